From an optimization exercise on the open Yosys and OpenROAD flow, aimed at small area, a short achievable clock period and few clock cycles; shortcuts taken in it are not production practice. RTL that was checked went through simulation tests only; none was proved equivalent to the original. The runs stand in the order in which they began. Some may have run side by side, so a run need not build on the results above it, and the first need not be the original design. The series may have gaps, and a smaller design here may also do less where the tests do not look. The RTL of runs 10 to 13 and 21 to 26 was laid out without a check of its function. The clock cells of runs 19 and 21 to 58 come from the design's own scripts or RTL, not from TritonCTS. The flow treats the clock pin as an ideal source. Dropping or thinning the clock tree relies on that and would not hold on a real chip. Power is estimated from default activity; no workload was simulated.

==> flow/design.v <==
module tslcf_deframer (
    input  wire       clk,
    input  wire       rst,
    input  wire       in_valid,
    output wire       in_ready,
    input  wire [1:0] in_kind,
    input  wire [7:0] in_data,
    output reg        op_valid,
    output reg  [1:0] op_kind,
    output reg  [7:0] op_byte
);
    localparam [1:0] K_DATA  = 2'd0,
                     K_EOS   = 2'd1,
                     K_ABORT = 2'd2;
    localparam [1:0] OP_BYTE  = 2'd0,
                     OP_END   = 2'd1,
                     OP_ABORT = 2'd2;
    localparam [7:0] ESC = 8'hFE,
                     STX = 8'h02;
    localparam [1:0] HUNT0 = 2'd0,   
                     HUNT1 = 2'd1,   
                     BODY0 = 2'd2,   
                     BODY1 = 2'd3;   
    reg  [1:0] state;
    reg        hold_valid;
    reg  [1:0] hold_kind;
    reg  [7:0] hold_byte;
    assign in_ready = !hold_valid;
    wire take = in_valid && in_ready;
    always @(posedge clk) begin
        if (rst) begin
            state      <= HUNT0;
            hold_valid <= 1'b0;
            op_valid   <= 1'b0;
        end else begin
            op_valid <= 1'b0;
            if (hold_valid) begin
                op_valid   <= 1'b1;
                op_kind    <= hold_kind;
                op_byte    <= hold_byte;
                hold_valid <= 1'b0;
            end else if (take) begin
                case (in_kind)
                    K_DATA: begin
                        case (state)
                            HUNT0: begin
                                if (in_data == ESC)
                                    state <= HUNT1;
                            end
                            HUNT1: begin
                                if (in_data == STX)
                                    state <= BODY0;
                                else if (in_data != ESC)
                                    state <= HUNT0;
                            end
                            BODY0: begin
                                if (in_data == ESC) begin
                                    state <= BODY1;
                                end else begin
                                    op_valid <= 1'b1;
                                    op_kind  <= OP_BYTE;
                                    op_byte  <= in_data;
                                end
                            end
                            BODY1: begin
                                state <= BODY0;
                                if (in_data == STX) begin
                                    op_valid <= 1'b1;
                                    op_kind  <= OP_END;
                                end else begin
                                    op_valid <= 1'b1;
                                    op_kind  <= OP_BYTE;
                                    op_byte  <= ESC;
                                    if (in_data != ESC) begin
                                        hold_valid <= 1'b1;
                                        hold_kind  <= OP_BYTE;
                                        hold_byte  <= in_data;
                                    end
                                end
                            end
                        endcase
                    end
                    K_EOS: begin
                        state <= HUNT0;
                        if (state == BODY0) begin
                            op_valid <= 1'b1;
                            op_kind  <= OP_END;
                        end else if (state == BODY1) begin
                            op_valid   <= 1'b1;
                            op_kind    <= OP_BYTE;
                            op_byte    <= ESC;
                            hold_valid <= 1'b1;
                            hold_kind  <= OP_END;
                        end
                    end
                    K_ABORT: begin
                        state <= HUNT0;
                        if (state == BODY0 || state == BODY1) begin
                            op_valid <= 1'b1;
                            op_kind  <= OP_ABORT;
                        end
                    end
                    default: ;   
                endcase
            end
        end
    end
endmodule
module tslcf_parser (
    input  wire        clk,
    input  wire        rst,
    input  wire        op_valid,
    input  wire [1:0]  op_kind,
    input  wire [7:0]  op_byte,
    output reg         out_valid,
    output reg  [3:0]  out_tag,
    output reg  [15:0] out_data
);
    localparam [1:0] OP_BYTE  = 2'd0,
                     OP_END   = 2'd1,
                     OP_ABORT = 2'd2;
    localparam [3:0] T_PBC    = 4'd1,
                     T_VERFLG = 4'd2,
                     T_SCREEN = 4'd3,
                     T_INDEX  = 4'd4,
                     T_CW     = 4'd5,
                     T_TLEN   = 4'd6,
                     T_TEXT   = 4'd7,
                     T_END    = 4'd8;
    localparam [2:0] S_OK          = 3'd0,
                     S_TOOSHORT    = 3'd1,
                     S_LENMISMATCH = 3'd2,
                     S_TRUNCATED   = 3'd3,
                     S_UNSUPPORTED = 3'd4,
                     S_ABORTED     = 3'd5;
    localparam [3:0] P_PBC0 = 4'd0,
                     P_PBC1 = 4'd1,
                     P_VER  = 4'd2,
                     P_FLG  = 4'd3,
                     P_SCR0 = 4'd4,
                     P_SCR1 = 4'd5,
                     P_IDX0 = 4'd6,
                     P_IDX1 = 4'd7,
                     P_CW0  = 4'd8,
                     P_CW1  = 4'd9,
                     P_TL0  = 4'd10,
                     P_TL1  = 4'd11,
                     P_TEXT = 4'd12,
                     P_STOP = 4'd13;
    localparam [16:0] NBYTES_MAX = 17'h1FFFF;
    reg  [3:0]  pstate;
    reg  [7:0]  lo_byte;      
    reg  [15:0] pbc;          
    reg  [16:0] nbytes;       
    reg  [15:0] text_left;    
    wire [15:0] field16 = {op_byte, lo_byte};
    reg  [2:0]  status;
    always @(*) begin
        if (op_kind == OP_ABORT)
            status = S_ABORTED;
        else if (nbytes < 17'd6)
            status = S_TOOSHORT;
        else if ({1'b0, pbc} + 17'd2 != nbytes)
            status = S_LENMISMATCH;
        else if (pstate == P_STOP)
            status = S_UNSUPPORTED;
        else if (pstate == P_IDX0)
            status = S_OK;
        else
            status = S_TRUNCATED;
    end
    always @(posedge clk) begin
        if (rst) begin
            pstate    <= P_PBC0;
            nbytes    <= 17'd0;
            out_valid <= 1'b0;
        end else begin
            out_valid <= 1'b0;
            if (op_valid) begin
                if (op_kind == OP_BYTE) begin
                    if (nbytes != NBYTES_MAX)
                        nbytes <= nbytes + 17'd1;
                    case (pstate)
                        P_PBC0: begin
                            lo_byte <= op_byte;
                            pstate  <= P_PBC1;
                        end
                        P_PBC1: begin
                            pbc       <= field16;
                            out_valid <= 1'b1;
                            out_tag   <= T_PBC;
                            out_data  <= field16;
                            pstate    <= P_VER;
                        end
                        P_VER: begin
                            lo_byte <= op_byte;
                            pstate  <= P_FLG;
                        end
                        P_FLG: begin
                            out_valid <= 1'b1;
                            out_tag   <= T_VERFLG;
                            out_data  <= field16;
                            pstate    <= P_SCR0;
                        end
                        P_SCR0: begin
                            lo_byte <= op_byte;
                            pstate  <= P_SCR1;
                        end
                        P_SCR1: begin
                            out_valid <= 1'b1;
                            out_tag   <= T_SCREEN;
                            out_data  <= field16;
                            pstate    <= P_IDX0;
                        end
                        P_IDX0: begin
                            lo_byte <= op_byte;
                            pstate  <= P_IDX1;
                        end
                        P_IDX1: begin
                            out_valid <= 1'b1;
                            out_tag   <= T_INDEX;
                            out_data  <= field16;
                            pstate    <= P_CW0;
                        end
                        P_CW0: begin
                            lo_byte <= op_byte;
                            pstate  <= P_CW1;
                        end
                        P_CW1: begin
                            out_valid <= 1'b1;
                            out_tag   <= T_CW;
                            out_data  <= field16;
                            pstate    <= op_byte[7] ? P_STOP : P_TL0;
                        end
                        P_TL0: begin
                            lo_byte <= op_byte;
                            pstate  <= P_TL1;
                        end
                        P_TL1: begin
                            out_valid <= 1'b1;
                            out_tag   <= T_TLEN;
                            out_data  <= field16;
                            text_left <= field16;
                            pstate    <= (field16 == 16'd0) ? P_IDX0 : P_TEXT;
                        end
                        P_TEXT: begin
                            out_valid <= 1'b1;
                            out_tag   <= T_TEXT;
                            out_data  <= {8'd0, op_byte};
                            text_left <= text_left - 16'd1;
                            if (text_left == 16'd1)
                                pstate <= P_IDX0;
                        end
                        default: ;   
                    endcase
                end else begin
                    out_valid <= 1'b1;
                    out_tag   <= T_END;
                    out_data  <= {13'd0, status};
                    pstate    <= P_PBC0;
                    nbytes    <= 17'd0;
                end
            end
        end
    end
endmodule
module tslcf_rx (
    input  wire        clk,
    input  wire        rst,
    input  wire        in_valid,
    output wire        in_ready,
    input  wire [1:0]  in_kind,
    input  wire [7:0]  in_data,
    output wire        out_valid,
    output wire [3:0]  out_tag,
    output wire [15:0] out_data
);
    wire       op_valid;
    wire [1:0] op_kind;
    wire [7:0] op_byte;
    tslcf_deframer u_deframer (
        .clk      (clk),
        .rst      (rst),
        .in_valid (in_valid),
        .in_ready (in_ready),
        .in_kind  (in_kind),
        .in_data  (in_data),
        .op_valid (op_valid),
        .op_kind  (op_kind),
        .op_byte  (op_byte)
    );
    tslcf_parser u_parser (
        .clk       (clk),
        .rst       (rst),
        .op_valid  (op_valid),
        .op_kind   (op_kind),
        .op_byte   (op_byte),
        .out_valid (out_valid),
        .out_tag   (out_tag),
        .out_data  (out_data)
    );
endmodule
==> flow/run.sh <==
#!/bin/bash
# synth_recipe.tcl (not shown) runs the flow's synth.tcl, then flattens the netlist and writes it again
# the make line also repeats each setting of config.mk as NAME=value (left out here)
make -C /OpenROAD-flow-scripts/flow DESIGN_CONFIG=/design/flow/config.mk WORK_HOME=/design/flow/orfs CLKGATE_MAP_FILE= SYNTH_SCRIPT=/design/flow/synth_recipe.tcl finish
==> flow/config.mk <==
export PLATFORM = sky130hd
export DESIGN_NAME = tslcf_rx
export DESIGN_NICKNAME = tslcf_rx
export VERILOG_FILES = /design/flow/design.v
export SDC_FILE = /design/flow/constraint.sdc
export NUM_CORES = 4
export LEC_CHECK = 0
export CAP_MARGIN = 20
export CORE_MARGIN = 2
export CORE_UTILIZATION = 40
export SLEW_MARGIN = 20
==> flow/constraint.sdc <==
create_clock -name core_clock -period 4.0 [get_ports {clk}]
set_input_delay 0.8000 -clock core_clock [delete_from_list [all_inputs] [get_ports {clk}]]
set_output_delay 0.8000 -clock core_clock [all_outputs]
set_load 0.01 [all_outputs]
==> flow_summary_export.csv, run 1 <==
group,metric,value,unit
run_status,status,"finished clean",
cts,cts_htree_levels,3,
placed_design,dp_hpwl,8510,µm
synth,synthAdderAreaFrac,2.09,%
sta,rsz0062_at_grt,"no",
critical_path,end_kind,"flop",
finish,multi_input_area,2360,µm²
critical_path,critPathRequiredTime,4.22,ns
floorplan,io_pins,35,
placed_design,gp_congestion,0.910,
sta,worstMarginPinSlew,0.798,ns
synth,synth_compound_area_share,12.3,%
synth,synthCells,518,
finish,drive_above_1_share,5.83,%
synth,synthXorXnorAreaFrac,7.80,%
synth,ys_ff_latch,105,
synth,ys_seq_area_share,53.8,%
synth,yosys.area.top_type,"edfxtp_1",
run,cap_violations,0,
finish,post-route-util,47.2,%
drt,drtIter0Drc,403,
synth,synth-simple-area-share,20.8,%
floorplan,die_w,120,µm
pwr,swShare,20.2,%
cts,clk_latency,0.35,ns
sta,hold_violations,0,
finish,regArea,2890,µm²
synth,syn_area,5380,µm²
drt,firstDrtPassIters,4,
drt,routed_wl,12000,µm
sta,relSlewSlack,46.6,%
finish,fin_nets,566,
pwr,internal_power,0.00174,W
sta,min_period_over_period,71.2,%
placed_design,port_buffers,34,
synth,synth_top_area_share,44.1,%
global_route,grt_use_total,17.6,%
finish,fillers,1232,
global_route,antenna_found_initial,0,
global_route,grt_pass1_vias,3872,
synth,synthArstFlopShare,0,%
cts,cts_sinks,105,
min_path,hold_path.class,"reg -> reg",
synth,ys_top_cells_by_area,"edfxtp_1 (44%), dfxtp_1 (9.7%), xnor2_1 (4.6%)",
critical_path,worstPathMaxFanout,8,
cts,cts_tree,"done",
sta,min_period,2.85,ns
critical_path,cp-start-kind,"flop",
synth,synthMuxAreaShare,0.559,%
synth,synth_comb_area_leader,"simple AND/OR/NAND/NOR gates",
floorplan,die_h,120,µm
pwr,pwr-share-comb,2.2,%
sta,skew,0.00786,ns
global_route,grt_max_degree,38,
drt,vias,4012,
synth,netlist_top_cells_count,"edfxtp_1 (79), nand2_1 (57), nor2_1 (40), o21ai_0 (31), a21oi_1 (29)",
cts,ctsRootBufferMaster,"clkbuf_16",
floorplan,rows,42,
finish,n_antenna_cell,0,
floorplan,start_util,40.8,%
synth,yosysMostFrequentCell,"edfxtp_1",
cts,numCtsBuffers,9,
global_route,overflow,0,
pwr,p_per_area,350,nW/µm²
synth,syn_nets,540,
floorplan,fp.coreArea,13200,µm²
drt,drc_errors,0,
sta,slew_violations,0,
drt,ant_nets,0,
floorplan,die_area,14400,µm²
cts,cts_buffer_depth,2,
sta,max_freq,0.351,GHz
pwr,power,0.00218,W
critical_path,arrival,3.07,ns
drt,wire_per_inst,16.5,µm
cts,clk_pin_slew_worst_paths,0.07,ns
critical_path,crit_type,"reg -> reg",
pwr,power_frac_clock,44.4,%
cts,cts_hold_buf,0,
sta,finalSetupTns,0,ns
sta,finalSetupViolations,0,
pwr,p_sw,0.000441,W
synth,netlist-cell-type-count,59,
cts,post_cts_buffers,0,
pwr,pwr-share-seq,53.3,%
finish,syn2layout_area_growth,15.9,%
synth,synth_area_per_cell,10.4,µm²
global_route,grt_pass1_wl,19800,µm
synth,synth_edf_count,79,
drt,avgViaCountPerCell,5.53,
pwr,power.leakage,2.06,nW
pwr,vdd_drop_max,248,µV
cts,cts_resized,0,
synth,ys_warn_count,2,
synth,synthFlopType,"edfxtp_1",
## layout make-up
type	count	area share, %
clock buffer	10	3.67
clock inverter	6	1.57
inverter	11	0.663
multi-input combinational	376	37.8
sequential	105	46.4
tap	176	3.53
timing repair buffer	41	6.31
## flip-flops by register name, summed over array words and instances, names as in the netlist
register and cells:
u_parser.lo_byte 8, u_deframer.op_valid 1, u_parser.pbc 16, u_parser.out_valid 1
u_deframer.hold_kind 1, u_deframer.op_kind 2, u_deframer.hold_byte 8, u_parser.out_data 16
u_deframer.hold_valid 1, u_parser.text_left 16, u_deframer.state 2, u_parser.pstate 4
u_parser.out_tag 4, u_parser.nbytes 17, u_deframer.op_byte 8
## cells in the final DEF (no fill, tap or decap), types with 3 or more instances in the layout
master	Yosys	layout
buf_4	0	7
nor2_1	40	40
xor2_1	18	18
nor3b_1	8	7
nor3_1	10	8
and2_1	5	5
nor2b_1	7	7
o21ai_0	31	31
xnor2_1	28	28
mux2i_1	3	3
a31oi_1	4	4
or3_1	5	5
nor3_2	1	3
a21oi_1	29	29
nand3_1	16	16
ha_1	9	9
edfxtp_1	79	79
nand4_1	9	9
nor4_1	12	12
nand2_1	57	57
clkdlybuf4s50_1	0	34
inv_1	11	11
o22a_1	8	8
clkbuf_16	0	9
or4_1	3	3
and3_1	17	17
dfxtp_1	26	26
a211o_1	3	3
and4_1	6	6
o22ai_1	4	4
or3b_1	3	3
## power groups by stage
stage               Sequential, W  Combinational [W]  Clock (W)
finish                    0.00116          0.0000487   0.000970
global route              0.00116          0.0000551    0.00103
CTS                       0.00116          0.0000489   0.000989
floorplan                 0.00119          0.0000286          0
detailed placement        0.00119          0.0000486          0
global placement          0.00119          0.0000476          0
## metrics by stage
step	hold slack [ns]	instance area (µm²)	setup WS [ns]	cells
2_1_floorplan	0.441	5380	1.25	518
3_3_place_gp	0.463	5900	1.07	709
3_5_place_dp	0.478	5900	0.989	709
4_1_cts	0.493	6230	1.15	725
5_1_grt	0.514	6230	0.895	725
6_report	0.503	6230	1.15	725
## critical path, stage by stage, from the launching register on
cell	delay (ns)
dfxtp_1	0.50
and4_1	0.31
nand2_1	0.09
nor4_1	0.37
ha_1	0.25
or3b_1	0.43
and3_1	0.28
or3b_1	0.27
xor2_1	0.16
nor2_1	0.06
## metal layers
metal	part of all wire, %	global-route usage [%]	vias up	wire (µm)
li1	-	-	1970	-
met1	45	21.7	1920	5360
met2	49	30.2	101	5850
met3	4.5	4.13	21	544
met4	2.0	6.10	0	235
met5	0	0	-	0
## kinds of logic (layout without fill, tap and decap cells)
kind of cell | after synthesis | in the layout
XOR/XNOR | 47 | 47
multiplexers | 3 | 3
buffers and inverters | 37 | 68
AND/OR/NAND/NOR | 212 | 212
flip-flops | 105 | 105
adder cells (fa/ha/maj) | 9 | 9
AO/OA/AOI/OAI | 105 | 105
## final timing paths
path	start	endpoint	slack [ns]	cells after the start
max	u_parser.nbytes[3]$_SDFFE_PP0P_	u_parser.nbytes[10]$_SDFFE_PP0P_	1.15	9
min	u_parser.lo_byte[1]$_DFFE_PP_	u_parser.pbc[1]$_DFFE_PP_	0.50	0
max reg2reg	u_parser.nbytes[3]$_SDFFE_PP0P_	u_parser.nbytes[10]$_SDFFE_PP0P_	1.15	9
min reg2reg	u_parser.lo_byte[1]$_DFFE_PP_	u_parser.pbc[1]$_DFFE_PP_	0.50	0
Testbench counts, summed over its fixed seeds: cycles 14,627.
==> inputs of run 2 (changes only) <==
==> flow/design.v (replaced) <==
module tslcf_deframer (
    input  wire       clk,
    input  wire       rst,
    input  wire       in_valid,
    output wire       in_ready,
    input  wire [1:0] in_kind,
    input  wire [7:0] in_data,
    output reg        b_valid,    
    output reg        e_valid,    
    output reg        a_valid,    
    output reg        fe_first,   
    output reg  [7:0] op_byte
);
    localparam [1:0] K_DATA  = 2'd0,
                     K_EOS   = 2'd1,
                     K_ABORT = 2'd2;
    localparam [1:0] HUNT0 = 2'd0,   
                     HUNT1 = 2'd1,   
                     BODY0 = 2'd2,   
                     BODY1 = 2'd3;   
    reg  [1:0] state;
    reg        pend_end;    
    assign in_ready = !fe_first;
    wire take   = in_valid && !fe_first;
    wire is_esc = (in_data == 8'hFE);
    wire is_stx = (in_data == 8'h02);
    always @(posedge clk) begin
        if (!fe_first)
            op_byte <= in_data;
    end
    always @(posedge clk) begin
        if (rst) begin
            state    <= HUNT0;
            b_valid  <= 1'b0;
            e_valid  <= 1'b0;
            a_valid  <= 1'b0;
            fe_first <= 1'b0;
        end else if (fe_first) begin
            fe_first <= 1'b0;
            b_valid  <= !pend_end;
            e_valid  <= pend_end;
        end else begin
            b_valid <= 1'b0;
            e_valid <= 1'b0;
            a_valid <= 1'b0;
            if (take) begin
                case (in_kind)
                    K_DATA: begin
                        case (state)
                            HUNT0: if (is_esc) state <= HUNT1;
                            HUNT1: begin
                                if (is_stx)
                                    state <= BODY0;
                                else if (!is_esc)
                                    state <= HUNT0;
                            end
                            BODY0: begin
                                if (is_esc)
                                    state <= BODY1;
                                else
                                    b_valid <= 1'b1;
                            end
                            BODY1: begin
                                state <= BODY0;
                                if (is_stx) begin
                                    e_valid <= 1'b1;
                                end else begin
                                    b_valid <= 1'b1;
                                    if (!is_esc) begin
                                        fe_first <= 1'b1;
                                        pend_end <= 1'b0;
                                    end
                                end
                            end
                        endcase
                    end
                    K_EOS: begin
                        state <= HUNT0;
                        if (state == BODY0) begin
                            e_valid <= 1'b1;
                        end else if (state == BODY1) begin
                            b_valid  <= 1'b1;
                            fe_first <= 1'b1;
                            pend_end <= 1'b1;
                        end
                    end
                    K_ABORT: begin
                        state <= HUNT0;
                        if (state[1])
                            a_valid <= 1'b1;
                    end
                    default: ;   
                endcase
            end
        end
    end
endmodule
module tslcf_parser (
    input  wire        clk,
    input  wire        rst,
    input  wire        b_valid,
    input  wire        e_valid,
    input  wire        a_valid,
    input  wire        fe_first,
    input  wire [7:0]  op_byte,
    output reg         out_valid,
    output reg  [3:0]  out_tag,
    output reg  [15:0] out_data
);
    localparam [3:0] T_PBC    = 4'd1,
                     T_VERFLG = 4'd2,
                     T_SCREEN = 4'd3,
                     T_INDEX  = 4'd4,
                     T_CW     = 4'd5,
                     T_TLEN   = 4'd6,
                     T_TEXT   = 4'd7,
                     T_END    = 4'd8;
    localparam [2:0] S_OK          = 3'd0,
                     S_TOOSHORT    = 3'd1,
                     S_LENMISMATCH = 3'd2,
                     S_TRUNCATED   = 3'd3,
                     S_UNSUPPORTED = 3'd4,
                     S_ABORTED     = 3'd5;
    reg         half;        
    reg  [15:0] len_left;    
    reg         len_over;    
    reg  [15:0] text_left;   
    reg         text_more;   
    wire [7:0]  byte_in = fe_first ? 8'hFE : op_byte;
    wire [15:0] field16 = {byte_in, out_data[7:0]};
    wire t_pbc  = (out_tag == T_PBC);
    wire t_ver  = (out_tag == T_VERFLG);
    wire t_scr  = (out_tag == T_SCREEN);
    wire t_idx  = (out_tag == T_INDEX);
    wire t_cw   = (out_tag == T_CW);
    wire t_msg  = (out_tag == T_TLEN) || (out_tag == T_TEXT);
    wire t_end  = out_tag[3];
    wire stopped = t_cw && out_data[15];      
    wire in_text = t_msg && text_more;        
    wire header  = t_end || t_pbc || t_ver;   
    reg  [3:0] next_tag;     
    always @(*) begin
        if (t_end)      next_tag = T_PBC;
        else if (t_pbc) next_tag = T_VERFLG;
        else if (t_ver) next_tag = T_SCREEN;
        else if (t_idx) next_tag = T_CW;
        else if (t_cw)  next_tag = T_TLEN;
        else            next_tag = T_INDEX;   
    end
    reg  [2:0]  status;
    always @(*) begin
        if (a_valid)
            status = S_ABORTED;
        else if (header)
            status = S_TOOSHORT;
        else if (len_over || len_left != 16'd0)
            status = S_LENMISMATCH;
        else if (stopped)
            status = S_UNSUPPORTED;
        else if (!half && (t_scr || (t_msg && !text_more)))
            status = S_OK;
        else
            status = S_TRUNCATED;
    end
    always @(posedge clk) begin
        if (rst) begin
            out_valid <= 1'b0;
            out_tag   <= T_END;
            half      <= 1'b0;
        end else begin
            out_valid <= 1'b0;
            if (b_valid) begin
                if (!t_end) begin
                    if (len_left == 16'd0)
                        len_over <= 1'b1;
                    len_left <= len_left - 16'd1;
                end
                if (stopped) begin
                end else if (in_text) begin
                    out_valid <= 1'b1;
                    out_tag   <= T_TEXT;
                    out_data  <= {8'd0, byte_in};
                    text_left <= text_left - 16'd1;
                    text_more <= (text_left != 16'd1);
                end else if (!half) begin
                    out_data[7:0] <= byte_in;
                    half          <= 1'b1;
                end else begin
                    out_valid      <= 1'b1;
                    out_tag        <= next_tag;
                    out_data[15:8] <= byte_in;
                    half           <= 1'b0;
                    if (t_end) begin
                        len_left <= field16;
                        len_over <= 1'b0;
                    end
                    if (t_cw) begin
                        text_left <= field16;
                        text_more <= (field16 != 16'd0);
                    end
                end
            end else if (e_valid || a_valid) begin
                out_valid <= 1'b1;
                out_tag   <= T_END;
                out_data  <= {13'd0, status};
                half      <= 1'b0;
            end
        end
    end
endmodule
module tslcf_rx (
    input  wire        clk,
    input  wire        rst,
    input  wire        in_valid,
    output wire        in_ready,
    input  wire [1:0]  in_kind,
    input  wire [7:0]  in_data,
    output wire        out_valid,
    output wire [3:0]  out_tag,
    output wire [15:0] out_data
);
    wire       b_valid;
    wire       e_valid;
    wire       a_valid;
    wire       fe_first;
    wire [7:0] op_byte;
    tslcf_deframer u_deframer (
        .clk      (clk),
        .rst      (rst),
        .in_valid (in_valid),
        .in_ready (in_ready),
        .in_kind  (in_kind),
        .in_data  (in_data),
        .b_valid  (b_valid),
        .e_valid  (e_valid),
        .a_valid  (a_valid),
        .fe_first (fe_first),
        .op_byte  (op_byte)
    );
    tslcf_parser u_parser (
        .clk       (clk),
        .rst       (rst),
        .b_valid   (b_valid),
        .e_valid   (e_valid),
        .a_valid   (a_valid),
        .fe_first  (fe_first),
        .op_byte   (op_byte),
        .out_valid (out_valid),
        .out_tag   (out_tag),
        .out_data  (out_data)
    );
endmodule
==> flow_summary_export.csv, run 2 <==
group,metric,value,unit
run_status,status,"finished clean",
cts,cts_htree_levels,3,
sta,relSlewSlack,27.6,%
finish,top_regs,"u_parser.len_left x16, u_parser.out_data x16, u_parser.text_left x16",
finish,fin_nets,425,
drt,wl_met2,4370,µm
synth,ys_warn_count,2,
finish,final_cell_mix,"edfxtp_1 (59), nor2_1 (45), clkdlybuf4s50_1 (34)",
floorplan,die_area,10500,µm²
cts,cts_hold_buf,0,
placed_design,dp_slack,1.20,ns
placed_design,port_buffers,34,
cts,cts_sinks,71,
sta,finalSetupViolations,0,
cts,clk_pin_slew_worst_paths,0.07,ns
drt,top_layer_used,"met4",
finish,syn2layout_area_growth,16.4,%
drt,wire_per_inst,17.3,µm
cts,ctsRootBufferMaster,"clkbuf_8",
floorplan,io_pins,35,
synth,ys_top_cells_by_area,"edfxtp_1 (46%), dfxtp_1 (6.2%), nor2_1 (4.3%)",
global_route,grt_use_total,18.3,%
critical_path,worstPathMaxFanout,20,
global_route,overflow,0,
cts,post_cts_buffers,0,
sta,fin_hold_ws,0.580,ns
global_route,grt_max_degree,22,
sta,rsz0062_at_grt,"no",
drt,wl_met3,379,µm
drt,drtIter0Drc,179,
cts,numCtsBuffers,9,
drt,vias,3035,
cts,cts_buffer_depth,2,
floorplan,rows,35,
finish,fin_cells,538,
critical_path,critPathRequiredTime,3.20,ns
synth,ys_ff_latch,71,
sta,min_period,2.88,ns
floorplan,start_util,41.7,%
sta,skew,0.00962,ns
placed_design,dp_hpwl,6620,µm
sta,max_freq,0.348,GHz
synth,syn_nets,393,
finish,n_antenna_cell,0,
placed_design,dp.cells,522,
synth,synthArstFlopShare,0,%
synth,netlist_top_cells_count,"edfxtp_1 (59), nor2_1 (45), nand2_1 (24), a21oi_1 (22), nor3_1 (17)",
critical_path,arrival,2.08,ns
placed_design,gp_congestion,0.841,
synth,synth_edf_count,59,
pwr,p_per_area,304,nW/µm²
sta,fin_ws,1.12,ns
floorplan,die_w,103,µm
drt,m1WireLength,4470,µm
sta,min_period_over_period,71.9,%
synth,synth_area_per_cell,10.4,µm²
finish,drive_above_1_share,7.33,%
cts,cts_tree,"done",
floorplan,fp.coreArea,9330,µm²
drt,drc_errors,0,
synth,ys_seq_area_share,51.8,%
synth,syn_area,3890,µm²
synth,yosysMostFrequentCell,"edfxtp_1",
min_path,hold_path.class,"reg -> reg",
pwr,power,0.00138,W
critical_path,cp-start-kind,"flop",
finish,final_common_cell,"edfxtp_1",
drt,routed_wl,9330,µm
synth,netlist-cell-type-count,60,
run,cap_violations,0,
global_route,grt_pass1_vias,2822,
drt,firstDrtPassIters,4,
drt,ant_nets,0,
drt,avgViaCountPerCell,5.64,
global_route,antenna_found_initial,0,
sta,hold_violations,0,
pwr,vdd_drop_max,125,µV
synth,yosys.area.top_type,"edfxtp_1",
cts,clk_latency,0.35,ns
critical_path,end_kind,"output port",
sta,slew_violations,0,
synth,synthCells,372,
synth,synth_top_area_share,45.6,%
sta,finalSetupTns,0,ns
sta,worstMarginPinSlew,1.08,ns
critical_path,crit_type,"reg -> out",
pwr,power.leakage,1.47,nW
global_route,grt_pass1_wl,14600,µm
floorplan,die_h,103,µm
finish,fillers,898,
cts,cts_resized,0,
synth,synthFlopType,"edfxtp_1",
-- run 2: final timing paths --
check	depth (start not counted)	startpoint	to	slack, ns
max	2	u_deframer.fe_first$_SDFF_PP0_	in_ready	1.12
min	2	u_deframer.pend_end$_DFFE_PP_	u_deframer.e_valid$_SDFF_PP0_	0.58
max reg2reg	3	u_parser.out_tag[3]$_SDFFE_PP1P_	u_parser.out_data[12]$_SDFFCE_PP0P_	1.33
min reg2reg	2	u_deframer.pend_end$_DFFE_PP_	u_deframer.e_valid$_SDFF_PP0_	0.58
-- run 2: power breakdown --
part	internal [W]	total (W)	switching (W)
Clock	0.000255	0.000529	0.000274
Combinational	0.0000217	0.0000448	0.0000231
Sequential	0.000796	0.000802	0.00000527
-- run 2: per-stage QoR --
step / util [%] / cell area, µm²
6_report: 48.5 / 4520
2_1_floorplan: - / 3890
3_5_place_dp: 46.6 / 4350
5_1_grt: 48.5 / 4520
3_3_place_gp: 46.6 / 4350
4_1_cts: 48.5 / 4520
-- run 2: kinds of logic (layout without fill, tap and decap cells) --
family	Yosys count	in the layout	share of synthesized area, %
simple gates	161	161	22.8
compound gates	71	71	12.0
flops	71	71	51.8
buf+inv	28	65	2.99
xor+xnor	21	21	4.73
mux	12	12	3.16
fa+ha+maj	8	8	2.58
-- run 2: worst max-delay path: stages, from the launching register on --
cell and delay (ns):
dfxtp_1 0.75, inv_1 0.40, clkdlybuf4s50_1 0.58
-- run 2: metal layers --
metal	GRT usage (%)	vias to the layer above
met3	2.64	9
li1	-	1471
met5	0	-
met1	25.9	1488
met4	7.69	0
met2	28.4	67
-- run 2: layout make-up --
cell class | instances | area, µm² | share of cell area (%)
sequential | 71 | 2010 | 44.5
multi-input combinational | 273 | 1760 | 39.0
timing repair buffer | 38 | 370 | 8.19
tap | 129 | 161 | 3.57
clock buffer | 12 | 155 | 3.43
inverter | 11 | 41.3 | 0.913
clock inverter | 4 | 20.0 | 0.443
Testbench counts for the RTL of run 2, summed over its fixed seeds: cycles 14,627.
==> inputs of run 3 (changes only) <==
--- a/flow/config.mk
+++ b/flow/config.mk
@@ -5,6 +5,7 @@
 export SDC_FILE = /design/flow/constraint.sdc
 export NUM_CORES = 4
 export LEC_CHECK = 0
+export ABC_AREA = 1
 export CAP_MARGIN = 20
 export CORE_MARGIN = 2
 export CORE_UTILIZATION = 40
==> flow_summary_export.csv, run 3 <==
group,metric,value,unit
synth,synth_edf_count,59,
drt,ant_nets,0,
cts,cts_hold_buf,0,
pwr,vdd_drop_max,162,µV
pwr,internal_power,0.00105,W
floorplan,rows,36,
pwr,power.leakage,1.76,nW
pwr,power-top-group,"registers",
synth,netlist-cell-type-count,36,
finish,top_regs,"u_parser.len_left x16, u_parser.out_data x16, u_parser.text_left x16",
sta,relSlewSlack,51.0,%
pwr,pg_seq,0.000800,W
global_route,met1_usage,25.1,%
global_route,busiest_layer,"met2",
critical_path,arrival,1.84,ns
cts,clk_pin_slew_worst_paths,0.08,ns
synth,synth_comb_area_leader,"simple AND/OR/NAND/NOR gates",
sta,min_period,2.64,ns
run,cap_violations,0,
placed_design,dp_hpwl,7030,µm
min_path,hold_path.class,"reg -> reg",
critical_path,path_cells,"inv_1, clkdlybuf4s50_1",
sta,worstMarginPinSlew,0.733,ns
drt,top_layer_used,"met4",
pwr,p_per_area,292,nW/µm²
synth,ys_top_cells_by_area,"edfxtp_1 (44%), nand2_1 (11%), nor2_1 (9.0%)",
critical_path,crit_type,"reg -> out",
synth,synthCells,495,
pwr,p_sw,0.000315,W
critical_path,critPathSlowestCell,"dfxtp_1",
floorplan,die_w,104,µm
synth,yosys.area.top_type,"edfxtp_1",
drt,routed_wl,9480,µm
run_status,status,"finished clean",
floorplan,die_h,104,µm
synth,ys_warn_count,2,
pwr,swShare,23.0,%
drt,wl_met3,392,µm
placed_design,gp_congestion,0.899,
cts,cts_buffer_depth,2,
synth,yosysMostFrequentCell,"nand2_1",
synth,synthXorXnorAreaFrac,3.49,%
synth,syn_nets,516,
drt,drtIter0Drc,226,
cts,cts_tree,"done",
global_route,antenna_found_initial,0,
synth,synth_top_area_share,44.1,%
finish,fillers,980,
synth,syn_area,4010,µm²
critical_path,worstPathMaxFanout,14,
finish,fin_nets,556,
critical_path,cp-start-kind,"flop",
floorplan,die_area,10900,µm²
finish,syn2layout_area_growth,16.7,%
global_route,grt_pass1_wl,15700,µm
cts,post_cts_buffers,0,
synth,synthArstFlopShare,0,%
synth,ys_ff_latch,71,
synth,synthFlopType,"edfxtp_1",
global_route,grt_max_degree,23,
drt,m1WireLength,4570,µm
floorplan,io_pins,35,
floorplan,start_util,41.1,%
sta,finalSetupViolations,0,
drt,wl_met2,4390,µm
finish,n_antenna_cell,0,
pwr,power_frac_clock,38.2,%
synth,netlist_top_cells_count,"nand2_1 (114), nor2_1 (96), edfxtp_1 (59), inv_1 (50), o21ai_0 (29)",
placed_design,port_buffers,34,
synth,synth_compound_area_share,8.67,%
sta,rsz0062_at_grt,"no",
global_route,met2_usage,29.1,%
finish,drive_above_1_share,6.67,%
critical_path,critPathRequiredTime,3.20,ns
drt,wire_per_inst,14.1,µm
pwr,pg_comb,0.0000456,W
finish,final_cell_mix,"nand2_1 (114), nor2_1 (96), edfxtp_1 (59)",
critical_path,end_kind,"output port",
drt,avgViaCountPerCell,4.95,
synth,synth_area_per_cell,8.11,µm²
sta,max_freq,0.379,GHz
sta,hold_violations,0,
sta,min_period_over_period,66.0,%
cts,numCtsBuffers,9,
drt,vias,3329,
cts,clk_latency,0.35,ns
cts,cts_htree_levels,3,
sta,slew_violations,0,
cts,ctsRootBufferMaster,"clkbuf_8",
pwr,pwr-share-seq,58.4,%
pwr,pwr-share-comb,3.3,%
synth,ys_seq_area_share,50.1,%
synth,synth-simple-area-share,29.0,%
cts,cts_sinks,71,
global_route,overflow,0,
pwr,clock_power,0.000523,W
finish,final_common_cell,"nand2_1",
cts,cts_resized,0,
sta,skew,0.0102,ns
synth,synthAdderAreaFrac,2.49,%
drt,firstDrtPassIters,5,
finish,post-route-util,47.9,%
critical_path,critPathMaxStageDelay,0.60,ns
floorplan,fp.coreArea,9770,µm²
synth,synthMuxAreaShare,0,%
sta,finalSetupTns,0,ns
global_route,grt_util_met3,3.45,%
global_route,grt_use_total,18.2,%
drt,drc_errors,0,
global_route,grt_pass1_vias,3235,
==> run 3: changes by cell type after synthesis, moves of 11 or more <==
cell,before,now
nand2_1,24,114
nor2_1,45,96
inv_1,10,50
nand3_1,11,28
o21ai_0,12,29
o21ai_1,0,11
==> run 3: area by class of cell <==
cell class | instances | area, µm² | share of cell area (%)
multi-input combinational | 361 | 1760 | 37.5
tap | 133 | 166 | 3.55
sequential | 71 | 2010 | 43.0
clock inverter | 6 | 36.3 | 0.775
timing repair buffer | 38 | 370 | 7.91
inverter | 54 | 203 | 4.33
clock buffer | 10 | 138 | 2.94
==> run 3: critical path: cells and delay by family (launching register included) <==
kind	cells	cell delay, ns
flops	1	0.60
buf+inv	2	0.88
==> run 3: cells by family after synthesis <==
| logic type | after synthesis |
|---|---|
| compound gates | 64 |
| simple gates | 273 |
| flops | 71 |
| xor+xnor | 16 |
| buf+inv | 63 |
| fa+ha+maj | 8 |
==> run 3: worst paths after layout <==
check / start / endpoint / slack, ns / depth (start not counted)
worst min register to register: u_deframer.a_valid$_SDFFE_PP0N_ / u_deframer.a_valid$_SDFFE_PP0N_ / 0.51 / 2
worst max register to register: u_parser.out_tag[3]$_SDFFE_PP1P_ / u_parser.out_data[9]$_SDFFCE_PP0P_ / 1.59 / 8
worst min-delay path: u_deframer.a_valid$_SDFFE_PP0N_ / u_deframer.a_valid$_SDFFE_PP0N_ / 0.51 / 2
worst max-delay path: u_deframer.fe_first$_SDFF_PP0_ / in_ready / 1.36 / 2
==> run 3: metrics by stage <==
stage / instances / total power (W) / hold WS (ns) / instance area (µm²) / setup slack, ns
after floorplan: 495 / 0.000839 / 0.471 / 4010 / 0.881
after global placement: 657 / 0.000862 / 0.510 / 4510 / 1.50
after detailed placement: 657 / 0.000863 / 0.510 / 4510 / 1.47
after CTS: 673 / 0.00138 / 0.524 / 4680 / 1.31
after global routing: 673 / 0.00142 / 0.555 / 4680 / 1.20
final: 673 / 0.00137 / 0.513 / 4680 / 1.36
==> inputs of run 4 (changes only) <==
--- a/flow/config.mk
+++ b/flow/config.mk
@@ -5,8 +5,10 @@
 export SDC_FILE = /design/flow/constraint.sdc
 export NUM_CORES = 4
 export LEC_CHECK = 0
-export ABC_AREA = 1
+export ABC_CLOCK_PERIOD_IN_PS = 1800
 export CAP_MARGIN = 20
 export CORE_MARGIN = 2
-export CORE_UTILIZATION = 40
+export CORE_UTILIZATION = 55
+export SETUP_SLACK_MARGIN = 2.2
 export SLEW_MARGIN = 20
+export TNS_END_PERCENT = 100
==> flow_summary_export.csv, run 4 <==
group,metric,value,unit
critical_path,path_cells,"nand4b_1, buf_6, a221o_2, a2111oi_4, buf_6, buf_6, buf_8",
cts,cts_hold_buf,0,
cts,cts_resized,175,
global_route,grt_pass1_vias,3383,
synth,ys_ff_latch,71,
global_route,grt_pass1_wl,17500,µm
drt,vias,3612,
sta,min_period,2.02,ns
drt,firstDrtPassIters,4,
sta,finalSetupViolations,0,
finish,num-nonclk-inverters,11,
synth,netlist-cell-type-count,60,
synth,synth_top_area_share,45.6,%
global_route,met2_usage,49.3,%
synth,syn_area,3890,µm²
global_route,overflow,0,
critical_path,critPathRequiredTime,4.08,ns
cts,cts_tree,"done",
finish,n_antenna_cell,0,
drt,wl_met2,5780,µm
placed_design,dpl-instance-area,4340,µm²
synth,yosys.area.top_type,"edfxtp_1",
synth,ys_top_cells_by_area,"edfxtp_1 (46%), dfxtp_1 (6.2%), nor2_1 (4.3%)",
synth,ys_warn_count,2,
finish,fillers,441,
cts,cts_buffer_depth,2,
drt,routed_wl,11800,µm
floorplan,well_tap_count,96,
placed_design,port_buffers,34,
drt,m1WireLength,4810,µm
finish,clock_tree_area_fraction,3.89,%
finish,sh_seq_area,37.6,%
sta,max_freq,0.495,GHz
global_route,grt_util_met3,7.45,%
critical_path,arrival,2.10,ns
finish,largest_class,"multi-input gates",
synth,syn_nets,393,
synth,synth_edf_count,59,
floorplan,die_h,88.1,µm
run_status,status,"finished clean",
global_route,met1_usage,39.1,%
global_route,grt_max_degree,22,
sta,slew_violations,0,
finish,regArea,2030,µm²
synth,yosysMostFrequentCell,"edfxtp_1",
placed_design,dp_hpwl,6340,µm
finish,final_common_cell,"buf_4",
finish,multi_input_area,2050,µm²
critical_path,cp-start-kind,"flop",
floorplan,rows,30,
sta,worstMarginPinSlew,0.730,ns
floorplan,io_pins,35,
critical_path,end_kind,"flop",
sta,finalSetupTns,0,ns
synth,synth_area_per_cell,10.4,µm²
critical_path,crit_type,"reg -> reg",
finish,top_regs,"u_parser.len_left x16, u_parser.out_data x16, u_parser.text_left x16",
finish,final_cell_mix,"buf_4 (62), edfxtp_1 (59), nor2_1 (44)",
floorplan,die_w,88.1,µm
synth,netlist_top_cells_count,"edfxtp_1 (59), nor2_1 (45), nand2_1 (24), a21oi_1 (22), nor3_1 (17)",
critical_path,critPathSlowestCell,"dfxtp_4",
finish,multiInputCombCellCount,274,
critical_path,critPathMaxStageDelay,0.36,ns
cts,cts_sinks,71,
cts,post_cts_buffers,61,
finish,fin_nets,503,
synth,synthArstFlopShare,0,%
global_route,grt_use_total,30.4,%
sta,rsz0062_at_grt,"yes",
global_route,busiest_layer,"met2",
cts,clk_pin_slew_worst_paths,0.07,ns
min_path,hold_path.class,"reg -> reg",
drt,wl_met3,850,µm
sta,hold_violations,0,
finish,area_share_nonclk_buffers,17.4,%
pwr,p_per_area,273,nW/µm²
pwr,vdd_drop_max,226,µV
cts,clk_latency,0.36,ns
drt,drc_errors,0,
sta,skew,0.0146,ns
finish,n_all_buffers,115,
drt,avgViaCountPerCell,6.21,
floorplan,start_util,56.9,%
sta,min_period_over_period,50.5,%
floorplan,die_area,7750,µm²
pwr,power.leakage,1.96,nW
finish,drive_above_1_share,38.9,%
critical_path,worstPathMaxFanout,5,
cts,cts_htree_levels,3,
sta,fin_hold_ws,0.531,ns
drt,ant_nets,0,
synth,synthFlopType,"edfxtp_1",
floorplan,fp.coreArea,6830,µm²
finish,multi_input_area_share,38.0,%
run,cap_violations,0,
finish,clock_buffers,9,
placed_design,gp_congestion,0.837,
drt,top_layer_used,"met5",
drt,drtIter0Drc,348,
synth,ys_seq_area_share,51.8,%
cts,numCtsBuffers,9,
drt,wire_per_inst,20.3,µm
synth,synthCells,372,
critical_path,crit_top_cell,"buf_6",
finish,nFlopsAndLatches,71,
finish,syn2layout_area_growth,39.0,%
cts,ctsRootBufferMaster,"clkbuf_8",
sta,relSlewSlack,51.3,%
global_route,antenna_found_initial,1,
finish,final_cell_area,5400,µm²
==> run 4: changes by cell type after synthesis, moves of 7 or more <==
cell     change
o21ai_0     -17
nor3_1      +10
or4_1        +7
nor2_1      -51
nand2_1     -90
o21ai_1     -11
inv_1       -40
a21oi_1     +10
nand3_1     -17
mux2i_1     +10
xor2_1       +7
==> run 4: through the flow <==
step,setup WS [ns],utilization (%),total power [W],instances
2_1_floorplan,1.85,-,0.000838,372
3_3_place_gp,1.37,63.5,0.000863,488
3_5_place_dp,1.35,63.5,0.000863,488
4_1_cts,1.99,75.5,0.00147,568
5_1_grt,1.92,79.1,0.00151,582
6_report,1.98,79.1,0.00148,582
==> run 4: worst max-delay path, delay by kind of cell, from the launching register on <==
| kind | cells | cell delay [ns] |
|---|---|---|
| flip-flops | 1 | 0.36 |
| AND/OR/NAND/NOR | 1 | 0.24 |
| buffers and inverters | 4 | 0.55 |
| AO/OA/AOI/OAI | 2 | 0.59 |
==> run 4: worst paths after layout <==
path / start / to / slack (ns) / cells after the start
max: u_parser.out_tag[3]$_SDFFE_PP1P_ / u_parser.text_left[2]$_DFFE_PP_ / 1.98 / 7
min reg2reg: u_parser.out_tag[0]$_SDFFE_PP0P_ / u_parser.out_tag[0]$_SDFFE_PP0P_ / 0.53 / 2
min: u_parser.out_tag[0]$_SDFFE_PP0P_ / u_parser.out_tag[0]$_SDFFE_PP0P_ / 0.53 / 2
max reg2reg: u_parser.out_tag[3]$_SDFFE_PP1P_ / u_parser.text_left[2]$_DFFE_PP_ / 1.98 / 7
==> run 4: power by group <==
part	total (W)	internal [W]	switching, W	leakage [nW]
sequential	0.000798	0.000793	0.00000555	0.643
combinational	0.0000475	0.0000219	0.0000255	1.22
clock	0.000630	0.000346	0.000283	0.105
total	0.00148	0.00116	0.000314	1.96
==> run 4: logic make-up (layout without fill, tap and decap cells) <==
kind of cell | after synthesis | count (layout) | share of synthesized area, %
buf+inv | 28 | 141 | 2.99
compound gates | 71 | 71 | 12.0
simple gates | 161 | 162 | 22.8
xor+xnor | 21 | 21 | 4.73
mux | 12 | 12 | 3.16
fa+ha+maj | 8 | 8 | 2.58
flops | 71 | 71 | 51.8
==> inputs of run 5 (changes only) <==
==> flow/design.v (replaced) <==
module tslcf_deframer (
    input  wire       clk,
    input  wire       rst,
    input  wire       in_valid,
    output wire       in_ready,
    input  wire [1:0] in_kind,
    input  wire [7:0] in_data,
    output reg        b_valid,    
    output reg        e_valid,    
    output reg        a_valid,    
    output reg        fe_first,   
    output reg  [7:0] op_byte
);
    localparam [1:0] K_DATA  = 2'd0,
                     K_EOS   = 2'd1,
                     K_ABORT = 2'd2;
    localparam [1:0] HUNT0 = 2'd0,   
                     HUNT1 = 2'd1,   
                     BODY0 = 2'd2,   
                     BODY1 = 2'd3;   
    reg  [1:0] state;
    reg        pend_end;    
    reg        rdy;         
    assign in_ready = rdy;
    wire take   = in_valid && !fe_first;
    wire is_esc = (in_data == 8'hFE);
    wire is_stx = (in_data == 8'h02);
    always @(posedge clk) begin
        if (!fe_first)
            op_byte <= in_data;
    end
    reg [1:0] state_n;
    reg       b_n, e_n, a_n, fe_n, pend_n;
    always @(*) begin
        state_n = state;
        b_n     = 1'b0;
        e_n     = 1'b0;
        a_n     = 1'b0;
        fe_n    = 1'b0;
        pend_n  = pend_end;
        if (fe_first) begin
            b_n = !pend_end;
            e_n = pend_end;
        end else if (take) begin
            case (in_kind)
                K_DATA: begin
                    case (state)
                        HUNT0: if (is_esc) state_n = HUNT1;
                        HUNT1: begin
                            if (is_stx)
                                state_n = BODY0;
                            else if (!is_esc)
                                state_n = HUNT0;
                        end
                        BODY0: begin
                            if (is_esc)
                                state_n = BODY1;
                            else
                                b_n = 1'b1;
                        end
                        BODY1: begin
                            state_n = BODY0;
                            if (is_stx) begin
                                e_n = 1'b1;
                            end else begin
                                b_n = 1'b1;
                                if (!is_esc) begin
                                    fe_n   = 1'b1;
                                    pend_n = 1'b0;
                                end
                            end
                        end
                    endcase
                end
                K_EOS: begin
                    state_n = HUNT0;
                    if (state == BODY0) begin
                        e_n = 1'b1;
                    end else if (state == BODY1) begin
                        b_n    = 1'b1;
                        fe_n   = 1'b1;
                        pend_n = 1'b1;
                    end
                end
                K_ABORT: begin
                    state_n = HUNT0;
                    a_n     = state[1];
                end
                default: ;   
            endcase
        end
    end
    always @(posedge clk) begin
        pend_end <= pend_n;
        if (rst) begin
            state    <= HUNT0;
            b_valid  <= 1'b0;
            e_valid  <= 1'b0;
            a_valid  <= 1'b0;
            fe_first <= 1'b0;
            rdy      <= 1'b1;
        end else begin
            state    <= state_n;
            b_valid  <= b_n;
            e_valid  <= e_n;
            a_valid  <= a_n;
            fe_first <= fe_n;
            rdy      <= !fe_n;
        end
    end
endmodule
module tslcf_parser (
    input  wire        clk,
    input  wire        rst,
    input  wire        b_valid,
    input  wire        e_valid,
    input  wire        a_valid,
    input  wire        fe_first,
    input  wire [7:0]  op_byte,
    output reg         out_valid,
    output reg  [3:0]  out_tag,
    output reg  [15:0] out_data
);
    localparam [2:0] F_PBC    = 3'd1,
                     F_VERFLG = 3'd2,
                     F_SCREEN = 3'd3,
                     F_INDEX  = 3'd4,
                     F_CW     = 3'd5,
                     F_TLEN   = 3'd6;
    localparam [2:0] S_OK          = 3'd0,
                     S_TOOSHORT    = 3'd1,
                     S_LENMISMATCH = 3'd2,
                     S_TRUNCATED   = 3'd3,
                     S_UNSUPPORTED = 3'd4,
                     S_ABORTED     = 3'd5;
    reg  [2:0]  field;       
    reg         half;        
    reg         text;        
    reg         stop;        
    reg  [15:0] text_left;   
    reg  [15:0] len_left;    
    reg         len_over;    
    wire [7:0]  lo_byte = out_data[7:0];      
    wire [7:0]  byte_in = fe_first ? 8'hFE : op_byte;
    wire [15:0] field16 = {byte_in, lo_byte};
    wire f_pbc  = (field == F_PBC);
    wire f_cw   = (field == F_CW);
    wire f_tlen = (field == F_TLEN);
    wire header = (field == F_PBC) || (field == F_VERFLG) || (field == F_SCREEN);
    wire ev_text = b_valid && text;
    wire ev_lo   = b_valid && !text && !stop && !half;
    wire ev_hi   = b_valid && !text && !stop && half;
    wire ev_end  = e_valid || a_valid;
    reg  [2:0]  status;
    always @(*) begin
        if (a_valid)
            status = S_ABORTED;
        else if (header)
            status = S_TOOSHORT;
        else if (len_over || len_left != 16'd0)
            status = S_LENMISMATCH;
        else if (stop)
            status = S_UNSUPPORTED;
        else if (field == F_INDEX && !half && !text)
            status = S_OK;
        else
            status = S_TRUNCATED;
    end
    always @(posedge clk) begin
        if (rst)
            out_valid <= 1'b0;
        else
            out_valid <= ev_text || ev_hi || ev_end;
        out_tag[3]     <= ev_end;
        out_tag[2:0]   <= ev_end ? 3'd0 : ev_hi ? field : 3'd7;
        out_data[15:8] <= ev_hi ? byte_in : 8'd0;
        if (ev_end)
            out_data[7:0] <= {5'd0, status};
        else if (ev_text || ev_lo)
            out_data[7:0] <= byte_in;
    end
    always @(posedge clk) begin
        if (rst || ev_end) begin
            field <= F_PBC;
            half  <= 1'b0;
            text  <= 1'b0;
            stop  <= 1'b0;
        end else if (ev_text) begin
            text <= (text_left[15:1] != 15'd0);
        end else if (ev_lo) begin
            half <= 1'b1;
        end else if (ev_hi) begin
            half <= 1'b0;
            case (field)
                F_PBC:    field <= F_VERFLG;
                F_VERFLG: field <= F_SCREEN;
                F_CW: begin
                    field <= F_TLEN;
                    stop  <= byte_in[7];
                end
                F_TLEN: begin
                    field <= F_INDEX;
                    text  <= (field16 != 16'd0);
                end
                default:  field <= field + 3'd1;    
            endcase
        end
    end
    always @(posedge clk) begin
        if (ev_text)
            text_left <= text_left - 16'd1;
        else if (ev_hi && f_tlen)
            text_left <= field16;
    end
    always @(posedge clk) begin
        if (b_valid) begin
            if (ev_hi && f_pbc) begin
                len_left <= field16;
                len_over <= 1'b0;
            end else begin
                len_left <= len_left - 16'd1;
                if (len_left == 16'd0)
                    len_over <= 1'b1;
            end
        end
    end
endmodule
module tslcf_rx (
    input  wire        clk,
    input  wire        rst,
    input  wire        in_valid,
    output wire        in_ready,
    input  wire [1:0]  in_kind,
    input  wire [7:0]  in_data,
    output wire        out_valid,
    output wire [3:0]  out_tag,
    output wire [15:0] out_data
);
    wire       b_valid;
    wire       e_valid;
    wire       a_valid;
    wire       fe_first;
    wire [7:0] op_byte;
    tslcf_deframer u_deframer (
        .clk      (clk),
        .rst      (rst),
        .in_valid (in_valid),
        .in_ready (in_ready),
        .in_kind  (in_kind),
        .in_data  (in_data),
        .b_valid  (b_valid),
        .e_valid  (e_valid),
        .a_valid  (a_valid),
        .fe_first (fe_first),
        .op_byte  (op_byte)
    );
    tslcf_parser u_parser (
        .clk       (clk),
        .rst       (rst),
        .b_valid   (b_valid),
        .e_valid   (e_valid),
        .a_valid   (a_valid),
        .fe_first  (fe_first),
        .op_byte   (op_byte),
        .out_valid (out_valid),
        .out_tag   (out_tag),
        .out_data  (out_data)
    );
endmodule
==> flow_summary_export.csv, run 5 <==
group,metric,value,unit
global_route,overflow,0,
floorplan,io_pins,35,
sta,min_period,1.88,ns
critical_path,arrival,1.97,ns
global_route,antenna_found_initial,0,
global_route,grt_pass1_wl,14400,µm
run_status,status,"finished clean",
cts,ctsRootBufferMaster,"clkbuf_8",
finish,final_cell_mix,"edfxtp_1 (45), nor2_1 (44), buf_4 (43)",
pwr,power.leakage,1.89,nW
finish,fin_nets,476,
min_path,hold_depth,1,
sta,worstMarginPinSlew,0.689,ns
min_path,hold_start,"u_deframer.pend_end$_DFFE_PP_",
global_route,grt_pass1_vias,2941,
placed_design,dp.cells,473,
floorplan,start_util,56.1,%
critical_path,critPathRequiredTime,4.09,ns
pwr,pwr-share-comb,3.8,%
synth,ys_seq_area_share,52.3,%
critical_path,path_cells,"inv_2, ha_4, or4b_4, buf_4, nor2_4, xnor2_1, o21ai_1",
pwr,power-top-group,"registers",
cts,cts_htree_levels,3,
synth,synth_edf_count,45,
synth,ys_warn_count,2,
drt,ant_nets,0,
pwr,power_frac_clock,36.0,%
pwr,p_per_area,277,nW/µm²
pwr,swShare,22.9,%
placed_design,dp_hpwl,5830,µm
drt,drtIter0Drc,148,
placed_design,dp_slack,1.45,ns
synth,synthCells,371,
sta,min_period_over_period,47.0,%
sta,finalSetupTns,0,ns
pwr,vdd_drop_max,253,µV
placed_design,dpl-instance-area,4250,µm²
finish,fin_cells,536,
global_route,grt_max_degree,33,
finish,post-route-util,74.5,%
critical_path,worst-r2r-setup-slack,2.12,ns
pwr,clock_power,0.000500,W
synth,ys_top_cells_by_area,"edfxtp_1 (36%), dfxtp_1 (16%), nor2_1 (4.8%)",
finish,final_common_cell,"edfxtp_1",
min_path,hold_path.class,"reg -> reg",
synth,synthFlopType,"edfxtp_1",
drt,firstDrtPassIters,4,
synth,syn_nets,396,
critical_path,crit_start,"u_parser.text_left[1]$_DFFE_PP_",
finish,top_regs,"u_parser.len_left x16, u_parser.out_data x16, u_parser.text_left x16",
synth,synthArstFlopShare,0,%
finish,final_cell_area,5010,µm²
sta,skew,0.0128,ns
floorplan,die_area,7540,µm²
critical_path,rr_startpoint,"u_parser.text_left[1]$_DFFE_PP_",
cts,cts_buffer_depth,2,
pwr,power,0.00139,W
drt,wire_per_inst,18.1,µm
pwr,pg_comb,0.0000530,W
floorplan,die_h,86.8,µm
critical_path,reg2reg_depth,7,
floorplan,rows,30,
placed_design,port_buffers,34,
cts,clk_latency,0.35,ns
global_route,grt_use_total,25.1,%
synth,synth_area_per_cell,10.2,µm²
sta,hold_violations,0,
sta,finalSetupViolations,0,
cts,cts_hold_buf,0,
synth,netlist_top_cells_count,"nor2_1 (48), edfxtp_1 (45), dfxtp_1 (31), a21oi_1 (25)",
drt,avgViaCountPerCell,5.84,
pwr,pg_seq,0.000835,W
critical_path,crit_type,"reg -> reg",
drt,drc_errors,0,
synth,syn_area,3770,µm²
finish,syn2layout_area_growth,32.7,%
run,cap_violations,0,
critical_path,critPathSlowestCell,"or4b_4",
min_path,min_to,"u_deframer.b_valid$_SDFF_PP0_",
pwr,internal_power,0.00107,W
sta,rsz0062_at_grt,"yes",
drt,routed_wl,9690,µm
pwr,p_sw,0.000317,W
sta,fin_hold_ws,0.478,ns
synth,yosysMostFrequentCell,"nor2_1",
cts,cts_sinks,76,
sta,fin_ws,2.12,ns
critical_path,cp_top_family,"simple AND/OR/NAND/NOR gates",
synth,synth_top_area_share,35.8,%
critical_path,cp-start-kind,"flop",
cts,cts_tree,"done",
floorplan,die_w,86.8,µm
synth,netlist-cell-type-count,53,
drt,vias,3128,
synth,ys_ff_latch,76,
pwr,pwr-share-seq,60.1,%
synth,yosys.area.top_type,"edfxtp_1",
sta,slew_violations,0,
floorplan,fp.coreArea,6720,µm²
sta,max_freq,0.532,GHz
placed_design,gp_congestion,0.818,
critical_path,critPathMaxStageDelay,0.53,ns
finish,n_antenna_cell,0,
finish,drive_above_1_share,30.7,%
critical_path,reg2reg_to,"u_parser.text_left[8]$_DFFE_PP_",
sta,relSlewSlack,53.8,%
cts,clk_pin_slew_worst_paths,0.08,ns
critical_path,path_buf_inv,2,
cts,numCtsBuffers,9,
critical_path,worstPathMaxFanout,6,
critical_path,end_kind,"flop",
## run 5: cell types whose count changed after synthesis, moves of 6 or more
| cell | delta |
|---|---|
| edfxtp_1 | -14 |
| mux2i_1 | -6 |
| dfxtp_1 | +19 |
| nand3_1 | -6 |
## run 5: how the worst max path moves through the flow
stage               cells after the start                               end  slack [ns]
floorplan                               7  u_parser.text_left[12]$_DFFE_PP_        2.08
global placement                        4        u_parser.text$_SDFFE_PP0P_        1.56
detailed placement                      4        u_parser.text$_SDFFE_PP0P_        1.45
CTS                                     6  u_parser.text_left[14]$_DFFE_PP_        2.10
global route                            7   u_parser.text_left[8]$_DFFE_PP_        2.03
finish                                  7   u_parser.text_left[8]$_DFFE_PP_        2.12
## run 5: timing repair
item,CTS,global route
pin swaps,9,18
resized for setup,81,45
setup endpoints to repair,83,55
setup buffers,23,24
endpoints found under the hold margin,0,0
## run 5: kinds of logic after synthesis
family / Yosys count / share of synthesized area (%)
and+or+nand+nor: 152 / 21.8
muxes: 4 / 1.06
adders and majority gates: 12 / 3.98
DFF: 76 / 52.3
AOI/OAI and AO/OA: 73 / 12.1
xor gates and xnor gates: 25 / 5.81
buffers and inverters: 29 / 2.95
## run 5: layout make-up
cell class | instances | area (µm²)
inverters | 15 | 56.3
well taps | 80 | 100
flip-flops and latches | 76 | 2000
clock buffers | 10 | 128
repair buffers | 83 | 678
multi-input cells | 266 | 2010
clock inverters | 6 | 31.3
fillers | 500 | 1710
## run 5: worst reg2reg max path: cells and delay by family (launching register included)
family	cells	cell delay, ns
AOI/OAI and AO/OA	1	0.08
xor gates and xnor gates	1	0.14
adders and majority gates	1	0.13
buffers and inverters	2	0.27
DFF	1	0.40
and+or+nand+nor	2	0.61
## run 5: routing by layer
layer  share of wire, %  wire length, µm  up-vias  global-route usage (%)
li1                   -                -     1535                       -
met1                 44             4300     1491                    35.2
met2                 50             4850       82                    38.2
met3                3.4              328       20                    5.05
met4                2.1              201        0                    10.4
met5                  0                0        -                       0
Testbench counts for the RTL of run 5, summed over its fixed seeds: cycles 14,627.
==> inputs of run 6 (changes only) <==
==> flow/config.mk (replaced) <==
export PLATFORM = sky130hd
export DESIGN_NAME = tslcf_rx
export DESIGN_NICKNAME = tslcf_rx
export VERILOG_FILES = /design/flow/design.v
export SDC_FILE = /design/flow/constraint.sdc
export NUM_CORES = 4
export LEC_CHECK = 0
export ABC_AREA = 1
export CAP_MARGIN = 20
export CORE_MARGIN = 2
export CORE_UTILIZATION = 55
export SETUP_SLACK_MARGIN = 2.0
export SLEW_MARGIN = 20
export TNS_END_PERCENT = 100
==> flow_summary_export.csv, run 6 <==
group,metric,value,unit
run_status,status,"finished clean",
critical_path,critPathMaxStageDelay,0.47,ns
synth,netlist-cell-type-count,32,
floorplan,start_util,56.3,%
critical_path,path_buf_inv,1,
synth,yosys.area.top_type,"edfxtp_1",
synth,ys_top_cells_by_area,"edfxtp_1 (33%), dfxtp_1 (15%), nand2_1 (12%)",
finish,post-route-util,65.4,%
placed_design,port_buffers,34,
sta,fin_ws,2.07,ns
drt,wire_per_inst,14.1,µm
floorplan,rows,31,
drt,ant_nets,0,
finish,top_regs,"u_parser.len_left x16, u_parser.out_data x16, u_parser.text_left x16",
cts,cts_sinks,76,
floorplan,die_area,8050,µm²
floorplan,fp.coreArea,7180,µm²
pwr,p_sw,0.000327,W
synth,synthFlopType,"edfxtp_1",
critical_path,cp-start-kind,"flop",
synth,synthCells,510,
cts,clk_latency,0.36,ns
critical_path,arrival,1.13,ns
drt,drc_errors,0,
finish,fin_cells,655,
pwr,pwr-share-seq,56.1,%
placed_design,dp_hpwl,6790,µm
critical_path,worstPathMaxFanout,2,
sta,worstMarginPinSlew,0.464,ns
floorplan,die_w,89.7,µm
drt,routed_wl,9260,µm
min_path,hold_depth,2,
drt,vias,3414,
pwr,internal_power,0.00115,W
critical_path,cp_top_family,"flip-flops",
synth,syn_nets,535,
sta,min_period,1.93,ns
sta,relSlewSlack,69.0,%
synth,yosysMostFrequentCell,"nand2_1",
global_route,grt_pass1_wl,14400,µm
critical_path,reg2reg_depth,8,
cts,ctsRootBufferMaster,"clkbuf_8",
synth,synth_area_per_cell,7.92,µm²
critical_path,path_cells,"dlygate4sd2_1",
cts,cts_htree_levels,3,
finish,final_cell_mix,"nand2_1 (128), nor2_1 (93), inv_1 (59)",
cts,numCtsBuffers,9,
synth,synthAdderAreaFrac,3.72,%
run,cap_violations,0,
cts,cts_tree,"done",
placed_design,dp.cells,636,
synth,synthMuxAreaShare,0,%
global_route,overflow,0,
global_route,grt_pass1_vias,2967,
placed_design,gp_congestion,0.927,
synth,syn_area,4040,µm²
sta,max_freq,0.517,GHz
synth,synthArstFlopShare,0,%
finish,final_common_cell,"nand2_1",
pwr,power.leakage,2.13,nW
critical_path,end_kind,"output port",
synth,ys_seq_area_share,48.8,%
drt,firstDrtPassIters,4,
synth,netlist_top_cells_count,"nand2_1 (129), nor2_1 (94), inv_1 (61), edfxtp_1 (45)",
floorplan,io_pins,35,
finish,fillers,633,
critical_path,critPathRequiredTime,3.20,ns
placed_design,dp_slack,1.62,ns
drt,drtIter0Drc,221,
pwr,power_frac_clock,40.6,%
sta,min_period_over_period,48.4,%
drt,avgViaCountPerCell,5.21,
global_route,antenna_found_initial,0,
floorplan,die_h,89.7,µm
global_route,grt_max_degree,29,
synth,synth_compound_area_share,9.39,%
synth,synth_comb_area_leader,"simple AND/OR/NAND/NOR gates",
synth,ys_ff_latch,76,
sta,skew,0.0129,ns
pwr,pwr-share-comb,3.3,%
placed_design,dpl-instance-area,4460,µm²
cts,cts_buffer_depth,2,
global_route,grt_use_total,24.1,%
finish,n_antenna_cell,0,
pwr,vdd_drop_max,194,µV
finish,fin_nets,576,
critical_path,critPathSlowestCell,"edfxtp_1",
pwr,p_per_area,315,nW/µm²
critical_path,path_depth,1,
sta,finalSetupViolations,0,
pwr,power,0.00148,W
synth,synthXorXnorAreaFrac,2.39,%
critical_path,crit_type,"reg -> out",
pwr,swShare,22.1,%
synth,synth_edf_count,45,
sta,finalSetupTns,0,ns
cts,clk_pin_slew_worst_paths,0.08,ns
synth,synth_top_area_share,33.5,%
finish,drive_above_1_share,7.37,%
finish,syn2layout_area_growth,16.2,%
finish,final_cell_area,4690,µm²
sta,slew_violations,0,
sta,hold_violations,0,
synth,ys_warn_count,2,
synth,synth-simple-area-share,28.6,%
sta,fin_hold_ws,0.493,ns
cts,cts_hold_buf,0,
sta,rsz0062_at_grt,"no",
min_path,hold_path.class,"reg -> reg",
[run 6: changes by cell type in the layout (fill, tap and decap cells not counted), moves of 6 or more]
cell,previous run,this run
nand2_1,21,128
inv_1,7,59
nor2_1,44,93
buf_4,43,4
nand3_1,4,26
o21ai_0,12,31
nor3_1,17,3
clkdlybuf4s50_1,1,10
dfxtp_1,19,26
xnor2_1,11,4
a21oi_1,24,18
[run 6: path summary, 6_finish.rpt]
check	start	end	slack [ns]
max reg2reg	u_deframer.b_valid$_SDFF_PP0_	u_parser.text$_SDFFE_PP0P_	2.26
min	u_parser.half$_SDFFE_PP0P_	u_parser.half$_SDFFE_PP0P_	0.49
min reg2reg	u_parser.half$_SDFFE_PP0P_	u_parser.half$_SDFFE_PP0P_	0.49
max	u_parser.out_data[2]$_DFFE_PP_	out_data[2]	2.07
[run 6: logic make-up after synthesis]
group / Yosys count
and+or+nand+nor: 270
buffers and inverters: 71
AOI/OAI and AO/OA: 70
DFF: 76
adders and majority gates: 12
xor gates and xnor gates: 11
[run 6: area by class of cell]
class,instances,area (µm²),share of cell area [%]
Sequential cell,76,1980,42.2
Multi-Input combinational cell,363,1790,38.2
Timing Repair Buffer,38,359,7.65
Inverter,63,239,5.09
Clock buffer,10,138,2.93
Tap cell,99,124,2.64
Clock inverter,6,61.3,1.31
[run 6: power groups by stage]
stage	logic, W	clock network (W)	registers [W]
floorplan	0.0000238	0	0.000847
global placement	0.0000466	0	0.000848
detailed placement	0.0000480	0	0.000848
CTS	0.0000483	0.000605	0.000830
global route	0.0000542	0.000644	0.000830
finish	0.0000483	0.000601	0.000830
[run 6: per-layer routing]
metal | vias up | global-route usage [%] | routed length (µm)
li1 | 1737 | - | -
met1 | 1569 | 32.0 | 4290
met2 | 92 | 38.6 | 4420
met3 | 16 | 5.03 | 367
met4 | 0 | 9.36 | 180
met5 | - | 0 | 0
[run 6: what timing repair did]
action	CTS	global route
pin swaps	0	0
resized for setup	25	11
endpoints found under the hold margin	0	0
setup endpoints to repair	47	23
setup buffers	3	0
==> inputs of run 7 (changes only) <==
--- a/flow/config.mk
+++ b/flow/config.mk
@@ -5,7 +5,6 @@
 export SDC_FILE = /design/flow/constraint.sdc
 export NUM_CORES = 4
 export LEC_CHECK = 0
-export ABC_AREA = 1
 export CAP_MARGIN = 20
 export CORE_MARGIN = 2
 export CORE_UTILIZATION = 55
==> flow_summary_export.csv, run 7 <==
group,metric,value,unit
min_path,hold_path.class,"reg -> reg",
placed_design,dp_slack,1.37,ns
cts,numCtsBuffers,9,
synth,yosysMostFrequentCell,"nor2_1",
critical_path,crit_type,"in -> reg",
sta,rsz0062_at_grt,"yes",
finish,n_antenna_cell,0,
cts,clk_latency,0.35,ns
synth,synth_top_area_share,35.8,%
cts,cts_tree,"done",
sta,hold_violations,0,
global_route,grt_pass1_vias,2745,
synth,synthFlopType,"edfxtp_1",
floorplan,fp.coreArea,6720,µm²
critical_path,rr_startpoint,"u_parser.text_left[0]$_DFFE_PP_",
floorplan,io_pins,35,
critical_path,arrival,2.15,ns
critical_path,worst-r2r-setup-slack,2.02,ns
run_status,status,"finished clean",
cts,clk_pin_slew_worst_paths,0.08,ns
pwr,power,0.00145,W
critical_path,reg2reg_depth,7,
placed_design,port_buffers,34,
synth,ys_ff_latch,76,
sta,skew,0.0128,ns
sta,slew_violations,0,
drt,drc_errors,0,
critical_path,crit_start,"in_data[0]",
finish,syn2layout_area_growth,24.7,%
cts,ctsRootBufferMaster,"clkbuf_8",
synth,synthArstFlopShare,0,%
finish,final_cell_area,4700,µm²
finish,drive_above_1_share,16.8,%
synth,synthCells,371,
global_route,grt_max_degree,33,
global_route,grt_pass1_wl,13900,µm
drt,routed_wl,8850,µm
sta,min_period,2.04,ns
drt,firstDrtPassIters,5,
sta,fin_ws,1.96,ns
sta,fin_hold_ws,0.476,ns
sta,worstMarginPinSlew,0.813,ns
run,cap_violations,0,
pwr,p_per_area,309,nW/µm²
floorplan,die_h,86.8,µm
synth,synth_compound_area_share,12.1,%
synth,syn_nets,396,
critical_path,reg2reg_to,"u_parser.text_left[15]$_DFFE_PP_",
finish,fin_nets,448,
min_path,min_to,"u_deframer.b_valid$_SDFF_PP0_",
sta,min_period_over_period,51.1,%
critical_path,worstPathMaxFanout,4,
finish,top_regs,"u_parser.len_left x16, u_parser.out_data x16, u_parser.text_left x16",
finish,final_common_cell,"nor2_1",
synth,netlist_top_cells_count,"nor2_1 (48), edfxtp_1 (45), dfxtp_1 (31), a21oi_1 (25)",
synth,synth-simple-area-share,21.8,%
floorplan,rows,30,
synth,synth_edf_count,45,
synth,synthAdderAreaFrac,3.98,%
global_route,grt_use_total,24.2,%
cts,cts_buffer_depth,2,
min_path,hold_start,"u_deframer.pend_end$_DFFE_PP_",
synth,synth_comb_area_leader,"simple AND/OR/NAND/NOR gates",
drt,ant_nets,0,
global_route,overflow,0,
floorplan,start_util,56.1,%
global_route,antenna_found_initial,0,
synth,synthXorXnorAreaFrac,5.81,%
cts,cts_sinks,76,
drt,avgViaCountPerCell,5.94,
min_path,hold_depth,1,
synth,ys_seq_area_share,52.3,%
critical_path,critPathRequiredTime,4.11,ns
synth,yosys.area.top_type,"edfxtp_1",
drt,drtIter0Drc,273,
cts,cts_htree_levels,3,
synth,synthMuxAreaShare,1.06,%
drt,vias,3019,
finish,final_cell_mix,"nor2_1 (46), edfxtp_1 (45), a21oi_1 (24)",
floorplan,die_w,86.8,µm
synth,netlist-cell-type-count,53,
placed_design,dpl-instance-area,4190,µm²
synth,synth_area_per_cell,10.2,µm²
critical_path,end_kind,"flop",
placed_design,gp_congestion,0.798,
critical_path,cp-start-kind,"input port",
synth,syn_area,3770,µm²
sta,finalSetupViolations,0,
sta,relSlewSlack,45.7,%
sta,max_freq,0.490,GHz
synth,ys_top_cells_by_area,"edfxtp_1 (36%), dfxtp_1 (16%), nor2_1 (4.8%)",
drt,wire_per_inst,17.4,µm
pwr,power.leakage,1.84,nW
synth,ys_warn_count,2,
pwr,vdd_drop_max,167,µV
sta,finalSetupTns,0,ns
floorplan,die_area,7540,µm²
placed_design,dp_hpwl,5770,µm
-- run 7: worst max path at each step --
stage                                       end  cells past startpoint  slack [ns]
5_1_grt           u_deframer.pend_end$_DFFE_PP_                      5        1.89
3_5_place_dp      u_deframer.pend_end$_DFFE_PP_                      4        1.37
3_3_place_gp      u_deframer.pend_end$_DFFE_PP_                      4        1.50
6_report          u_deframer.pend_end$_DFFE_PP_                      4        1.96
4_1_cts           u_deframer.pend_end$_DFFE_PP_                      6        1.87
2_1_floorplan  u_parser.text_left[12]$_DFFE_PP_                      7        2.05
-- run 7: timing repair --
action                     CTS  global route
pin swaps                    1             6
setup endpoints to repair   49            38
gates resized for setup     26            33
cloned                       0             0
setup buffers                8            10
hold buffers                 0             0
-- run 7: cell type report --
cell class | count | area [µm²]
Inverter | 15 | 56.3
Multi-Input combinational cell | 266 | 1830
Timing Repair Buffer | 55 | 532
Tap cell | 80 | 100
Clock buffer | 11 | 163
Sequential cell | 76 | 1990
Fill cell | 514 | 2020
Clock inverter | 5 | 32.5
-- run 7: per-layer routing --
metal | GRT usage (%) | vias to the layer above | part of all wire [%]
met1 | 33.6 | 1420 | 45
met4 | 9.94 | 0 | 1.9
met3 | 3.62 | 23 | 5.2
li1 | - | 1467 | -
met2 | 38.1 | 109 | 48
met5 | 0 | - | 0
-- run 7: power by group --
part | total [W] | leakage (nW) | internal [W] | switching (W)
combinational | 0.0000511 | 1.07 | 0.0000256 | 0.0000255
clock | 0.000564 | 0.101 | 0.000279 | 0.000284
sequential | 0.000836 | 0.670 | 0.000826 | 0.00000967
total | 0.00145 | 1.84 | 0.00113 | 0.000319
-- run 7: cells by family after synthesis --
logic type,Yosys count
and+or+nand+nor,152
DFF,76
AOI/OAI and AO/OA,73
buffers and inverters,29
xor gates and xnor gates,25
adders and majority gates,12
muxes,4
-- run 7: per-stage QoR --
stage	util, %	cells
2_1_floorplan	-	371
3_3_place_gp	62.4	474
3_5_place_dp	62.4	474
4_1_cts	67.0	498
5_1_grt	70.0	508
6_report	70.0	508
-- run 7: critical path, cell delays in order --
cell	delay [ns]
clkdlybuf4s50_1	0.48
nor4b_2	0.49
a21oi_2	0.14
o211a_1	0.25
==> inputs of run 8 (changes only) <==
--- a/flow/config.mk
+++ b/flow/config.mk
@@ -5,9 +5,11 @@
 export SDC_FILE = /design/flow/constraint.sdc
 export NUM_CORES = 4
 export LEC_CHECK = 0
+export ABC_AREA = 1
 export CAP_MARGIN = 20
 export CORE_MARGIN = 2
-export CORE_UTILIZATION = 55
-export SETUP_SLACK_MARGIN = 2.0
+export CORE_UTILIZATION = 70
+export PLACE_DENSITY = 0.8
+export SETUP_SLACK_MARGIN = 2.2
 export SLEW_MARGIN = 20
 export TNS_END_PERCENT = 100
==> flow_summary_export.csv, run 8 <==
group,metric,value,unit
run_status,status,"finished clean",
drt,top_layer_used,"met4",
pwr,pwr-share-seq,57.3,%
critical_path,cp-start-kind,"flop",
sta,worstMarginPinSlew,0.471,ns
sta,finalSetupTns,0,ns
synth,synthArstFlopShare,0,%
cts,cts_tree,"done",
sta,fin_ws,2.21,ns
drt,avgViaCountPerCell,5.87,
min_path,hold_path.class,"reg -> reg",
synth,syn_nets,535,
sta,min_period_over_period,44.7,%
finish,n_antenna_cell,0,
cts,cts_buffer_depth,2,
synth,yosys.area.top_type,"edfxtp_1",
pwr,p_sw,0.000311,W
synth,synthXorXnorAreaFrac,2.39,%
finish,post-route-util,85.4,%
synth,ys_warn_count,2,
finish,fin_cells,631,
critical_path,critPathSlowestCell,"dfxtp_1",
critical_path,arrival,0.99,ns
finish,syn2layout_area_growth,17.1,%
drt,drc_errors,0,
pwr,pwr-share-comb,3.8,%
pwr,power_frac_clock,38.9,%
critical_path,path_depth,1,
global_route,grt_use_total,32.5,%
cts,numCtsBuffers,9,
floorplan,io_pins,35,
critical_path,path_cells,"dlygate4sd2_1",
floorplan,die_h,80.0,µm
global_route,grt_pass1_vias,3379,
pwr,swShare,21.5,%
critical_path,reg2reg_depth,7,
synth,synthAdderAreaFrac,3.72,%
pwr,power,0.00145,W
pwr,vdd_drop_max,251,µV
sta,max_freq,0.559,GHz
sta,slew_violations,0,
floorplan,rows,27,
critical_path,critPathMaxStageDelay,0.33,ns
finish,final_cell_mix,"nand2_1 (126), nor2_1 (87), inv_1 (55)",
finish,final_common_cell,"nand2_1",
global_route,overflow,0,
critical_path,cp_top_family,"flip-flops",
cts,clk_pin_slew_worst_paths,0.07,ns
synth,synthCells,510,
drt,ant_nets,0,
synth,syn_area,4040,µm²
pwr,power.leakage,2.11,nW
placed_design,dp.cells,609,
synth,synth_compound_area_share,9.39,%
floorplan,start_util,72.9,%
synth,ys_top_cells_by_area,"edfxtp_1 (33%), dfxtp_1 (15%), nand2_1 (12%)",
cts,cts_sinks,76,
floorplan,die_w,80.0,µm
drt,drtIter0Drc,432,
synth,synth-simple-area-share,28.6,%
sta,hold_violations,0,
placed_design,dp_hpwl,6820,µm
cts,ctsRootBufferMaster,"clkbuf_8",
run,cap_violations,0,
synth,synth_area_per_cell,7.92,µm²
critical_path,end_kind,"output port",
floorplan,die_area,6390,µm²
synth,synthFlopType,"edfxtp_1",
finish,drive_above_1_share,11.8,%
global_route,antenna_found_initial,0,
placed_design,gp_congestion,0.902,
synth,synth_comb_area_leader,"simple AND/OR/NAND/NOR gates",
global_route,grt_pass1_wl,15600,µm
sta,skew,0.00955,ns
min_path,hold_depth,2,
synth,synth_top_area_share,33.5,%
synth,yosysMostFrequentCell,"nand2_1",
synth,synth_edf_count,45,
cts,cts_hold_buf,0,
pwr,p_per_area,306,nW/µm²
synth,synthMuxAreaShare,0,%
finish,top_regs,"u_parser.len_left x16, u_parser.out_data x16, u_parser.text_left x16",
drt,firstDrtPassIters,6,
floorplan,fp.coreArea,5540,µm²
cts,clk_latency,0.35,ns
sta,relSlewSlack,68.6,%
synth,netlist_top_cells_count,"nand2_1 (129), nor2_1 (94), inv_1 (61), edfxtp_1 (45)",
synth,ys_ff_latch,76,
pwr,internal_power,0.00114,W
drt,wl_met2,4990,µm
drt,m1WireLength,4020,µm
placed_design,port_buffers,34,
drt,wl_met3,711,µm
drt,wire_per_inst,16.0,µm
critical_path,critPathRequiredTime,3.20,ns
cts,cts_htree_levels,3,
critical_path,worstPathMaxFanout,1,
synth,netlist-cell-type-count,32,
global_route,grt_max_degree,28,
synth,ys_seq_area_share,48.8,%
sta,finalSetupViolations,0,
placed_design,dp_slack,1.57,ns
finish,fin_nets,580,
drt,vias,3706,
critical_path,path_buf_inv,1,
sta,rsz0062_at_grt,"yes",
sta,min_period,1.79,ns
drt,routed_wl,10100,µm
critical_path,crit_type,"reg -> out",
[run 8: cell count changes after synthesis, moves of 6 or more]
cell,previous run,this run
nor2_1,48,94
nor4_1,8,0
clkbuf_1,11,3
nor3_1,22,3
nand3_1,5,26
xor2_1,13,7
a21oi_1,25,18
inv_1,15,61
nand2_1,22,129
o21ai_0,14,31
xnor2_1,12,4
nor3b_1,6,0
[run 8: what timing repair did]
| action | CTS | global route |
|---|---|---|
| hold endpoints to repair | 0 | 0 |
| pin swaps | 0 | 3 |
| setup endpoints to repair | 49 | 34 |
| setup buffers | 4 | 3 |
| gates resized for setup | 49 | 33 |
[run 8: layer usage]
layer / GRT usage (%) / up-vias
met5: 0 / -
met4: 17.5 / 0
met3: 3.28 / 41
met2: 56.0 / 208
met1: 39.9 / 1700
li1: - / 1757
[run 8: final cells by class]
cell class	instances	area [µm²]
clock buffer	14	183
sequential	76	1980
fill	325	810
timing repair buffer	42	362
multi-input combinational	363	1860
inverter	63	243
clock inverter	1	5.00
tap	72	90.1
[run 8: final timing paths]
check / start / slack, ns / to
worst max-delay path: u_parser.out_data[12]$_SDFF_PN0_ / 2.21 / out_data[12]
worst max register to register: u_parser.text_left[0]$_DFFE_PP_ / 2.30 / u_parser.text_left[10]$_DFFE_PP_
worst min-delay path: u_parser.half$_SDFFE_PP0P_ / 0.47 / u_parser.half$_SDFFE_PP0P_
worst min register to register: u_parser.half$_SDFFE_PP0P_ / 0.47 / u_parser.half$_SDFFE_PP0P_
[run 8: power by group through the flow]
| stage | Sequential [W] | Combinational (W) | Clock (W) |
|---|---|---|---|
| finish | 0.000830 | 0.0000547 | 0.000564 |
| global route | 0.000830 | 0.0000596 | 0.000586 |
| CTS | 0.000829 | 0.0000476 | 0.000556 |
| detailed placement | 0.000848 | 0.0000471 | 0 |
| global placement | 0.000848 | 0.0000453 | 0 |
| floorplan | 0.000847 | 0.0000238 | 0 |
[run 8: stage by stage]
step / hold WS, ns / area [µm²]
2_1_floorplan: 0.433 / 4040
3_3_place_gp: 0.450 / 4430
3_5_place_dp: 0.455 / 4430
4_1_cts: 0.462 / 4640
5_1_grt: 0.475 / 4730
6_report: 0.472 / 4730
==> inputs of run 9 (changes only) <==
==> flow/flow/run.sh (new file) <==
#!/bin/bash
# Standard layout, with plain buffers (not delay cells) on the ports.
set -euo pipefail
export BUFFER_PORTS_ARGS="-buffer_cell sky130_fd_sc_hd__buf_2"
bash standard.sh > flow.log 2>&1
==> flow/standard.sh (new file) <==
#!/bin/bash
# synth_recipe.tcl (not shown) runs the flow's synth.tcl, then flattens the netlist and writes it again
# the make line also repeats each setting of config.mk as NAME=value (left out here)
make -C /OpenROAD-flow-scripts/flow DESIGN_CONFIG=/design/flow/config.mk WORK_HOME=/design/flow/orfs CLKGATE_MAP_FILE= SYNTH_SCRIPT=/design/flow/synth_recipe.tcl "${@:-finish}"
removed: flow/run.sh
==> flow_summary_export.csv, run 9 <==
group,metric,value,unit
global_route,grt_pass1_vias,3285,
run_status,status,"finished clean",
global_route,antenna_found_initial,1,
floorplan,start_util,72.9,%
drt,vias,3545,
synth,netlist-cell-type-count,32,
cts,numCtsBuffers,9,
synth,ys_top_cells_by_area,"edfxtp_1 (33%), dfxtp_1 (15%), nand2_1 (12%)",
run,cap_violations,0,
pwr,power,0.00159,W
synth,synth_area_per_cell,7.92,µm²
critical_path,cp_top_family,"flip-flops",
drt,wl_met3,768,µm
sta,relSlewSlack,65.3,%
cts,cts_hold_buf,0,
global_route,grt_pass1_wl,15200,µm
synth,synth_edf_count,45,
cts,cts_htree_levels,3,
sta,skew,0.00747,ns
critical_path,critPathSlowestCell,"edfxtp_1",
floorplan,rows,27,
synth,syn_area,4040,µm²
pwr,vdd_drop_max,264,µV
finish,drive_above_1_share,14.0,%
cts,ctsRootBufferMaster,"clkbuf_8",
min_path,hold_depth,2,
sta,worstMarginPinSlew,0.519,ns
global_route,grt_max_degree,29,
global_route,busiest_layer,"met2",
floorplan,die_area,6390,µm²
synth,ys_warn_count,2,
drt,wl_met2,4430,µm
critical_path,critPathMaxStageDelay,0.48,ns
floorplan,die_w,80.0,µm
critical_path,crit_type,"reg -> out",
floorplan,fp.coreArea,5540,µm²
drt,drtIter0Drc,411,
floorplan,io_pins,35,
drt,ant_nets,0,
sta,rsz0062_at_grt,"yes",
drt,top_layer_used,"met4",
min_path,min_to,"u_parser.half$_SDFFE_PP0P_",
finish,top_regs,"u_parser.len_left x16, u_parser.out_data x16, u_parser.text_left x16",
finish,final_cell_mix,"nand2_1 (127), nor2_1 (90), inv_1 (59)",
sta,min_period,1.82,ns
sta,max_freq,0.551,GHz
cts,cts_sinks,76,
sta,min_period_over_period,45.4,%
cts,cts_buffer_depth,2,
placed_design,port_buffers,34,
placed_design,dp_hpwl,6540,µm
global_route,met1_usage,39.5,%
finish,fin_nets,576,
global_route,grt_use_total,31.4,%
synth,yosysMostFrequentCell,"nand2_1",
drt,routed_wl,9410,µm
pwr,p_per_area,346,nW/µm²
global_route,grt_util_met3,6.22,%
critical_path,arrival,1.02,ns
min_path,hold_path.class,"reg -> reg",
critical_path,worstPathMaxFanout,4,
drt,wire_per_inst,15.0,µm
cts,post_cts_buffers,2,
critical_path,cp-start-kind,"flop",
synth,syn_nets,535,
global_route,overflow,0,
sta,finalSetupTns,0,ns
synth,netlist_top_cells_count,"nand2_1 (129), nor2_1 (94), inv_1 (61), edfxtp_1 (45)",
drt,avgViaCountPerCell,5.64,
global_route,met2_usage,52.1,%
synth,ys_seq_area_share,48.8,%
synth,synthFlopType,"edfxtp_1",
critical_path,path_buf_inv,1,
cts,clk_pin_slew_worst_paths,0.08,ns
sta,slew_violations,0,
placed_design,gp_congestion,0.899,
critical_path,rr_startpoint,"u_parser.len_left[2]$_DFFE_PP_",
critical_path,end_kind,"output port",
synth,synth_top_area_share,33.5,%
synth,ys_ff_latch,76,
finish,final_common_cell,"nand2_1",
critical_path,critPathRequiredTime,3.20,ns
cts,cts_tree,"done",
sta,hold_violations,0,
synth,synthArstFlopShare,0,%
critical_path,worst-r2r-setup-slack,2.27,ns
min_path,hold_start,"u_parser.half$_SDFFE_PP0P_",
cts,cts_resized,4,
pwr,power.leakage,2.07,nW
drt,firstDrtPassIters,5,
floorplan,die_h,80.0,µm
sta,finalSetupViolations,0,
finish,syn2layout_area_growth,13.6,%
drt,drc_errors,0,
critical_path,path_cells,"buf_2",
synth,yosys.area.top_type,"edfxtp_1",
critical_path,reg2reg_depth,8,
drt,m1WireLength,3920,µm
critical_path,reg2reg_to,"u_parser.len_left[10]$_DFFE_PP_",
cts,clk_latency,0.36,ns
synth,synthCells,510,
-- run 9: cells by family (layout without fill, tap and decap cells) --
group | Yosys count | in the layout | share of synthesized area (%)
flip-flops | 76 | 76 | 48.8
AO/OA/AOI/OAI | 70 | 70 | 9.39
other | 0 | 1 | 0
adder cells (fa/ha/maj) | 12 | 12 | 3.72
AND/OR/NAND/NOR | 270 | 270 | 28.6
buffers and inverters | 71 | 117 | 7.13
XOR/XNOR | 11 | 11 | 2.39
-- run 9: worst max path at each step --
| stage | end | slack, ns | depth (start not counted) | startpoint |
|---|---|---|---|---|
| detailed placement | u_parser.text_left[13]$_DFFE_PP_ | 1.62 | 2 | u_deframer.b_valid$_SDFF_PP0_ |
| global placement | u_parser.text_left[13]$_DFFE_PP_ | 1.69 | 2 | u_deframer.b_valid$_SDFF_PP0_ |
| finish | out_data[1] | 2.18 | 1 | u_parser.out_data[1]$_DFFE_PP_ |
| floorplan | u_deframer.pend_end$_DFFE_PP_ | 2.21 | 6 | in_kind[0] |
| CTS | out_data[1] | 2.20 | 1 | u_parser.out_data[1]$_DFFE_PP_ |
| global route | out_data[1] | 2.17 | 1 | u_parser.out_data[1]$_DFFE_PP_ |
-- run 9: where the power goes --
| part | total [W] | switching (W) | leakage [nW] | internal, W |
|---|---|---|---|---|
| logic | 0.0000417 | 0.0000273 | 1.24 | 0.0000144 |
| clock network | 0.000715 | 0.000295 | 0.132 | 0.000420 |
| registers | 0.000830 | 0.00000379 | 0.697 | 0.000826 |
-- run 9: layout make-up --
type | instances | area [µm²]
sequential | 76 | 1980
multi-input combinational | 363 | 1810
fill | 352 | 951
inverter | 63 | 246
clock buffer | 13 | 213
timing repair buffer | 38 | 204
tap | 72 | 90.1
clock inverter | 3 | 42.5
antenna | 1 | 2.50
-- run 9: stage by stage --
stage	util, %	area (µm²)	setup WS, ns	std cells	hold slack, ns
2_1_floorplan	-	4040	2.21	510	0.433
3_3_place_gp	76.7	4250	1.69	608	0.457
3_5_place_dp	76.7	4250	1.62	608	0.457
4_1_cts	81.8	4530	2.20	626	0.469
5_1_grt	82.8	4590	2.17	628	0.493
6_report	82.8	4590	2.18	629	0.478
==> inputs of run 10 (changes only) <==
--- a/flow/design.v
+++ b/flow/design.v
@@ -137,8 +137,8 @@
     reg         half;        
     reg         text;        
     reg         stop;        
-    reg  [15:0] text_left;   
-    reg  [15:0] len_left;    
+    reg  [15:0] text_nleft;  
+    reg  [15:0] len_nleft;   
     reg         len_over;    
     wire [7:0]  lo_byte = out_data[7:0];      
     wire [7:0]  byte_in = fe_first ? 8'hFE : op_byte;
@@ -157,7 +157,7 @@
             status = S_ABORTED;
         else if (header)
             status = S_TOOSHORT;
-        else if (len_over || len_left != 16'd0)
+        else if (len_over || len_nleft != 16'hFFFF)
             status = S_LENMISMATCH;
         else if (stop)
             status = S_UNSUPPORTED;
@@ -186,7 +186,7 @@
             text  <= 1'b0;
             stop  <= 1'b0;
         end else if (ev_text) begin
-            text <= (text_left[15:1] != 15'd0);
+            text <= (text_nleft[15:1] != 15'h7FFF);
         end else if (ev_lo) begin
             half <= 1'b1;
         end else if (ev_hi) begin
@@ -208,18 +208,18 @@
     end
     always @(posedge clk) begin
         if (ev_text)
-            text_left <= text_left - 16'd1;
+            text_nleft <= text_nleft + 16'd1;
         else if (ev_hi && f_tlen)
-            text_left <= field16;
+            text_nleft <= ~field16;
     end
     always @(posedge clk) begin
         if (b_valid) begin
             if (ev_hi && f_pbc) begin
-                len_left <= field16;
-                len_over <= 1'b0;
+                len_nleft <= ~field16;
+                len_over  <= 1'b0;
             end else begin
-                len_left <= len_left - 16'd1;
-                if (len_left == 16'd0)
+                len_nleft <= len_nleft + 16'd1;
+                if (len_nleft == 16'hFFFF)
                     len_over <= 1'b1;
             end
         end
--- a/flow/config.mk
+++ b/flow/config.mk
@@ -10,6 +10,6 @@
 export CORE_MARGIN = 2
 export CORE_UTILIZATION = 70
 export PLACE_DENSITY = 0.8
-export SETUP_SLACK_MARGIN = 2.2
+export SETUP_SLACK_MARGIN = 2.4
 export SLEW_MARGIN = 20
 export TNS_END_PERCENT = 100
==> flow_summary_export.csv, run 10 <==
group,metric,value,unit
cts,cts_hold_buf,0,
floorplan,die_w,78.7,µm
floorplan,fp.coreArea,5440,µm²
synth,yosys.area.top_type,"edfxtp_1",
global_route,busiest_layer,"met2",
placed_design,dp_slack,1.77,ns
finish,syn2layout_area_growth,26.9,%
global_route,met2_usage,58.6,%
cts,cts_resized,36,
critical_path,cp-start-kind,"flop",
synth,yosysMostFrequentCell,"nand2_1",
critical_path,critPathMaxStageDelay,0.37,ns
global_route,antenna_found_initial,0,
drt,wl_met3,1620,µm
sta,hold_violations,0,
finish,final_cell_mix,"nand2_1 (95), nor2_1 (58), edfxtp_1 (45)",
sta,worstMarginPinSlew,0.586,ns
drt,drtIter0Drc,870,
cts,cts_tree,"done",
drt,routed_wl,12500,µm
critical_path,path_cells,"ha_2, nand2_2, nor2_4, nand2_4, nor3_4, buf_4, xor2_1, nand2_1, nand2_1",
global_route,grt_util_met3,5.80,%
global_route,met1_usage,41.1,%
critical_path,worstPathMaxFanout,6,
finish,fin_nets,567,
finish,top_regs,"u_parser.len_nleft x16, u_parser.out_data x16, u_parser.text_nleft x16",
sta,skew,0.0200,ns
drt,top_layer_used,"met4",
placed_design,port_buffers,34,
cts,numCtsBuffers,9,
run,cap_violations,0,
cts,cts_htree_levels,3,
synth,syn_area,3910,µm²
finish,final_cell_area,4960,µm²
drt,vias,4017,
cts,clk_pin_slew_worst_paths,0.09,ns
sta,fin_ws,2.12,ns
drt,wire_per_inst,20.2,µm
pwr,vdd_drop_max,306,µV
global_route,overflow,0,
floorplan,start_util,71.9,%
drt,avgViaCountPerCell,6.49,
critical_path,critPathRequiredTime,4.23,ns
pwr,power.leakage,2.08,nW
critical_path,crit_type,"reg -> reg",
finish,n_antenna_cell,0,
sta,finalSetupViolations,0,
run_status,status,"finished clean",
synth,synth_top_area_share,34.6,%
drt,drc_errors,0,
sta,slew_violations,0,
synth,ys_ff_latch,76,
cts,clk_latency,0.37,ns
synth,ys_top_cells_by_area,"edfxtp_1 (35%), dfxtp_1 (16%), nand2_1 (9.8%)",
sta,min_period_over_period,46.9,%
finish,drive_above_1_share,28.9,%
cts,cts_buffer_depth,2,
placed_design,dp_hpwl,6460,µm
synth,netlist_top_cells_count,"nand2_1 (102), nor2_1 (66), inv_1 (52), edfxtp_1 (45), o21ai_0 (33)",
min_path,hold_path.class,"reg -> reg",
critical_path,path_buf_inv,1,
floorplan,die_area,6200,µm²
sta,finalSetupTns,0,ns
pwr,power,0.00148,W
floorplan,die_h,78.7,µm
cts,post_cts_buffers,23,
cts,ctsRootBufferMaster,"clkbuf_8",
global_route,grt_max_degree,21,
synth,netlist-cell-type-count,38,
critical_path,critPathSlowestCell,"edfxtp_1",
synth,synthCells,469,
pwr,p_per_area,299,nW/µm²
synth,synthArstFlopShare,0,%
synth,synth_edf_count,45,
floorplan,io_pins,35,
cts,cts_sinks,76,
synth,ys_seq_area_share,50.4,%
sta,rsz0062_at_grt,"yes",
synth,ys_warn_count,2,
synth,synth_area_per_cell,8.34,µm²
global_route,grt_pass1_wl,16000,µm
drt,ant_nets,0,
global_route,grt_pass1_vias,3411,
finish,final_common_cell,"nand2_1",
sta,min_period,1.88,ns
floorplan,rows,27,
sta,max_freq,0.533,GHz
placed_design,dpl-instance-area,4170,µm²
critical_path,crit_top_cell,"nand2_1",
synth,synthFlopType,"edfxtp_1",
synth,syn_nets,493,
drt,m1WireLength,3950,µm
sta,relSlewSlack,60.8,%
critical_path,arrival,2.11,ns
placed_design,gp_congestion,0.892,
global_route,grt_use_total,34.2,%
critical_path,cp_top_family,"simple AND/OR/NAND/NOR gates",
drt,firstDrtPassIters,11,
drt,wl_met2,6030,µm
critical_path,end_kind,"flop",
==> run 10: cell count changes in the layout (fill, tap and decap cells not counted), sizes merged, moves of 3 or more <==
cell and delta:
buf +33, inv -9, nand2 -25, nand4 -3, nor2 -28, nor3 +10, o21ai +12, xnor2 +6
==> run 10: stage by stage <==
step | instances | utilization, % | hold WS [ns]
after floorplan | 469 | - | 0.419
after global placement | 565 | 76.6 | 0.500
after detailed placement | 565 | 76.6 | 0.503
after CTS | 604 | 85.8 | 0.531
after global routing | 619 | 91.2 | 0.556
final | 619 | 91.2 | 0.536
==> run 10: report_power, final <==
group	switching, W	internal, W	total, W	leakage, nW
Clock	0.000283	0.000301	0.000583	0.0962
Sequential	0.00000519	0.000827	0.000832	0.681
Combinational	0.0000420	0.0000247	0.0000667	1.30
==> run 10: cells by family (layout without fill, tap and decap cells) <==
kind of cell | count (synthesis) | after routing | synth area share [%]
and+or+nand+nor | 223 | 225 | 24.9
AOI/OAI and AO/OA | 77 | 77 | 10.5
DFF | 76 | 76 | 50.4
buffers and inverters | 65 | 141 | 6.85
xor gates and xnor gates | 17 | 17 | 3.81
adders and majority gates | 11 | 11 | 3.52
==> run 10: area by class of cell <==
type                       instances  area (µm²)
clock inverter                     3        40.0
clock buffer                      12         145
tap                               72        90.1
multi-input combinational        330        1880
sequential                        76        2000
inverter                          55         248
timing repair buffer              71         562
fill                             216         478
==> run 10: worst paths after layout <==
kind,startpoint,to,slack [ns],cells after the start
setup / recovery,u_parser.len_nleft[0]$_DFFE_PP_,u_parser.len_nleft[12]$_DFFE_PP_,2.12,9
hold / removal,u_parser.field[0]$_SDFFE_PP1P_,u_parser.field[0]$_SDFFE_PP1P_,0.54,2
setup reg to reg,u_parser.len_nleft[0]$_DFFE_PP_,u_parser.len_nleft[12]$_DFFE_PP_,2.12,9
hold reg to reg,u_parser.field[0]$_SDFFE_PP1P_,u_parser.field[0]$_SDFFE_PP1P_,0.54,2
==> run 10: worst min-delay path: stages, from the launching register on <==
cell,delay (ns)
dfxtp_2,0.37
a21oi_1,0.07
o21ai_0,0.06
==> inputs of run 11 (changes only) <==
--- a/flow/design.v
+++ b/flow/design.v
@@ -140,6 +140,16 @@
     reg  [15:0] text_nleft;  
     reg  [15:0] len_nleft;   
     reg         len_over;    
+    wire [15:0] text_inc, len_inc;
+    assign text_inc[0] = !text_nleft[0];
+    assign len_inc[0]  = !len_nleft[0];
+    genvar gi;
+    generate
+        for (gi = 1; gi < 16; gi = gi + 1) begin : g_inc
+            assign text_inc[gi] = text_nleft[gi] ^ (&text_nleft[gi-1:0]);
+            assign len_inc[gi]  = len_nleft[gi]  ^ (&len_nleft[gi-1:0]);
+        end
+    endgenerate
     wire [7:0]  lo_byte = out_data[7:0];      
     wire [7:0]  byte_in = fe_first ? 8'hFE : op_byte;
     wire [15:0] field16 = {byte_in, lo_byte};
@@ -208,7 +218,7 @@
     end
     always @(posedge clk) begin
         if (ev_text)
-            text_nleft <= text_nleft + 16'd1;
+            text_nleft <= text_inc;
         else if (ev_hi && f_tlen)
             text_nleft <= ~field16;
     end
@@ -218,7 +228,7 @@
                 len_nleft <= ~field16;
                 len_over  <= 1'b0;
             end else begin
-                len_nleft <= len_nleft + 16'd1;
+                len_nleft <= len_inc;
                 if (len_nleft == 16'hFFFF)
                     len_over <= 1'b1;
             end
--- a/flow/config.mk
+++ b/flow/config.mk
@@ -8,8 +8,8 @@
 export ABC_AREA = 1
 export CAP_MARGIN = 20
 export CORE_MARGIN = 2
-export CORE_UTILIZATION = 70
-export PLACE_DENSITY = 0.8
-export SETUP_SLACK_MARGIN = 2.4
+export CORE_UTILIZATION = 65
+export PLACE_DENSITY = 0.75
+export SETUP_SLACK_MARGIN = 2.2
 export SLEW_MARGIN = 20
 export TNS_END_PERCENT = 100
==> flow_summary_export.csv, run 11 <==
group,metric,value,unit
sta,relSlewSlack,60.5,%
cts,cts_buffer_depth,2,
global_route,busiest_layer,"met2",
run,cap_violations,0,
finish,syn2layout_area_growth,14.5,%
critical_path,path_buf_inv,1,
synth,ys_seq_area_share,51.6,%
drt,drtIter0Drc,245,
global_route,overflow,0,
synth,synthArstFlopShare,0,%
global_route,grt_pass1_vias,2820,
sta,min_period_over_period,45.0,%
drt,routed_wl,8320,µm
synth,ys_top_cells_by_area,"edfxtp_1 (35%), dfxtp_1 (16%), nand2_1 (9.7%)",
pwr,power_frac_clock,39.7,%
pwr,power.leakage,1.89,nW
cts,cts_sinks,76,
synth,netlist-cell-type-count,37,
finish,n_antenna_cell,0,
sta,max_freq,0.555,GHz
drt,firstDrtPassIters,6,
finish,top_regs,"u_parser.len_nleft x16, u_parser.out_data x16, u_parser.text_nleft x16",
sta,hold_violations,0,
pwr,pwr-share-comb,3.5,%
global_route,grt_util_met3,4.72,%
sta,rsz0062_at_grt,"yes",
placed_design,dp_hpwl,5850,µm
global_route,met1_usage,32.3,%
critical_path,end_kind,"output port",
floorplan,start_util,68.1,%
cts,cts_htree_levels,3,
finish,drive_above_1_share,19.2,%
drt,m1WireLength,3480,µm
finish,final_common_cell,"nand2_1",
synth,synthFlopType,"edfxtp_1",
finish,fin_nets,519,
floorplan,fp.coreArea,5610,µm²
global_route,grt_pass1_wl,12800,µm
synth,syn_nets,472,
cts,cts_hold_buf,0,
cts,clk_pin_slew_worst_paths,0.08,ns
pwr,swShare,21.8,%
drt,wire_per_inst,14.7,µm
floorplan,io_pins,35,
global_route,met2_usage,44.6,%
placed_design,dpl-instance-area,4040,µm²
drt,wl_met3,450,µm
sta,finalSetupTns,0,ns
cts,numCtsBuffers,9,
floorplan,rows,27,
synth,synth_edf_count,45,
floorplan,die_w,80.7,µm
drt,vias,3110,
drt,ant_nets,0,
synth,synthCells,442,
drt,drc_errors,0,
critical_path,cp_top_family,"flip-flops",
global_route,grt_max_degree,21,
pwr,p_sw,0.000321,W
finish,fillers,410,
synth,yosys.area.top_type,"edfxtp_1",
critical_path,critPathSlowestCell,"edfxtp_1",
synth,syn_area,3820,µm²
placed_design,port_buffers,34,
floorplan,die_area,6510,µm²
critical_path,path_cells,"buf_2",
global_route,antenna_found_initial,0,
pwr,pwr-share-seq,56.8,%
sta,fin_hold_ws,0.494,ns
drt,wl_met2,4140,µm
drt,avgViaCountPerCell,5.49,
synth,yosysMostFrequentCell,"nand2_1",
pwr,vdd_drop_max,243,µV
global_route,grt_use_total,26.5,%
finish,final_cell_mix,"nand2_1 (98), inv_1 (53), nor2_1 (48)",
critical_path,critPathRequiredTime,3.20,ns
floorplan,die_h,80.7,µm
critical_path,arrival,1.00,ns
pwr,internal_power,0.00115,W
synth,netlist_top_cells_count,"nand2_1 (99), inv_1 (58), nor2_1 (53), edfxtp_1 (45), dfxtp_1 (31)",
synth,synth_top_area_share,35.4,%
critical_path,crit_type,"reg -> out",
synth,ys_ff_latch,76,
cts,cts_tree,"done",
sta,min_period,1.80,ns
sta,worstMarginPinSlew,0.591,ns
critical_path,cp-start-kind,"flop",
synth,ys_warn_count,2,
sta,skew,0.00767,ns
finish,final_cell_area,4370,µm²
finish,post-route-util,78.0,%
sta,slew_violations,0,
critical_path,critPathMaxStageDelay,0.47,ns
min_path,hold_path.class,"reg -> reg",
drt,top_layer_used,"met4",
pwr,p_per_area,337,nW/µm²
synth,synth_area_per_cell,8.64,µm²
sta,finalSetupViolations,0,
run_status,status,"finished clean",
critical_path,worstPathMaxFanout,4,
placed_design,gp_congestion,0.832,
cts,clk_latency,0.34,ns
cts,ctsRootBufferMaster,"clkbuf_8",
run 11: path summary, 6_finish.rpt:
path         cells past startpoint  slack [ns]                            start                               end
max                              1        2.20   u_parser.out_data[2]$_DFFE_PP_                       out_data[2]
min                              1        0.49    u_deframer.pend_end$_DFFE_PP_     u_deframer.b_valid$_SDFF_PP0_
max reg2reg                     10        2.27  u_parser.len_nleft[0]$_DFFE_PP_  u_parser.len_nleft[11]$_DFFE_PP_
min reg2reg                      1        0.49    u_deframer.pend_end$_DFFE_PP_     u_deframer.b_valid$_SDFF_PP0_
run 11: repair_timing:
action,in CTS,in global routing
endpoints found under the setup margin,55,33
cloned,0,1
setup buffers,4,7
pin swaps,2,8
resized for setup,6,13
run 11: layout make-up:
type | instances | area (µm²) | area share (%)
sequential | 76 | 1980 | 45.3
tap | 72 | 90.1 | 2.06
clock inverter | 6 | 61.3 | 1.40
inverter | 60 | 233 | 5.32
timing repair buffer | 45 | 253 | 5.78
clock buffer | 10 | 138 | 3.15
timing repair inverter | 1 | 5.00 | 0.114
multi-input combinational | 296 | 1620 | 36.9
run 11: cell families (layout without fill, tap and decap cells):
logic type | Yosys count | count (layout) | share of synthesized area [%]
AO/OA/AOI/OAI | 66 | 66 | 9.34
flip-flops | 76 | 76 | 51.6
XOR/XNOR | 12 | 12 | 2.75
AND/OR/NAND/NOR | 201 | 201 | 23.2
adder cells (fa/ha/maj) | 17 | 17 | 5.57
buffers and inverters | 70 | 122 | 7.50
run 11: metrics by stage:
step | setup WS, ns | cells | power, W
CTS | 2.20 | 558 | 0.00148
detailed placement | 1.65 | 538 | 0.000905
global placement | 1.78 | 538 | 0.000904
global route | 2.16 | 566 | 0.00152
finish | 2.20 | 566 | 0.00147
floorplan | 2.21 | 442 | 0.000882
run 11: power groups by stage:
stage / clock, W / sequential, W / combinational, W
after CTS: 0.000593 / 0.000836 / 0.0000511
after floorplan: 0 / 0.000853 / 0.0000294
final: 0.000585 / 0.000837 / 0.0000518
after detailed placement: 0 / 0.000855 / 0.0000505
after global placement: 0 / 0.000855 / 0.0000493
after global routing: 0.000623 / 0.000837 / 0.0000584
==> inputs of run 12 (changes only) <==
--- a/flow/config.mk
+++ b/flow/config.mk
@@ -5,7 +5,6 @@
 export SDC_FILE = /design/flow/constraint.sdc
 export NUM_CORES = 4
 export LEC_CHECK = 0
-export ABC_AREA = 1
 export CAP_MARGIN = 20
 export CORE_MARGIN = 2
 export CORE_UTILIZATION = 65
==> flow_summary_export.csv, run 12 <==
group,metric,value,unit
synth,synth_edf_count,45,
pwr,p_sw,0.000315,W
min_path,hold_depth,2,
synth,synth_area_per_cell,10.2,µm²
finish,fin_nets,431,
global_route,overflow,0,
critical_path,arrival,0.98,ns
placed_design,dp_hpwl,5290,µm
run,cap_violations,0,
cts,ctsRootBufferMaster,"clkbuf_8",
global_route,grt_max_degree,36,
sta,finalSetupTns,0,ns
pwr,vdd_drop_max,248,µV
synth,netlist-cell-type-count,50,
synth,synth_compound_area_share,11.1,%
synth,ys_warn_count,2,
pwr,swShare,20.3,%
critical_path,reg2reg_to,"u_parser.text$_SDFFE_PP0P_",
critical_path,rr_startpoint,"u_parser.text_nleft[5]$_DFFE_PP_",
critical_path,cp_top_family,"flip-flops",
pwr,power_frac_clock,43.6,%
run_status,status,"finished clean",
placed_design,port_buffers,34,
synth,syn_area,3610,µm²
drt,avgViaCountPerCell,5.95,
cts,cts_buffer_depth,2,
synth,ys_seq_area_share,54.6,%
synth,synth-simple-area-share,19.3,%
synth,yosysMostFrequentCell,"nor2_1",
critical_path,end_kind,"output port",
min_path,min_to,"u_parser.field[0]$_SDFFE_PP1P_",
global_route,antenna_found_initial,0,
pwr,pwr-share-seq,53.4,%
synth,synthFlopType,"edfxtp_1",
pwr,power,0.00155,W
placed_design,gp_congestion,0.818,
finish,n_antenna_cell,0,
critical_path,path_depth,1,
critical_path,crit_end,"out_data[2]",
sta,finalSetupViolations,0,
synth,netlist_top_cells_count,"nor2_1 (51), edfxtp_1 (45), nand2_1 (37), dfxtp_1 (31), o21ai_1 (25)",
synth,synthCells,355,
drt,vias,2844,
sta,hold_violations,0,
floorplan,die_w,78.5,µm
critical_path,path_buf_inv,1,
cts,clk_pin_slew_worst_paths,0.08,ns
critical_path,worst-r2r-setup-slack,2.23,ns
critical_path,path_cells,"buf_2",
sta,relSlewSlack,52.9,%
pwr,power.leakage,1.71,nW
finish,syn2layout_area_growth,20.5,%
critical_path,crit_type,"reg -> out",
synth,synthXorXnorAreaFrac,5.09,%
drt,drc_errors,0,
synth,ys_ff_latch,76,
min_path,hold_start,"u_parser.field[0]$_SDFFE_PP1P_",
synth,synth_comb_area_leader,"simple AND/OR/NAND/NOR gates",
global_route,grt_use_total,26.8,%
finish,final_cell_mix,"nor2_1 (48), edfxtp_1 (45), nand2_1 (35)",
drt,routed_wl,7950,µm
sta,min_period,1.78,ns
cts,clk_latency,0.35,ns
pwr,internal_power,0.00124,W
drt,drtIter0Drc,276,
floorplan,start_util,66.4,%
floorplan,fp.coreArea,5440,µm²
critical_path,reg2reg_depth,4,
drt,firstDrtPassIters,5,
cts,cts_hold_buf,0,
drt,wire_per_inst,16.6,µm
pwr,p_per_area,357,nW/µm²
drt,ant_nets,0,
floorplan,io_pins,35,
synth,synthMuxAreaShare,0.554,%
cts,numCtsBuffers,9,
min_path,hold_path.class,"reg -> reg",
finish,final_common_cell,"nor2_1",
critical_path,critPathSlowestCell,"edfxtp_1",
cts,cts_tree,"done",
sta,skew,0.00892,ns
floorplan,die_area,6170,µm²
critical_path,worstPathMaxFanout,3,
finish,drive_above_1_share,24.4,%
sta,worstMarginPinSlew,0.701,ns
floorplan,rows,27,
floorplan,die_h,78.5,µm
synth,yosys.area.top_type,"edfxtp_1",
synth,ys_top_cells_by_area,"edfxtp_1 (37%), dfxtp_1 (17%), ha_1 (5.9%)",
sta,max_freq,0.562,GHz
synth,synthArstFlopShare,0,%
synth,synth_top_area_share,37.4,%
critical_path,cp-start-kind,"flop",
critical_path,critPathRequiredTime,3.20,ns
finish,top_regs,"u_parser.len_nleft x16, u_parser.out_data x16, u_parser.text_nleft x16",
synth,synthAdderAreaFrac,5.89,%
pwr,pwr-share-comb,3.1,%
global_route,grt_pass1_wl,12600,µm
sta,rsz0062_at_grt,"yes",
critical_path,crit_start,"u_parser.out_data[2]$_DFFE_PP_",
critical_path,critPathMaxStageDelay,0.45,ns
sta,min_period_over_period,44.5,%
cts,cts_htree_levels,3,
sta,slew_violations,0,
synth,syn_nets,385,
cts,cts_sinks,76,
global_route,grt_pass1_vias,2641,
-- run 12: stage by stage --
step / hold WS, ns / instances / setup WS (ns) / utilization (%) / cell area, µm²
floorplan: 0.460 / 355 / 2.14 / - / 3660
global placement: 0.519 / 449 / 1.83 / 70.9 / 3860
detailed placement: 0.530 / 449 / 1.75 / 70.9 / 3860
CTS: 0.541 / 467 / 2.20 / 76.7 / 4170
global route: 0.573 / 478 / 2.14 / 80.0 / 4350
finish: 0.555 / 478 / 2.22 / 80.0 / 4350
-- run 12: cell families after synthesis --
logic type | Yosys count
simple gates | 144
compound gates | 68
flops | 76
buf+inv | 27
xor+xnor | 21
fa+ha+maj | 17
mux | 2
-- run 12: power by group through the flow --
| stage | registers, W | logic [W] | clock network [W] |
|---|---|---|---|
| 2_1_floorplan | 0.000846 | 0.0000266 | 0 |
| 3_3_place_gp | 0.000848 | 0.0000436 | 0 |
| 3_5_place_dp | 0.000848 | 0.0000443 | 0 |
| 4_1_cts | 0.000829 | 0.0000447 | 0.000682 |
| 5_1_grt | 0.000830 | 0.0000529 | 0.000711 |
| 6_report | 0.000829 | 0.0000476 | 0.000677 |
-- run 12: layer usage --
metal | up-vias | part of all wire (%) | routed length, µm | track usage (%)
li1 | 1361 | - | - | -
met1 | 1351 | 43 | 3410 | 35.2
met2 | 117 | 49 | 3880 | 43.3
met3 | 15 | 6.1 | 484 | 5.63
met4 | 0 | 2.2 | 173 | 11.4
met5 | - | 0 | 0 | 0
-- run 12: layout make-up --
| type | instances | area, µm² |
|---|---|---|
| flip-flops and latches | 76 | 1980 |
| multi-input cells | 252 | 1650 |
| fillers | 356 | 1090 |
| repair buffers | 48 | 300 |
| clock buffers | 14 | 238 |
| well taps | 72 | 90.1 |
| inverters | 14 | 75.1 |
| clock inverters | 2 | 13.8 |
-- run 12: timing repair --
item,4_1_cts,5_1_grt
setup buffers,2,11
pin swaps,1,9
endpoints found under the setup margin,48,44
resized for setup,15,21
==> inputs of run 13 (changes only) <==
--- a/flow/design.v
+++ b/flow/design.v
@@ -29,67 +29,38 @@
         if (!fe_first)
             op_byte <= in_data;
     end
+    wire k_data  = !in_kind[1] && !in_kind[0];
+    wire k_eos   = !in_kind[1] &&  in_kind[0];
+    wire k_abort =  in_kind[1] && !in_kind[0];
+    wire s_hunt1 = (state == HUNT1);
+    wire s_body0 = (state == BODY0);
+    wire s_body1 = (state == BODY1);
+    wire in_body = state[1];
+    wire t_data  = take && k_data;
+    wire t_stop  = take && (k_eos || k_abort);    
     reg [1:0] state_n;
-    reg       b_n, e_n, a_n, fe_n, pend_n;
     always @(*) begin
         state_n = state;
-        b_n     = 1'b0;
-        e_n     = 1'b0;
-        a_n     = 1'b0;
-        fe_n    = 1'b0;
-        pend_n  = pend_end;
-        if (fe_first) begin
-            b_n = !pend_end;
-            e_n = pend_end;
-        end else if (take) begin
-            case (in_kind)
-                K_DATA: begin
-                    case (state)
-                        HUNT0: if (is_esc) state_n = HUNT1;
-                        HUNT1: begin
-                            if (is_stx)
-                                state_n = BODY0;
-                            else if (!is_esc)
-                                state_n = HUNT0;
-                        end
-                        BODY0: begin
-                            if (is_esc)
-                                state_n = BODY1;
-                            else
-                                b_n = 1'b1;
-                        end
-                        BODY1: begin
-                            state_n = BODY0;
-                            if (is_stx) begin
-                                e_n = 1'b1;
-                            end else begin
-                                b_n = 1'b1;
-                                if (!is_esc) begin
-                                    fe_n   = 1'b1;
-                                    pend_n = 1'b0;
-                                end
-                            end
-                        end
-                    endcase
-                end
-                K_EOS: begin
-                    state_n = HUNT0;
-                    if (state == BODY0) begin
-                        e_n = 1'b1;
-                    end else if (state == BODY1) begin
-                        b_n    = 1'b1;
-                        fe_n   = 1'b1;
-                        pend_n = 1'b1;
-                    end
-                end
-                K_ABORT: begin
-                    state_n = HUNT0;
-                    a_n     = state[1];
-                end
-                default: ;   
+        if (t_stop)
+            state_n = HUNT0;
+        else if (t_data) begin
+            case (state)
+                HUNT0: if (is_esc) state_n = HUNT1;
+                HUNT1: if (is_stx) state_n = BODY0; else if (!is_esc) state_n = HUNT0;
+                BODY0: if (is_esc) state_n = BODY1;
+                default: state_n = BODY0;
             endcase
         end
     end
+    wire lone_x  = t_data && s_body1 && !is_esc && !is_stx;
+    wire lone_e  = take && k_eos && s_body1;
+    wire fe_n    = lone_x || lone_e;
+    wire pend_n  = fe_n ? lone_e : pend_end;
+    wire b_n     = fe_first ? !pend_end
+                 : (t_data && ((s_body0 && !is_esc) || (s_body1 && !is_stx))) || lone_e;
+    wire e_n     = fe_first ? pend_end
+                 : (t_data && s_body1 && is_stx) || (take && k_eos && s_body0);
+    wire a_n     = !fe_first && take && k_abort && in_body;
     always @(posedge clk) begin
         pend_end <= pend_n;
         if (rst) begin
@@ -137,24 +108,22 @@
     reg         half;        
     reg         text;        
     reg         stop;        
-    reg  [15:0] text_nleft;  
-    reg  [15:0] len_nleft;   
+    reg  [15:0] text_left;
+    reg  [15:0] len_left;    
     reg         len_over;    
-    wire [15:0] text_inc, len_inc;
-    assign text_inc[0] = !text_nleft[0];
-    assign len_inc[0]  = !len_nleft[0];
+    wire [7:0]  byte_in = fe_first ? 8'hFE : op_byte;
+    wire [7:0]  lo_byte = text_left[7:0];
+    wire [15:0] text_dec, len_dec;
+    assign text_dec[0] = !text_left[0];
+    assign len_dec[0]  = !len_left[0];
     genvar gi;
     generate
-        for (gi = 1; gi < 16; gi = gi + 1) begin : g_inc
-            assign text_inc[gi] = text_nleft[gi] ^ (&text_nleft[gi-1:0]);
-            assign len_inc[gi]  = len_nleft[gi]  ^ (&len_nleft[gi-1:0]);
+        for (gi = 1; gi < 16; gi = gi + 1) begin : g_dec
+            assign text_dec[gi] = text_left[gi] ^ !(|text_left[gi-1:0]);
+            assign len_dec[gi]  = len_left[gi]  ^ !(|len_left[gi-1:0]);
         end
     endgenerate
-    wire [7:0]  lo_byte = out_data[7:0];      
-    wire [7:0]  byte_in = fe_first ? 8'hFE : op_byte;
-    wire [15:0] field16 = {byte_in, lo_byte};
     wire f_pbc  = (field == F_PBC);
-    wire f_cw   = (field == F_CW);
     wire f_tlen = (field == F_TLEN);
     wire header = (field == F_PBC) || (field == F_VERFLG) || (field == F_SCREEN);
     wire ev_text = b_valid && text;
@@ -167,7 +136,7 @@
             status = S_ABORTED;
         else if (header)
             status = S_TOOSHORT;
-        else if (len_over || len_nleft != 16'hFFFF)
+        else if (len_over || len_left != 16'd0)
             status = S_LENMISMATCH;
         else if (stop)
             status = S_UNSUPPORTED;
@@ -184,10 +153,7 @@
         out_tag[3]     <= ev_end;
         out_tag[2:0]   <= ev_end ? 3'd0 : ev_hi ? field : 3'd7;
         out_data[15:8] <= ev_hi ? byte_in : 8'd0;
-        if (ev_end)
-            out_data[7:0] <= {5'd0, status};
-        else if (ev_text || ev_lo)
-            out_data[7:0] <= byte_in;
+        out_data[7:0]  <= ev_end ? {5'd0, status} : ev_hi ? lo_byte : byte_in;
     end
     always @(posedge clk) begin
         if (rst || ev_end) begin
@@ -196,7 +162,7 @@
             text  <= 1'b0;
             stop  <= 1'b0;
         end else if (ev_text) begin
-            text <= (text_nleft[15:1] != 15'h7FFF);
+            text <= (text_left[15:1] != 15'd0);
         end else if (ev_lo) begin
             half <= 1'b1;
         end else if (ev_hi) begin
@@ -204,32 +170,37 @@
             case (field)
                 F_PBC:    field <= F_VERFLG;
                 F_VERFLG: field <= F_SCREEN;
+                F_SCREEN: field <= F_INDEX;
+                F_INDEX:  field <= F_CW;
                 F_CW: begin
                     field <= F_TLEN;
                     stop  <= byte_in[7];
                 end
-                F_TLEN: begin
+                default: begin    
                     field <= F_INDEX;
-                    text  <= (field16 != 16'd0);
+                    text  <= (byte_in != 8'd0) || (lo_byte != 8'd0);
                 end
-                default:  field <= field + 3'd1;    
             endcase
         end
     end
     always @(posedge clk) begin
         if (ev_text)
-            text_nleft <= text_inc;
+            text_left <= text_dec;
+        else if (ev_lo)
+            text_left[7:0] <= byte_in;
         else if (ev_hi && f_tlen)
-            text_nleft <= ~field16;
+            text_left[15:8] <= byte_in;
     end
     always @(posedge clk) begin
         if (b_valid) begin
-            if (ev_hi && f_pbc) begin
-                len_nleft <= ~field16;
-                len_over  <= 1'b0;
+            if (f_pbc && !half) begin
+                len_left[7:0] <= byte_in;
+            end else if (f_pbc) begin
+                len_left[15:8] <= byte_in;
+                len_over       <= 1'b0;
             end else begin
-                len_nleft <= len_inc;
-                if (len_nleft == 16'hFFFF)
+                len_left <= len_dec;
+                if (len_left == 16'd0)
                     len_over <= 1'b1;
             end
         end
==> flow_summary_export.csv, run 13 <==
group,metric,value,unit
run_status,status,"finished clean",
placed_design,dpl-instance-area,3790,µm²
cts,cts_htree_levels,3,
sta,relSlewSlack,62.1,%
critical_path,path_cells,"or4_4, or3_4, nor3_2, mux2i_1, nor2b_1",
synth,netlist_top_cells_count,"nor2_1 (52), edfxtp_1 (42), dfxtp_1 (34), a21oi_1 (27), nor3_1 (21)",
sta,min_period,2.10,ns
cts,numCtsBuffers,9,
pwr,swShare,22.5,%
critical_path,reg2reg_depth,5,
critical_path,arrival,2.16,ns
finish,n_antenna_cell,0,
synth,synthCells,349,
synth,synthArstFlopShare,0,%
floorplan,die_h,78.1,µm
floorplan,start_util,68.6,%
floorplan,fp.coreArea,5200,µm²
sta,finalSetupViolations,0,
finish,multi_input_area,1690,µm²
critical_path,critPathMaxStageDelay,0.55,ns
drt,firstDrtPassIters,5,
pwr,pg_comb,0.0000555,W
min_path,hold_path.class,"reg -> reg",
pwr,vdd_drop_max,236,µV
synth,yosysMostFrequentCell,"nor2_1",
synth,syn_nets,373,
sta,max_freq,0.477,GHz
finish,final_common_cell,"nor2_1",
synth,netlist-cell-type-count,50,
sta,hold_violations,0,
global_route,grt_use_total,27.9,%
synth,synth_edf_count,42,
cts,clk_pin_slew_worst_paths,0.07,ns
critical_path,crit_type,"reg -> reg",
critical_path,worstPathMaxFanout,3,
global_route,grt_pass1_wl,13100,µm
pwr,pwr-share-seq,58.3,%
pwr,power.leakage,1.72,nW
synth,ys_warn_count,2,
finish,final_cell_mix,"nor2_1 (50), edfxtp_1 (42), buf_2 (32), dfxtp_1 (32), a21oi_1 (27)",
synth,syn_area,3570,µm²
critical_path,cp-start-kind,"flop",
critical_path,crit_end,"u_parser.len_over$_SDFFCE_PP0P_",
pwr,p_sw,0.000324,W
floorplan,rows,26,
drt,avgViaCountPerCell,6.01,
critical_path,path_depth,5,
synth,yosys.area.top_type,"edfxtp_1",
cts,clk_latency,0.35,ns
pwr,pg_seq,0.000837,W
sta,slew_violations,0,
placed_design,dp_hpwl,5220,µm
drt,routed_wl,8380,µm
synth,synthFlopType,"edfxtp_1",
cts,cts_sinks,76,
pwr,internal_power,0.00111,W
global_route,overflow,0,
critical_path,critPathRequiredTime,4.06,ns
drt,drc_errors,0,
sta,rsz0062_at_grt,"yes",
pwr,p_per_area,330,nW/µm²
synth,ys_ff_latch,76,
finish,syn2layout_area_growth,21.8,%
finish,final_cell_area,4350,µm²
pwr,power_frac_clock,37.8,%
critical_path,rr_startpoint,"u_parser.len_left[11]$_DFFE_PP_",
run,cap_violations,0,
critical_path,end_kind,"flop",
finish,fillers,291,
floorplan,die_area,6100,µm²
floorplan,io_pins,35,
pwr,pwr-share-comb,3.9,%
sta,fin_hold_ws,0.538,ns
sta,worstMarginPinSlew,0.567,ns
finish,top_regs,"u_parser.len_left x16, u_parser.out_data x16, u_parser.text_left x16",
cts,cts_tree,"done",
global_route,grt_max_degree,32,
drt,vias,2847,
placed_design,port_buffers,34,
synth,ys_seq_area_share,54.4,%
global_route,antenna_found_initial,0,
global_route,grt_pass1_vias,2700,
critical_path,crit_start,"u_parser.len_left[11]$_DFFE_PP_",
finish,fin_nets,423,
synth,synth_top_area_share,35.3,%
sta,skew,0.00901,ns
cts,cts_hold_buf,0,
floorplan,die_w,78.1,µm
pwr,power,0.00144,W
cts,ctsRootBufferMaster,"clkbuf_8",
sta,min_period_over_period,52.5,%
drt,drtIter0Drc,268,
critical_path,critPathSlowestCell,"or4_4",
sta,finalSetupTns,0,ns
placed_design,gp_congestion,0.967,
critical_path,reg2reg_to,"u_parser.len_over$_SDFFCE_PP0P_",
drt,ant_nets,0,
synth,ys_top_cells_by_area,"edfxtp_1 (35%), dfxtp_1 (19%), nor2_1 (5.5%)",
synth,synth_area_per_cell,10.2,µm²
pwr,power-top-group,"registers",
critical_path,worst-r2r-setup-slack,1.90,ns
pwr,clock_power,0.000544,W
finish,drive_above_1_share,28.2,%
finish,regArea,1940,µm²
critical_path,cp_top_family,"simple AND/OR/NAND/NOR gates",
cts,cts_buffer_depth,2,
drt,wire_per_inst,17.7,µm
critical_path,path_buf_inv,0,
[run 13: how the worst min path moves through the flow]
stage	start	slack, ns	depth (start not counted)	endpoint
floorplan	u_deframer.a_valid$_SDFF_PP0_	0.44	2	u_parser.out_data[2]$_DFF_P_
global placement	u_parser.text$_SDFFE_PP0P_	0.52	2	u_parser.text$_SDFFE_PP0P_
detailed placement	u_parser.text$_SDFFE_PP0P_	0.52	2	u_parser.text$_SDFFE_PP0P_
CTS	u_parser.text$_SDFFE_PP0P_	0.53	2	u_parser.text$_SDFFE_PP0P_
global route	u_parser.field[0]$_SDFFE_PP1P_	0.57	1	u_parser.field[0]$_SDFFE_PP1P_
finish	u_parser.text$_SDFFE_PP0P_	0.54	2	u_parser.text$_SDFFE_PP0P_
[run 13: through the flow]
step | std cells | util, % | worst slack [ns]
after floorplan | 349 | - | 1.98
after global placement | 436 | 72.9 | 1.46
after detailed placement | 436 | 72.9 | 1.35
after CTS | 469 | 80.6 | 1.93
after global routing | 474 | 83.5 | 1.80
final | 474 | 83.5 | 1.90
[run 13: what timing repair did]
| action | CTS | global route |
|---|---|---|
| pin swaps | 8 | 8 |
| endpoints found under the setup margin | 46 | 57 |
| setup buffers | 16 | 5 |
| resized for setup | 18 | 23 |
| cloned | 1 | 0 |
[run 13: logic make-up (layout without fill, tap and decap cells)]
group	Yosys count	after routing	synth area share [%]
AO/OA/AOI/OAI	74	74	12.4
XOR/XNOR	20	20	4.91
adder cells (fa/ha/maj)	11	11	3.85
buffers and inverters	34	88	3.96
flip-flops	76	76	54.4
multiplexers	4	4	1.12
AND/OR/NAND/NOR	130	131	19.3
[run 13: per-layer routing]
layer  share of wire (%)  GRT usage, %  vias up
li1                    -             -     1353
met5                   0             0        -
met4                 2.6          12.3        0
met3                 6.6          4.14       24
met1                  43          38.9     1339
met2                  47          43.8      131
[run 13: layout make-up]
class	instances	area share [%]
Sequential cell	76	44.7
Clock buffer	10	3.42
Multi-Input combinational cell	240	38.9
Inverter	16	1.47
Timing Repair Buffer	56	8.66
Clock inverter	6	0.777
Tap cell	70	2.01
==> inputs of run 14 (changes only) <==
--- a/flow/design.v
+++ b/flow/design.v
@@ -108,22 +108,24 @@
     reg         half;        
     reg         text;        
     reg         stop;        
-    reg  [15:0] text_left;
-    reg  [15:0] len_left;    
+    reg  [15:0] text_nleft;  
+    reg  [15:0] len_nleft;   
     reg         len_over;    
-    wire [7:0]  byte_in = fe_first ? 8'hFE : op_byte;
-    wire [7:0]  lo_byte = text_left[7:0];
-    wire [15:0] text_dec, len_dec;
-    assign text_dec[0] = !text_left[0];
-    assign len_dec[0]  = !len_left[0];
+    wire [15:0] text_inc, len_inc;
+    assign text_inc[0] = !text_nleft[0];
+    assign len_inc[0]  = !len_nleft[0];
     genvar gi;
     generate
-        for (gi = 1; gi < 16; gi = gi + 1) begin : g_dec
-            assign text_dec[gi] = text_left[gi] ^ !(|text_left[gi-1:0]);
-            assign len_dec[gi]  = len_left[gi]  ^ !(|len_left[gi-1:0]);
+        for (gi = 1; gi < 16; gi = gi + 1) begin : g_inc
+            assign text_inc[gi] = text_nleft[gi] ^ (&text_nleft[gi-1:0]);
+            assign len_inc[gi]  = len_nleft[gi]  ^ (&len_nleft[gi-1:0]);
         end
     endgenerate
+    wire [7:0]  lo_byte = out_data[7:0];      
+    wire [7:0]  byte_in = fe_first ? 8'hFE : op_byte;
+    wire [15:0] field16 = {byte_in, lo_byte};
     wire f_pbc  = (field == F_PBC);
+    wire f_cw   = (field == F_CW);
     wire f_tlen = (field == F_TLEN);
     wire header = (field == F_PBC) || (field == F_VERFLG) || (field == F_SCREEN);
     wire ev_text = b_valid && text;
@@ -136,7 +138,7 @@
             status = S_ABORTED;
         else if (header)
             status = S_TOOSHORT;
-        else if (len_over || len_left != 16'd0)
+        else if (len_over || len_nleft != 16'hFFFF)
             status = S_LENMISMATCH;
         else if (stop)
             status = S_UNSUPPORTED;
@@ -153,7 +155,10 @@
         out_tag[3]     <= ev_end;
         out_tag[2:0]   <= ev_end ? 3'd0 : ev_hi ? field : 3'd7;
         out_data[15:8] <= ev_hi ? byte_in : 8'd0;
-        out_data[7:0]  <= ev_end ? {5'd0, status} : ev_hi ? lo_byte : byte_in;
+        if (ev_end)
+            out_data[7:0] <= {5'd0, status};
+        else if (ev_text || ev_lo)
+            out_data[7:0] <= byte_in;
     end
     always @(posedge clk) begin
         if (rst || ev_end) begin
@@ -162,7 +167,7 @@
             text  <= 1'b0;
             stop  <= 1'b0;
         end else if (ev_text) begin
-            text <= (text_left[15:1] != 15'd0);
+            text <= (text_nleft[15:1] != 15'h7FFF);
         end else if (ev_lo) begin
             half <= 1'b1;
         end else if (ev_hi) begin
@@ -170,37 +175,33 @@
             case (field)
                 F_PBC:    field <= F_VERFLG;
                 F_VERFLG: field <= F_SCREEN;
-                F_SCREEN: field <= F_INDEX;
-                F_INDEX:  field <= F_CW;
                 F_CW: begin
                     field <= F_TLEN;
                     stop  <= byte_in[7];
                 end
-                default: begin    
+                F_TLEN: begin
                     field <= F_INDEX;
-                    text  <= (byte_in != 8'd0) || (lo_byte != 8'd0);
+                    text  <= (field16 != 16'd0);
                 end
+                F_SCREEN: field <= F_INDEX;
+                default:  field <= F_CW;            
             endcase
         end
     end
     always @(posedge clk) begin
         if (ev_text)
-            text_left <= text_dec;
-        else if (ev_lo)
-            text_left[7:0] <= byte_in;
+            text_nleft <= text_inc;
         else if (ev_hi && f_tlen)
-            text_left[15:8] <= byte_in;
+            text_nleft <= ~field16;
     end
     always @(posedge clk) begin
         if (b_valid) begin
-            if (f_pbc && !half) begin
-                len_left[7:0] <= byte_in;
-            end else if (f_pbc) begin
-                len_left[15:8] <= byte_in;
-                len_over       <= 1'b0;
+            if (ev_hi && f_pbc) begin
+                len_nleft <= ~field16;
+                len_over  <= 1'b0;
             end else begin
-                len_left <= len_dec;
-                if (len_left == 16'd0)
+                len_nleft <= len_inc;
+                if (len_nleft == 16'hFFFF)
                     len_over <= 1'b1;
             end
         end
==> flow_summary_export.csv, run 14 <==
group,metric,value,unit
synth,synthArstFlopShare,0,%
floorplan,io_pins,35,
placed_design,dp_slack,1.46,ns
synth,synth_edf_count,45,
synth,ys_ff_latch,76,
synth,synth_area_per_cell,10.2,µm²
global_route,busiest_layer,"met2",
finish,syn2layout_area_growth,21.8,%
synth,syn_nets,370,
drt,drtIter0Drc,415,
critical_path,worstPathMaxFanout,2,
sta,relSlewSlack,59.1,%
synth,ys_top_cells_by_area,"edfxtp_1 (38%), dfxtp_1 (18%), nor2_1 (6.5%)",
floorplan,die_h,77.7,µm
sta,worstMarginPinSlew,0.611,ns
pwr,vdd_drop_max,269,µV
cts,clk_pin_slew_worst_paths,0.08,ns
cts,cts_buffer_depth,2,
placed_design,port_buffers,34,
global_route,grt_max_degree,36,
sta,finalSetupTns,0,ns
critical_path,end_kind,"output port",
drt,firstDrtPassIters,5,
synth,ys_warn_count,2,
cts,cts_tree,"done",
synth,synthCells,346,
drt,vias,2850,
critical_path,critPathRequiredTime,3.20,ns
synth,ys_seq_area_share,55.8,%
cts,ctsRootBufferMaster,"clkbuf_8",
finish,n_antenna_cell,0,
critical_path,path_cells,"buf_2",
global_route,grt_pass1_wl,13300,µm
sta,fin_ws,2.22,ns
cts,cts_htree_levels,3,
drt,drc_errors,0,
drt,ant_nets,0,
placed_design,dp_hpwl,5230,µm
synth,yosys.area.top_type,"edfxtp_1",
sta,hold_violations,0,
synth,synth_top_area_share,38.2,%
global_route,antenna_found_initial,0,
cts,clk_latency,0.35,ns
pwr,p_per_area,351,nW/µm²
sta,max_freq,0.562,GHz
synth,netlist_top_cells_count,"nor2_1 (61), edfxtp_1 (45), nand2_1 (32), dfxtp_1 (31), a21oi_1 (24)",
sta,min_period_over_period,44.5,%
floorplan,rows,26,
synth,syn_area,3530,µm²
run,cap_violations,0,
global_route,met1_usage,38.6,%
cts,cts_sinks,76,
drt,wire_per_inst,18.2,µm
critical_path,critPathMaxStageDelay,0.45,ns
global_route,grt_use_total,29.1,%
cts,numCtsBuffers,9,
drt,avgViaCountPerCell,5.99,
pwr,power.leakage,1.72,nW
min_path,hold_path.class,"reg -> reg",
finish,fin_nets,425,
sta,finalSetupViolations,0,
floorplan,start_util,68.3,%
critical_path,worst-r2r-setup-slack,2.25,ns
global_route,overflow,0,
finish,drive_above_1_share,24.9,%
sta,slew_violations,0,
sta,rsz0062_at_grt,"yes",
critical_path,crit_type,"reg -> out",
finish,final_cell_mix,"nor2_1 (60), edfxtp_1 (45), nand2_1 (31), buf_2 (31), dfxtp_1 (25)",
critical_path,path_buf_inv,1,
finish,top_regs,"u_parser.len_nleft x16, u_parser.out_data x16, u_parser.text_nleft x16",
global_route,met2_usage,46.6,%
synth,yosysMostFrequentCell,"nor2_1",
finish,final_common_cell,"nor2_1",
synth,netlist-cell-type-count,48,
floorplan,die_area,6040,µm²
critical_path,arrival,0.98,ns
floorplan,die_w,77.7,µm
critical_path,cp_top_family,"flip-flops",
global_route,grt_util_met3,4.65,%
global_route,grt_pass1_vias,2708,
run_status,status,"finished clean",
drt,routed_wl,8660,µm
sta,skew,0.00748,ns
floorplan,fp.coreArea,5170,µm²
sta,min_period,1.78,ns
synth,synthFlopType,"edfxtp_1",
cts,cts_hold_buf,0,
critical_path,critPathSlowestCell,"edfxtp_1",
critical_path,cp-start-kind,"flop",
placed_design,gp_congestion,0.835,
[run 14: cell families after synthesis]
logic type	share of synthesized area (%)
muxes	1.13
xor gates and xnor gates	5.95
adders and majority gates	3.90
and+or+nand+nor	20.9
DFF	55.8
buffers and inverters	3.12
AOI/OAI and AO/OA	9.21
[run 14: worst register-to-register path, delay by kind of cell, from the launching register on]
kind	cells	cell delay [ns]
compound gates	1	0.07
flops	1	0.39
simple gates	4	1.04
[run 14: path summary, 6_finish.rpt]
path / start / endpoint / depth (start not counted)
max reg2reg: u_parser.text$_SDFFE_PP0P_ / u_parser.len_nleft[8]$_DFFE_PP_ / 5
max: u_parser.out_data[0]$_DFFE_PP_ / out_data[0] / 1
min reg2reg: u_deframer.state[1]$_SDFFE_PP0P_ / u_deframer.state[1]$_SDFFE_PP0P_ / 1
min: u_deframer.state[1]$_SDFFE_PP0P_ / u_deframer.state[1]$_SDFFE_PP0P_ / 1
[run 14: power by group]
part / total, W / internal [W] / switching, W
registers: 0.000828 / 0.000825 / 0.00000231
clock network: 0.000645 / 0.000375 / 0.000270
logic: 0.0000397 / 0.0000166 / 0.0000230
total: 0.00151 / 0.00122 / 0.000295
[run 14: layout make-up]
cell class	instances	area [µm²]
Sequential cell	76	1980
Multi-Input combinational cell	246	1560
Fill cell	291	870
Timing Repair Buffer	57	390
Clock buffer	13	190
Tap cell	70	87.6
Inverter	11	51.3
Clock inverter	3	40.0
[run 14: what timing repair did]
item,4_1_cts,5_1_grt
endpoints found under the setup margin,62,47
hold endpoints to repair,0,0
setup buffers,10,13
resized for setup,8,20
cloned,1,0
pin swaps,6,4
[run 14: per-stage QoR]
step                utilization (%)  instance area (µm²)  instances  hold slack, ns  total power, W
floorplan                         -                 3580        346           0.467        0.000862
global placement               72.8                 3760        436           0.513        0.000878
detailed placement             72.8                 3760        436           0.530        0.000878
CTS                            80.0                 4140        463           0.545         0.00150
global route                   83.2                 4300        476           0.570         0.00155
finish                         83.2                 4300        476           0.537         0.00151
[run 14: per-layer routing]
metal | routed length [µm] | part of all wire (%)
met3 | 615 | 7.1
met5 | 0 | 0
met4 | 196 | 2.3
met2 | 4320 | 50
met1 | 3530 | 41
Testbench counts for the RTL of run 14, summed over its fixed seeds: cycles 14,627.
==> inputs of run 15 (changes only) <==
--- a/flow/config.mk
+++ b/flow/config.mk
@@ -8,6 +8,8 @@
 export CAP_MARGIN = 20
 export CORE_MARGIN = 2
 export CORE_UTILIZATION = 65
+export CTS_BUF_LIST = sky130_fd_sc_hd__clkbuf_8
+export CTS_CLUSTER_SIZE = 25
 export PLACE_DENSITY = 0.75
 export SETUP_SLACK_MARGIN = 2.2
 export SLEW_MARGIN = 20
==> flow_summary_export.csv, run 15 <==
group,metric,value,unit
finish,top_regs,"u_parser.len_nleft x16, u_parser.out_data x16, u_parser.text_nleft x16",
pwr,power.leakage,1.74,nW
run_status,status,"finished clean",
critical_path,crit_start,"u_parser.out_data[0]$_DFFE_PP_",
drt,drtIter0Drc,399,
synth,synthXorXnorAreaFrac,5.95,%
sta,rsz0062_at_grt,"yes",
finish,final_common_cell,"nor2_1",
critical_path,end_kind,"output port",
synth,ys_ff_latch,76,
synth,syn_area,3530,µm²
floorplan,io_pins,35,
sta,relSlewSlack,58.5,%
global_route,overflow,0,
floorplan,die_area,6040,µm²
drt,avgViaCountPerCell,6.05,
drt,routed_wl,8750,µm
sta,min_period,1.78,ns
critical_path,cp-start-kind,"flop",
critical_path,critPathMaxStageDelay,0.45,ns
synth,synth_top_area_share,38.2,%
drt,ant_nets,0,
finish,fin_nets,427,
finish,syn2layout_area_growth,22.4,%
global_route,grt_pass1_wl,13400,µm
floorplan,die_w,77.7,µm
synth,syn_nets,370,
min_path,hold_depth,1,
drt,vias,2892,
finish,drive_above_1_share,25.5,%
critical_path,reg2reg_to,"u_parser.text$_SDFFE_PP0P_",
sta,max_freq,0.563,GHz
synth,yosysMostFrequentCell,"nor2_1",
finish,n_antenna_cell,0,
critical_path,reg2reg_depth,5,
sta,skew,0.00820,ns
critical_path,crit_type,"reg -> out",
sta,finalSetupViolations,0,
synth,synthFlopType,"edfxtp_1",
placed_design,port_buffers,34,
synth,ys_top_cells_by_area,"edfxtp_1 (38%), dfxtp_1 (18%), nor2_1 (6.5%)",
global_route,grt_use_total,29.1,%
synth,synthArstFlopShare,0,%
sta,worstMarginPinSlew,0.621,ns
sta,hold_violations,0,
critical_path,rr_startpoint,"u_parser.text$_SDFFE_PP0P_",
synth,synth_comb_area_leader,"simple AND/OR/NAND/NOR gates",
synth,yosys.area.top_type,"edfxtp_1",
floorplan,start_util,68.3,%
floorplan,fp.coreArea,5170,µm²
drt,drc_errors,0,
global_route,grt_pass1_vias,2707,
synth,synth_compound_area_share,9.21,%
cts,cts_sinks,76,
critical_path,path_cells,"buf_2",
cts,clk_pin_slew_worst_paths,0.07,ns
pwr,p_per_area,355,nW/µm²
floorplan,rows,26,
critical_path,worst-r2r-setup-slack,2.24,ns
critical_path,path_depth,1,
cts,ctsRootBufferMaster,"clkbuf_8",
synth,netlist_top_cells_count,"nor2_1 (61), edfxtp_1 (45), nand2_1 (32), dfxtp_1 (31), a21oi_1 (24)",
synth,ys_warn_count,2,
cts,cts_buffer_depth,2,
critical_path,critPathSlowestCell,"edfxtp_1",
cts,numCtsBuffers,9,
pwr,vdd_drop_max,271,µV
synth,synthAdderAreaFrac,3.90,%
global_route,grt_max_degree,36,
synth,netlist-cell-type-count,48,
drt,wire_per_inst,18.3,µm
critical_path,critPathRequiredTime,3.20,ns
synth,synth_area_per_cell,10.2,µm²
cts,cts_tree,"done",
synth,synthCells,346,
min_path,hold_start,"u_deframer.state[1]$_SDFFE_PP0P_",
placed_design,gp_congestion,0.835,
global_route,antenna_found_initial,0,
drt,firstDrtPassIters,7,
min_path,min_to,"u_deframer.state[1]$_SDFFE_PP0P_",
finish,final_cell_mix,"nor2_1 (60), edfxtp_1 (45), nand2_1 (31), buf_2 (31)",
cts,clk_latency,0.35,ns
cts,cts_htree_levels,3,
placed_design,dp_hpwl,5230,µm
synth,synth_edf_count,45,
floorplan,die_h,77.7,µm
critical_path,worstPathMaxFanout,2,
sta,finalSetupTns,0,ns
sta,slew_violations,0,
synth,synthMuxAreaShare,1.13,%
finish,post-route-util,83.6,%
cts,cts_hold_buf,0,
critical_path,cp_top_family,"flip-flops",
min_path,hold_path.class,"reg -> reg",
critical_path,crit_end,"out_data[0]",
sta,min_period_over_period,44.4,%
run,cap_violations,0,
synth,ys_seq_area_share,55.8,%
critical_path,arrival,0.98,ns
critical_path,path_buf_inv,1,
synth,synth-simple-area-share,20.9,%
-- run 15: logic make-up after synthesis --
family / Yosys count
and+or+nand+nor: 148
DFF: 76
AOI/OAI and AO/OA: 58
buffers and inverters: 25
xor gates and xnor gates: 24
adders and majority gates: 11
muxes: 4
-- run 15: layout make-up --
class	instances	area (µm²)
multi-input combinational	246	1560
timing repair buffer	59	405
inverter	11	51.3
clock inverter	4	70.1
fill	288	848
clock buffer	12	165
tap	70	87.6
sequential	76	1980
-- run 15: power breakdown --
group / switching (W) / internal [W]
Sequential: 0.00000225 / 0.000825
Combinational: 0.0000227 / 0.0000166
Clock: 0.000270 / 0.000400
-- run 15: per-layer routing --
| layer | routed length (µm) | track usage (%) | up-vias | share of wire [%] |
|---|---|---|---|---|
| met5 | 0 | 0 | - | 0 |
| met4 | 224 | 14.6 | 0 | 2.6 |
| met3 | 630 | 4.42 | 22 | 7.2 |
| met2 | 4360 | 46.8 | 152 | 50 |
| met1 | 3530 | 38.6 | 1372 | 40 |
| li1 | - | - | 1346 | - |
-- run 15: per-stage QoR --
step	cell area [µm²]	total power (W)	setup WS [ns]	hold WS (ns)	std cells
CTS	4140	0.00153	2.20	0.545	463
detailed placement	3760	0.000878	1.46	0.530	436
finish	4320	0.00154	2.22	0.537	478
global placement	3760	0.000878	1.56	0.513	436
floorplan	3580	0.000862	2.02	0.467	346
global route	4320	0.00157	2.06	0.570	478
-- run 15: what timing repair did --
item,in CTS,in global routing
setup endpoints to repair,62,53
setup buffers,10,15
resized for setup,8,21
pin swaps,6,5
cloned,1,0
==> inputs of run 16 (changes only) <==
--- a/flow/design.v
+++ b/flow/design.v
@@ -55,14 +55,13 @@
     wire lone_x  = t_data && s_body1 && !is_esc && !is_stx;
     wire lone_e  = take && k_eos && s_body1;
     wire fe_n    = lone_x || lone_e;
-    wire pend_n  = fe_n ? lone_e : pend_end;
     wire b_n     = fe_first ? !pend_end
                  : (t_data && ((s_body0 && !is_esc) || (s_body1 && !is_stx))) || lone_e;
     wire e_n     = fe_first ? pend_end
                  : (t_data && s_body1 && is_stx) || (take && k_eos && s_body0);
     wire a_n     = !fe_first && take && k_abort && in_body;
     always @(posedge clk) begin
-        pend_end <= pend_n;
+        pend_end <= lone_e;    
         if (rst) begin
             state    <= HUNT0;
             b_valid  <= 1'b0;
@@ -148,10 +147,7 @@
             status = S_TRUNCATED;
     end
     always @(posedge clk) begin
-        if (rst)
-            out_valid <= 1'b0;
-        else
-            out_valid <= ev_text || ev_hi || ev_end;
+        out_valid      <= ev_text || ev_hi || ev_end;
         out_tag[3]     <= ev_end;
         out_tag[2:0]   <= ev_end ? 3'd0 : ev_hi ? field : 3'd7;
         out_data[15:8] <= ev_hi ? byte_in : 8'd0;
--- a/flow/config.mk
+++ b/flow/config.mk
@@ -8,8 +8,6 @@
 export CAP_MARGIN = 20
 export CORE_MARGIN = 2
 export CORE_UTILIZATION = 65
-export CTS_BUF_LIST = sky130_fd_sc_hd__clkbuf_8
-export CTS_CLUSTER_SIZE = 25
 export PLACE_DENSITY = 0.75
 export SETUP_SLACK_MARGIN = 2.2
 export SLEW_MARGIN = 20
==> flow_summary_export.csv, run 16 <==
group,metric,value,unit
cts,ctsRootBufferMaster,"clkbuf_8",
synth,ys_top_cells_by_area,"edfxtp_1 (38%), dfxtp_1 (18%), nor2_1 (6.8%)",
finish,fin_cells,469,
synth,syn_area,3510,µm²
critical_path,rr_startpoint,"u_parser.text_nleft[1]$_DFFE_PP_",
critical_path,reg2reg_depth,6,
sta,finalSetupTns,0,ns
synth,synthArstFlopShare,0,%
floorplan,start_util,67.8,%
placed_design,dpl-instance-area,3720,µm²
critical_path,crit_end,"u_deframer.fe_first$_SDFF_PP0_",
cts,cts_hold_buf,0,
sta,skew,0.00964,ns
placed_design,port_buffers,34,
drt,avgViaCountPerCell,5.87,
sta,max_freq,0.542,GHz
synth,ys_warn_count,2,
placed_design,dp_hpwl,4990,µm
drt,drc_errors,0,
synth,syn_nets,371,
synth,yosys.area.top_type,"edfxtp_1",
floorplan,die_w,77.5,µm
synth,netlist-cell-type-count,44,
finish,final_cell_mix,"nor2_1 (61), edfxtp_1 (44), buf_2 (32)",
finish,drive_above_1_share,22.1,%
placed_design,gp_congestion,0.803,
drt,wire_per_inst,16.8,µm
synth,synth_comb_area_leader,"simple AND/OR/NAND/NOR gates",
floorplan,fp.coreArea,5170,µm²
cts,clk_latency,0.34,ns
synth,synth_edf_count,44,
placed_design,dp.cells,437,
critical_path,crit_start,"in_data[3]",
pwr,p_per_area,360,nW/µm²
critical_path,reg2reg_to,"u_parser.text_nleft[13]$_DFFE_PP_",
pwr,vdd_drop_max,277,µV
pwr,swShare,19.8,%
cts,cts_buffer_depth,2,
synth,ys_ff_latch,76,
cts,cts_tree,"done",
synth,netlist_top_cells_count,"nor2_1 (64), edfxtp_1 (44), dfxtp_1 (32), nand2_1 (30), a21oi_1 (25)",
pwr,clock_power,0.000639,W
pwr,internal_power,0.00121,W
finish,final_cell_area,4190,µm²
global_route,antenna_found_initial,0,
synth,synthAdderAreaFrac,3.92,%
cts,cts_sinks,76,
sta,fin_ws,2.16,ns
pwr,pg_seq,0.000829,W
synth,synthCells,347,
global_route,overflow,0,
pwr,power_frac_clock,42.4,%
run,cap_violations,0,
finish,n_antenna_cell,0,
min_path,hold_path.class,"reg -> reg",
sta,hold_violations,0,
synth,yosysMostFrequentCell,"nor2_1",
floorplan,die_h,77.5,µm
pwr,power,0.00151,W
run_status,status,"finished clean",
critical_path,worstPathMaxFanout,3,
sta,min_period_over_period,46.1,%
cts,clk_pin_slew_worst_paths,0.08,ns
drt,routed_wl,7890,µm
global_route,grt_pass1_wl,12000,µm
sta,relSlewSlack,53.9,%
synth,synth_top_area_share,37.7,%
pwr,power-top-group,"registers",
sta,slew_violations,0,
floorplan,die_area,6000,µm²
finish,post-route-util,81.0,%
floorplan,rows,26,
pwr,power.leakage,1.67,nW
sta,min_period,1.84,ns
sta,finalSetupViolations,0,
synth,synth_compound_area_share,8.88,%
global_route,grt_use_total,26.0,%
synth,synthXorXnorAreaFrac,6.24,%
synth,ys_seq_area_share,55.9,%
drt,drtIter0Drc,287,
critical_path,critPathRequiredTime,4.23,ns
critical_path,crit_type,"in -> reg",
drt,firstDrtPassIters,5,
critical_path,worst-r2r-setup-slack,2.25,ns
finish,top_regs,"u_parser.len_nleft x16, u_parser.out_data x16, u_parser.text_nleft x16",
drt,ant_nets,0,
sta,worstMarginPinSlew,0.687,ns
pwr,pg_comb,0.0000400,W
synth,synth-simple-area-share,21.3,%
finish,fin_nets,418,
global_route,grt_pass1_vias,2527,
synth,synthMuxAreaShare,1.14,%
synth,synthFlopType,"edfxtp_1",
cts,numCtsBuffers,9,
placed_design,dp_slack,1.63,ns
pwr,pwr-share-seq,55.0,%
sta,rsz0062_at_grt,"yes",
sta,fin_hold_ws,0.567,ns
finish,final_common_cell,"nor2_1",
critical_path,end_kind,"flop",
global_route,grt_max_degree,35,
synth,synth_area_per_cell,10.1,µm²
floorplan,io_pins,35,
drt,vias,2755,
critical_path,arrival,2.08,ns
pwr,pwr-share-comb,2.7,%
critical_path,cp-start-kind,"input port",
pwr,p_sw,0.000299,W
finish,syn2layout_area_growth,19.4,%
cts,cts_htree_levels,3,
## run 16: changes by cell type in the layout (fill, tap and decap cells not counted), sizes merged, moves of 3 or more
cell    before  now
nor2b        2    6
buf         59   49
nand2       33   30
nand2b       1    4
o21ai       20   23
a31oi        6    0
and3         9    4
nor2        61   65
## run 16: per-layer routing
layer | track usage [%] | wire, µm | vias to the layer above | share of wire (%)
met5 | 0 | 0 | - | 0
met4 | 10.9 | 176 | 0 | 2.2
met3 | 5.35 | 439 | 20 | 5.6
met2 | 42.4 | 3960 | 113 | 50
met1 | 34.1 | 3320 | 1301 | 42
li1 | - | - | 1321 | -
## run 16: layout make-up
class	instances	area, µm²
sequential	76	1970
multi-input combinational	249	1560
fill	329	985
timing repair buffer	50	322
clock buffer	12	145
tap	70	87.6
clock inverter	4	72.6
inverter	8	30.0
## run 16: repair_timing
| item | CTS | global route |
|---|---|---|
| setup buffers | 6 | 9 |
| cloned | 1 | 0 |
| resized for setup | 8 | 19 |
| pin swaps | 2 | 12 |
| setup endpoints to repair | 58 | 46 |
## run 16: how the worst min path moves through the flow
stage | end | from | slack, ns | depth (start not counted)
2_1_floorplan | u_parser.out_data[13]$_SDFF_PN0_ | u_deframer.op_byte[5]$_DFFE_PN_ | 0.47 | 2
3_3_place_gp | u_deframer.state[0]$_SDFFE_PP0P_ | u_deframer.state[0]$_SDFFE_PP0P_ | 0.52 | 2
3_5_place_dp | u_deframer.state[0]$_SDFFE_PP0P_ | u_deframer.state[0]$_SDFFE_PP0P_ | 0.53 | 2
4_1_cts | u_deframer.state[0]$_SDFFE_PP0P_ | u_deframer.state[0]$_SDFFE_PP0P_ | 0.54 | 2
5_1_grt | u_parser.len_nleft[1]$_DFFE_PP_ | u_deframer.b_valid$_SDFF_PP0_ | 0.60 | 0
6_report | u_parser.out_data[13]$_SDFF_PN0_ | u_deframer.op_byte[5]$_DFFE_PN_ | 0.57 | 2
## run 16: worst max-delay path, cell delays in order
cell and delay [ns]:
buf_6 0.09, or4_4 0.53, nor4_4 0.26, nand2b_1 0.17
o21ai_1 0.09, nor2b_1 0.14
Testbench counts for the RTL of run 16, summed over its fixed seeds: cycles 14,627.
==> inputs of run 17 (changes only) <==
==> flow/flow/run.sh (replaced) <==
#!/bin/bash
# Standard layout with two changes:
#  - synthesis maps the logic with ABC's own script for the delay target
#    (ABC_CLOCK_PERIOD_IN_PS) and without extracting half/full adders; the
#    registers, their names and cells are those of the standard synthesis;
#  - the ports get plain buffers instead of delay cells.
set -euo pipefail
work=$(pwd)
cat > "$work/my_synth.tcl" <<EOT
proc abc {args} {
  set out {}
  set skip 0
  foreach a \$args {
    if {\$skip} { set skip 0; continue }
    if {\$a eq "-script"} { set skip 1; continue }
    lappend out \$a
  }
  yosys abc {*}\$out
}
proc extract_fa {args} {}
source $work/synth_recipe.tcl
EOT
sed "s#SYNTH_SCRIPT=[^ ]*#SYNTH_SCRIPT=$work/my_synth.tcl#" standard.sh > my_standard.sh
grep -q "SYNTH_SCRIPT=$work/my_synth.tcl" my_standard.sh
export BUFFER_PORTS_ARGS="-buffer_cell sky130_fd_sc_hd__buf_1"
bash my_standard.sh > flow.log 2>&1
--- a/flow/config.mk
+++ b/flow/config.mk
@@ -5,9 +5,13 @@
 export SDC_FILE = /design/flow/constraint.sdc
 export NUM_CORES = 4
 export LEC_CHECK = 0
+export ABC_CLOCK_PERIOD_IN_PS = 1200
 export CAP_MARGIN = 20
 export CORE_MARGIN = 2
 export CORE_UTILIZATION = 65
+export CTS_BUF_LIST = sky130_fd_sc_hd__clkbuf_8
+export CTS_CLUSTER_DIAMETER = 200
+export CTS_CLUSTER_SIZE = 50
 export PLACE_DENSITY = 0.75
 export SETUP_SLACK_MARGIN = 2.2
 export SLEW_MARGIN = 20
==> flow_summary_export.csv, run 17 <==
group,metric,value,unit
run_status,status,"finished clean",
run,cap_violations,0,
cts,cts_sinks,76,
critical_path,worstPathMaxFanout,4,
synth,ys_top_cells_by_area,"edfxtp_1 (39%), dfxtp_1 (19%), nor2_1 (6.6%)",
floorplan,io_pins,35,
synth,netlist_top_cells_count,"nor2_1 (59), edfxtp_1 (44), dfxtp_1 (32), nand2_1 (30), o21ai_0 (26)",
synth,syn_nets,347,
cts,cts_buffer_depth,2,
synth,synthFlopType,"edfxtp_1",
sta,min_period_over_period,49.3,%
sta,max_freq,0.507,GHz
synth,synth_area_per_cell,10.1,µm²
critical_path,critPathSlowestCell,"edfxtp_1",
sta,worstMarginPinSlew,0.755,ns
critical_path,rr_startpoint,"u_parser.len_nleft[1]$_DFFE_PP_",
floorplan,die_area,5780,µm²
floorplan,rows,26,
global_route,grt_max_degree,24,
global_route,grt_pass1_vias,2734,
finish,final_common_cell,"nor2_1",
synth,synth-simple-area-share,22.4,%
finish,drive_above_1_share,28.1,%
cts,numCtsBuffers,9,
global_route,overflow,0,
drt,avgViaCountPerCell,6.11,
drt,vias,3019,
drt,ant_nets,0,
finish,top_regs,"u_parser.len_nleft x16, u_parser.out_data x16, u_parser.text_nleft x16",
cts,cts_tree,"done",
finish,final_cell_mix,"nor2_1 (52), buf_4 (44), edfxtp_1 (44)",
placed_design,gp_congestion,0.821,
synth,ys_warn_count,2,
synth,synth_edf_count,44,
finish,syn2layout_area_growth,29.7,%
synth,synthXorXnorAreaFrac,3.12,%
critical_path,critPathRequiredTime,4.21,ns
synth,yosys.area.top_type,"edfxtp_1",
sta,finalSetupViolations,0,
floorplan,fp.coreArea,5040,µm²
drt,drtIter0Drc,362,
min_path,hold_path.class,"reg -> reg",
finish,regArea,1970,µm²
sta,finalSetupTns,0,ns
pwr,swShare,20.9,%
critical_path,cp_top_family,"simple AND/OR/NAND/NOR gates",
synth,synthAdderAreaFrac,0,%
cts,cts_htree_levels,3,
floorplan,die_h,76.0,µm
critical_path,worst-r2r-setup-slack,2.03,ns
global_route,grt_use_total,28.7,%
critical_path,critPathMaxStageDelay,0.38,ns
pwr,pwr-share-seq,54.0,%
drt,routed_wl,9100,µm
critical_path,crit_top_cell,"and4_4",
pwr,p_per_area,355,nW/µm²
min_path,hold_start,"u_parser.stop$_SDFFE_PP0P_",
pwr,power,0.00155,W
cts,ctsRootBufferMaster,"clkbuf_8",
placed_design,dp_hpwl,5030,µm
pwr,power_frac_clock,43.0,%
drt,drc_errors,0,
global_route,grt_pass1_wl,13100,µm
synth,ys_ff_latch,76,
synth,synthArstFlopShare,0,%
finish,multi_input_area,1480,µm²
sta,hold_violations,0,
pwr,vdd_drop_max,389,µV
finish,fin_nets,432,
sta,min_period,1.97,ns
sta,rsz0062_at_grt,"yes",
pwr,internal_power,0.00123,W
synth,synth_top_area_share,39.2,%
critical_path,arrival,2.18,ns
critical_path,end_kind,"flop",
cts,clk_pin_slew_worst_paths,0.08,ns
placed_design,port_buffers,34,
global_route,antenna_found_initial,0,
synth,ys_seq_area_share,58.2,%
critical_path,path_cells,"and4_4, and4_4, and4_4, and4_4, nand4_4, nor3b_2, a2bb2oi_2",
sta,skew,0.0108,ns
critical_path,cp-start-kind,"flop",
critical_path,crit_type,"reg -> reg",
pwr,power.leakage,1.62,nW
critical_path,crit_start,"u_parser.len_nleft[1]$_DFFE_PP_",
synth,synth_comb_area_leader,"simple AND/OR/NAND/NOR gates",
floorplan,start_util,66.8,%
synth,synth_compound_area_share,13.3,%
pwr,p_sw,0.000325,W
pwr,pwr-share-comb,3.0,%
floorplan,die_w,76.0,µm
sta,slew_violations,0,
synth,synthCells,334,
critical_path,path_buf_inv,0,
finish,fillers,247,
sta,relSlewSlack,49.3,%
finish,n_antenna_cell,0,
synth,netlist-cell-type-count,40,
synth,yosysMostFrequentCell,"nor2_1",
cts,clk_latency,0.35,ns
drt,firstDrtPassIters,6,
synth,synthMuxAreaShare,0.891,%
synth,syn_area,3370,µm²
drt,wire_per_inst,18.4,µm
## run 17: cell types whose count changed after synthesis, moves of 5 or more
cell	delta
a211oi_1	+7
a21oi_1	-6
a31oi_1	+5
and2_1	+5
ha_1	-11
nor2_1	-5
nor2b_1	-5
nor3_1	+5
o31ai_1	+6
xor2_1	-11
## run 17: cell type report
class	count	share of cell area, %
inverters	7	0.773
well taps	70	2.00
multi-input cells	239	33.8
clock inverters	5	1.75
clock buffers	11	3.46
repair buffers	86	13.2
flip-flops and latches	76	45.1
## run 17: metal layers
metal  up-vias  share of wire [%]  wire [µm]  GRT usage, %
li1       1387                  -          -             -
met1      1494                 40       3690          37.2
met2       120                 52       4720          48.3
met3        18                5.6        514          4.86
met4         0                2.0        186          12.0
met5         -                  0          0             0
## run 17: metrics by stage
stage	hold WS, ns	std cells	setup WS, ns	util, %	area (µm²)
after floorplan	0.471	334	1.85	-	3420
after global placement	0.530	428	1.69	71.5	3610
after detailed placement	0.529	428	1.65	71.5	3610
after CTS	0.548	465	2.07	80.7	4070
after global routing	0.559	494	1.98	86.7	4370
final	0.537	494	2.03	86.7	4370
## run 17: worst paths after layout
| path | to | cells past startpoint |
|---|---|---|
| worst max-delay path | u_parser.out_data[0]$_DFFE_PP_ | 7 |
| worst min-delay path | u_parser.stop$_SDFFE_PP0P_ | 2 |
| worst max register to register | u_parser.out_data[0]$_DFFE_PP_ | 7 |
| worst min register to register | u_parser.stop$_SDFFE_PP0P_ | 2 |
## run 17: power by group through the flow
| stage | logic, W | registers (W) | clock network (W) |
|---|---|---|---|
| after detailed placement | 0.0000410 | 0.000855 | 0 |
| after CTS | 0.0000429 | 0.000838 | 0.000660 |
| after global placement | 0.0000398 | 0.000855 | 0 |
| after global routing | 0.0000504 | 0.000839 | 0.000696 |
| final | 0.0000463 | 0.000839 | 0.000668 |
| after floorplan | 0.0000216 | 0.000854 | 0 |
## run 17: repair_timing
action,in CTS,in global routing
resized for setup,25,21
pin swaps,17,14
hold buffers,0,0
gates cloned,1,1
setup buffers,20,28
setup endpoints to repair,60,31
==> inputs of run 18 (changes only) <==
--- a/flow/config.mk
+++ b/flow/config.mk
@@ -5,7 +5,7 @@
 export SDC_FILE = /design/flow/constraint.sdc
 export NUM_CORES = 4
 export LEC_CHECK = 0
-export ABC_CLOCK_PERIOD_IN_PS = 1200
+export ABC_CLOCK_PERIOD_IN_PS = 1800
 export CAP_MARGIN = 20
 export CORE_MARGIN = 2
 export CORE_UTILIZATION = 65
==> flow_summary_export.csv, run 18 <==
group,metric,value,unit
run_status,status,"finished clean",
cts,clk_pin_slew_worst_paths,0.08,ns
finish,num-nonclk-inverters,7,
finish,final_common_cell,"nor2_1",
critical_path,rr_startpoint,"u_parser.len_nleft[0]$_DFFE_PP_",
pwr,pwr-share-comb,3.3,%
sta,relSlewSlack,55.5,%
pwr,p_sw,0.000308,W
finish,fin_nets,429,
drt,vias,3055,
synth,syn_nets,347,
placed_design,dp_slack,1.29,ns
finish,top_regs,"u_parser.len_nleft x16, u_parser.out_data x16, u_parser.text_nleft x16",
finish,n_all_buffers,82,
floorplan,die_h,75.5,µm
sta,min_period,2.09,ns
synth,synthCells,334,
finish,clock_tree_area_fraction,4.04,%
global_route,antenna_found_initial,0,
synth,synth_compound_area_share,13.1,%
cts,ctsRootBufferMaster,"clkbuf_8",
synth,ys_seq_area_share,59.0,%
drt,ant_nets,0,
synth,ys_top_cells_by_area,"edfxtp_1 (40%), dfxtp_1 (19%), nor2_1 (6.7%)",
finish,sh_seq_area,46.1,%
drt,m1WireLength,3630,µm
global_route,overflow,0,
pwr,internal_power,0.00110,W
drt,wl_met3,727,µm
floorplan,io_pins,35,
cts,cts_tree,"done",
drt,wire_per_inst,18.9,µm
cts,numCtsBuffers,9,
synth,synthAdderAreaFrac,0,%
drt,top_layer_used,"met4",
finish,fillers,289,
critical_path,crit_type,"reg -> reg",
placed_design,dpl-instance-area,3540,µm²
pwr,power,0.00141,W
synth,synth_area_per_cell,9.96,µm²
cts,cts_buffer_depth,2,
critical_path,reg2reg_to,"u_parser.out_data[1]$_DFFE_PP_",
finish,n_antenna_cell,0,
synth,netlist-cell-type-count,34,
finish,regArea,1970,µm²
critical_path,critPathRequiredTime,4.09,ns
finish,nFlopsAndLatches,76,
sta,slew_violations,0,
sta,min_period_over_period,52.2,%
cts,cts_resized,28,
finish,drive_above_1_share,26.1,%
global_route,grt_pass1_vias,2605,
global_route,grt_pass1_wl,12900,µm
global_route,grt_max_degree,25,
placed_design,port_buffers,34,
drt,firstDrtPassIters,5,
global_route,grt_util_met3,8.20,%
synth,ys_warn_count,2,
cts,post_cts_buffers,29,
synth,netlist_top_cells_count,"nor2_1 (59), edfxtp_1 (44), dfxtp_1 (32), nand2_1 (30), o21ai_0 (26)",
pwr,pwr-share-seq,59.7,%
cts,clk_latency,0.35,ns
synth,synthXorXnorAreaFrac,3.16,%
sta,skew,0.0102,ns
critical_path,reg2reg_depth,7,
placed_design,dp_hpwl,4980,µm
pwr,swShare,21.9,%
sta,finalSetupViolations,0,
global_route,met1_usage,41.2,%
finish,multi_input_area,1470,µm²
pwr,power.leakage,1.59,nW
global_route,busiest_layer,"met2",
drt,drtIter0Drc,337,
drt,drc_errors,0,
finish,multi_input_area_share,34.4,%
synth,ys_ff_latch,76,
critical_path,worst-r2r-setup-slack,1.91,ns
synth,synth_comb_area_leader,"simple AND/OR/NAND/NOR gates",
cts,cts_sinks,76,
pwr,power_frac_clock,37.0,%
synth,yosysMostFrequentCell,"nor2_1",
synth,syn_area,3330,µm²
placed_design,gp_congestion,0.838,
critical_path,arrival,2.17,ns
synth,synthMuxAreaShare,0.903,%
critical_path,crit_start,"u_parser.len_nleft[0]$_DFFE_PP_",
run,cap_violations,0,
floorplan,start_util,66.4,%
pwr,vdd_drop_max,298,µV
critical_path,crit_end,"u_parser.out_data[1]$_DFFE_PP_",
finish,post-route-util,85.3,%
synth,synthFlopType,"edfxtp_1",
finish,fin_cells,491,
synth,synth_edf_count,44,
synth,yosys.area.top_type,"edfxtp_1",
floorplan,fp.coreArea,5010,µm²
synth,synthArstFlopShare,0,%
pwr,p_per_area,329,nW/µm²
drt,wl_met2,4670,µm
finish,multiInputCombCellCount,240,
drt,avgViaCountPerCell,6.22,
sta,finalSetupTns,0,ns
run 18: cell types whose count changed in the layout (fill, tap and decap cells not counted), sizes merged:
| cell | previous run | this run |
|---|---|---|
| inv | 6 | 8 |
| clkbuf | 13 | 11 |
| clkinvlp | 3 | 2 |
| clkinv | 1 | 2 |
| bufinv | 2 | 0 |
| buf | 84 | 82 |
| and2 | 6 | 7 |
run 18: critical path, cell delays in order, from the launching register on:
cell and delay [ns]:
edfxtp_1 0.39, and4_4 0.25, and4_4 0.21, and4_4 0.24
and4_4 0.22, nand4_1 0.18, nor3_1 0.23, o22ai_1 0.08
run 18: cell families (layout without fill, tap and decap cells):
| group | count (synthesis) | count (layout) |
|---|---|---|
| xor+xnor | 12 | 12 |
| mux | 3 | 3 |
| flops | 76 | 76 |
| simple gates | 151 | 152 |
| compound gates | 73 | 73 |
| buf+inv | 19 | 105 |
run 18: worst min-delay path by stage:
stage | start | end | slack [ns] | depth (start not counted)
final | u_parser.out_data[6]$_SDFFE_PN0P_ | u_parser.out_data[6]$_SDFFE_PN0P_ | 0.55 | 2
after detailed placement | u_parser.half$_SDFFE_PP0P_ | u_parser.half$_SDFFE_PP0P_ | 0.53 | 2
after CTS | u_parser.out_data[5]$_SDFFE_PN0P_ | u_parser.out_data[5]$_SDFFE_PN0P_ | 0.55 | 2
after floorplan | u_deframer.op_byte[1]$_DFFE_PN_ | u_parser.out_data[9]$_SDFF_PN0_ | 0.47 | 2
after global routing | u_parser.out_data[6]$_SDFFE_PN0P_ | u_parser.out_data[6]$_SDFFE_PN0P_ | 0.58 | 2
after global placement | u_parser.stop$_SDFFE_PP0P_ | u_parser.stop$_SDFFE_PP0P_ | 0.50 | 2
run 18: power by group through the flow:
stage | sequential (W) | combinational, W | clock (W)
2_1_floorplan | 0.000854 | 0.0000212 | 0
3_3_place_gp | 0.000855 | 0.0000398 | 0
3_5_place_dp | 0.000855 | 0.0000408 | 0
4_1_cts | 0.000838 | 0.0000434 | 0.000521
5_1_grt | 0.000839 | 0.0000512 | 0.000551
6_report | 0.000839 | 0.0000467 | 0.000520
==> inputs of run 19 (changes only) <==
==> flow/flow/run.sh (replaced) <==
#!/bin/bash
# Standard layout with two changes:
#  - the ports get plain buffers instead of delay cells;
#  - the clock tree is built by hand (flow/cts_hook.tcl, run by ORFS's cts
#    step before it would call clock_tree_synthesis): one root buffer driving
#    one buffer per cluster of registers, in place of TritonCTS's H-tree.
set -euo pipefail
work=$(pwd)
export BUFFER_PORTS_ARGS="-buffer_cell sky130_fd_sc_hd__buf_1"
export PRE_CTS_TCL="$work/flow/cts_hook.tcl"
bash standard.sh > flow.log 2>&1
==> flow/flow/cts_hook.tcl (new file) <==
# Clock tree by hand: the clock port drives K buffers, each driving a
# cluster of the registers (k-means on their placed positions).
proc manual_cts {K cbuf {rbuf ""}} {
  set block [ord::get_db_block]
  set clknet [$block findNet clk]
  set master [[ord::get_db] findMaster $cbuf]
  set sinks {}
  foreach it [$clknet getITerms] {
    set b [[$it getInst] getBBox]
    lappend sinks [list $it [expr {([$b xMin] + [$b xMax]) / 2.0}] [expr {([$b yMin] + [$b yMax]) / 2.0}]]
  }
  set sinks [lsort -real -index 1 $sinks]
  set n [llength $sinks]
  # initial centers: spread along x
  set cx {}; set cy {}
  for {set k 0} {$k < $K} {incr k} {
    set s [lindex $sinks [expr {int(($k + 0.5) * $n / $K)}]]
    lappend cx [lindex $s 1]; lappend cy [lindex $s 2]
  }
  for {set iter 0} {$iter < 30} {incr iter} {
    set sumx [lrepeat $K 0.0]; set sumy [lrepeat $K 0.0]; set cnt [lrepeat $K 0]
    set assign {}
    foreach s $sinks {
      set best 0; set bd 1e30
      for {set k 0} {$k < $K} {incr k} {
        set d [expr {abs([lindex $s 1] - [lindex $cx $k]) + abs([lindex $s 2] - [lindex $cy $k])}]
        if {$d < $bd} { set bd $d; set best $k }
      }
      lappend assign $best
      lset sumx $best [expr {[lindex $sumx $best] + [lindex $s 1]}]
      lset sumy $best [expr {[lindex $sumy $best] + [lindex $s 2]}]
      lset cnt $best [expr {[lindex $cnt $best] + 1}]
    }
    for {set k 0} {$k < $K} {incr k} {
      if {[lindex $cnt $k] > 0} {
        lset cx $k [expr {[lindex $sumx $k] / [lindex $cnt $k]}]
        lset cy $k [expr {[lindex $sumy $k] / [lindex $cnt $k]}]
      }
    }
  }
  set src $clknet
  if {$rbuf ne ""} {
    # one root buffer at the middle of the leaves
    set rinst [odb::dbInst_create $block [[ord::get_db] findMaster $rbuf] clkbuf_root]
    set src [odb::dbNet_create $block clknet_root]
    $src setSigType CLOCK
    [$rinst findITerm A] connect $clknet
    [$rinst findITerm X] connect $src
    set mx 0.0; set my 0.0
    for {set k 0} {$k < $K} {incr k} { set mx [expr {$mx + [lindex $cx $k]}]; set my [expr {$my + [lindex $cy $k]}] }
    $rinst setLocation [expr {int($mx / $K)}] [expr {int($my / $K)}]
    $rinst setPlacementStatus PLACED
  }
  for {set k 0} {$k < $K} {incr k} {
    set inst [odb::dbInst_create $block $master clkbuf_leaf_$k]
    set net [odb::dbNet_create $block clknet_leaf_$k]
    $net setSigType CLOCK
    [$inst findITerm A] connect $src
    [$inst findITerm X] connect $net
    $inst setLocation [expr {int([lindex $cx $k])}] [expr {int([lindex $cy $k])}]
    $inst setPlacementStatus PLACED
    lappend nets $net
  }
  foreach s $sinks a $assign {
    set it [lindex $s 0]
    $it disconnect
    $it connect [lindex $nets $a]
  }
  puts "manual_cts: $n sinks in $K clusters of [join $cnt { }]"
}

# ORFS's cts step calls clock_tree_synthesis: build the tree by hand instead,
# a root buffer driving one buffer per cluster of registers.
proc clock_tree_synthesis {args} {
  manual_cts 5 sky130_fd_sc_hd__clkbuf_8 sky130_fd_sc_hd__clkbuf_8
  set_propagated_clock [all_clocks]
}
==> flow/config.mk (replaced) <==
export PLATFORM = sky130hd
export DESIGN_NAME = tslcf_rx
export DESIGN_NICKNAME = tslcf_rx
export VERILOG_FILES = /design/flow/design.v
export SDC_FILE = /design/flow/constraint.sdc
export NUM_CORES = 4
export LEC_CHECK = 0
export CAP_MARGIN = 20
export CORE_MARGIN = 2
export CORE_UTILIZATION = 65
export PLACE_DENSITY = 0.75
export SETUP_SLACK_MARGIN = 2.2
export SLEW_MARGIN = 20
export TNS_END_PERCENT = 100
==> flow_summary_export.csv, run 19 <==
group,metric,value,unit
finish,post-route-util,76.6,%
finish,n_antenna_cell,0,
run_status,status,"finished clean",
sta,min_period,1.83,ns
drt,avgViaCountPerCell,5.70,
synth,netlist_top_cells_count,"nor2_1 (64), edfxtp_1 (44), dfxtp_1 (32), nand2_1 (30), a21oi_1 (25)",
synth,ys_seq_area_share,55.9,%
cts,clk_latency,0.34,ns
finish,final_common_cell,"nor2_1",
synth,yosys.area.top_type,"edfxtp_1",
placed_design,dp_hpwl,5030,µm
synth,synthArstFlopShare,0,%
floorplan,die_area,6000,µm²
finish,fillers,353,
finish,final_cell_mix,"nor2_1 (61), edfxtp_1 (44), buf_1 (31)",
synth,synthMuxAreaShare,1.14,%
drt,wire_per_inst,16.2,µm
drt,vias,2587,
floorplan,start_util,67.8,%
synth,synthFlopType,"edfxtp_1",
global_route,antenna_found_initial,0,
cts,cts_hold_buf,0,
placed_design,port_buffers,34,
synth,synthCells,347,
run,cap_violations,0,
sta,fin_hold_ws,0.552,ns
finish,regArea,1970,µm²
pwr,p_per_area,308,nW/µm²
finish,fin_nets,410,
critical_path,end_kind,"flop",
placed_design,dp_slack,1.55,ns
critical_path,rr_startpoint,"u_parser.text$_SDFFE_PP0P_",
sta,slew_violations,0,
drt,routed_wl,7330,µm
critical_path,worstPathMaxFanout,3,
critical_path,reg2reg_depth,5,
synth,synth_area_per_cell,10.1,µm²
floorplan,io_pins,35,
global_route,grt_use_total,24.4,%
pwr,power.leakage,1.49,nW
critical_path,crit_type,"in -> reg",
drt,ant_nets,0,
synth,synth_edf_count,44,
critical_path,reg2reg_to,"u_parser.len_over$_SDFFCE_PP0P_",
drt,drtIter0Drc,216,
drt,firstDrtPassIters,4,
synth,synth_compound_area_share,8.88,%
finish,top_regs,"u_parser.len_nleft x16, u_parser.out_data x16, u_parser.text_nleft x16",
synth,netlist-cell-type-count,44,
synth,synthXorXnorAreaFrac,6.24,%
critical_path,critPathMaxStageDelay,0.54,ns
synth,ys_ff_latch,76,
global_route,grt_max_degree,35,
critical_path,arrival,2.02,ns
sta,max_freq,0.546,GHz
pwr,vdd_drop_max,262,µV
finish,syn2layout_area_growth,13.0,%
synth,synthAdderAreaFrac,3.92,%
synth,synth_top_area_share,37.7,%
synth,syn_nets,371,
synth,synth-simple-area-share,21.3,%
sta,skew,0.0186,ns
sta,finalSetupTns,0,ns
global_route,grt_pass1_wl,11800,µm
sta,fin_ws,2.17,ns
drt,drc_errors,0,
sta,min_period_over_period,45.8,%
sta,hold_violations,0,
min_path,min_to,"u_parser.out_data[9]$_SDFF_PN0_",
synth,ys_top_cells_by_area,"edfxtp_1 (38%), dfxtp_1 (18%), nor2_1 (6.8%)",
sta,finalSetupViolations,0,
floorplan,fp.coreArea,5170,µm²
sta,worstMarginPinSlew,0.680,ns
critical_path,critPathSlowestCell,"or4_4",
critical_path,path_buf_inv,2,
placed_design,gp_congestion,0.779,
finish,drive_above_1_share,12.5,%
min_path,hold_start,"u_deframer.op_byte[1]$_DFFE_PN_",
finish,final_cell_area,3960,µm²
floorplan,die_h,77.5,µm
sta,relSlewSlack,54.4,%
min_path,hold_path.class,"reg -> reg",
critical_path,crit_start,"in_data[7]",
floorplan,die_w,77.5,µm
floorplan,rows,26,
synth,syn_area,3510,µm²
placed_design,dpl-instance-area,3680,µm²
synth,yosysMostFrequentCell,"nor2_1",
critical_path,cp-start-kind,"input port",
critical_path,critPathRequiredTime,4.19,ns
critical_path,worst-r2r-setup-slack,2.21,ns
cts,clk_pin_slew_worst_paths,0.10,ns
synth,ys_warn_count,2,
global_route,grt_pass1_vias,2411,
sta,rsz0062_at_grt,"yes",
critical_path,path_cells,"buf_6, or4_4, nor4_4, buf_4, o21ai_1, nand4_1, a221oi_2",
synth,synth_comb_area_leader,"simple AND/OR/NAND/NOR gates",
min_path,hold_depth,2,
critical_path,cp_top_family,"simple AND/OR/NAND/NOR gates",
finish,multi_input_area,1570,µm²
global_route,overflow,0,
[run 19: per-stage QoR]
| stage | power [W] | std cells |
|---|---|---|
| final | 0.00122 | 454 |
| after global routing | 0.00125 | 454 |
| after CTS | 0.00122 | 446 |
| after detailed placement | 0.000882 | 437 |
| after global placement | 0.000881 | 437 |
| after floorplan | 0.000865 | 347 |
[run 19: worst max path at each step]
| stage | slack [ns] | cells after the start | endpoint |
|---|---|---|---|
| finish | 2.17 | 7 | u_deframer.state[0]$_SDFFE_PP0P_ |
| global route | 2.08 | 5 | u_parser.len_over$_SDFFCE_PP0P_ |
| CTS | 2.10 | 5 | u_parser.len_over$_SDFFCE_PP0P_ |
| detailed placement | 1.55 | 2 | u_parser.text_nleft[3]$_DFFE_PP_ |
| global placement | 1.66 | 2 | u_parser.text_nleft[3]$_DFFE_PP_ |
| floorplan | 1.94 | 5 | u_deframer.fe_first$_SDFF_PP0_ |
[run 19: per-layer routing]
| metal | up-vias | wire (µm) | share of wire (%) | track usage (%) |
|---|---|---|---|---|
| li1 | 1296 | - | - | - |
| met1 | 1209 | 3260 | 44 | 34.5 |
| met2 | 67 | 3500 | 48 | 41.0 |
| met3 | 15 | 415 | 5.7 | 2.33 |
| met4 | 0 | 161 | 2.2 | 5.54 |
| met5 | - | 0 | 0 | 0 |
[run 19: where the power goes]
group	switching (W)	total, W	internal (W)	leakage, nW
logic	0.0000246	0.0000380	0.0000134	0.770
registers	0.00000418	0.000829	0.000825	0.673
clock network	0.000216	0.000352	0.000136	0.0431
[run 19: timing repair]
action / in CTS / in global routing
resized for setup: 12 / 19
setup buffers: 3 / 8
setup endpoints to repair: 61 / 49
pin swaps: 3 / 11
[run 19: tightest hold or removal path, cell delays in order, from the launching register on]
cell and delay (ns):
edfxtp_1 0.36, nor2_1 0.09, nor2_1 0.08
[run 19: cell type report]
type	count	share of cell area, %
flip-flops and latches	76	49.7
inverters	8	0.758
plain buffers	6	2.08
repair buffers	46	5.74
multi-input cells	248	39.5
well taps	70	2.21
==> inputs of run 20 (changes only) <==
==> flow/flow/run.sh (replaced) <==
#!/bin/bash
# Standard layout, with plain buffers (not delay cells) on the ports.
set -euo pipefail
export BUFFER_PORTS_ARGS="-buffer_cell sky130_fd_sc_hd__buf_1"
bash standard.sh > flow.log 2>&1
--- a/flow/config.mk
+++ b/flow/config.mk
@@ -8,6 +8,9 @@
 export CAP_MARGIN = 20
 export CORE_MARGIN = 2
 export CORE_UTILIZATION = 65
+export CTS_BUF_LIST = sky130_fd_sc_hd__clkbuf_8
+export CTS_CLUSTER_DIAMETER = 200
+export CTS_CLUSTER_SIZE = 50
 export PLACE_DENSITY = 0.75
 export SETUP_SLACK_MARGIN = 2.2
 export SLEW_MARGIN = 20
removed: flow/flow/cts_hook.tcl
==> flow_summary_export.csv, run 20 <==
group,metric,value,unit
drt,ant_nets,0,
drt,firstDrtPassIters,4,
pwr,vdd_drop_max,375,µV
finish,clock_buffers,11,
finish,regArea,1970,µm²
placed_design,dp_hpwl,5030,µm
sta,finalSetupTns,0,ns
drt,drtIter0Drc,259,
finish,sh_seq_area,48.5,%
run_status,status,"finished clean",
synth,synth_top_area_share,37.7,%
sta,fin_ws,2.16,ns
placed_design,dp.cells,437,
finish,fillers,348,
synth,ys_top_cells_by_area,"edfxtp_1 (38%), dfxtp_1 (18%), nor2_1 (6.8%)",
cts,cts_sinks,76,
placed_design,port_buffers,34,
floorplan,die_w,77.5,µm
global_route,grt_use_total,26.1,%
placed_design,dpl-instance-area,3680,µm²
synth,yosysMostFrequentCell,"nor2_1",
finish,fin_nets,412,
critical_path,crit_type,"in -> reg",
critical_path,path_cells,"buf_6, or4_4, nor4_4, nand2b_4, o21ai_2, nor2b_1",
finish,final_cell_mix,"nor2_1 (60), edfxtp_1 (44), buf_1 (32)",
critical_path,critPathSlowestCell,"or4_4",
drt,drc_errors,0,
synth,ys_ff_latch,76,
cts,cts_htree_levels,3,
finish,final_cell_area,4050,µm²
critical_path,critPathMaxStageDelay,0.53,ns
cts,clk_latency,0.33,ns
finish,fin_cells,463,
synth,synthArstFlopShare,0,%
synth,netlist-cell-type-count,44,
drt,vias,2602,
finish,top_regs,"u_parser.len_nleft x16, u_parser.out_data x16, u_parser.text_nleft x16",
floorplan,fp.coreArea,5170,µm²
placed_design,gp_congestion,0.779,
synth,synthCells,347,
drt,wl_met2,3620,µm
synth,ys_seq_area_share,55.9,%
sta,fin_hold_ws,0.543,ns
floorplan,start_util,67.8,%
cts,cts_tree,"done",
critical_path,end_kind,"flop",
cts,cts_hold_buf,0,
floorplan,well_tap_count,70,
drt,wire_per_inst,16.2,µm
synth,syn_area,3510,µm²
finish,n_all_buffers,45,
synth,synth_area_per_cell,10.1,µm²
finish,syn2layout_area_growth,15.5,%
floorplan,die_area,6000,µm²
global_route,grt_pass1_wl,12100,µm
sta,hold_violations,0,
drt,routed_wl,7510,µm
pwr,power.leakage,1.55,nW
sta,skew,0.0145,ns
floorplan,rows,26,
floorplan,io_pins,35,
sta,finalSetupViolations,0,
drt,top_layer_used,"met4",
pwr,p_per_area,355,nW/µm²
sta,worstMarginPinSlew,0.633,ns
drt,m1WireLength,3370,µm
cts,ctsRootBufferMaster,"clkbuf_8",
drt,avgViaCountPerCell,5.62,
finish,clock_tree_area_fraction,4.88,%
global_route,overflow,0,
global_route,antenna_found_initial,0,
finish,drive_above_1_share,13.2,%
critical_path,arrival,2.05,ns
cts,cts_buffer_depth,2,
sta,relSlewSlack,57.6,%
min_path,hold_path.class,"reg -> reg",
synth,yosys.area.top_type,"edfxtp_1",
sta,rsz0062_at_grt,"yes",
global_route,grt_pass1_vias,2487,
global_route,grt_max_degree,35,
sta,slew_violations,0,
sta,max_freq,0.543,GHz
finish,num-nonclk-inverters,8,
cts,clk_pin_slew_worst_paths,0.07,ns
finish,nFlopsAndLatches,76,
critical_path,worstPathMaxFanout,4,
finish,multi_input_area_share,38.0,%
synth,ys_warn_count,2,
finish,multiInputCombCellCount,248,
synth,syn_nets,371,
synth,synth_edf_count,44,
finish,multi_input_area,1540,µm²
finish,largest_class,"sequential cells",
synth,netlist_top_cells_count,"nor2_1 (64), edfxtp_1 (44), dfxtp_1 (32), nand2_1 (30), a21oi_1 (25)",
critical_path,critPathRequiredTime,4.21,ns
synth,synthFlopType,"edfxtp_1",
finish,area_share_nonclk_buffers,5.71,%
cts,numCtsBuffers,9,
finish,n_antenna_cell,0,
sta,min_period_over_period,46.1,%
run,cap_violations,0,
critical_path,cp-start-kind,"input port",
sta,min_period,1.84,ns
finish,final_common_cell,"nor2_1",
placed_design,dp_slack,1.55,ns
drt,wl_met3,398,µm
floorplan,die_h,77.5,µm
run 20: cell counts after synthesis:
Identical to the previous run, type by type.
run 20: power breakdown:
group	total (W)	leakage, nW	internal [W]	switching, W
Combinational	0.0000377	0.760	0.0000135	0.0000241
Sequential	0.000830	0.673	0.000826	0.00000413
Clock	0.000570	0.113	0.000315	0.000255
run 20: what timing repair did:
action | 4_1_cts | 5_1_grt
pin swaps | 4 | 4
gates resized for setup | 14 | 14
setup endpoints to repair | 60 | 41
setup buffers | 4 | 6
run 20: worst paths after layout:
check	start	cells after the start	endpoint	slack, ns
min reg2reg	u_deframer.state[0]$_SDFFE_PP0P_	2	u_deframer.state[0]$_SDFFE_PP0P_	0.54
max reg2reg	u_parser.text_nleft[0]$_DFFE_PP_	6	u_parser.text_nleft[13]$_DFFE_PP_	2.24
min	u_deframer.state[0]$_SDFFE_PP0P_	2	u_deframer.state[0]$_SDFFE_PP0P_	0.54
max	in_data[7]	6	u_deframer.fe_first$_SDFF_PP0_	2.16
run 20: layer usage:
| layer | GRT usage [%] | up-vias |
|---|---|---|
| met5 | 0 | - |
| met4 | 10.4 | 0 |
| met2 | 41.3 | 75 |
| met3 | 4.53 | 14 |
| met1 | 36.1 | 1209 |
| li1 | - | 1304 |
run 20: per-stage QoR:
step                      total power, W  util, %
after floorplan                 0.000865        -
after global placement          0.000881     71.1
after detailed placement        0.000882     71.1
after CTS                        0.00144     76.7
after global routing             0.00148     78.4
final                            0.00144     78.4
run 20: logic make-up (layout without fill, tap and decap cells):
family | count (synthesis) | after routing | share of synthesized area (%)
and+or+nand+nor | 152 | 152 | 21.3
DFF | 76 | 76 | 55.9
AOI/OAI and AO/OA | 56 | 56 | 8.88
xor gates and xnor gates | 25 | 25 | 6.24
buffers and inverters | 23 | 69 | 2.60
adders and majority gates | 11 | 11 | 3.92
muxes | 4 | 4 | 1.14
run 20: critical path: cells and delay by family:
kind / cells / cell delay (ns)
simple gates: 4 / 1.10
buf+inv: 1 / 0.09
compound gates: 1 / 0.05
==> inputs of run 21 (changes only) <==
--- a/flow/design.v
+++ b/flow/design.v
@@ -23,8 +23,13 @@
     reg        rdy;         
     assign in_ready = rdy;
     wire take   = in_valid && !fe_first;
-    wire is_esc = (in_data == 8'hFE);
-    wire is_stx = (in_data == 8'h02);
+    wire is_esc;
+    wire is_stx;
+    tslcf_bytecmp u_cmp (
+        .d   (in_data),
+        .esc (is_esc),
+        .stx (is_stx)
+    );
     always @(posedge clk) begin
         if (!fe_first)
             op_byte <= in_data;
@@ -78,6 +83,14 @@
             rdy      <= !fe_n;
         end
     end
+endmodule
+module tslcf_bytecmp (
+    input  wire [7:0] d,
+    output wire       esc,    
+    output wire       stx     
+);
+    assign esc = (d == 8'hFE);
+    assign stx = (d == 8'h02);
 endmodule
 module tslcf_parser (
     input  wire        clk,
==> flow/flow/run.sh (replaced) <==
#!/bin/bash
# Standard layout with two changes:
#  - the ports get plain buffers instead of delay cells;
#  - the clock tree is built by hand (flow/cts_hook.tcl, run by ORFS's cts
#    step before it would call clock_tree_synthesis): one root buffer driving
#    one buffer per cluster of registers, in place of TritonCTS's H-tree.
set -euo pipefail
work=$(pwd)
export BUFFER_PORTS_ARGS="-buffer_cell sky130_fd_sc_hd__buf_1"
export PRE_CTS_TCL="$work/flow/cts_hook.tcl"
bash standard.sh > flow.log 2>&1
==> flow/flow/cts_hook.tcl: back to that of run 19 <==
--- a/flow/config.mk
+++ b/flow/config.mk
@@ -8,10 +8,9 @@
 export CAP_MARGIN = 20
 export CORE_MARGIN = 2
 export CORE_UTILIZATION = 65
-export CTS_BUF_LIST = sky130_fd_sc_hd__clkbuf_8
-export CTS_CLUSTER_DIAMETER = 200
-export CTS_CLUSTER_SIZE = 50
 export PLACE_DENSITY = 0.75
 export SETUP_SLACK_MARGIN = 2.2
 export SLEW_MARGIN = 20
+export SYNTH_HIERARCHICAL = 1
+export SYNTH_MINIMUM_KEEP_SIZE = 0
 export TNS_END_PERCENT = 100
==> flow_summary_export.csv, run 21 <==
group,metric,value,unit
critical_path,reg2reg_depth,6,
sta,max_freq,0.565,GHz
finish,final_cell_mix,"nor2_1 (56), edfxtp_1 (44), buf_1 (34)",
synth,syn_nets,366,
placed_design,dp_slack,1.87,ns
cts,cts_hold_buf,0,
placed_design,dp_hpwl,4830,µm
drt,vias,2664,
floorplan,fp.coreArea,5200,µm²
synth,ys_seq_area_share,55.1,%
pwr,vdd_drop_max,241,µV
floorplan,start_util,68.4,%
sta,hold_violations,0,
global_route,antenna_found_initial,0,
critical_path,crit_end,"u_deframer.state[0]$_SDFFE_PP0P_",
critical_path,reg2reg_to,"u_parser.out_data[1]$_DFFE_PP_",
finish,fillers,364,
finish,fin_nets,416,
sta,skew,0.0295,ns
finish,top_regs,"u_parser.len_nleft x16, u_parser.out_data x16, u_parser.text_nleft x16",
critical_path,crit_type,"in -> reg",
critical_path,cp-start-kind,"input port",
global_route,overflow,0,
critical_path,arrival,1.98,ns
sta,rsz0062_at_grt,"yes",
synth,ys_warn_count,8,
critical_path,path_cells,"buf_1, or4_4, nor4_4, o21ai_0, nand4_1, a21oi_1",
sta,slew_violations,0,
run,cap_violations,0,
min_path,min_to,"u_deframer.e_valid$_SDFF_PP0_",
global_route,grt_max_degree,32,
synth,synthArstFlopShare,0,%
pwr,power.leakage,1.48,nW
sta,fin_hold_ws,0.523,ns
synth,yosys.area.top_type,"edfxtp_1",
global_route,grt_pass1_vias,2381,
synth,ys_top_cells_by_area,"edfxtp_1 (37%), dfxtp_1 (18%), nor2_1 (6.0%)",
global_route,grt_use_total,23.2,%
finish,final_common_cell,"nor2_1",
drt,wire_per_inst,15.7,µm
critical_path,worst-r2r-setup-slack,2.24,ns
synth,ys_ff_latch,76,
finish,syn2layout_area_growth,13.4,%
synth,netlist-cell-type-count,50,
synth,yosysMostFrequentCell,"nor2_1",
min_path,hold_path.class,"reg -> reg",
floorplan,die_w,78.0,µm
synth,syn_area,3560,µm²
critical_path,rr_startpoint,"u_parser.len_nleft[0]$_DFFE_PP_",
finish,drive_above_1_share,17.4,%
sta,relSlewSlack,51.8,%
drt,ant_nets,0,
critical_path,critPathMaxStageDelay,0.54,ns
critical_path,critPathSlowestCell,"or4_4",
critical_path,critPathRequiredTime,4.21,ns
floorplan,io_pins,35,
synth,synthFlopType,"edfxtp_1",
cts,post_cts_buffers,10,
floorplan,die_h,78.0,µm
synth,synthCells,342,
global_route,grt_pass1_wl,11400,µm
pwr,p_per_area,301,nW/µm²
sta,worstMarginPinSlew,0.718,ns
critical_path,crit_start,"in_data[4]",
sta,finalSetupViolations,0,
finish,post-route-util,77.5,%
drt,routed_wl,7210,µm
critical_path,end_kind,"flop",
min_path,hold_start,"u_deframer.pend_end$_DFF_P_",
drt,avgViaCountPerCell,5.79,
critical_path,worstPathMaxFanout,5,
sta,min_period_over_period,44.2,%
floorplan,die_area,6080,µm²
drt,drtIter0Drc,193,
sta,finalSetupTns,0,ns
sta,min_period,1.77,ns
min_path,hold_depth,2,
placed_design,port_buffers,34,
cts,clk_latency,0.33,ns
finish,n_antenna_cell,0,
sta,fin_ws,2.23,ns
synth,synth_top_area_share,37.1,%
cts,cts_resized,12,
synth,netlist_top_cells_count,"nor2_1 (57), edfxtp_1 (44), dfxtp_1 (32), nand2_1 (28)",
placed_design,gp_congestion,0.807,
floorplan,rows,26,
run_status,status,"finished clean",
drt,firstDrtPassIters,5,
drt,drc_errors,0,
synth,synth_area_per_cell,10.4,µm²
cts,clk_pin_slew_worst_paths,0.10,ns
synth,synth_edf_count,44,
pwr,power,0.00122,W
-- run 21: changes by cell type after synthesis, moves of 4 or more --
| cell | before | now |
|---|---|---|
| a21oi_1 | 25 | 21 |
| a31oi_1 | 0 | 5 |
| nor2_1 | 64 | 57 |
| o21ai_2 | 0 | 6 |
| xnor2_1 | 9 | 13 |
| xor2_1 | 16 | 11 |
-- run 21: worst max-delay path, delay by kind of cell --
family          cells  cell delay [ns]
compound gates      2             0.19
buf+inv             1             0.09
simple gates        3             0.90
-- run 21: through the flow --
step | cells | area (µm²)
6_report | 460 | 4040
5_1_grt | 460 | 4040
4_1_cts | 449 | 3920
3_5_place_dp | 433 | 3720
3_3_place_gp | 433 | 3720
2_1_floorplan | 342 | 3570
-- run 21: where the power goes --
part           leakage, nW  total [W]  internal (W)  switching, W
sequential           0.640   0.000826      0.000824    0.00000208
combinational        0.796  0.0000330     0.0000106     0.0000224
clock               0.0431   0.000357      0.000136      0.000221
total                 1.48    0.00122      0.000971      0.000245
-- run 21: modules after synthesis (local to each module, per instance), a selection --
module | copies in the design | area (µm²)
tslcf_deframer | 1 | 627
tslcf_parser | 1 | 2890
tslcf_bytecmp | 1 | 41.3
-- run 21: cell type report --
type | instances | area (µm²) | area share (%)
inverter | 9 | 36.3 | 0.899
sequential | 76 | 1980 | 49.0
multi-input combinational | 244 | 1570 | 38.9
timing repair buffer | 55 | 285 | 7.07
tap | 70 | 87.6 | 2.17
buffer | 6 | 82.6 | 2.05
-- run 21: logic make-up after synthesis --
| group | count (synthesis) | synth area share [%] |
|---|---|---|
| adders and majority gates | 11 | 3.87 |
| muxes | 3 | 0.844 |
| xor gates and xnor gates | 24 | 5.91 |
| buffers and inverters | 22 | 2.95 |
| and+or+nand+nor | 143 | 20.6 |
| DFF | 76 | 55.1 |
| AOI/OAI and AO/OA | 63 | 10.7 |
-- run 21: per-layer routing --
| metal | routed length (µm) | up-vias | GRT usage [%] |
|---|---|---|---|
| met4 | 87 | 0 | 2.63 |
| met1 | 3000 | 1238 | 32.7 |
| met2 | 3650 | 96 | 40.5 |
| li1 | - | 1318 | - |
| met5 | 0 | - | 0 |
| met3 | 478 | 12 | 2.44 |
==> inputs of run 22 (changes only) <==
--- a/flow/config.mk
+++ b/flow/config.mk
@@ -9,7 +9,7 @@
 export CORE_MARGIN = 2
 export CORE_UTILIZATION = 65
 export PLACE_DENSITY = 0.75
-export SETUP_SLACK_MARGIN = 2.2
+export SETUP_SLACK_MARGIN = 2.0
 export SLEW_MARGIN = 20
 export SYNTH_HIERARCHICAL = 1
 export SYNTH_MINIMUM_KEEP_SIZE = 0
==> flow_summary_export.csv, run 22 <==
group,metric,value,unit
sta,worstMarginPinSlew,0.676,ns
critical_path,rr_startpoint,"u_parser.len_nleft[0]$_DFFE_PP_",
synth,yosys.area.top_type,"edfxtp_1",
synth,ys_warn_count,8,
synth,synthXorXnorAreaFrac,5.91,%
sta,min_period_over_period,47.8,%
sta,rsz0062_at_grt,"no",
global_route,antenna_found_initial,0,
floorplan,start_util,68.4,%
cts,clk_pin_slew_worst_paths,0.10,ns
synth,ys_top_cells_by_area,"edfxtp_1 (37%), dfxtp_1 (18%), nor2_1 (6.0%)",
synth,synthAdderAreaFrac,3.87,%
synth,synth-simple-area-share,20.6,%
global_route,grt_pass1_wl,11400,µm
global_route,grt_pass1_vias,2357,
synth,synth_edf_count,44,
drt,ant_nets,0,
synth,synthMuxAreaShare,0.844,%
critical_path,critPathRequiredTime,4.18,ns
sta,relSlewSlack,54.6,%
drt,vias,2603,
synth,synthFlopType,"edfxtp_1",
pwr,p_per_area,314,nW/µm²
finish,fin_nets,400,
synth,ys_seq_area_share,55.1,%
synth,synthArstFlopShare,0,%
synth,netlist_top_cells_count,"nor2_1 (57), edfxtp_1 (44), dfxtp_1 (32), nand2_1 (28)",
pwr,power.leakage,1.39,nW
cts,cts_hold_buf,0,
critical_path,arrival,2.10,ns
cts,clk_latency,0.34,ns
sta,fin_ws,2.09,ns
synth,synth_comb_area_leader,"simple AND/OR/NAND/NOR gates",
sta,slew_violations,0,
synth,syn_nets,366,
global_route,overflow,0,
placed_design,gp_congestion,0.827,
global_route,grt_use_total,23.6,%
pwr,power,0.00121,W
drt,wire_per_inst,15.9,µm
floorplan,rows,26,
finish,fillers,408,
finish,n_antenna_cell,0,
synth,netlist-cell-type-count,50,
placed_design,dp_slack,1.70,ns
min_path,hold_start,"u_deframer.pend_end$_DFF_P_",
finish,syn2layout_area_growth,7.98,%
global_route,grt_max_degree,32,
placed_design,dp_hpwl,4890,µm
sta,skew,0.0404,ns
critical_path,worstPathMaxFanout,5,
critical_path,end_kind,"flop",
drt,firstDrtPassIters,5,
pwr,vdd_drop_max,267,µV
sta,finalSetupViolations,0,
finish,final_common_cell,"nor2_1",
floorplan,die_w,78.0,µm
synth,synth_area_per_cell,10.4,µm²
min_path,hold_path.class,"reg -> reg",
finish,top_regs,"u_parser.len_nleft x16, u_parser.out_data x16, u_parser.text_nleft x16",
synth,ys_ff_latch,76,
finish,final_cell_mix,"nor2_1 (57), edfxtp_1 (44), buf_1 (34)",
run,cap_violations,0,
critical_path,cp-start-kind,"input port",
synth,synth_compound_area_share,10.7,%
sta,min_period,1.91,ns
floorplan,die_h,78.0,µm
floorplan,die_area,6080,µm²
finish,drive_above_1_share,8.82,%
drt,drtIter0Drc,205,
drt,routed_wl,7040,µm
synth,synthCells,342,
critical_path,crit_type,"in -> reg",
sta,max_freq,0.523,GHz
sta,hold_violations,0,
run_status,status,"finished clean",
drt,avgViaCountPerCell,5.86,
floorplan,fp.coreArea,5200,µm²
placed_design,port_buffers,34,
floorplan,io_pins,35,
synth,yosysMostFrequentCell,"nor2_1",
sta,finalSetupTns,0,ns
synth,syn_area,3560,µm²
drt,drc_errors,0,
synth,synth_top_area_share,37.1,%
critical_path,crit_start,"in_data[4]",
[run 22: stage by stage]
stage               utilization [%]  area (µm²)  hold slack [ns]  instances
global route                   73.8        3840            0.530        444
floorplan                         -        3560            0.451        342
detailed placement             71.2        3710            0.491        433
finish                         73.8        3840            0.500        444
global placement               71.2        3710            0.489        433
CTS                            73.4        3820            0.508        443
[run 22: what timing repair did]
item	4_1_cts	5_1_grt
pin swaps	2	0
endpoints found under the setup margin	38	2
gates cloned	0	0
endpoints found under the hold margin	0	0
resized for setup	2	3
setup buffers	4	1
[run 22: where the power goes]
group	switching, W	leakage (nW)	internal [W]
Sequential	0.00000221	0.635	0.000824
Combinational	0.0000219	0.714	0.0000102
Clock	0.000213	0.0431	0.000136
[run 22: layer usage]
layer	up-vias	wire length [µm]	global-route usage, %
met5	-	0	0
met4	0	122	4.21
met3	15	440	4.07
met2	86	3370	39.2
met1	1218	3110	33.4
li1	1284	-	-
[run 22: kinds of logic (layout without fill, tap and decap cells)]
logic type	Yosys count	after routing
xor+xnor	24	24
buf+inv	22	54
flops	76	76
fa+ha+maj	11	11
compound gates	63	63
simple gates	143	143
mux	3	3
[run 22: critical path, stage by stage]
cell and delay (ns):
buf_1 0.09, or4_1 0.53, nor4_2 0.36, o21ai_0 0.14, nand4_1 0.11, a21oi_1 0.06
[run 22: layout make-up]
class / instances / area [µm²] / area share, %
inverter: 9 / 36.3 / 0.944
sequential: 76 / 1970 / 51.2
tap: 70 / 87.6 / 2.28
multi-input combinational: 244 / 1510 / 39.2
timing repair buffer: 39 / 165 / 4.30
buffer: 6 / 82.6 / 2.15
[run 22: final timing paths]
| check | endpoint | slack, ns | depth (start not counted) |
|---|---|---|---|
| hold reg to reg | u_deframer.e_valid$_SDFF_PP0_ | 0.50 | 2 |
| hold / removal | u_deframer.e_valid$_SDFF_PP0_ | 0.50 | 2 |
| setup / recovery | u_deframer.state[0]$_SDFFE_PP0P_ | 2.09 | 6 |
| setup reg to reg | u_parser.len_nleft[9]$_DFFE_PP_ | 2.09 | 7 |
==> inputs of run 23 (changes only) <==
--- a/flow/config.mk
+++ b/flow/config.mk
@@ -9,7 +9,7 @@
 export CORE_MARGIN = 2
 export CORE_UTILIZATION = 65
 export PLACE_DENSITY = 0.75
-export SETUP_SLACK_MARGIN = 2.0
+export SETUP_SLACK_MARGIN = 2.1
 export SLEW_MARGIN = 20
 export SYNTH_HIERARCHICAL = 1
 export SYNTH_MINIMUM_KEEP_SIZE = 0
==> flow_summary_export.csv, run 23 <==
group,metric,value,unit
floorplan,rows,26,
drt,drc_errors,0,
synth,synth_edf_count,44,
synth,ys_seq_area_share,55.1,%
drt,routed_wl,7480,µm
sta,skew,0.0188,ns
critical_path,path_cells,"ha_2, and3_1, and2_4, and3_1, ha_1, xnor2_1, o21ai_0",
critical_path,critPathRequiredTime,4.08,ns
synth,synthXorXnorAreaFrac,5.91,%
cts,clk_pin_slew_worst_paths,0.10,ns
pwr,p_sw,0.000244,W
finish,syn2layout_area_growth,9.42,%
synth,ys_ff_latch,76,
pwr,power_frac_clock,29.2,%
synth,yosysMostFrequentCell,"nor2_1",
run,cap_violations,0,
global_route,grt_use_total,24.7,%
synth,synth_comb_area_leader,"simple AND/OR/NAND/NOR gates",
global_route,antenna_found_initial,0,
placed_design,port_buffers,34,
sta,relSlewSlack,53.1,%
drt,wl_met3,394,µm
global_route,grt_pass1_wl,12000,µm
finish,top_regs,"u_parser.len_nleft x16, u_parser.out_data x16, u_parser.text_nleft x16",
pwr,swShare,20.1,%
synth,netlist_top_cells_count,"nor2_1 (57), edfxtp_1 (44), dfxtp_1 (32), nand2_1 (28)",
min_path,hold_path.class,"reg -> reg",
critical_path,cp-start-kind,"flop",
pwr,clock_power,0.000355,W
finish,final_common_cell,"nor2_1",
pwr,vdd_drop_max,215,µV
synth,synthCells,342,
synth,ys_top_cells_by_area,"edfxtp_1 (37%), dfxtp_1 (18%), nor2_1 (6.0%)",
sta,hold_violations,0,
sta,finalSetupViolations,0,
floorplan,die_w,78.0,µm
run_status,status,"finished clean",
drt,m1WireLength,3200,µm
floorplan,die_h,78.0,µm
synth,synth_top_area_share,37.1,%
finish,n_antenna_cell,0,
sta,finalSetupTns,0,ns
pwr,pwr-share-seq,68.0,%
drt,firstDrtPassIters,4,
drt,vias,2632,
critical_path,crit_top_cell,"and3_1",
critical_path,critPathSlowestCell,"edfxtp_1",
synth,synthFlopType,"edfxtp_1",
synth,syn_area,3560,µm²
drt,top_layer_used,"met4",
placed_design,gp_congestion,0.823,
floorplan,start_util,68.4,%
drt,drtIter0Drc,114,
synth,netlist-cell-type-count,50,
synth,synth_area_per_cell,10.4,µm²
global_route,grt_max_degree,32,
global_route,grt_pass1_vias,2541,
drt,avgViaCountPerCell,5.86,
pwr,p_per_area,312,nW/µm²
sta,max_freq,0.542,GHz
pwr,pwr-share-comb,2.8,%
synth,synth-simple-area-share,20.6,%
finish,fin_nets,405,
pwr,power-top-group,"registers",
critical_path,arrival,1.92,ns
finish,drive_above_1_share,10.8,%
placed_design,dp_hpwl,5210,µm
sta,slew_violations,0,
synth,yosys.area.top_type,"edfxtp_1",
sta,min_period,1.84,ns
finish,post-route-util,74.8,%
drt,wire_per_inst,16.7,µm
synth,syn_nets,366,
drt,ant_nets,0,
floorplan,fp.coreArea,5200,µm²
synth,ys_warn_count,8,
pwr,internal_power,0.000971,W
synth,synthAdderAreaFrac,3.87,%
cts,cts_hold_buf,0,
critical_path,critPathMaxStageDelay,0.41,ns
floorplan,die_area,6080,µm²
synth,synthMuxAreaShare,0.844,%
global_route,overflow,0,
pwr,pg_comb,0.0000337,W
critical_path,worstPathMaxFanout,3,
cts,clk_latency,0.33,ns
pwr,pg_seq,0.000826,W
synth,synth_compound_area_share,10.7,%
sta,worstMarginPinSlew,0.698,ns
sta,rsz0062_at_grt,"yes",
critical_path,end_kind,"flop",
sta,min_period_over_period,46.1,%
pwr,power.leakage,1.42,nW
critical_path,crit_type,"reg -> reg",
drt,wl_met2,3720,µm
finish,final_cell_mix,"nor2_1 (57), edfxtp_1 (44), buf_1 (34)",
synth,synthArstFlopShare,0,%
floorplan,io_pins,35,
[run 23: path summary, 6_finish.rpt]
kind,startpoint,to,slack [ns],cells past startpoint
worst max-delay path,u_parser.len_nleft[0]$_DFFE_PP_,u_parser.len_nleft[9]$_DFFE_PP_,2.16,7
worst min-delay path,u_deframer.pend_end$_DFF_P_,u_deframer.e_valid$_SDFF_PP0_,0.51,2
worst max register to register,u_parser.len_nleft[0]$_DFFE_PP_,u_parser.len_nleft[9]$_DFFE_PP_,2.16,7
worst min register to register,u_deframer.pend_end$_DFF_P_,u_deframer.e_valid$_SDFF_PP0_,0.51,2
[run 23: layout make-up]
cell class / instances / area [µm²]
flip-flops and latches: 76 / 1970
multi-input cells: 244 / 1520
fillers: 364 / 1310
repair buffers: 44 / 203
well taps: 70 / 87.6
plain buffers: 6 / 82.6
inverters: 9 / 36.3
[run 23: Yosys stat by module, one instance, submodules excluded, a selection]
module / cells / flops+latches / copies in the design
tslcf_parser: 286 / 60 / 1
tslcf_bytecmp: 6 / 0 / 1
tslcf_deframer: 50 / 16 / 1
[run 23: worst max-delay path: cells and delay by family, from the launching register on]
family / cells / cell delay (ns)
DFF: 1 / 0.41
and+or+nand+nor: 3 / 0.54
adders and majority gates: 2 / 0.40
AOI/OAI and AO/OA: 1 / 0.09
xor gates and xnor gates: 1 / 0.17
[run 23: repair_timing]
action	in CTS	in global routing
endpoints found under the setup margin	55	21
cloned	0	0
pin swaps	2	2
resized for setup	3	5
setup buffers	4	6
[run 23: layer usage]
layer	vias up	track usage (%)
met5	-	0
met4	0	8.60
met3	17	2.21
met2	71	41.3
met1	1252	34.1
li1	1292	-
[run 23: through the flow]
step	hold WS, ns	std cells	cell area, µm²	total power (W)	setup WS [ns]
2_1_floorplan	0.451	342	3570	0.000861	2.11
3_3_place_gp	0.491	433	3720	0.000877	1.78
3_5_place_dp	0.488	433	3720	0.000878	1.70
4_1_cts	0.510	443	3840	0.00122	2.03
5_1_grt	0.533	449	3890	0.00125	2.06
6_report	0.507	449	3890	0.00121	2.16
==> inputs of run 24 (changes only) <==
--- a/flow/design.v
+++ b/flow/design.v
@@ -20,8 +20,9 @@
                      BODY1 = 2'd3;   
     reg  [1:0] state;
     reg        pend_end;    
-    reg        rdy;         
-    assign in_ready = rdy;
+    reg        nfe;         
+    assign in_ready = nfe;
+    always @(*) fe_first = !nfe;
     wire take   = in_valid && !fe_first;
     wire is_esc;
     wire is_stx;
@@ -72,15 +73,13 @@
             b_valid  <= 1'b0;
             e_valid  <= 1'b0;
             a_valid  <= 1'b0;
-            fe_first <= 1'b0;
-            rdy      <= 1'b1;
+            nfe      <= 1'b1;
         end else begin
             state    <= state_n;
             b_valid  <= b_n;
             e_valid  <= e_n;
             a_valid  <= a_n;
-            fe_first <= fe_n;
-            rdy      <= !fe_n;
+            nfe      <= !fe_n;
         end
     end
 endmodule
--- a/flow/flow/cts_hook.tcl
+++ b/flow/flow/cts_hook.tcl
@@ -72,6 +72,6 @@
 # ORFS's cts step calls clock_tree_synthesis: build the tree by hand instead,
 # a root buffer driving one buffer per cluster of registers.
 proc clock_tree_synthesis {args} {
-  manual_cts 5 sky130_fd_sc_hd__clkbuf_8 sky130_fd_sc_hd__clkbuf_8
+  manual_cts 6 sky130_fd_sc_hd__clkbuf_8 sky130_fd_sc_hd__clkbuf_8
   set_propagated_clock [all_clocks]
 }
--- a/flow/config.mk
+++ b/flow/config.mk
@@ -9,7 +9,7 @@
 export CORE_MARGIN = 2
 export CORE_UTILIZATION = 65
 export PLACE_DENSITY = 0.75
-export SETUP_SLACK_MARGIN = 2.1
+export SETUP_SLACK_MARGIN = 2.2
 export SLEW_MARGIN = 20
 export SYNTH_HIERARCHICAL = 1
 export SYNTH_MINIMUM_KEEP_SIZE = 0
==> flow_summary_export.csv, run 24 <==
group,metric,value,unit
finish,post-route-util,78.8,%
finish,final_cell_mix,"nor2_1 (57), edfxtp_1 (44), buf_1 (31)",
synth,ys_warn_count,8,
floorplan,die_area,6000,µm²
synth,syn_area,3500,µm²
synth,yosys.area.top_type,"edfxtp_1",
critical_path,cp-start-kind,"input port",
critical_path,path_cells,"buf_6, or4_4, nor4_4, nor3_2, o31a_1",
global_route,grt_max_degree,32,
sta,hold_violations,0,
synth,synthFlopType,"edfxtp_1",
pwr,power.leakage,1.51,nW
global_route,busiest_layer,"met2",
synth,synth_area_per_cell,10.4,µm²
global_route,met1_usage,31.2,%
critical_path,worst-r2r-setup-slack,2.18,ns
cts,clk_pin_slew_worst_paths,0.09,ns
synth,ys_seq_area_share,55.4,%
floorplan,fp.coreArea,5140,µm²
critical_path,worstPathMaxFanout,5,
synth,synth_edf_count,44,
critical_path,critPathRequiredTime,4.24,ns
critical_path,crit_end,"u_deframer.b_valid$_SDFF_PP0_",
placed_design,dp_slack,1.80,ns
sta,min_period_over_period,46.0,%
sta,min_period,1.84,ns
critical_path,critPathSlowestCell,"or4_4",
floorplan,die_w,77.4,µm
sta,finalSetupViolations,0,
min_path,hold_start,"u_deframer.pend_end$_DFF_P_",
min_path,min_to,"u_deframer.e_valid$_SDFF_PP0_",
drt,firstDrtPassIters,4,
synth,netlist_top_cells_count,"nor2_1 (58), edfxtp_1 (44), dfxtp_1 (31), nand2_1 (29), o21ai_0 (21)",
sta,worstMarginPinSlew,0.719,ns
synth,synthCells,338,
sta,max_freq,0.543,GHz
drt,ant_nets,0,
sta,relSlewSlack,51.8,%
drt,routed_wl,7440,µm
synth,ys_top_cells_by_area,"edfxtp_1 (38%), dfxtp_1 (18%), nor2_1 (6.2%)",
sta,fin_hold_ws,0.527,ns
sta,fin_ws,2.16,ns
sta,rsz0062_at_grt,"yes",
placed_design,dpl-instance-area,3670,µm²
run_status,status,"finished clean",
finish,final_cell_area,4050,µm²
synth,yosysMostFrequentCell,"nor2_1",
global_route,overflow,0,
synth,synthArstFlopShare,0,%
drt,drtIter0Drc,239,
placed_design,gp_congestion,0.830,
critical_path,rr_startpoint,"u_parser.len_nleft[0]$_DFFE_PP_",
sta,slew_violations,0,
finish,n_antenna_cell,0,
critical_path,critPathMaxStageDelay,0.53,ns
global_route,grt_pass1_vias,2425,
drt,wire_per_inst,16.2,µm
placed_design,dp.cells,430,
drt,avgViaCountPerCell,5.82,
pwr,p_per_area,305,nW/µm²
pwr,power,0.00124,W
placed_design,dp_hpwl,4750,µm
global_route,antenna_found_initial,0,
placed_design,port_buffers,34,
synth,syn_nets,362,
floorplan,die_h,77.4,µm
finish,final_common_cell,"nor2_1",
critical_path,reg2reg_depth,6,
critical_path,crit_start,"in_data[3]",
pwr,vdd_drop_max,199,µV
finish,drive_above_1_share,19.0,%
cts,clk_latency,0.34,ns
min_path,hold_depth,2,
floorplan,start_util,68.2,%
critical_path,reg2reg_to,"u_parser.out_data[2]$_DFFE_PP_",
drt,vias,2679,
finish,top_regs,"u_parser.len_nleft x16, u_parser.out_data x16, u_parser.text_nleft x16",
run,cap_violations,0,
global_route,grt_util_met3,3.60,%
finish,syn2layout_area_growth,15.6,%
floorplan,rows,26,
global_route,met2_usage,39.8,%
synth,ys_ff_latch,75,
synth,netlist-cell-type-count,47,
critical_path,arrival,2.08,ns
min_path,hold_path.class,"reg -> reg",
finish,fin_nets,416,
global_route,grt_pass1_wl,11400,µm
critical_path,end_kind,"flop",
synth,synth_top_area_share,37.7,%
drt,drc_errors,0,
global_route,grt_use_total,23.4,%
floorplan,io_pins,35,
critical_path,crit_type,"in -> reg",
finish,fin_cells,460,
sta,finalSetupTns,0,ns
sta,skew,0.0323,ns
[run 24: changes by cell type in the layout (fill, tap and decap cells not counted), moves of 3 or more]
cell / before / now
dfxtp_1: 30 / 22
dfxtp_2: 1 / 7
buf_1: 34 / 31
o21ai_0: 20 / 17
buf_4: 10 / 23
[run 24: layout make-up]
class | count | area, µm²
sequential | 75 | 1960
multi-input combinational | 243 | 1560
inverter | 8 | 35.0
tap | 70 | 87.6
timing repair buffer | 57 | 310
fill | 359 | 1090
buffer | 7 | 96.3
[run 24: Yosys stat by module (local to each module, per instance), a selection]
module          flip-flops and latches  cell area (µm²)  copies in the design
tslcf_parser                        60             2890                     1
tslcf_deframer                      15              573                     1
tslcf_bytecmp                        0             41.3                     1
[run 24: report_power, final]
group / total [W] / internal, W / leakage (nW) / switching [W]
Sequential: 0.000818 / 0.000814 / 0.674 / 0.00000389
Clock: 0.000381 / 0.000157 / 0.0503 / 0.000224
Combinational: 0.0000368 / 0.0000134 / 0.787 / 0.0000234
Total: 0.00124 / 0.000985 / 1.51 / 0.000251
[run 24: metal layers]
metal | wire [µm] | part of all wire [%] | vias to the layer above
li1 | - | - | 1317
met1 | 3070 | 41 | 1235
met2 | 3600 | 48 | 99
met3 | 501 | 6.7 | 28
met4 | 257 | 3.5 | 0
met5 | 0 | 0 | -
[run 24: what timing repair did]
| action | 4_1_cts | 5_1_grt |
|---|---|---|
| resized for setup | 15 | 20 |
| setup endpoints to repair | 50 | 37 |
| setup buffers | 9 | 14 |
| hold buffers | 0 | 0 |
| gates cloned | 0 | 0 |
| pin swaps | 7 | 10 |
[run 24: cell families after synthesis]
kind of cell	synth area share [%]
buffers and inverters	2.75
XOR/XNOR	6.00
flip-flops	55.4
AND/OR/NAND/NOR	20.5
AO/OA/AOI/OAI	10.6
adder cells (fa/ha/maj)	3.93
multiplexers	0.857
[run 24: worst max-delay path: cells and delay by family]
kind            cells  cell delay [ns]
simple gates        3             0.95
compound gates      1             0.24
buf+inv             1             0.09
==> inputs of run 25 (changes only) <==
--- a/flow/config.mk
+++ b/flow/config.mk
@@ -9,7 +9,7 @@
 export CORE_MARGIN = 2
 export CORE_UTILIZATION = 65
 export PLACE_DENSITY = 0.75
-export SETUP_SLACK_MARGIN = 2.2
+export SETUP_SLACK_MARGIN = 2.1
 export SLEW_MARGIN = 20
 export SYNTH_HIERARCHICAL = 1
 export SYNTH_MINIMUM_KEEP_SIZE = 0
==> flow_summary_export.csv, run 25 <==
group,metric,value,unit
run_status,status,"finished clean",
synth,ys_warn_count,8,
sta,min_period,1.87,ns
finish,final_cell_mix,"nor2_1 (57), edfxtp_1 (44), buf_1 (33)",
floorplan,rows,26,
critical_path,reg2reg_to,"u_parser.len_nleft[8]$_DFFE_PP_",
critical_path,reg2reg_depth,6,
min_path,hold_start,"u_deframer.pend_end$_DFF_P_",
min_path,hold_path.class,"reg -> reg",
sta,slew_violations,0,
floorplan,die_w,77.4,µm
placed_design,dp_hpwl,5050,µm
synth,synth_top_area_share,37.7,%
critical_path,critPathRequiredTime,4.22,ns
synth,yosysMostFrequentCell,"nor2_1",
cts,post_cts_buffers,5,
drt,top_layer_used,"met4",
sta,finalSetupTns,0,ns
sta,rsz0062_at_grt,"yes",
drt,drtIter0Drc,212,
sta,hold_violations,0,
critical_path,crit_start,"in_data[3]",
synth,ys_top_cells_by_area,"edfxtp_1 (38%), dfxtp_1 (18%), nor2_1 (6.2%)",
synth,synth_edf_count,44,
floorplan,start_util,68.2,%
critical_path,end_kind,"flop",
global_route,grt_util_met3,2.44,%
drt,vias,2646,
global_route,busiest_layer,"met2",
global_route,grt_pass1_vias,2480,
sta,finalSetupViolations,0,
pwr,vdd_drop_max,228,µV
synth,netlist-cell-type-count,47,
sta,fin_hold_ws,0.487,ns
synth,syn_area,3500,µm²
global_route,grt_pass1_wl,11800,µm
min_path,hold_depth,2,
global_route,antenna_found_initial,0,
pwr,p_per_area,314,nW/µm²
min_path,min_to,"u_deframer.e_valid$_SDFF_PP0_",
sta,relSlewSlack,52.4,%
global_route,met1_usage,32.8,%
global_route,grt_use_total,24.4,%
drt,avgViaCountPerCell,5.87,
drt,routed_wl,7400,µm
drt,wl_met2,3650,µm
finish,fillers,375,
finish,n_antenna_cell,0,
synth,netlist_top_cells_count,"nor2_1 (58), edfxtp_1 (44), dfxtp_1 (31), nand2_1 (29), o21ai_0 (21)",
synth,syn_nets,362,
synth,yosys.area.top_type,"edfxtp_1",
floorplan,io_pins,35,
drt,m1WireLength,3170,µm
sta,max_freq,0.534,GHz
finish,multi_input_area,1530,µm²
floorplan,fp.coreArea,5140,µm²
drt,wl_met3,373,µm
run,cap_violations,0,
sta,fin_ws,2.13,ns
synth,ys_ff_latch,75,
placed_design,dp_slack,1.69,ns
critical_path,cp-start-kind,"input port",
finish,syn2layout_area_growth,12.2,%
critical_path,worstPathMaxFanout,5,
synth,synthCells,338,
critical_path,arrival,2.10,ns
synth,synthFlopType,"edfxtp_1",
cts,cts_resized,3,
drt,ant_nets,0,
finish,drive_above_1_share,13.6,%
cts,clk_latency,0.34,ns
drt,wire_per_inst,16.4,µm
sta,skew,0.0185,ns
finish,fin_nets,407,
finish,final_common_cell,"nor2_1",
placed_design,gp_congestion,0.835,
sta,worstMarginPinSlew,0.709,ns
finish,regArea,1950,µm²
global_route,grt_max_degree,32,
floorplan,die_area,6000,µm²
floorplan,die_h,77.4,µm
synth,synthArstFlopShare,0,%
critical_path,crit_type,"in -> reg",
drt,firstDrtPassIters,5,
global_route,met2_usage,42.3,%
global_route,overflow,0,
cts,cts_hold_buf,0,
pwr,power.leakage,1.44,nW
cts,clk_pin_slew_worst_paths,0.07,ns
sta,min_period_over_period,46.8,%
synth,synth_area_per_cell,10.4,µm²
critical_path,rr_startpoint,"u_parser.text$_SDFFE_PP0P_",
critical_path,worst-r2r-setup-slack,2.13,ns
placed_design,port_buffers,34,
finish,top_regs,"u_parser.len_nleft x16, u_parser.out_data x16, u_parser.text_nleft x16",
drt,drc_errors,0,
synth,ys_seq_area_share,55.4,%
==> run 25: cell counts after synthesis <==
Identical to the previous run, type by type.
==> run 25: kinds of logic (layout without fill, tap and decap cells) <==
group                      after synthesis  count (layout)  share of synthesized area [%]
muxes                                    3               3                          0.857
adders and majority gates               11              11                           3.93
xor gates and xnor gates                24              24                           6.00
buffers and inverters                   20              63                           2.75
AOI/OAI and AO/OA                       62              62                           10.6
DFF                                     75              75                           55.4
and+or+nand+nor                        143             143                           20.5
==> run 25: how the worst max path moves through the flow <==
stage                                        to  cells after the start
2_1_floorplan     u_deframer.b_valid$_SDFF_PP0_                      4
4_1_cts              u_parser.text$_SDFFE_PP0P_                      5
3_5_place_dp   u_parser.text_nleft[4]$_DFFE_PP_                      3
6_report          u_deframer.b_valid$_SDFF_PP0_                      6
5_1_grt         u_parser.len_nleft[8]$_DFFE_PP_                      6
3_3_place_gp   u_parser.text_nleft[4]$_DFFE_PP_                      3
==> run 25: area by class of cell <==
class / instances / share of cell area [%]
plain buffers: 7 / 2.45
repair buffers: 48 / 6.11
flip-flops and latches: 75 / 49.6
well taps: 70 / 2.23
multi-input cells: 243 / 38.8
inverters: 8 / 0.827
==> run 25: report_power, final <==
part | switching, W | total [W] | internal, W
sequential | 0.00000381 | 0.000818 | 0.000814
combinational | 0.0000223 | 0.0000344 | 0.0000121
clock | 0.000224 | 0.000381 | 0.000158
total | 0.000250 | 0.00123 | 0.000984
==> run 25: per-module statistics from Yosys (local to each module, per instance), excerpt <==
module / cells / flip-flops and latches
tslcf_parser: 286 / 60
tslcf_deframer: 46 / 15
tslcf_bytecmp: 6 / 0
==> run 25: stage by stage <==
stage | cell area, µm² | total power (W) | util, % | instances
final | 3930 | 0.00123 | 76.5 | 451
after global routing | 3930 | 0.00126 | 76.5 | 451
after CTS | 3810 | 0.00124 | 74.1 | 442
after detailed placement | 3670 | 0.000870 | 71.4 | 430
after global placement | 3670 | 0.000869 | 71.4 | 430
after floorplan | 3520 | 0.000853 | - | 338
==> run 25: worst max-delay path: stages <==
cell	delay, ns
buf_6	0.10
or4_4	0.53
nor4_4	0.21
buf_4	0.18
nor3_2	0.04
o31a_1	0.24
==> inputs of run 26 (changes only) <==
--- a/flow/design.v
+++ b/flow/design.v
@@ -23,49 +23,47 @@
     reg        nfe;         
     assign in_ready = nfe;
     always @(*) fe_first = !nfe;
-    wire take   = in_valid && !fe_first;
-    wire is_esc;
-    wire is_stx;
-    tslcf_bytecmp u_cmp (
-        .d   (in_data),
-        .esc (is_esc),
-        .stx (is_stx)
+    wire c_esc, c_stx, c_oth, c_eos, c_abt;
+    tslcf_tokclass u_class (
+        .valid (in_valid),
+        .kind  (in_kind),
+        .d     (in_data),
+        .esc   (c_esc),
+        .stx   (c_stx),
+        .oth   (c_oth),
+        .eos   (c_eos),
+        .abt   (c_abt)
     );
     always @(posedge clk) begin
         if (!fe_first)
             op_byte <= in_data;
     end
-    wire k_data  = !in_kind[1] && !in_kind[0];
-    wire k_eos   = !in_kind[1] &&  in_kind[0];
-    wire k_abort =  in_kind[1] && !in_kind[0];
+    wire s_hunt0 = (state == HUNT0);
     wire s_hunt1 = (state == HUNT1);
     wire s_body0 = (state == BODY0);
     wire s_body1 = (state == BODY1);
     wire in_body = state[1];
-    wire t_data  = take && k_data;
-    wire t_stop  = take && (k_eos || k_abort);    
     reg [1:0] state_n;
     always @(*) begin
         state_n = state;
-        if (t_stop)
-            state_n = HUNT0;
-        else if (t_data) begin
-            case (state)
-                HUNT0: if (is_esc) state_n = HUNT1;
-                HUNT1: if (is_stx) state_n = BODY0; else if (!is_esc) state_n = HUNT0;
-                BODY0: if (is_esc) state_n = BODY1;
-                default: state_n = BODY0;
+        if (!fe_first) begin
+            if (c_eos || c_abt)
+                state_n = HUNT0;
+            else case (state)
+                HUNT0: if (c_esc) state_n = HUNT1;
+                HUNT1: if (c_stx) state_n = BODY0; else if (c_oth) state_n = HUNT0;
+                BODY0: if (c_esc) state_n = BODY1;
+                default: if (c_esc || c_stx || c_oth) state_n = BODY0;
             endcase
         end
     end
-    wire lone_x  = t_data && s_body1 && !is_esc && !is_stx;
-    wire lone_e  = take && k_eos && s_body1;
-    wire fe_n    = lone_x || lone_e;
+    wire lone_e  = !fe_first && s_body1 && c_eos;
+    wire fe_n    = !fe_first && s_body1 && (c_oth || c_eos);
     wire b_n     = fe_first ? !pend_end
-                 : (t_data && ((s_body0 && !is_esc) || (s_body1 && !is_stx))) || lone_e;
+                 : (s_body0 && (c_stx || c_oth)) || (s_body1 && (c_esc || c_oth || c_eos));
     wire e_n     = fe_first ? pend_end
-                 : (t_data && s_body1 && is_stx) || (take && k_eos && s_body0);
-    wire a_n     = !fe_first && take && k_abort && in_body;
+                 : (s_body1 && c_stx) || (s_body0 && c_eos);
+    wire a_n     = !fe_first && in_body && c_abt;
     always @(posedge clk) begin
         pend_end <= lone_e;    
         if (rst) begin
@@ -83,13 +81,24 @@
         end
     end
 endmodule
-module tslcf_bytecmp (
+module tslcf_tokclass (
+    input  wire       valid,
+    input  wire [1:0] kind,
     input  wire [7:0] d,
-    output wire       esc,    
-    output wire       stx     
-);
-    assign esc = (d == 8'hFE);
-    assign stx = (d == 8'h02);
+    output wire       esc,
+    output wire       stx,
+    output wire       oth,
+    output wire       eos,
+    output wire       abt
+);
+    wire is_data = valid && (kind == 2'd0);
+    wire d_esc   = (d == 8'hFE);
+    wire d_stx   = (d == 8'h02);
+    assign esc = is_data && d_esc;
+    assign stx = is_data && d_stx;
+    assign oth = is_data && !d_esc && !d_stx;
+    assign eos = valid && (kind == 2'd1);
+    assign abt = valid && (kind == 2'd2);
 endmodule
 module tslcf_parser (
     input  wire        clk,
@@ -108,7 +117,8 @@
                      F_SCREEN = 3'd3,
                      F_INDEX  = 3'd4,
                      F_CW     = 3'd5,
-                     F_TLEN   = 3'd6;
+                     F_TLEN   = 3'd6,
+                     F_STOP   = 3'd7;    
     localparam [2:0] S_OK          = 3'd0,
                      S_TOOSHORT    = 3'd1,
                      S_LENMISMATCH = 3'd2,
@@ -118,7 +128,6 @@
     reg  [2:0]  field;       
     reg         half;        
     reg         text;        
-    reg         stop;        
     reg  [15:0] text_nleft;  
     reg  [15:0] len_nleft;   
     reg         len_over;    
@@ -139,6 +148,7 @@
     wire f_cw   = (field == F_CW);
     wire f_tlen = (field == F_TLEN);
     wire header = (field == F_PBC) || (field == F_VERFLG) || (field == F_SCREEN);
+    wire stop   = (field == F_STOP);
     wire ev_text = b_valid && text;
     wire ev_lo   = b_valid && !text && !stop && !half;
     wire ev_hi   = b_valid && !text && !stop && half;
@@ -173,7 +183,6 @@
             field <= F_PBC;
             half  <= 1'b0;
             text  <= 1'b0;
-            stop  <= 1'b0;
         end else if (ev_text) begin
             text <= (text_nleft[15:1] != 15'h7FFF);
         end else if (ev_lo) begin
@@ -183,10 +192,7 @@
             case (field)
                 F_PBC:    field <= F_VERFLG;
                 F_VERFLG: field <= F_SCREEN;
-                F_CW: begin
-                    field <= F_TLEN;
-                    stop  <= byte_in[7];
-                end
+                F_CW:     field <= byte_in[7] ? F_STOP : F_TLEN;
                 F_TLEN: begin
                     field <= F_INDEX;
                     text  <= (field16 != 16'd0);
--- a/flow/config.mk
+++ b/flow/config.mk
@@ -9,7 +9,7 @@
 export CORE_MARGIN = 2
 export CORE_UTILIZATION = 65
 export PLACE_DENSITY = 0.75
-export SETUP_SLACK_MARGIN = 2.1
+export SETUP_SLACK_MARGIN = 2.2
 export SLEW_MARGIN = 20
 export SYNTH_HIERARCHICAL = 1
 export SYNTH_MINIMUM_KEEP_SIZE = 0
==> flow_summary_export.csv, run 26 <==
group,metric,value,unit
finish,multi_input_area,1740,µm²
critical_path,path_buf_inv,1,
critical_path,path_cells,"buf_6, or4_4, nor4_4, nor3_2, o41ai_2",
pwr,vdd_drop_max,223,µV
global_route,met2_usage,44.7,%
run_status,status,"finished clean",
critical_path,end_kind,"flop",
floorplan,die_area,5970,µm²
finish,syn2layout_area_growth,24.3,%
sta,min_period_over_period,47.6,%
cts,clk_pin_slew_worst_paths,0.09,ns
critical_path,critPathSlowestCell,"or4_4",
global_route,busiest_layer,"met2",
sta,fin_hold_ws,0.492,ns
critical_path,critPathMaxStageDelay,0.57,ns
floorplan,rows,26,
placed_design,port_buffers,34,
finish,drive_above_1_share,28.0,%
floorplan,die_w,77.3,µm
placed_design,dpl-instance-area,3660,µm²
synth,synth_area_per_cell,10.1,µm²
sta,finalSetupTns,0,ns
placed_design,gp_congestion,0.797,
finish,fillers,283,
global_route,met1_usage,36.2,%
synth,yosys.area.top_type,"edfxtp_1",
cts,clk_latency,0.34,ns
synth,synthArstFlopShare,0,%
drt,routed_wl,9040,µm
synth,yosysMostFrequentCell,"nor2_1",
synth,syn_area,3490,µm²
run,cap_violations,0,
sta,relSlewSlack,62.1,%
synth,synth_top_area_share,37.8,%
synth,ys_warn_count,8,
finish,final_common_cell,"nor2_1",
pwr,power,0.00124,W
critical_path,worstPathMaxFanout,3,
finish,fin_nets,430,
synth,ys_seq_area_share,55.0,%
global_route,overflow,0,
synth,synth_edf_count,44,
floorplan,start_util,67.9,%
pwr,power.leakage,1.60,nW
critical_path,arrival,2.14,ns
global_route,grt_util_met3,2.59,%
critical_path,crit_type,"in -> reg",
drt,drtIter0Drc,359,
min_path,hold_path.class,"reg -> reg",
critical_path,rr_startpoint,"u_parser.len_nleft[0]$_DFFE_PP_",
synth,syn_nets,366,
synth,ys_ff_latch,74,
synth,ys_top_cells_by_area,"edfxtp_1 (38%), dfxtp_1 (17%), nor2_1 (6.6%)",
sta,max_freq,0.525,GHz
min_path,hold_start,"u_deframer.pend_end$_DFF_P_",
floorplan,io_pins,35,
global_route,antenna_found_initial,0,
finish,post-route-util,84.4,%
floorplan,die_h,77.3,µm
sta,hold_violations,0,
synth,netlist_top_cells_count,"nor2_1 (61), edfxtp_1 (44), nand2_1 (33), dfxtp_1 (30), a21oi_1 (19)",
sta,skew,0.0351,ns
finish,final_cell_area,4340,µm²
sta,rsz0062_at_grt,"yes",
drt,ant_nets,0,
drt,avgViaCountPerCell,6.18,
global_route,grt_use_total,26.2,%
placed_design,dp.cells,434,
synth,synthCells,345,
critical_path,crit_start,"in_data[5]",
finish,fin_cells,477,
finish,regArea,1940,µm²
global_route,grt_pass1_vias,2623,
pwr,p_per_area,286,nW/µm²
drt,wire_per_inst,18.9,µm
drt,vias,2947,
cts,cts_hold_buf,0,
drt,drc_errors,0,
placed_design,dp_slack,1.44,ns
finish,top_regs,"u_parser.len_nleft x16, u_parser.out_data x16, u_parser.text_nleft x16",
sta,slew_violations,0,
finish,final_cell_mix,"nor2_1 (51), edfxtp_1 (44), buf_1 (31)",
critical_path,critPathRequiredTime,4.23,ns
synth,synthFlopType,"edfxtp_1",
placed_design,dp_hpwl,5060,µm
global_route,grt_max_degree,18,
global_route,grt_pass1_wl,12800,µm
floorplan,fp.coreArea,5140,µm²
sta,worstMarginPinSlew,0.567,ns
critical_path,cp-start-kind,"input port",
sta,fin_ws,2.10,ns
sta,min_period,1.90,ns
sta,finalSetupViolations,0,
critical_path,worst-r2r-setup-slack,2.10,ns
synth,netlist-cell-type-count,51,
finish,n_antenna_cell,0,
critical_path,cp_top_family,"simple AND/OR/NAND/NOR gates",
drt,firstDrtPassIters,5,
## run 26: cell types whose count changed after synthesis, sizes merged, moves of 3 or more
| cell | change |
|---|---|
| a211oi | +6 |
| xor2 | -3 |
| or2 | +4 |
| o21ai | -8 |
| nand4 | -6 |
| buf | +3 |
| ha | -3 |
| nand2b | +3 |
## run 26: what timing repair did
action,in CTS,in global routing
setup buffers,17,16
endpoints found under the setup margin,53,38
cloned,1,2
resized for setup,18,61
pin swaps,8,15
## run 26: kinds of logic after synthesis
family | after synthesis | synth area share (%)
muxes | 5 | 1.47
AOI/OAI and AO/OA | 59 | 9.89
and+or+nand+nor | 155 | 22.3
DFF | 74 | 55.0
buffers and inverters | 22 | 2.94
adders and majority gates | 8 | 2.87
xor gates and xnor gates | 22 | 5.52
## run 26: area by class of cell
class | instances | share of cell area (%)
Buffer | 7 | 2.22
Inverter | 6 | 0.606
Multi-Input combinational cell | 251 | 40.0
Sequential cell | 74 | 44.8
Tap cell | 70 | 2.02
Timing Repair Buffer | 69 | 10.3
## run 26: Yosys stat by module (local to each module, per instance), excerpt
| module | area (µm²) | times used | cells inside |
|---|---|---|---|
| tslcf_deframer | 533 | 1 | 40 |
| tslcf_parser | 2860 | 1 | 291 |
| tslcf_tokclass | 101 | 1 | 14 |
## run 26: path summary, 6_finish.rpt
check,endpoint,cells past startpoint
worst min-delay path,u_deframer.e_valid$_SDFF_PP0_,2
worst max register to register,u_parser.len_nleft[11]$_DFFE_PP_,8
worst min register to register,u_deframer.e_valid$_SDFF_PP0_,2
worst max-delay path,u_deframer.b_valid$_SDFF_PP0_,5
## run 26: worst min-delay path, stage by stage (launching register included)
cell and delay, ns:
dfxtp_1 0.32, nand2_1 0.08, a21oi_2 0.05
## run 26: power breakdown
part	internal, W	switching (W)	leakage (nW)
Sequential	0.000805	0.00000742	0.655
Combinational	0.0000164	0.0000288	0.893
Clock	0.000158	0.000225	0.0503
Total	0.000980	0.000262	1.60
## run 26: layer usage
metal  vias up  wire (µm)
met5         -          0
met4         0        329
met3        35        704
met2       150       4550
met1      1406       3450
li1       1356          -
==> inputs of run 27 (changes only) <==
--- a/flow/design.v
+++ b/flow/design.v
@@ -23,47 +23,49 @@
     reg        nfe;         
     assign in_ready = nfe;
     always @(*) fe_first = !nfe;
-    wire c_esc, c_stx, c_oth, c_eos, c_abt;
-    tslcf_tokclass u_class (
-        .valid (in_valid),
-        .kind  (in_kind),
-        .d     (in_data),
-        .esc   (c_esc),
-        .stx   (c_stx),
-        .oth   (c_oth),
-        .eos   (c_eos),
-        .abt   (c_abt)
+    wire take   = in_valid && !fe_first;
+    wire is_esc;
+    wire is_stx;
+    tslcf_bytecmp u_cmp (
+        .d   (in_data),
+        .esc (is_esc),
+        .stx (is_stx)
     );
     always @(posedge clk) begin
         if (!fe_first)
             op_byte <= in_data;
     end
-    wire s_hunt0 = (state == HUNT0);
+    wire k_data  = !in_kind[1] && !in_kind[0];
+    wire k_eos   = !in_kind[1] &&  in_kind[0];
+    wire k_abort =  in_kind[1] && !in_kind[0];
     wire s_hunt1 = (state == HUNT1);
     wire s_body0 = (state == BODY0);
     wire s_body1 = (state == BODY1);
     wire in_body = state[1];
+    wire t_data  = take && k_data;
+    wire t_stop  = take && (k_eos || k_abort);    
     reg [1:0] state_n;
     always @(*) begin
         state_n = state;
-        if (!fe_first) begin
-            if (c_eos || c_abt)
-                state_n = HUNT0;
-            else case (state)
-                HUNT0: if (c_esc) state_n = HUNT1;
-                HUNT1: if (c_stx) state_n = BODY0; else if (c_oth) state_n = HUNT0;
-                BODY0: if (c_esc) state_n = BODY1;
-                default: if (c_esc || c_stx || c_oth) state_n = BODY0;
+        if (t_stop)
+            state_n = HUNT0;
+        else if (t_data) begin
+            case (state)
+                HUNT0: if (is_esc) state_n = HUNT1;
+                HUNT1: if (is_stx) state_n = BODY0; else if (!is_esc) state_n = HUNT0;
+                BODY0: if (is_esc) state_n = BODY1;
+                default: state_n = BODY0;
             endcase
         end
     end
-    wire lone_e  = !fe_first && s_body1 && c_eos;
-    wire fe_n    = !fe_first && s_body1 && (c_oth || c_eos);
+    wire lone_x  = t_data && s_body1 && !is_esc && !is_stx;
+    wire lone_e  = take && k_eos && s_body1;
+    wire fe_n    = lone_x || lone_e;
     wire b_n     = fe_first ? !pend_end
-                 : (s_body0 && (c_stx || c_oth)) || (s_body1 && (c_esc || c_oth || c_eos));
+                 : (t_data && ((s_body0 && !is_esc) || (s_body1 && !is_stx))) || lone_e;
     wire e_n     = fe_first ? pend_end
-                 : (s_body1 && c_stx) || (s_body0 && c_eos);
-    wire a_n     = !fe_first && in_body && c_abt;
+                 : (t_data && s_body1 && is_stx) || (take && k_eos && s_body0);
+    wire a_n     = !fe_first && take && k_abort && in_body;
     always @(posedge clk) begin
         pend_end <= lone_e;    
         if (rst) begin
@@ -81,24 +83,13 @@
         end
     end
 endmodule
-module tslcf_tokclass (
-    input  wire       valid,
-    input  wire [1:0] kind,
+module tslcf_bytecmp (
     input  wire [7:0] d,
-    output wire       esc,
-    output wire       stx,
-    output wire       oth,
-    output wire       eos,
-    output wire       abt
-);
-    wire is_data = valid && (kind == 2'd0);
-    wire d_esc   = (d == 8'hFE);
-    wire d_stx   = (d == 8'h02);
-    assign esc = is_data && d_esc;
-    assign stx = is_data && d_stx;
-    assign oth = is_data && !d_esc && !d_stx;
-    assign eos = valid && (kind == 2'd1);
-    assign abt = valid && (kind == 2'd2);
+    output wire       esc,    
+    output wire       stx     
+);
+    assign esc = (d == 8'hFE);
+    assign stx = (d == 8'h02);
 endmodule
 module tslcf_parser (
     input  wire        clk,
==> flow_summary_export.csv, run 27 <==
group,metric,value,unit
floorplan,die_area,5940,µm²
finish,multi_input_area,1580,µm²
drt,drc_errors,0,
pwr,power.leakage,1.54,nW
drt,ant_nets,0,
sta,fin_hold_ws,0.513,ns
min_path,hold_start,"u_deframer.nfe$_SDFF_PP1_",
finish,final_common_cell,"nor2_1",
global_route,overflow,0,
sta,fin_ws,2.21,ns
critical_path,worst-r2r-setup-slack,2.23,ns
synth,synthCells,343,
sta,skew,0.0270,ns
global_route,met1_usage,35.5,%
synth,synth_area_per_cell,10.1,µm²
finish,multi_input_area_share,38.5,%
global_route,busiest_layer,"met2",
pwr,p_per_area,299,nW/µm²
critical_path,worstPathMaxFanout,4,
floorplan,die_h,77.1,µm
critical_path,end_kind,"flop",
sta,relSlewSlack,69.7,%
critical_path,critPathRequiredTime,4.25,ns
critical_path,reg2reg_depth,5,
sta,finalSetupViolations,0,
sta,rsz0062_at_grt,"yes",
critical_path,crit_type,"in -> reg",
global_route,met2_usage,41.8,%
synth,ys_warn_count,8,
finish,fin_nets,423,
synth,synth_top_area_share,38.1,%
placed_design,dpl-instance-area,3660,µm²
run_status,status,"finished clean",
placed_design,dp_hpwl,4880,µm
finish,top_regs,"u_parser.len_nleft x16, u_parser.out_data x16, u_parser.text_nleft x16",
synth,yosysMostFrequentCell,"nor2_1",
finish,regArea,1940,µm²
cts,clk_latency,0.34,ns
finish,sh_seq_area,47.1,%
synth,syn_area,3470,µm²
synth,ys_ff_latch,74,
drt,drtIter0Drc,191,
floorplan,fp.coreArea,5140,µm²
synth,synth_edf_count,44,
global_route,antenna_found_initial,0,
cts,clk_pin_slew_worst_paths,0.09,ns
cts,cts_hold_buf,0,
min_path,hold_depth,0,
synth,yosys.area.top_type,"edfxtp_1",
global_route,grt_pass1_vias,2499,
finish,drive_above_1_share,20.2,%
sta,max_freq,0.559,GHz
sta,slew_violations,0,
finish,syn2layout_area_growth,18.4,%
run,cap_violations,0,
finish,final_cell_area,4110,µm²
critical_path,reg2reg_to,"u_parser.len_over$_SDFFCE_PP0P_",
pwr,vdd_drop_max,270,µV
finish,num-nonclk-inverters,8,
finish,post-route-util,80.0,%
synth,netlist_top_cells_count,"nor2_1 (59), edfxtp_1 (44), nand2_1 (32), dfxtp_1 (30), a21oi_1 (20)",
placed_design,dp.cells,433,
placed_design,dp_slack,1.47,ns
finish,final_cell_mix,"nor2_1 (52), edfxtp_1 (44), nand2_1 (32)",
drt,routed_wl,7650,µm
sta,finalSetupTns,0,ns
placed_design,gp_congestion,0.846,
critical_path,rr_startpoint,"u_parser.field[0]$_SDFFE_PP1P_",
floorplan,io_pins,35,
critical_path,cp-start-kind,"input port",
finish,fillers,340,
drt,wire_per_inst,16.4,µm
sta,min_period,1.79,ns
drt,top_layer_used,"met4",
drt,m1WireLength,3200,µm
sta,hold_violations,0,
synth,netlist-cell-type-count,46,
drt,vias,2695,
sta,worstMarginPinSlew,0.453,ns
floorplan,start_util,67.6,%
min_path,min_to,"u_deframer.op_byte[6]$_DFFE_PP_",
finish,largest_class,"sequential cells",
synth,ys_seq_area_share,55.4,%
floorplan,die_w,77.1,µm
floorplan,rows,26,
finish,multiInputCombCellCount,247,
drt,avgViaCountPerCell,5.77,
finish,nFlopsAndLatches,74,
global_route,grt_max_degree,34,
global_route,grt_util_met3,2.59,%
critical_path,arrival,2.04,ns
synth,synthArstFlopShare,0,%
drt,wl_met2,3780,µm
pwr,power,0.00123,W
synth,ys_top_cells_by_area,"edfxtp_1 (38%), dfxtp_1 (17%), nor2_1 (6.4%)",
sta,min_period_over_period,44.8,%
drt,wl_met3,505,µm
drt,firstDrtPassIters,4,
global_route,grt_pass1_wl,12100,µm
synth,syn_nets,367,
synth,synthFlopType,"edfxtp_1",
global_route,grt_use_total,25.1,%
placed_design,port_buffers,34,
finish,n_antenna_cell,0,
floorplan,well_tap_count,70,
min_path,hold_path.class,"reg -> reg",
finish,fin_cells,467,
run 27: cell count changes after synthesis, sizes merged, moves of 2 or more:
| cell | before | now |
|---|---|---|
| ha | 8 | 11 |
| inv | 6 | 8 |
| nand2 | 34 | 32 |
| nand4 | 6 | 8 |
| nor2 | 61 | 59 |
| nor3b | 2 | 0 |
| or3 | 4 | 2 |
run 27: power breakdown:
| group | total [W] | leakage, nW | internal (W) | switching, W |
|---|---|---|---|---|
| combinational | 0.0000392 | 0.830 | 0.0000150 | 0.0000242 |
| sequential | 0.000813 | 0.657 | 0.000806 | 0.00000705 |
| clock | 0.000378 | 0.0503 | 0.000158 | 0.000220 |
run 27: worst max path at each step:
stage                                                 end  slack, ns                     startpoint
final                       u_deframer.e_valid$_SDFF_PP0_       2.21                     in_data[4]
after global routing        u_deframer.e_valid$_SDFF_PP0_       2.13                     in_data[3]
after CTS                   u_deframer.e_valid$_SDFF_PP0_       2.13                     in_data[4]
after detailed placement  u_parser.len_over$_SDFFCE_PP0P_       1.47  u_deframer.b_valid$_SDFF_PP0_
after global placement    u_parser.len_over$_SDFFCE_PP0P_       1.50  u_deframer.b_valid$_SDFF_PP0_
after floorplan             u_deframer.b_valid$_SDFF_PP0_       1.99                     in_data[4]
run 27: kinds of logic after synthesis:
family | share of synthesized area (%)
AOI/OAI and AO/OA | 10.3
xor gates and xnor gates | 5.55
adders and majority gates | 3.96
buffers and inverters | 2.85
DFF | 55.4
muxes | 1.15
and+or+nand+nor | 20.9
run 27: critical path, stage by stage:
cell and delay, ns:
buf_6 0.09, or4_4 0.54, nor4_4 0.17, buf_4 0.17
nand4_1 0.11, a31oi_1 0.16
run 27: repair_timing:
item / CTS / global route
setup endpoints to repair: 49 / 33
setup buffers: 18 / 8
pin swaps: 10 / 9
gates cloned: 1 / 0
resized for setup: 19 / 21
hold endpoints to repair: 0 / 0
run 27: per-module statistics from Yosys, one instance, submodules excluded, a selection:
module | cell area, µm² | copies in the design
tslcf_bytecmp | 41.3 | 1
tslcf_parser | 2860 | 1
tslcf_deframer | 573 | 1
Testbench counts for the RTL of run 27, summed over its fixed seeds: cycles 14,627.
==> inputs of run 28 (changes only) <==
--- a/flow/config.mk
+++ b/flow/config.mk
@@ -13,4 +13,4 @@
 export SLEW_MARGIN = 20
 export SYNTH_HIERARCHICAL = 1
 export SYNTH_MINIMUM_KEEP_SIZE = 0
-export TNS_END_PERCENT = 100
+export TNS_END_PERCENT = 0
==> flow_summary_export.csv, run 28 <==
group,metric,value,unit
critical_path,critPathMaxStageDelay,0.54,ns
finish,num-nonclk-inverters,8,
min_path,min_to,"u_deframer.state[0]$_SDFFE_PP0P_",
global_route,grt_max_degree,31,
synth,synth_area_per_cell,10.1,µm²
synth,netlist_top_cells_count,"nor2_1 (59), edfxtp_1 (44), nand2_1 (32), dfxtp_1 (30), a21oi_1 (20)",
critical_path,reg2reg_to,"u_parser.len_over$_SDFFCE_PP0P_",
drt,ant_nets,0,
synth,ys_seq_area_share,55.4,%
critical_path,arrival,2.14,ns
run,cap_violations,0,
sta,finalSetupTns,0,ns
critical_path,worst-r2r-setup-slack,2.15,ns
placed_design,port_buffers,34,
pwr,power.leakage,1.47,nW
synth,yosys.area.top_type,"edfxtp_1",
min_path,hold_depth,2,
critical_path,cp-start-kind,"input port",
finish,final_cell_mix,"nor2_1 (57), edfxtp_1 (44), nand2_1 (32)",
synth,ys_warn_count,8,
pwr,p_per_area,310,nW/µm²
drt,wire_per_inst,16.4,µm
finish,top_regs,"u_parser.len_nleft x16, u_parser.out_data x16, u_parser.text_nleft x16",
finish,sh_seq_area,48.7,%
placed_design,dp_slack,1.31,ns
critical_path,cp_top_family,"simple AND/OR/NAND/NOR gates",
global_route,grt_util_met3,3.06,%
drt,routed_wl,7480,µm
sta,fin_ws,2.12,ns
pwr,vdd_drop_max,324,µV
finish,multiInputCombCellCount,247,
global_route,grt_pass1_wl,11400,µm
floorplan,die_h,77.1,µm
finish,multi_input_area,1520,µm²
critical_path,worstPathMaxFanout,5,
cts,cts_hold_buf,0,
synth,syn_nets,367,
cts,cts_resized,4,
drt,top_layer_used,"met4",
cts,post_cts_buffers,6,
finish,n_antenna_cell,0,
sta,finalSetupViolations,0,
synth,synth_edf_count,44,
drt,wl_met2,3720,µm
floorplan,rows,26,
floorplan,well_tap_count,70,
placed_design,dp_hpwl,4840,µm
global_route,busiest_layer,"met2",
floorplan,die_area,5940,µm²
sta,fin_hold_ws,0.532,ns
sta,worstMarginPinSlew,0.536,ns
synth,synth_top_area_share,38.1,%
synth,synthArstFlopShare,0,%
critical_path,reg2reg_depth,5,
finish,nFlopsAndLatches,74,
critical_path,critPathSlowestCell,"or4_4",
drt,vias,2679,
synth,synthFlopType,"edfxtp_1",
global_route,met1_usage,33.2,%
synth,ys_top_cells_by_area,"edfxtp_1 (38%), dfxtp_1 (17%), nor2_1 (6.4%)",
global_route,grt_use_total,23.5,%
sta,slew_violations,0,
min_path,hold_path.class,"reg -> reg",
placed_design,gp_congestion,0.790,
synth,netlist-cell-type-count,46,
finish,fin_nets,413,
drt,avgViaCountPerCell,5.86,
sta,relSlewSlack,64.1,%
finish,regArea,1930,µm²
drt,firstDrtPassIters,4,
global_route,overflow,0,
finish,final_common_cell,"nor2_1",
floorplan,fp.coreArea,5140,µm²
sta,min_period,1.88,ns
floorplan,start_util,67.6,%
floorplan,io_pins,35,
sta,max_freq,0.532,GHz
finish,fillers,358,
drt,wl_met3,575,µm
critical_path,end_kind,"flop",
synth,syn_area,3470,µm²
finish,syn2layout_area_growth,14.4,%
sta,min_period_over_period,47.0,%
global_route,antenna_found_initial,0,
synth,synthCells,343,
cts,clk_latency,0.35,ns
floorplan,die_w,77.1,µm
critical_path,path_cells,"buf_6, or4_4, nor4_4, nand4_1, a31oi_1",
global_route,met2_usage,39.0,%
synth,ys_ff_latch,74,
drt,drtIter0Drc,185,
critical_path,rr_startpoint,"u_deframer.b_valid$_SDFF_PP0_",
drt,drc_errors,0,
sta,rsz0062_at_grt,"yes",
min_path,hold_start,"u_deframer.state[0]$_SDFFE_PP0P_",
critical_path,path_buf_inv,1,
finish,multi_input_area_share,38.3,%
critical_path,crit_type,"in -> reg",
finish,largest_class,"sequential cells",
cts,clk_pin_slew_worst_paths,0.09,ns
run_status,status,"finished clean",
synth,yosysMostFrequentCell,"nor2_1",
global_route,grt_pass1_vias,2327,
sta,hold_violations,0,
critical_path,critPathRequiredTime,4.27,ns
finish,drive_above_1_share,14.2,%
sta,skew,0.0192,ns
drt,m1WireLength,3060,µm
-- run 28: cells by family (layout without fill, tap and decap cells) --
| logic type | after synthesis | count (layout) | share of synthesized area (%) |
|---|---|---|---|
| DFF | 74 | 74 | 55.4 |
| adders and majority gates | 11 | 11 | 3.96 |
| AOI/OAI and AO/OA | 61 | 61 | 10.3 |
| buffers and inverters | 23 | 66 | 2.85 |
| and+or+nand+nor | 148 | 149 | 20.9 |
| muxes | 4 | 4 | 1.15 |
| xor gates and xnor gates | 22 | 22 | 5.55 |
-- run 28: power breakdown --
group / switching, W / internal [W]
sequential: 0.00000656 / 0.000806
clock: 0.000223 / 0.000158
combinational: 0.0000244 / 0.0000155
-- run 28: metrics by stage --
step	cells	instance area, µm²	utilization [%]	total power (W)
3_5_place_dp	433	3650	71.0	0.000868
5_1_grt	457	3970	77.3	0.00127
2_1_floorplan	343	3500	-	0.000848
3_3_place_gp	433	3650	71.0	0.000866
6_report	457	3970	77.3	0.00123
4_1_cts	447	3840	74.7	0.00123
-- run 28: how the worst max path moves through the flow --
| stage | start | endpoint | slack (ns) | depth (start not counted) |
|---|---|---|---|---|
| 6_report | in_data[4] | u_deframer.e_valid$_SDFF_PP0_ | 2.12 | 5 |
| 5_1_grt | in_data[4] | u_deframer.e_valid$_SDFF_PP0_ | 2.04 | 5 |
| 4_1_cts | u_deframer.nfe$_SDFF_PP1_ | u_parser.text$_SDFFE_PP0P_ | 2.04 | 6 |
| 3_5_place_dp | u_deframer.b_valid$_SDFF_PP0_ | u_parser.len_over$_SDFFCE_PP0P_ | 1.31 | 5 |
| 3_3_place_gp | u_deframer.b_valid$_SDFF_PP0_ | u_parser.len_over$_SDFFCE_PP0P_ | 1.37 | 5 |
| 2_1_floorplan | in_data[4] | u_deframer.b_valid$_SDFF_PP0_ | 1.94 | 4 |
-- run 28: per-module statistics from Yosys (local to each module, per instance), excerpt --
module,copies in the design,cell area (µm²),flip-flops and latches,cells inside
tslcf_deframer,1,573,15,46
tslcf_bytecmp,1,41.3,0,6
tslcf_parser,1,2860,59,291
==> inputs of run 29 (changes only) <==
--- a/flow/config.mk
+++ b/flow/config.mk
@@ -13,4 +13,4 @@
 export SLEW_MARGIN = 20
 export SYNTH_HIERARCHICAL = 1
 export SYNTH_MINIMUM_KEEP_SIZE = 0
-export TNS_END_PERCENT = 0
+export TNS_END_PERCENT = 20
==> flow_summary_export.csv, run 29 <==
group,metric,value,unit
run_status,status,"finished clean",
synth,ys_top_cells_by_area,"edfxtp_1 (38%), dfxtp_1 (17%), nor2_1 (6.4%)",
floorplan,die_h,77.1,µm
synth,synthFlopType,"edfxtp_1",
sta,hold_violations,0,
sta,relSlewSlack,67.9,%
synth,synthAdderAreaFrac,3.96,%
finish,final_cell_area,4110,µm²
critical_path,worstPathMaxFanout,4,
pwr,p_per_area,301,nW/µm²
critical_path,critPathSlowestCell,"edfxtp_1",
drt,vias,2794,
synth,synthMuxAreaShare,1.15,%
sta,max_freq,0.544,GHz
finish,drive_above_1_share,18.2,%
global_route,grt_pass1_vias,2524,
synth,synth_area_per_cell,10.1,µm²
placed_design,dp_hpwl,5080,µm
drt,wire_per_inst,17.0,µm
pwr,vdd_drop_max,297,µV
synth,netlist_top_cells_count,"nor2_1 (59), edfxtp_1 (44), nand2_1 (32), dfxtp_1 (30), a21oi_1 (20)",
finish,syn2layout_area_growth,18.5,%
sta,finalSetupTns,0,ns
drt,avgViaCountPerCell,6.01,
synth,synth-simple-area-share,20.9,%
synth,synth_edf_count,44,
drt,routed_wl,7920,µm
floorplan,io_pins,35,
pwr,power,0.00124,W
floorplan,start_util,67.6,%
finish,fin_nets,421,
pwr,power.leakage,1.54,nW
drt,ant_nets,0,
critical_path,critPathMaxStageDelay,0.52,ns
finish,post-route-util,80.0,%
synth,netlist-cell-type-count,46,
placed_design,dp.cells,433,
global_route,antenna_found_initial,0,
critical_path,cp_top_family,"flip-flops",
drt,firstDrtPassIters,5,
synth,synth_comb_area_leader,"simple AND/OR/NAND/NOR gates",
sta,fin_ws,2.16,ns
finish,regArea,1940,µm²
critical_path,path_cells,"buf_1",
run,cap_violations,0,
finish,multi_input_area,1570,µm²
synth,ys_ff_latch,74,
sta,rsz0062_at_grt,"yes",
synth,syn_nets,367,
critical_path,worst-r2r-setup-slack,2.19,ns
placed_design,gp_congestion,0.820,
global_route,grt_pass1_wl,12200,µm
finish,top_regs,"u_parser.len_nleft x16, u_parser.out_data x16, u_parser.text_nleft x16",
sta,slew_violations,0,
sta,min_period,1.84,ns
critical_path,path_buf_inv,1,
synth,synthCells,343,
sta,min_period_over_period,46.0,%
synth,synthArstFlopShare,0,%
critical_path,arrival,1.04,ns
global_route,grt_max_degree,21,
global_route,overflow,0,
finish,final_cell_mix,"nor2_1 (50), edfxtp_1 (44), buf_1 (32)",
synth,yosysMostFrequentCell,"nor2_1",
synth,synth_compound_area_share,10.3,%
cts,cts_hold_buf,0,
critical_path,crit_type,"reg -> out",
synth,yosys.area.top_type,"edfxtp_1",
floorplan,die_w,77.1,µm
drt,drc_errors,0,
placed_design,dpl-instance-area,3650,µm²
placed_design,dp_slack,1.44,ns
finish,n_antenna_cell,0,
min_path,hold_path.class,"reg -> reg",
critical_path,critPathRequiredTime,3.20,ns
floorplan,fp.coreArea,5140,µm²
finish,fillers,340,
finish,final_common_cell,"nor2_1",
finish,fin_cells,465,
sta,finalSetupViolations,0,
critical_path,cp-start-kind,"flop",
cts,clk_pin_slew_worst_paths,0.08,ns
placed_design,port_buffers,34,
cts,clk_latency,0.34,ns
synth,syn_area,3470,µm²
synth,synth_top_area_share,38.1,%
floorplan,rows,26,
synth,synthXorXnorAreaFrac,5.55,%
floorplan,die_area,5940,µm²
critical_path,end_kind,"output port",
sta,fin_hold_ws,0.544,ns
synth,ys_seq_area_share,55.4,%
sta,worstMarginPinSlew,0.479,ns
global_route,grt_use_total,25.6,%
synth,ys_warn_count,8,
drt,drtIter0Drc,197,
sta,skew,0.0145,ns
==> run 29: final cells by class <==
class                   instances  share of cell area [%]
flip-flops and latches         74                    47.1
multi-input cells             247                    38.3
repair buffers                 59                    9.34
plain buffers                   7                    2.34
well taps                      70                    2.13
inverters                       8                   0.821
==> run 29: repair_timing <==
item | in CTS | in global routing
pin swaps | 7 | 7
cloned | 1 | 1
setup buffers | 14 | 9
setup endpoints to repair | 48 | 39
resized for setup | 19 | 21
==> run 29: per-module statistics from Yosys, one instance, submodules excluded, excerpt <==
module,cell area (µm²),copies in the design
tslcf_parser,2860,1
tslcf_deframer,573,1
tslcf_bytecmp,41.3,1
==> run 29: per-layer routing <==
layer,vias up,wire length (µm),track usage [%]
met5,-,0,0
met4,0,160,5.89
met3,19,523,2.47
met2,119,4060,46.9
met1,1333,3170,32.8
li1,1323,-,-
==> run 29: logic make-up (layout without fill, tap and decap cells) <==
kind of cell    count (synthesis)  in the layout
compound gates                 61             61
xor+xnor                       22             22
fa+ha+maj                      11             11
buf+inv                        23             74
flops                          74             74
mux                             4              4
simple gates                  148            149
==> run 29: tightest hold or removal path: cells and delay by family, from the launching register on <==
kind               cells  cell delay (ns)
AOI/OAI and AO/OA      1             0.06
DFF                    1             0.37
and+or+nand+nor        1             0.08
==> run 29: worst paths after layout <==
check | from | to | cells after the start
worst min-delay path | u_deframer.state[0]$_SDFFE_PP0P_ | u_deframer.state[0]$_SDFFE_PP0P_ | 2
worst max-delay path | u_parser.out_data[2]$_DFFE_PP_ | out_data[2] | 1
worst max register to register | u_parser.len_nleft[0]$_DFFE_PP_ | u_parser.len_nleft[9]$_DFFE_PP_ | 7
worst min register to register | u_deframer.state[0]$_SDFFE_PP0P_ | u_deframer.state[0]$_SDFFE_PP0P_ | 2
==> run 29: where the power goes <==
group	internal [W]	total [W]	switching [W]	leakage (nW)
Sequential	0.000805	0.000812	0.00000683	0.656
Clock	0.000158	0.000384	0.000227	0.0503
Combinational	0.0000155	0.0000406	0.0000251	0.833
==> inputs of run 30 (changes only) <==
==> flow/flow/run.sh (replaced) <==
#!/bin/bash
# Standard layout with these changes:
#  - the ports get plain buffers instead of delay cells;
#  - the clock tree is built by hand (flow/cts_hook.tcl, run by ORFS's cts
#    step before it would call clock_tree_synthesis): one root buffer driving
#    one buffer per cluster of registers, in place of TritonCTS's H-tree;
#  - the slow wide OR/NOR cells in flow/dont_use.txt are added to the
#    platform's don't-use list (synthesis maps the same registers).
set -euo pipefail
work=$(pwd)
{
  echo "include $work/config.mk"
  echo "export DONT_USE_CELLS = $(cat "$work/flow/dont_use.txt")"
} > "$work/my_config.mk"
sed "s#DESIGN_CONFIG=[^ ]*#DESIGN_CONFIG=$work/my_config.mk#" standard.sh > my_standard.sh
grep -q "DESIGN_CONFIG=$work/my_config.mk" my_standard.sh
export BUFFER_PORTS_ARGS="-buffer_cell sky130_fd_sc_hd__buf_1"
export PRE_CTS_TCL="$work/flow/cts_hook.tcl"
bash my_standard.sh > flow.log 2>&1
==> flow/flow/dont_use.txt (new file) <==
sky130_fd_sc_hd__or4_1 sky130_fd_sc_hd__or4_2 sky130_fd_sc_hd__or4_4 sky130_fd_sc_hd__or4b_1 sky130_fd_sc_hd__or4b_2 sky130_fd_sc_hd__or4b_4 sky130_fd_sc_hd__or4bb_1 sky130_fd_sc_hd__or4bb_2 sky130_fd_sc_hd__or4bb_4 sky130_fd_sc_hd__or3_4 sky130_fd_sc_hd__or3b_4 sky130_fd_sc_hd__nor4_4 sky130_fd_sc_hd__nor3_4
--- a/flow/config.mk
+++ b/flow/config.mk
@@ -13,4 +13,4 @@
 export SLEW_MARGIN = 20
 export SYNTH_HIERARCHICAL = 1
 export SYNTH_MINIMUM_KEEP_SIZE = 0
-export TNS_END_PERCENT = 20
+export TNS_END_PERCENT = 100
==> flow_summary_export.csv, run 30 <==
group,metric,value,unit
synth,synth_area_per_cell,10.4,µm²
sta,hold_violations,0,
critical_path,reg2reg_to,"u_parser.text_nleft[10]$_DFFE_PP_",
critical_path,worstPathMaxFanout,6,
critical_path,critPathMaxStageDelay,0.53,ns
pwr,power.leakage,1.50,nW
synth,netlist_top_cells_count,"nor2_1 (46), edfxtp_1 (44), nand2_1 (36), dfxtp_1 (30)",
critical_path,end_kind,"flop",
synth,synthFlopType,"edfxtp_1",
finish,final_cell_mix,"nor2_1 (44), edfxtp_1 (44), nand2_1 (35)",
critical_path,rr_startpoint,"u_parser.text_nleft[1]$_DFFE_PP_",
sta,max_freq,0.541,GHz
pwr,p_sw,0.000246,W
finish,sh_seq_area,47.4,%
run_status,status,"finished clean",
critical_path,critPathRequiredTime,4.08,ns
synth,ys_top_cells_by_area,"edfxtp_1 (37%), dfxtp_1 (17%), nor2_1 (4.9%)",
sta,skew,0.0240,ns
sta,finalSetupTns,0,ns
finish,multiInputCombCellCount,244,
pwr,p_per_area,299,nW/µm²
sta,min_period_over_period,46.2,%
drt,m1WireLength,3310,µm
synth,synth_edf_count,44,
pwr,pwr-share-comb,3.1,%
global_route,overflow,0,
synth,syn_nets,365,
synth,ys_ff_latch,74,
finish,fillers,346,
placed_design,dp_hpwl,5060,µm
sta,finalSetupViolations,0,
floorplan,start_util,68.3,%
finish,syn2layout_area_growth,15.8,%
floorplan,fp.coreArea,5170,µm²
drt,wl_met3,310,µm
pwr,swShare,20.1,%
synth,synth_top_area_share,37.4,%
drt,wl_met2,3890,µm
critical_path,reg2reg_depth,6,
synth,synthCells,341,
placed_design,gp_congestion,0.853,
critical_path,cp-start-kind,"flop",
critical_path,crit_start,"u_parser.text_nleft[1]$_DFFE_PP_",
pwr,internal_power,0.000978,W
drt,top_layer_used,"met4",
critical_path,crit_end,"u_parser.text_nleft[10]$_DFFE_PP_",
critical_path,path_cells,"ha_2, nand3_4, or3_1, buf_4, xnor2_2, o21ai_1",
run,cap_violations,0,
drt,drtIter0Drc,156,
synth,yosys.area.top_type,"edfxtp_1",
finish,largest_class,"sequential cells",
synth,ys_warn_count,8,
finish,nFlopsAndLatches,74,
drt,drc_errors,0,
drt,vias,2676,
placed_design,port_buffers,34,
finish,top_regs,"u_parser.len_nleft x16, u_parser.out_data x16, u_parser.text_nleft x16",
critical_path,critPathSlowestCell,"or3_1",
floorplan,die_w,77.7,µm
cts,clk_pin_slew_worst_paths,0.08,ns
finish,multi_input_area,1620,µm²
drt,firstDrtPassIters,4,
critical_path,crit_type,"reg -> reg",
drt,avgViaCountPerCell,5.80,
pwr,pwr-share-seq,66.5,%
synth,syn_area,3530,µm²
sta,worstMarginPinSlew,0.437,ns
cts,clk_latency,0.33,ns
global_route,antenna_found_initial,0,
drt,ant_nets,0,
synth,synthArstFlopShare,0,%
global_route,grt_pass1_vias,2344,
cts,cts_hold_buf,0,
finish,fin_nets,417,
finish,num-nonclk-inverters,10,
pwr,power,0.00122,W
sta,min_period,1.85,ns
finish,post-route-util,79.1,%
sta,rsz0062_at_grt,"yes",
floorplan,well_tap_count,70,
floorplan,die_area,6040,µm²
synth,netlist-cell-type-count,48,
synth,ys_seq_area_share,54.4,%
critical_path,path_buf_inv,1,
pwr,power_frac_clock,30.4,%
floorplan,io_pins,35,
finish,regArea,1940,µm²
drt,wire_per_inst,16.4,µm
drt,routed_wl,7560,µm
finish,multi_input_area_share,39.7,%
finish,drive_above_1_share,20.2,%
finish,final_cell_area,4090,µm²
critical_path,cp_top_family,"simple AND/OR/NAND/NOR gates",
min_path,hold_path.class,"reg -> reg",
finish,n_antenna_cell,0,
global_route,grt_pass1_wl,11400,µm
critical_path,worst-r2r-setup-slack,2.15,ns
synth,yosysMostFrequentCell,"nor2_1",
placed_design,dpl-instance-area,3710,µm²
floorplan,rows,26,
global_route,grt_max_degree,34,
global_route,grt_use_total,23.6,%
floorplan,die_h,77.7,µm
critical_path,path_depth,6,
critical_path,arrival,1.93,ns
pwr,vdd_drop_max,304,µV
sta,relSlewSlack,70.6,%
sta,slew_violations,0,
run 30: timing repair:
item / CTS / global route
gates resized for setup: 10 / 20
endpoints found under the setup margin: 46 / 41
setup buffers: 4 / 18
gates cloned: 0 / 0
pin swaps: 4 / 13
run 30: how the worst min path moves through the flow:
| stage | startpoint | end | depth (start not counted) |
|---|---|---|---|
| after floorplan | u_deframer.pend_end$_DFF_P_ | u_deframer.e_valid$_SDFF_PP0_ | 2 |
| after global placement | u_deframer.pend_end$_DFF_P_ | u_deframer.e_valid$_SDFF_PP0_ | 2 |
| after detailed placement | u_deframer.pend_end$_DFF_P_ | u_deframer.e_valid$_SDFF_PP0_ | 2 |
| after CTS | u_deframer.pend_end$_DFF_P_ | u_deframer.e_valid$_SDFF_PP0_ | 2 |
| after global routing | u_deframer.pend_end$_DFF_P_ | u_deframer.e_valid$_SDFF_PP0_ | 2 |
| final | u_deframer.pend_end$_DFF_P_ | u_deframer.e_valid$_SDFF_PP0_ | 2 |
run 30: per-module statistics from Yosys, one instance, submodules excluded, excerpt:
module,flip-flops and latches,copies in the design,area (µm²),cells inside
tslcf_bytecmp,0,1,42.5,6
tslcf_deframer,15,1,573,46
tslcf_parser,59,1,2920,289
run 30: power by group through the flow:
stage                     registers (W)  logic (W)  clock network (W)
after CTS                      0.000813  0.0000373           0.000378
final                          0.000813  0.0000383           0.000372
after detailed placement       0.000831  0.0000368                  0
after global routing           0.000814  0.0000424           0.000403
after global placement         0.000831  0.0000357                  0
after floorplan                0.000829  0.0000193                  0
run 30: layer usage:
layer  GRT usage, %  vias to the layer above
li1               -                     1313
met1           32.2                     1286
met2           42.4                       73
met3           2.09                        4
met4           2.50                        0
met5              0                        -
run 30: stage by stage:
step	hold WS [ns]	setup slack [ns]	std cells
2_1_floorplan	0.444	2.20	341
3_3_place_gp	0.480	1.76	432
3_5_place_dp	0.475	1.68	432
4_1_cts	0.494	2.21	443
5_1_grt	0.517	2.08	461
6_report	0.504	2.15	461
run 30: cells by family after synthesis:
logic type,synth area share [%]
xor gates and xnor gates,5.46
and+or+nand+nor,21.3
muxes,1.13
DFF,54.4
buffers and inverters,3.05
AOI/OAI and AO/OA,10.7
adders and majority gates,3.90
==> inputs of run 31 (changes only) <==
--- a/flow/config.mk
+++ b/flow/config.mk
@@ -13,4 +13,4 @@
 export SLEW_MARGIN = 20
 export SYNTH_HIERARCHICAL = 1
 export SYNTH_MINIMUM_KEEP_SIZE = 0
-export TNS_END_PERCENT = 100
+export TNS_END_PERCENT = 0
==> flow_summary_export.csv, run 31 <==
group,metric,value,unit
run_status,status,"finished clean",
critical_path,cp-start-kind,"flop",
sta,max_freq,0.546,GHz
critical_path,rr_startpoint,"u_parser.text_nleft[1]$_DFFE_PP_",
drt,ant_nets,0,
global_route,antenna_found_initial,0,
floorplan,io_pins,35,
synth,yosys.area.top_type,"edfxtp_1",
finish,multi_input_area,1550,µm²
finish,final_cell_area,3960,µm²
synth,syn_area,3530,µm²
global_route,overflow,0,
floorplan,fp.coreArea,5170,µm²
synth,syn_nets,365,
drt,drc_errors,0,
synth,ys_top_cells_by_area,"edfxtp_1 (37%), dfxtp_1 (17%), nor2_1 (4.9%)",
sta,relSlewSlack,68.6,%
finish,multi_input_area_share,39.2,%
sta,hold_violations,0,
synth,netlist-cell-type-count,48,
critical_path,reg2reg_depth,6,
cts,cts_resized,9,
critical_path,worstPathMaxFanout,6,
synth,synthCells,341,
finish,top_regs,"u_parser.len_nleft x16, u_parser.out_data x16, u_parser.text_nleft x16",
floorplan,start_util,68.3,%
critical_path,arrival,1.91,ns
critical_path,critPathSlowestCell,"or3_1",
floorplan,die_w,77.7,µm
cts,clk_latency,0.33,ns
finish,num-nonclk-inverters,10,
placed_design,dp_hpwl,4980,µm
drt,routed_wl,7230,µm
finish,largest_class,"sequential cells",
critical_path,crit_type,"reg -> reg",
sta,finalSetupViolations,0,
critical_path,critPathMaxStageDelay,0.51,ns
sta,min_period_over_period,45.8,%
synth,synth_edf_count,44,
synth,ys_seq_area_share,54.4,%
pwr,p_sw,0.000245,W
pwr,p_per_area,309,nW/µm²
finish,nFlopsAndLatches,74,
critical_path,path_buf_inv,1,
critical_path,cp_top_family,"simple AND/OR/NAND/NOR gates",
finish,syn2layout_area_growth,12.1,%
pwr,swShare,20.1,%
synth,yosysMostFrequentCell,"nor2_1",
sta,skew,0.0156,ns
cts,post_cts_buffers,4,
drt,vias,2620,
pwr,internal_power,0.000977,W
cts,clk_pin_slew_worst_paths,0.08,ns
pwr,power.leakage,1.45,nW
finish,fillers,369,
sta,fin_ws,2.17,ns
finish,post-route-util,76.5,%
pwr,power,0.00122,W
min_path,min_to,"u_deframer.e_valid$_SDFF_PP0_",
finish,fin_nets,410,
finish,drive_above_1_share,14.8,%
min_path,hold_depth,2,
floorplan,die_h,77.7,µm
finish,final_cell_mix,"nor2_1 (44), edfxtp_1 (44), nand2_1 (35)",
sta,finalSetupTns,0,ns
floorplan,die_area,6040,µm²
synth,synthFlopType,"edfxtp_1",
global_route,grt_max_degree,22,
drt,wire_per_inst,15.9,µm
finish,fin_cells,454,
finish,regArea,1930,µm²
placed_design,port_buffers,34,
placed_design,gp_congestion,0.813,
pwr,pwr-share-seq,66.5,%
cts,cts_hold_buf,0,
finish,n_antenna_cell,0,
drt,avgViaCountPerCell,5.77,
floorplan,well_tap_count,70,
critical_path,critPathRequiredTime,4.08,ns
pwr,vdd_drop_max,302,µV
drt,drtIter0Drc,220,
placed_design,dp_slack,1.40,ns
min_path,hold_path.class,"reg -> reg",
finish,sh_seq_area,48.8,%
global_route,grt_pass1_vias,2407,
critical_path,end_kind,"flop",
sta,min_period,1.83,ns
synth,synth_area_per_cell,10.4,µm²
run,cap_violations,0,
critical_path,reg2reg_to,"u_parser.text_nleft[10]$_DFFE_PP_",
global_route,grt_use_total,24.0,%
sta,slew_violations,0,
synth,synth_top_area_share,37.4,%
min_path,hold_start,"u_deframer.pend_end$_DFF_P_",
placed_design,dp.cells,433,
sta,worstMarginPinSlew,0.470,ns
synth,ys_warn_count,8,
pwr,power_frac_clock,30.6,%
critical_path,path_cells,"ha_2, nand3_2, or3_1, buf_4, xnor2_1, o21ai_0",
global_route,grt_pass1_wl,11800,µm
floorplan,rows,26,
critical_path,worst-r2r-setup-slack,2.17,ns
pwr,pwr-share-comb,2.9,%
sta,fin_hold_ws,0.487,ns
finish,multiInputCombCellCount,244,
synth,netlist_top_cells_count,"nor2_1 (46), edfxtp_1 (44), nand2_1 (36), dfxtp_1 (30)",
synth,ys_ff_latch,74,
placed_design,dpl-instance-area,3700,µm²
synth,synthArstFlopShare,0,%
sta,rsz0062_at_grt,"yes",
drt,firstDrtPassIters,4,
run 31: changes by cell type in the layout (fill, tap and decap cells not counted), moves of 2 or more:
cell,delta
buf_4,-7
dfxtp_1,+6
dfxtp_2,-6
a21oi_1,+2
a21oi_2,-2
o21ai_0,+2
xnor2_1,+2
xnor2_2,-2
run 31: how the worst max path moves through the flow:
stage	to	slack (ns)	start	depth (start not counted)
CTS	u_parser.text$_SDFFE_PP0P_	2.13	u_deframer.nfe$_SDFF_PP1_	6
finish	u_parser.text_nleft[10]$_DFFE_PP_	2.17	u_parser.text_nleft[1]$_DFFE_PP_	6
detailed placement	u_parser.text_nleft[5]$_DFFE_PP_	1.40	u_deframer.b_valid$_SDFF_PP0_	3
global route	u_parser.text_nleft[13]$_DFFE_PP_	2.08	u_parser.text_nleft[1]$_DFFE_PP_	6
global placement	u_parser.text_nleft[1]$_DFFE_PP_	1.50	u_deframer.b_valid$_SDFF_PP0_	3
floorplan	u_parser.text_nleft[0]$_DFFE_PP_	2.13	u_deframer.b_valid$_SDFF_PP0_	3
run 31: routing by layer:
layer	wire length [µm]	share of wire [%]	up-vias	GRT usage, %
met2	3520	49	85	40.4
met1	3300	46	1224	34.6
met4	73	1.0	0	4.46
met5	0	0	-	0
met3	344	4.8	9	1.86
li1	-	-	1302	-
run 31: cell families after synthesis:
logic type	after synthesis	synth area share [%]
simple gates	148	21.3
flops	74	54.4
compound gates	59	10.7
buf+inv	23	3.05
xor+xnor	22	5.46
fa+ha+maj	11	3.90
mux	4	1.13
run 31: worst reg2reg max path, cell delays in order (launching register included):
cell and delay [ns]:
edfxtp_1 0.37, ha_2 0.20, nand3_2 0.10, or3_1 0.51
buf_4 0.20, xnor2_1 0.11, o21ai_0 0.09
run 31: power groups by stage:
stage / combinational (W) / clock, W / sequential, W
after floorplan: 0.0000189 / 0 / 0.000829
after global placement: 0.0000347 / 0 / 0.000831
after detailed placement: 0.0000351 / 0 / 0.000831
after CTS: 0.0000353 / 0.000379 / 0.000813
after global routing: 0.0000402 / 0.000407 / 0.000814
final: 0.0000352 / 0.000374 / 0.000813
==> inputs of run 32 (changes only) <==
==> flow/flow/dont_use.txt (replaced) <==
sky130_fd_sc_hd__or4_1 sky130_fd_sc_hd__or4_2 sky130_fd_sc_hd__or4_4 sky130_fd_sc_hd__or4b_1 sky130_fd_sc_hd__or4b_2 sky130_fd_sc_hd__or4b_4 sky130_fd_sc_hd__or4bb_1 sky130_fd_sc_hd__or4bb_2 sky130_fd_sc_hd__or4bb_4 sky130_fd_sc_hd__or3_4 sky130_fd_sc_hd__or3b_4 sky130_fd_sc_hd__nor4_4 sky130_fd_sc_hd__nor3_4 sky130_fd_sc_hd__nor4_1 sky130_fd_sc_hd__nor4_2 sky130_fd_sc_hd__nor4b_1 sky130_fd_sc_hd__nor4b_2 sky130_fd_sc_hd__nor4b_4 sky130_fd_sc_hd__nor4bb_1 sky130_fd_sc_hd__nor4bb_2 sky130_fd_sc_hd__nor4bb_4 sky130_fd_sc_hd__nor3_1 sky130_fd_sc_hd__nor3_2 sky130_fd_sc_hd__nor3b_1 sky130_fd_sc_hd__nor3b_2 sky130_fd_sc_hd__nor3b_4
==> flow_summary_export.csv, run 32 <==
group,metric,value,unit
sta,min_period,1.82,ns
synth,synthArstFlopShare,0,%
floorplan,rows,26,
critical_path,end_kind,"flop",
global_route,grt_pass1_vias,2473,
sta,worstMarginPinSlew,0.591,ns
finish,syn2layout_area_growth,11.7,%
critical_path,path_buf_inv,0,
run,cap_violations,0,
synth,netlist-cell-type-count,46,
floorplan,io_pins,35,
drt,ant_nets,0,
sta,finalSetupViolations,0,
floorplan,die_w,77.7,µm
sta,hold_violations,0,
synth,synth_top_area_share,37.4,%
sta,max_freq,0.549,GHz
critical_path,arrival,1.92,ns
critical_path,crit_top_cell,"and3_4",
synth,synth_edf_count,44,
synth,synthFlopType,"edfxtp_1",
synth,ys_seq_area_share,54.4,%
placed_design,gp_congestion,0.868,
synth,synth_area_per_cell,10.3,µm²
synth,ys_warn_count,8,
critical_path,reg2reg_depth,7,
placed_design,port_buffers,34,
cts,clk_pin_slew_worst_paths,0.10,ns
global_route,overflow,0,
sta,rsz0062_at_grt,"yes",
min_path,hold_path.class,"reg -> reg",
critical_path,path_cells,"ha_2, and3_4, and3_4, and3_4, ha_4, xnor2_2, o21ai_1",
synth,yosys.area.top_type,"edfxtp_1",
finish,n_antenna_cell,0,
drt,drtIter0Drc,260,
run_status,status,"finished clean",
global_route,grt_pass1_wl,11800,µm
synth,yosysMostFrequentCell,"nor2_1",
sta,fin_ws,2.18,ns
min_path,hold_depth,2,
critical_path,cp-start-kind,"flop",
placed_design,dp.cells,431,
sta,relSlewSlack,60.5,%
drt,drc_errors,0,
synth,ys_top_cells_by_area,"edfxtp_1 (37%), dfxtp_1 (17%), nor2_1 (5.4%)",
finish,drive_above_1_share,13.2,%
sta,finalSetupTns,0,ns
critical_path,critPathSlowestCell,"edfxtp_1",
cts,cts_hold_buf,0,
pwr,power.leakage,1.38,nW
cts,post_cts_buffers,4,
synth,syn_nets,366,
placed_design,dp_hpwl,4990,µm
synth,syn_area,3530,µm²
finish,final_common_cell,"nor2_1",
floorplan,start_util,68.3,%
critical_path,worstPathMaxFanout,3,
global_route,grt_max_degree,34,
synth,ys_ff_latch,74,
finish,fin_cells,449,
synth,netlist_top_cells_count,"nor2_1 (51), edfxtp_1 (44), nand2_1 (37), dfxtp_1 (30), o21ai_0 (19)",
floorplan,die_h,77.7,µm
global_route,antenna_found_initial,0,
critical_path,crit_type,"reg -> reg",
drt,wire_per_inst,16.4,µm
drt,vias,2687,
finish,fin_nets,405,
finish,top_regs,"u_parser.len_nleft x16, u_parser.out_data x16, u_parser.text_nleft x16",
pwr,vdd_drop_max,257,µV
placed_design,dp_slack,1.82,ns
cts,clk_latency,0.35,ns
sta,min_period_over_period,45.6,%
synth,synthCells,342,
sta,skew,0.0270,ns
global_route,grt_use_total,24.3,%
finish,final_cell_mix,"nor2_1 (48), edfxtp_1 (44), nand2_1 (36)",
pwr,p_per_area,308,nW/µm²
sta,slew_violations,0,
floorplan,die_area,6040,µm²
drt,avgViaCountPerCell,5.98,
floorplan,fp.coreArea,5170,µm²
critical_path,cp_top_family,"simple AND/OR/NAND/NOR gates",
critical_path,critPathRequiredTime,4.09,ns
drt,routed_wl,7340,µm
drt,firstDrtPassIters,5,
cts,cts_resized,10,
critical_path,critPathMaxStageDelay,0.42,ns
critical_path,path_depth,7,
## run 32: cell type report
cell class,count,area (µm²)
inverters,8,36.3
fillers,384,1230
flip-flops and latches,74,1930
plain buffers,7,96.3
multi-input cells,245,1570
repair buffers,45,223
well taps,70,87.6
## run 32: through the flow
step                      total power, W  instance area, µm²  hold WS, ns  util, %
after global placement          0.000854                3680        0.499     71.1
after global routing             0.00125                3950        0.550     76.3
final                            0.00121                3950        0.512     76.3
after CTS                        0.00122                3850        0.510     74.4
after detailed placement        0.000854                3680        0.497     71.1
after floorplan                 0.000840                3550        0.459        -
## run 32: power by group
| group | switching [W] | internal [W] | total [W] |
|---|---|---|---|
| Combinational | 0.0000210 | 0.0000107 | 0.0000318 |
| Sequential | 0.00000262 | 0.000803 | 0.000806 |
| Clock | 0.000219 | 0.000158 | 0.000377 |
| Total | 0.000243 | 0.000972 | 0.00121 |
## run 32: routing by layer
metal	routed length (µm)	part of all wire, %	global-route usage [%]
met5	0	0	0
met4	163	2.2	5.00
met3	397	5.4	2.33
met2	3490	48	40.9
met1	3290	45	34.3
## run 32: worst min-delay path, stage by stage, from the launching register on
cell and delay, ns:
dfxtp_1 0.30, nand2b_1 0.08, a31oi_1 0.08
## run 32: logic make-up (layout without fill, tap and decap cells)
family | count (synthesis) | in the layout | synth area share (%)
xor gates and xnor gates | 22 | 22 | 5.46
buffers and inverters | 23 | 60 | 3.33
and+or+nand+nor | 149 | 149 | 21.3
AOI/OAI and AO/OA | 59 | 59 | 10.5
muxes | 4 | 4 | 1.13
adders and majority gates | 11 | 11 | 3.90
DFF | 74 | 74 | 54.4
## run 32: path summary, 6_finish.rpt
path | end | start | slack, ns
setup / recovery | u_parser.text_nleft[9]$_DFFE_PP_ | u_parser.text_nleft[0]$_DFFE_PP_ | 2.18
hold / removal | u_deframer.e_valid$_SDFF_PP0_ | u_deframer.pend_end$_DFF_P_ | 0.51
setup reg to reg | u_parser.text_nleft[9]$_DFFE_PP_ | u_parser.text_nleft[0]$_DFFE_PP_ | 2.18
hold reg to reg | u_deframer.e_valid$_SDFF_PP0_ | u_deframer.pend_end$_DFF_P_ | 0.51
==> inputs of run 33 (changes only) <==
--- a/flow/config.mk
+++ b/flow/config.mk
@@ -13,4 +13,4 @@
 export SLEW_MARGIN = 20
 export SYNTH_HIERARCHICAL = 1
 export SYNTH_MINIMUM_KEEP_SIZE = 0
-export TNS_END_PERCENT = 0
+export TNS_END_PERCENT = 100
==> flow_summary_export.csv, run 33 <==
group,metric,value,unit
run_status,status,"finished clean",
drt,drc_errors,0,
sta,min_period_over_period,45.3,%
cts,clk_pin_slew_worst_paths,0.08,ns
placed_design,port_buffers,34,
sta,slew_violations,0,
global_route,grt_pass1_wl,12300,µm
critical_path,end_kind,"flop",
pwr,power.leakage,1.43,nW
sta,rsz0062_at_grt,"yes",
floorplan,die_area,6040,µm²
sta,max_freq,0.552,GHz
floorplan,die_w,77.7,µm
critical_path,worst-r2r-setup-slack,2.19,ns
drt,avgViaCountPerCell,5.84,
pwr,power,0.00121,W
synth,netlist-cell-type-count,46,
finish,drive_above_1_share,16.2,%
synth,yosys.area.top_type,"edfxtp_1",
finish,top_regs,"u_parser.len_nleft x16, u_parser.out_data x16, u_parser.text_nleft x16",
floorplan,io_pins,35,
drt,routed_wl,7620,µm
critical_path,crit_start,"u_parser.text_nleft[0]$_DFFE_PP_",
critical_path,reg2reg_to,"u_parser.text_nleft[9]$_DFFE_PP_",
placed_design,dp_hpwl,5080,µm
floorplan,start_util,68.3,%
drt,wl_met3,447,µm
synth,ys_ff_latch,74,
critical_path,reg2reg_depth,7,
finish,fin_nets,409,
synth,ys_warn_count,8,
placed_design,dp_slack,1.82,ns
synth,syn_nets,366,
sta,fin_hold_ws,0.515,ns
drt,firstDrtPassIters,5,
critical_path,worstPathMaxFanout,3,
drt,wire_per_inst,16.8,µm
critical_path,crit_type,"reg -> reg",
drt,vias,2646,
sta,worstMarginPinSlew,0.590,ns
sta,finalSetupViolations,0,
sta,min_period,1.81,ns
drt,m1WireLength,3270,µm
finish,final_cell_mix,"nor2_1 (48), edfxtp_1 (44), nand2_1 (36)",
sta,finalSetupTns,0,ns
synth,ys_seq_area_share,54.4,%
synth,synth_edf_count,44,
critical_path,crit_end,"u_parser.text_nleft[9]$_DFFE_PP_",
synth,ys_top_cells_by_area,"edfxtp_1 (37%), dfxtp_1 (17%), nor2_1 (5.4%)",
drt,top_layer_used,"met4",
pwr,p_per_area,301,nW/µm²
global_route,grt_util_met3,3.60,%
drt,wl_met2,3750,µm
critical_path,cp-start-kind,"flop",
synth,synth_top_area_share,37.4,%
sta,skew,0.0162,ns
sta,fin_ws,2.19,ns
critical_path,rr_startpoint,"u_parser.text_nleft[0]$_DFFE_PP_",
synth,netlist_top_cells_count,"nor2_1 (51), edfxtp_1 (44), nand2_1 (37), dfxtp_1 (30), o21ai_0 (19)",
global_route,grt_pass1_vias,2505,
finish,final_cell_area,4020,µm²
min_path,hold_path.class,"reg -> reg",
run,cap_violations,0,
drt,ant_nets,0,
synth,syn_area,3530,µm²
global_route,grt_max_degree,34,
synth,synthArstFlopShare,0,%
critical_path,critPathRequiredTime,4.06,ns
placed_design,gp_congestion,0.866,
global_route,grt_use_total,25.1,%
floorplan,rows,26,
synth,synthFlopType,"edfxtp_1",
synth,synthCells,342,
global_route,antenna_found_initial,0,
placed_design,dpl-instance-area,3680,µm²
global_route,busiest_layer,"met2",
floorplan,die_h,77.7,µm
cts,clk_latency,0.33,ns
global_route,overflow,0,
synth,synth_area_per_cell,10.3,µm²
global_route,met2_usage,42.8,%
finish,fillers,360,
finish,final_common_cell,"nor2_1",
finish,syn2layout_area_growth,13.9,%
synth,yosysMostFrequentCell,"nor2_1",
drt,drtIter0Drc,214,
floorplan,fp.coreArea,5170,µm²
pwr,vdd_drop_max,283,µV
critical_path,arrival,1.88,ns
global_route,met1_usage,34.6,%
sta,relSlewSlack,60.5,%
sta,hold_violations,0,
finish,n_antenna_cell,0,
[run 33: critical path, cell delays in order, from the launching register on]
cell and delay (ns):
edfxtp_1 0.41, ha_2 0.21, and3_4 0.18, and3_4 0.18, and3_4 0.18, ha_4 0.16
xnor2_2 0.14, o21ai_1 0.09
[run 33: final cells by class]
class	instances	area, µm²	share of cell area, %
Timing Repair Buffer	49	267	6.63
Sequential cell	74	1940	48.1
Tap cell	70	87.6	2.18
Multi-Input combinational cell	245	1600	39.8
Buffer	7	96.3	2.40
Inverter	8	32.5	0.809
[run 33: how the worst min path moves through the flow]
stage	start	cells past startpoint	end
floorplan	u_deframer.pend_end$_DFF_P_	2	u_deframer.e_valid$_SDFF_PP0_
global placement	u_deframer.pend_end$_DFF_P_	2	u_deframer.e_valid$_SDFF_PP0_
detailed placement	u_deframer.pend_end$_DFF_P_	2	u_deframer.e_valid$_SDFF_PP0_
CTS	u_deframer.pend_end$_DFF_P_	2	u_deframer.e_valid$_SDFF_PP0_
global route	u_deframer.pend_end$_DFF_P_	2	u_deframer.e_valid$_SDFF_PP0_
finish	u_deframer.pend_end$_DFF_P_	2	u_deframer.e_valid$_SDFF_PP0_
[run 33: metrics by stage]
stage                     util, %  cells
final                        77.8    453
after global routing         77.8    453
after CTS                    75.5    445
after detailed placement     71.1    431
after global placement       71.1    431
after floorplan                 -    342
[run 33: power by group]
part / switching, W / leakage, nW / internal, W / total (W)
logic: 0.0000212 / 0.758 / 0.0000108 / 0.0000320
registers: 0.00000287 / 0.621 / 0.000803 / 0.000806
clock network: 0.000217 / 0.0503 / 0.000157 / 0.000374
total: 0.000241 / 1.43 / 0.000972 / 0.00121
[run 33: cells by family after synthesis]
group | synth area share [%]
xor+xnor | 5.46
buf+inv | 3.33
fa+ha+maj | 3.90
mux | 1.13
flops | 54.4
simple gates | 21.3
compound gates | 10.5
[run 33: what timing repair did]
| item | 4_1_cts | 5_1_grt |
|---|---|---|
| gates cloned | 0 | 0 |
| pin swaps | 6 | 6 |
| resized for setup | 20 | 14 |
| hold buffers | 0 | 0 |
| setup buffers | 7 | 8 |
| setup endpoints to repair | 48 | 23 |
==> inputs of run 34 (changes only) <==
==> flow/flow/dont_use.txt (replaced) <==
sky130_fd_sc_hd__or4_1 sky130_fd_sc_hd__or4_2 sky130_fd_sc_hd__or4_4 sky130_fd_sc_hd__or4b_1 sky130_fd_sc_hd__or4b_2 sky130_fd_sc_hd__or4b_4 sky130_fd_sc_hd__or4bb_1 sky130_fd_sc_hd__or4bb_2 sky130_fd_sc_hd__or4bb_4 sky130_fd_sc_hd__or3_4 sky130_fd_sc_hd__or3b_4 sky130_fd_sc_hd__nor4_4 sky130_fd_sc_hd__nor3_4 sky130_fd_sc_hd__nor4_1 sky130_fd_sc_hd__nor4_2 sky130_fd_sc_hd__nor4b_1 sky130_fd_sc_hd__nor4b_2 sky130_fd_sc_hd__nor4b_4 sky130_fd_sc_hd__nor4bb_1 sky130_fd_sc_hd__nor4bb_2 sky130_fd_sc_hd__nor4bb_4 sky130_fd_sc_hd__nor3_1 sky130_fd_sc_hd__nor3_2 sky130_fd_sc_hd__nor3b_1 sky130_fd_sc_hd__nor3b_2 sky130_fd_sc_hd__nor3b_4 sky130_fd_sc_hd__or3_1 sky130_fd_sc_hd__or3_2 sky130_fd_sc_hd__or3b_1 sky130_fd_sc_hd__or3b_2
--- a/flow/config.mk
+++ b/flow/config.mk
@@ -7,10 +7,10 @@
 export LEC_CHECK = 0
 export CAP_MARGIN = 20
 export CORE_MARGIN = 2
-export CORE_UTILIZATION = 65
-export PLACE_DENSITY = 0.75
+export CORE_UTILIZATION = 72
+export PLACE_DENSITY = 0.82
 export SETUP_SLACK_MARGIN = 2.2
 export SLEW_MARGIN = 20
 export SYNTH_HIERARCHICAL = 1
 export SYNTH_MINIMUM_KEEP_SIZE = 0
-export TNS_END_PERCENT = 100
+export TNS_END_PERCENT = 0
==> flow_summary_export.csv, run 34 <==
group,metric,value,unit
sta,min_period,1.82,ns
pwr,power.leakage,1.37,nW
pwr,p_per_area,311,nW/µm²
global_route,overflow,0,
min_path,hold_path.class,"reg -> reg",
cts,cts_resized,3,
synth,ys_ff_latch,74,
floorplan,io_pins,35,
finish,final_cell_area,3910,µm²
drt,drtIter0Drc,203,
synth,syn_area,3530,µm²
synth,netlist-cell-type-count,45,
drt,wire_per_inst,16.9,µm
synth,netlist_top_cells_count,"nor2_1 (49), edfxtp_1 (44), nand2_1 (35), dfxtp_1 (30), o21ai_0 (18)",
floorplan,die_h,74.0,µm
critical_path,path_cells,"buf_1",
cts,clk_pin_slew_worst_paths,0.09,ns
global_route,grt_pass1_wl,11100,µm
global_route,grt_use_total,26.4,%
critical_path,end_kind,"output port",
synth,synth_area_per_cell,10.4,µm²
sta,finalSetupViolations,0,
floorplan,die_w,74.0,µm
cts,post_cts_buffers,4,
drt,routed_wl,7400,µm
placed_design,dp.cells,424,
critical_path,cp-start-kind,"flop",
sta,hold_violations,0,
run,cap_violations,0,
drt,firstDrtPassIters,4,
pwr,vdd_drop_max,345,µV
placed_design,dpl-instance-area,3660,µm²
critical_path,worstPathMaxFanout,5,
synth,synthCells,338,
synth,synthArstFlopShare,0,%
synth,yosys.area.top_type,"edfxtp_1",
sta,finalSetupTns,0,ns
synth,synthXorXnorAreaFrac,5.46,%
sta,rsz0062_at_grt,"yes",
finish,post-route-util,82.7,%
placed_design,gp_congestion,0.853,
placed_design,port_buffers,34,
finish,final_common_cell,"nor2_1",
sta,skew,0.0186,ns
drt,ant_nets,0,
cts,clk_latency,0.34,ns
finish,fin_nets,398,
critical_path,critPathSlowestCell,"dfxtp_1",
synth,synth_comb_area_leader,"simple AND/OR/NAND/NOR gates",
critical_path,critPathMaxStageDelay,0.48,ns
sta,fin_hold_ws,0.505,ns
synth,synthMuxAreaShare,1.14,%
finish,top_regs,"u_parser.len_nleft x16, u_parser.out_data x16, u_parser.text_nleft x16",
global_route,antenna_found_initial,0,
sta,min_period_over_period,45.6,%
finish,fillers,296,
critical_path,arrival,1.02,ns
finish,final_cell_mix,"nor2_1 (46), edfxtp_1 (44), nand2_1 (34), buf_1 (34), dfxtp_1 (28)",
critical_path,path_buf_inv,1,
synth,yosysMostFrequentCell,"nor2_1",
critical_path,worst-r2r-setup-slack,2.18,ns
drt,avgViaCountPerCell,6.00,
synth,synthAdderAreaFrac,3.90,%
critical_path,critPathRequiredTime,3.20,ns
finish,n_antenna_cell,0,
floorplan,die_area,5470,µm²
synth,ys_warn_count,8,
drt,drc_errors,0,
critical_path,cp_top_family,"flip-flops",
placed_design,dp_slack,1.79,ns
drt,vias,2634,
global_route,grt_pass1_vias,2365,
sta,fin_ws,2.18,ns
synth,synth_compound_area_share,10.7,%
floorplan,rows,25,
synth,ys_seq_area_share,54.5,%
sta,slew_violations,0,
synth,synthFlopType,"edfxtp_1",
synth,synth_top_area_share,37.5,%
synth,synth_edf_count,44,
run_status,status,"finished clean",
cts,cts_hold_buf,0,
synth,syn_nets,362,
sta,max_freq,0.548,GHz
synth,synth-simple-area-share,20.8,%
critical_path,crit_type,"reg -> out",
placed_design,dp_hpwl,5030,µm
synth,ys_top_cells_by_area,"edfxtp_1 (37%), dfxtp_1 (17%), nor2_1 (5.2%)",
finish,fin_cells,439,
sta,worstMarginPinSlew,0.597,ns
finish,syn2layout_area_growth,10.7,%
global_route,grt_max_degree,34,
floorplan,fp.coreArea,4720,µm²
sta,relSlewSlack,60.1,%
pwr,power,0.00122,W
finish,drive_above_1_share,11.8,%
floorplan,start_util,74.7,%
run 34: changes by cell type in the layout (fill, tap and decap cells not counted), moves of 2 or more:
cell,previous run,this run
and4_1,6,9
or3_1,3,0
dfxtp_2,6,0
nor2_4,3,1
dfxtp_1,22,28
nor2_1,48,46
nand2_1,36,34
xnor2_1,2,4
nor2_2,1,3
buf_4,13,6
run 34: where the power goes:
group / internal, W / switching [W] / total [W]
logic: 0.0000104 / 0.0000201 / 0.0000305
clock network: 0.000158 / 0.000221 / 0.000379
registers: 0.000803 / 0.00000265 / 0.000806
total: 0.000971 / 0.000244 / 0.00122
run 34: modules after synthesis, one instance, submodules excluded, excerpt:
module	cells	times used	flip-flops and latches	cell area (µm²)
tslcf_bytecmp	7	1	0	43.8
tslcf_deframer	47	1	15	591
tslcf_parser	284	1	59	2890
run 34: cell families after synthesis:
kind of cell / Yosys count
muxes: 4
xor gates and xnor gates: 22
AOI/OAI and AO/OA: 59
and+or+nand+nor: 145
DFF: 74
buffers and inverters: 23
adders and majority gates: 11
run 34: path summary, 6_finish.rpt:
path | from | to | depth (start not counted)
setup reg to reg | u_parser.text_nleft[1]$_DFFE_PP_ | u_parser.text_nleft[9]$_DFFE_PP_ | 7
hold reg to reg | u_deframer.pend_end$_DFF_P_ | u_deframer.e_valid$_SDFF_PP0_ | 2
hold / removal | u_deframer.pend_end$_DFF_P_ | u_deframer.e_valid$_SDFF_PP0_ | 2
setup / recovery | u_parser.out_data[7]$_SDFFE_PN0P_ | out_data[7] | 1
run 34: per-layer routing:
layer / vias to the layer above / global-route usage, % / part of all wire (%)
met5: - / 0 / 0
li1: 1288 / - / -
met1: 1233 / 36.8 / 42
met2: 90 / 42.8 / 49
met4: 0 / 10.9 / 2.9
met3: 23 / 2.85 / 6.5
run 34: area by class of cell:
cell class              count  area, µm²  share of cell area, %
plain buffers               7       96.3                   2.47
well taps                  67       83.8                   2.15
repair buffers             42        204                   5.22
flip-flops and latches     74       1930                   49.4
multi-input cells         241       1560                   39.9
inverters                   8       32.5                  0.833
==> inputs of run 35 (changes only) <==
--- a/flow/config.mk
+++ b/flow/config.mk
@@ -7,8 +7,8 @@
 export LEC_CHECK = 0
 export CAP_MARGIN = 20
 export CORE_MARGIN = 2
-export CORE_UTILIZATION = 72
-export PLACE_DENSITY = 0.82
+export CORE_UTILIZATION = 65
+export PLACE_DENSITY = 0.75
 export SETUP_SLACK_MARGIN = 2.2
 export SLEW_MARGIN = 20
 export SYNTH_HIERARCHICAL = 1
==> flow_summary_export.csv, run 35 <==
group,metric,value,unit
floorplan,die_area,6030,µm²
global_route,antenna_found_initial,0,
sta,fin_ws,2.19,ns
run,cap_violations,0,
drt,routed_wl,7430,µm
sta,hold_violations,0,
global_route,grt_max_degree,34,
floorplan,start_util,68.2,%
finish,fillers,372,
placed_design,port_buffers,34,
pwr,power-top-group,"registers",
sta,relSlewSlack,59.3,%
critical_path,cp-start-kind,"flop",
synth,ys_top_cells_by_area,"edfxtp_1 (37%), dfxtp_1 (17%), nor2_1 (5.2%)",
floorplan,fp.coreArea,5170,µm²
critical_path,arrival,1.89,ns
synth,synth_edf_count,44,
finish,fin_cells,444,
pwr,power.leakage,1.39,nW
sta,skew,0.0158,ns
global_route,grt_use_total,24.6,%
placed_design,dp_slack,1.75,ns
synth,ys_seq_area_share,54.5,%
critical_path,critPathRequiredTime,4.08,ns
pwr,swShare,19.9,%
placed_design,gp_congestion,0.842,
finish,final_common_cell,"nor2_1",
pwr,power_frac_clock,31.1,%
pwr,p_sw,0.000241,W
finish,syn2layout_area_growth,11.5,%
cts,clk_pin_slew_worst_paths,0.09,ns
min_path,hold_path.class,"reg -> reg",
synth,yosys.area.top_type,"edfxtp_1",
pwr,pwr-share-seq,66.4,%
pwr,internal_power,0.000971,W
placed_design,dp.cells,427,
drt,firstDrtPassIters,5,
synth,ys_ff_latch,74,
global_route,grt_pass1_wl,12000,µm
synth,netlist_top_cells_count,"nor2_1 (49), edfxtp_1 (44), nand2_1 (35), dfxtp_1 (30), o21ai_0 (18)",
finish,final_cell_area,3930,µm²
pwr,pg_comb,0.0000299,W
finish,post-route-util,76.0,%
finish,multi_input_area,1560,µm²
critical_path,end_kind,"flop",
sta,finalSetupViolations,0,
floorplan,io_pins,35,
global_route,grt_pass1_vias,2426,
synth,netlist-cell-type-count,45,
finish,regArea,1930,µm²
critical_path,worstPathMaxFanout,3,
floorplan,die_w,77.7,µm
synth,synth_top_area_share,37.5,%
run_status,status,"finished clean",
placed_design,dp_hpwl,5160,µm
finish,fin_nets,400,
synth,ys_warn_count,8,
floorplan,rows,26,
critical_path,worst-r2r-setup-slack,2.19,ns
sta,min_period,1.81,ns
drt,vias,2579,
synth,syn_area,3530,µm²
cts,clk_latency,0.33,ns
drt,avgViaCountPerCell,5.81,
sta,slew_violations,0,
drt,wire_per_inst,16.7,µm
synth,syn_nets,362,
pwr,p_per_area,308,nW/µm²
pwr,vdd_drop_max,279,µV
finish,n_antenna_cell,0,
synth,synthArstFlopShare,0,%
drt,drtIter0Drc,162,
critical_path,crit_type,"reg -> reg",
pwr,power,0.00121,W
sta,finalSetupTns,0,ns
finish,top_regs,"u_parser.len_nleft x16, u_parser.out_data x16, u_parser.text_nleft x16",
sta,max_freq,0.552,GHz
drt,ant_nets,0,
finish,final_cell_mix,"nor2_1 (48), edfxtp_1 (44), nand2_1 (34), buf_1 (34), dfxtp_1 (27)",
sta,fin_hold_ws,0.517,ns
drt,drc_errors,0,
floorplan,die_h,77.7,µm
sta,worstMarginPinSlew,0.608,ns
synth,synthFlopType,"edfxtp_1",
pwr,clock_power,0.000377,W
sta,min_period_over_period,45.3,%
sta,rsz0062_at_grt,"yes",
pwr,pwr-share-comb,2.5,%
synth,synthCells,338,
global_route,overflow,0,
placed_design,dpl-instance-area,3670,µm²
finish,drive_above_1_share,13.1,%
synth,yosysMostFrequentCell,"nor2_1",
cts,cts_hold_buf,0,
synth,synth_area_per_cell,10.4,µm²
pwr,pg_seq,0.000806,W
[run 35: cell count changes in the layout (fill, tap and decap cells not counted), sizes merged]
| cell | delta |
|---|---|
| buf | +1 |
| clkbuf | +1 |
[run 35: Yosys stat by module, one instance, submodules excluded, excerpt]
module          times used  flip-flops and latches  cells inside
tslcf_bytecmp            1                       0             7
tslcf_deframer           1                      15            47
tslcf_parser             1                      59           284
[run 35: layer usage]
layer | wire, µm | up-vias | global-route usage (%) | share of wire (%)
met2 | 3500 | 89 | 42.2 | 47
met5 | 0 | - | 0 | 0
met1 | 3280 | 1202 | 33.3 | 44
met4 | 200 | 0 | 6.61 | 2.7
met3 | 443 | 16 | 2.79 | 6.0
li1 | - | 1272 | - | -
[run 35: kinds of logic (layout without fill, tap and decap cells)]
family	after synthesis	count (layout)	synth area share, %
and+or+nand+nor	145	145	20.8
DFF	74	74	54.5
AOI/OAI and AO/OA	59	59	10.7
buffers and inverters	23	59	3.55
xor gates and xnor gates	22	22	5.46
adders and majority gates	11	11	3.90
muxes	4	4	1.14
[run 35: area by class of cell]
cell class              count  share of cell area, %
flip-flops and latches     74                   49.1
multi-input cells         241                   39.8
repair buffers             44                   5.63
plain buffers               7                   2.45
well taps                  70                   2.23
inverters                   8                  0.827
[run 35: worst max-delay path, stage by stage (launching register included)]
cell and delay (ns):
edfxtp_1 0.41, ha_2 0.20, and3_4 0.18, and3_4 0.18
and3_4 0.17, ha_2 0.18, xnor2_2 0.16, o21ai_1 0.07
[run 35: repair_timing]
action                     CTS  global route
gates resized for setup      4            19
setup endpoints to repair   43            52
setup buffers                6             4
pin swaps                    3             6
[run 35: path summary, 6_finish.rpt]
path / from / end / cells past startpoint
hold / removal: u_deframer.pend_end$_DFF_P_ / u_deframer.b_valid$_SDFF_PP0_ / 3
setup reg to reg: u_parser.text_nleft[1]$_DFFE_PP_ / u_parser.text_nleft[9]$_DFFE_PP_ / 7
hold reg to reg: u_deframer.pend_end$_DFF_P_ / u_deframer.b_valid$_SDFF_PP0_ / 3
setup / recovery: u_parser.text_nleft[1]$_DFFE_PP_ / u_parser.text_nleft[9]$_DFFE_PP_ / 7
==> inputs of run 36 (changes only) <==
--- a/flow/design.v
+++ b/flow/design.v
@@ -128,8 +128,8 @@
     genvar gi;
     generate
         for (gi = 1; gi < 16; gi = gi + 1) begin : g_inc
-            assign text_inc[gi] = text_nleft[gi] ^ (&text_nleft[gi-1:0]);
-            assign len_inc[gi]  = len_nleft[gi]  ^ (&len_nleft[gi-1:0]);
+            assign text_inc[gi] = (&text_nleft[gi-1:0]) ? !text_nleft[gi] : text_nleft[gi];
+            assign len_inc[gi]  = (&len_nleft[gi-1:0])  ? !len_nleft[gi]  : len_nleft[gi];
         end
     endgenerate
     wire [7:0]  lo_byte = out_data[7:0];      
@@ -166,7 +166,7 @@
         out_data[15:8] <= ev_hi ? byte_in : 8'd0;
         if (ev_end)
             out_data[7:0] <= {5'd0, status};
-        else if (ev_text || ev_lo)
+        else if (!half)
             out_data[7:0] <= byte_in;
     end
     always @(posedge clk) begin
@@ -194,14 +194,16 @@
         end
     end
     always @(posedge clk) begin
-        if (ev_text)
-            text_nleft <= text_inc;
-        else if (ev_hi && f_tlen)
-            text_nleft <= ~field16;
-    end
-    always @(posedge clk) begin
         if (b_valid) begin
-            if (ev_hi && f_pbc) begin
+            if (f_tlen && half)
+                text_nleft <= ~field16;
+            else
+                text_nleft <= text_inc;
+        end
+    end
+    always @(posedge clk) begin
+        if (b_valid) begin
+            if (f_pbc && half) begin
                 len_nleft <= ~field16;
                 len_over  <= 1'b0;
             end else begin
==> flow_summary_export.csv, run 36 <==
group,metric,value,unit
pwr,power.leakage,1.46,nW
synth,netlist-cell-type-count,42,
finish,fin_nets,390,
pwr,p_per_area,335,nW/µm²
global_route,grt_use_total,24.6,%
global_route,overflow,0,
critical_path,critPathRequiredTime,4.06,ns
synth,ys_ff_latch,74,
synth,ys_seq_area_share,56.0,%
synth,synth_area_per_cell,9.96,µm²
placed_design,gp_congestion,0.828,
sta,fin_hold_ws,0.504,ns
global_route,grt_pass1_vias,2459,
critical_path,path_cells,"nor2b_1, and3b_4, inv_4, a21bo_1, a21oi_1",
pwr,power-top-group,"registers",
pwr,vdd_drop_max,206,µV
pwr,swShare,20.7,%
pwr,pwr-share-seq,66.3,%
synth,synthFlopType,"edfxtp_1",
sta,relSlewSlack,56.5,%
run,cap_violations,0,
pwr,internal_power,0.000978,W
critical_path,critPathMaxStageDelay,0.44,ns
finish,final_cell_mix,"nor2_1 (89), edfxtp_1 (44), a21oi_1 (38)",
finish,top_regs,"u_parser.len_nleft x16, u_parser.out_data x16, u_parser.text_nleft x16",
floorplan,die_h,76.7,µm
critical_path,cp-start-kind,"flop",
pwr,pg_seq,0.000817,W
sta,finalSetupViolations,0,
pwr,clock_power,0.000378,W
global_route,met2_usage,41.2,%
sta,skew,0.0364,ns
synth,synth_edf_count,44,
placed_design,port_buffers,34,
global_route,met1_usage,35.8,%
pwr,p_sw,0.000255,W
finish,drive_above_1_share,5.65,%
global_route,grt_max_degree,25,
sta,fin_ws,2.19,ns
synth,ys_warn_count,8,
critical_path,arrival,1.87,ns
global_route,antenna_found_initial,0,
pwr,pg_comb,0.0000375,W
floorplan,start_util,67.2,%
synth,synthArstFlopShare,0,%
drt,wire_per_inst,16.1,µm
drt,drc_errors,0,
critical_path,critPathSlowestCell,"dfxtp_1",
synth,synth_top_area_share,38.5,%
synth,synthCells,345,
cts,clk_pin_slew_worst_paths,0.10,ns
sta,min_period_over_period,45.3,%
drt,avgViaCountPerCell,5.81,
cts,cts_resized,1,
drt,vias,2569,
floorplan,rows,26,
sta,min_period,1.81,ns
synth,syn_nets,361,
synth,ys_top_cells_by_area,"edfxtp_1 (38%), dfxtp_1 (17%), nor2_1 (9.7%)",
drt,firstDrtPassIters,4,
sta,finalSetupTns,0,ns
sta,slew_violations,0,
finish,n_antenna_cell,0,
drt,drtIter0Drc,226,
synth,syn_area,3430,µm²
floorplan,die_area,5880,µm²
synth,yosys.area.top_type,"edfxtp_1",
placed_design,dp_hpwl,5110,µm
drt,routed_wl,7130,µm
critical_path,crit_type,"reg -> reg",
cts,cts_hold_buf,0,
sta,hold_violations,0,
global_route,grt_pass1_wl,11800,µm
drt,ant_nets,0,
critical_path,end_kind,"flop",
floorplan,die_w,76.7,µm
pwr,power,0.00123,W
drt,wl_met2,3480,µm
critical_path,worstPathMaxFanout,24,
min_path,hold_path.class,"reg -> reg",
sta,rsz0062_at_grt,"yes",
global_route,busiest_layer,"met2",
cts,clk_latency,0.34,ns
sta,worstMarginPinSlew,0.652,ns
finish,final_common_cell,"nor2_1",
run_status,status,"finished clean",
placed_design,dp_slack,1.73,ns
drt,m1WireLength,3150,µm
floorplan,io_pins,35,
synth,netlist_top_cells_count,"nor2_1 (89), edfxtp_1 (44), a21oi_1 (38), dfxtp_1 (30), mux2i_1 (15)",
pwr,pwr-share-comb,3.0,%
pwr,power_frac_clock,30.7,%
sta,max_freq,0.552,GHz
floorplan,fp.coreArea,5110,µm²
drt,top_layer_used,"met4",
drt,wl_met3,355,µm
finish,syn2layout_area_growth,7.21,%
synth,yosysMostFrequentCell,"nor2_1",
cts,post_cts_buffers,3,
global_route,grt_util_met3,1.65,%
[run 36: changes by cell type in the layout (fill, tap and decap cells not counted), sizes merged, moves of 6 or more]
| cell | change |
|---|---|
| ha | -8 |
| a21oi | +27 |
| nor2 | +39 |
| mux2i | +11 |
| xor2 | -16 |
| nand2 | -28 |
| inv | +6 |
| o21ai | -14 |
[run 36: critical path: cells and delay by family, from the launching register on]
family / cells / cell delay (ns)
simple gates: 2 / 0.54
buf+inv: 1 / 0.17
flops: 1 / 0.44
compound gates: 2 / 0.38
[run 36: final cells by class]
cell class / instances / area [µm²]
sequential: 74 / 1930
fill: 414 / 1430
multi-input combinational: 239 / 1360
timing repair buffer: 38 / 158
buffer: 7 / 96.3
tap: 70 / 87.6
inverter: 14 / 55.1
[run 36: metrics by stage]
stage / util, % / cell area, µm² / std cells
2_1_floorplan: - / 3430 / 345
3_3_place_gp: 69.4 / 3550 / 432
3_5_place_dp: 69.4 / 3550 / 432
4_1_cts: 71.8 / 3670 / 442
5_1_grt: 72.1 / 3680 / 442
6_report: 72.1 / 3680 / 442
[run 36: cells by family after synthesis]
logic type	Yosys count	synth area share (%)
flip-flops	74	56.0
adder cells (fa/ha/maj)	3	1.09
AO/OA/AOI/OAI	73	12.9
AND/OR/NAND/NOR	147	20.6
buffers and inverters	32	4.85
multiplexers	15	4.37
XOR/XNOR	1	0.255
[run 36: worst paths after layout]
kind | from | endpoint | slack [ns] | cells past startpoint
setup / recovery | u_parser.field[1]$_SDFFE_PP0P_ | u_parser.len_nleft[11]$_DFFE_PP_ | 2.19 | 5
hold / removal | u_deframer.pend_end$_DFF_P_ | u_deframer.e_valid$_SDFF_PP0_ | 0.50 | 2
setup reg to reg | u_parser.field[1]$_SDFFE_PP0P_ | u_parser.len_nleft[11]$_DFFE_PP_ | 2.19 | 5
hold reg to reg | u_deframer.pend_end$_DFF_P_ | u_deframer.e_valid$_SDFF_PP0_ | 0.50 | 2
[run 36: modules after synthesis (local to each module, per instance), a selection]
module	flip-flops and latches	cell area (µm²)
tslcf_parser	59	2800
tslcf_deframer	15	591
tslcf_bytecmp	0	43.8
Testbench counts for the RTL of run 36, summed over its fixed seeds: cycles 14,627.
==> inputs of run 37 (changes only) <==
--- a/flow/design.v
+++ b/flow/design.v
@@ -166,7 +166,7 @@
         out_data[15:8] <= ev_hi ? byte_in : 8'd0;
         if (ev_end)
             out_data[7:0] <= {5'd0, status};
-        else if (!half)
+        else if (ev_text || ev_lo)
             out_data[7:0] <= byte_in;
     end
     always @(posedge clk) begin
@@ -194,16 +194,14 @@
         end
     end
     always @(posedge clk) begin
+        if (ev_text)
+            text_nleft <= text_inc;
+        else if (ev_hi && f_tlen)
+            text_nleft <= ~field16;
+    end
+    always @(posedge clk) begin
         if (b_valid) begin
-            if (f_tlen && half)
-                text_nleft <= ~field16;
-            else
-                text_nleft <= text_inc;
-        end
-    end
-    always @(posedge clk) begin
-        if (b_valid) begin
-            if (f_pbc && half) begin
+            if (ev_hi && f_pbc) begin
                 len_nleft <= ~field16;
                 len_over  <= 1'b0;
             end else begin
==> flow_summary_export.csv, run 37 <==
group,metric,value,unit
run_status,status,"finished clean",
synth,synth_comb_area_leader,"simple AND/OR/NAND/NOR gates",
pwr,swShare,20.2,%
critical_path,crit_end,"u_parser.text_nleft[15]$_DFFE_PP_",
drt,avgViaCountPerCell,5.83,
synth,netlist_top_cells_count,"nor2_1 (60), edfxtp_1 (44), dfxtp_1 (30), nand2_1 (30), a21oi_1 (21)",
global_route,grt_pass1_wl,11400,µm
finish,drive_above_1_share,5.99,%
min_path,hold_path.class,"reg -> reg",
critical_path,worst-r2r-setup-slack,2.13,ns
pwr,power.leakage,1.46,nW
critical_path,crit_type,"reg -> reg",
finish,final_cell_mix,"nor2_1 (60), edfxtp_1 (44), buf_1 (34)",
global_route,grt_pass1_vias,2350,
sta,finalSetupViolations,0,
drt,wire_per_inst,16.1,µm
placed_design,dp_slack,1.76,ns
placed_design,dp_hpwl,4980,µm
min_path,hold_depth,2,
pwr,p_per_area,332,nW/µm²
floorplan,start_util,67.1,%
floorplan,die_w,76.6,µm
critical_path,reg2reg_depth,4,
min_path,hold_start,"u_deframer.pend_end$_DFF_P_",
global_route,grt_use_total,23.7,%
synth,yosysMostFrequentCell,"nor2_1",
synth,synthFlopType,"edfxtp_1",
pwr,internal_power,0.000972,W
drt,ant_nets,0,
finish,fillers,403,
sta,max_freq,0.535,GHz
finish,syn2layout_area_growth,6.90,%
floorplan,die_area,5870,µm²
critical_path,worstPathMaxFanout,9,
synth,yosys.area.top_type,"edfxtp_1",
floorplan,rows,26,
synth,synth-simple-area-share,20.2,%
synth,syn_nets,355,
pwr,power_frac_clock,31.3,%
critical_path,critPathRequiredTime,4.03,ns
sta,rsz0062_at_grt,"yes",
synth,synth_compound_area_share,12.6,%
critical_path,rr_startpoint,"u_parser.text$_SDFFE_PP0P_",
sta,finalSetupTns,0,ns
critical_path,arrival,1.90,ns
synth,synthAdderAreaFrac,1.09,%
drt,firstDrtPassIters,5,
finish,multi_input_area,1320,µm²
sta,min_period_over_period,46.7,%
cts,clk_latency,0.34,ns
cts,clk_pin_slew_worst_paths,0.08,ns
sta,slew_violations,0,
global_route,antenna_found_initial,0,
pwr,power,0.00122,W
synth,ys_top_cells_by_area,"edfxtp_1 (39%), dfxtp_1 (18%), nor2_1 (6.6%)",
min_path,min_to,"u_deframer.e_valid$_SDFF_PP0_",
synth,synthCells,339,
synth,synthMuxAreaShare,4.38,%
critical_path,cp-start-kind,"flop",
finish,regArea,1930,µm²
pwr,pwr-share-comb,2.6,%
placed_design,gp_congestion,0.845,
run,cap_violations,0,
global_route,grt_max_degree,31,
floorplan,fp.coreArea,5110,µm²
pwr,pwr-share-seq,66.2,%
drt,routed_wl,7030,µm
pwr,vdd_drop_max,289,µV
finish,n_antenna_cell,0,
finish,fin_nets,385,
synth,ys_seq_area_share,56.1,%
synth,ys_ff_latch,74,
sta,relSlewSlack,60.2,%
synth,synth_area_per_cell,10.1,µm²
drt,drc_errors,0,
sta,worstMarginPinSlew,0.594,ns
sta,fin_ws,2.13,ns
synth,synthArstFlopShare,0,%
placed_design,port_buffers,34,
finish,final_common_cell,"nor2_1",
critical_path,reg2reg_to,"u_parser.text_nleft[15]$_DFFE_PP_",
global_route,overflow,0,
synth,synth_top_area_share,38.5,%
finish,top_regs,"u_parser.len_nleft x16, u_parser.out_data x16, u_parser.text_nleft x16",
synth,syn_area,3430,µm²
pwr,p_sw,0.000246,W
drt,vias,2547,
sta,min_period,1.87,ns
synth,netlist-cell-type-count,41,
sta,hold_violations,0,
critical_path,end_kind,"flop",
drt,drtIter0Drc,138,
synth,synth_edf_count,44,
cts,cts_hold_buf,0,
floorplan,die_h,76.6,µm
synth,ys_warn_count,8,
critical_path,crit_start,"u_parser.text$_SDFFE_PP0P_",
synth,synthXorXnorAreaFrac,0.255,%
floorplan,io_pins,35,
finish,post-route-util,71.8,%
sta,skew,0.00987,ns
-- run 37: area by class of cell --
cell class / instances / area share, %
Sequential cell: 74 / 52.6
Multi-Input combinational cell: 231 / 36.1
Timing Repair Buffer: 39 / 4.51
Inverter: 16 / 1.78
Buffer: 7 / 2.63
Tap cell: 70 / 2.39
-- run 37: kinds of logic after synthesis --
kind of cell    Yosys count
compound gates           71
simple gates            141
flops                    74
fa+ha+maj                 3
buf+inv                  34
mux                      15
xor+xnor                  1
-- run 37: timing repair --
| action | 4_1_cts | 5_1_grt |
|---|---|---|
| resized for setup | 4 | 0 |
| setup endpoints to repair | 65 | 29 |
| pin swaps | 1 | 0 |
| setup buffers | 5 | 0 |
-- run 37: Yosys stat by module (local to each module, per instance), a selection --
| module | cells inside | cell area [µm²] | flops+latches | times used |
|---|---|---|---|---|
| tslcf_bytecmp | 7 | 43.8 | 0 | 1 |
| tslcf_deframer | 47 | 591 | 15 | 1 |
| tslcf_parser | 285 | 2790 | 59 | 1 |
-- run 37: per-layer routing --
layer / global-route usage [%] / vias to the layer above / routed length [µm]
met2: 39.6 / 75 / 3380
li1: - / 1252 / -
met3: 2.84 / 9 / 380
met1: 33.5 / 1211 / 3170
met5: 0 / - / 0
met4: 4.91 / 0 / 99
-- run 37: worst max-delay path, stage by stage, from the launching register on --
cell and delay, ns:
dfxtp_1 0.52, nand3_2 0.17, or2_4 0.30, or2_4 0.28, o31ai_1 0.28
-- run 37: through the flow --
stage	cells	hold slack (ns)	area [µm²]
6_report	437	0.533	3660
4_1_cts	437	0.536	3660
3_5_place_dp	425	0.512	3520
3_3_place_gp	425	0.490	3520
5_1_grt	437	0.556	3660
2_1_floorplan	339	0.459	3430
-- run 37: power by group through the flow --
stage               Sequential, W  Combinational (W)  Clock [W]
floorplan                0.000824          0.0000169          0
global route             0.000806          0.0000352   0.000414
CTS                      0.000806          0.0000315   0.000385
detailed placement       0.000824          0.0000312          0
finish                   0.000806          0.0000313   0.000381
global placement         0.000824          0.0000304          0
Testbench counts for the RTL of run 37, summed over its fixed seeds: cycles 14,627.
==> inputs of run 38 (changes only) <==
--- a/flow/design.v
+++ b/flow/design.v
@@ -166,7 +166,7 @@
         out_data[15:8] <= ev_hi ? byte_in : 8'd0;
         if (ev_end)
             out_data[7:0] <= {5'd0, status};
-        else if (ev_text || ev_lo)
+        else if (!half)
             out_data[7:0] <= byte_in;
     end
     always @(posedge clk) begin
@@ -194,14 +194,16 @@
         end
     end
     always @(posedge clk) begin
-        if (ev_text)
-            text_nleft <= text_inc;
-        else if (ev_hi && f_tlen)
-            text_nleft <= ~field16;
-    end
-    always @(posedge clk) begin
         if (b_valid) begin
-            if (ev_hi && f_pbc) begin
+            if (f_tlen && half)
+                text_nleft <= ~field16;
+            else
+                text_nleft <= text_inc;
+        end
+    end
+    always @(posedge clk) begin
+        if (b_valid) begin
+            if (f_pbc && half) begin
                 len_nleft <= ~field16;
                 len_over  <= 1'b0;
             end else begin
--- a/flow/config.mk
+++ b/flow/config.mk
@@ -7,8 +7,8 @@
 export LEC_CHECK = 0
 export CAP_MARGIN = 20
 export CORE_MARGIN = 2
-export CORE_UTILIZATION = 65
-export PLACE_DENSITY = 0.75
+export CORE_UTILIZATION = 72
+export PLACE_DENSITY = 0.82
 export SETUP_SLACK_MARGIN = 2.2
 export SLEW_MARGIN = 20
 export SYNTH_HIERARCHICAL = 1
==> flow_summary_export.csv, run 38 <==
group,metric,value,unit
placed_design,dpl-instance-area,3530,µm²
drt,top_layer_used,"met4",
sta,skew,0.0120,ns
critical_path,critPathSlowestCell,"dfxtp_1",
global_route,grt_pass1_vias,2373,
synth,synthFlopType,"edfxtp_1",
global_route,grt_util_met3,2.90,%
cts,cts_resized,6,
synth,ys_warn_count,8,
placed_design,gp_congestion,0.865,
floorplan,fp.coreArea,4660,µm²
finish,final_cell_mix,"nor2_1 (89), edfxtp_1 (44), a21oi_1 (38)",
floorplan,rows,25,
finish,final_common_cell,"nor2_1",
critical_path,critPathRequiredTime,4.20,ns
run_status,status,"finished clean",
pwr,power-top-group,"registers",
floorplan,die_h,73.1,µm
pwr,pg_comb,0.0000372,W
drt,ant_nets,0,
critical_path,cp_top_family,"flip-flops",
synth,synth_edf_count,44,
synth,synthAdderAreaFrac,1.09,%
synth,synthMuxAreaShare,4.37,%
pwr,pg_seq,0.000817,W
drt,avgViaCountPerCell,6.18,
cts,clk_latency,0.33,ns
global_route,busiest_layer,"met2",
synth,yosys.area.top_type,"edfxtp_1",
critical_path,cp-start-kind,"flop",
critical_path,path_buf_inv,0,
placed_design,port_buffers,34,
drt,drc_errors,0,
drt,vias,2657,
sta,finalSetupViolations,0,
sta,relSlewSlack,55.4,%
pwr,swShare,20.3,%
synth,synth_area_per_cell,9.96,µm²
critical_path,path_cells,"nand4b_2, o21ai_0, nand3_1",
critical_path,end_kind,"flop",
synth,netlist_top_cells_count,"nor2_1 (89), edfxtp_1 (44), a21oi_1 (38), dfxtp_1 (30), mux2i_1 (15)",
synth,ys_top_cells_by_area,"edfxtp_1 (38%), dfxtp_1 (17%), nor2_1 (9.7%)",
drt,routed_wl,7060,µm
sta,max_freq,0.547,GHz
floorplan,start_util,73.7,%
synth,netlist-cell-type-count,42,
pwr,clock_power,0.000372,W
synth,synthArstFlopShare,0,%
cts,post_cts_buffers,1,
critical_path,worstPathMaxFanout,17,
synth,syn_area,3430,µm²
pwr,power.leakage,1.48,nW
min_path,hold_path.class,"reg -> reg",
pwr,pwr-share-comb,3.0,%
pwr,p_per_area,333,nW/µm²
finish,post-route-util,79.0,%
global_route,grt_use_total,26.6,%
finish,top_regs,"u_parser.len_nleft x16, u_parser.out_data x16, u_parser.text_nleft x16",
floorplan,die_area,5340,µm²
synth,ys_ff_latch,74,
synth,synth_comb_area_leader,"simple AND/OR/NAND/NOR gates",
placed_design,dp.cells,416,
floorplan,io_pins,35,
global_route,antenna_found_initial,0,
drt,firstDrtPassIters,6,
critical_path,critPathMaxStageDelay,0.75,ns
global_route,grt_max_degree,25,
critical_path,arrival,2.03,ns
synth,ys_seq_area_share,56.0,%
synth,yosysMostFrequentCell,"nor2_1",
finish,fin_cells,430,
cts,clk_pin_slew_worst_paths,0.08,ns
sta,min_period,1.83,ns
finish,drive_above_1_share,6.65,%
synth,synth_compound_area_share,12.9,%
cts,cts_hold_buf,0,
pwr,power_frac_clock,30.4,%
synth,synth_top_area_share,38.5,%
drt,wl_met3,433,µm
sta,min_period_over_period,45.7,%
pwr,internal_power,0.000978,W
floorplan,die_w,73.1,µm
global_route,met2_usage,44.1,%
drt,drtIter0Drc,221,
global_route,overflow,0,
global_route,grt_pass1_wl,11300,µm
finish,fillers,294,
pwr,p_sw,0.000249,W
finish,syn2layout_area_growth,7.25,%
synth,synthCells,345,
pwr,vdd_drop_max,298,µV
synth,syn_nets,361,
placed_design,dp_hpwl,4940,µm
finish,fin_nets,394,
finish,final_cell_area,3680,µm²
critical_path,crit_type,"reg -> reg",
sta,finalSetupTns,0,ns
pwr,pwr-share-seq,66.6,%
sta,slew_violations,0,
synth,synth-simple-area-share,20.6,%
run,cap_violations,0,
synth,synthXorXnorAreaFrac,0.255,%
sta,worstMarginPinSlew,0.668,ns
drt,wl_met2,3380,µm
sta,hold_violations,0,
drt,wire_per_inst,16.4,µm
global_route,met1_usage,38.5,%
finish,n_antenna_cell,0,
drt,m1WireLength,3150,µm
sta,rsz0062_at_grt,"yes",
sta,fin_hold_ws,0.517,ns
## run 38: changes by cell type after synthesis, sizes merged, moves of 4 or more
cell | previous run | this run
a211oi | 5 | 0
nor2 | 60 | 89
o21ai | 21 | 11
nand2 | 30 | 8
a21oi | 21 | 38
o31ai | 5 | 1
## run 38: cells by family (layout without fill, tap and decap cells)
| group | Yosys count | in the layout |
|---|---|---|
| xor gates and xnor gates | 1 | 1 |
| buffers and inverters | 32 | 63 |
| DFF | 74 | 74 |
| and+or+nand+nor | 147 | 147 |
| AOI/OAI and AO/OA | 73 | 73 |
| muxes | 15 | 15 |
| adders and majority gates | 3 | 3 |
## run 38: layout make-up
type / instances / area [µm²] / area share, %
flip-flops and latches: 74 / 1930 / 52.3
multi-input cells: 239 / 1350 / 36.7
repair buffers: 42 / 188 / 5.10
plain buffers: 7 / 96.3 / 2.62
well taps: 54 / 67.6 / 1.83
inverters: 14 / 55.1 / 1.49
## run 38: modules after synthesis (local to each module, per instance), excerpt
| module | cells inside | times used |
|---|---|---|
| tslcf_parser | 291 | 1 |
| tslcf_deframer | 47 | 1 |
| tslcf_bytecmp | 7 | 1 |
## run 38: path summary, 6_finish.rpt
| check | startpoint | to | slack, ns | cells past startpoint |
|---|---|---|---|---|
| setup reg to reg | u_deframer.b_valid$_SDFF_PP0_ | u_parser.field[0]$_SDFFE_PP1P_ | 2.17 | 3 |
| setup / recovery | u_deframer.b_valid$_SDFF_PP0_ | u_parser.field[0]$_SDFFE_PP1P_ | 2.17 | 3 |
| hold reg to reg | u_deframer.pend_end$_DFF_P_ | u_deframer.e_valid$_SDFF_PP0_ | 0.52 | 2 |
| hold / removal | u_deframer.pend_end$_DFF_P_ | u_deframer.e_valid$_SDFF_PP0_ | 0.52 | 2 |
## run 38: stage by stage
step	worst slack, ns	total power [W]
2_1_floorplan	2.35	0.000851
6_report	2.17	0.00123
3_5_place_dp	1.63	0.000871
4_1_cts	2.16	0.00123
3_3_place_gp	1.74	0.000870
5_1_grt	2.07	0.00125
## run 38: worst reg2reg max path, stage by stage (launching register included)
cell,delay [ns]
dfxtp_1,0.75
nand4b_2,0.54
o21ai_0,0.31
nand3_1,0.10
Testbench counts for the RTL of run 38, summed over its fixed seeds: cycles 14,627.
==> inputs of run 39 (changes only) <==
--- a/flow/config.mk
+++ b/flow/config.mk
@@ -7,9 +7,9 @@
 export LEC_CHECK = 0
 export CAP_MARGIN = 20
 export CORE_MARGIN = 2
-export CORE_UTILIZATION = 72
-export PLACE_DENSITY = 0.82
-export SETUP_SLACK_MARGIN = 2.2
+export CORE_UTILIZATION = 65
+export PLACE_DENSITY = 0.75
+export SETUP_SLACK_MARGIN = 2.4
 export SLEW_MARGIN = 20
 export SYNTH_HIERARCHICAL = 1
 export SYNTH_MINIMUM_KEEP_SIZE = 0
==> flow_summary_export.csv, run 39 <==
group,metric,value,unit
critical_path,reg2reg_to,"u_parser.len_nleft[11]$_DFFE_PP_",
finish,regArea,1940,µm²
sta,min_period,1.77,ns
sta,rsz0062_at_grt,"yes",
critical_path,path_cells,"clkbuf_2",
synth,ys_ff_latch,74,
sta,fin_hold_ws,0.517,ns
critical_path,end_kind,"output port",
sta,worstMarginPinSlew,0.493,ns
finish,fillers,395,
pwr,power.leakage,1.50,nW
synth,synthCells,345,
pwr,p_sw,0.000260,W
sta,min_period_over_period,44.2,%
synth,synth_top_area_share,38.5,%
placed_design,dp_slack,1.71,ns
floorplan,start_util,67.2,%
run_status,status,"finished clean",
finish,final_cell_mix,"nor2_1 (89), edfxtp_1 (44), a21oi_1 (38)",
global_route,grt_max_degree,25,
critical_path,cp-start-kind,"flop",
finish,top_regs,"u_parser.len_nleft x16, u_parser.out_data x16, u_parser.text_nleft x16",
pwr,pg_seq,0.000816,W
finish,multi_input_area,1360,µm²
drt,avgViaCountPerCell,5.88,
floorplan,rows,26,
pwr,internal_power,0.000980,W
finish,drive_above_1_share,10.3,%
pwr,pg_comb,0.0000405,W
pwr,pwr-share-comb,3.3,%
drt,ant_nets,0,
pwr,power,0.00124,W
min_path,hold_depth,2,
pwr,p_per_area,330,nW/µm²
pwr,pwr-share-seq,65.9,%
cts,clk_latency,0.34,ns
critical_path,path_buf_inv,1,
synth,synthArstFlopShare,0,%
synth,synth_area_per_cell,9.96,µm²
sta,fin_ws,2.23,ns
synth,synthFlopType,"edfxtp_1",
finish,n_antenna_cell,0,
placed_design,dp.cells,432,
finish,post-route-util,73.5,%
global_route,grt_pass1_wl,12400,µm
placed_design,port_buffers,34,
synth,ys_warn_count,8,
synth,ys_seq_area_share,56.0,%
pwr,power_frac_clock,30.9,%
critical_path,cp_top_family,"flip-flops",
drt,vias,2646,
global_route,overflow,0,
drt,drc_errors,0,
pwr,vdd_drop_max,230,µV
critical_path,worstPathMaxFanout,4,
synth,synth_edf_count,44,
sta,skew,0.0153,ns
synth,netlist-cell-type-count,42,
placed_design,dpl-instance-area,3550,µm²
critical_path,arrival,0.97,ns
critical_path,critPathRequiredTime,3.20,ns
synth,ys_top_cells_by_area,"edfxtp_1 (38%), dfxtp_1 (17%), nor2_1 (9.7%)",
min_path,min_to,"u_deframer.e_valid$_SDFF_PP0_",
critical_path,worst-r2r-setup-slack,2.35,ns
global_route,antenna_found_initial,0,
synth,netlist_top_cells_count,"nor2_1 (89), edfxtp_1 (44), a21oi_1 (38), dfxtp_1 (30), mux2i_1 (15)",
pwr,swShare,21.0,%
drt,drtIter0Drc,190,
synth,yosys.area.top_type,"edfxtp_1",
finish,fin_nets,398,
sta,finalSetupTns,0,ns
floorplan,io_pins,35,
placed_design,dp_hpwl,5030,µm
critical_path,crit_type,"reg -> out",
pwr,power-top-group,"registers",
floorplan,die_w,76.7,µm
floorplan,fp.coreArea,5110,µm²
floorplan,die_h,76.7,µm
drt,routed_wl,7280,µm
global_route,grt_pass1_vias,2611,
min_path,hold_path.class,"reg -> reg",
sta,finalSetupViolations,0,
sta,relSlewSlack,67.0,%
min_path,hold_start,"u_deframer.pend_end$_DFF_P_",
pwr,clock_power,0.000383,W
synth,syn_area,3430,µm²
critical_path,critPathSlowestCell,"edfxtp_1",
drt,wire_per_inst,16.2,µm
finish,fin_cells,450,
drt,firstDrtPassIters,5,
run,cap_violations,0,
sta,max_freq,0.565,GHz
critical_path,reg2reg_depth,5,
synth,yosysMostFrequentCell,"nor2_1",
critical_path,critPathMaxStageDelay,0.46,ns
placed_design,gp_congestion,0.834,
finish,syn2layout_area_growth,9.25,%
sta,slew_violations,0,
finish,final_common_cell,"nor2_1",
floorplan,die_area,5880,µm²
sta,hold_violations,0,
synth,syn_nets,361,
cts,clk_pin_slew_worst_paths,0.09,ns
global_route,grt_use_total,25.6,%
finish,final_cell_area,3750,µm²
critical_path,rr_startpoint,"u_parser.field[0]$_SDFFE_PP1P_",
-- run 39: layout make-up --
type | count | area share [%]
timing repair buffer | 46 | 5.84
sequential | 74 | 51.7
multi-input combinational | 239 | 36.1
inverter | 14 | 1.47
buffer | 7 | 2.57
tap | 70 | 2.33
-- run 39: how the worst max path moves through the flow --
stage / slack, ns / cells after the start / start / to
5_1_grt: 2.20 / 1 / u_parser.out_data[1]$_DFFE_PP_ / out_data[1]
3_5_place_dp: 1.71 / 4 / u_parser.half$_SDFFE_PP0P_ / u_parser.len_nleft[11]$_DFFE_PP_
6_report: 2.23 / 1 / u_parser.out_data[1]$_DFFE_PP_ / out_data[1]
4_1_cts: 2.22 / 1 / u_parser.out_data[6]$_SDFFE_PN0N_ / out_data[6]
2_1_floorplan: 2.38 / 5 / in_data[1] / u_deframer.nfe$_SDFF_PP1_
3_3_place_gp: 1.77 / 4 / u_parser.half$_SDFFE_PP0P_ / u_parser.len_nleft[11]$_DFFE_PP_
-- run 39: modules after synthesis (local to each module, per instance), excerpt --
module / copies in the design / area (µm²) / flip-flops and latches
tslcf_bytecmp: 1 / 43.8 / 0
tslcf_parser: 1 / 2800 / 59
tslcf_deframer: 1 / 591 / 15
-- run 39: cell families (layout without fill, tap and decap cells) --
| group | count (synthesis) | in the layout | share of synthesized area, % |
|---|---|---|---|
| DFF | 74 | 74 | 56.0 |
| xor gates and xnor gates | 1 | 1 | 0.255 |
| buffers and inverters | 32 | 67 | 4.85 |
| muxes | 15 | 15 | 4.37 |
| adders and majority gates | 3 | 3 | 1.09 |
| and+or+nand+nor | 147 | 147 | 20.6 |
| AOI/OAI and AO/OA | 73 | 73 | 12.9 |
-- run 39: worst register-to-register path: stages (launching register included) --
cell and delay [ns]:
dfxtp_2 0.44, nor2b_1 0.16, and3b_4 0.24, inv_4 0.12, a21bo_1 0.23, a21oi_1 0.15
-- run 39: timing repair --
action                     CTS  global route
hold buffers                 0             0
setup endpoints to repair   98            69
pin swaps                    1             0
gates resized for setup      9             8
setup buffers                9             2
-- run 39: layer usage --
metal	GRT usage (%)	share of wire (%)
met5	0	0
met4	5.27	1.4
met3	2.35	5.2
met2	43.2	49
met1	36.5	44
==> inputs of run 40 (changes only) <==
--- a/flow/flow/run.sh
+++ b/flow/flow/run.sh
@@ -1,6 +1,7 @@
 #!/bin/bash
 # Standard layout with these changes:
-#  - the ports get plain buffers instead of delay cells;
+#  - the ports get plain buffers instead of delay cells (flow/place_hook.tcl):
+#    buf_1 on the inputs, buf_2 on the outputs;
 #  - the clock tree is built by hand (flow/cts_hook.tcl, run by ORFS's cts
 #    step before it would call clock_tree_synthesis): one root buffer driving
 #    one buffer per cluster of registers, in place of TritonCTS's H-tree;
@@ -14,6 +15,6 @@
 } > "$work/my_config.mk"
 sed "s#DESIGN_CONFIG=[^ ]*#DESIGN_CONFIG=$work/my_config.mk#" standard.sh > my_standard.sh
 grep -q "DESIGN_CONFIG=$work/my_config.mk" my_standard.sh
-export BUFFER_PORTS_ARGS="-buffer_cell sky130_fd_sc_hd__buf_1"
+export PRE_GLOBAL_PLACE_TCL="$work/flow/place_hook.tcl"
 export PRE_CTS_TCL="$work/flow/cts_hook.tcl"
 bash my_standard.sh > flow.log 2>&1
==> flow/flow/place_hook.tcl (new file) <==
# ORFS's global placement step calls buffer_ports: buffer the inputs with
# buf_1 and the outputs (each driving its port's load) with buf_2.
rename buffer_ports my_buffer_ports_orig
proc buffer_ports {args} {
  my_buffer_ports_orig -inputs -buffer_cell sky130_fd_sc_hd__buf_1
  my_buffer_ports_orig -outputs -buffer_cell sky130_fd_sc_hd__buf_2
}
==> flow_summary_export.csv, run 40 <==
group,metric,value,unit
run_status,status,"finished clean",
placed_design,gp_congestion,0.845,
critical_path,critPathMaxStageDelay,0.46,ns
synth,synth_edf_count,44,
drt,routed_wl,7100,µm
pwr,internal_power,0.000978,W
pwr,power,0.00124,W
drt,m1WireLength,3340,µm
run,cap_violations,0,
synth,synth_area_per_cell,9.96,µm²
pwr,swShare,20.9,%
critical_path,arrival,0.98,ns
finish,final_cell_mix,"nor2_1 (89), edfxtp_1 (44), a21oi_1 (38)",
synth,synthArstFlopShare,0,%
sta,hold_violations,0,
cts,clk_pin_slew_worst_paths,0.09,ns
global_route,grt_max_degree,25,
pwr,power.leakage,1.56,nW
finish,syn2layout_area_growth,9.44,%
critical_path,worstPathMaxFanout,4,
global_route,grt_use_total,24.3,%
synth,synthFlopType,"edfxtp_1",
sta,max_freq,0.563,GHz
sta,finalSetupViolations,0,
sta,min_period,1.78,ns
drt,ant_nets,0,
critical_path,cp_top_family,"flip-flops",
critical_path,end_kind,"output port",
sta,worstMarginPinSlew,0.498,ns
critical_path,critPathSlowestCell,"edfxtp_1",
placed_design,dp_hpwl,4990,µm
synth,synthCells,345,
synth,ys_seq_area_share,56.0,%
global_route,antenna_found_initial,0,
min_path,hold_path.class,"reg -> reg",
pwr,pwr-share-seq,65.9,%
pwr,p_sw,0.000259,W
critical_path,path_cells,"buf_2",
floorplan,fp.coreArea,5110,µm²
sta,rsz0062_at_grt,"yes",
synth,netlist-cell-type-count,42,
sta,finalSetupTns,0,ns
sta,skew,0.0214,ns
synth,syn_nets,361,
synth,ys_warn_count,8,
placed_design,port_buffers,34,
drt,firstDrtPassIters,4,
sta,min_period_over_period,44.4,%
cts,clk_latency,0.34,ns
pwr,pwr-share-comb,3.3,%
drt,drtIter0Drc,218,
floorplan,rows,26,
sta,slew_violations,0,
drt,top_layer_used,"met4",
floorplan,start_util,67.2,%
synth,ys_top_cells_by_area,"edfxtp_1 (38%), dfxtp_1 (17%), nor2_1 (9.7%)",
drt,avgViaCountPerCell,5.74,
synth,synth_top_area_share,38.5,%
floorplan,die_h,76.7,µm
drt,wl_met2,3260,µm
finish,top_regs,"u_parser.len_nleft x16, u_parser.out_data x16, u_parser.text_nleft x16",
min_path,hold_start,"u_deframer.pend_end$_DFF_P_",
critical_path,cp-start-kind,"flop",
synth,netlist_top_cells_count,"nor2_1 (89), edfxtp_1 (44), a21oi_1 (38), dfxtp_1 (30), mux2i_1 (15)",
sta,relSlewSlack,66.7,%
global_route,met2_usage,38.7,%
finish,n_antenna_cell,0,
critical_path,crit_type,"reg -> out",
critical_path,critPathRequiredTime,3.20,ns
cts,cts_hold_buf,0,
finish,regArea,1940,µm²
global_route,grt_util_met3,1.76,%
finish,drive_above_1_share,14.3,%
global_route,met1_usage,36.4,%
finish,fin_nets,396,
global_route,overflow,0,
floorplan,die_w,76.7,µm
critical_path,rr_startpoint,"u_parser.half$_SDFFE_PP0P_",
floorplan,io_pins,35,
synth,ys_ff_latch,74,
critical_path,path_buf_inv,1,
synth,yosys.area.top_type,"edfxtp_1",
synth,syn_area,3430,µm²
drt,wl_met3,336,µm
pwr,power_frac_clock,30.8,%
drt,drc_errors,0,
finish,fillers,396,
pwr,p_per_area,329,nW/µm²
global_route,grt_pass1_vias,2413,
critical_path,crit_start,"u_parser.out_data[1]$_DFFE_PP_",
synth,yosysMostFrequentCell,"nor2_1",
global_route,busiest_layer,"met2",
finish,multi_input_area,1350,µm²
drt,wire_per_inst,15.8,µm
drt,vias,2573,
global_route,grt_pass1_wl,11800,µm
finish,final_common_cell,"nor2_1",
pwr,vdd_drop_max,258,µV
floorplan,die_area,5880,µm²
==> run 40: what timing repair did <==
item                                   in CTS  in global routing
endpoints found under the hold margin       0                  0
setup buffers                               3                  6
resized for setup                           9                  3
setup endpoints to repair                  91                 74
pin swaps                                   1                  0
==> run 40: logic make-up (layout without fill, tap and decap cells) <==
family	after synthesis	count (layout)	synth area share [%]
simple gates	147	147	20.6
buf+inv	32	65	4.85
xor+xnor	1	1	0.255
flops	74	74	56.0
mux	15	15	4.37
fa+ha+maj	3	3	1.09
compound gates	73	73	12.9
==> run 40: cell type report <==
class | instances | share of cell area (%)
Buffer | 7 | 2.56
Inverter | 14 | 1.46
Multi-Input combinational cell | 239 | 36.0
Sequential cell | 74 | 51.5
Tap cell | 70 | 2.33
Timing Repair Buffer | 44 | 6.13
==> run 40: per-module statistics from Yosys (local to each module, per instance), a selection <==
module          area, µm²  flops+latches  cells inside
tslcf_parser         2800             59           291
tslcf_deframer        591             15            47
tslcf_bytecmp        43.8              0             7
==> run 40: power groups by stage <==
stage	clock [W]	combinational [W]	sequential (W)
final	0.000381	0.0000404	0.000815
after detailed placement	0	0.0000384	0.000834
after global routing	0.000415	0.0000452	0.000816
after CTS	0.000389	0.0000400	0.000816
after floorplan	0	0.0000177	0.000833
after global placement	0	0.0000374	0.000834
==> run 40: through the flow <==
stage / instances / util [%] / setup slack [ns] / area [µm²] / hold WS (ns)
floorplan: 345 / - / 2.38 / 3440 / 0.459
global placement: 432 / 70.0 / 1.79 / 3580 / 0.488
detailed placement: 432 / 70.0 / 1.75 / 3580 / 0.494
CTS: 442 / 72.6 / 2.21 / 3710 / 0.507
global route: 448 / 73.6 / 2.19 / 3760 / 0.542
finish: 448 / 73.6 / 2.22 / 3760 / 0.504
==> run 40: worst paths after layout <==
path                                                    endpoint  cells past startpoint  slack (ns)
worst min register to register     u_deframer.e_valid$_SDFF_PP0_                      2        0.50
worst max-delay path                                 out_data[1]                      1        2.22
worst max register to register  u_parser.len_nleft[11]$_DFFE_PP_                      4        2.30
worst min-delay path               u_deframer.e_valid$_SDFF_PP0_                      2        0.50
==> inputs of run 41 (changes only) <==
==> flow/flow/run.sh (replaced) <==
#!/bin/bash
# Standard layout with these changes:
#  - the ports get plain buffers instead of delay cells;
#  - the clock tree is built by hand (flow/cts_hook.tcl, run by ORFS's cts
#    step before it would call clock_tree_synthesis): one root buffer driving
#    one buffer per cluster of registers, in place of TritonCTS's H-tree;
#  - the slow wide OR/NOR cells in flow/dont_use.txt are added to the
#    platform's don't-use list (synthesis maps the same registers).
set -euo pipefail
work=$(pwd)
{
  echo "include $work/config.mk"
  echo "export DONT_USE_CELLS = $(cat "$work/flow/dont_use.txt")"
} > "$work/my_config.mk"
sed "s#DESIGN_CONFIG=[^ ]*#DESIGN_CONFIG=$work/my_config.mk#" standard.sh > my_standard.sh
grep -q "DESIGN_CONFIG=$work/my_config.mk" my_standard.sh
export BUFFER_PORTS_ARGS="-buffer_cell sky130_fd_sc_hd__buf_1"
export PRE_CTS_TCL="$work/flow/cts_hook.tcl"
bash my_standard.sh > flow.log 2>&1
--- a/flow/config.mk
+++ b/flow/config.mk
@@ -9,7 +9,7 @@
 export CORE_MARGIN = 2
 export CORE_UTILIZATION = 65
 export PLACE_DENSITY = 0.75
-export SETUP_SLACK_MARGIN = 2.4
+export SETUP_SLACK_MARGIN = 2.3
 export SLEW_MARGIN = 20
 export SYNTH_HIERARCHICAL = 1
 export SYNTH_MINIMUM_KEEP_SIZE = 0
removed: flow/flow/place_hook.tcl
==> flow_summary_export.csv, run 41 <==
group,metric,value,unit
run_status,status,"finished clean",
cts,clk_latency,0.34,ns
synth,netlist-cell-type-count,42,
finish,syn2layout_area_growth,10.1,%
run,cap_violations,0,
placed_design,port_buffers,34,
sta,min_period_over_period,43.2,%
drt,ant_nets,0,
pwr,power.leakage,1.51,nW
finish,post-route-util,74.1,%
critical_path,end_kind,"output port",
sta,relSlewSlack,57.2,%
sta,min_period,1.73,ns
critical_path,path_buf_inv,1,
placed_design,dp_hpwl,5110,µm
finish,final_cell_mix,"nor2_1 (89), edfxtp_1 (44), a21oi_1 (38)",
pwr,pwr-share-comb,3.3,%
pwr,p_per_area,327,nW/µm²
critical_path,crit_start,"u_parser.out_data[5]$_SDFFE_PN0N_",
global_route,grt_max_degree,25,
drt,firstDrtPassIters,4,
synth,synth_area_per_cell,9.96,µm²
pwr,power-top-group,"registers",
pwr,pg_seq,0.000817,W
critical_path,rr_startpoint,"u_parser.field[0]$_SDFFE_PP1P_",
sta,max_freq,0.579,GHz
synth,syn_nets,361,
sta,finalSetupTns,0,ns
floorplan,io_pins,35,
global_route,overflow,0,
drt,avgViaCountPerCell,5.75,
drt,drc_errors,0,
sta,fin_hold_ws,0.506,ns
critical_path,cp_top_family,"flip-flops",
drt,wire_per_inst,16.1,µm
finish,n_antenna_cell,0,
sta,slew_violations,0,
global_route,grt_pass1_vias,2459,
drt,drtIter0Drc,248,
cts,cts_hold_buf,0,
critical_path,worstPathMaxFanout,5,
finish,fin_nets,400,
floorplan,die_h,76.7,µm
critical_path,arrival,0.93,ns
synth,synth_edf_count,44,
synth,ys_seq_area_share,56.0,%
placed_design,gp_congestion,0.828,
global_route,grt_util_met3,1.65,%
pwr,internal_power,0.000980,W
critical_path,crit_type,"reg -> out",
critical_path,critPathRequiredTime,3.20,ns
global_route,busiest_layer,"met2",
sta,rsz0062_at_grt,"yes",
floorplan,fp.coreArea,5110,µm²
cts,clk_pin_slew_worst_paths,0.10,ns
synth,synthCells,345,
global_route,met1_usage,35.8,%
pwr,clock_power,0.000379,W
global_route,grt_use_total,24.6,%
min_path,hold_start,"u_deframer.pend_end$_DFF_P_",
pwr,pg_comb,0.0000405,W
global_route,antenna_found_initial,0,
finish,fin_cells,452,
drt,vias,2597,
sta,finalSetupViolations,0,
pwr,power_frac_clock,30.7,%
pwr,swShare,20.8,%
floorplan,die_w,76.7,µm
synth,synth_top_area_share,38.5,%
synth,yosysMostFrequentCell,"nor2_1",
floorplan,rows,26,
sta,worstMarginPinSlew,0.641,ns
pwr,pwr-share-seq,66.1,%
min_path,hold_path.class,"reg -> reg",
pwr,vdd_drop_max,207,µV
global_route,met2_usage,41.2,%
critical_path,critPathMaxStageDelay,0.43,ns
critical_path,cp-start-kind,"flop",
synth,netlist_top_cells_count,"nor2_1 (89), edfxtp_1 (44), a21oi_1 (38), dfxtp_1 (30), mux2i_1 (15)",
finish,top_regs,"u_parser.len_nleft x16, u_parser.out_data x16, u_parser.text_nleft x16",
synth,yosys.area.top_type,"edfxtp_1",
sta,hold_violations,0,
floorplan,start_util,67.2,%
synth,synthArstFlopShare,0,%
synth,syn_area,3430,µm²
finish,final_common_cell,"nor2_1",
synth,synthFlopType,"edfxtp_1",
synth,ys_top_cells_by_area,"edfxtp_1 (38%), dfxtp_1 (17%), nor2_1 (9.7%)",
floorplan,die_area,5880,µm²
synth,ys_warn_count,8,
critical_path,critPathSlowestCell,"dfxtp_1",
global_route,grt_pass1_wl,11800,µm
pwr,p_sw,0.000257,W
sta,skew,0.0332,ns
drt,routed_wl,7280,µm
synth,ys_ff_latch,74,
placed_design,dp.cells,432,
finish,drive_above_1_share,9.69,%
critical_path,path_cells,"buf_1",
[run 41: cell counts after synthesis]
No cell type changed its count.
[run 41: logic make-up after synthesis]
| family | after synthesis | synth area share, % |
|---|---|---|
| xor gates and xnor gates | 1 | 0.255 |
| and+or+nand+nor | 147 | 20.6 |
| DFF | 74 | 56.0 |
| buffers and inverters | 32 | 4.85 |
| adders and majority gates | 3 | 1.09 |
| AOI/OAI and AO/OA | 73 | 12.9 |
| muxes | 15 | 4.37 |
[run 41: path summary, 6_finish.rpt]
kind	to	slack [ns]	cells past startpoint
hold / removal	u_deframer.e_valid$_SDFF_PP0_	0.51	2
hold reg to reg	u_deframer.e_valid$_SDFF_PP0_	0.51	2
setup / recovery	out_data[5]	2.27	1
setup reg to reg	u_parser.len_nleft[11]$_DFFE_PP_	2.30	5
[run 41: Yosys stat by module, one instance, submodules excluded, a selection]
module	cells inside	cell area, µm²	flip-flops and latches
tslcf_bytecmp	7	43.8	0
tslcf_deframer	47	591	15
tslcf_parser	291	2800	59
[run 41: tightest hold or removal path, delay by kind of cell (launching register included)]
family | cells | cell delay, ns
and+or+nand+nor | 1 | 0.09
DFF | 1 | 0.31
AOI/OAI and AO/OA | 1 | 0.08
[run 41: layer usage]
metal | up-vias | share of wire (%)
met5 | - | 0
met3 | 6 | 4.6
met2 | 67 | 50
met4 | 0 | 1.2
li1 | 1293 | -
met1 | 1231 | 44
[run 41: stage by stage]
step	cell area [µm²]	worst slack, ns	total power [W]
after floorplan	3430	2.35	0.000851
after CTS	3670	2.01	0.00124
after detailed placement	3550	1.73	0.000872
after global routing	3780	2.22	0.00127
after global placement	3550	1.77	0.000871
final	3780	2.27	0.00124
[run 41: cell type report]
| type | instances | area (µm²) |
|---|---|---|
| Buffer | 7 | 96.3 |
| Fill cell | 401 | 1330 |
| Inverter | 14 | 55.1 |
| Multi-Input combinational cell | 239 | 1360 |
| Sequential cell | 74 | 1940 |
| Tap cell | 70 | 87.6 |
| Timing Repair Buffer | 48 | 245 |
[run 41: repair_timing]
action	in CTS	in global routing
endpoints found under the setup margin	82	86
cloned	0	0
setup buffers	3	10
pin swaps	1	0
gates resized for setup	1	14
==> inputs of run 42 (changes only) <==
--- a/flow/config.mk
+++ b/flow/config.mk
@@ -7,7 +7,7 @@
 export LEC_CHECK = 0
 export CAP_MARGIN = 20
 export CORE_MARGIN = 2
-export CORE_UTILIZATION = 65
+export CORE_UTILIZATION = 58
 export PLACE_DENSITY = 0.75
 export SETUP_SLACK_MARGIN = 2.3
 export SLEW_MARGIN = 20
==> flow_summary_export.csv, run 42 <==
group,metric,value,unit
sta,slew_violations,0,
critical_path,crit_start,"u_parser.out_data[0]$_DFFE_PP_",
pwr,power_frac_clock,31.0,%
pwr,swShare,21.0,%
sta,min_period_over_period,43.4,%
drt,top_layer_used,"met4",
sta,finalSetupTns,0,ns
sta,hold_violations,0,
pwr,power,0.00124,W
floorplan,fp.coreArea,5820,µm²
critical_path,cp-start-kind,"flop",
global_route,antenna_found_initial,0,
synth,syn_area,3430,µm²
finish,final_common_cell,"nor2_1",
synth,netlist-cell-type-count,42,
floorplan,die_h,81.0,µm
critical_path,critPathRequiredTime,3.20,ns
pwr,pg_comb,0.0000398,W
pwr,p_sw,0.000261,W
global_route,grt_pass1_vias,2433,
floorplan,io_pins,35,
placed_design,port_buffers,34,
finish,syn2layout_area_growth,10.9,%
floorplan,start_util,59.1,%
critical_path,worst-r2r-setup-slack,2.34,ns
finish,top_regs,"u_parser.len_nleft x16, u_parser.out_data x16, u_parser.text_nleft x16",
global_route,grt_use_total,21.9,%
synth,synthFlopType,"edfxtp_1",
cts,clk_latency,0.34,ns
sta,rsz0062_at_grt,"yes",
pwr,clock_power,0.000384,W
drt,drtIter0Drc,150,
pwr,pg_seq,0.000816,W
critical_path,reg2reg_to,"u_parser.len_nleft[11]$_DFFE_PP_",
synth,ys_ff_latch,74,
critical_path,arrival,0.94,ns
floorplan,rows,28,
sta,finalSetupViolations,0,
sta,min_period,1.74,ns
critical_path,critPathMaxStageDelay,0.45,ns
sta,max_freq,0.576,GHz
synth,synthCells,345,
placed_design,dp_hpwl,5030,µm
global_route,grt_pass1_wl,11400,µm
synth,yosysMostFrequentCell,"nor2_1",
synth,synth_top_area_share,38.5,%
pwr,pwr-share-seq,65.8,%
floorplan,die_w,81.0,µm
finish,fin_nets,404,
critical_path,path_buf_inv,1,
finish,post-route-util,65.5,%
synth,yosys.area.top_type,"edfxtp_1",
drt,firstDrtPassIters,5,
run,cap_violations,0,
synth,synthArstFlopShare,0,%
pwr,pwr-share-comb,3.2,%
drt,m1WireLength,3290,µm
critical_path,path_depth,1,
critical_path,crit_type,"reg -> out",
critical_path,reg2reg_depth,5,
pwr,p_per_area,326,nW/µm²
global_route,grt_util_met3,2.11,%
min_path,hold_path.class,"reg -> reg",
critical_path,rr_startpoint,"u_parser.field[0]$_SDFFE_PP1P_",
critical_path,path_cells,"buf_1",
synth,synth_edf_count,44,
synth,ys_seq_area_share,56.0,%
global_route,grt_max_degree,25,
synth,ys_top_cells_by_area,"edfxtp_1 (38%), dfxtp_1 (17%), nor2_1 (9.7%)",
drt,wl_met3,367,µm
drt,vias,2623,
finish,n_antenna_cell,0,
drt,wl_met2,3440,µm
cts,clk_pin_slew_worst_paths,0.07,ns
synth,netlist_top_cells_count,"nor2_1 (89), edfxtp_1 (44), a21oi_1 (38), dfxtp_1 (30), mux2i_1 (15)",
critical_path,crit_end,"out_data[0]",
run_status,status,"finished clean",
synth,ys_warn_count,8,
pwr,vdd_drop_max,246,µV
global_route,met1_usage,30.6,%
finish,final_cell_mix,"nor2_1 (89), edfxtp_1 (44), a21oi_1 (38)",
global_route,met2_usage,38.3,%
drt,drc_errors,0,
finish,drive_above_1_share,10.9,%
drt,ant_nets,0,
drt,avgViaCountPerCell,5.69,
sta,skew,0.0248,ns
global_route,overflow,0,
critical_path,end_kind,"output port",
synth,syn_nets,361,
drt,wire_per_inst,15.6,µm
drt,routed_wl,7170,µm
sta,worstMarginPinSlew,0.468,ns
pwr,power.leakage,1.53,nW
critical_path,critPathSlowestCell,"edfxtp_1",
critical_path,worstPathMaxFanout,4,
global_route,busiest_layer,"met2",
sta,relSlewSlack,68.7,%
pwr,internal_power,0.000979,W
placed_design,gp_congestion,0.809,
synth,synth_area_per_cell,9.96,µm²
pwr,power-top-group,"registers",
floorplan,die_area,6550,µm²
critical_path,cp_top_family,"flip-flops",
-- run 42: Yosys stat by module (local to each module, per instance), excerpt --
module	cell area, µm²	cells	flops+latches	copies in the design
tslcf_parser	2800	291	59	1
tslcf_bytecmp	43.8	7	0	1
tslcf_deframer	591	47	15	1
-- run 42: stage by stage --
| stage | setup WS [ns] | instance area, µm² | hold WS [ns] | cells |
|---|---|---|---|---|
| final | 2.26 | 3810 | 0.502 | 461 |
| after global routing | 2.23 | 3810 | 0.539 | 461 |
| after CTS | 2.21 | 3680 | 0.512 | 445 |
| after detailed placement | 1.69 | 3550 | 0.501 | 437 |
| after global placement | 1.78 | 3550 | 0.494 | 437 |
| after floorplan | 2.35 | 3430 | 0.459 | 345 |
-- run 42: worst min-delay path by stage --
stage / from / to / slack (ns) / depth (start not counted)
after floorplan: u_deframer.pend_end$_DFF_P_ / u_deframer.e_valid$_SDFF_PP0_ / 0.46 / 2
after CTS: u_deframer.pend_end$_DFF_P_ / u_deframer.e_valid$_SDFF_PP0_ / 0.51 / 2
after global placement: u_deframer.pend_end$_DFF_P_ / u_deframer.e_valid$_SDFF_PP0_ / 0.49 / 2
after detailed placement: u_deframer.pend_end$_DFF_P_ / u_deframer.e_valid$_SDFF_PP0_ / 0.50 / 2
final: u_deframer.pend_end$_DFF_P_ / u_deframer.e_valid$_SDFF_PP0_ / 0.50 / 2
after global routing: u_deframer.pend_end$_DFF_P_ / u_deframer.e_valid$_SDFF_PP0_ / 0.54 / 2
-- run 42: timing repair --
action,4_1_cts,5_1_grt
hold buffers,0,0
endpoints found under the setup margin,80,36
setup buffers,1,16
pin swaps,1,0
resized for setup,8,8
-- run 42: logic make-up after synthesis --
logic type,Yosys count,synth area share (%)
compound gates,73,12.9
mux,15,4.37
fa+ha+maj,3,1.09
buf+inv,32,4.85
xor+xnor,1,0.255
simple gates,147,20.6
flops,74,56.0
-- run 42: final cells by class --
type / count / area, µm²
buffer: 7 / 96.3
fill: 490 / 2010
inverter: 14 / 55.1
multi-input combinational: 239 / 1360
sequential: 74 / 1940
tap: 75 / 93.8
timing repair buffer: 52 / 263
==> inputs of run 43 (changes only) <==
--- a/flow/config.mk
+++ b/flow/config.mk
@@ -7,10 +7,10 @@
 export LEC_CHECK = 0
 export CAP_MARGIN = 20
 export CORE_MARGIN = 2
-export CORE_UTILIZATION = 58
+export CORE_UTILIZATION = 65
 export PLACE_DENSITY = 0.75
 export SETUP_SLACK_MARGIN = 2.3
 export SLEW_MARGIN = 20
 export SYNTH_HIERARCHICAL = 1
 export SYNTH_MINIMUM_KEEP_SIZE = 0
-export TNS_END_PERCENT = 0
+export TNS_END_PERCENT = 100
==> flow_summary_export.csv, run 43 <==
group,metric,value,unit
run_status,status,"finished clean",
finish,final_cell_mix,"nor2_1 (85), edfxtp_1 (44), a21oi_1 (38)",
pwr,pwr-share-seq,65.9,%
critical_path,reg2reg_depth,5,
sta,fin_hold_ws,0.508,ns
floorplan,io_pins,35,
finish,drive_above_1_share,13.1,%
pwr,power,0.00124,W
pwr,internal_power,0.000980,W
finish,n_antenna_cell,0,
sta,finalSetupViolations,0,
placed_design,dp_slack,1.73,ns
sta,worstMarginPinSlew,0.487,ns
pwr,swShare,20.8,%
drt,avgViaCountPerCell,5.86,
synth,syn_area,3430,µm²
cts,clk_pin_slew_worst_paths,0.10,ns
sta,fin_ws,2.30,ns
synth,synth_edf_count,44,
critical_path,reg2reg_to,"u_parser.len_nleft[11]$_DFFE_PP_",
global_route,overflow,0,
finish,post-route-util,74.4,%
pwr,p_per_area,326,nW/µm²
drt,routed_wl,7420,µm
critical_path,critPathSlowestCell,"edfxtp_1",
synth,syn_nets,361,
pwr,p_sw,0.000258,W
global_route,grt_use_total,25.6,%
critical_path,cp-start-kind,"flop",
critical_path,arrival,0.90,ns
critical_path,worstPathMaxFanout,2,
pwr,pwr-share-comb,3.5,%
pwr,power_frac_clock,30.6,%
cts,clk_latency,0.34,ns
drt,drc_errors,0,
synth,ys_top_cells_by_area,"edfxtp_1 (38%), dfxtp_1 (17%), nor2_1 (9.7%)",
sta,max_freq,0.587,GHz
run,cap_violations,0,
min_path,hold_start,"u_deframer.pend_end$_DFF_P_",
global_route,grt_pass1_wl,12300,µm
sta,min_period,1.70,ns
synth,synthCells,345,
min_path,hold_depth,2,
min_path,min_to,"u_deframer.e_valid$_SDFF_PP0_",
critical_path,critPathRequiredTime,3.20,ns
synth,synth_area_per_cell,9.96,µm²
finish,fin_cells,453,
sta,hold_violations,0,
synth,synthArstFlopShare,0,%
sta,relSlewSlack,67.4,%
critical_path,path_depth,1,
global_route,grt_max_degree,25,
finish,top_regs,"u_parser.len_nleft x16, u_parser.out_data x16, u_parser.text_nleft x16",
floorplan,die_h,76.7,µm
global_route,antenna_found_initial,0,
critical_path,critPathMaxStageDelay,0.43,ns
finish,fin_nets,401,
synth,synth_top_area_share,38.5,%
sta,min_period_over_period,42.6,%
finish,fillers,402,
placed_design,dp_hpwl,5110,µm
drt,vias,2653,
pwr,power.leakage,1.53,nW
placed_design,dp.cells,432,
global_route,grt_pass1_vias,2584,
floorplan,die_w,76.7,µm
finish,final_cell_area,3800,µm²
synth,yosysMostFrequentCell,"nor2_1",
synth,ys_seq_area_share,56.0,%
placed_design,dpl-instance-area,3550,µm²
floorplan,start_util,67.2,%
synth,netlist-cell-type-count,42,
critical_path,end_kind,"output port",
critical_path,worst-r2r-setup-slack,2.38,ns
critical_path,crit_end,"out_data[2]",
sta,rsz0062_at_grt,"yes",
critical_path,rr_startpoint,"u_parser.field[0]$_SDFFE_PP1P_",
sta,skew,0.0347,ns
synth,yosys.area.top_type,"edfxtp_1",
drt,ant_nets,0,
synth,netlist_top_cells_count,"nor2_1 (89), edfxtp_1 (44), a21oi_1 (38), dfxtp_1 (30), mux2i_1 (15)",
sta,slew_violations,0,
finish,syn2layout_area_growth,10.7,%
floorplan,fp.coreArea,5110,µm²
drt,wire_per_inst,16.4,µm
pwr,vdd_drop_max,205,µV
floorplan,die_area,5880,µm²
floorplan,rows,26,
critical_path,cp_top_family,"flip-flops",
critical_path,crit_start,"u_parser.out_data[2]$_DFFE_PP_",
sta,finalSetupTns,0,ns
placed_design,gp_congestion,0.828,
synth,synthFlopType,"edfxtp_1",
drt,firstDrtPassIters,4,
critical_path,path_cells,"clkbuf_2",
critical_path,path_buf_inv,1,
synth,ys_warn_count,8,
synth,ys_ff_latch,74,
placed_design,port_buffers,34,
min_path,hold_path.class,"reg -> reg",
finish,final_common_cell,"nor2_1",
drt,drtIter0Drc,321,
cts,cts_hold_buf,0,
critical_path,crit_type,"reg -> out",
[run 43: per-layer routing]
| layer | GRT usage [%] | part of all wire (%) | wire, µm |
|---|---|---|---|
| met1 | 36.1 | 43 | 3160 |
| met5 | 0 | 0 | 0 |
| met3 | 1.65 | 6.0 | 445 |
| met4 | 5.64 | 2.0 | 152 |
| met2 | 44.1 | 49 | 3670 |
[run 43: cell type report]
| class | instances | area, µm² | area share, % |
|---|---|---|---|
| multi-input cells | 239 | 1370 | 36.1 |
| well taps | 70 | 87.6 | 2.30 |
| inverters | 14 | 55.1 | 1.45 |
| repair buffers | 49 | 248 | 6.52 |
| plain buffers | 7 | 96.3 | 2.53 |
| flip-flops and latches | 74 | 1940 | 51.1 |
[run 43: repair_timing]
item,CTS,global route
endpoints found under the setup margin,82,36
setup buffers,13,1
gates resized for setup,17,13
hold endpoints to repair,0,0
pin swaps,1,1
[run 43: power by group through the flow]
| stage | registers [W] | clock network [W] | logic (W) |
|---|---|---|---|
| 2_1_floorplan | 0.000833 | 0 | 0.0000176 |
| 3_3_place_gp | 0.000834 | 0 | 0.0000362 |
| 3_5_place_dp | 0.000835 | 0 | 0.0000374 |
| 4_1_cts | 0.000817 | 0.000381 | 0.0000414 |
| 5_1_grt | 0.000817 | 0.000408 | 0.0000481 |
| 6_report | 0.000816 | 0.000379 | 0.0000432 |
[run 43: cell families (layout without fill, tap and decap cells)]
group,Yosys count,in the layout,share of synthesized area [%]
XOR/XNOR,1,1,0.255
flip-flops,74,74,56.0
adder cells (fa/ha/maj),3,3,1.09
AO/OA/AOI/OAI,73,73,12.9
buffers and inverters,32,70,4.85
multiplexers,15,15,4.37
AND/OR/NAND/NOR,147,147,20.6
[run 43: modules after synthesis, one instance, submodules excluded, a selection]
module | copies in the design | flip-flops and latches | cell area (µm²)
tslcf_parser | 1 | 59 | 2800
tslcf_deframer | 1 | 15 | 591
tslcf_bytecmp | 1 | 0 | 43.8
==> inputs of run 44 (changes only) <==
--- a/flow/flow/run.sh
+++ b/flow/flow/run.sh
@@ -2,8 +2,8 @@
 # Standard layout with these changes:
 #  - the ports get plain buffers instead of delay cells;
 #  - the clock tree is built by hand (flow/cts_hook.tcl, run by ORFS's cts
-#    step before it would call clock_tree_synthesis): one root buffer driving
-#    one buffer per cluster of registers, in place of TritonCTS's H-tree;
+#    step before it would call clock_tree_synthesis): the clock port drives
+#    one buffer per cluster of registers (4 clusters), in place of TritonCTS's H-tree;
 #  - the slow wide OR/NOR cells in flow/dont_use.txt are added to the
 #    platform's don't-use list (synthesis maps the same registers).
 set -euo pipefail
--- a/flow/flow/cts_hook.tcl
+++ b/flow/flow/cts_hook.tcl
@@ -70,8 +70,8 @@
 }
 
 # ORFS's cts step calls clock_tree_synthesis: build the tree by hand instead,
-# a root buffer driving one buffer per cluster of registers.
+# the clock port driving one buffer per cluster of registers.
 proc clock_tree_synthesis {args} {
-  manual_cts 6 sky130_fd_sc_hd__clkbuf_8 sky130_fd_sc_hd__clkbuf_8
+  manual_cts 4 sky130_fd_sc_hd__clkbuf_16
   set_propagated_clock [all_clocks]
 }
--- a/flow/config.mk
+++ b/flow/config.mk
@@ -13,4 +13,4 @@
 export SLEW_MARGIN = 20
 export SYNTH_HIERARCHICAL = 1
 export SYNTH_MINIMUM_KEEP_SIZE = 0
-export TNS_END_PERCENT = 100
+export TNS_END_PERCENT = 0
==> flow_summary_export.csv, run 44 <==
group,metric,value,unit
pwr,power.leakage,1.48,nW
synth,synth_edf_count,44,
synth,ys_ff_latch,74,
drt,firstDrtPassIters,4,
global_route,grt_pass1_wl,11800,µm
floorplan,fp.coreArea,5110,µm²
critical_path,reg2reg_depth,3,
global_route,grt_max_degree,25,
finish,fin_nets,391,
cts,cts_hold_buf,0,
placed_design,port_buffers,34,
critical_path,path_buf_inv,0,
pwr,clock_power,0.000362,W
finish,final_cell_mix,"nor2_1 (86), edfxtp_1 (44), a21oi_1 (38)",
floorplan,die_h,76.7,µm
cts,clk_latency,0.15,ns
synth,synth_top_area_share,38.5,%
sta,hold_violations,0,
critical_path,path_depth,3,
pwr,pg_comb,0.0000380,W
pwr,swShare,17.8,%
critical_path,worst-r2r-setup-slack,2.24,ns
synth,ys_top_cells_by_area,"edfxtp_1 (38%), dfxtp_1 (17%), nor2_1 (9.7%)",
critical_path,arrival,1.79,ns
synth,ys_seq_area_share,56.0,%
synth,netlist-cell-type-count,42,
floorplan,start_util,67.2,%
drt,wire_per_inst,16.1,µm
finish,fillers,409,
pwr,pg_seq,0.000817,W
critical_path,crit_type,"reg -> reg",
floorplan,rows,26,
critical_path,cp-start-kind,"flop",
run,cap_violations,0,
drt,vias,2553,
sta,rsz0062_at_grt,"yes",
synth,netlist_top_cells_count,"nor2_1 (89), edfxtp_1 (44), a21oi_1 (38), dfxtp_1 (30), mux2i_1 (15)",
synth,synth_area_per_cell,9.96,µm²
sta,slew_violations,0,
run_status,status,"finished clean",
synth,syn_nets,361,
global_route,grt_use_total,24.6,%
finish,syn2layout_area_growth,8.16,%
critical_path,worstPathMaxFanout,17,
sta,min_period_over_period,44.1,%
placed_design,dp_hpwl,5110,µm
min_path,min_to,"u_deframer.e_valid$_SDFF_PP0_",
pwr,p_per_area,328,nW/µm²
finish,post-route-util,72.7,%
synth,synthArstFlopShare,0,%
drt,drc_errors,0,
pwr,power-top-group,"registers",
drt,routed_wl,7150,µm
min_path,hold_path.class,"reg -> reg",
drt,drtIter0Drc,197,
sta,finalSetupViolations,0,
synth,synthCells,345,
finish,final_common_cell,"nor2_1",
critical_path,reg2reg_to,"u_parser.field[0]$_SDFFE_PP1P_",
placed_design,gp_congestion,0.828,
pwr,pwr-share-seq,67.1,%
sta,worstMarginPinSlew,0.622,ns
global_route,grt_pass1_vias,2442,
pwr,p_sw,0.000217,W
cts,cts_resized,7,
critical_path,critPathSlowestCell,"dfxtp_1",
synth,ys_warn_count,8,
critical_path,path_cells,"nand4b_2, o21ai_0, nand3_1",
finish,n_antenna_cell,0,
synth,yosysMostFrequentCell,"nor2_1",
synth,yosys.area.top_type,"edfxtp_1",
critical_path,rr_startpoint,"u_deframer.b_valid$_SDFF_PP0_",
pwr,power_frac_clock,29.8,%
min_path,hold_start,"u_deframer.pend_end$_DFF_P_",
sta,relSlewSlack,58.5,%
pwr,internal_power,0.00100,W
sta,skew,0.0160,ns
drt,ant_nets,0,
global_route,overflow,0,
floorplan,die_w,76.7,µm
critical_path,end_kind,"flop",
cts,post_cts_buffers,7,
sta,max_freq,0.567,GHz
critical_path,critPathMaxStageDelay,0.72,ns
cts,clk_pin_slew_worst_paths,0.08,ns
finish,top_regs,"u_parser.len_nleft x16, u_parser.out_data x16, u_parser.text_nleft x16",
floorplan,io_pins,35,
sta,fin_hold_ws,0.529,ns
drt,avgViaCountPerCell,5.76,
critical_path,cp_top_family,"flip-flops",
sta,finalSetupTns,0,ns
sta,min_period,1.76,ns
floorplan,die_area,5880,µm²
pwr,vdd_drop_max,262,µV
synth,synthFlopType,"edfxtp_1",
global_route,antenna_found_initial,0,
min_path,hold_depth,2,
critical_path,critPathRequiredTime,4.02,ns
synth,syn_area,3430,µm²
pwr,pwr-share-comb,3.1,%
finish,drive_above_1_share,6.70,%
-- run 44: cell count changes in the layout (fill, tap and decap cells not counted), sizes merged --
cell and delta:
clkbuf -9, buf -1
-- run 44: cells by family (layout without fill, tap and decap cells) --
family          after synthesis  after routing  share of synthesized area, %
fa+ha+maj                     3              3                          1.09
compound gates               73             73                          12.9
xor+xnor                      1              1                         0.255
flops                        74             74                          56.0
buf+inv                      32             60                          4.85
mux                          15             15                          4.37
simple gates                147            147                          20.6
-- run 44: worst reg2reg max path, cell delays in order (launching register included) --
cell	delay, ns
dfxtp_1	0.72
nand4b_2	0.54
o21ai_0	0.30
nand3_1	0.10
-- run 44: worst max path at each step --
stage,from,end,slack [ns]
floorplan,in_data[1],u_deframer.nfe$_SDFF_PP1_,2.35
global placement,u_parser.half$_SDFFE_PP0P_,u_parser.len_nleft[11]$_DFFE_PP_,1.77
detailed placement,u_parser.half$_SDFFE_PP0P_,u_parser.len_nleft[11]$_DFFE_PP_,1.73
CTS,u_deframer.nfe$_SDFF_PP1_,u_parser.text$_SDFFE_PP0P_,2.22
global route,u_deframer.b_valid$_SDFF_PP0_,u_parser.field[0]$_SDFFE_PP1P_,2.08
finish,u_deframer.b_valid$_SDFF_PP0_,u_parser.field[0]$_SDFFE_PP1P_,2.24
-- run 44: stage by stage --
stage	cells	power (W)	cell area [µm²]	setup slack [ns]
6_report	443	0.00122	3710	2.24
5_1_grt	443	0.00125	3710	2.08
4_1_cts	443	0.00122	3710	2.22
3_5_place_dp	432	0.000872	3550	1.73
3_3_place_gp	432	0.000871	3550	1.77
2_1_floorplan	345	0.000851	3430	2.35
-- run 44: final cells by class --
cell class | count | area, µm² | share of cell area, %
Inverter | 14 | 55.1 | 1.48
Tap cell | 70 | 87.6 | 2.36
Buffer | 4 | 100 | 2.69
Sequential cell | 74 | 1930 | 51.8
Multi-Input combinational cell | 239 | 1360 | 36.6
Timing Repair Buffer | 42 | 188 | 5.05
-- run 44: routing by layer --
layer	share of wire, %	vias up	GRT usage, %
li1	-	1278	-
met1	43	1209	35.8
met2	50	58	41.5
met4	1.4	0	3.45
met5	0	-	0
met3	5.5	8	2.24
==> inputs of run 45 (changes only) <==
--- a/flow/config.mk
+++ b/flow/config.mk
@@ -9,8 +9,8 @@
 export CORE_MARGIN = 2
 export CORE_UTILIZATION = 65
 export PLACE_DENSITY = 0.75
-export SETUP_SLACK_MARGIN = 2.3
+export SETUP_SLACK_MARGIN = 2.45
 export SLEW_MARGIN = 20
 export SYNTH_HIERARCHICAL = 1
 export SYNTH_MINIMUM_KEEP_SIZE = 0
-export TNS_END_PERCENT = 0
+export TNS_END_PERCENT = 100
==> flow_summary_export.csv, run 45 <==
group,metric,value,unit
run_status,status,"finished clean",
placed_design,port_buffers,34,
cts,cts_hold_buf,0,
run,cap_violations,0,
finish,post-route-util,78.8,%
drt,wire_per_inst,17.4,µm
sta,hold_violations,0,
pwr,power,0.00123,W
drt,m1WireLength,3340,µm
critical_path,arrival,1.67,ns
finish,n_antenna_cell,0,
critical_path,cp-start-kind,"input port",
finish,final_cell_mix,"nor2_1 (83), edfxtp_1 (44), a21oi_1 (34)",
drt,avgViaCountPerCell,6.06,
sta,min_period_over_period,40.5,%
finish,fin_nets,413,
synth,ys_warn_count,8,
cts,clk_pin_slew_worst_paths,0.08,ns
cts,cts_resized,20,
floorplan,die_w,76.7,µm
floorplan,die_h,76.7,µm
global_route,antenna_found_initial,0,
pwr,p_per_area,305,nW/µm²
placed_design,dpl-instance-area,3570,µm²
synth,synthFlopType,"edfxtp_1",
critical_path,crit_type,"in -> reg",
placed_design,gp_congestion,0.796,
global_route,grt_pass1_vias,2623,
synth,synth_area_per_cell,9.96,µm²
sta,finalSetupViolations,0,
cts,clk_latency,0.15,ns
finish,final_cell_area,4020,µm²
sta,finalSetupTns,0,ns
drt,wl_met3,478,µm
sta,max_freq,0.618,GHz
critical_path,critPathRequiredTime,4.05,ns
global_route,overflow,0,
sta,relSlewSlack,67.1,%
global_route,grt_pass1_wl,12500,µm
drt,vias,2819,
cts,post_cts_buffers,14,
finish,syn2layout_area_growth,17.2,%
placed_design,dp_hpwl,5070,µm
floorplan,fp.coreArea,5110,µm²
drt,ant_nets,0,
global_route,grt_use_total,25.9,%
pwr,vdd_drop_max,292,µV
critical_path,worstPathMaxFanout,4,
floorplan,rows,26,
synth,netlist_top_cells_count,"nor2_1 (89), edfxtp_1 (44), a21oi_1 (38), dfxtp_1 (30), mux2i_1 (15)",
finish,multi_input_area,1450,µm²
finish,drive_above_1_share,22.0,%
sta,min_period,1.62,ns
synth,yosysMostFrequentCell,"nor2_1",
finish,final_common_cell,"nor2_1",
synth,ys_ff_latch,74,
finish,fillers,355,
synth,syn_area,3430,µm²
finish,top_regs,"u_parser.len_nleft x16, u_parser.out_data x16, u_parser.text_nleft x16",
sta,slew_violations,0,
synth,syn_nets,361,
synth,ys_top_cells_by_area,"edfxtp_1 (38%), dfxtp_1 (17%), nor2_1 (9.7%)",
finish,regArea,1950,µm²
placed_design,dp_slack,1.68,ns
synth,synth_edf_count,44,
floorplan,die_area,5880,µm²
sta,worstMarginPinSlew,0.492,ns
synth,synthArstFlopShare,0,%
synth,synth_top_area_share,38.5,%
floorplan,io_pins,35,
synth,synthCells,345,
drt,top_layer_used,"met4",
pwr,power.leakage,1.62,nW
drt,drtIter0Drc,273,
sta,skew,0.0159,ns
synth,yosys.area.top_type,"edfxtp_1",
global_route,grt_max_degree,25,
synth,netlist-cell-type-count,42,
min_path,hold_path.class,"reg -> reg",
critical_path,end_kind,"flop",
synth,ys_seq_area_share,56.0,%
sta,rsz0062_at_grt,"yes",
drt,firstDrtPassIters,5,
drt,routed_wl,8110,µm
drt,wl_met2,4170,µm
sta,fin_ws,2.38,ns
floorplan,start_util,67.2,%
drt,drc_errors,0,
==> run 45: worst max-delay path: stages <==
cell and delay [ns]:
buf_6 0.10, nor2b_4 0.12, and4_4 0.15, and3b_1 0.24
nand3b_1 0.09, a21o_1 0.18
==> run 45: power by group <==
group,leakage [nW],switching [W],internal (W),total (W)
Sequential,0.749,0.00000861,0.000805,0.000813
Combinational,0.825,0.0000306,0.0000194,0.0000500
Clock,0.0493,0.000184,0.000181,0.000366
==> run 45: path summary, 6_finish.rpt <==
check,depth (start not counted),start,slack (ns),end
worst max-delay path,6,in_data[1],2.38,u_deframer.nfe$_SDFF_PP1_
worst min-delay path,3,u_deframer.pend_end$_DFF_P_,0.52,u_deframer.b_valid$_SDFF_PP0_
worst max register to register,4,u_parser.field[2]$_SDFFE_PP0P_,2.42,u_parser.text_nleft[14]$_DFFE_PP_
worst min register to register,3,u_deframer.pend_end$_DFF_P_,0.52,u_deframer.b_valid$_SDFF_PP0_
==> run 45: modules after synthesis (local to each module, per instance), a selection <==
module          cell area (µm²)  cells inside  copies in the design  flip-flops and latches
tslcf_deframer              591            47                     1                      15
tslcf_bytecmp              43.8             7                     1                       0
tslcf_parser               2800           291                     1                      59
==> run 45: cell type report <==
class                   count  share of cell area, %
well taps                  70                   2.18
multi-input cells         239                   36.1
inverters                  14                   1.55
plain buffers               4                   2.49
flip-flops and latches     74                   48.4
repair buffers             64                   9.27
==> run 45: metrics by stage <==
stage	std cells	hold slack [ns]
2_1_floorplan	345	0.459
3_3_place_gp	432	0.494
3_5_place_dp	432	0.509
4_1_cts	450	0.521
5_1_grt	465	0.567
6_report	465	0.523
==> run 45: logic make-up after synthesis <==
| group | synth area share, % |
|---|---|
| AND/OR/NAND/NOR | 20.6 |
| flip-flops | 56.0 |
| AO/OA/AOI/OAI | 12.9 |
| buffers and inverters | 4.85 |
| multiplexers | 4.37 |
| adder cells (fa/ha/maj) | 1.09 |
| XOR/XNOR | 0.255 |
==> run 45: metal layers <==
layer	track usage [%]	vias to the layer above
li1	-	1324
met1	35.6	1349
met2	46.9	133
met3	1.06	13
met4	3.64	0
met5	0	-
==> inputs of run 46 (changes only) <==
--- a/flow/config.mk
+++ b/flow/config.mk
@@ -9,7 +9,7 @@
 export CORE_MARGIN = 2
 export CORE_UTILIZATION = 65
 export PLACE_DENSITY = 0.75
-export SETUP_SLACK_MARGIN = 2.45
+export SETUP_SLACK_MARGIN = 2.3
 export SLEW_MARGIN = 20
 export SYNTH_HIERARCHICAL = 1
 export SYNTH_MINIMUM_KEEP_SIZE = 0
==> flow_summary_export.csv, run 46 <==
group,metric,value,unit
pwr,power.leakage,1.48,nW
floorplan,start_util,67.2,%
drt,avgViaCountPerCell,5.81,
synth,synth_area_per_cell,9.96,µm²
cts,clk_pin_slew_worst_paths,0.07,ns
placed_design,dp_hpwl,5110,µm
sta,hold_violations,0,
critical_path,cp-start-kind,"input port",
synth,ys_warn_count,8,
finish,fin_cells,443,
drt,ant_nets,0,
drt,vias,2572,
critical_path,reg2reg_depth,5,
finish,fillers,403,
placed_design,gp_congestion,0.828,
floorplan,fp.coreArea,5110,µm²
run,cap_violations,0,
sta,worstMarginPinSlew,0.482,ns
pwr,pwr-share-seq,67.1,%
global_route,overflow,0,
finish,sh_seq_area,51.6,%
finish,final_common_cell,"nor2_1",
run_status,status,"finished clean",
floorplan,io_pins,35,
finish,syn2layout_area_growth,9.07,%
sta,slew_violations,0,
global_route,grt_use_total,24.8,%
critical_path,critPathRequiredTime,4.02,ns
pwr,power_frac_clock,29.7,%
finish,multi_input_area_share,36.8,%
synth,ys_seq_area_share,56.0,%
finish,multi_input_area,1380,µm²
cts,cts_hold_buf,0,
cts,clk_latency,0.15,ns
drt,drc_errors,0,
synth,netlist_top_cells_count,"nor2_1 (89), edfxtp_1 (44), a21oi_1 (38), dfxtp_1 (30), mux2i_1 (15)",
sta,max_freq,0.608,GHz
floorplan,die_w,76.7,µm
finish,largest_class,"sequential cells",
finish,top_regs,"u_parser.len_nleft x16, u_parser.out_data x16, u_parser.text_nleft x16",
sta,min_period_over_period,41.2,%
critical_path,crit_type,"in -> reg",
floorplan,rows,26,
drt,wire_per_inst,16.2,µm
synth,synth_edf_count,44,
drt,firstDrtPassIters,4,
critical_path,arrival,1.66,ns
placed_design,dp_slack,1.73,ns
synth,netlist-cell-type-count,42,
synth,ys_top_cells_by_area,"edfxtp_1 (38%), dfxtp_1 (17%), nor2_1 (9.7%)",
sta,fin_ws,2.35,ns
pwr,vdd_drop_max,262,µV
global_route,grt_pass1_vias,2451,
finish,post-route-util,73.3,%
synth,syn_nets,361,
synth,synthFlopType,"edfxtp_1",
placed_design,port_buffers,34,
global_route,antenna_found_initial,0,
drt,drtIter0Drc,249,
floorplan,well_tap_count,70,
synth,ys_ff_latch,74,
finish,nFlopsAndLatches,74,
pwr,internal_power,0.00100,W
sta,min_period,1.65,ns
floorplan,die_area,5880,µm²
synth,yosysMostFrequentCell,"nor2_1",
finish,regArea,1930,µm²
placed_design,dp.cells,432,
pwr,power,0.00122,W
critical_path,end_kind,"flop",
finish,num-nonclk-inverters,14,
synth,yosys.area.top_type,"edfxtp_1",
min_path,hold_depth,2,
synth,synth_top_area_share,38.5,%
pwr,p_per_area,325,nW/µm²
sta,skew,0.0139,ns
global_route,grt_pass1_wl,11900,µm
pwr,swShare,17.8,%
min_path,hold_path.class,"reg -> reg",
pwr,pwr-share-comb,3.2,%
finish,drive_above_1_share,8.85,%
sta,rsz0062_at_grt,"no",
finish,fin_nets,391,
global_route,grt_max_degree,25,
sta,finalSetupViolations,0,
finish,final_cell_mix,"nor2_1 (86), edfxtp_1 (44), a21oi_1 (38)",
finish,multiInputCombCellCount,239,
sta,relSlewSlack,67.7,%
sta,finalSetupTns,0,ns
finish,final_cell_area,3750,µm²
synth,synthCells,345,
synth,syn_area,3430,µm²
floorplan,die_h,76.7,µm
sta,fin_hold_ws,0.529,ns
finish,n_antenna_cell,0,
pwr,p_sw,0.000216,W
placed_design,dpl-instance-area,3550,µm²
critical_path,worstPathMaxFanout,4,
synth,synthArstFlopShare,0,%
drt,routed_wl,7180,µm
## run 46: cell count changes in the layout (fill, tap and decap cells not counted), sizes merged
cell | before | now
buf | 56 | 40
clkbuf | 12 | 6
## run 46: worst paths after layout
path                                       start                                to  slack [ns]
setup / recovery                      in_data[1]     u_deframer.b_valid$_SDFF_PP0_        2.35
hold / removal       u_deframer.pend_end$_DFF_P_     u_deframer.e_valid$_SDFF_PP0_        0.53
setup reg to reg  u_parser.field[0]$_SDFFE_PP1P_  u_parser.len_nleft[11]$_DFFE_PP_        2.41
hold reg to reg      u_deframer.pend_end$_DFF_P_     u_deframer.e_valid$_SDFF_PP0_        0.53
## run 46: critical path: stages
cell and delay, ns:
buf_1 0.08, nor2b_1 0.20, and4_4 0.25, and3b_1 0.19, nand2_1 0.07, a31oi_1 0.08
## run 46: what timing repair did
action                                  in CTS  in global routing
cloned                                       0                  0
endpoints found under the setup margin      74                 28
pin swaps                                    1                  1
resized for setup                           10                 12
setup buffers                                7                  0
## run 46: per-module statistics from Yosys (local to each module, per instance), excerpt
| module | copies in the design | cells inside | cell area, µm² |
|---|---|---|---|
| tslcf_bytecmp | 1 | 7 | 43.8 |
| tslcf_deframer | 1 | 47 | 591 |
| tslcf_parser | 1 | 291 | 2800 |
## run 46: per-layer routing
metal,vias up,part of all wire [%],wire length [µm],GRT usage (%)
li1,1281,-,-,-
met1,1216,44,3130,36.1
met2,67,49,3550,42.0
met3,8,5.7,408,2.24
met4,0,1.4,99,3.09
met5,-,0,0,0
## run 46: power by group through the flow
stage               combinational (W)  sequential, W  clock, W
floorplan                   0.0000176       0.000833         0
global placement            0.0000362       0.000834         0
detailed placement          0.0000374       0.000835         0
CTS                         0.0000381       0.000817  0.000363
global route                0.0000439       0.000817  0.000392
finish                      0.0000391       0.000816  0.000361
## run 46: cell families after synthesis
group                      synth area share (%)
buffers and inverters                      4.85
muxes                                      4.37
adders and majority gates                  1.09
and+or+nand+nor                            20.6
AOI/OAI and AO/OA                          12.9
xor gates and xnor gates                  0.255
DFF                                        56.0
==> inputs of run 47 (changes only) <==
--- a/flow/flow/run.sh
+++ b/flow/flow/run.sh
@@ -3,7 +3,7 @@
 #  - the ports get plain buffers instead of delay cells;
 #  - the clock tree is built by hand (flow/cts_hook.tcl, run by ORFS's cts
 #    step before it would call clock_tree_synthesis): the clock port drives
-#    one buffer per cluster of registers (4 clusters), in place of TritonCTS's H-tree;
+#    one buffer per cluster of registers (3 clusters), in place of TritonCTS's H-tree;
 #  - the slow wide OR/NOR cells in flow/dont_use.txt are added to the
 #    platform's don't-use list (synthesis maps the same registers).
 set -euo pipefail
--- a/flow/flow/cts_hook.tcl
+++ b/flow/flow/cts_hook.tcl
@@ -72,6 +72,6 @@
 # ORFS's cts step calls clock_tree_synthesis: build the tree by hand instead,
 # the clock port driving one buffer per cluster of registers.
 proc clock_tree_synthesis {args} {
-  manual_cts 4 sky130_fd_sc_hd__clkbuf_16
+  manual_cts 3 sky130_fd_sc_hd__clkbuf_16
   set_propagated_clock [all_clocks]
 }
--- a/flow/config.mk
+++ b/flow/config.mk
@@ -8,7 +8,7 @@
 export CAP_MARGIN = 20
 export CORE_MARGIN = 2
 export CORE_UTILIZATION = 65
-export PLACE_DENSITY = 0.75
+export PLACE_DENSITY = 0.85
 export SETUP_SLACK_MARGIN = 2.3
 export SLEW_MARGIN = 20
 export SYNTH_HIERARCHICAL = 1
==> flow_summary_export.csv, run 47 <==
group,metric,value,unit
run_status,status,"finished clean",
synth,yosysMostFrequentCell,"nor2_1",
drt,firstDrtPassIters,4,
synth,synth_edf_count,44,
synth,netlist-cell-type-count,42,
drt,drtIter0Drc,187,
synth,synth_area_per_cell,9.96,µm²
min_path,hold_depth,2,
synth,netlist_top_cells_count,"nor2_1 (89), edfxtp_1 (44), a21oi_1 (38), dfxtp_1 (30), mux2i_1 (15)",
critical_path,critPathRequiredTime,3.87,ns
finish,syn2layout_area_growth,10.5,%
synth,ys_warn_count,8,
sta,fin_ws,2.34,ns
finish,final_cell_area,3800,µm²
finish,final_cell_mix,"nor2_1 (84), edfxtp_1 (44), a21oi_1 (35)",
drt,drc_errors,0,
critical_path,end_kind,"flop",
finish,sh_seq_area,51.0,%
floorplan,die_area,5880,µm²
pwr,vdd_drop_max,359,µV
global_route,grt_use_total,23.5,%
finish,final_common_cell,"nor2_1",
floorplan,fp.coreArea,5110,µm²
sta,skew,0.0127,ns
finish,multi_input_area,1400,µm²
finish,multi_input_area_share,36.8,%
critical_path,cp_top_family,"simple AND/OR/NAND/NOR gates",
cts,clk_latency,0.16,ns
critical_path,reg2reg_to,"u_parser.text_nleft[14]$_DFFE_PP_",
placed_design,dp.cells,432,
finish,drive_above_1_share,11.5,%
finish,fillers,373,
placed_design,dp_slack,1.71,ns
run,cap_violations,0,
floorplan,die_w,76.7,µm
floorplan,well_tap_count,70,
global_route,antenna_found_initial,0,
drt,ant_nets,0,
critical_path,rr_startpoint,"u_parser.field[0]$_SDFFE_PP1P_",
sta,finalSetupTns,0,ns
min_path,hold_path.class,"reg -> reg",
sta,min_period,1.66,ns
sta,worstMarginPinSlew,0.477,ns
synth,ys_ff_latch,74,
critical_path,cp-start-kind,"flop",
critical_path,worst-r2r-setup-slack,2.34,ns
critical_path,critPathMaxStageDelay,0.39,ns
sta,min_period_over_period,41.4,%
synth,syn_area,3430,µm²
floorplan,rows,26,
synth,synth_top_area_share,38.5,%
floorplan,start_util,67.2,%
finish,nFlopsAndLatches,74,
cts,cts_resized,10,
placed_design,port_buffers,34,
drt,vias,2652,
cts,cts_hold_buf,0,
finish,fin_nets,393,
global_route,grt_pass1_vias,2466,
critical_path,arrival,1.52,ns
sta,rsz0062_at_grt,"yes",
drt,avgViaCountPerCell,5.96,
drt,routed_wl,7220,µm
sta,hold_violations,0,
synth,synthCells,345,
cts,clk_pin_slew_worst_paths,0.09,ns
critical_path,reg2reg_depth,5,
finish,fin_cells,445,
floorplan,die_h,76.7,µm
placed_design,dp_hpwl,4990,µm
min_path,hold_start,"u_deframer.pend_end$_DFF_P_",
sta,slew_violations,0,
critical_path,critPathSlowestCell,"dfxtp_2",
finish,regArea,1940,µm²
finish,num-nonclk-inverters,14,
finish,top_regs,"u_parser.len_nleft x16, u_parser.out_data x16, u_parser.text_nleft x16",
sta,relSlewSlack,68.1,%
finish,largest_class,"sequential cells",
synth,yosys.area.top_type,"edfxtp_1",
critical_path,path_cells,"nand4b_1, buf_12, o21ai_0, nand2_2, a21oi_2",
critical_path,path_depth,5,
finish,post-route-util,74.3,%
pwr,power,0.00118,W
pwr,power.leakage,1.52,nW
critical_path,path_buf_inv,1,
critical_path,crit_type,"reg -> reg",
sta,fin_hold_ws,0.513,ns
synth,synthArstFlopShare,0,%
finish,multiInputCombCellCount,239,
min_path,min_to,"u_deframer.e_valid$_SDFF_PP0_",
critical_path,worstPathMaxFanout,13,
synth,ys_top_cells_by_area,"edfxtp_1 (38%), dfxtp_1 (17%), nor2_1 (9.7%)",
drt,wire_per_inst,16.2,µm
synth,synthFlopType,"edfxtp_1",
sta,finalSetupViolations,0,
global_route,grt_max_degree,30,
placed_design,dpl-instance-area,3550,µm²
finish,n_antenna_cell,0,
pwr,p_per_area,310,nW/µm²
synth,syn_nets,361,
synth,ys_seq_area_share,56.0,%
cts,post_cts_buffers,4,
floorplan,io_pins,35,
global_route,overflow,0,
global_route,grt_pass1_wl,11500,µm
placed_design,gp_congestion,0.892,
sta,max_freq,0.604,GHz
==> run 47: cell counts after synthesis <==
No cell type changed its count.
==> run 47: cells by family (layout without fill, tap and decap cells) <==
group / count (synthesis) / in the layout / synth area share [%]
xor+xnor: 1 / 1 / 0.255
buf+inv: 32 / 62 / 4.85
flops: 74 / 74 / 56.0
simple gates: 147 / 147 / 20.6
compound gates: 73 / 73 / 12.9
mux: 15 / 15 / 4.37
fa+ha+maj: 3 / 3 / 1.09
==> run 47: metal layers <==
layer / wire length (µm) / track usage, % / share of wire, % / up-vias
li1: - / - / - / 1283
met4: 117 / 4.36 / 1.6 / 0
met3: 411 / 2.12 / 5.7 / 10
met2: 3600 / 42.1 / 50 / 101
met1: 3090 / 31.6 / 43 / 1258
met5: 0 / 0 / 0 / -
==> run 47: tightest hold or removal path: cells and delay by family (launching register included) <==
kind | cells | cell delay [ns]
compound gates | 1 | 0.07
flops | 1 | 0.31
simple gates | 1 | 0.08
==> run 47: report_power, final <==
group / total [W] / switching, W / internal, W / leakage [nW]
sequential: 0.000815 / 0.00000954 / 0.000806 / 0.748
combinational: 0.0000393 / 0.0000259 / 0.0000134 / 0.733
clock: 0.000324 / 0.000186 / 0.000138 / 0.0370
==> run 47: worst max path at each step <==
stage	slack, ns	endpoint	start
after global placement	1.79	u_parser.len_nleft[11]$_DFFE_PP_	u_parser.half$_SDFFE_PP0P_
after global routing	2.26	u_parser.text_nleft[14]$_DFFE_PP_	u_parser.field[0]$_SDFFE_PP1P_
final	2.34	u_parser.text_nleft[14]$_DFFE_PP_	u_parser.field[0]$_SDFFE_PP1P_
after detailed placement	1.71	u_parser.len_nleft[11]$_DFFE_PP_	u_parser.half$_SDFFE_PP0P_
after floorplan	2.35	u_deframer.nfe$_SDFF_PP1_	in_data[1]
after CTS	2.24	u_parser.text_nleft[11]$_DFFE_PP_	u_parser.half$_SDFFE_PP0P_
==> run 47: per-module statistics from Yosys (local to each module, per instance), a selection <==
| module | flops+latches | times used | cell area (µm²) |
|---|---|---|---|
| tslcf_bytecmp | 0 | 1 | 43.8 |
| tslcf_deframer | 15 | 1 | 591 |
| tslcf_parser | 59 | 1 | 2800 |
==> inputs of run 48 (changes only) <==
--- a/flow/config.mk
+++ b/flow/config.mk
@@ -8,7 +8,7 @@
 export CAP_MARGIN = 20
 export CORE_MARGIN = 2
 export CORE_UTILIZATION = 65
-export PLACE_DENSITY = 0.85
+export PLACE_DENSITY = 0.75
 export SETUP_SLACK_MARGIN = 2.3
 export SLEW_MARGIN = 20
 export SYNTH_HIERARCHICAL = 1
==> flow_summary_export.csv, run 48 <==
group,metric,value,unit
sta,slew_violations,0,
finish,syn2layout_area_growth,7.98,%
global_route,antenna_found_initial,0,
critical_path,end_kind,"output port",
critical_path,worst-r2r-setup-slack,2.43,ns
synth,ys_top_cells_by_area,"edfxtp_1 (38%), dfxtp_1 (17%), nor2_1 (9.7%)",
cts,clk_pin_slew_worst_paths,0.10,ns
finish,final_cell_mix,"nor2_1 (86), edfxtp_1 (44), a21oi_1 (38)",
finish,sh_seq_area,52.2,%
global_route,grt_use_total,24.4,%
cts,clk_latency,0.16,ns
critical_path,reg2reg_depth,3,
finish,multi_input_area_share,36.9,%
synth,netlist_top_cells_count,"nor2_1 (89), edfxtp_1 (44), a21oi_1 (38), dfxtp_1 (30), mux2i_1 (15)",
floorplan,die_area,5880,µm²
drt,vias,2580,
drt,drc_errors,0,
finish,fin_nets,390,
run,cap_violations,0,
finish,top_regs,"u_parser.len_nleft x16, u_parser.out_data x16, u_parser.text_nleft x16",
finish,final_common_cell,"nor2_1",
floorplan,rows,26,
critical_path,critPathSlowestCell,"edfxtp_1",
critical_path,crit_type,"reg -> out",
floorplan,fp.coreArea,5110,µm²
global_route,met1_usage,35.5,%
sta,fin_ws,2.36,ns
pwr,power.leakage,1.47,nW
min_path,hold_path.class,"reg -> reg",
pwr,vdd_drop_max,370,µV
synth,synth_edf_count,44,
finish,largest_class,"sequential cells",
cts,cts_hold_buf,0,
run_status,status,"finished clean",
global_route,overflow,0,
drt,routed_wl,7140,µm
critical_path,arrival,0.84,ns
critical_path,rr_startpoint,"u_parser.half$_SDFFE_PP0P_",
finish,drive_above_1_share,8.06,%
finish,fillers,406,
sta,min_period,1.64,ns
drt,wire_per_inst,16.2,µm
global_route,grt_max_degree,27,
min_path,hold_depth,2,
finish,multi_input_area,1370,µm²
floorplan,die_h,76.7,µm
synth,ys_seq_area_share,56.0,%
critical_path,cp-start-kind,"flop",
sta,relSlewSlack,67.7,%
global_route,grt_pass1_vias,2445,
placed_design,dp_slack,1.73,ns
floorplan,die_w,76.7,µm
synth,ys_ff_latch,74,
critical_path,reg2reg_to,"u_parser.text_nleft[3]$_DFFE_PP_",
drt,firstDrtPassIters,4,
sta,finalSetupViolations,0,
sta,fin_hold_ws,0.535,ns
synth,syn_nets,361,
global_route,met2_usage,42.2,%
critical_path,path_cells,"buf_1",
synth,yosys.area.top_type,"edfxtp_1",
synth,netlist-cell-type-count,42,
floorplan,well_tap_count,70,
sta,worstMarginPinSlew,0.483,ns
placed_design,gp_congestion,0.828,
sta,skew,0.0104,ns
min_path,hold_start,"u_deframer.pend_end$_DFF_P_",
synth,synthArstFlopShare,0,%
floorplan,start_util,67.2,%
critical_path,worstPathMaxFanout,4,
synth,synthCells,345,
critical_path,critPathRequiredTime,3.20,ns
critical_path,cp_top_family,"flip-flops",
critical_path,critPathMaxStageDelay,0.51,ns
finish,num-nonclk-inverters,14,
synth,synth_top_area_share,38.5,%
placed_design,dp_hpwl,5110,µm
global_route,busiest_layer,"met2",
synth,synthFlopType,"edfxtp_1",
drt,ant_nets,0,
drt,drtIter0Drc,157,
finish,nFlopsAndLatches,74,
floorplan,io_pins,35,
min_path,min_to,"u_deframer.e_valid$_SDFF_PP0_",
finish,multiInputCombCellCount,239,
synth,syn_area,3430,µm²
sta,min_period_over_period,41.0,%
sta,rsz0062_at_grt,"no",
synth,yosysMostFrequentCell,"nor2_1",
pwr,p_per_area,318,nW/µm²
finish,regArea,1930,µm²
sta,hold_violations,0,
critical_path,path_buf_inv,1,
synth,synth_area_per_cell,9.96,µm²
sta,max_freq,0.609,GHz
placed_design,port_buffers,34,
sta,finalSetupTns,0,ns
global_route,grt_pass1_wl,11800,µm
finish,n_antenna_cell,0,
synth,ys_warn_count,8,
drt,avgViaCountPerCell,5.84,
global_route,grt_util_met3,1.65,%
-- run 48: cell counts after synthesis --
No cell type changed its count.
-- run 48: where the power goes --
group / total [W] / switching (W) / leakage (nW) / internal, W
Sequential: 0.000816 / 0.00000993 / 0.748 / 0.000806
Combinational: 0.0000385 / 0.0000255 / 0.685 / 0.0000131
Clock: 0.000324 / 0.000186 / 0.0370 / 0.000138
-- run 48: what timing repair did --
action                                  4_1_cts  5_1_grt
setup buffers                                 7        0
pin swaps                                     1        0
endpoints found under the setup margin       75       27
gates resized for setup                       9       10
-- run 48: worst max path at each step --
stage	to	startpoint	slack [ns]	cells after the start
after global routing	u_deframer.nfe$_SDFF_PP1_	in_data[2]	2.29	6
final	out_data[2]	u_parser.out_data[2]$_DFFE_PP_	2.36	1
after global placement	u_parser.len_nleft[11]$_DFFE_PP_	u_parser.half$_SDFFE_PP0P_	1.77	4
after floorplan	u_deframer.nfe$_SDFF_PP1_	in_data[1]	2.35	5
after CTS	u_deframer.nfe$_SDFF_PP1_	in_data[5]	2.35	6
after detailed placement	u_parser.len_nleft[11]$_DFFE_PP_	u_parser.half$_SDFFE_PP0P_	1.73	4
-- run 48: routing by layer --
metal / vias to the layer above / part of all wire, %
met2: 53 / 49
li1: 1282 / -
met1: 1239 / 46
met3: 6 / 3.3
met5: - / 0
met4: 0 / 1.2
-- run 48: stage by stage --
stage / utilization, % / std cells / area [µm²] / total power [W]
after global routing: 72.6 / 442 / 3710 / 0.00121
after floorplan: - / 345 / 3430 / 0.000851
after global placement: 69.4 / 432 / 3550 / 0.000871
after CTS: 72.2 / 442 / 3690 / 0.00118
after detailed placement: 69.4 / 432 / 3550 / 0.000872
final: 72.6 / 442 / 3710 / 0.00118
-- run 48: cell families after synthesis --
family                     after synthesis  share of synthesized area (%)
AOI/OAI and AO/OA                       73                           12.9
xor gates and xnor gates                 1                          0.255
DFF                                     74                           56.0
and+or+nand+nor                        147                           20.6
adders and majority gates                3                           1.09
buffers and inverters                   32                           4.85
muxes                                   15                           4.37
==> inputs of run 49 (changes only) <==
--- a/flow/config.mk
+++ b/flow/config.mk
@@ -8,6 +8,7 @@
 export CAP_MARGIN = 20
 export CORE_MARGIN = 2
 export CORE_UTILIZATION = 65
+export GPL_TIMING_DRIVEN = 1
 export PLACE_DENSITY = 0.75
 export SETUP_SLACK_MARGIN = 2.3
 export SLEW_MARGIN = 20
==> flow_summary_export.csv, run 49 <==
group,metric,value,unit
floorplan,start_util,67.2,%
synth,yosys.area.top_type,"edfxtp_1",
critical_path,cp_top_family,"flip-flops",
sta,slew_violations,0,
drt,top_layer_used,"met4",
cts,clk_pin_slew_worst_paths,0.10,ns
synth,synth_area_per_cell,9.96,µm²
critical_path,crit_type,"reg -> out",
global_route,grt_max_degree,27,
synth,ys_warn_count,8,
critical_path,critPathSlowestCell,"edfxtp_1",
global_route,met2_usage,42.2,%
synth,synthArstFlopShare,0,%
synth,ys_top_cells_by_area,"edfxtp_1 (38%), dfxtp_1 (17%), nor2_1 (9.7%)",
drt,ant_nets,0,
finish,n_antenna_cell,0,
finish,syn2layout_area_growth,7.98,%
critical_path,path_cells,"buf_1",
sta,fin_hold_ws,0.535,ns
floorplan,fp.coreArea,5110,µm²
run_status,status,"finished clean",
sta,max_freq,0.609,GHz
drt,wl_met2,3500,µm
placed_design,dp_slack,1.73,ns
run,cap_violations,0,
synth,synthFlopType,"edfxtp_1",
synth,ys_seq_area_share,56.0,%
global_route,grt_use_total,24.4,%
pwr,p_per_area,318,nW/µm²
cts,clk_latency,0.16,ns
critical_path,worstPathMaxFanout,4,
finish,post-route-util,72.6,%
min_path,hold_path.class,"reg -> reg",
pwr,vdd_drop_max,370,µV
global_route,busiest_layer,"met2",
synth,synth_edf_count,44,
finish,fin_nets,390,
critical_path,arrival,0.84,ns
drt,drc_errors,0,
finish,fillers,406,
critical_path,critPathRequiredTime,3.20,ns
sta,min_period,1.64,ns
drt,vias,2580,
drt,wire_per_inst,16.2,µm
synth,netlist_top_cells_count,"nor2_1 (89), edfxtp_1 (44), a21oi_1 (38), dfxtp_1 (30), mux2i_1 (15)",
sta,skew,0.0104,ns
critical_path,cp-start-kind,"flop",
drt,firstDrtPassIters,4,
drt,routed_wl,7140,µm
global_route,overflow,0,
synth,syn_area,3430,µm²
floorplan,io_pins,35,
global_route,grt_pass1_wl,11800,µm
drt,m1WireLength,3310,µm
synth,syn_nets,361,
synth,netlist-cell-type-count,42,
drt,avgViaCountPerCell,5.84,
floorplan,die_w,76.7,µm
sta,rsz0062_at_grt,"no",
cts,cts_hold_buf,0,
global_route,grt_pass1_vias,2445,
pwr,power.leakage,1.47,nW
sta,hold_violations,0,
sta,relSlewSlack,67.7,%
placed_design,dp_hpwl,5110,µm
global_route,grt_util_met3,1.65,%
global_route,met1_usage,35.5,%
finish,drive_above_1_share,8.06,%
synth,yosysMostFrequentCell,"nor2_1",
placed_design,gp_congestion,0.828,
critical_path,path_buf_inv,1,
floorplan,die_h,76.7,µm
synth,synthCells,345,
global_route,antenna_found_initial,0,
sta,min_period_over_period,41.0,%
synth,ys_ff_latch,74,
critical_path,critPathMaxStageDelay,0.51,ns
finish,top_regs,"u_parser.len_nleft x16, u_parser.out_data x16, u_parser.text_nleft x16",
synth,synth_top_area_share,38.5,%
floorplan,rows,26,
finish,final_common_cell,"nor2_1",
finish,final_cell_mix,"nor2_1 (86), edfxtp_1 (44), a21oi_1 (38)",
critical_path,end_kind,"output port",
sta,fin_ws,2.36,ns
placed_design,port_buffers,34,
sta,finalSetupViolations,0,
drt,drtIter0Drc,157,
floorplan,die_area,5880,µm²
drt,wl_met3,239,µm
sta,finalSetupTns,0,ns
sta,worstMarginPinSlew,0.483,ns
## run 49: cell counts after synthesis
Identical to the previous run, type by type.
## run 49: timing repair
item                                    4_1_cts  5_1_grt
pin swaps                                     1        0
endpoints found under the setup margin       75       27
resized for setup                             9       10
setup buffers                                 7        0
## run 49: path summary, 6_finish.rpt
| path | start | slack [ns] | end | cells past startpoint |
|---|---|---|---|---|
| min reg2reg | u_deframer.pend_end$_DFF_P_ | 0.54 | u_deframer.e_valid$_SDFF_PP0_ | 2 |
| max reg2reg | u_parser.half$_SDFFE_PP0P_ | 2.43 | u_parser.text_nleft[3]$_DFFE_PP_ | 3 |
| max | u_parser.out_data[2]$_DFFE_PP_ | 2.36 | out_data[2] | 1 |
| min | u_deframer.pend_end$_DFF_P_ | 0.54 | u_deframer.e_valid$_SDFF_PP0_ | 2 |
## run 49: power breakdown
group	internal (W)	switching, W
clock	0.000138	0.000186
combinational	0.0000131	0.0000255
sequential	0.000806	0.00000993
total	0.000957	0.000221
## run 49: per-module statistics from Yosys (local to each module, per instance), a selection
| module | copies in the design | flip-flops and latches |
|---|---|---|
| tslcf_bytecmp | 1 | 0 |
| tslcf_deframer | 1 | 15 |
| tslcf_parser | 1 | 59 |
## run 49: cell type report
| cell class | count | area (µm²) | area share [%] |
|---|---|---|---|
| flip-flops and latches | 74 | 1930 | 52.2 |
| plain buffers | 3 | 75.1 | 2.02 |
| well taps | 70 | 87.6 | 2.36 |
| repair buffers | 42 | 189 | 5.09 |
| inverters | 14 | 55.1 | 1.48 |
| multi-input cells | 239 | 1370 | 36.9 |
## run 49: stage by stage
step	std cells	cell area, µm²	total power, W
after floorplan	345	3430	0.000851
after global placement	432	3550	0.000871
after detailed placement	432	3550	0.000872
after CTS	442	3690	0.00118
after global routing	442	3710	0.00121
final	442	3710	0.00118
## run 49: logic make-up after synthesis
kind of cell / after synthesis / share of synthesized area (%)
simple gates: 147 / 20.6
mux: 15 / 4.37
buf+inv: 32 / 4.85
fa+ha+maj: 3 / 1.09
flops: 74 / 56.0
compound gates: 73 / 12.9
xor+xnor: 1 / 0.255
==> inputs of run 50 (changes only) <==
--- a/flow/config.mk
+++ b/flow/config.mk
@@ -8,9 +8,8 @@
 export CAP_MARGIN = 20
 export CORE_MARGIN = 2
 export CORE_UTILIZATION = 65
-export GPL_TIMING_DRIVEN = 1
 export PLACE_DENSITY = 0.75
-export SETUP_SLACK_MARGIN = 2.3
+export SETUP_SLACK_MARGIN = 2.25
 export SLEW_MARGIN = 20
 export SYNTH_HIERARCHICAL = 1
 export SYNTH_MINIMUM_KEEP_SIZE = 0
==> flow_summary_export.csv, run 50 <==
group,metric,value,unit
critical_path,reg2reg_depth,5,
placed_design,dp_slack,1.73,ns
synth,syn_nets,361,
pwr,vdd_drop_max,371,µV
pwr,p_per_area,319,nW/µm²
min_path,hold_start,"u_deframer.pend_end$_DFF_P_",
sta,slew_violations,0,
synth,synthAdderAreaFrac,1.09,%
synth,synth_edf_count,44,
global_route,grt_pass1_wl,11800,µm
sta,max_freq,0.605,GHz
finish,top_regs,"u_parser.len_nleft x16, u_parser.out_data x16, u_parser.text_nleft x16",
synth,synth_compound_area_share,12.9,%
drt,routed_wl,7070,µm
finish,final_common_cell,"nor2_1",
drt,ant_nets,0,
synth,synthFlopType,"edfxtp_1",
placed_design,gp_congestion,0.828,
global_route,antenna_found_initial,0,
floorplan,die_area,5880,µm²
min_path,min_to,"u_deframer.e_valid$_SDFF_PP0_",
critical_path,crit_type,"in -> reg",
synth,yosys.area.top_type,"edfxtp_1",
synth,synth-simple-area-share,20.6,%
floorplan,die_w,76.7,µm
sta,fin_ws,2.35,ns
synth,synthXorXnorAreaFrac,0.255,%
synth,synth_top_area_share,38.5,%
floorplan,fp.coreArea,5110,µm²
sta,fin_hold_ws,0.531,ns
critical_path,crit_end,"u_deframer.nfe$_SDFF_PP1_",
floorplan,rows,26,
cts,cts_hold_buf,0,
pwr,power.leakage,1.47,nW
synth,synth_area_per_cell,9.96,µm²
sta,min_period,1.65,ns
critical_path,crit_start,"in_data[5]",
synth,yosysMostFrequentCell,"nor2_1",
placed_design,dp_hpwl,5110,µm
synth,synth_comb_area_leader,"simple AND/OR/NAND/NOR gates",
placed_design,dpl-instance-area,3550,µm²
sta,hold_violations,0,
min_path,hold_depth,2,
finish,fin_nets,390,
run,cap_violations,0,
sta,rsz0062_at_grt,"no",
floorplan,die_h,76.7,µm
sta,skew,0.0104,ns
drt,vias,2545,
critical_path,cp-start-kind,"input port",
min_path,hold_path.class,"reg -> reg",
critical_path,worstPathMaxFanout,4,
cts,clk_pin_slew_worst_paths,0.10,ns
synth,ys_seq_area_share,56.0,%
critical_path,end_kind,"flop",
global_route,grt_pass1_vias,2447,
synth,ys_warn_count,8,
synth,netlist-cell-type-count,42,
global_route,grt_use_total,24.4,%
global_route,overflow,0,
sta,min_period_over_period,41.3,%
synth,synthArstFlopShare,0,%
sta,worstMarginPinSlew,0.500,ns
drt,avgViaCountPerCell,5.76,
critical_path,critPathRequiredTime,4.06,ns
finish,drive_above_1_share,6.99,%
synth,netlist_top_cells_count,"nor2_1 (89), edfxtp_1 (44), a21oi_1 (38), dfxtp_1 (30), mux2i_1 (15)",
synth,synthMuxAreaShare,4.37,%
drt,wire_per_inst,16.0,µm
floorplan,io_pins,35,
global_route,grt_max_degree,27,
drt,drc_errors,0,
finish,final_cell_area,3690,µm²
drt,firstDrtPassIters,5,
floorplan,start_util,67.2,%
finish,final_cell_mix,"nor2_1 (87), edfxtp_1 (44), a21oi_1 (38)",
synth,ys_ff_latch,74,
sta,finalSetupViolations,0,
pwr,power,0.00118,W
critical_path,worst-r2r-setup-slack,2.39,ns
sta,finalSetupTns,0,ns
drt,drtIter0Drc,183,
run_status,status,"finished clean",
sta,relSlewSlack,66.6,%
critical_path,reg2reg_to,"u_parser.len_nleft[11]$_DFFE_PP_",
critical_path,arrival,1.71,ns
placed_design,port_buffers,34,
cts,clk_latency,0.16,ns
synth,synthCells,345,
critical_path,rr_startpoint,"u_parser.field[0]$_SDFFE_PP1P_",
finish,n_antenna_cell,0,
synth,ys_top_cells_by_area,"edfxtp_1 (38%), dfxtp_1 (17%), nor2_1 (9.7%)",
synth,syn_area,3430,µm²
finish,syn2layout_area_growth,7.54,%
[run 50: modules after synthesis, one instance, submodules excluded, excerpt]
module | cell area, µm² | times used | flops+latches
tslcf_bytecmp | 43.8 | 1 | 0
tslcf_deframer | 591 | 1 | 15
tslcf_parser | 2800 | 1 | 59
[run 50: layer usage]
layer	up-vias	share of wire (%)	track usage, %
met4	0	1.2	2.91
met5	-	0	0
met1	1206	46	35.3
met3	6	3.8	1.65
met2	57	49	42.1
li1	1276	-	-
[run 50: layout make-up]
class | instances | area, µm²
Tap cell | 70 | 87.6
Timing Repair Buffer | 42 | 188
Buffer | 3 | 75.1
Sequential cell | 74 | 1930
Multi-Input combinational cell | 239 | 1360
Fill cell | 407 | 1410
Inverter | 14 | 55.1
[run 50: timing repair]
item,4_1_cts,5_1_grt
setup endpoints to repair,66,9
setup buffers,7,0
gates resized for setup,8,4
pin swaps,1,0
[run 50: metrics by stage]
step	instances	utilization, %
2_1_floorplan	345	-
3_3_place_gp	432	69.4
3_5_place_dp	432	69.4
4_1_cts	442	72.2
5_1_grt	442	72.3
6_report	442	72.3
[run 50: where the power goes]
| group | leakage [nW] | switching, W | internal (W) |
|---|---|---|---|
| registers | 0.747 | 0.00000957 | 0.000808 |
| logic | 0.684 | 0.0000252 | 0.0000124 |
| clock network | 0.0370 | 0.000186 | 0.000138 |
| total | 1.47 | 0.000220 | 0.000958 |
[run 50: kinds of logic after synthesis]
logic type | Yosys count
AOI/OAI and AO/OA | 73
xor gates and xnor gates | 1
muxes | 15
and+or+nand+nor | 147
buffers and inverters | 32
DFF | 74
adders and majority gates | 3
[run 50: critical path: stages]
cell and delay, ns:
buf_1 0.13, nor2_1 0.06, and4_1 0.23, and3b_1 0.24, nand3b_1 0.08, a21o_1 0.18
==> inputs of run 51 (changes only) <==
--- a/flow/config.mk
+++ b/flow/config.mk
@@ -9,7 +9,7 @@
 export CORE_MARGIN = 2
 export CORE_UTILIZATION = 65
 export PLACE_DENSITY = 0.75
-export SETUP_SLACK_MARGIN = 2.25
+export SETUP_SLACK_MARGIN = 2.35
 export SLEW_MARGIN = 20
 export SYNTH_HIERARCHICAL = 1
 export SYNTH_MINIMUM_KEEP_SIZE = 0
==> flow_summary_export.csv, run 51 <==
group,metric,value,unit
run_status,status,"finished clean",
floorplan,start_util,67.2,%
synth,synthArstFlopShare,0,%
synth,yosys.area.top_type,"edfxtp_1",
finish,fin_nets,393,
critical_path,crit_type,"reg -> out",
floorplan,rows,26,
finish,n_antenna_cell,0,
finish,fillers,407,
synth,syn_nets,361,
critical_path,path_cells,"buf_1",
sta,skew,0.0131,ns
global_route,grt_max_degree,27,
placed_design,gp_congestion,0.828,
placed_design,port_buffers,34,
critical_path,cp-start-kind,"flop",
critical_path,critPathSlowestCell,"dfxtp_1",
sta,finalSetupViolations,0,
drt,vias,2589,
synth,ys_warn_count,8,
floorplan,fp.coreArea,5110,µm²
synth,ys_top_cells_by_area,"edfxtp_1 (38%), dfxtp_1 (17%), nor2_1 (9.7%)",
synth,synth_edf_count,44,
sta,hold_violations,0,
critical_path,end_kind,"output port",
synth,netlist_top_cells_count,"nor2_1 (89), edfxtp_1 (44), a21oi_1 (38), dfxtp_1 (30), mux2i_1 (15)",
run,cap_violations,0,
synth,yosysMostFrequentCell,"nor2_1",
finish,post-route-util,73.4,%
finish,fin_cells,445,
global_route,grt_use_total,24.4,%
critical_path,arrival,0.82,ns
critical_path,worst-r2r-setup-slack,2.45,ns
finish,syn2layout_area_growth,9.14,%
cts,clk_latency,0.16,ns
synth,synth_area_per_cell,9.96,µm²
finish,top_regs,"u_parser.len_nleft x16, u_parser.out_data x16, u_parser.text_nleft x16",
critical_path,rr_startpoint,"u_parser.field[1]$_SDFFE_PP0P_",
critical_path,critPathMaxStageDelay,0.48,ns
synth,netlist-cell-type-count,42,
pwr,p_per_area,316,nW/µm²
global_route,grt_pass1_wl,11800,µm
drt,wire_per_inst,16.1,µm
min_path,hold_path.class,"reg -> reg",
min_path,hold_depth,2,
min_path,min_to,"u_deframer.e_valid$_SDFF_PP0_",
placed_design,dp_hpwl,5110,µm
sta,rsz0062_at_grt,"yes",
finish,final_common_cell,"nor2_1",
synth,ys_seq_area_share,56.0,%
critical_path,worstPathMaxFanout,5,
drt,avgViaCountPerCell,5.82,
sta,min_period,1.62,ns
critical_path,reg2reg_depth,4,
drt,routed_wl,7170,µm
critical_path,critPathRequiredTime,3.20,ns
sta,finalSetupTns,0,ns
cts,cts_hold_buf,0,
drt,drtIter0Drc,207,
pwr,vdd_drop_max,377,µV
critical_path,cp_top_family,"flip-flops",
finish,final_cell_mix,"nor2_1 (86), edfxtp_1 (44), a21oi_1 (38)",
floorplan,io_pins,35,
synth,synthFlopType,"edfxtp_1",
synth,syn_area,3430,µm²
sta,max_freq,0.617,GHz
drt,drc_errors,0,
floorplan,die_h,76.7,µm
floorplan,die_w,76.7,µm
global_route,antenna_found_initial,0,
critical_path,path_depth,1,
placed_design,dp.cells,432,
global_route,grt_pass1_vias,2445,
synth,ys_ff_latch,74,
pwr,power,0.00118,W
critical_path,crit_start,"u_parser.out_data[3]$_SDFFE_PN0N_",
global_route,overflow,0,
min_path,hold_start,"u_deframer.pend_end$_DFF_P_",
drt,firstDrtPassIters,4,
synth,synth_top_area_share,38.5,%
sta,fin_hold_ws,0.531,ns
floorplan,die_area,5880,µm²
critical_path,path_buf_inv,1,
finish,drive_above_1_share,10.1,%
sta,min_period_over_period,40.5,%
sta,slew_violations,0,
sta,worstMarginPinSlew,0.471,ns
pwr,power.leakage,1.49,nW
critical_path,crit_end,"out_data[3]",
cts,clk_pin_slew_worst_paths,0.09,ns
synth,synthCells,345,
sta,relSlewSlack,68.5,%
critical_path,reg2reg_to,"u_parser.out_data[1]$_DFFE_PP_",
drt,ant_nets,0,
==> run 51: changes by cell type in the layout (fill, tap and decap cells not counted), moves of 2 or more <==
cell / change
buf_4: +3
dfxtp_4: +3
and3_1: -2
and4_1: -2
buf_1: -2
clkbuf_2: +2
dfxtp_2: -2
==> run 51: metrics by stage <==
step	setup WS (ns)	cell area (µm²)
finish	2.38	3750
global route	2.30	3750
CTS	2.35	3690
detailed placement	1.73	3550
global placement	1.77	3550
floorplan	2.35	3430
==> run 51: metal layers <==
layer / part of all wire, % / track usage (%) / up-vias / wire length [µm]
li1: - / - / 1290 / -
met1: 45 / 35.5 / 1232 / 3210
met2: 49 / 42.2 / 61 / 3550
met3: 4.6 / 1.65 / 6 / 327
met4: 1.2 / 2.55 / 0 / 85
met5: 0 / 0 / - / 0
==> run 51: final cells by class <==
cell class / instances / area, µm² / share of cell area [%]
plain buffers: 3 / 75.1 / 2.00
inverters: 14 / 55.1 / 1.47
multi-input cells: 239 / 1380 / 36.8
flip-flops and latches: 74 / 1940 / 51.7
well taps: 70 / 87.6 / 2.34
repair buffers: 45 / 213 / 5.67
==> run 51: kinds of logic (layout without fill, tap and decap cells) <==
group,after synthesis,count (layout),synth area share (%)
buffers and inverters,32,62,4.85
XOR/XNOR,1,1,0.255
adder cells (fa/ha/maj),3,3,1.09
AND/OR/NAND/NOR,147,147,20.6
multiplexers,15,15,4.37
flip-flops,74,74,56.0
AO/OA/AOI/OAI,73,73,12.9
==> run 51: repair_timing <==
item | CTS | global route
pin swaps | 1 | 1
resized for setup | 9 | 17
setup endpoints to repair | 80 | 42
setup buffers | 7 | 3
==> run 51: where the power goes <==
part           leakage (nW)  internal (W)  switching, W
logic                 0.704     0.0000146     0.0000265
registers             0.748      0.000806    0.00000962
clock network        0.0370      0.000138      0.000188
==> run 51: per-module statistics from Yosys (local to each module, per instance), a selection <==
module	copies in the design	cell area (µm²)	cells
tslcf_parser	1	2800	291
tslcf_deframer	1	591	47
tslcf_bytecmp	1	43.8	7
==> inputs of run 52 (changes only) <==
==> flow/flow/run.sh (replaced) <==
#!/bin/bash
# Standard layout with these changes:
#  - the ports get plain buffers instead of delay cells;
#  - the clock tree is built by hand (flow/cts_hook.tcl, run by ORFS's cts
#    step before it would call clock_tree_synthesis): the clock port drives
#    one buffer per cluster of registers (3 clusters), in place of TritonCTS's H-tree;
#  - the slow wide OR/NOR cells in flow/dont_use.txt are added to the
#    platform's don't-use list;
#  - synthesis is the standard one with the changes in flow/synth_hook.tcl
#    (it maps the same registers, with the same names and cells).
set -euo pipefail
work=$(pwd)
{
  echo "include $work/config.mk"
  echo "export DONT_USE_CELLS = $(cat "$work/flow/dont_use.txt")"
} > "$work/my_config.mk"
{
  cat "$work/flow/synth_hook.tcl"
  echo "source $work/synth_recipe.tcl"
} > "$work/my_synth.tcl"
sed -e "s#DESIGN_CONFIG=[^ ]*#DESIGN_CONFIG=$work/my_config.mk#" \
    -e "s#SYNTH_SCRIPT=[^ ]*#SYNTH_SCRIPT=$work/my_synth.tcl#" standard.sh > my_standard.sh
grep -q "DESIGN_CONFIG=$work/my_config.mk" my_standard.sh
grep -q "SYNTH_SCRIPT=$work/my_synth.tcl" my_standard.sh
export BUFFER_PORTS_ARGS="-buffer_cell sky130_fd_sc_hd__buf_1"
export PRE_CTS_TCL="$work/flow/cts_hook.tcl"
bash my_standard.sh > flow.log 2>&1
==> flow/flow/synth_hook.tcl (new file) <==
# Synthesis as the standard one (synth_recipe.tcl in the work folder), but
# without Yosys's extraction of half/full adders, which turns the counters'
# carry logic into ripple chains of adder cells that ABC cannot restructure.
proc extract_fa {args} {}
--- a/flow/config.mk
+++ b/flow/config.mk
@@ -9,7 +9,7 @@
 export CORE_MARGIN = 2
 export CORE_UTILIZATION = 65
 export PLACE_DENSITY = 0.75
-export SETUP_SLACK_MARGIN = 2.35
+export SETUP_SLACK_MARGIN = 2.3
 export SLEW_MARGIN = 20
 export SYNTH_HIERARCHICAL = 1
 export SYNTH_MINIMUM_KEEP_SIZE = 0
==> flow_summary_export.csv, run 52 <==
group,metric,value,unit
sta,finalSetupViolations,0,
synth,yosysMostFrequentCell,"nor2_1",
sta,slew_violations,0,
floorplan,io_pins,35,
drt,firstDrtPassIters,4,
synth,ys_seq_area_share,56.6,%
critical_path,critPathRequiredTime,4.04,ns
run,cap_violations,0,
synth,syn_area,3400,µm²
run_status,status,"finished clean",
synth,synth_area_per_cell,10.0,µm²
min_path,hold_depth,2,
finish,fin_nets,384,
sta,skew,0.0176,ns
critical_path,worst-r2r-setup-slack,2.41,ns
drt,routed_wl,7290,µm
finish,multi_input_area_share,36.5,%
cts,clk_pin_slew_worst_paths,0.08,ns
critical_path,path_depth,6,
pwr,vdd_drop_max,239,µV
placed_design,port_buffers,34,
finish,regArea,1930,µm²
synth,synthMuxAreaShare,4.72,%
critical_path,path_buf_inv,1,
pwr,p_per_area,311,nW/µm²
finish,largest_class,"sequential cells",
synth,ys_ff_latch,74,
sta,min_period_over_period,43.2,%
global_route,grt_pass1_wl,12300,µm
synth,synthArstFlopShare,0,%
finish,nFlopsAndLatches,74,
synth,synthXorXnorAreaFrac,0.516,%
global_route,antenna_found_initial,0,
global_route,grt_pass1_vias,2500,
critical_path,crit_type,"in -> reg",
critical_path,cp_top_family,"simple AND/OR/NAND/NOR gates",
critical_path,reg2reg_depth,4,
critical_path,cp-start-kind,"input port",
finish,fillers,406,
synth,ys_warn_count,8,
finish,multi_input_area,1380,µm²
critical_path,path_cells,"clkbuf_2, nor2_2, and4_4, mux2i_1, and3_1, o311a_1",
finish,n_antenna_cell,0,
global_route,grt_use_total,25.7,%
synth,synthAdderAreaFrac,0,%
finish,final_cell_area,3780,µm²
synth,syn_nets,352,
sta,min_period,1.73,ns
finish,sh_seq_area,51.1,%
floorplan,die_area,5820,µm²
synth,synth_comb_area_leader,"simple AND/OR/NAND/NOR gates",
floorplan,die_h,76.3,µm
cts,cts_hold_buf,0,
placed_design,dp_hpwl,5110,µm
drt,avgViaCountPerCell,5.89,
finish,drive_above_1_share,13.8,%
floorplan,die_w,76.3,µm
synth,netlist_top_cells_count,"nor2_1 (90), edfxtp_1 (44), a21oi_1 (39), dfxtp_1 (30), mux2i_1 (16)",
sta,worstMarginPinSlew,0.411,ns
sta,hold_violations,0,
drt,wire_per_inst,16.6,µm
critical_path,end_kind,"flop",
floorplan,start_util,66.9,%
sta,rsz0062_at_grt,"yes",
critical_path,critPathSlowestCell,"o311a_1",
drt,ant_nets,0,
pwr,power,0.00117,W
global_route,overflow,0,
sta,max_freq,0.579,GHz
sta,relSlewSlack,72.6,%
drt,vias,2585,
placed_design,gp_congestion,0.835,
min_path,hold_path.class,"reg -> reg",
critical_path,arrival,1.77,ns
synth,synthCells,339,
critical_path,critPathMaxStageDelay,0.27,ns
finish,final_common_cell,"nor2_1",
synth,yosys.area.top_type,"edfxtp_1",
cts,clk_latency,0.16,ns
floorplan,well_tap_count,70,
finish,syn2layout_area_growth,11.2,%
floorplan,rows,26,
finish,num-nonclk-inverters,12,
finish,top_regs,"u_parser.len_nleft x16, u_parser.out_data x16, u_parser.text_nleft x16",
finish,multiInputCombCellCount,236,
synth,ys_top_cells_by_area,"edfxtp_1 (39%), dfxtp_1 (18%), nor2_1 (9.9%)",
floorplan,fp.coreArea,5070,µm²
synth,synth-simple-area-share,20.7,%
finish,final_cell_mix,"nor2_1 (83), edfxtp_1 (44), a21oi_1 (38)",
pwr,power.leakage,1.49,nW
critical_path,worstPathMaxFanout,3,
global_route,grt_max_degree,29,
synth,netlist-cell-type-count,47,
drt,drc_errors,0,
synth,synthFlopType,"edfxtp_1",
synth,synth_compound_area_share,13.0,%
drt,drtIter0Drc,161,
synth,synth_edf_count,44,
placed_design,dpl-instance-area,3510,µm²
synth,synth_top_area_share,38.9,%
sta,finalSetupTns,0,ns
==> run 52: modules after synthesis, one instance, submodules excluded, excerpt <==
module / times used / flip-flops and latches / cells / cell area, µm²
tslcf_parser: 1 / 59 / 291 / 2800
tslcf_deframer: 1 / 15 / 41 / 552
tslcf_bytecmp: 1 / 0 / 7 / 43.8
==> run 52: power by group <==
part / switching, W / internal (W) / leakage [nW] / total [W]
registers: 0.00000993 / 0.000807 / 0.753 / 0.000817
logic: 0.0000260 / 0.0000185 / 0.704 / 0.0000445
clock network: 0.000176 / 0.000137 / 0.0370 / 0.000313
==> run 52: path summary, 6_finish.rpt <==
check | start | endpoint
max | in_data[5] | u_deframer.b_valid$_SDFF_PP0_
min reg2reg | u_deframer.pend_end$_DFF_P_ | u_deframer.e_valid$_SDFF_PP0_
min | u_deframer.pend_end$_DFF_P_ | u_deframer.e_valid$_SDFF_PP0_
max reg2reg | u_deframer.nfe$_SDFF_PP1_ | u_parser.out_data[0]$_DFFE_PP_
==> run 52: routing by layer <==
| metal | vias up | part of all wire, % | track usage [%] |
|---|---|---|---|
| li1 | 1268 | - | - |
| met1 | 1236 | 42 | 36.4 |
| met2 | 72 | 51 | 44.4 |
| met3 | 9 | 5.6 | 1.90 |
| met4 | 0 | 1.3 | 4.73 |
| met5 | - | 0 | 0 |
==> run 52: metrics by stage <==
| stage | util (%) | hold slack, ns | setup WS, ns | std cells |
|---|---|---|---|---|
| final | 74.4 | 0.489 | 2.27 | 439 |
| after global routing | 74.4 | 0.522 | 2.23 | 439 |
| after CTS | 73.4 | 0.484 | 2.27 | 439 |
| after detailed placement | 69.3 | 0.471 | 1.75 | 427 |
| after global placement | 69.3 | 0.463 | 1.79 | 427 |
| after floorplan | - | 0.442 | 2.25 | 339 |
==> run 52: what timing repair did <==
item,CTS,global route
resized for setup,27,21
pin swaps,2,2
setup buffers,9,0
endpoints found under the setup margin,76,27
==> run 52: worst register-to-register path: cells and delay by family, from the launching register on <==
| kind | cells | cell delay, ns |
|---|---|---|
| AOI/OAI and AO/OA | 1 | 0.28 |
| buffers and inverters | 1 | 0.26 |
| DFF | 1 | 0.48 |
| and+or+nand+nor | 2 | 0.45 |
==> inputs of run 53 (changes only) <==
==> flow/flow/synth_hook.tcl (replaced) <==
# Synthesis as the standard one (synth_recipe.tcl in the work folder), but
#  - without Yosys's extraction of half/full adders, which turns the
#    counters' carry logic into ripple chains of adder cells;
#  - with ABC's own mapping script for the delay target
#    (ABC_CLOCK_PERIOD_IN_PS) in place of ORFS's.
proc extract_fa {args} {}
proc abc {args} {
  set out {}
  set skip 0
  foreach a $args {
    if {$skip} { set skip 0; continue }
    if {$a eq "-script"} { set skip 1; continue }
    lappend out $a
  }
  yosys abc {*}$out
}
--- a/flow/config.mk
+++ b/flow/config.mk
@@ -5,6 +5,7 @@
 export SDC_FILE = /design/flow/constraint.sdc
 export NUM_CORES = 4
 export LEC_CHECK = 0
+export ABC_CLOCK_PERIOD_IN_PS = 1700
 export CAP_MARGIN = 20
 export CORE_MARGIN = 2
 export CORE_UTILIZATION = 65
==> flow_summary_export.csv, run 53 <==
group,metric,value,unit
floorplan,die_w,75.2,µm
global_route,grt_max_degree,28,
critical_path,critPathSlowestCell,"dfxtp_4",
drt,wl_met2,4140,µm
synth,ys_warn_count,8,
sta,worstMarginPinSlew,0.572,ns
pwr,power.leakage,1.54,nW
global_route,grt_use_total,27.8,%
drt,drtIter0Drc,174,
critical_path,cp_top_family,"simple AND/OR/NAND/NOR gates",
synth,synthCells,320,
sta,fin_hold_ws,0.533,ns
sta,min_period,1.74,ns
finish,drive_above_1_share,21.2,%
sta,slew_violations,0,
finish,final_cell_mix,"nor2_1 (59), edfxtp_1 (44), buf_1 (29)",
finish,fillers,301,
finish,syn2layout_area_growth,21.6,%
synth,synthArstFlopShare,0,%
sta,hold_violations,0,
synth,synth_top_area_share,40.1,%
critical_path,arrival,1.59,ns
drt,firstDrtPassIters,5,
critical_path,worstPathMaxFanout,8,
pwr,power,0.00117,W
placed_design,gp_congestion,0.910,
sta,skew,0.0146,ns
critical_path,critPathMaxStageDelay,0.40,ns
cts,post_cts_buffers,20,
synth,syn_area,3300,µm²
finish,n_antenna_cell,0,
global_route,met2_usage,50.0,%
finish,fin_nets,392,
global_route,met1_usage,37.4,%
critical_path,crit_type,"reg -> reg",
synth,yosysMostFrequentCell,"nor2_1",
pwr,p_per_area,293,nW/µm²
drt,drc_errors,0,
cts,clk_latency,0.16,ns
global_route,grt_util_met3,1.20,%
synth,ys_top_cells_by_area,"edfxtp_1 (40%), dfxtp_1 (18%), nor2_1 (7.7%)",
placed_design,dp_hpwl,4960,µm
drt,top_layer_used,"met4",
floorplan,die_h,75.2,µm
critical_path,cp-start-kind,"flop",
floorplan,io_pins,35,
synth,synthFlopType,"edfxtp_1",
synth,yosys.area.top_type,"edfxtp_1",
global_route,overflow,0,
floorplan,start_util,68.5,%
placed_design,port_buffers,34,
finish,fin_cells,444,
floorplan,die_area,5660,µm²
sta,finalSetupViolations,0,
sta,min_period_over_period,43.6,%
finish,final_common_cell,"nor2_1",
synth,netlist-cell-type-count,37,
run,cap_violations,0,
critical_path,critPathRequiredTime,3.85,ns
synth,synth_area_per_cell,10.3,µm²
cts,clk_pin_slew_worst_paths,0.10,ns
global_route,antenna_found_initial,0,
drt,avgViaCountPerCell,6.17,
global_route,busiest_layer,"met2",
cts,cts_hold_buf,0,
global_route,grt_pass1_wl,12000,µm
drt,wire_per_inst,18.2,µm
synth,synth_edf_count,44,
floorplan,fp.coreArea,4820,µm²
sta,finalSetupTns,0,ns
synth,ys_seq_area_share,58.3,%
min_path,hold_path.class,"reg -> reg",
synth,syn_nets,333,
synth,ys_ff_latch,74,
critical_path,path_buf_inv,2,
drt,m1WireLength,3170,µm
drt,routed_wl,8100,µm
drt,ant_nets,0,
floorplan,rows,25,
global_route,grt_pass1_vias,2467,
sta,max_freq,0.574,GHz
sta,rsz0062_at_grt,"yes",
critical_path,path_cells,"nor2b_4, nand2_2, nor2_4, clkinvlp_4, buf_6, a211oi_1",
finish,top_regs,"u_parser.len_nleft x16, u_parser.out_data x16, u_parser.text_nleft x16",
placed_design,dp.cells,410,
drt,wl_met3,582,µm
pwr,vdd_drop_max,282,µV
critical_path,end_kind,"flop",
finish,final_cell_area,4010,µm²
placed_design,dpl-instance-area,3500,µm²
cts,cts_resized,21,
drt,vias,2739,
sta,relSlewSlack,61.7,%
synth,netlist_top_cells_count,"nor2_1 (68), edfxtp_1 (44), dfxtp_1 (30), a21oi_1 (23), nand2_1 (19)",
run_status,status,"finished clean",
run 53: cell types whose count changed after synthesis, sizes merged, moves of 5 or more:
| cell | previous run | this run |
|---|---|---|
| a21oi | 39 | 23 |
| o21bai | 0 | 5 |
| buf | 14 | 0 |
| nand3 | 10 | 5 |
| a21o | 1 | 6 |
| nor2b | 4 | 13 |
| nand2 | 9 | 19 |
| nor2 | 90 | 68 |
| clkbuf | 3 | 12 |
run 53: where the power goes:
part	leakage [nW]	internal [W]	switching (W)
combinational	0.812	0.0000144	0.0000248
sequential	0.694	0.000805	0.00000995
clock	0.0370	0.000138	0.000182
run 53: stage by stage:
stage / setup WS [ns] / utilization, %
6_report: 2.26 / 83.2
5_1_grt: 2.22 / 83.2
4_1_cts: 2.29 / 78.7
3_5_place_dp: 1.58 / 72.6
3_3_place_gp: 1.66 / 72.6
2_1_floorplan: 2.27 / -
run 53: final cells by class:
class / instances / area (µm²) / area share [%]
timing repair buffer: 63 / 388 / 9.67
buffer: 3 / 75.1 / 1.87
sequential: 74 / 1940 / 48.4
timing repair inverter: 2 / 12.5 / 0.312
inverter: 10 / 46.3 / 1.15
tap: 67 / 83.8 / 2.09
multi-input combinational: 225 / 1470 / 36.5
run 53: modules after synthesis (local to each module, per instance), excerpt:
module          flops+latches  cell area [µm²]  cells inside  copies in the design
tslcf_parser               59             2710           272                     1
tslcf_deframer             15              546            41                     1
tslcf_bytecmp               0             43.8             7                     1
run 53: final timing paths:
path | from | end | slack, ns | cells past startpoint
worst min register to register | u_deframer.pend_end$_DFF_P_ | u_deframer.e_valid$_SDFF_PP0_ | 0.53 | 2
worst min-delay path | u_deframer.pend_end$_DFF_P_ | u_deframer.e_valid$_SDFF_PP0_ | 0.53 | 2
worst max-delay path | u_parser.field[0]$_SDFFE_PP1P_ | u_parser.len_nleft[3]$_DFFE_PP_ | 2.26 | 6
worst max register to register | u_parser.field[0]$_SDFFE_PP1P_ | u_parser.len_nleft[3]$_DFFE_PP_ | 2.26 | 6
run 53: cell families after synthesis:
logic type / share of synthesized area [%]
compound gates: 13.3
buf+inv: 2.50
flops: 58.3
mux: 3.95
simple gates: 22.0
==> inputs of run 54 (changes only) <==
==> flow/flow/run.sh (replaced) <==
#!/bin/bash
# Standard layout with these changes:
#  - the ports get plain buffers instead of delay cells;
#  - the clock tree is built by hand (flow/cts_hook.tcl, run by ORFS's cts
#    step before it would call clock_tree_synthesis): the clock port drives
#    one buffer per cluster of registers (3 clusters), in place of TritonCTS's H-tree;
#  - the slow wide OR/NOR cells in flow/dont_use.txt are added to the
#    platform's don't-use list (synthesis maps the same registers).
set -euo pipefail
work=$(pwd)
{
  echo "include $work/config.mk"
  echo "export DONT_USE_CELLS = $(cat "$work/flow/dont_use.txt")"
} > "$work/my_config.mk"
sed "s#DESIGN_CONFIG=[^ ]*#DESIGN_CONFIG=$work/my_config.mk#" standard.sh > my_standard.sh
grep -q "DESIGN_CONFIG=$work/my_config.mk" my_standard.sh
export BUFFER_PORTS_ARGS="-buffer_cell sky130_fd_sc_hd__buf_1"
export PRE_CTS_TCL="$work/flow/cts_hook.tcl"
bash my_standard.sh > flow.log 2>&1
--- a/flow/config.mk
+++ b/flow/config.mk
@@ -5,8 +5,9 @@
 export SDC_FILE = /design/flow/constraint.sdc
 export NUM_CORES = 4
 export LEC_CHECK = 0
-export ABC_CLOCK_PERIOD_IN_PS = 1700
 export CAP_MARGIN = 20
+export CELL_PAD_IN_SITES_DETAIL_PLACEMENT = 0
+export CELL_PAD_IN_SITES_GLOBAL_PLACEMENT = 0
 export CORE_MARGIN = 2
 export CORE_UTILIZATION = 65
 export PLACE_DENSITY = 0.75
removed: flow/flow/synth_hook.tcl
==> flow_summary_export.csv, run 54 <==
group,metric,value,unit
synth,ys_seq_area_share,56.0,%
sta,slew_violations,0,
min_path,hold_depth,2,
placed_design,dpl-instance-area,3550,µm²
drt,wire_per_inst,16.2,µm
drt,firstDrtPassIters,4,
floorplan,fp.coreArea,5110,µm²
drt,ant_nets,0,
pwr,pg_comb,0.0000385,W
synth,ys_warn_count,8,
drt,vias,2580,
pwr,power,0.00118,W
run_status,status,"finished clean",
critical_path,path_depth,1,
global_route,grt_pass1_wl,11800,µm
synth,yosysMostFrequentCell,"nor2_1",
global_route,grt_use_total,24.4,%
floorplan,io_pins,35,
critical_path,path_buf_inv,1,
finish,syn2layout_area_growth,7.98,%
synth,ys_ff_latch,74,
min_path,hold_path.class,"reg -> reg",
pwr,p_per_area,318,nW/µm²
sta,finalSetupViolations,0,
pwr,pwr-share-comb,3.3,%
sta,relSlewSlack,67.7,%
critical_path,arrival,0.84,ns
synth,netlist_top_cells_count,"nor2_1 (89), edfxtp_1 (44), a21oi_1 (38), dfxtp_1 (30), mux2i_1 (15)",
floorplan,die_h,76.7,µm
synth,synth_edf_count,44,
drt,drtIter0Drc,157,
floorplan,die_area,5880,µm²
floorplan,rows,26,
critical_path,critPathRequiredTime,3.20,ns
finish,final_cell_mix,"nor2_1 (86), edfxtp_1 (44), a21oi_1 (38)",
finish,final_common_cell,"nor2_1",
pwr,power-top-group,"registers",
finish,fin_cells,442,
finish,top_regs,"u_parser.len_nleft x16, u_parser.out_data x16, u_parser.text_nleft x16",
finish,final_cell_area,3710,µm²
critical_path,worstPathMaxFanout,4,
sta,skew,0.0104,ns
drt,routed_wl,7140,µm
global_route,grt_pass1_vias,2445,
synth,yosys.area.top_type,"edfxtp_1",
synth,ys_top_cells_by_area,"edfxtp_1 (38%), dfxtp_1 (17%), nor2_1 (9.7%)",
global_route,antenna_found_initial,0,
pwr,power.leakage,1.47,nW
finish,n_antenna_cell,0,
synth,synth_top_area_share,38.5,%
placed_design,gp_congestion,0.828,
critical_path,path_cells,"buf_1",
synth,synthCells,345,
synth,synthFlopType,"edfxtp_1",
drt,drc_errors,0,
synth,netlist-cell-type-count,42,
critical_path,reg2reg_depth,3,
pwr,pwr-share-seq,69.3,%
floorplan,start_util,67.2,%
sta,hold_violations,0,
cts,cts_hold_buf,0,
pwr,p_sw,0.000221,W
synth,syn_area,3430,µm²
pwr,vdd_drop_max,370,µV
critical_path,end_kind,"output port",
sta,fin_hold_ws,0.535,ns
placed_design,dp.cells,432,
sta,min_period_over_period,41.0,%
sta,fin_ws,2.36,ns
pwr,internal_power,0.000957,W
critical_path,cp_top_family,"flip-flops",
run,cap_violations,0,
floorplan,die_w,76.7,µm
pwr,pg_seq,0.000816,W
pwr,swShare,18.8,%
sta,max_freq,0.609,GHz
sta,min_period,1.64,ns
cts,clk_pin_slew_worst_paths,0.10,ns
sta,finalSetupTns,0,ns
finish,drive_above_1_share,8.06,%
cts,clk_latency,0.16,ns
critical_path,crit_type,"reg -> out",
placed_design,dp_slack,1.73,ns
drt,avgViaCountPerCell,5.84,
critical_path,critPathSlowestCell,"edfxtp_1",
critical_path,cp-start-kind,"flop",
pwr,power_frac_clock,27.5,%
global_route,overflow,0,
finish,fin_nets,390,
synth,syn_nets,361,
global_route,grt_max_degree,27,
sta,worstMarginPinSlew,0.483,ns
finish,post-route-util,72.6,%
placed_design,port_buffers,34,
sta,rsz0062_at_grt,"no",
critical_path,critPathMaxStageDelay,0.51,ns
pwr,clock_power,0.000324,W
synth,synthArstFlopShare,0,%
synth,synth_area_per_cell,9.96,µm²
placed_design,dp_hpwl,5110,µm
run 54: cell types whose count changed in the layout (fill, tap and decap cells not counted), sizes merged, moves of 5 or more:
cell	delta
inv	+7
nor2	+20
buf	-17
nand3	+6
a21oi	+15
o21bai	-5
nand2	-11
nor2b	-10
run 54: cell type report:
class                      count  area (µm²)
timing repair buffer          42         189
sequential                    74        1930
buffer                         3        75.1
tap                           70        87.6
fill                         406        1400
multi-input combinational    239        1370
inverter                      14        55.1
run 54: per-module statistics from Yosys, one instance, submodules excluded, a selection:
module          area, µm²  flops+latches  copies in the design  cells
tslcf_parser         2800             59                     1    291
tslcf_deframer        591             15                     1     47
tslcf_bytecmp        43.8              0                     1      7
run 54: repair_timing:
item,4_1_cts,5_1_grt
resized for setup,9,10
setup buffers,7,0
pin swaps,1,0
endpoints found under the hold margin,0,0
setup endpoints to repair,75,27
run 54: worst paths after layout:
check,startpoint,slack [ns],to
setup / recovery,u_parser.out_data[2]$_DFFE_PP_,2.36,out_data[2]
hold / removal,u_deframer.pend_end$_DFF_P_,0.54,u_deframer.e_valid$_SDFF_PP0_
setup reg to reg,u_parser.half$_SDFFE_PP0P_,2.43,u_parser.text_nleft[3]$_DFFE_PP_
hold reg to reg,u_deframer.pend_end$_DFF_P_,0.54,u_deframer.e_valid$_SDFF_PP0_
run 54: cells by family after synthesis:
family	Yosys count	share of synthesized area, %
and+or+nand+nor	147	20.6
DFF	74	56.0
AOI/OAI and AO/OA	73	12.9
buffers and inverters	32	4.85
muxes	15	4.37
adders and majority gates	3	1.09
xor gates and xnor gates	1	0.255
run 54: metal layers:
layer / wire length, µm / GRT usage [%]
met1: 3310 / 35.5
met3: 239 / 1.65
met4: 85 / 2.55
met2: 3500 / 42.2
met5: 0 / 0
run 54: worst register-to-register path: cells and delay by family, from the launching register on:
kind,cells,cell delay [ns]
AO/OA/AOI/OAI,1,0.18
flip-flops,1,0.51
AND/OR/NAND/NOR,2,0.59
==> inputs of run 55 (changes only) <==
--- a/flow/flow/run.sh
+++ b/flow/flow/run.sh
@@ -4,7 +4,7 @@
 #  - the clock tree is built by hand (flow/cts_hook.tcl, run by ORFS's cts
 #    step before it would call clock_tree_synthesis): the clock port drives
 #    one buffer per cluster of registers (3 clusters), in place of TritonCTS's H-tree;
-#  - the slow wide OR/NOR cells in flow/dont_use.txt are added to the
+#  - the slow wide OR/NOR/AND cells in flow/dont_use.txt are added to the
 #    platform's don't-use list (synthesis maps the same registers).
 set -euo pipefail
 work=$(pwd)
==> flow/flow/dont_use.txt (replaced) <==
sky130_fd_sc_hd__or4_1 sky130_fd_sc_hd__or4_2 sky130_fd_sc_hd__or4_4 sky130_fd_sc_hd__or4b_1 sky130_fd_sc_hd__or4b_2 sky130_fd_sc_hd__or4b_4 sky130_fd_sc_hd__or4bb_1 sky130_fd_sc_hd__or4bb_2 sky130_fd_sc_hd__or4bb_4 sky130_fd_sc_hd__or3_4 sky130_fd_sc_hd__or3b_4 sky130_fd_sc_hd__nor4_4 sky130_fd_sc_hd__nor3_4 sky130_fd_sc_hd__nor4_1 sky130_fd_sc_hd__nor4_2 sky130_fd_sc_hd__nor4b_1 sky130_fd_sc_hd__nor4b_2 sky130_fd_sc_hd__nor4b_4 sky130_fd_sc_hd__nor4bb_1 sky130_fd_sc_hd__nor4bb_2 sky130_fd_sc_hd__nor4bb_4 sky130_fd_sc_hd__nor3_1 sky130_fd_sc_hd__nor3_2 sky130_fd_sc_hd__nor3b_1 sky130_fd_sc_hd__nor3b_2 sky130_fd_sc_hd__nor3b_4 sky130_fd_sc_hd__or3_1 sky130_fd_sc_hd__or3_2 sky130_fd_sc_hd__or3b_1 sky130_fd_sc_hd__or3b_2 sky130_fd_sc_hd__and4_1 sky130_fd_sc_hd__and4_2 sky130_fd_sc_hd__and4_4 sky130_fd_sc_hd__and4b_1 sky130_fd_sc_hd__and4b_2 sky130_fd_sc_hd__and4b_4 sky130_fd_sc_hd__and4bb_1 sky130_fd_sc_hd__and4bb_2 sky130_fd_sc_hd__and4bb_4
--- a/flow/config.mk
+++ b/flow/config.mk
@@ -6,8 +6,6 @@
 export NUM_CORES = 4
 export LEC_CHECK = 0
 export CAP_MARGIN = 20
-export CELL_PAD_IN_SITES_DETAIL_PLACEMENT = 0
-export CELL_PAD_IN_SITES_GLOBAL_PLACEMENT = 0
 export CORE_MARGIN = 2
 export CORE_UTILIZATION = 65
 export PLACE_DENSITY = 0.75
==> flow_summary_export.csv, run 55 <==
group,metric,value,unit
floorplan,die_h,77.3,µm
sta,hold_violations,0,
synth,synth_top_area_share,37.8,%
finish,fillers,398,
drt,firstDrtPassIters,4,
placed_design,gp_congestion,0.834,
finish,n_antenna_cell,0,
drt,ant_nets,0,
sta,finalSetupTns,0,ns
synth,yosys.area.top_type,"edfxtp_1",
floorplan,rows,26,
synth,synthArstFlopShare,0,%
synth,ys_ff_latch,74,
critical_path,crit_start,"u_parser.out_data[1]$_DFFE_PP_",
run,cap_violations,0,
placed_design,dp.cells,433,
finish,multi_input_area,1440,µm²
global_route,antenna_found_initial,0,
floorplan,die_w,77.3,µm
pwr,p_sw,0.000222,W
pwr,pwr-share-seq,69.3,%
critical_path,path_depth,1,
critical_path,critPathRequiredTime,3.20,ns
finish,drive_above_1_share,10.5,%
pwr,power_frac_clock,27.3,%
floorplan,die_area,5980,µm²
synth,synth_edf_count,44,
floorplan,start_util,68.0,%
synth,synth_area_per_cell,10.1,µm²
sta,skew,0.0144,ns
finish,final_cell_mix,"nor2_1 (84), edfxtp_1 (44), a21oi_1 (36)",
synth,syn_nets,363,
drt,avgViaCountPerCell,5.88,
pwr,internal_power,0.000958,W
min_path,hold_start,"u_deframer.pend_end$_DFF_P_",
sta,min_period,1.65,ns
critical_path,critPathSlowestCell,"edfxtp_1",
global_route,grt_use_total,24.7,%
pwr,power,0.00118,W
finish,syn2layout_area_growth,8.20,%
sta,finalSetupViolations,0,
critical_path,cp_top_family,"flip-flops",
critical_path,path_buf_inv,1,
pwr,vdd_drop_max,306,µV
drt,routed_wl,7460,µm
global_route,grt_pass1_wl,11900,µm
synth,ys_top_cells_by_area,"edfxtp_1 (38%), dfxtp_1 (17%), nor2_1 (9.5%)",
pwr,pwr-share-comb,3.4,%
critical_path,reg2reg_depth,4,
finish,regArea,1930,µm²
synth,ys_seq_area_share,55.0,%
placed_design,port_buffers,34,
placed_design,dp_hpwl,5050,µm
finish,final_common_cell,"nor2_1",
pwr,p_per_area,312,nW/µm²
sta,fin_hold_ws,0.498,ns
synth,syn_area,3490,µm²
floorplan,fp.coreArea,5140,µm²
sta,rsz0062_at_grt,"yes",
sta,max_freq,0.604,GHz
drt,wire_per_inst,16.8,µm
drt,drc_errors,0,
critical_path,rr_startpoint,"u_parser.len_nleft[2]$_DFFE_PP_",
sta,slew_violations,0,
synth,synthCells,347,
drt,vias,2604,
min_path,hold_path.class,"reg -> reg",
critical_path,critPathMaxStageDelay,0.52,ns
critical_path,arrival,0.85,ns
run_status,status,"finished clean",
global_route,grt_max_degree,30,
sta,min_period_over_period,41.4,%
critical_path,crit_type,"reg -> out",
synth,synthFlopType,"edfxtp_1",
cts,clk_latency,0.16,ns
cts,cts_hold_buf,0,
min_path,hold_depth,2,
pwr,power.leakage,1.53,nW
synth,yosysMostFrequentCell,"nor2_1",
sta,relSlewSlack,60.4,%
critical_path,path_cells,"buf_1",
finish,fin_nets,391,
critical_path,cp-start-kind,"flop",
synth,netlist-cell-type-count,46,
floorplan,io_pins,35,
sta,worstMarginPinSlew,0.591,ns
finish,top_regs,"u_parser.len_nleft x16, u_parser.out_data x16, u_parser.text_nleft x16",
critical_path,end_kind,"output port",
critical_path,worstPathMaxFanout,4,
pwr,swShare,18.8,%
synth,netlist_top_cells_count,"nor2_1 (88), edfxtp_1 (44), a21oi_1 (36), dfxtp_1 (30)",
finish,fin_cells,443,
drt,drtIter0Drc,221,
global_route,grt_pass1_vias,2384,
synth,ys_warn_count,8,
global_route,overflow,0,
finish,post-route-util,73.6,%
cts,clk_pin_slew_worst_paths,0.09,ns
## run 55: cell type report
class / instances / area share, %
sequential: 74 / 51.1
multi-input combinational: 238 / 38.2
timing repair buffer: 40 / 4.50
tap: 70 / 2.32
buffer: 3 / 1.99
inverter: 18 / 1.92
## run 55: kinds of logic after synthesis
logic type	count (synthesis)	share of synthesized area, %
XOR/XNOR	1	0.251
multiplexers	16	4.58
buffers and inverters	36	5.30
flip-flops	74	55.0
AND/OR/NAND/NOR	146	20.6
adder cells (fa/ha/maj)	3	1.07
AO/OA/AOI/OAI	71	13.2
## run 55: path summary, 6_finish.rpt
| check | endpoint | slack [ns] |
|---|---|---|
| max | out_data[1] | 2.35 |
| min | u_deframer.e_valid$_SDFF_PP0_ | 0.50 |
| max reg2reg | u_parser.out_data[1]$_DFFE_PP_ | 2.35 |
| min reg2reg | u_deframer.e_valid$_SDFF_PP0_ | 0.50 |
## run 55: what timing repair did
item | CTS | global route
setup endpoints to repair | 72 | 17
setup buffers | 2 | 4
resized for setup | 13 | 5
pin swaps | 1 | 2
hold endpoints to repair | 0 | 0
cloned | 1 | 0
## run 55: per-module statistics from Yosys, one instance, submodules excluded, excerpt
module | copies in the design | flops+latches | cell area, µm²
tslcf_parser | 1 | 59 | 2860
tslcf_deframer | 1 | 15 | 594
tslcf_bytecmp | 1 | 0 | 45.0
## run 55: through the flow
stage,worst slack (ns),instance area [µm²]
3_3_place_gp,1.87,3600
5_1_grt,2.27,3780
2_1_floorplan,2.31,3500
3_5_place_dp,1.79,3600
6_report,2.35,3780
4_1_cts,2.31,3740
## run 55: power groups by stage
stage	sequential (W)	clock, W	combinational [W]
floorplan	0.000833	0	0.0000187
global placement	0.000835	0	0.0000386
detailed placement	0.000835	0	0.0000393
CTS	0.000817	0.000327	0.0000397
global route	0.000818	0.000350	0.0000448
finish	0.000817	0.000322	0.0000403
## run 55: layer usage
metal / GRT usage (%) / part of all wire [%] / wire length, µm / vias up
li1: - / - / - / 1281
met1: 36.1 / 43 / 3210 / 1217
met2: 40.2 / 48 / 3560 / 92
met3: 2.24 / 7.3 / 544 / 14
met4: 6.25 / 2.1 / 156 / 0
met5: 0 / 0 / 0 / -
==> inputs of run 56 (changes only) <==
--- a/flow/flow/run.sh
+++ b/flow/flow/run.sh
@@ -4,7 +4,7 @@
 #  - the clock tree is built by hand (flow/cts_hook.tcl, run by ORFS's cts
 #    step before it would call clock_tree_synthesis): the clock port drives
 #    one buffer per cluster of registers (3 clusters), in place of TritonCTS's H-tree;
-#  - the slow wide OR/NOR/AND cells in flow/dont_use.txt are added to the
+#  - the slow wide OR/NOR cells in flow/dont_use.txt are added to the
 #    platform's don't-use list (synthesis maps the same registers).
 set -euo pipefail
 work=$(pwd)
==> flow/flow/dont_use.txt (replaced) <==
sky130_fd_sc_hd__or4_1 sky130_fd_sc_hd__or4_2 sky130_fd_sc_hd__or4_4 sky130_fd_sc_hd__or4b_1 sky130_fd_sc_hd__or4b_2 sky130_fd_sc_hd__or4b_4 sky130_fd_sc_hd__or4bb_1 sky130_fd_sc_hd__or4bb_2 sky130_fd_sc_hd__or4bb_4 sky130_fd_sc_hd__or3_4 sky130_fd_sc_hd__or3b_4 sky130_fd_sc_hd__nor4_4 sky130_fd_sc_hd__nor3_4 sky130_fd_sc_hd__nor4_1 sky130_fd_sc_hd__nor4_2 sky130_fd_sc_hd__nor4b_1 sky130_fd_sc_hd__nor4b_2 sky130_fd_sc_hd__nor4b_4 sky130_fd_sc_hd__nor4bb_1 sky130_fd_sc_hd__nor4bb_2 sky130_fd_sc_hd__nor4bb_4 sky130_fd_sc_hd__nor3_1 sky130_fd_sc_hd__nor3_2 sky130_fd_sc_hd__nor3b_1 sky130_fd_sc_hd__nor3b_2 sky130_fd_sc_hd__nor3b_4 sky130_fd_sc_hd__or3_1 sky130_fd_sc_hd__or3_2 sky130_fd_sc_hd__or3b_1 sky130_fd_sc_hd__or3b_2
--- a/flow/config.mk
+++ b/flow/config.mk
@@ -11,6 +11,4 @@
 export PLACE_DENSITY = 0.75
 export SETUP_SLACK_MARGIN = 2.3
 export SLEW_MARGIN = 20
-export SYNTH_HIERARCHICAL = 1
-export SYNTH_MINIMUM_KEEP_SIZE = 0
 export TNS_END_PERCENT = 100
==> flow_summary_export.csv, run 56 <==
group,metric,value,unit
critical_path,crit_end,"u_deframer.b_valid$_SDFF_PP0_",
run,cap_violations,0,
synth,netlist-cell-type-count,54,
sta,skew,0.0152,ns
synth,synth_area_per_cell,9.92,µm²
critical_path,critPathSlowestCell,"o311a_1",
synth,netlist_top_cells_count,"nor2_1 (83), edfxtp_1 (44), a21oi_1 (34), dfxtp_1 (30), nand2_1 (21)",
critical_path,crit_start,"in_kind[1]",
placed_design,port_buffers,34,
critical_path,worstPathMaxFanout,3,
floorplan,die_w,77.1,µm
critical_path,arrival,1.74,ns
sta,relSlewSlack,64.6,%
sta,finalSetupViolations,0,
global_route,grt_pass1_vias,2457,
critical_path,reg2reg_depth,5,
finish,n_antenna_cell,0,
critical_path,critPathMaxStageDelay,0.37,ns
sta,max_freq,0.601,GHz
synth,ys_warn_count,2,
synth,synth_edf_count,44,
drt,ant_nets,0,
critical_path,crit_type,"in -> reg",
global_route,grt_use_total,23.7,%
cts,cts_hold_buf,0,
drt,routed_wl,7110,µm
critical_path,end_kind,"flop",
sta,finalSetupTns,0,ns
finish,fin_nets,392,
drt,avgViaCountPerCell,5.79,
critical_path,rr_startpoint,"u_parser.text_nleft[7]$_DFFE_PP_",
synth,syn_area,3470,µm²
placed_design,gp_congestion,0.808,
finish,syn2layout_area_growth,8.14,%
global_route,grt_max_degree,28,
drt,drc_errors,0,
floorplan,die_h,77.1,µm
sta,min_period,1.66,ns
sta,min_period_over_period,41.6,%
pwr,vdd_drop_max,321,µV
synth,ys_ff_latch,74,
synth,synth_top_area_share,38.0,%
critical_path,reg2reg_to,"u_parser.text_nleft[15]$_DFFE_PP_",
finish,drive_above_1_share,10.4,%
drt,firstDrtPassIters,5,
cts,clk_latency,0.16,ns
synth,synthArstFlopShare,0,%
synth,yosys.area.top_type,"edfxtp_1",
drt,wire_per_inst,16.0,µm
finish,top_regs,"u_parser.len_nleft x16, u_parser.out_data x16, u_parser.text_nleft x16",
critical_path,worst-r2r-setup-slack,2.37,ns
min_path,min_to,"u_parser.text$_SDFFE_PP0P_",
run_status,status,"finished clean",
floorplan,rows,26,
floorplan,fp.coreArea,5140,µm²
min_path,hold_path.class,"reg -> reg",
synth,yosysMostFrequentCell,"nor2_1",
sta,worstMarginPinSlew,0.530,ns
floorplan,io_pins,35,
synth,synthFlopType,"edfxtp_1",
cts,clk_pin_slew_worst_paths,0.09,ns
synth,ys_top_cells_by_area,"edfxtp_1 (38%), dfxtp_1 (17%), nor2_1 (9.0%)",
critical_path,critPathRequiredTime,4.08,ns
synth,syn_nets,366,
critical_path,cp-start-kind,"input port",
placed_design,dp_hpwl,5140,µm
drt,drtIter0Drc,205,
critical_path,path_cells,"buf_1, inv_2, ha_4, nand3_4, o311a_1, a211oi_2",
pwr,power.leakage,1.47,nW
global_route,grt_pass1_wl,11600,µm
min_path,hold_depth,1,
global_route,overflow,0,
finish,final_common_cell,"nor2_1",
min_path,hold_start,"u_parser.text_nleft[15]$_DFFE_PP_",
sta,rsz0062_at_grt,"yes",
sta,slew_violations,0,
global_route,antenna_found_initial,0,
synth,ys_seq_area_share,55.3,%
pwr,p_per_area,314,nW/µm²
finish,final_cell_mix,"nor2_1 (80), edfxtp_1 (44), a21oi_1 (34)",
floorplan,start_util,67.6,%
sta,hold_violations,0,
drt,vias,2571,
sta,fin_hold_ws,0.534,ns
floorplan,die_area,5940,µm²
synth,synthCells,350,
[run 56: cell types whose count changed after synthesis, sizes merged, moves of 5 or more]
cell / before / now
a21oi: 39 / 34
and4: 0 / 7
nand2: 9 / 21
a21boi: 1 / 6
nor2b: 1 / 13
nand2b: 5 / 0
inv: 18 / 12
nand4b: 7 / 2
nand4: 11 / 3
[run 56: final cells by class]
type | count | area [µm²]
well taps | 70 | 87.6
multi-input cells | 244 | 1430
inverters | 13 | 51.3
fillers | 410 | 1380
plain buffers | 3 | 75.1
repair buffers | 40 | 176
flip-flops and latches | 74 | 1930
[run 56: cell families after synthesis]
kind of cell / after synthesis / share of synthesized area (%)
AO/OA/AOI/OAI: 70 / 12.5
buffers and inverters: 32 / 4.90
AND/OR/NAND/NOR: 155 / 21.6
flip-flops: 74 / 55.3
adder cells (fa/ha/maj): 3 / 1.08
multiplexers: 15 / 4.32
XOR/XNOR: 1 / 0.252
[run 56: report_power, final]
part	internal (W)	total [W]	switching, W
combinational	0.0000149	0.0000430	0.0000282
sequential	0.000806	0.000816	0.00000949
clock	0.000138	0.000321	0.000183
[run 56: what timing repair did]
action                                  in CTS  in global routing
pin swaps                                    0                  6
endpoints found under the setup margin      55                 21
resized for setup                            8                 20
setup buffers                                2                  2
[run 56: critical path, delay by kind of cell]
kind | cells | cell delay [ns]
adder cells (fa/ha/maj) | 1 | 0.14
buffers and inverters | 2 | 0.17
AO/OA/AOI/OAI | 2 | 0.56
AND/OR/NAND/NOR | 1 | 0.08
[run 56: per-layer routing]
metal  GRT usage (%)  wire [µm]
met1            32.8       3070
met2            41.4       3560
met3            1.29        293
met4            5.89        188
met5               0          0
[run 56: metrics by stage]
| step | std cells | setup WS, ns | cell area, µm² | util, % | total power (W) |
|---|---|---|---|---|---|
| final | 444 | 2.34 | 3760 | 73.1 | 0.00118 |
| after floorplan | 350 | 2.30 | 3470 | - | 0.000851 |
| after global routing | 444 | 2.29 | 3760 | 73.1 | 0.00121 |
| after CTS | 442 | 2.30 | 3690 | 71.8 | 0.00118 |
| after detailed placement | 437 | 1.75 | 3580 | 69.7 | 0.000874 |
| after global placement | 437 | 1.85 | 3580 | 69.7 | 0.000872 |
==> inputs of run 57 (changes only) <==
--- a/flow/config.mk
+++ b/flow/config.mk
@@ -5,10 +5,12 @@
 export SDC_FILE = /design/flow/constraint.sdc
 export NUM_CORES = 4
 export LEC_CHECK = 0
-export CAP_MARGIN = 20
+export CAP_MARGIN = 5
 export CORE_MARGIN = 2
 export CORE_UTILIZATION = 65
 export PLACE_DENSITY = 0.75
 export SETUP_SLACK_MARGIN = 2.3
-export SLEW_MARGIN = 20
+export SLEW_MARGIN = 5
+export SYNTH_HIERARCHICAL = 1
+export SYNTH_MINIMUM_KEEP_SIZE = 0
 export TNS_END_PERCENT = 100
==> flow_summary_export.csv, run 57 <==
group,metric,value,unit
run_status,status,"finished clean",
placed_design,dp_slack,1.73,ns
placed_design,port_buffers,34,
sta,finalSetupViolations,0,
synth,synth_area_per_cell,9.96,µm²
pwr,power,0.00118,W
cts,cts_resized,9,
critical_path,crit_type,"reg -> out",
global_route,grt_use_total,24.4,%
critical_path,critPathRequiredTime,3.20,ns
drt,drc_errors,0,
floorplan,io_pins,35,
finish,final_cell_mix,"nor2_1 (86), edfxtp_1 (44), a21oi_1 (38)",
cts,clk_latency,0.16,ns
synth,ys_top_cells_by_area,"edfxtp_1 (38%), dfxtp_1 (17%), nor2_1 (9.7%)",
placed_design,dp_hpwl,5110,µm
finish,num-nonclk-inverters,14,
synth,netlist-cell-type-count,42,
finish,n_antenna_cell,0,
global_route,grt_pass1_wl,11800,µm
floorplan,die_area,5880,µm²
run,cap_violations,0,
global_route,grt_max_degree,27,
pwr,power.leakage,1.47,nW
synth,synth_top_area_share,38.5,%
critical_path,cp_top_family,"flip-flops",
sta,rsz0062_at_grt,"no",
finish,fin_nets,390,
finish,regArea,1930,µm²
sta,hold_violations,0,
synth,yosys.area.top_type,"edfxtp_1",
finish,final_cell_area,3710,µm²
drt,routed_wl,7140,µm
sta,max_freq,0.609,GHz
cts,cts_hold_buf,0,
floorplan,start_util,67.2,%
drt,vias,2580,
floorplan,rows,26,
finish,top_regs,"u_parser.len_nleft x16, u_parser.out_data x16, u_parser.text_nleft x16",
cts,clk_pin_slew_worst_paths,0.10,ns
synth,ys_warn_count,8,
critical_path,worstPathMaxFanout,4,
drt,avgViaCountPerCell,5.84,
pwr,vdd_drop_max,370,µV
finish,post-route-util,72.6,%
synth,ys_ff_latch,74,
drt,drtIter0Drc,157,
synth,syn_area,3430,µm²
synth,synthArstFlopShare,0,%
critical_path,critPathMaxStageDelay,0.51,ns
finish,multi_input_area_share,36.9,%
floorplan,well_tap_count,70,
global_route,grt_pass1_vias,2445,
critical_path,cp-start-kind,"flop",
sta,worstMarginPinSlew,0.483,ns
cts,post_cts_buffers,7,
synth,yosysMostFrequentCell,"nor2_1",
finish,sh_seq_area,52.2,%
critical_path,path_cells,"buf_1",
floorplan,fp.coreArea,5110,µm²
global_route,overflow,0,
sta,min_period,1.64,ns
synth,synthFlopType,"edfxtp_1",
finish,multiInputCombCellCount,239,
floorplan,die_h,76.7,µm
critical_path,critPathSlowestCell,"edfxtp_1",
placed_design,gp_congestion,0.828,
sta,fin_hold_ws,0.535,ns
sta,relSlewSlack,67.7,%
floorplan,die_w,76.7,µm
finish,multi_input_area,1370,µm²
critical_path,path_buf_inv,1,
drt,wire_per_inst,16.2,µm
finish,largest_class,"sequential cells",
finish,nFlopsAndLatches,74,
finish,fin_cells,442,
finish,fillers,406,
global_route,antenna_found_initial,0,
min_path,hold_path.class,"reg -> reg",
placed_design,dp.cells,432,
critical_path,arrival,0.84,ns
drt,ant_nets,0,
sta,slew_violations,0,
critical_path,end_kind,"output port",
sta,finalSetupTns,0,ns
synth,netlist_top_cells_count,"nor2_1 (89), edfxtp_1 (44), a21oi_1 (38), dfxtp_1 (30), mux2i_1 (15)",
synth,synth_edf_count,44,
finish,syn2layout_area_growth,7.98,%
sta,min_period_over_period,41.0,%
synth,synthCells,345,
synth,ys_seq_area_share,56.0,%
placed_design,dpl-instance-area,3550,µm²
pwr,p_per_area,318,nW/µm²
drt,firstDrtPassIters,4,
finish,drive_above_1_share,8.06,%
finish,final_common_cell,"nor2_1",
sta,skew,0.0104,ns
synth,syn_nets,361,
sta,fin_ws,2.36,ns
-- run 57: cell count changes in the layout (fill, tap and decap cells not counted), moves of 3 or more --
cell,change
nor2b_1,-10
o21ai_1,-5
o21a_1,+3
o21ai_0,+7
inv_1,+4
nand4_1,+6
nor2_1,+6
nand2b_1,+5
a21boi_1,-4
nand2_1,-13
a21oi_1,+4
and4_1,+3
-- run 57: where the power goes --
part	switching, W	internal (W)	total, W
clock network	0.000186	0.000138	0.000324
registers	0.00000993	0.000806	0.000816
logic	0.0000255	0.0000131	0.0000385
total	0.000221	0.000957	0.00118
-- run 57: worst paths after layout --
check | start | endpoint | slack, ns | cells past startpoint
hold / removal | u_deframer.pend_end$_DFF_P_ | u_deframer.e_valid$_SDFF_PP0_ | 0.54 | 2
setup reg to reg | u_parser.half$_SDFFE_PP0P_ | u_parser.text_nleft[3]$_DFFE_PP_ | 2.43 | 3
setup / recovery | u_parser.out_data[2]$_DFFE_PP_ | out_data[2] | 2.36 | 1
hold reg to reg | u_deframer.pend_end$_DFF_P_ | u_deframer.e_valid$_SDFF_PP0_ | 0.54 | 2
-- run 57: cell families after synthesis --
group,after synthesis,share of synthesized area (%)
DFF,74,56.0
buffers and inverters,32,4.85
muxes,15,4.37
adders and majority gates,3,1.09
AOI/OAI and AO/OA,73,12.9
xor gates and xnor gates,1,0.255
and+or+nand+nor,147,20.6
-- run 57: routing by layer --
| metal | track usage (%) | up-vias | routed length (µm) |
|---|---|---|---|
| met5 | 0 | - | 0 |
| met1 | 35.5 | 1239 | 3310 |
| li1 | - | 1282 | - |
| met3 | 1.65 | 6 | 239 |
| met2 | 42.2 | 53 | 3500 |
| met4 | 2.55 | 0 | 85 |
-- run 57: modules after synthesis (local to each module, per instance), a selection --
| module | flip-flops and latches | times used | area, µm² | cells inside |
|---|---|---|---|---|
| tslcf_bytecmp | 0 | 1 | 43.8 | 7 |
| tslcf_parser | 59 | 1 | 2800 | 291 |
| tslcf_deframer | 15 | 1 | 591 | 47 |
-- run 57: worst min-delay path, cell delays in order, from the launching register on --
cell,delay (ns)
dfxtp_1,0.31
nand2b_1,0.09
a31oi_1,0.08
==> inputs of run 58 (changes only) <==
--- a/flow/flow/run.sh
+++ b/flow/flow/run.sh
@@ -5,7 +5,9 @@
 #    step before it would call clock_tree_synthesis): the clock port drives
 #    one buffer per cluster of registers (3 clusters), in place of TritonCTS's H-tree;
 #  - the slow wide OR/NOR cells in flow/dont_use.txt are added to the
-#    platform's don't-use list (synthesis maps the same registers).
+#    platform's don't-use list (synthesis maps the same registers);
+#  - after global routing, gates on paths with more slack than the setup
+#    margin are sized down (flow/grt_hook.tcl).
 set -euo pipefail
 work=$(pwd)
 {
@@ -16,4 +18,5 @@
 grep -q "DESIGN_CONFIG=$work/my_config.mk" my_standard.sh
 export BUFFER_PORTS_ARGS="-buffer_cell sky130_fd_sc_hd__buf_1"
 export PRE_CTS_TCL="$work/flow/cts_hook.tcl"
+export PRE_GLOBAL_ROUTE_TCL="$work/flow/grt_hook.tcl"
 bash my_standard.sh > flow.log 2>&1
==> flow/flow/grt_hook.tcl (new file) <==
# ORFS's global route step calls recover_power_helper (a no-op by default):
# size down gates on paths with more slack than the setup margin the timing
# repair aims for, which gives back area the earlier repairs spent.
proc recover_power_helper { } {
  log_cmd repair_timing -recover_power 100 -setup_margin $::env(SETUP_SLACK_MARGIN) -verbose
}
--- a/flow/config.mk
+++ b/flow/config.mk
@@ -5,12 +5,12 @@
 export SDC_FILE = /design/flow/constraint.sdc
 export NUM_CORES = 4
 export LEC_CHECK = 0
-export CAP_MARGIN = 5
+export CAP_MARGIN = 20
 export CORE_MARGIN = 2
 export CORE_UTILIZATION = 65
 export PLACE_DENSITY = 0.75
 export SETUP_SLACK_MARGIN = 2.3
-export SLEW_MARGIN = 5
+export SLEW_MARGIN = 20
 export SYNTH_HIERARCHICAL = 1
 export SYNTH_MINIMUM_KEEP_SIZE = 0
 export TNS_END_PERCENT = 100
==> flow_summary_export.csv, run 58 <==
group,metric,value,unit
run_status,status,"finished clean",
critical_path,critPathSlowestCell,"clkinvlp_2",
placed_design,dp.cells,432,
synth,netlist-cell-type-count,42,
pwr,p_per_area,323,nW/µm²
synth,ys_warn_count,8,
synth,ys_seq_area_share,56.0,%
sta,slew_violations,0,
synth,synth_area_per_cell,9.96,µm²
sta,fin_ws,1.41,ns
synth,synthFlopType,"edfxtp_1",
synth,ys_top_cells_by_area,"edfxtp_1 (38%), dfxtp_1 (17%), nor2_1 (9.7%)",
placed_design,gp_congestion,0.828,
global_route,grt_util_met3,1.65,%
global_route,grt_pass1_wl,11800,µm
sta,max_freq,0.386,GHz
placed_design,dpl-instance-area,3550,µm²
cts,clk_pin_slew_worst_paths,0.10,ns
drt,wire_per_inst,16.2,µm
sta,min_period_over_period,64.8,%
pwr,power-top-group,"registers",
critical_path,critPathMaxStageDelay,0.66,ns
pwr,internal_power,0.000958,W
min_path,hold_start,"u_deframer.pend_end$_DFF_P_",
drt,vias,2551,
finish,multi_input_area,1340,µm²
synth,synth_compound_area_share,12.9,%
floorplan,die_w,76.7,µm
pwr,pwr-share-comb,3.2,%
pwr,clock_power,0.000323,W
synth,synthXorXnorAreaFrac,0.255,%
finish,drive_above_1_share,3.49,%
global_route,met1_usage,35.5,%
finish,regArea,1920,µm²
cts,cts_hold_buf,0,
finish,fillers,424,
min_path,hold_depth,2,
drt,drc_errors,0,
finish,final_common_cell,"nor2_1",
finish,fin_nets,390,
critical_path,end_kind,"flop",
finish,final_cell_mix,"nor2_1 (89), edfxtp_1 (44), a21oi_1 (38)",
drt,drtIter0Drc,172,
floorplan,die_h,76.7,µm
cts,clk_latency,0.16,ns
pwr,p_sw,0.000220,W
critical_path,rr_startpoint,"u_parser.field[0]$_SDFFE_PP1P_",
pwr,pg_seq,0.000817,W
placed_design,port_buffers,34,
global_route,overflow,0,
floorplan,fp.coreArea,5110,µm²
synth,syn_area,3430,µm²
critical_path,reg2reg_depth,5,
global_route,grt_use_total,24.4,%
critical_path,worst-r2r-setup-slack,1.41,ns
floorplan,io_pins,35,
floorplan,start_util,67.2,%
synth,synth_edf_count,44,
synth,synth-simple-area-share,20.6,%
sta,finalSetupTns,0,ns
pwr,power_frac_clock,27.4,%
critical_path,reg2reg_to,"u_parser.len_nleft[7]$_DFFE_PP_",
finish,n_antenna_cell,0,
synth,ys_ff_latch,74,
critical_path,worstPathMaxFanout,24,
drt,routed_wl,7180,µm
global_route,antenna_found_initial,0,
finish,final_cell_area,3650,µm²
pwr,power,0.00118,W
sta,skew,0.00950,ns
sta,relSlewSlack,45.2,%
synth,synthArstFlopShare,0,%
sta,hold_violations,0,
synth,synthAdderAreaFrac,1.09,%
drt,firstDrtPassIters,4,
synth,synthMuxAreaShare,4.37,%
global_route,met2_usage,42.2,%
pwr,swShare,18.7,%
sta,finalSetupViolations,0,
sta,worstMarginPinSlew,0.817,ns
global_route,busiest_layer,"met2",
floorplan,die_area,5880,µm²
synth,synth_top_area_share,38.5,%
global_route,grt_max_degree,27,
critical_path,critPathRequiredTime,3.89,ns
placed_design,dp_slack,1.73,ns
pwr,pg_comb,0.0000377,W
min_path,hold_path.class,"reg -> reg",
synth,netlist_top_cells_count,"nor2_1 (89), edfxtp_1 (44), a21oi_1 (38), dfxtp_1 (30), mux2i_1 (15)",
finish,fin_cells,442,
critical_path,cp-start-kind,"flop",
pwr,power.leakage,1.45,nW
run,cap_violations,0,
pwr,pwr-share-seq,69.4,%
critical_path,arrival,2.48,ns
min_path,min_to,"u_deframer.e_valid$_SDFF_PP0_",
pwr,vdd_drop_max,354,µV
drt,ant_nets,0,
synth,yosys.area.top_type,"edfxtp_1",
synth,synthCells,345,
sta,fin_hold_ws,0.535,ns
floorplan,rows,26,
## run 58: changes by cell type in the layout (fill, tap and decap cells not counted), sizes merged
cell	change
clkinvlp	+1
clkbuf	+5
inv	-1
buf	-5
## run 58: final cells by class
cell class,instances,area share (%)
Tap cell,70,2.40
Sequential cell,74,52.7
Multi-Input combinational cell,239,36.7
Timing Repair Buffer,42,4.63
Inverter,14,1.47
Buffer,3,2.06
## run 58: what timing repair did
action	4_1_cts	5_1_grt
pin swaps	1	0
setup buffers	7	0
resized for setup	9	10
endpoints found under the setup margin	75	27
## run 58: per-module statistics from Yosys (local to each module, per instance), a selection
module | cells inside | cell area [µm²] | flops+latches | copies in the design
tslcf_deframer | 47 | 591 | 15 | 1
tslcf_parser | 291 | 2800 | 59 | 1
tslcf_bytecmp | 7 | 43.8 | 0 | 1
## run 58: routing by layer
metal / up-vias / part of all wire (%)
li1: 1277 / -
met1: 1213 / 45
met2: 55 / 50
met3: 6 / 4.1
met4: 0 / 1.2
met5: - / 0
## run 58: kinds of logic after synthesis
kind of cell | count (synthesis)
XOR/XNOR | 1
multiplexers | 15
AND/OR/NAND/NOR | 147
AO/OA/AOI/OAI | 73
buffers and inverters | 32
adder cells (fa/ha/maj) | 3
flip-flops | 74
## run 58: worst max path at each step
stage / start / endpoint / slack (ns) / cells past startpoint
global route: u_parser.half$_SDFFE_PP0P_ / u_parser.len_nleft[7]$_DFFE_PP_ / 1.22 / 4
floorplan: in_data[1] / u_deframer.nfe$_SDFF_PP1_ / 2.35 / 5
detailed placement: u_parser.half$_SDFFE_PP0P_ / u_parser.len_nleft[11]$_DFFE_PP_ / 1.73 / 4
global placement: u_parser.half$_SDFFE_PP0P_ / u_parser.len_nleft[11]$_DFFE_PP_ / 1.77 / 4
CTS: in_data[5] / u_deframer.nfe$_SDFF_PP1_ / 2.35 / 6
finish: u_parser.field[0]$_SDFFE_PP1P_ / u_parser.len_nleft[7]$_DFFE_PP_ / 1.41 / 5
## run 58: critical path, delay by kind of cell, from the launching register on
kind	cells	cell delay (ns)
AOI/OAI and AO/OA	2	0.71
buffers and inverters	1	0.66
DFF	1	0.54
and+or+nand+nor	2	0.42

## separate check: timing with driven ports
The results above use ideal ports. As a check the final layouts listed here were re-extracted and re-timed, cells and wires unchanged.
Step 1 assumes that a clkbuf_16 drives the clock port and a buf_2 every other input.
Step 2 moves the port delays by t, midway between the first and last clock arrival at a register: inputs arrive t later, outputs are due t later. That takes back most of the time a late clock gives input paths.
Three values: ideal, step 1, step 2; two values: the first two.
run | t, ns | setup slack, ns | worst register clock-pin slew, ns | worst data-port slew with drivers (ns)
run 1 | 0.390 | 1.151 / 1.151 / 1.000 | 0.08 / 0.08 | 0.03
run 2 | 0.374 | 1.124 / 1.092 / 1.203 | 0.08 / 0.08 | 0.03
run 3 | 0.384 | 1.362 / 1.326 / 1.479 | 0.08 / 0.08 | 0.04
run 4 | 0.384 | 1.980 / 1.980 / 1.612 | 0.08 / 0.08 | 0.05
run 5 | 0.374 | 2.121 / 2.121 / 1.870 | 0.09 / 0.09 | 0.03
run 6 | 0.382 | 2.065 / 2.033 / 1.825 | 0.09 / 0.09 | 0.04
run 7 | 0.369 | 1.957 / 1.962 / 1.593 | 0.09 / 0.09 | 0.04
run 8 | 0.381 | 2.210 / 2.180 / 1.854 | 0.08 / 0.08 | 0.04
run 9 | 0.382 | 2.185 / 2.154 / 1.972 | 0.08 / 0.08 | 0.03
run 10 | 0.386 | 2.124 / 2.124 / 2.000 | 0.09 / 0.09 | 0.04
run 11 | 0.371 | 2.198 / 2.167 / 1.958 | 0.08 / 0.08 | 0.03
run 12 | 0.377 | 2.222 / 2.193 / 1.865 | 0.08 / 0.08 | 0.04
run 13 | 0.374 | 1.902 / 1.902 / 1.792 | 0.08 / 0.08 | 0.05
run 14 | 0.371 | 2.222 / 2.193 / 1.856 | 0.08 / 0.08 | 0.05
run 15 | 0.374 | 2.224 / 2.192 / 1.855 | 0.08 / 0.08 | 0.05
run 16 | 0.362 | 2.156 / 2.154 / 1.792 | 0.08 / 0.08 | 0.04
run 17 | 0.374 | 2.028 / 2.028 / 1.713 | 0.08 / 0.08 | 0.05
run 18 | 0.375 | 1.914 / 1.914 / 1.750 | 0.08 / 0.08 | 0.05
run 19 | 0.357 | 2.170 / 2.169 / 1.811 | 0.10 / 0.10 | 0.04
run 20 | 0.351 | 2.158 / 2.153 / 1.802 | 0.08 / 0.08 | 0.04
run 21 | 0.347 | 2.230 / 2.206 / 1.892 | 0.10 / 0.10 | 0.03
run 22 | 0.352 | 2.086 / 2.092 / 1.742 | 0.11 / 0.11 | 0.03
run 23 | 0.352 | 2.155 / 2.153 / 1.825 | 0.10 / 0.10 | 0.03
run 24 | 0.357 | 2.159 / 2.157 / 1.800 | 0.09 / 0.09 | 0.04
run 25 | 0.362 | 2.127 / 2.124 / 1.762 | 0.09 / 0.09 | 0.04
run 26 | 0.353 | 2.096 / 2.091 / 1.738 | 0.10 / 0.10 | 0.04
run 27 | 0.356 | 2.210 / 2.192 / 1.850 | 0.09 / 0.09 | 0.04
run 28 | 0.365 | 2.121 / 2.116 / 1.750 | 0.09 / 0.09 | 0.04
run 29 | 0.365 | 2.161 / 2.130 / 1.846 | 0.09 / 0.09 | 0.05
run 30 | 0.351 | 2.152 / 2.152 / 1.955 | 0.08 / 0.08 | 0.03
run 31 | 0.347 | 2.167 / 2.160 / 1.854 | 0.08 / 0.08 | 0.03
run 32 | 0.362 | 2.178 / 2.164 / 1.992 | 0.10 / 0.10 | 0.03
run 33 | 0.355 | 2.187 / 2.187 / 2.004 | 0.08 / 0.08 | 0.03
run 34 | 0.358 | 2.176 / 2.148 / 2.182 | 0.09 / 0.09 | 0.03
run 35 | 0.356 | 2.188 / 2.162 / 2.162 | 0.09 / 0.09 | 0.03
run 36 | 0.354 | 2.189 / 2.165 / 2.181 | 0.10 / 0.10 | 0.03
run 37 | 0.362 | 2.130 / 2.130 / 2.130 | 0.08 / 0.08 | 0.04
run 38 | 0.357 | 2.171 / 2.171 / 2.171 | 0.09 / 0.09 | 0.03
run 39 | 0.359 | 2.230 / 2.201 / 2.203 | 0.09 / 0.09 | 0.03
run 40 | 0.363 | 2.222 / 2.192 / 2.216 | 0.09 / 0.09 | 0.03
run 41 | 0.354 | 2.273 / 2.242 / 2.156 | 0.10 / 0.10 | 0.03
run 42 | 0.357 | 2.264 / 2.237 / 2.159 | 0.09 / 0.09 | 0.03
run 43 | 0.355 | 2.297 / 2.266 / 2.151 | 0.10 / 0.10 | 0.03
run 44 | 0.220 | 2.236 / 2.236 / 2.161 | 0.08 / 0.09 | 0.03
run 45 | 0.216 | 2.382 / 2.386 / 2.204 | 0.08 / 0.08 | 0.05
run 46 | 0.220 | 2.354 / 2.298 / 2.191 | 0.08 / 0.08 | 0.03
run 47 | 0.215 | 2.344 / 2.295 / 2.183 | 0.10 / 0.10 | 0.03
run 48 | 0.212 | 2.358 / 2.301 / 2.183 | 0.10 / 0.10 | 0.03
run 49 | 0.212 | 2.358 / 2.301 / 2.183 | 0.10 / 0.10 | 0.03
run 50 | 0.212 | 2.348 / 2.304 / 2.170 | 0.10 / 0.10 | 0.03
run 51 | 0.216 | 2.379 / 2.320 / 2.200 | 0.10 / 0.10 | 0.03
run 52 | 0.221 | 2.274 / 2.274 / 2.056 | 0.10 / 0.10 | 0.06
run 53 | 0.214 | 2.257 / 2.257 / 2.164 | 0.10 / 0.10 | 0.03
run 54 | 0.212 | 2.358 / 2.301 / 2.183 | 0.10 / 0.10 | 0.03
run 55 | 0.221 | 2.346 / 2.281 / 2.212 | 0.10 / 0.10 | 0.03
run 56 | 0.218 | 2.336 / 2.287 / 2.159 | 0.10 / 0.10 | 0.05
run 57 | 0.212 | 2.358 / 2.301 / 2.183 | 0.10 / 0.10 | 0.03
run 58 | 0.213 | 1.408 / 1.408 / 1.408 | 0.10 / 0.10 | 0.03
After both steps every run listed still meets setup and hold. The setup slack of run 28, which loses most, moves by -0.005 ns with the drivers and by -0.371 ns with both steps.
